Source: an optimization exercise on an open RTL-to-GDS flow (aim: small area, a short achievable clock period and few clock cycles). Production flows keep margins and buffers that such runs may drop. RTL that was checked went through simulation tests only; none was proved equivalent to the original. Order is by start time. A run may have started before the one above it ended, and the first run may already hold edits. Some runs may be left out. An edit can pass the tests and still lose a function that they never use. No functional check of the RTL was part of runs 5, 6, 14 to 16, 24, 25, 28 and 33. No activity file was given, so power comes from the tool's default toggle rates.

File: design.v
`timescale 1ns/1ps
module mx_frame_tx (
    input  wire       clk,
    input  wire       rst,
    input  wire       cmd_valid,
    output wire       cmd_ready,
    input  wire [7:0] cmd_len,
    input  wire       in_valid,
    output wire       in_ready,
    input  wire [7:0] in_data,
    output reg        w_valid,
    input  wire       w_ready,
    output reg  [7:0] w_data,
    output reg        w_last,
    output reg        rej
);
    localparam integer M    = 5;
    localparam integer MAXF = 160;
    localparam [7:0] SENT_END   = 8'h00;
    localparam [7:0] SENT_BEGIN = 8'h01;
    localparam [7:0] SENT_ENC   = 8'hFE;
    localparam [31:0] FNV_OFFSET = 32'h811C9DC5;
    localparam [2:0] S_IDLE   = 3'd0;
    localparam [2:0] S_LOAD   = 3'd1;
    localparam [2:0] S_BLK    = 3'd2;
    localparam [2:0] S_SENT   = 3'd3;
    localparam [2:0] S_GATHER = 3'd4;
    localparam [2:0] S_SYM    = 3'd5;
    reg [2:0]  state;
    reg [7:0]  rem;           
    reg [4:0]  sn;
    reg        first;
    reg [7:0]  pbuf [0:M-1];  
    reg [2:0]  plen;          
    reg [2:0]  pcnt;          
    reg        bin;           
    reg [7:0]  hdr;
    reg [3:0]  bi;            
    reg [31:0] hash;
    reg [23:0] gbuf;          
    reg [1:0]  gcnt;          
    reg [1:0]  sidx;          
    function [31:0] fnv_up;
        input [31:0] h;
        input [7:0]  b;
        reg   [31:0] x;
        begin
            x = h ^ {24'd0, b};
            fnv_up = x * 32'h01000193;
        end
    endfunction
    function [7:0] b64_sym;
        input [5:0] v;
        begin
            if (v < 6'd26)       b64_sym = 8'h41 + {2'b00, v};
            else if (v < 6'd52)  b64_sym = 8'h61 + {2'b00, v} - 8'd26;
            else if (v < 6'd62)  b64_sym = 8'h30 + {2'b00, v} - 8'd52;
            else if (v == 6'd62) b64_sym = 8'h2B;
            else                 b64_sym = 8'h2F;
        end
    endfunction
    function is_sent;
        input [7:0] b;
        begin
            is_sent = (b == SENT_END) || (b == SENT_BEGIN) || (b == SENT_ENC);
        end
    endfunction
    wire [3:0] blen    = {1'b0, plen} + 4'd4;
    reg  [7:0] blk_byte;
    always @(*) begin
        if (bi == 4'd0)
            blk_byte = hdr;
        else if (bi <= {1'b0, plen})
            blk_byte = pbuf[bi - 4'd1];
        else if (bi == {1'b0, plen} + 4'd1)
            blk_byte = hash[7:0];
        else if (bi == {1'b0, plen} + 4'd2)
            blk_byte = hash[15:8];
        else
            blk_byte = hash[23:16] ^ hash[31:24];
    end
    wire hashed = (bi <= {1'b0, plen});    
    reg [7:0] sym;
    always @(*) begin
        case (sidx)
        2'd0:    sym = b64_sym(gbuf[23:18]);
        2'd1:    sym = b64_sym(gbuf[17:12]);
        2'd2:    sym = (gcnt > 2'd1) ? b64_sym(gbuf[11:6]) : 8'h3D;
        default: sym = (gcnt > 2'd2) ? b64_sym(gbuf[5:0])  : 8'h3D;
        endcase
    end
    assign cmd_ready = (state == S_IDLE);
    assign in_ready  = (state == S_LOAD) && (pcnt != plen);
    wire [7:0] rem_next = rem - {5'd0, plen};
    always @(*) begin
        w_valid = 1'b0;
        w_data  = 8'd0;
        w_last  = 1'b0;
        case (state)
        S_BLK: begin
            w_valid = 1'b1;
            w_data  = blk_byte;
            w_last  = (bi == blen - 4'd1);
        end
        S_SENT: begin
            w_valid = 1'b1;
            w_data  = SENT_ENC;
        end
        S_SYM: begin
            w_valid = 1'b1;
            w_data  = sym;
            w_last  = (sidx == 2'd3) && (bi == blen);
        end
        default: ;
        endcase
    end
    always @(posedge clk) begin
        if (in_valid && in_ready)
            pbuf[pcnt] <= in_data;
    end
    always @(posedge clk) begin
        if (rst) begin
            state <= S_IDLE;
            rem   <= 8'd0;
            sn    <= 5'd0;
            first <= 1'b0;
            plen  <= 3'd0;
            pcnt  <= 3'd0;
            bin   <= 1'b0;
            hdr   <= 8'd0;
            bi    <= 4'd0;
            hash  <= FNV_OFFSET;
            gbuf  <= 24'd0;
            gcnt  <= 2'd0;
            sidx  <= 2'd0;
            rej   <= 1'b0;
        end else begin
            rej <= 1'b0;
            case (state)
            S_IDLE: begin
                if (cmd_valid) begin
                    if (cmd_len > MAXF) begin
                        rej <= 1'b1;
                    end else begin
                        rem   <= cmd_len;
                        sn    <= 5'd0;
                        first <= 1'b1;
                        plen  <= (cmd_len > M) ? M[2:0] : cmd_len[2:0];
                        pcnt  <= 3'd0;
                        bin   <= 1'b0;
                        state <= S_LOAD;
                    end
                end
            end
            S_LOAD: begin
                if (in_valid && in_ready) begin
                    pcnt <= pcnt + 3'd1;
                    if (is_sent(in_data)) bin <= 1'b1;
                end
                if (pcnt == plen) begin
                    hdr   <= {rem == {5'd0, plen}, first, bin, sn};
                    bi    <= 4'd0;
                    hash  <= FNV_OFFSET;
                    state <= bin ? S_SENT : S_BLK;
                end
            end
            S_BLK: begin
                if (w_ready) begin
                    if (hashed) hash <= fnv_up(hash, blk_byte);
                    bi <= bi + 4'd1;
                    if (bi == blen - 4'd1) begin
                        rem   <= rem_next;
                        sn    <= sn + 5'd1;
                        first <= 1'b0;
                        plen  <= (rem_next > M) ? M[2:0] : rem_next[2:0];
                        pcnt  <= 3'd0;
                        bin   <= 1'b0;
                        state <= (rem_next == 8'd0) ? S_IDLE : S_LOAD;
                    end
                end
            end
            S_SENT: begin
                if (w_ready) begin
                    gcnt  <= 2'd0;
                    gbuf  <= 24'd0;
                    state <= S_GATHER;
                end
            end
            S_GATHER: begin
                if (hashed) hash <= fnv_up(hash, blk_byte);
                case (gcnt)
                2'd0:    gbuf[23:16] <= blk_byte;
                2'd1:    gbuf[15:8]  <= blk_byte;
                default: gbuf[7:0]   <= blk_byte;
                endcase
                bi   <= bi + 4'd1;
                gcnt <= gcnt + 2'd1;
                if (gcnt == 2'd2 || bi == blen - 4'd1) begin
                    sidx  <= 2'd0;
                    state <= S_SYM;
                end
            end
            S_SYM: begin
                if (w_ready) begin
                    sidx <= sidx + 2'd1;
                    if (sidx == 2'd3) begin
                        if (bi == blen) begin
                            rem   <= rem_next;
                            sn    <= sn + 5'd1;
                            first <= 1'b0;
                            plen  <= (rem_next > M) ? M[2:0] : rem_next[2:0];
                            pcnt  <= 3'd0;
                            bin   <= 1'b0;
                            state <= (rem_next == 8'd0) ? S_IDLE : S_LOAD;
                        end else begin
                            gcnt  <= 2'd0;
                            gbuf  <= 24'd0;
                            state <= S_GATHER;
                        end
                    end
                end
            end
            default: state <= S_IDLE;
            endcase
        end
    end
endmodule
File: run.sh
#!/bin/bash
# synth_recipe.tcl (not shown) runs the flow's synth.tcl, then flattens the netlist and writes it again
# the make line also repeats each setting of config.mk as NAME=value (left out here)
make -C /OpenROAD-flow-scripts/flow DESIGN_CONFIG=/design/flow/config.mk WORK_HOME=/design/flow/orfs CLKGATE_MAP_FILE= SYNTH_SCRIPT=/design/flow/synth_recipe.tcl finish
File: config.mk
export PLATFORM = sky130hd
export DESIGN_NAME = mx_frame_tx
export DESIGN_NICKNAME = mx_frame_tx
export VERILOG_FILES = /design/flow/design.v
export SDC_FILE = /design/flow/constraint.sdc
export NUM_CORES = 4
export LEC_CHECK = 0
export CAP_MARGIN = 20
export CORE_MARGIN = 2
export CORE_UTILIZATION = 40
export SLEW_MARGIN = 20
File: constraint.sdc
create_clock -name core_clock -period 10.0 [get_ports {clk}]
set_input_delay 2.0000 -clock core_clock [delete_from_list [all_inputs] [get_ports {clk}]]
set_output_delay 2.0000 -clock core_clock [all_outputs]
set_load 0.01 [all_outputs]
==> results of run 1 <==
-- kinds of logic after synthesis --
family,count (synthesis),synth area share
flip-flops,137,0.225
adder cells (fa/ha/maj),303,0.312
XOR/XNOR,96,0.0641
buffers and inverters,318,0.0887
AND/OR/NAND/NOR,354,0.118
multiplexers,21,0.0231
AO/OA/AOI/OAI,360,0.168
-- per-layer routing --
metal  wire length (um)  GRT usage
met4                670     0.0552
met1              17000      0.284
met5                  0          0
met2              16300      0.326
met3               1580     0.0250
-- area by class of cell --
type,count,area (um2),area share
clock inverters,14,150,0.00982
clock buffers,18,450,0.0295
flip-flops and latches,137,3140,0.206
inverters,260,976,0.0639
multi-input cells,1134,9570,0.626
repair buffers,46,423,0.0277
well taps,455,569,0.0372
-- cells in the mapped netlist, types with 11 or more instances --
master    count
nand2b_1     15
nor2_1      116
a31oi_1      19
o21ai_0      63
clkbuf_1     45
o21ai_1      11
inv_1       260
a21oi_1      98
nand3_1      22
dfxtp_1      97
a211oi_1     18
xnor2_1      54
nand2_1     116
edfxtp_1     40
xor2_1       38
a21o_1       21
o22ai_1      11
fa_1         75
ha_1        228
nor3_1       25
a22oi_1      35
-- per-stage QoR --
step,hold slack (ns),area (um2)
after floorplan,0.436,13900
after global placement,0.446,14700
after detailed placement,0.451,14700
after CTS,0.460,15300
after global routing,0.483,15300
final,0.459,15300
-- registers in the layout, indices dropped and copies added (netlist names) --
name / flops
sidx: 2
sn: 5
gcnt: 2
pcnt: 3
rem: 8
hdr: 8
rej: 1
plen: 3
bi: 4
bin: 1
state: 3
first: 1
hash: 32
gbuf: 24
pbuf: 40
-- worst min path at each step --
stage	start	end	slack, ns	depth (start not counted)
detailed placement	hdr[1]	hdr[1]	0.45	2
global placement	hdr[5]	hdr[5]	0.45	2
CTS	hdr[1]	hdr[1]	0.46	2
finish	hdr[1]	hdr[1]	0.46	2
global route	hdr[2]	hdr[2]	0.48	2
floorplan	hdr[4]	hdr[4]	0.44	2
-- worst max-delay path: cells and delay by family, from the launching register on --
kind            cells  cell delay, ns
compound gates     11            2.28
flops               1            0.68
buf+inv             4            0.54
fa+ha+maj           9            3.45
xor+xnor            2            0.72
simple gates        2            0.38
==> flow_metrics.py, run 1 <==
metrics = {
    "placement": {
        "gp_congestion": 0.896,
        "io_buffers": 33,
        "hpwl_mm": 27.7,
        "dp_slack_ns": 1.79,
        "dp.cells": 2032,
    },
    "yosys": {
        "synthCells": 1589,
        "synth_edf_count": 40,
        "synth_fp_nets": 1913,
        "ys_ff_latch": 137,
        "synth_area_um2": 13900,
        "async_flop_share": 0,
        "yosysTopAreaCellShare": 0.205,
        "yosysSeqAreaShare": 0.225,
        "ys_types": 78,
        "ys.flop_type": "dfxtp_1",
        "synth.top_cells.by_area": "ha_1 20%, dfxtp_1 14%, fa_1 11%",
        "yosysWarnings": 1,
        "avgSynthCellArea_um2": 8.77,
        "yosysTopAreaCell": "ha_1",
    },
    "final_layout": {
        "final_common_cell": "inv_1",
        "final_core_utilization": 0.444,
        "layout-drive-gt1-share": 0.0597,
        "fin_cells": 2064,
        "final_cell_mix": "260 x inv_1, 228 x ha_1, 116 x nand2_1, 116 x nor2_1, 98 x a21oi_1",
        "antenna_cells": 0,
        "nets": 1920,
        "n_fill_cell": 3367,
        "area_growth_pct": 9.66,
    },
    "run": {
        "drv_cap": 0,
    },
    "floorplan": {
        "design.die.area_um2": 36400,
        "initial_core_util": 0.405,
        "num_rows": 68,
        "core_area_um2": 34500,
        "die_x_um": 191,
        "io_pins": 34,
        "fp.dieH_um": 191,
    },
    "setup_path": {
        "crit_top_cell": "ha_1",
        "reg2reg_slack_ns": 1.81,
        "critPathRequiredTime_ns": 10.32,
        "endpoint": "hash[30]",
        "cp.arrival_ns": 8.51,
        "endpoint_kind": "flop",
        "worstPathMaxFanout": 17,
        "reg2reg_depth": 28,
        "cp-start-kind": "flop",
        "path_class": "flop to flop",
        "r2r_start": "bi[0]",
        "cp_slowest_stage_delay_ns": 0.68,
        "slowest_stage": "dfxtp_1",
        "timing.rr.end": "hash[30]",
        "cp-startpoint": "bi[0]",
    },
    "global_routing": {
        "grt_overflow": 0,
        "track_usage": 0.202,
        "grt_pass1_wl_mm": 58.1,
        "antenna_found_initial": 0,
        "grt_pass1_vias": 10831,
        "grt_max_degree": 82,
    },
    "clock_tree": {
        "cts_resized": 0,
        "root_buffer": "clkbuf_16",
        "clk_pin_slew_ns": 0.07,
        "cts_tree": "built",
        "cts_max_level": 4,
        "cts_hold_buf": 0,
        "clockBufferDepth": 2,
        "cts_buffers": 17,
        "clkLatencyLatePin_ns": 0.43,
        "cts.sinks": 137,
        "cts_setup_buffers": 0,
    },
    "sta": {
        "clock.fmax_mhz": 122,
        "rsz0062_at_grt": "no",
        "tightest_slew_ns": 0.950,
        "setup_ws_ns": 1.81,
        "slew_headroom": 0.364,
        "hold_viol": 0,
        "tns_ns": 0,
        "timing.final.crit_share": 0.819,
        "finalClockSkew_ns": 0.0115,
        "setup_violations": 0,
        "layout_min_cycle_time_ns": 8.19,
        "slew_violations": 0,
    },
    "route": {
        "wl_mm": 35.6,
        "routedWlPerCell_um": 17.2,
        "drt_iter0_drc": 685,
        "drt_pass1_iterations": 5,
        "post-route-drc-count": 0,
        "num_vias": 11020,
        "vias_per_cell": 5.34,
        "postRouteAntennaNets": 0,
    },
    "status": {
        "status": "no timing/DRC/antenna violations",
    },
    "min_path": {
        "hold_path_class": "flop to flop",
    },
}
Testbench counts, summed over its fixed seeds: cycles 43,083.
Power of run 1 is not shown: default switching activity piles up to over one toggle a cycle in this logic, so the estimate is an artifact.
==> run 2, diff against run 1 <==
==> design.v (replaced) <==
`timescale 1ns/1ps
module mx_frame_tx (
    input  wire       clk,
    input  wire       rst,
    input  wire       cmd_valid,
    output wire       cmd_ready,
    input  wire [7:0] cmd_len,
    input  wire       in_valid,
    output wire       in_ready,
    input  wire [7:0] in_data,
    output reg        w_valid,
    input  wire       w_ready,
    output reg  [7:0] w_data,
    output reg        w_last,
    output reg        rej
);
    localparam integer M    = 5;
    localparam integer MAXF = 160;
    localparam [7:0] SENT_END   = 8'h00;
    localparam [7:0] SENT_BEGIN = 8'h01;
    localparam [7:0] SENT_ENC   = 8'hFE;
    localparam [31:0] FNV_OFFSET = 32'h811C9DC5;
    function [31:0] fnv_up;
        input [31:0] h;
        input [7:0]  b;
        reg   [31:0] x;
        begin
            x = h ^ {24'd0, b};
            fnv_up = x * 32'h01000193;
        end
    endfunction
    function [7:0] b64_sym;
        input [5:0] v;
        begin
            if (v < 6'd26)       b64_sym = 8'h41 + {2'b00, v};
            else if (v < 6'd52)  b64_sym = 8'h61 + {2'b00, v} - 8'd26;
            else if (v < 6'd62)  b64_sym = 8'h30 + {2'b00, v} - 8'd52;
            else if (v == 6'd62) b64_sym = 8'h2B;
            else                 b64_sym = 8'h2F;
        end
    endfunction
    function is_sent;
        input [7:0] b;
        begin
            is_sent = (b == SENT_END) || (b == SENT_BEGIN) || (b == SENT_ENC);
        end
    endfunction
    reg  [7:0]  rem;      
    reg  [4:0]  sn;       
    reg         pend;     
    reg         lact;     
    reg  [2:0]  lplen;    
    reg  [2:0]  lidx;     
    reg  [7:0]  lhdr;     
    reg  [7:0]  lpay [0:M-1];
    wire lfull = lact && (lidx == lplen);
    wire take;            
    wire lstart = pend && (!lact || take);
    assign cmd_ready = !pend && !(lact && !lfull);
    assign in_ready  = lact && (lidx != lplen);
    wire       rem_le5 = (rem <= 8'd5);
    wire [2:0] rem_p   = rem_le5 ? rem[2:0] : 3'd5;
    always @(posedge clk) begin
        if (in_valid && in_ready)
            lpay[lidx] <= in_data;
    end
    always @(posedge clk) begin
        if (rst) begin
            rem   <= 8'd0;
            sn    <= 5'd0;
            pend  <= 1'b0;
            lact  <= 1'b0;
            lplen <= 3'd0;
            lidx  <= 3'd0;
            lhdr  <= 8'd0;
            rej   <= 1'b0;
        end else begin
            rej <= 1'b0;
            if (cmd_valid && cmd_ready) begin
                if (cmd_len > MAXF) begin
                    rej <= 1'b1;
                end else begin
                    rem  <= cmd_len;
                    sn   <= 5'd0;
                    pend <= 1'b1;
                end
            end
            if (lstart) begin
                lact  <= 1'b1;
                lplen <= rem_p;
                lidx  <= 3'd0;
                lhdr  <= {rem_le5, sn == 5'd0, 1'b0, sn};
                rem   <= rem - {5'd0, rem_p};
                sn    <= sn + 5'd1;
                pend  <= !rem_le5;
            end else begin
                if (take)
                    lact <= 1'b0;
                if (in_valid && in_ready) begin
                    lidx <= lidx + 3'd1;
                    if (is_sent(in_data)) lhdr[5] <= 1'b1;
                end
            end
        end
    end
    reg         eact;     
    reg         ebin;     
    reg         efe;      
    reg  [3:0]  cnt;      
    reg  [47:0] sreg;     
    reg  [31:0] hash;
    reg  [1:0]  ph;       
    reg  [5:0]  lo;       
    reg         eq;       
    reg  [7:0] sb;
    always @(*) begin
        case (cnt)
        4'd0:    sb = 8'd0;
        4'd1:    sb = hash[23:16] ^ hash[31:24];
        4'd2:    sb = hash[15:8];
        4'd3:    sb = hash[7:0];
        default: sb = sreg[47:40];
        endcase
    end
    wire hashing = (cnt >= 4'd4);
    reg  [5:0] sv;
    reg  [5:0] lo_n;
    always @(*) begin
        case (ph)
        2'd0:    begin sv = sb[7:2];            lo_n = {sb[1:0], 4'd0}; end
        2'd1:    begin sv = {lo[5:4], sb[7:4]}; lo_n = {sb[3:0], 2'd0}; end
        2'd2:    begin sv = {lo[5:2], sb[7:6]}; lo_n = sb[5:0];         end
        default: begin sv = lo;                 lo_n = lo;              end
        endcase
    end
    wire t_end  = (cnt == 4'd1);
    wire b_end  = (ph == 2'd3) && (cnt == 4'd0);
    wire c_end  = ebin ? (!efe && b_end) : t_end;
    wire adv    = eact && w_ready;
    wire consume = adv && (ebin ? (!efe && ph != 2'd3 && cnt != 4'd0) : 1'b1);
    assign take = lfull && (!eact || (adv && c_end));
    always @(*) begin
        w_valid = eact;
        w_last  = 1'b0;
        if (!ebin) begin
            w_data = sb;
            w_last = t_end;
        end else if (efe) begin
            w_data = SENT_ENC;
        end else begin
            w_data = eq ? 8'h3D : b64_sym(sv);
            w_last = b_end;
        end
    end
    always @(posedge clk) begin
        if (rst) begin
            eact <= 1'b0;
            ebin <= 1'b0;
            efe  <= 1'b0;
            cnt  <= 4'd0;
            sreg <= 48'd0;
            hash <= FNV_OFFSET;
            ph   <= 2'd0;
            lo   <= 6'd0;
            eq   <= 1'b0;
        end else begin
            if (consume) begin
                cnt  <= cnt - 4'd1;
                sreg <= {sreg[39:0], 8'd0};
                if (hashing)
                    hash <= fnv_up(hash, sreg[47:40]);
                else if (t_end)
                    hash <= FNV_OFFSET;
            end
            if (adv && ebin) begin
                if (efe) begin
                    efe <= 1'b0;
                end else begin
                    ph <= ph + 2'd1;
                    lo <= lo_n;
                    if (cnt == 4'd0 && (ph == 2'd1 || ph == 2'd2))
                        eq <= 1'b1;
                end
            end
            if (take) begin
                eact <= 1'b1;
                ebin <= lhdr[5];
                efe  <= lhdr[5];
                cnt  <= {1'b0, lplen} + 4'd4;
                sreg <= {lhdr, lpay[0], lpay[1], lpay[2], lpay[3], lpay[4]};
                ph   <= 2'd0;
                eq   <= 1'b0;
            end else if (adv && c_end) begin
                eact <= 1'b0;
            end
        end
    end
endmodule
==> run 2 against run 1 <==
Net effect: still clean on timing, DRC and antenna; worst hold slack improved by 0.00051 ns; die area fell by 4.9%; first-iteration DRC count fell by 4.2%; synthesized cell count fell by 11%; critical path depth fell by 13; area after synthesis fell by 5.0%; flip-flop and latch count rose by 29; global-route usage fell by 2.1 points; critical path type is now flop to primary output; critical endpoint is now w_data[2].
==> flow_metrics.py, run 2 <==
metrics = {
    "global_routing": {
        "grt_overflow": 0,
        "grt_pass1_vias": 9614,
        "grt_pass1_wl_mm": 49.5,
        "antenna_found_initial": 0,
        "track_usage": 0.181,
        "grt_max_degree": 99,
    },
    "placement": {
        "hpwl_mm": 22.9,
        "gp_congestion": 0.827,
        "io_buffers": 33,
    },
    "final_layout": {
        "largest_registers": "sreg: 48 flops, lpay: 40 flops, hash: 32 flops",
        "layout-drive-gt1-share": 0.0469,
        "nets": 1713,
        "top_register": "sreg",
        "final_cell_mix": "205 x inv_1, 202 x ha_1, 126 x dfxtp_1, 111 x nor2_1, 74 x fa_1",
        "n_fill_cell": 3199,
        "final_common_cell": "inv_1",
        "antenna_cells": 0,
        "area_growth_pct": 10.2,
        "largest_reg_flops": 48,
    },
    "floorplan": {
        "num_rows": 66,
        "die_x_um": 186,
        "initial_core_util": 0.407,
        "design.die.area_um2": 34600,
        "io_pins": 34,
        "core_area_um2": 32500,
        "fp.dieH_um": 186,
    },
    "sta": {
        "timing.final.crit_share": 0.677,
        "slew_violations": 0,
        "tns_ns": 0,
        "finalClockSkew_ns": 0.0170,
        "rsz0062_at_grt": "no",
        "clock.fmax_mhz": 148,
        "tightest_slew_ns": 1.00,
        "hold_viol": 0,
        "layout_min_cycle_time_ns": 6.77,
        "slew_headroom": 0.332,
        "setup_violations": 0,
    },
    "min_path": {
        "hold_path_class": "flop to flop",
    },
    "run": {
        "drv_cap": 0,
    },
    "yosys": {
        "yosysSeqAreaShare": 0.281,
        "synth_area_um2": 13200,
        "ys_types": 78,
        "yosysTopAreaCell": "ha_1",
        "synth.top_cells.by_area": "ha_1 19%, dfxtp_1 19%, fa_1 11%",
        "synthCells": 1407,
        "synth_edf_count": 40,
        "yosysMostFrequentCell": "inv_1",
        "ys.flop_type": "dfxtp_1",
        "async_flop_share": 0,
        "avgSynthCellArea_um2": 9.41,
        "yosysWarnings": 1,
        "ys_ff_latch": 166,
        "synth_common_cells": "205 x inv_1, 202 x ha_1, 126 x dfxtp_1",
        "synth_fp_nets": 1704,
        "yosysTopAreaCellShare": 0.191,
    },
    "route": {
        "vias_per_cell": 5.25,
        "postRouteAntennaNets": 0,
        "drt_pass1_iterations": 5,
        "drt_iter0_drc": 656,
        "num_vias": 9830,
        "post-route-drc-count": 0,
        "wl_mm": 30.4,
        "routedWlPerCell_um": 16.2,
    },
    "clock_tree": {
        "clockBufferDepth": 2,
        "cts_setup_buffers": 0,
        "root_buffer": "clkbuf_16",
        "cts_hold_buf": 0,
        "cts_max_level": 4,
        "cts_resized": 0,
        "clk_pin_slew_ns": 0.07,
        "cts_tree": "built",
        "cts.sinks": 166,
        "cts_buffers": 17,
        "clkLatencyLatePin_ns": 0.44,
    },
    "setup_path": {
        "endpoint_kind": "primary output",
        "slowest_stage": "or4_1",
        "cp_slowest_stage_delay_ns": 0.68,
        "cp.arrival_ns": 4.77,
        "critPathRequiredTime_ns": 8.00,
        "cp_cell_sequence": "inv_1, ha_1, or4_1, a21boi_1, or2_1, a22oi_1, o21ai_2, inv_1, ha_1, or3_1, nand2b_1, mux2_4, o211ai_2, a21oi_2, clkdlybuf4s50_1",
        "worstPathMaxFanout": 9,
        "cp-start-kind": "flop",
        "path_class": "flop to primary output",
    },
    "status": {
        "status": "no timing/DRC/antenna violations",
    },
}
-- run 2: cell count changes in the layout (fill, tap and decap cells not counted), moves of 12 or more --
cell / previous run / this run
a31oi_1: 19 / 5
a211oi_1: 18 / 52
a21oi_1: 98 / 70
nand2_1: 116 / 70
mux2i_1: 10 / 41
inv_1: 260 / 205
xor2_1: 38 / 26
o21ai_0: 62 / 25
a22oi_1: 35 / 16
ha_1: 228 / 202
dfxtp_1: 97 / 126
-- run 2: cell type report --
cell class                      count  area, um2  share of cell area
Clock buffer                       18        429              0.0294
Timing Repair Buffer               43        423              0.0290
Inverter                          205        769              0.0527
Multi-Input combinational cell    983       8550               0.586
Sequential cell                   166       3720               0.255
Clock inverter                     14        144             0.00986
Tap cell                          442        553              0.0379
-- run 2: logic make-up (layout without fill, tap and decap cells) --
family / Yosys count / count (layout) / synth area share
muxes: 44 / 44 / 0.0338
AOI/OAI and AO/OA: 289 / 289 / 0.154
xor gates and xnor gates: 71 / 71 / 0.0470
buffers and inverters: 258 / 280 / 0.0743
adders and majority gates: 276 / 276 / 0.303
DFF: 166 / 166 / 0.281
and+or+nand+nor: 303 / 303 / 0.107
-- run 2: metal layers --
metal / GRT usage / part of all wire / up-vias
li1: - / - / 4897
met2: 0.303 / 0.48 / 176
met1: 0.250 / 0.48 / 4735
met4: 0.0365 / 0.010 / 0
met5: 0 / 0 / -
met3: 0.0245 / 0.030 / 22
-- run 2: worst paths after layout --
path	to	startpoint	slack, ns	cells past startpoint
hold / removal	lhdr[2]	lhdr[2]	0.46	2
setup reg to reg	hash[31]	hash[6]	4.03	18
hold reg to reg	lhdr[2]	lhdr[2]	0.46	2
setup / recovery	w_data[2]	cnt[0]	3.23	15
-- run 2: critical path: cells and delay by family (launching register included) --
kind / cells / cell delay [ns]
simple gates: 4 / 1.50
mux: 1 / 0.16
compound gates: 5 / 0.90
flops: 1 / 0.38
buf+inv: 3 / 0.79
fa+ha+maj: 2 / 0.62
-- run 2: metrics by stage --
stage	instance area, um2	worst slack (ns)	instances	hold slack, ns	utilization
CTS	14600	3.25	1870	0.458	0.448
finish	14600	3.23	1871	0.460	0.448
global placement	14000	3.91	1838	0.444	0.430
global route	14600	2.92	1871	0.484	0.448
floorplan	13200	4.61	1407	0.432	-
detailed placement	14000	3.75	1838	0.447	0.430
Testbench counts for the RTL of run 2, summed over its fixed seeds: cycles 23,712.
Power of run 2 is not shown: the default activity estimate is doubtful for this run.
==> run 3, diff against run 2 <==
--- a/design.v
+++ b/design.v
@@ -25,6 +25,13 @@
         input [7:0]  b;
-        reg   [31:0] x;
+        reg   [31:0] x, r0, r1, r2, r3, r4, r5;
+        reg   [31:0] s1, c1, s2, c2, s3, c3, s4, c4;
         begin
-            x = h ^ {24'd0, b};
-            fnv_up = x * 32'h01000193;
+            x  = h ^ {24'd0, b};
+            r0 = x;       r1 = x << 1;  r2 = x << 4;
+            r3 = x << 7;  r4 = x << 8;  r5 = x << 24;
+            s1 = r0 ^ r1 ^ r2;  c1 = ((r0 & r1) | (r0 & r2) | (r1 & r2)) << 1;
+            s2 = r3 ^ r4 ^ r5;  c2 = ((r3 & r4) | (r3 & r5) | (r4 & r5)) << 1;
+            s3 = s1 ^ c1 ^ s2;  c3 = ((s1 & c1) | (s1 & s2) | (c1 & s2)) << 1;
+            s4 = s3 ^ c3 ^ c2;  c4 = ((s3 & c3) | (s3 & c2) | (c3 & c2)) << 1;
+            fnv_up = s4 + c4;
         end
==> run 3 against run 2 <==
Net effect: setup slack gained 0.43 ns; global-route usage grew 0.93 points; critical path depth grew 1; highest routed layer unchanged; synthesized cell count shrank 14%; non-clock buffer count shrank 1; final cell count shrank 14%.
==> flow_metrics.py, run 3 <==
metrics = {
    "status": {
        "status": "no timing/DRC/antenna violations",
    },
    "sta": {
        "timing.final.crit_share": 0.634,
        "finalClockSkew_ns": 0.0136,
        "clock.fmax_mhz": 158,
        "slew_headroom": 0.333,
        "tightest_slew_ns": 1.00,
        "rsz0062_at_grt": "no",
        "slew_violations": 0,
        "hold_viol": 0,
        "tns_ns": 0,
        "setup_violations": 0,
        "whs_ns": 0.462,
        "layout_min_cycle_time_ns": 6.34,
    },
    "min_path": {
        "min_from": "lhdr[1]",
        "hold_path_class": "flop to flop",
    },
    "setup_path": {
        "cp-start-kind": "flop",
        "path_depth": 16,
        "r2r_start": "sreg[47]",
        "cp_cell_sequence": "inv_1, ha_1, or4_4, a21boi_1, or2_2, nand2_1, and3_1, clkinv_1, ha_1, a21oi_2, o21ai_4, mux2i_1, o21ai_1, a21oi_1, a21oi_1, clkdlybuf4s50_1",
        "crit_buf_inv": 3,
        "cp_slowest_stage_delay_ns": 0.62,
        "worstPathMaxFanout": 9,
        "critPathTopFamily": "simple AND/OR/NAND/NOR gates",
        "endpoint_kind": "primary output",
        "critPathRequiredTime_ns": 8.00,
        "reg2reg_depth": 18,
        "path_class": "flop to primary output",
        "reg2reg_slack_ns": 4.44,
        "slowest_stage": "or4_4",
        "endpoint": "w_data[1]",
        "cp-startpoint": "cnt[0]",
        "timing.rr.end": "hash[31]",
        "cp.arrival_ns": 4.34,
    },
    "clock_tree": {
        "cts_buffers": 17,
        "cts_max_level": 4,
        "cts_tree": "built",
        "root_buffer": "clkbuf_16",
        "clk_pin_slew_ns": 0.07,
        "clkLatencyLatePin_ns": 0.43,
        "cts_hold_buf": 0,
        "cts_setup_buffers": 0,
        "cts_resized": 0,
        "clockBufferDepth": 2,
        "cts.sinks": 166,
    },
    "yosys": {
        "synth_xor_xnor_area_share": 0.0567,
        "synth_compound_area_frac": 0.172,
        "ys_ff_latch": 166,
        "synth.top_cells.by_area": "dfxtp_1 22%, fa_1 13%, edfxtp_1 11%",
        "synthCells": 1204,
        "synth-simple-area-share": 0.131,
        "ys_types": 79,
        "yosysSeqAreaShare": 0.330,
        "yosysTopAreaCell": "dfxtp_1",
        "synth_mux_area_frac": 0.0401,
        "synth_fp_nets": 1370,
        "ys.flop_type": "dfxtp_1",
        "synth_comb_area_leader": "adder cells",
        "avgSynthCellArea_um2": 9.37,
        "yosysWarnings": 1,
        "synth_common_cells": "130 x nor2_1, 126 x dfxtp_1, 122 x inv_1",
        "async_flop_share": 0,
        "yosysMostFrequentCell": "nor2_1",
        "synth_fa_ha_area_frac": 0.209,
        "yosysTopAreaCellShare": 0.224,
        "synth_edf_count": 40,
        "synth_area_um2": 11300,
    },
    "power_and_ir_drop": {
        "p_clk_frac": 0.264,
        "switching_share": 0.397,
        "power-per-cell-area_nw_per_um2": 204,
        "leakagePower_nw": 5.30,
        "peakVddDrop_mv": 0.128,
        "pwr-share-comb": 0.441,
        "p_seq_frac": 0.296,
        "p_sw_w": 0.00103,
        "p_int_w": 0.00156,
    },
    "run": {
        "drv_cap": 0,
    },
    "route": {
        "post-route-drc-count": 0,
        "drt_pass1_iterations": 6,
        "drt_iter0_drc": 534,
        "num_vias": 8642,
        "postRouteAntennaNets": 0,
        "vias_per_cell": 5.37,
        "wl_mm": 27.1,
        "routedWlPerCell_um": 16.9,
    },
    "floorplan": {
        "num_rows": 61,
        "initial_core_util": 0.406,
        "core_area_um2": 27800,
        "io_pins": 34,
        "die_x_um": 172,
        "design.die.area_um2": 29600,
        "fp.dieH_um": 172,
    },
    "global_routing": {
        "grt_pass1_vias": 8377,
        "track_usage": 0.190,
        "antenna_found_initial": 0,
        "grt_pass1_wl_mm": 44.1,
        "grt_overflow": 0,
        "grt_max_degree": 104,
    },
    "final_layout": {
        "nets": 1383,
        "final_cell_mix": "130 x nor2_1, 126 x dfxtp_1, 122 x inv_1, 88 x a21oi_1, 73 x fa_1",
        "largest_registers": "sreg: 48 flops, lpay: 40 flops, hash: 32 flops",
        "final_core_utilization": 0.455,
        "seq_area_um2": 3720,
        "final_common_cell": "nor2_1",
        "top_register": "sreg",
        "area_growth_pct": 12.1,
        "largest_reg_flops": 48,
        "antenna_cells": 0,
        "layout-drive-gt1-share": 0.0610,
        "multi_input_comb_area_um2": 6910,
        "n_fill_cell": 2729,
    },
    "placement": {
        "gp_congestion": 0.877,
        "io_buffers": 33,
        "hpwl_mm": 20.2,
    },
}
-- run 3: changes by cell type after synthesis, moves of 6 or more --
| cell | previous run | this run |
|---|---|---|
| o211ai_1 | 7 | 0 |
| xor2_1 | 26 | 20 |
| o21bai_1 | 3 | 10 |
| nor2_1 | 111 | 130 |
| clkbuf_1 | 39 | 32 |
| inv_1 | 205 | 122 |
| a21oi_1 | 70 | 88 |
| nand2b_1 | 21 | 13 |
| xnor2_1 | 45 | 53 |
| ha_1 | 202 | 72 |
-- run 3: how the worst min path moves through the flow --
stage / end / slack (ns) / cells past startpoint
after CTS: lo[2] / 0.46 / 2
after detailed placement: lo[2] / 0.45 / 2
after global placement: lo[2] / 0.44 / 2
final: lhdr[1] / 0.46 / 2
after global routing: lhdr[1] / 0.48 / 2
after floorplan: lo[2] / 0.43 / 2
-- run 3: worst min-delay path: cells and delay by family, from the launching register on --
family,cells,cell delay [ns]
AOI/OAI and AO/OA,1,0.05
DFF,1,0.32
and+or+nand+nor,1,0.05
-- run 3: routing by layer --
metal  GRT usage  vias to the layer above  wire length (um)
met5           0                        -                 0
met4      0.0427                        0               242
met1       0.256                     4187             12500
met2       0.329                      194             13400
li1            -                     4233                 -
met3      0.0224                       28               961
-- run 3: kinds of logic (layout without fill, tap and decap cells) --
family                   after synthesis  after routing
AND/OR/NAND/NOR                      319            319
AO/OA/AOI/OAI                        283            283
buffers and inverters                173            199
flip-flops                           166            166
adder cells (fa/ha/maj)              145            145
XOR/XNOR                              73             73
multiplexers                          45             45
-- run 3: final cells by class --
cell class / instances / share of cell area
timing repair buffer: 42 / 0.0344
clock buffer: 17 / 0.0337
multi-input combinational: 865 / 0.547
sequential: 166 / 0.295
tap: 378 / 0.0374
clock inverter: 15 / 0.0162
inverter: 125 / 0.0371
-- run 3: through the flow --
step                      setup WS, ns  total power [W]  cells  instance area, um2
after floorplan                   4.73          0.00160   1204               11300
after global placement            4.09          0.00190   1574               11900
after detailed placement          4.01          0.00190   1574               11900
after CTS                         3.67          0.00259   1606               12600
after global routing              3.28          0.00275   1608               12600
final                             3.66          0.00258   1608               12600
-- run 3: power by group through the flow --
stage          sequential, W  combinational (W)  clock (W)
6_report            0.000763            0.00114   0.000681
5_1_grt             0.000768            0.00126   0.000722
4_1_cts             0.000763            0.00114   0.000697
3_5_place_dp        0.000778            0.00113          0
3_3_place_gp        0.000778            0.00112          0
2_1_floorplan       0.000763           0.000839          0
Testbench counts for the RTL of run 3, summed over its fixed seeds: cycles 23,712.
==> run 4, diff against run 3 <==
--- a/design.v
+++ b/design.v
@@ -61,3 +61,4 @@
     reg  [7:0]  lhdr;     
-    reg  [7:0]  lpay [0:M-1];
+    reg  [7:0]  q [0:M-1];
+    reg  [2:0]  qn;
     wire lfull = lact && (lidx == lplen);
@@ -66,9 +67,6 @@
     assign cmd_ready = !pend && !(lact && !lfull);
-    assign in_ready  = lact && (lidx != lplen);
+    assign in_ready  = lact && (lidx != lplen) && (qn != 3'd5);
     wire       rem_le5 = (rem <= 8'd5);
     wire [2:0] rem_p   = rem_le5 ? rem[2:0] : 3'd5;
-    always @(posedge clk) begin
-        if (in_valid && in_ready)
-            lpay[lidx] <= in_data;
-    end
+    wire       wr      = in_valid && in_ready;
     always @(posedge clk) begin
@@ -81,3 +79,2 @@
             lidx  <= 3'd0;
-            lhdr  <= 8'd0;
             rej   <= 1'b0;
@@ -98,3 +95,2 @@
                 lidx  <= 3'd0;
-                lhdr  <= {rem_le5, sn == 5'd0, 1'b0, sn};
                 rem   <= rem - {5'd0, rem_p};
@@ -105,8 +101,12 @@
                     lact <= 1'b0;
-                if (in_valid && in_ready) begin
+                if (wr)
                     lidx <= lidx + 3'd1;
-                    if (is_sent(in_data)) lhdr[5] <= 1'b1;
-                end
-            end
-        end
+            end
+        end
+    end
+    always @(posedge clk) begin
+        if (lstart)
+            lhdr <= {rem_le5, sn == 5'd0, 1'b0, sn};
+        else if (wr && is_sent(in_data))
+            lhdr[5] <= 1'b1;
     end
@@ -116,3 +116,3 @@
     reg  [3:0]  cnt;      
-    reg  [47:0] sreg;     
+    reg  [7:0]  sbr;      
     reg  [31:0] hash;
@@ -121,13 +121,11 @@
     reg         eq;       
-    reg  [7:0] sb;
-    always @(*) begin
-        case (cnt)
-        4'd0:    sb = 8'd0;
-        4'd1:    sb = hash[23:16] ^ hash[31:24];
-        4'd2:    sb = hash[15:8];
-        4'd3:    sb = hash[7:0];
-        default: sb = sreg[47:40];
-        endcase
-    end
-    wire hashing = (cnt >= 4'd4);
+    wire step    = eact && (!w_valid || w_ready);
+    wire consume = step && (ebin ? (!efe && ph != 2'd3 && cnt != 4'd0) : 1'b1);
+    wire hashing = (cnt >= 4'd4);                  
+    wire pop     = consume && (cnt >= 4'd5);       
+    wire t_end = (cnt == 4'd1);
+    wire b_end = (ph == 2'd3) && (cnt == 4'd0);
+    wire c_end = step && (ebin ? (!efe && b_end) : t_end);
+    assign take = lfull && (!eact || c_end);
+    wire [31:0] hash_n = fnv_up(hash, sbr);
     reg  [5:0] sv;
@@ -136,48 +134,25 @@
         case (ph)
-        2'd0:    begin sv = sb[7:2];            lo_n = {sb[1:0], 4'd0}; end
-        2'd1:    begin sv = {lo[5:4], sb[7:4]}; lo_n = {sb[3:0], 2'd0}; end
-        2'd2:    begin sv = {lo[5:2], sb[7:6]}; lo_n = sb[5:0];         end
-        default: begin sv = lo;                 lo_n = lo;              end
+        2'd0:    begin sv = sbr[7:2];            lo_n = {sbr[1:0], 4'd0}; end
+        2'd1:    begin sv = {lo[5:4], sbr[7:4]}; lo_n = {sbr[3:0], 2'd0}; end
+        2'd2:    begin sv = {lo[5:2], sbr[7:6]}; lo_n = sbr[5:0];         end
+        default: begin sv = lo;                  lo_n = lo;               end
         endcase
     end
-    wire t_end  = (cnt == 4'd1);
-    wire b_end  = (ph == 2'd3) && (cnt == 4'd0);
-    wire c_end  = ebin ? (!efe && b_end) : t_end;
-    wire adv    = eact && w_ready;
-    wire consume = adv && (ebin ? (!efe && ph != 2'd3 && cnt != 4'd0) : 1'b1);
-    assign take = lfull && (!eact || (adv && c_end));
-    always @(*) begin
-        w_valid = eact;
-        w_last  = 1'b0;
-        if (!ebin) begin
-            w_data = sb;
-            w_last = t_end;
-        end else if (efe) begin
-            w_data = SENT_ENC;
+    always @(posedge clk) begin
+        if (rst) begin
+            eact    <= 1'b0;
+            ebin    <= 1'b0;
+            efe     <= 1'b0;
+            cnt     <= 4'd0;
+            ph      <= 2'd0;
+            eq      <= 1'b0;
+            w_valid <= 1'b0;
         end else begin
-            w_data = eq ? 8'h3D : b64_sym(sv);
-            w_last = b_end;
-        end
-    end
-    always @(posedge clk) begin
-        if (rst) begin
-            eact <= 1'b0;
-            ebin <= 1'b0;
-            efe  <= 1'b0;
-            cnt  <= 4'd0;
-            sreg <= 48'd0;
-            hash <= FNV_OFFSET;
-            ph   <= 2'd0;
-            lo   <= 6'd0;
-            eq   <= 1'b0;
-        end else begin
-            if (consume) begin
-                cnt  <= cnt - 4'd1;
-                sreg <= {sreg[39:0], 8'd0};
-                if (hashing)
-                    hash <= fnv_up(hash, sreg[47:40]);
-                else if (t_end)
-                    hash <= FNV_OFFSET;
-            end
-            if (adv && ebin) begin
+            if (step)
+                w_valid <= 1'b1;
+            else if (w_ready)
+                w_valid <= 1'b0;
+            if (consume)
+                cnt <= cnt - 4'd1;
+            if (step && ebin) begin
                 if (efe) begin
@@ -186,3 +161,2 @@
                     ph <= ph + 2'd1;
-                    lo <= lo_n;
                     if (cnt == 4'd0 && (ph == 2'd1 || ph == 2'd2))
@@ -196,6 +170,5 @@
                 cnt  <= {1'b0, lplen} + 4'd4;
-                sreg <= {lhdr, lpay[0], lpay[1], lpay[2], lpay[3], lpay[4]};
                 ph   <= 2'd0;
                 eq   <= 1'b0;
-            end else if (adv && c_end) begin
+            end else if (c_end) begin
                 eact <= 1'b0;
@@ -204,2 +177,52 @@
     end
+    always @(posedge clk) begin
+        if (take)
+            hash <= FNV_OFFSET;
+        else if (consume && hashing)
+            hash <= hash_n;
+        if (take)
+            sbr <= lhdr;
+        else if (consume) begin
+            case (cnt)
+            4'd4:    sbr <= hash_n[7:0];
+            4'd3:    sbr <= hash[15:8];
+            4'd2:    sbr <= hash[23:16] ^ hash[31:24];
+            4'd1:    sbr <= 8'd0;
+            default: sbr <= q[0];
+            endcase
+        end
+        if (step && ebin && !efe)
+            lo <= lo_n;
+        if (step) begin
+            if (!ebin) begin
+                w_data <= sbr;
+                w_last <= t_end;
+            end else if (efe) begin
+                w_data <= SENT_ENC;
+                w_last <= 1'b0;
+            end else begin
+                w_data <= eq ? 8'h3D : b64_sym(sv);
+                w_last <= b_end;
+            end
+        end
+    end
+    integer k;
+    always @(posedge clk) begin
+        for (k = 0; k < M; k = k + 1) begin
+            if (pop) begin
+                if (wr && ({1'b0, qn} == k + 1))
+                    q[k] <= in_data;
+                else if (k < M - 1)
+                    q[k] <= q[k + 1];
+            end else if (wr && ({1'b0, qn} == k)) begin
+                q[k] <= in_data;
+            end
+        end
+    end
+    always @(posedge clk) begin
+        if (rst)
+            qn <= 3'd0;
+        else
+            qn <= qn + {2'd0, wr} - {2'd0, pop};
+    end
 endmodule
==> run 4 against run 3 <==
Net effect: count of clock-buffer cells in the layout is the same; critical path depth shrank 2; area after synthesis shrank 3.5%; synthesized cell count is essentially flat; clock skew down 0.0072 ns; flip-flop and latch count shrank 27; final cell count is 2.8% lower; non-clock buffer count fell by 4; maximum frequency increased by 21%; setup slack improved by 1.1 ns; largest cell class unchanged.
==> flow_metrics.py, run 4 <==
metrics = {
    "sta": {
        "finalClockSkew_ns": 0.00644,
        "setup_violations": 0,
        "clock.fmax_mhz": 190,
        "slew_headroom": 0.386,
        "tightest_slew_ns": 0.918,
        "slew_violations": 0,
        "rsz0062_at_grt": "no",
        "hold_viol": 0,
        "layout_min_cycle_time_ns": 5.26,
        "timing.final.crit_share": 0.526,
        "tns_ns": 0,
    },
    "clock_tree": {
        "cts_tree": "built",
        "clockBufferDepth": 2,
        "cts.sinks": 139,
        "cts_hold_buf": 0,
        "clkLatencyLatePin_ns": 0.42,
        "root_buffer": "clkbuf_16",
        "clk_pin_slew_ns": 0.06,
        "cts_max_level": 4,
        "cts_resized": 0,
        "cts_setup_buffers": 0,
        "cts_buffers": 17,
    },
    "route": {
        "vias_per_cell": 5.44,
        "wl_met3_mm": 1.05,
        "wl_met2_mm": 12.1,
        "routedWlPerCell_um": 16.9,
        "postRouteAntennaNets": 0,
        "num_vias": 8510,
        "wl_mm": 26.4,
        "dr.max_layer_used": "met4",
        "post-route-drc-count": 0,
        "drt_iter0_drc": 592,
        "met1_length_mm": 12.8,
        "drt_pass1_iterations": 5,
    },
    "run": {
        "drv_cap": 0,
    },
    "min_path": {
        "hold_path_class": "flop to flop",
        "min_to": "hash[3]",
        "min_from": "hash[3]",
        "whs_path_depth": 2,
    },
    "yosys": {
        "synth_area_um2": 10900,
        "ys_ff_latch": 139,
        "ys.flop_type": "dfxtp_1",
        "yosysTopAreaCellShare": 0.171,
        "ys_types": 81,
        "yosysWarnings": 2,
        "synth_fp_nets": 1377,
        "yosysSeqAreaShare": 0.298,
        "yosysTopAreaCell": "dfxtp_1",
        "avgSynthCellArea_um2": 9.03,
        "yosysMostFrequentCell": "inv_1",
        "synth_edf_count": 46,
        "synth_common_cells": "133 x inv_1, 105 x nor2_1, 93 x dfxtp_1",
        "synth.top_cells.by_area": "dfxtp_1 17%, fa_1 14%, edfxtp_1 13%",
        "async_flop_share": 0,
        "synthCells": 1205,
    },
    "placement": {
        "io_buffers": 33,
        "gp_congestion": 0.879,
        "hpwl_mm": 19.9,
    },
    "floorplan": {
        "initial_core_util": 0.406,
        "die_x_um": 169,
        "design.die.area_um2": 28500,
        "num_rows": 60,
        "fp.dieH_um": 169,
        "core_area_um2": 26800,
        "io_pins": 34,
    },
    "setup_path": {
        "cp_cell_sequence": "xnor2_1, inv_1, fa_1, inv_1, fa_1, fa_1, inv_1, ha_1, and3_1, o211ai_1, a2111oi_2, o31ai_1, xor2_1, a211oi_1",
        "cp-start-kind": "flop",
        "cp_slowest_stage_delay_ns": 0.71,
        "reg2reg_depth": 14,
        "path_class": "flop to flop",
        "endpoint_kind": "flop",
        "timing.rr.end": "hash[27]",
        "r2r_start": "sbr[7]",
        "slowest_stage": "a2111oi_2",
        "cp.arrival_ns": 5.60,
        "reg2reg_slack_ns": 4.74,
        "critPathRequiredTime_ns": 10.34,
        "worstPathMaxFanout": 6,
    },
    "global_routing": {
        "grt_overflow": 0,
        "grt_max_degree": 37,
        "track_usage": 0.193,
        "antenna_found_initial": 0,
        "grt_pass1_wl_mm": 44.2,
        "grt_pass1_vias": 8424,
    },
    "final_layout": {
        "area_growth_pct": 10.9,
        "final_cell_mix": "133 x inv_1, 103 x nor2_1, 93 x dfxtp_1, 91 x a21oi_1, 89 x nand2_1",
        "antenna_cells": 0,
        "layout-drive-gt1-share": 0.0687,
        "top_register": "q",
        "largest_registers": "q: 40 flops, hash: 32 flops",
        "nets": 1381,
        "largest_reg_flops": 40,
        "final_core_utilization": 0.450,
        "final_common_cell": "inv_1",
    },
    "status": {
        "status": "no timing/DRC/antenna violations",
    },
}
run 4: cell count changes in the layout (fill, tap and decap cells not counted), moves of 9 or more:
cell / before / now
a211oi_1: 50 / 9
o211ai_1: 0 / 9
o21ai_0: 24 / 52
nand2_1: 72 / 89
xor2_1: 20 / 29
mux2_2: 1 / 16
o22a_1: 0 / 10
inv_1: 122 / 133
nor2_1: 130 / 103
mux2i_1: 44 / 5
dfxtp_1: 126 / 93
xnor2_1: 53 / 38
nor3_1: 23 / 37
run 4: through the flow:
stage | instances | area, um2 | worst slack, ns | hold slack (ns)
2_1_floorplan | 1205 | 10900 | 5.59 | 0.448
6_report | 1563 | 12100 | 4.74 | 0.467
3_5_place_dp | 1531 | 11400 | 4.37 | 0.462
5_1_grt | 1563 | 12100 | 4.46 | 0.501
3_3_place_gp | 1531 | 11400 | 4.39 | 0.457
4_1_cts | 1563 | 12100 | 4.82 | 0.471
run 4: cell type report:
type                       count  area [um2]
clock inverter                15         195
timing repair buffer          38         368
multi-input combinational    879        6900
sequential                   139        3240
clock buffer                  17         425
tap                          341         427
inverter                     134         503
fill                        2564       14700
run 4: cells by family (layout without fill, tap and decap cells):
group | count (synthesis) | count (layout) | synth area share
DFF | 139 | 139 | 0.298
adders and majority gates | 151 | 151 | 0.228
and+or+nand+nor | 333 | 333 | 0.144
AOI/OAI and AO/OA | 307 | 307 | 0.187
buffers and inverters | 187 | 204 | 0.0679
xor gates and xnor gates | 67 | 67 | 0.0539
muxes | 21 | 21 | 0.0212
run 4: worst max-delay path: cells and delay by family (launching register included):
family / cells / cell delay [ns]
xor gates and xnor gates: 2 / 0.85
buffers and inverters: 3 / 0.28
AOI/OAI and AO/OA: 4 / 1.39
adders and majority gates: 4 / 1.96
and+or+nand+nor: 1 / 0.22
DFF: 1 / 0.48
run 4: layer usage:
metal / track usage / vias up
met3: 0.0316 / 29
met5: 0 / -
met1: 0.273 / 4108
li1: - / 4198
met4: 0.0465 / 0
met2: 0.308 / 175
run 4: worst max-delay path by stage:
stage,startpoint,endpoint,slack [ns],cells past startpoint
6_report,sbr[7],hash[27],4.74,14
5_1_grt,sbr[7],hash[28],4.46,15
4_1_cts,w_ready,qn[2],4.82,13
3_5_place_dp,w_ready,qn[2],4.37,13
3_3_place_gp,w_ready,qn[2],4.39,13
2_1_floorplan,w_ready,qn[2],5.59,15
Testbench counts for the RTL of run 4, summed over its fixed seeds: cycles 23,720.
Power of run 4 is not shown: default switching activity piles up to over one toggle a cycle in this logic, so the estimate is an artifact.
==> run 5, diff against run 4 <==
--- a/design.v
+++ b/design.v
@@ -22,18 +22,2 @@
     localparam [31:0] FNV_OFFSET = 32'h811C9DC5;
-    function [31:0] fnv_up;
-        input [31:0] h;
-        input [7:0]  b;
-        reg   [31:0] x, r0, r1, r2, r3, r4, r5;
-        reg   [31:0] s1, c1, s2, c2, s3, c3, s4, c4;
-        begin
-            x  = h ^ {24'd0, b};
-            r0 = x;       r1 = x << 1;  r2 = x << 4;
-            r3 = x << 7;  r4 = x << 8;  r5 = x << 24;
-            s1 = r0 ^ r1 ^ r2;  c1 = ((r0 & r1) | (r0 & r2) | (r1 & r2)) << 1;
-            s2 = r3 ^ r4 ^ r5;  c2 = ((r3 & r4) | (r3 & r5) | (r4 & r5)) << 1;
-            s3 = s1 ^ c1 ^ s2;  c3 = ((s1 & c1) | (s1 & s2) | (c1 & s2)) << 1;
-            s4 = s3 ^ c3 ^ c2;  c4 = ((s3 & c3) | (s3 & c2) | (c3 & c2)) << 1;
-            fnv_up = s4 + c4;
-        end
-    endfunction
     function [7:0] b64_sym;
@@ -41,7 +25,69 @@
         begin
-            if (v < 6'd26)       b64_sym = 8'h41 + {2'b00, v};
-            else if (v < 6'd52)  b64_sym = 8'h61 + {2'b00, v} - 8'd26;
-            else if (v < 6'd62)  b64_sym = 8'h30 + {2'b00, v} - 8'd52;
-            else if (v == 6'd62) b64_sym = 8'h2B;
-            else                 b64_sym = 8'h2F;
+            case (v)
+            6'd0: b64_sym = 8'h41;
+            6'd1: b64_sym = 8'h42;
+            6'd2: b64_sym = 8'h43;
+            6'd3: b64_sym = 8'h44;
+            6'd4: b64_sym = 8'h45;
+            6'd5: b64_sym = 8'h46;
+            6'd6: b64_sym = 8'h47;
+            6'd7: b64_sym = 8'h48;
+            6'd8: b64_sym = 8'h49;
+            6'd9: b64_sym = 8'h4A;
+            6'd10: b64_sym = 8'h4B;
+            6'd11: b64_sym = 8'h4C;
+            6'd12: b64_sym = 8'h4D;
+            6'd13: b64_sym = 8'h4E;
+            6'd14: b64_sym = 8'h4F;
+            6'd15: b64_sym = 8'h50;
+            6'd16: b64_sym = 8'h51;
+            6'd17: b64_sym = 8'h52;
+            6'd18: b64_sym = 8'h53;
+            6'd19: b64_sym = 8'h54;
+            6'd20: b64_sym = 8'h55;
+            6'd21: b64_sym = 8'h56;
+            6'd22: b64_sym = 8'h57;
+            6'd23: b64_sym = 8'h58;
+            6'd24: b64_sym = 8'h59;
+            6'd25: b64_sym = 8'h5A;
+            6'd26: b64_sym = 8'h61;
+            6'd27: b64_sym = 8'h62;
+            6'd28: b64_sym = 8'h63;
+            6'd29: b64_sym = 8'h64;
+            6'd30: b64_sym = 8'h65;
+            6'd31: b64_sym = 8'h66;
+            6'd32: b64_sym = 8'h67;
+            6'd33: b64_sym = 8'h68;
+            6'd34: b64_sym = 8'h69;
+            6'd35: b64_sym = 8'h6A;
+            6'd36: b64_sym = 8'h6B;
+            6'd37: b64_sym = 8'h6C;
+            6'd38: b64_sym = 8'h6D;
+            6'd39: b64_sym = 8'h6E;
+            6'd40: b64_sym = 8'h6F;
+            6'd41: b64_sym = 8'h70;
+            6'd42: b64_sym = 8'h71;
+            6'd43: b64_sym = 8'h72;
+            6'd44: b64_sym = 8'h73;
+            6'd45: b64_sym = 8'h74;
+            6'd46: b64_sym = 8'h75;
+            6'd47: b64_sym = 8'h76;
+            6'd48: b64_sym = 8'h77;
+            6'd49: b64_sym = 8'h78;
+            6'd50: b64_sym = 8'h79;
+            6'd51: b64_sym = 8'h7A;
+            6'd52: b64_sym = 8'h30;
+            6'd53: b64_sym = 8'h31;
+            6'd54: b64_sym = 8'h32;
+            6'd55: b64_sym = 8'h33;
+            6'd56: b64_sym = 8'h34;
+            6'd57: b64_sym = 8'h35;
+            6'd58: b64_sym = 8'h36;
+            6'd59: b64_sym = 8'h37;
+            6'd60: b64_sym = 8'h38;
+            6'd61: b64_sym = 8'h39;
+            6'd62: b64_sym = 8'h2B;
+            6'd63: b64_sym = 8'h2F;
+            default: b64_sym = 8'h2F;
+            endcase
         end
@@ -129,3 +175,347 @@
     assign take = lfull && (!eact || c_end);
-    wire [31:0] hash_n = fnv_up(hash, sbr);
+    wire [31:0] fy = hash ^ {24'd0, sbr};
+    wire [31:0] hash_n;
+    wire hs1;
+    wire hc2;
+    assign hs1 = fy[8] ^ fy[7];
+    assign hc2 = fy[8] & fy[7];
+    wire fs3;
+    wire fc4;
+    assign fs3 = fy[9] ^ fy[8] ^ fy[5];
+    assign fc4 = (fy[9] & fy[8]) | (fy[9] & fy[5]) | (fy[8] & fy[5]);
+    wire fs5;
+    wire fc6;
+    assign fs5 = fy[10] ^ fy[9] ^ fy[6];
+    assign fc6 = (fy[10] & fy[9]) | (fy[10] & fy[6]) | (fy[9] & fy[6]);
+    wire fs7;
+    wire fc8;
+    assign fs7 = fy[11] ^ fy[10] ^ fy[7];
+    assign fc8 = (fy[11] & fy[10]) | (fy[11] & fy[7]) | (fy[10] & fy[7]);
+    wire fs9;
+    wire fc10;
+    assign fs9 = fy[12] ^ fy[11] ^ fy[8];
+    assign fc10 = (fy[12] & fy[11]) | (fy[12] & fy[8]) | (fy[11] & fy[8]);
+    wire fs11;
+    wire fc12;
+    assign fs11 = fy[13] ^ fy[12] ^ fy[9];
+    assign fc12 = (fy[13] & fy[12]) | (fy[13] & fy[9]) | (fy[12] & fy[9]);
+    wire fs13;
+    wire fc14;
+    assign fs13 = fy[14] ^ fy[13] ^ fy[10];
+    assign fc14 = (fy[14] & fy[13]) | (fy[14] & fy[10]) | (fy[13] & fy[10]);
+    wire fs15;
+    wire fc16;
+    assign fs15 = fy[15] ^ fy[14] ^ fy[11];
+    assign fc16 = (fy[15] & fy[14]) | (fy[15] & fy[11]) | (fy[14] & fy[11]);
+    wire fs17;
+    wire fc18;
+    assign fs17 = fy[16] ^ fy[15] ^ fy[12];
+    assign fc18 = (fy[16] & fy[15]) | (fy[16] & fy[12]) | (fy[15] & fy[12]);
+    wire fs19;
+    wire fc20;
+    assign fs19 = fy[17] ^ fy[16] ^ fy[13];
+    assign fc20 = (fy[17] & fy[16]) | (fy[17] & fy[13]) | (fy[16] & fy[13]);
+    wire fs21;
+    wire fc22;
+    assign fs21 = fy[18] ^ fy[17] ^ fy[14];
+    assign fc22 = (fy[18] & fy[17]) | (fy[18] & fy[14]) | (fy[17] & fy[14]);
+    wire fs23;
+    wire fc24;
+    assign fs23 = fy[19] ^ fy[18] ^ fy[15];
+    assign fc24 = (fy[19] & fy[18]) | (fy[19] & fy[15]) | (fy[18] & fy[15]);
+    wire fs25;
+    wire fc26;
+    assign fs25 = fy[20] ^ fy[19] ^ fy[16];
+    assign fc26 = (fy[20] & fy[19]) | (fy[20] & fy[16]) | (fy[19] & fy[16]);
+    wire fs27;
+    wire fc28;
+    assign fs27 = fy[21] ^ fy[20] ^ fy[17];
+    assign fc28 = (fy[21] & fy[20]) | (fy[21] & fy[17]) | (fy[20] & fy[17]);
+    wire fs29;
+    wire fc30;
+    assign fs29 = fy[22] ^ fy[21] ^ fy[18];
+    assign fc30 = (fy[22] & fy[21]) | (fy[22] & fy[18]) | (fy[21] & fy[18]);
+    wire fs31;
+    wire fc32;
+    assign fs31 = fy[23] ^ fy[22] ^ fy[19];
+    assign fc32 = (fy[23] & fy[22]) | (fy[23] & fy[19]) | (fy[22] & fy[19]);
+    wire fs33;
+    wire fc34;
+    assign fs33 = fy[24] ^ fy[23] ^ fy[20];
+    assign fc34 = (fy[24] & fy[23]) | (fy[24] & fy[20]) | (fy[23] & fy[20]);
+    wire hs35;
+    wire hc36;
+    assign hs35 = fy[17] ^ fy[16];
+    assign hc36 = fy[17] & fy[16];
+    wire fs37;
+    wire fc38;
+    assign fs37 = fy[25] ^ fy[24] ^ fy[21];
+    assign fc38 = (fy[25] & fy[24]) | (fy[25] & fy[21]) | (fy[24] & fy[21]);
+    wire fs39;
+    wire fc40;
+    assign fs39 = fy[18] ^ fy[17] ^ fy[1];
+    assign fc40 = (fy[18] & fy[17]) | (fy[18] & fy[1]) | (fy[17] & fy[1]);
+    wire fs41;
+    wire fc42;
+    assign fs41 = fy[26] ^ fy[25] ^ fy[22];
+    assign fc42 = (fy[26] & fy[25]) | (fy[26] & fy[22]) | (fy[25] & fy[22]);
+    wire fs43;
+    wire fc44;
+    assign fs43 = fy[19] ^ fy[18] ^ fy[2];
+    assign fc44 = (fy[19] & fy[18]) | (fy[19] & fy[2]) | (fy[18] & fy[2]);
+    wire fs45;
+    wire fc46;
+    assign fs45 = fy[27] ^ fy[26] ^ fy[23];
+    assign fc46 = (fy[27] & fy[26]) | (fy[27] & fy[23]) | (fy[26] & fy[23]);
+    wire fs47;
+    wire fc48;
+    assign fs47 = fy[20] ^ fy[19] ^ fy[3];
+    assign fc48 = (fy[20] & fy[19]) | (fy[20] & fy[3]) | (fy[19] & fy[3]);
+    wire fs49;
+    wire fc50;
+    assign fs49 = fy[28] ^ fy[27] ^ fy[24];
+    assign fc50 = (fy[28] & fy[27]) | (fy[28] & fy[24]) | (fy[27] & fy[24]);
+    wire fs51;
+    wire fc52;
+    assign fs51 = fy[21] ^ fy[20] ^ fy[4];
+    assign fc52 = (fy[21] & fy[20]) | (fy[21] & fy[4]) | (fy[20] & fy[4]);
+    wire fs53;
+    wire fc54;
+    assign fs53 = fy[29] ^ fy[28] ^ fy[25];
+    assign fc54 = (fy[29] & fy[28]) | (fy[29] & fy[25]) | (fy[28] & fy[25]);
+    wire fs55;
+    wire fc56;
+    assign fs55 = fy[22] ^ fy[21] ^ fy[5];
+    assign fc56 = (fy[22] & fy[21]) | (fy[22] & fy[5]) | (fy[21] & fy[5]);
+    wire fs57;
+    wire fc58;
+    assign fs57 = fy[30] ^ fy[29] ^ fy[26];
+    assign fc58 = (fy[30] & fy[29]) | (fy[30] & fy[26]) | (fy[29] & fy[26]);
+    wire fs59;
+    wire fc60;
+    assign fs59 = fy[23] ^ fy[22] ^ fy[6];
+    assign fc60 = (fy[23] & fy[22]) | (fy[23] & fy[6]) | (fy[22] & fy[6]);
+    wire fs61;
+    wire fc62;
+    assign fs61 = fy[31] ^ fy[30] ^ fy[27];
+    assign fc62 = (fy[31] & fy[30]) | (fy[31] & fy[27]) | (fy[30] & fy[27]);
+    wire fs63;
+    wire fc64;
+    assign fs63 = fy[24] ^ fy[23] ^ fy[7];
+    assign fc64 = (fy[24] & fy[23]) | (fy[24] & fy[7]) | (fy[23] & fy[7]);
+    wire hs65;
+    wire hc66;
+    assign hs65 = fy[7] ^ fy[6];
+    assign hc66 = fy[7] & fy[6];
+    wire fs67;
+    wire fc68;
+    assign fs67 = hs1 ^ fy[4] ^ fy[1];
+    assign fc68 = (hs1 & fy[4]) | (hs1 & fy[1]) | (fy[4] & fy[1]);
+    wire fs69;
+    wire fc70;
+    assign fs69 = fs3 ^ fy[2] ^ fy[1];
+    assign fc70 = (fs3 & fy[2]) | (fs3 & fy[1]) | (fy[2] & fy[1]);
+    wire fs71;
+    wire fc72;
+    assign fs71 = fs5 ^ fy[3] ^ fy[2];
+    assign fc72 = (fs5 & fy[3]) | (fs5 & fy[2]) | (fy[3] & fy[2]);
+    wire fs73;
+    wire fc74;
+    assign fs73 = fs7 ^ fy[4] ^ fy[3];
+    assign fc74 = (fs7 & fy[4]) | (fs7 & fy[3]) | (fy[4] & fy[3]);
+    wire fs75;
+    wire fc76;
+    assign fs75 = fs9 ^ fy[5] ^ fy[4];
+    assign fc76 = (fs9 & fy[5]) | (fs9 & fy[4]) | (fy[5] & fy[4]);
+    wire fs77;
+    wire fc78;
+    assign fs77 = fs11 ^ fy[6] ^ fy[5];
+    assign fc78 = (fs11 & fy[6]) | (fs11 & fy[5]) | (fy[6] & fy[5]);
+    wire fs79;
+    wire fc80;
+    assign fs79 = fs13 ^ fy[7] ^ fy[6];
+    assign fc80 = (fs13 & fy[7]) | (fs13 & fy[6]) | (fy[7] & fy[6]);
+    wire fs81;
+    wire fc82;
+    assign fs81 = fs15 ^ fy[8] ^ fy[7];
+    assign fc82 = (fs15 & fy[8]) | (fs15 & fy[7]) | (fy[8] & fy[7]);
+    wire fs83;
+    wire fc84;
+    assign fs83 = fs17 ^ fy[9] ^ fy[8];
+    assign fc84 = (fs17 & fy[9]) | (fs17 & fy[8]) | (fy[9] & fy[8]);
+    wire fs85;
+    wire fc86;
+    assign fs85 = fs19 ^ fy[10] ^ fy[9];
+    assign fc86 = (fs19 & fy[10]) | (fs19 & fy[9]) | (fy[10] & fy[9]);
+    wire fs87;
+    wire fc88;
+    assign fs87 = fs21 ^ fy[11] ^ fy[10];
+    assign fc88 = (fs21 & fy[11]) | (fs21 & fy[10]) | (fy[11] & fy[10]);
+    wire fs89;
+    wire fc90;
+    assign fs89 = fs23 ^ fy[12] ^ fy[11];
+    assign fc90 = (fs23 & fy[12]) | (fs23 & fy[11]) | (fy[12] & fy[11]);
+    wire fs91;
+    wire fc92;
+    assign fs91 = fs25 ^ fy[13] ^ fy[12];
+    assign fc92 = (fs25 & fy[13]) | (fs25 & fy[12]) | (fy[13] & fy[12]);
+    wire fs93;
+    wire fc94;
+    assign fs93 = fs27 ^ fy[14] ^ fy[13];
+    assign fc94 = (fs27 & fy[14]) | (fs27 & fy[13]) | (fy[14] & fy[13]);
+    wire fs95;
+    wire fc96;
+    assign fs95 = fs29 ^ fy[15] ^ fy[14];
+    assign fc96 = (fs29 & fy[15]) | (fs29 & fy[14]) | (fy[15] & fy[14]);
+    wire fs97;
+    wire fc98;
+    assign fs97 = fs31 ^ fy[16] ^ fy[15];
+    assign fc98 = (fs31 & fy[16]) | (fs31 & fy[15]) | (fy[16] & fy[15]);
+    wire fs99;
+    wire fc100;
+    assign fs99 = fs33 ^ hs35 ^ fy[0];
+    assign fc100 = (fs33 & hs35) | (fs33 & fy[0]) | (hs35 & fy[0]);
+    wire fs101;
+    wire fc102;
+    assign fs101 = fs37 ^ fs39 ^ fc34;
+    assign fc102 = (fs37 & fs39) | (fs37 & fc34) | (fs39 & fc34);
+    wire fs103;
+    wire fc104;
+    assign fs103 = fs41 ^ fs43 ^ fc38;
+    assign fc104 = (fs41 & fs43) | (fs41 & fc38) | (fs43 & fc38);
+    wire fs105;
+    wire fc106;
+    assign fs105 = fs45 ^ fs47 ^ fc42;
+    assign fc106 = (fs45 & fs47) | (fs45 & fc42) | (fs47 & fc42);
+    wire fs107;
+    wire fc108;
+    assign fs107 = fs49 ^ fs51 ^ fc46;
+    assign fc108 = (fs49 & fs51) | (fs49 & fc46) | (fs51 & fc46);
+    wire fs109;
+    wire fc110;
+    assign fs109 = fs53 ^ fs55 ^ fc50;
+    assign fc110 = (fs53 & fs55) | (fs53 & fc50) | (fs55 & fc50);
+    wire fs111;
+    wire fc112;
+    assign fs111 = fs57 ^ fs59 ^ fc54;
+    assign fc112 = (fs57 & fs59) | (fs57 & fc54) | (fs59 & fc54);
+    wire fs113;
+    wire fc114;
+    assign fs113 = fs61 ^ fs63 ^ fc58;
+    assign fc114 = (fs61 & fs63) | (fs61 & fc58) | (fs63 & fc58);
+    wire hs115;
+    wire hc116;
+    assign hs115 = fy[4] ^ fy[3];
+    assign hc116 = fy[4] & fy[3];
+    wire fs117;
+    wire fc118;
+    assign fs117 = fy[5] ^ fy[4] ^ fy[1];
+    assign fc118 = (fy[5] & fy[4]) | (fy[5] & fy[1]) | (fy[4] & fy[1]);
+    wire fs119;
+    wire fc120;
+    assign fs119 = fy[6] ^ fy[5] ^ fy[2];
+    assign fc120 = (fy[6] & fy[5]) | (fy[6] & fy[2]) | (fy[5] & fy[2]);
+    wire fs121;
+    wire fc122;
+    assign fs121 = hs65 ^ fy[3] ^ fy[0];
+    assign fc122 = (hs65 & fy[3]) | (hs65 & fy[0]) | (fy[3] & fy[0]);
+    wire fs123;
+    wire fc124;
+    assign fs123 = fs67 ^ fy[0] ^ hc66;
+    assign fc124 = (fs67 & fy[0]) | (fs67 & hc66) | (fy[0] & hc66);
+    wire fs125;
+    wire fc126;
+    assign fs125 = fs69 ^ hc2 ^ fc68;
+    assign fc126 = (fs69 & hc2) | (fs69 & fc68) | (hc2 & fc68);
+    wire fs127;
+    wire fc128;
+    assign fs127 = fs71 ^ fc4 ^ fc70;
+    assign fc128 = (fs71 & fc4) | (fs71 & fc70) | (fc4 & fc70);
+    wire fs129;
+    wire fc130;
+    assign fs129 = fs73 ^ fc6 ^ fc72;
+    assign fc130 = (fs73 & fc6) | (fs73 & fc72) | (fc6 & fc72);
+    wire fs131;
+    wire fc132;
+    assign fs131 = fs75 ^ fc8 ^ fc74;
+    assign fc132 = (fs75 & fc8) | (fs75 & fc74) | (fc8 & fc74);
+    wire fs133;
+    wire fc134;
+    assign fs133 = fs77 ^ fc10 ^ fc76;
+    assign fc134 = (fs77 & fc10) | (fs77 & fc76) | (fc10 & fc76);
+    wire fs135;
+    wire fc136;
+    assign fs135 = fs79 ^ fc12 ^ fc78;
+    assign fc136 = (fs79 & fc12) | (fs79 & fc78) | (fc12 & fc78);
+    wire fs137;
+    wire fc138;
+    assign fs137 = fs81 ^ fc14 ^ fc80;
+    assign fc138 = (fs81 & fc14) | (fs81 & fc80) | (fc14 & fc80);
+    wire fs139;
+    wire fc140;
+    assign fs139 = fs83 ^ fc16 ^ fc82;
+    assign fc140 = (fs83 & fc16) | (fs83 & fc82) | (fc16 & fc82);
+    wire fs141;
+    wire fc142;
+    assign fs141 = fs85 ^ fc18 ^ fc84;
+    assign fc142 = (fs85 & fc18) | (fs85 & fc84) | (fc18 & fc84);
+    wire fs143;
+    wire fc144;
+    assign fs143 = fs87 ^ fc20 ^ fc86;
+    assign fc144 = (fs87 & fc20) | (fs87 & fc86) | (fc20 & fc86);
+    wire fs145;
+    wire fc146;
+    assign fs145 = fs89 ^ fc22 ^ fc88;
+    assign fc146 = (fs89 & fc22) | (fs89 & fc88) | (fc22 & fc88);
+    wire fs147;
+    wire fc148;
+    assign fs147 = fs91 ^ fc24 ^ fc90;
+    assign fc148 = (fs91 & fc24) | (fs91 & fc90) | (fc24 & fc90);
+    wire fs149;
+    wire fc150;
+    assign fs149 = fs93 ^ fc26 ^ fc92;
+    assign fc150 = (fs93 & fc26) | (fs93 & fc92) | (fc26 & fc92);
+    wire fs151;
+    wire fc152;
+    assign fs151 = fs95 ^ fc28 ^ fc94;
+    assign fc152 = (fs95 & fc28) | (fs95 & fc94) | (fc28 & fc94);
+    wire fs153;
+    wire fc154;
+    assign fs153 = fs97 ^ fc30 ^ fc96;
+    assign fc154 = (fs97 & fc30) | (fs97 & fc96) | (fc30 & fc96);
+    wire fs155;
+    wire fc156;
+    assign fs155 = fs99 ^ fc32 ^ fc98;
+    assign fc156 = (fs99 & fc32) | (fs99 & fc98) | (fc32 & fc98);
+    wire fs157;
+    wire fc158;
+    assign fs157 = fs101 ^ hc36 ^ fc100;
+    assign fc158 = (fs101 & hc36) | (fs101 & fc100) | (hc36 & fc100);
+    wire fs159;
+    wire fc160;
+    assign fs159 = fs103 ^ fc40 ^ fc102;
+    assign fc160 = (fs103 & fc40) | (fs103 & fc102) | (fc40 & fc102);
+    wire fs161;
+    wire fc162;
+    assign fs161 = fs105 ^ fc44 ^ fc104;
+    assign fc162 = (fs105 & fc44) | (fs105 & fc104) | (fc44 & fc104);
+    wire fs163;
+    wire fc164;
+    assign fs163 = fs107 ^ fc48 ^ fc106;
+    assign fc164 = (fs107 & fc48) | (fs107 & fc106) | (fc48 & fc106);
+    wire fs165;
+    wire fc166;
+    assign fs165 = fs109 ^ fc52 ^ fc108;
+    assign fc166 = (fs109 & fc52) | (fs109 & fc108) | (fc52 & fc108);
+    wire fs167;
+    wire fc168;
+    assign fs167 = fs111 ^ fc56 ^ fc110;
+    assign fc168 = (fs111 & fc56) | (fs111 & fc110) | (fc56 & fc110);
+    wire fs169;
+    wire fc170;
+    assign fs169 = fs113 ^ fc60 ^ fc112;
+    assign fc170 = (fs113 & fc60) | (fs113 & fc112) | (fc60 & fc112);
+    wire [31:0] ra = {fs169, fs167, fs165, fs163, fs161, fs159, fs157, fs155, fs153, fs151, fs149, fs147, fs145, fs143, fs141, fs139, fs137, fs135, fs133, fs131, fs129, fs127, fs125, fs123, fs121, fs119, fs117, hs115, fy[3], fy[2], fy[1], fy[0]};
+    wire [31:0] rb = {fc168, fc166, fc164, fc162, fc160, fc158, fc156, fc154, fc152, fc150, fc148, fc146, fc144, fc142, fc140, fc138, fc136, fc134, fc132, fc130, fc128, fc126, fc124, fc122, fc120, fc118, hc116, fy[0], fy[2], fy[1], fy[0], 1'b0};
+    assign hash_n = ra + rb;
     reg  [5:0] sv;
==> run 5 against run 4 <==
Net effect: area after synthesis shrank 3.5%; first-iteration DRC count grew 11%; non-clock buffer count grew 5; count of clock-buffer cells in the layout grew 4; critical path type is now primary input to flop.
==> flow_metrics.py, run 5 <==
metrics = {
    "status": {
        "status": "no timing/DRC/antenna violations",
    },
    "route": {
        "vias_per_cell": 5.49,
        "num_vias": 8262,
        "postRouteAntennaNets": 0,
        "post-route-drc-count": 0,
        "wl_mm": 25.1,
        "routedWlPerCell_um": 16.7,
        "drt_iter0_drc": 655,
        "drt_pass1_iterations": 9,
    },
    "sta": {
        "rsz0062_at_grt": "no",
        "timing.final.crit_share": 0.573,
        "slew_violations": 0,
        "clock.fmax_mhz": 174,
        "slew_headroom": 0.343,
        "setup_violations": 0,
        "tns_ns": 0,
        "layout_min_cycle_time_ns": 5.73,
        "hold_viol": 0,
        "tightest_slew_ns": 0.985,
        "setup_ws_ns": 4.27,
        "finalClockSkew_ns": 0.00817,
    },
    "final_layout": {
        "nets": 1308,
        "largest_registers": "q: 40 flops, hash: 32 flops",
        "fin_area_um2": 11700,
        "antenna_cells": 0,
        "area_growth_pct": 11.4,
        "final_cell_mix": "115 x inv_1, 101 x nand2_1, 94 x a21oi_1, 93 x dfxtp_1, 79 x nor2_1",
        "top_register": "q",
        "final_common_cell": "inv_1",
        "layout-drive-gt1-share": 0.0752,
        "largest_reg_flops": 40,
    },
    "setup_path": {
        "crit_buf_inv": 6,
        "cp_cell_sequence": "clkdlybuf4s50_1, inv_1, a21oi_4, and3_1, o21ai_2, buf_4, inv_1, ha_1, inv_1, ha_1, inv_1, fa_1, xnor2_1, nor2_1",
        "timing.rr.end": "hash[31]",
        "path_class": "primary input to flop",
        "worstPathMaxFanout": 34,
        "critPathTopFamily": "buffers and inverters",
        "cp-start-kind": "primary input",
        "r2r_start": "sbr[7]",
        "slowest_stage": "and3_1",
        "crit_top_cell": "inv_1",
        "cp_slowest_stage_delay_ns": 0.90,
        "reg2reg_slack_ns": 5.12,
        "cp.arrival_ns": 6.03,
        "critPathRequiredTime_ns": 10.29,
        "endpoint_kind": "flop",
        "reg2reg_depth": 15,
    },
    "placement": {
        "hpwl_mm": 18.6,
        "place_area_um2": 11100,
        "dp_slack_ns": 3.89,
        "gp_congestion": 0.870,
        "io_buffers": 33,
    },
    "global_routing": {
        "grt_pass1_vias": 7974,
        "grt_overflow": 0,
        "grt_pass1_wl_mm": 42.1,
        "antenna_found_initial": 0,
        "track_usage": 0.187,
        "grt_max_degree": 46,
    },
    "clock_tree": {
        "root_buffer": "clkbuf_16",
        "clockBufferDepth": 2,
        "clk_pin_slew_ns": 0.06,
        "cts_resized": 0,
        "cts_setup_buffers": 0,
        "cts_hold_buf": 0,
        "cts_tree": "built",
        "clkLatencyLatePin_ns": 0.42,
        "cts_buffers": 17,
        "cts_max_level": 4,
        "cts.sinks": 139,
    },
    "yosys": {
        "synth.top_cells.by_area": "dfxtp_1 18%, edfxtp_1 13%, fa_1 13%",
        "yosysSeqAreaShare": 0.309,
        "synth_edf_count": 46,
        "ys_ff_latch": 139,
        "synthCells": 1141,
        "avgSynthCellArea_um2": 9.20,
        "yosysWarnings": 2,
        "yosysTopAreaCell": "dfxtp_1",
        "yosysMostFrequentCell": "inv_1",
        "yosysTopAreaCellShare": 0.177,
        "synth_area_um2": 10500,
        "ys.flop_type": "dfxtp_1",
        "ys_types": 80,
        "async_flop_share": 0,
        "synth_common_cells": "115 x inv_1, 101 x nand2_1, 94 x a21oi_1",
        "synth_fp_nets": 1292,
    },
    "floorplan": {
        "initial_core_util": 0.405,
        "fp.dieH_um": 166,
        "design.die.area_um2": 27600,
        "die_x_um": 166,
        "io_pins": 34,
        "core_area_um2": 25900,
        "num_rows": 59,
    },
    "min_path": {
        "min_to": "rem[6]",
        "min_from": "rem[6]",
        "whs_path_depth": 2,
        "hold_path_class": "flop to flop",
    },
    "run": {
        "drv_cap": 0,
    },
}
[run 5: final cells by class]
cell class	count	area [um2]
repair buffers	43	405
clock inverters	11	81.3
multi-input cells	839	6610
fillers	2500	14200
well taps	335	419
inverters	117	439
clock buffers	21	493
flip-flops and latches	139	3240
[run 5: worst max path at each step]
stage | endpoint | slack, ns | cells after the start | from
after floorplan | qn[2] | 5.62 | 14 | w_ready
after global placement | qn[2] | 3.98 | 14 | w_ready
after detailed placement | qn[2] | 3.89 | 14 | w_ready
after CTS | qn[2] | 4.30 | 14 | w_ready
after global routing | qn[2] | 4.00 | 14 | w_ready
final | qn[2] | 4.27 | 14 | w_ready
[run 5: metal layers]
| layer | track usage | routed length, um | vias up |
|---|---|---|---|
| li1 | - | - | 4070 |
| met1 | 0.273 | 12600 | 4014 |
| met2 | 0.294 | 11400 | 161 |
| met3 | 0.0274 | 801 | 17 |
| met4 | 0.0431 | 295 | 0 |
| met5 | 0 | 0 | - |
[run 5: stage by stage]
stage	hold slack, ns	utilization	std cells
after global placement	0.449	0.429	1473
after global routing	0.478	0.451	1505
after floorplan	0.427	-	1141
after CTS	0.465	0.451	1505
final	0.459	0.451	1505
after detailed placement	0.446	0.429	1473
[run 5: cells by family (layout without fill, tap and decap cells)]
| family | after synthesis | count (layout) | synth area share |
|---|---|---|---|
| buf+inv | 163 | 192 | 0.0613 |
| xor+xnor | 74 | 74 | 0.0625 |
| mux | 22 | 22 | 0.0231 |
| flops | 139 | 139 | 0.309 |
| compound gates | 317 | 317 | 0.209 |
| fa+ha+maj | 130 | 130 | 0.204 |
| simple gates | 296 | 296 | 0.131 |
[run 5: tightest hold or removal path, cell delays in order, from the launching register on]
cell,delay (ns)
dfxtp_1,0.30
nand3_1,0.06
a21oi_1,0.05
Power of run 5 is left out for the same reason.
==> run 6, diff against run 5 <==
--- a/config.mk
+++ b/config.mk
@@ -10,2 +10,3 @@
 export CORE_UTILIZATION = 40
+export SETUP_SLACK_MARGIN = 5
 export SLEW_MARGIN = 20
==> run 6 against run 5 <==
Net effect: via count grew 0.58%; area after synthesis did not move; setup slack better by 0.94 ns; clock skew increased by 0.00059 ns; non-clock buffer count rose by 5; maximum frequency increased by 20%; global-route usage did not move; critical path depth unchanged; critical endpoint unchanged; highest routed layer unchanged.
==> flow_metrics.py, run 6 <==
metrics = {
    "yosys": {
        "synthCells": 1141,
        "yosysTopAreaCell": "dfxtp_1",
        "avgSynthCellArea_um2": 9.20,
        "yosysSeqAreaShare": 0.309,
        "ys_ff_latch": 139,
        "synth_area_um2": 10500,
        "yosysWarnings": 2,
        "synth_edf_count": 46,
        "ys.flop_type": "dfxtp_1",
        "async_flop_share": 0,
        "synth_fp_nets": 1292,
        "yosysTopAreaCellShare": 0.177,
        "synth.top_cells.by_area": "dfxtp_1 18%, edfxtp_1 13%, fa_1 13%",
        "yosysMostFrequentCell": "inv_1",
        "synth_common_cells": "115 x inv_1, 101 x nand2_1, 94 x a21oi_1",
        "ys_types": 80,
    },
    "floorplan": {
        "initial_core_util": 0.405,
        "die_x_um": 166,
        "io_pins": 34,
        "core_area_um2": 25900,
        "design.die.area_um2": 27600,
        "num_rows": 59,
        "fp.dieH_um": 166,
    },
    "route": {
        "vias_per_cell": 5.50,
        "wl_mm": 25.1,
        "num_vias": 8310,
        "routedWlPerCell_um": 16.6,
        "drt_iter0_drc": 658,
        "postRouteAntennaNets": 0,
        "drt_pass1_iterations": 6,
        "post-route-drc-count": 0,
    },
    "final_layout": {
        "final_core_utilization": 0.454,
        "nets": 1313,
        "area_growth_pct": 12.0,
        "layout-drive-gt1-share": 0.0834,
        "top_register": "q",
        "antenna_cells": 0,
        "final_cell_mix": "114 x inv_1, 101 x nand2_1, 94 x a21oi_1, 92 x dfxtp_1, 79 x nor2_1",
        "largest_registers": "q: 40 flops, hash: 32 flops",
        "largest_reg_flops": 40,
        "final_common_cell": "inv_1",
    },
    "clock_tree": {
        "cts_buffers": 17,
        "cts_tree": "built",
        "root_buffer": "clkbuf_16",
        "cts.sinks": 139,
        "clk_pin_slew_ns": 0.06,
        "cts_max_level": 4,
        "clockBufferDepth": 2,
        "clkLatencyLatePin_ns": 0.42,
        "cts_hold_buf": 0,
    },
    "setup_path": {
        "cp_slowest_stage_delay_ns": 0.45,
        "critPathTopFamily": "buffers and inverters",
        "endpoint_kind": "flop",
        "critPathRequiredTime_ns": 10.29,
        "worstPathMaxFanout": 34,
        "cp-start-kind": "primary input",
        "crit_buf_inv": 6,
        "crit_top_cell": "inv_1",
        "cp.arrival_ns": 5.09,
        "cp_cell_sequence": "clkdlybuf4s50_1, inv_1, a21oi_4, and3_4, o21ai_2, buf_4, clkinvlp_4, ha_1, inv_1, ha_1, inv_1, fa_1, xnor2_1, nor2_1",
        "path_class": "primary input to flop",
        "slowest_stage": "clkinvlp_4",
    },
    "global_routing": {
        "grt_pass1_vias": 7968,
        "grt_pass1_wl_mm": 42.1,
        "antenna_found_initial": 0,
        "track_usage": 0.187,
        "grt_max_degree": 46,
        "grt_overflow": 0,
    },
    "sta": {
        "tightest_slew_ns": 0.829,
        "finalClockSkew_ns": 0.00876,
        "tns_ns": 0,
        "hold_viol": 0,
        "rsz0062_at_grt": "no",
        "slew_headroom": 0.443,
        "timing.final.crit_share": 0.480,
        "slew_violations": 0,
        "clock.fmax_mhz": 208,
        "setup_violations": 0,
        "layout_min_cycle_time_ns": 4.80,
    },
    "min_path": {
        "hold_path_class": "flop to flop",
    },
    "placement": {
        "hpwl_mm": 18.6,
        "gp_congestion": 0.870,
        "io_buffers": 33,
    },
    "run": {
        "drv_cap": 0,
    },
    "status": {
        "status": "no timing/DRC/antenna violations",
    },
}
run 6: worst paths after layout:
path	start	endpoint	slack, ns	cells past startpoint
setup / recovery	w_ready	qn[2]	5.20	14
hold / removal	rem[6]	rem[6]	0.46	2
setup reg to reg	sbr[2]	hash[29]	5.22	14
hold reg to reg	rem[6]	rem[6]	0.46	2
run 6: cells by family after synthesis:
kind of cell / share of synthesized area
fa+ha+maj: 0.204
flops: 0.309
simple gates: 0.131
buf+inv: 0.0613
xor+xnor: 0.0625
mux: 0.0231
compound gates: 0.209
run 6: stage by stage:
| stage | hold WS, ns | setup WS [ns] | cells | cell area (um2) |
|---|---|---|---|---|
| after CTS | 0.465 | 5.01 | 1505 | 11700 |
| final | 0.459 | 5.20 | 1510 | 11800 |
| after global routing | 0.478 | 5.02 | 1510 | 11800 |
| after global placement | 0.449 | 3.98 | 1473 | 11100 |
| after detailed placement | 0.446 | 3.89 | 1473 | 11100 |
| after floorplan | 0.427 | 5.62 | 1141 | 10500 |
run 6: repair_timing:
action | in CTS | in global routing
pin swaps | 0 | 1
gates resized for setup | 3 | 5
setup endpoints to repair | 35 | 11
setup buffers | 0 | 5
run 6: worst min-delay path, stage by stage, from the launching register on:
cell and delay (ns):
dfxtp_1 0.30, nand3_1 0.06, a21oi_1 0.05
run 6: layout make-up:
cell class	count	area (um2)
clock inverter	11	81.3
inverter	117	443
sequential	139	3240
clock buffer	21	493
fill	2493	14100
timing repair buffer	48	443
tap	335	419
multi-input combinational	839	6640
run 6: routing by layer:
metal | part of all wire | vias up | GRT usage
met5 | 0 | - | 0
met4 | 0.011 | 0 | 0.0431
met3 | 0.040 | 17 | 0.0274
met2 | 0.46 | 185 | 0.293
met1 | 0.49 | 4019 | 0.273
li1 | - | 4089 | -
Power of run 6 is left out for the same reason.
==> run 7, diff against run 6 <==
--- a/design.v
+++ b/design.v
@@ -108,3 +108,3 @@
     reg  [7:0]  q [0:M-1];
-    reg  [2:0]  qn;
+    reg  [M-1:0] qt;      
     wire lfull = lact && (lidx == lplen);
@@ -113,3 +113,3 @@
     assign cmd_ready = !pend && !(lact && !lfull);
-    assign in_ready  = lact && (lidx != lplen) && (qn != 3'd5);
+    assign in_ready  = lact && (lidx != lplen) && !qt[M-1];
     wire       rem_le5 = (rem <= 8'd5);
@@ -133,3 +133,2 @@
                     rem  <= cmd_len;
-                    sn   <= 5'd0;
                     pend <= 1'b1;
@@ -142,3 +141,3 @@
                 rem   <= rem - {5'd0, rem_p};
-                sn    <= sn + 5'd1;
+                sn    <= rem_le5 ? 5'd0 : sn + 5'd1;
                 pend  <= !rem_le5;
@@ -163,3 +162,3 @@
     reg  [7:0]  sbr;      
-    reg  [31:0] hash;
+    reg  [31:0] hf;       
     reg  [1:0]  ph;       
@@ -175,3 +174,3 @@
     assign take = lfull && (!eact || c_end);
-    wire [31:0] fy = hash ^ {24'd0, sbr};
+    wire [31:0] fy = hf;
     wire [31:0] hash_n;
@@ -569,5 +568,5 @@
         if (take)
-            hash <= FNV_OFFSET;
+            hf <= FNV_OFFSET ^ {24'd0, lhdr};
         else if (consume && hashing)
-            hash <= hash_n;
+            hf <= hash_n ^ {24'd0, q[0]};
         if (take)
@@ -577,4 +576,4 @@
             4'd4:    sbr <= hash_n[7:0];
-            4'd3:    sbr <= hash[15:8];
-            4'd2:    sbr <= hash[23:16] ^ hash[31:24];
+            4'd3:    sbr <= hf[15:8];
+            4'd2:    sbr <= hf[23:16] ^ hf[31:24];
             4'd1:    sbr <= 8'd0;
@@ -602,3 +601,3 @@
             if (pop) begin
-                if (wr && ({1'b0, qn} == k + 1))
+                if (wr && qt[k] && (k == M - 1 || !qt[k + 1]))
                     q[k] <= in_data;
@@ -606,3 +605,3 @@
                     q[k] <= q[k + 1];
-            end else if (wr && ({1'b0, qn} == k)) begin
+            end else if (wr && !qt[k] && (k == 0 || qt[k - 1])) begin
                 q[k] <= in_data;
@@ -613,5 +612,7 @@
         if (rst)
-            qn <= 3'd0;
-        else
-            qn <= qn + {2'd0, wr} - {2'd0, pop};
+            qt <= {M{1'b0}};
+        else if (wr && !pop)
+            qt <= {qt[M-2:0], 1'b1};
+        else if (pop && !wr)
+            qt <= {1'b0, qt[M-1:1]};
     end
==> run 7 against run 6 <==
Net effect: sequential share of layout area grew 4.2 points; non-clock buffer count shrank 12; count of clock-buffer cells in the layout up 2; utilization down 0.25 points; die area shrank 0.65%; final cell count decreased by 7.5%.
==> flow_metrics.py, run 7 <==
metrics = {
    "final_layout": {
        "final_common_cell": "inv_1",
        "top_register": "q",
        "antenna_cells": 0,
        "final_cell_mix": "120 x inv_1, 88 x edfxtp_1, 78 x fa_1, 71 x nor2_1, 66 x a21oi_1",
        "largest_reg_flops": 40,
        "nets": 1200,
        "area_growth_pct": 11.9,
        "largest_registers": "q: 40 flops, hf: 32 flops",
        "layout-drive-gt1-share": 0.0847,
    },
    "floorplan": {
        "initial_core_util": 0.404,
        "design.die.area_um2": 27400,
        "fp.dieH_um": 165,
        "io_pins": 34,
        "num_rows": 59,
        "die_x_um": 165,
        "core_area_um2": 25800,
    },
    "setup_path": {
        "worstPathMaxFanout": 34,
        "timing.rr.end": "hf[30]",
        "endpoint_kind": "flop",
        "path_class": "primary input to flop",
        "critPathRequiredTime_ns": 10.03,
        "r2r_start": "hf[6]",
        "cp.arrival_ns": 4.87,
        "endpoint": "hf[3]",
        "cp-start-kind": "primary input",
        "reg2reg_slack_ns": 5.40,
        "reg2reg_depth": 12,
        "cp-startpoint": "w_ready",
    },
    "clock_tree": {
        "clk_pin_slew_ns": 0.06,
        "cts_buffers": 17,
        "clkLatencyLatePin_ns": 0.42,
        "cts.sinks": 141,
        "cts_setup_buffers": 0,
        "cts_max_level": 4,
        "cts_hold_buf": 0,
        "cts_tree": "built",
        "clockBufferDepth": 2,
        "cts_resized": 0,
        "root_buffer": "clkbuf_16",
    },
    "yosys": {
        "ys.flop_type": "edfxtp_1",
        "yosysTopAreaCell": "edfxtp_1",
        "synth.top_cells.by_area": "edfxtp_1 25%, fa_1 15%, dfxtp_1 10%",
        "yosysSeqAreaShare": 0.355,
        "yosysTopAreaCellShare": 0.253,
        "synth_area_um2": 10400,
        "synthCells": 1029,
        "ys_ff_latch": 141,
        "avgSynthCellArea_um2": 10.1,
        "synth_common_cells": "120 x inv_1, 88 x edfxtp_1, 78 x fa_1",
        "ys_types": 69,
        "synth_edf_count": 88,
        "yosysMostFrequentCell": "inv_1",
        "synth_fp_nets": 1180,
        "async_flop_share": 0,
        "yosysWarnings": 4,
    },
    "sta": {
        "slew_violations": 0,
        "finalClockSkew_ns": 0.00895,
        "setup_violations": 0,
        "timing.final.crit_share": 0.484,
        "clock.fmax_mhz": 207,
        "tightest_slew_ns": 1.02,
        "tns_ns": 0,
        "rsz0062_at_grt": "no",
        "layout_min_cycle_time_ns": 4.84,
        "slew_headroom": 0.314,
        "hold_viol": 0,
    },
    "run": {
        "drv_cap": 0,
    },
    "global_routing": {
        "grt_pass1_wl_mm": 38.6,
        "antenna_found_initial": 0,
        "track_usage": 0.180,
        "grt_pass1_vias": 7477,
        "grt_max_degree": 42,
        "grt_overflow": 0,
    },
    "route": {
        "vias_per_cell": 5.33,
        "drt_iter0_drc": 515,
        "dr.max_layer_used": "met4",
        "met1_length_mm": 11.1,
        "post-route-drc-count": 0,
        "wl_met3_um": 983,
        "wl_met2_mm": 10.6,
        "routedWlPerCell_um": 16.5,
        "postRouteAntennaNets": 0,
        "num_vias": 7442,
        "drt_pass1_iterations": 5,
        "wl_mm": 23.0,
    },
    "placement": {
        "io_buffers": 33,
        "hpwl_mm": 17.8,
        "gp_congestion": 0.860,
    },
    "status": {
        "status": "no timing/DRC/antenna violations",
    },
    "min_path": {
        "whs_path_depth": 0,
        "hold_path_class": "flop to flop",
    },
}
run 7: final cells by class:
| class | count | area, um2 |
|---|---|---|
| sequential | 141 | 3700 |
| multi-input combinational | 731 | 6120 |
| inverter | 122 | 458 |
| timing repair buffer | 36 | 353 |
| clock inverter | 9 | 133 |
| tap | 335 | 419 |
| clock buffer | 23 | 479 |
| fill | 2479 | 14200 |
run 7: logic make-up after synthesis:
logic type | synth area share
AOI/OAI and AO/OA | 0.174
and+or+nand+nor | 0.106
buffers and inverters | 0.0590
DFF | 0.355
adders and majority gates | 0.212
xor gates and xnor gates | 0.0538
muxes | 0.0395
run 7: through the flow:
step	cells	area (um2)	setup WS, ns	utilization	hold slack [ns]
floorplan	1029	10400	5.87	-	0.451
global placement	1365	11000	4.78	0.427	0.465
detailed placement	1365	11000	4.71	0.427	0.471
CTS	1397	11700	5.17	0.451	0.485
global route	1397	11700	5.01	0.451	0.512
finish	1397	11700	5.16	0.451	0.486
run 7: layer usage:
metal  global-route usage  vias up
li1                     -     3691
met1                0.251     3571
met2                0.288      156
met3               0.0332       24
met4               0.0509        0
met5                    0        -
run 7: worst min-delay path by stage:
stage,from,to,slack [ns]
after detailed placement,sn[4],lhdr[4],0.47
after floorplan,sn[4],lhdr[4],0.45
final,sn[4],lhdr[4],0.49
after global placement,sn[4],lhdr[4],0.46
after global routing,eact,w_valid,0.51
after CTS,sn[4],lhdr[4],0.49
run 7: critical path: stages:
cell	delay [ns]
clkdlybuf4s50_1	0.44
nand2b_1	0.14
and2_1	0.54
nand2_1	0.13
or2_2	0.54
and2_1	0.30
inv_1	0.75
Testbench counts for the RTL of run 7, summed over its fixed seeds: cycles 23,720.
Power of run 7 is not shown: the default activity estimate is doubtful for this run.
==> run 8, diff against run 7 <==
==> flow/run.sh (new file) <==
#!/bin/bash
bash standard.sh SETUP_SLACK_MARGIN=7.5 finish > standard.log 2>&1
==> standard.sh (new file) <==
#!/bin/bash
# synth_recipe.tcl (not shown) runs the flow's synth.tcl, then flattens the netlist and writes it again
# the make line also repeats each setting of config.mk as NAME=value (left out here)
make -C /OpenROAD-flow-scripts/flow DESIGN_CONFIG=/design/flow/config.mk WORK_HOME=/design/flow/orfs CLKGATE_MAP_FILE= SYNTH_SCRIPT=/design/flow/synth_recipe.tcl "${@:-finish}"
removed: run.sh
==> run 8 against run 7 <==
Net effect: still clean; utilization increased by 14 points; sequential share of layout area decreased by 7.2 points; area after synthesis unchanged; first-iteration DRC count increased by 56%; register-to-register slack improved by 0.51 ns; final cell count increased by 13%; highest routed layer unchanged.
==> flow_metrics.py, run 8 <==
metrics = {
    "status": {
        "status": "no timing/DRC/antenna violations",
    },
    "global_routing": {
        "antenna_found_initial": 0,
        "grt_max_degree": 35,
        "grt_overflow": 0,
        "grt_pass1_vias": 8854,
        "track_usage": 0.221,
        "grt_pass1_wl_mm": 46.7,
    },
    "placement": {
        "io_buffers": 33,
        "gp_congestion": 0.857,
        "hpwl_mm": 18.5,
    },
    "route": {
        "post-route-drc-count": 0,
        "wl_mm": 31.1,
        "drt_iter0_drc": 803,
        "num_vias": 8852,
        "vias_per_cell": 5.62,
        "drt_pass1_iterations": 6,
        "routedWlPerCell_um": 19.8,
        "postRouteAntennaNets": 0,
    },
    "sta": {
        "tns_ns": 0,
        "timing.final.crit_share": 0.409,
        "hold_viol": 0,
        "rsz0062_at_grt": "yes",
        "tightest_slew_ns": 0.898,
        "layout_min_cycle_time_ns": 4.09,
        "clock.fmax_mhz": 244,
        "slew_violations": 0,
        "slew_headroom": 0.401,
        "setup_violations": 0,
        "whs_ns": 0.484,
        "finalClockSkew_ns": 0.00797,
    },
    "clock_tree": {
        "clk_pin_slew_ns": 0.06,
        "cts_tree": "built",
        "cts_max_level": 4,
        "clkLatencyLatePin_ns": 0.43,
        "root_buffer": "clkbuf_16",
        "clockBufferDepth": 2,
        "cts.sinks": 141,
        "cts_buffers": 17,
    },
    "floorplan": {
        "die_x_um": 165,
        "initial_core_util": 0.404,
        "io_pins": 34,
        "design.die.area_um2": 27400,
        "core_area_um2": 25800,
        "fp.dieH_um": 165,
        "num_rows": 59,
    },
    "yosys": {
        "synth_area_um2": 10400,
        "synth_edf_count": 88,
        "yosysTopAreaCellShare": 0.253,
        "ys_types": 69,
        "yosysWarnings": 4,
        "synth_fp_nets": 1180,
        "avgSynthCellArea_um2": 10.1,
        "synth_common_cells": "120 x inv_1, 88 x edfxtp_1, 78 x fa_1",
        "yosysMostFrequentCell": "inv_1",
        "yosysTopAreaCell": "edfxtp_1",
        "synth.top_cells.by_area": "edfxtp_1 25%, fa_1 15%, dfxtp_1 10%",
        "async_flop_share": 0,
        "ys.flop_type": "edfxtp_1",
        "ys_ff_latch": 141,
        "yosysSeqAreaShare": 0.355,
        "synthCells": 1029,
    },
    "setup_path": {
        "worstPathMaxFanout": 3,
        "path_class": "flop to flop",
        "critPathRequiredTime_ns": 10.30,
        "cp.arrival_ns": 4.39,
        "endpoint_kind": "flop",
        "cp-start-kind": "flop",
    },
    "final_layout": {
        "area_growth_pct": 46.8,
        "n_fill_cell": 2018,
        "layout-drive-gt1-share": 0.423,
        "antenna_cells": 0,
        "final_cell_mix": "106 x inv_1, 104 x buf_4, 88 x edfxtp_1, 75 x fa_1, 50 x nor2_1",
        "top_register": "q",
        "largest_reg_flops": 40,
        "largest_registers": "q: 40 flops, hf: 32 flops",
        "final_common_cell": "inv_1",
        "nets": 1377,
    },
    "run": {
        "drv_cap": 0,
    },
    "min_path": {
        "hold_path_class": "flop to flop",
    },
}
[run 8: what timing repair did]
action,in CTS,in global routing
pin swaps,73,81
setup buffers,130,32
resized for setup,283,144
hold buffers,0,0
gates cloned,14,1
endpoints found under the setup margin,216,207
hold endpoints to repair,0,0
[run 8: final cells by class]
class                      instances  area [um2]  share of cell area
clock buffer                      23         531              0.0347
clock inverter                     9        66.3             0.00433
inverter                         122         485              0.0317
multi-input combinational        732        7830               0.511
sequential                       141        3750               0.245
tap                              335         419              0.0274
timing repair buffer             207        2170               0.142
timing repair inverter             5        53.8             0.00352
[run 8: kinds of logic after synthesis]
group,count (synthesis),synth area share
adder cells (fa/ha/maj),130,0.212
AND/OR/NAND/NOR,233,0.106
flip-flops,141,0.355
XOR/XNOR,64,0.0538
AO/OA/AOI/OAI,267,0.174
buffers and inverters,157,0.0590
multiplexers,37,0.0395
[run 8: critical path: stages, from the launching register on]
cell and delay, ns:
edfxtp_1 0.45, fa_1 0.57, fa_1 0.45, fa_1 0.56, ha_4 0.23, a21o_1 0.20
a21o_1 0.24, a31o_4 0.23, a21o_4 0.23, buf_4 0.13, a31oi_2 0.19, o21ai_1 0.11
xnor2_1 0.25, o22ai_1 0.12
[run 8: final timing paths]
kind,endpoint,from,slack (ns),depth (start not counted)
worst max-delay path,hf[23],hf[8],5.91,13
worst min-delay path,rem[7],rem[7],0.48,2
worst max register to register,hf[23],hf[8],5.91,13
worst min register to register,rem[7],rem[7],0.48,2
[run 8: metal layers]
metal  global-route usage  vias up  part of all wire
met3               0.0372       76             0.052
li1                     -     4067                 -
met2                0.375      324              0.50
met4               0.0647        0             0.026
met1                0.292     4385              0.42
met5                    0        -                 0
[run 8: metrics by stage]
step                      utilization  setup slack, ns  cell area (um2)  std cells
after floorplan                     -             6.16            11300       1029
after global placement          0.452             5.41            11700       1365
after detailed placement        0.452             5.38            11700       1365
after CTS                       0.556             6.00            14400       1541
after global routing            0.592             5.81            15300       1574
final                           0.592             5.91            15300       1574
Power of run 8 is not shown: the default activity estimate is doubtful for this run.
==> run 9, diff against run 8 <==
==> flow/run.sh (replaced) <==
#!/bin/bash
bash standard.sh SETUP_SLACK_MARGIN=6.5 finish > standard.log 2>&1
==> run 9 against run 8 <==
Net effect: highest routed layer unchanged; flip-flop and latch count unchanged; area after synthesis unchanged; non-clock buffer count down 94.
==> flow_metrics.py, run 9 <==
metrics = {
    "status": {
        "status": "no timing/DRC/antenna violations",
    },
    "yosys": {
        "yosysWarnings": 4,
        "synth.top_cells.by_area": "edfxtp_1 25%, fa_1 15%, dfxtp_1 10%",
        "yosysTopAreaCell": "edfxtp_1",
        "yosysSeqAreaShare": 0.355,
        "synthCells": 1029,
        "avgSynthCellArea_um2": 10.1,
        "yosysMostFrequentCell": "inv_1",
        "ys_types": 69,
        "yosysTopAreaCellShare": 0.253,
        "synth_fp_nets": 1180,
        "ys.flop_type": "edfxtp_1",
        "ys_ff_latch": 141,
        "synth_common_cells": "120 x inv_1, 88 x edfxtp_1, 78 x fa_1",
        "async_flop_share": 0,
        "synth_edf_count": 88,
        "synth_area_um2": 10400,
    },
    "final_layout": {
        "fin_area_um2": 13100,
        "final_cell_mix": "107 x inv_1, 88 x edfxtp_1, 76 x fa_1, 68 x nor2_1, 68 x buf_4",
        "nets": 1277,
        "area_growth_pct": 25.7,
        "final_common_cell": "inv_1",
        "multi_input_comb_area_um2": 6870,
        "largest_registers": "q: 40 flops, hf: 32 flops",
        "largest_reg_flops": 40,
        "n_fill_cell": 2315,
        "layout-drive-gt1-share": 0.248,
        "top_register": "q",
        "seq_area_um2": 3740,
        "antenna_cells": 0,
    },
    "global_routing": {
        "grt_pass1_wl_mm": 39.8,
        "grt_max_degree": 42,
        "antenna_found_initial": 0,
        "grt_pass1_vias": 7617,
        "grt_overflow": 0,
        "track_usage": 0.187,
    },
    "route": {
        "drt_pass1_iterations": 5,
        "postRouteAntennaNets": 0,
        "num_vias": 7874,
        "wl_mm": 24.9,
        "post-route-drc-count": 0,
        "routedWlPerCell_um": 16.9,
        "vias_per_cell": 5.34,
        "drt_iter0_drc": 537,
    },
    "run": {
        "drv_cap": 0,
    },
    "clock_tree": {
        "cts_max_level": 4,
        "clockBufferDepth": 2,
        "root_buffer": "clkbuf_16",
        "clkLatencyLatePin_ns": 0.42,
        "cts_buffers": 17,
        "cts_hold_buf": 0,
        "cts.sinks": 141,
        "cts_tree": "built",
        "clk_pin_slew_ns": 0.06,
    },
    "sta": {
        "rsz0062_at_grt": "yes",
        "layout_min_cycle_time_ns": 4.06,
        "finalClockSkew_ns": 0.00863,
        "slew_violations": 0,
        "timing.final.crit_share": 0.406,
        "hold_viol": 0,
        "slew_headroom": 0.509,
        "tns_ns": 0,
        "setup_violations": 0,
        "tightest_slew_ns": 0.732,
        "clock.fmax_mhz": 246,
    },
    "floorplan": {
        "design.die.area_um2": 27400,
        "io_pins": 34,
        "core_area_um2": 25800,
        "initial_core_util": 0.404,
        "die_x_um": 165,
        "fp.dieH_um": 165,
        "num_rows": 59,
    },
    "min_path": {
        "min_from": "sn[4]",
        "min_to": "lhdr[4]",
        "hold_path_class": "flop to flop",
        "whs_path_depth": 0,
    },
    "setup_path": {
        "timing.rr.end": "hf[31]",
        "reg2reg_depth": 12,
        "cp_slowest_stage_delay_ns": 0.58,
        "path_class": "flop to flop",
        "cp-start-kind": "flop",
        "endpoint_kind": "flop",
        "cp.arrival_ns": 4.23,
        "cp_cell_sequence": "fa_1, fa_1, fa_1, ha_4, a21o_1, a21o_1, a31o_4, a21o_4, a31o_4, a21oi_4, or4_4, a31oi_4",
        "reg2reg_slack_ns": 5.94,
        "crit_top_cell": "fa_1",
        "slowest_stage": "fa_1",
        "critPathRequiredTime_ns": 10.16,
        "r2r_start": "hf[8]",
        "worstPathMaxFanout": 4,
    },
    "placement": {
        "gp_congestion": 0.835,
        "io_buffers": 33,
        "hpwl_mm": 17.8,
        "place_area_um2": 11400,
    },
}
[run 9: cell type report]
type,instances,share of cell area
flip-flops and latches,141,0.285
well taps,335,0.0320
inverters,122,0.0365
multi-input cells,731,0.524
repair buffers,113,0.0769
clock buffers,20,0.0349
clock inverters,12,0.0103
[run 9: kinds of logic (layout without fill, tap and decap cells)]
kind of cell	count (synthesis)	after routing	synth area share
compound gates	267	267	0.174
simple gates	233	233	0.106
buf+inv	157	267	0.0590
flops	141	141	0.355
fa+ha+maj	130	130	0.212
xor+xnor	64	64	0.0538
mux	37	37	0.0395
[run 9: metal layers]
metal  track usage  routed length (um)  vias up
met4        0.0404                 377        0
li1              -                   -     3840
met5             0                   0        -
met2         0.299               11900      166
met1         0.263               11600     3839
met3        0.0360                1010       29
[run 9: worst max-delay path, delay by kind of cell, from the launching register on]
family | cells | cell delay, ns
adder cells (fa/ha/maj) | 4 | 1.81
AND/OR/NAND/NOR | 1 | 0.17
flip-flops | 1 | 0.46
AO/OA/AOI/OAI | 7 | 1.38
[run 9: how the worst max path moves through the flow]
stage	cells after the start	slack, ns	from	endpoint
2_1_floorplan	12	6.16	hf[8]	hf[31]
3_3_place_gp	6	5.34	w_ready	q[1][0]
3_5_place_dp	6	5.27	w_ready	q[0][2]
4_1_cts	12	5.96	hf[8]	hf[25]
5_1_grt	13	5.80	hf[20]	hf[25]
6_report	12	5.94	hf[8]	hf[31]
[run 9: metrics by stage]
| stage | util | setup slack (ns) | instances | hold slack (ns) |
|---|---|---|---|---|
| 2_1_floorplan | - | 6.16 | 1029 | 0.451 |
| 3_3_place_gp | 0.441 | 5.34 | 1365 | 0.469 |
| 3_5_place_dp | 0.441 | 5.27 | 1365 | 0.475 |
| 4_1_cts | 0.490 | 5.96 | 1445 | 0.490 |
| 5_1_grt | 0.507 | 5.80 | 1474 | 0.509 |
| 6_report | 0.507 | 5.94 | 1474 | 0.485 |
[run 9: what timing repair did]
item	4_1_cts	5_1_grt
gates resized for setup	89	55
pin swaps	38	60
setup buffers	48	28
gates cloned	0	1
hold endpoints to repair	0	0
endpoints found under the setup margin	147	78
Power of run 9 is not shown: the default activity estimate is doubtful for this run.
==> run 10, diff against run 9 <==
==> flow/run.sh (replaced) <==
#!/bin/bash
bash standard.sh SETUP_SLACK_MARGIN=6 finish > standard.log 2>&1
==> run 10 against run 9 <==
Net effect: setup slack got worse by 0.077 ns; utilization fell by 1.8 points; count of clock-buffer cells in the layout fell by 2; first-iteration DRC count fell by 7.6%; flip-flop and latch count did not move; final cell count fell by 1.5%; highest routed layer unchanged.
==> flow_metrics.py, run 10 <==
metrics = {
    "placement": {
        "io_buffers": 33,
        "hpwl_mm": 17.7,
        "gp_congestion": 0.853,
    },
    "route": {
        "postRouteAntennaNets": 0,
        "wl_mm": 24.4,
        "post-route-drc-count": 0,
        "drt_iter0_drc": 496,
        "vias_per_cell": 5.36,
        "num_vias": 7782,
        "drt_pass1_iterations": 7,
        "routedWlPerCell_um": 16.8,
    },
    "clock_tree": {
        "clkLatencyLatePin_ns": 0.42,
        "cts_buffers": 17,
        "cts.sinks": 141,
        "clockBufferDepth": 2,
        "cts_tree": "built",
        "clk_pin_slew_ns": 0.06,
        "cts_max_level": 4,
        "root_buffer": "clkbuf_16",
    },
    "sta": {
        "rsz0062_at_grt": "yes",
        "tns_ns": 0,
        "layout_min_cycle_time_ns": 4.14,
        "tightest_slew_ns": 1.06,
        "slew_headroom": 0.286,
        "timing.final.crit_share": 0.414,
        "slew_violations": 0,
        "hold_viol": 0,
        "clock.fmax_mhz": 242,
        "setup_violations": 0,
        "finalClockSkew_ns": 0.0113,
    },
    "global_routing": {
        "grt_pass1_vias": 7798,
        "antenna_found_initial": 0,
        "grt_pass1_wl_mm": 40.0,
        "grt_max_degree": 42,
        "track_usage": 0.186,
        "grt_overflow": 0,
    },
    "yosys": {
        "ys.flop_type": "edfxtp_1",
        "ys_types": 69,
        "yosysTopAreaCell": "edfxtp_1",
        "synth.top_cells.by_area": "edfxtp_1 25%, fa_1 15%, dfxtp_1 10%",
        "synth_fp_nets": 1180,
        "ys_ff_latch": 141,
        "synthCells": 1029,
        "synth_area_um2": 10400,
        "synth_common_cells": "120 x inv_1, 88 x edfxtp_1, 78 x fa_1",
        "yosysWarnings": 4,
        "yosysSeqAreaShare": 0.355,
        "async_flop_share": 0,
        "yosysMostFrequentCell": "inv_1",
        "synth_edf_count": 88,
        "yosysTopAreaCellShare": 0.253,
        "avgSynthCellArea_um2": 10.1,
    },
    "min_path": {
        "whs_path_depth": 2,
        "min_to": "w_valid",
        "hold_path_class": "flop to flop",
        "min_from": "eact",
    },
    "setup_path": {
        "reg2reg_slack_ns": 5.86,
        "r2r_start": "hf[11]",
        "endpoint_kind": "flop",
        "worstPathMaxFanout": 6,
        "reg2reg_depth": 15,
        "timing.rr.end": "hf[28]",
        "path_class": "flop to flop",
        "critPathRequiredTime_ns": 10.29,
        "cp-start-kind": "flop",
        "cp.arrival_ns": 4.43,
    },
    "final_layout": {
        "largest_registers": "q: 40 flops, hf: 32 flops",
        "layout-drive-gt1-share": 0.201,
        "largest_reg_flops": 40,
        "multi_input_comb_area_um2": 6600,
        "nets": 1255,
        "seq_area_um2": 3730,
        "final_cell_mix": "113 x inv_1, 88 x edfxtp_1, 75 x fa_1, 69 x nor2_1, 63 x nand2_1",
        "final_common_cell": "inv_1",
        "final_core_utilization": 0.489,
        "n_fill_cell": 2335,
        "antenna_cells": 0,
        "area_growth_pct": 21.2,
        "top_register": "q",
    },
    "floorplan": {
        "initial_core_util": 0.404,
        "core_area_um2": 25800,
        "design.die.area_um2": 27400,
        "fp.dieH_um": 165,
        "io_pins": 34,
        "die_x_um": 165,
        "num_rows": 59,
    },
    "status": {
        "status": "no timing/DRC/antenna violations",
    },
    "run": {
        "drv_cap": 0,
    },
}
run 10: cell families (layout without fill, tap and decap cells):
family | after synthesis | count (layout) | synth area share
mux | 37 | 37 | 0.0395
xor+xnor | 64 | 64 | 0.0538
simple gates | 233 | 233 | 0.106
compound gates | 267 | 267 | 0.174
buf+inv | 157 | 245 | 0.0590
fa+ha+maj | 130 | 130 | 0.212
flops | 141 | 141 | 0.355
run 10: metrics by stage:
| stage | area (um2) | instances | worst slack, ns | hold WS [ns] |
|---|---|---|---|---|
| floorplan | 10400 | 1029 | 6.02 | 0.451 |
| global placement | 11000 | 1365 | 4.75 | 0.466 |
| detailed placement | 11000 | 1365 | 4.70 | 0.483 |
| CTS | 12400 | 1440 | 5.86 | 0.489 |
| global route | 12600 | 1452 | 5.74 | 0.505 |
| finish | 12600 | 1452 | 5.86 | 0.492 |
run 10: layout make-up:
| type | count | share of cell area |
|---|---|---|
| inverter | 122 | 0.0375 |
| tap | 335 | 0.0332 |
| sequential | 141 | 0.295 |
| multi-input combinational | 731 | 0.522 |
| clock buffer | 18 | 0.0340 |
| timing repair buffer | 90 | 0.0624 |
| timing repair inverter | 1 | 0.000594 |
| clock inverter | 14 | 0.0152 |
run 10: worst max path at each step:
stage,start,to,slack [ns],cells after the start
3_5_place_dp,w_ready,hf[15],4.70,7
3_3_place_gp,w_ready,hf[10],4.75,7
5_1_grt,hf[11],hf[30],5.74,14
4_1_cts,hf[17],hf[28],5.86,17
2_1_floorplan,hf[5],hf[31],6.02,12
6_report,hf[11],hf[28],5.86,15
run 10: what timing repair did:
item / 4_1_cts / 5_1_grt
hold buffers: 0 / 0
cloned: 1 / 0
gates resized for setup: 87 / 35
hold endpoints to repair: 0 / 0
endpoints found under the setup margin: 117 / 52
setup buffers: 42 / 12
pin swaps: 26 / 23
run 10: critical path: stages, from the launching register on:
cell and delay [ns]:
edfxtp_1 0.42, buf_4 0.16, buf_4 0.13, fa_1 0.49, fa_1 0.44, fa_1 0.59
ha_4 0.23, a21oi_4 0.14, nand2_1 0.08, a311oi_2 0.33, nor2_2 0.13, o21ai_4 0.25
buf_6 0.15, o21ba_4 0.14, mux2i_2 0.23, o22ai_1 0.09
run 10: routing by layer:
metal  share of wire  GRT usage
met1            0.47      0.255
met2            0.48      0.306
met3           0.037     0.0325
met4           0.016     0.0486
met5               0          0
Power of run 10 is not shown: the default activity estimate is doubtful for this run.
==> run 11, diff against run 10 <==
==> flow/run.sh (replaced) <==
#!/bin/bash
bash standard.sh SETUP_SLACK_MARGIN=6 "BUFFER_PORTS_ARGS=-buffer_cell sky130_fd_sc_hd__buf_2" finish > standard.log 2>&1
--- a/config.mk
+++ b/config.mk
@@ -9,3 +9,5 @@
 export CORE_MARGIN = 2
-export CORE_UTILIZATION = 40
+export CORE_UTILIZATION = 60
+export CTS_BUF_LIST = sky130_fd_sc_hd__clkbuf_8
+export CTS_CLUSTER_SIZE = 40
 export SETUP_SLACK_MARGIN = 5
==> run 11 against run 10 <==
Net effect: still clean on timing, DRC and antenna; maximum frequency rose by 0.24%; register-to-register slack barely moved; global-route usage rose by 9.3 points; count of clock-buffer cells in the layout fell by 1; critical path depth fell by 2; design area fell by 5.0%; largest cell class unchanged.
==> flow_metrics.py, run 11 <==
metrics = {
    "status": {
        "status": "no timing/DRC/antenna violations",
    },
    "sta": {
        "timing.final.crit_share": 0.413,
        "tns_ns": 0,
        "hold_viol": 0,
        "tightest_slew_ns": 0.773,
        "layout_min_cycle_time_ns": 4.13,
        "rsz0062_at_grt": "yes",
        "finalClockSkew_ns": 0.0179,
        "whs_ns": 0.494,
        "clock.fmax_mhz": 242,
        "setup_ws_ns": 5.87,
        "slew_violations": 0,
        "slew_headroom": 0.481,
        "setup_violations": 0,
    },
    "floorplan": {
        "initial_core_util": 0.609,
        "die_x_um": 136,
        "io_pins": 34,
        "design.die.area_um2": 18400,
        "core_area_um2": 17100,
        "num_rows": 48,
        "fp.dieH_um": 136,
    },
    "clock_tree": {
        "cts_max_level": 4,
        "cts_buffers": 17,
        "clk_pin_slew_ns": 0.09,
        "clkLatencyLatePin_ns": 0.45,
        "cts.sinks": 141,
        "cts_hold_buf": 0,
        "cts_tree": "built",
        "clockBufferDepth": 2,
        "root_buffer": "clkbuf_8",
    },
    "global_routing": {
        "antenna_found_initial": 0,
        "grt_pass1_wl_mm": 39.4,
        "track_usage": 0.280,
        "grt_pass1_vias": 7499,
        "grt_max_degree": 42,
        "grt_overflow": 0,
    },
    "setup_path": {
        "cp.arrival_ns": 4.31,
        "worstPathMaxFanout": 4,
        "reg2reg_depth": 13,
        "endpoint_kind": "flop",
        "critPathRequiredTime_ns": 10.18,
        "path_class": "flop to flop",
        "cp-start-kind": "flop",
    },
    "yosys": {
        "yosysTopAreaCellShare": 0.253,
        "async_flop_share": 0,
        "synth_edf_count": 88,
        "ys.flop_type": "edfxtp_1",
        "yosysWarnings": 4,
        "yosysMostFrequentCell": "inv_1",
        "ys_types": 69,
        "ys_ff_latch": 141,
        "yosysSeqAreaShare": 0.355,
        "yosysTopAreaCell": "edfxtp_1",
        "avgSynthCellArea_um2": 10.1,
        "synthCells": 1029,
        "synth_area_um2": 10400,
        "synth_common_cells": "120 x inv_1, 88 x edfxtp_1, 78 x fa_1",
        "synth.top_cells.by_area": "edfxtp_1 25%, fa_1 15%, dfxtp_1 10%",
        "synth_fp_nets": 1180,
    },
    "final_layout": {
        "top_register": "q",
        "layout-drive-gt1-share": 0.217,
        "final_cell_mix": "109 x inv_1, 88 x edfxtp_1, 77 x fa_1, 70 x nor2_1, 61 x nand2_1",
        "antenna_cells": 0,
        "largest_reg_flops": 40,
        "nets": 1257,
        "area_growth_pct": 15.1,
        "final_common_cell": "inv_1",
        "largest_registers": "q: 40 flops, hf: 32 flops",
        "n_fill_cell": 1331,
    },
    "route": {
        "drt_iter0_drc": 519,
        "postRouteAntennaNets": 0,
        "drt_pass1_iterations": 7,
        "routedWlPerCell_um": 18.8,
        "num_vias": 7996,
        "wl_mm": 25.3,
        "vias_per_cell": 5.95,
        "post-route-drc-count": 0,
    },
    "placement": {
        "io_buffers": 33,
        "hpwl_mm": 17.6,
        "gp_congestion": 0.907,
        "dp_slack_ns": 5.09,
    },
    "run": {
        "drv_cap": 0,
    },
    "min_path": {
        "whs_path_depth": 2,
        "hold_path_class": "flop to flop",
    },
}
[run 11: changes by cell type in the layout (fill, tap and decap cells not counted), moves of 5 or more]
| cell | previous run | this run |
|---|---|---|
| ha_1 | 34 | 39 |
| clkbuf_8 | 0 | 17 |
| clkdlybuf4s50_1 | 32 | 0 |
| buf_2 | 0 | 33 |
| clkbuf_16 | 17 | 0 |
| buf_6 | 4 | 10 |
| buf_4 | 52 | 47 |
[run 11: final timing paths]
check | from | end | slack, ns
max reg2reg | hf[8] | hf[31] | 5.87
min | eact | w_valid | 0.49
min reg2reg | eact | w_valid | 0.49
max | hf[8] | hf[31] | 5.87
[run 11: kinds of logic after synthesis]
| kind of cell | share of synthesized area |
|---|---|
| AND/OR/NAND/NOR | 0.106 |
| multiplexers | 0.0395 |
| AO/OA/AOI/OAI | 0.174 |
| flip-flops | 0.355 |
| adder cells (fa/ha/maj) | 0.212 |
| buffers and inverters | 0.0590 |
| XOR/XNOR | 0.0538 |
[run 11: area by class of cell]
cell class	instances	area, um2	share of cell area
multi-input combinational	731	6470	0.539
tap	225	282	0.0234
clock buffer	17	234	0.0195
sequential	141	3730	0.311
inverter	122	467	0.0389
timing repair inverter	1	7.51	0.000625
timing repair buffer	92	656	0.0546
clock inverter	15	161	0.0134
[run 11: routing by layer]
metal	track usage	part of all wire	vias to the layer above
met1	0.388	0.44	3913
met5	0	0	-
met2	0.459	0.49	242
li1	-	-	3809
met4	0.0729	0.016	0
met3	0.0485	0.055	32
[run 11: stage by stage]
step | instances | utilization | cell area [um2]
finish | 1344 | 0.701 | 12000
global route | 1344 | 0.701 | 12000
CTS | 1321 | 0.679 | 11600
detailed placement | 1254 | 0.628 | 10700
global placement | 1254 | 0.627 | 10700
floorplan | 1029 | - | 10400
[run 11: timing repair]
item,4_1_cts,5_1_grt
gates cloned,1,0
resized for setup,55,47
setup buffers,34,22
pin swaps,23,37
setup endpoints to repair,89,33
[run 11: worst max-delay path: stages, from the launching register on]
cell      delay, ns
edfxtp_1       0.47
buf_6          0.16
fa_1           0.51
fa_1           0.44
fa_1           0.57
ha_4           0.24
a21o_1         0.20
a21o_1         0.20
a31o_4         0.23
a21o_4         0.21
a31o_4         0.23
a21oi_4        0.19
or4_1          0.14
a31oi_1        0.06
Power of run 11 is not shown: the default activity estimate is doubtful for this run.
==> run 12, diff against run 11 <==
==> run.sh (new file) <==
#!/bin/bash
# synth_recipe.tcl (not shown) runs the flow's synth.tcl, then flattens the netlist and writes it again
# the make line also repeats each setting of config.mk as NAME=value (left out here)
make -C /OpenROAD-flow-scripts/flow DESIGN_CONFIG=/design/flow/config.mk WORK_HOME=/design/flow/orfs CLKGATE_MAP_FILE= SYNTH_SCRIPT=/design/flow/synth_recipe.tcl finish
--- a/config.mk
+++ b/config.mk
@@ -7,2 +7,3 @@
 export LEC_CHECK = 0
+export ABC_AREA = 1
 export CAP_MARGIN = 20
removed: flow/run.sh
removed: standard.sh
==> run 12 against run 11 <==
Net effect: count of clock-buffer cells in the layout is the same; still clean on timing, DRC and antenna; area after synthesis is 5.9% higher; maximum frequency decreased by 8.3%; global-route usage rose by 1.4 points; routed wire length is 8.6% higher; via count grew 14%; clock skew down 0.0038 ns; synthesized cell count rose by 32%; final cell count is 21% higher; die area rose by 5.7%; setup slack got worse by 0.37 ns; non-clock buffer count decreased by 58.
==> flow_metrics.py, run 12 <==
metrics = {
    "placement": {
        "dp.cells": 1600,
        "io_buffers": 33,
        "hpwl_mm": 21.9,
        "dp_slack_ns": 5.26,
        "gp_congestion": 0.940,
    },
    "clock_tree": {
        "cts_resized": 0,
        "cts_setup_buffers": 0,
        "root_buffer": "clkbuf_8",
        "cts_buffers": 17,
        "cts_max_level": 4,
        "clk_pin_slew_ns": 0.09,
        "cts.sinks": 141,
        "cts_hold_buf": 0,
        "clkLatencyLatePin_ns": 0.45,
        "cts_tree": "built",
        "clockBufferDepth": 2,
    },
    "yosys": {
        "avgSynthCellArea_um2": 8.11,
        "synth_common_cells": "334 x nand2_1, 199 x inv_1, 111 x nand3_1",
        "yosysWarnings": 4,
        "yosysTopAreaCellShare": 0.239,
        "ys_types": 51,
        "ys.flop_type": "edfxtp_1",
        "synth.top_cells.by_area": "edfxtp_1 24%, fa_1 14%, nand2_1 11%",
        "async_flop_share": 0,
        "ys_ff_latch": 141,
        "synthCells": 1361,
        "yosysMostFrequentCell": "nand2_1",
        "synth_edf_count": 88,
        "synth_area_um2": 11000,
        "yosysTopAreaCell": "edfxtp_1",
        "synth_fp_nets": 1512,
        "yosysSeqAreaShare": 0.335,
    },
    "sta": {
        "layout_min_cycle_time_ns": 4.50,
        "tightest_slew_ns": 1.00,
        "setup_ws_ns": 5.50,
        "tns_ns": 0,
        "clock.fmax_mhz": 222,
        "slew_headroom": 0.326,
        "slew_violations": 0,
        "setup_violations": 0,
        "finalClockSkew_ns": 0.0141,
        "timing.final.crit_share": 0.450,
        "hold_viol": 0,
        "rsz0062_at_grt": "no",
        "whs_ns": 0.494,
    },
    "final_layout": {
        "final_common_cell": "nand2_1",
        "largest_reg_flops": 40,
        "layout-drive-gt1-share": 0.0527,
        "final_cell_mix": "334 x nand2_1, 199 x inv_1, 111 x nand3_1, 102 x nor2_1",
        "top_register": "q",
        "area_growth_pct": 7.42,
        "antenna_cells": 0,
        "largest_registers": "q: 40 flops, hf: 32 flops",
        "fin_cells": 1632,
        "nets": 1541,
    },
    "route": {
        "num_vias": 9151,
        "vias_per_cell": 5.61,
        "drt_iter0_drc": 611,
        "post-route-drc-count": 0,
        "postRouteAntennaNets": 0,
        "wl_mm": 27.5,
        "drt_pass1_iterations": 7,
        "routedWlPerCell_um": 16.9,
    },
    "setup_path": {
        "cp-start-kind": "flop",
        "endpoint_kind": "primary output",
        "cp.arrival_ns": 2.50,
        "path_class": "flop to primary output",
        "worstPathMaxFanout": 11,
        "critPathRequiredTime_ns": 8.00,
    },
    "floorplan": {
        "initial_core_util": 0.613,
        "fp.dieH_um": 140,
        "core_area_um2": 18000,
        "num_rows": 49,
        "design.die.area_um2": 19500,
        "io_pins": 34,
        "die_x_um": 140,
    },
    "global_routing": {
        "track_usage": 0.294,
        "antenna_found_initial": 0,
        "grt_max_degree": 38,
        "grt_pass1_wl_mm": 45.2,
        "grt_overflow": 0,
        "grt_pass1_vias": 8840,
    },
    "run": {
        "drv_cap": 0,
    },
    "min_path": {
        "hold_path_class": "flop to flop",
    },
    "status": {
        "status": "no timing/DRC/antenna violations",
    },
}
[run 12: cells by family (layout without fill, tap and decap cells)]
logic type,Yosys count,count (layout),share of synthesized area
buffers and inverters,231,273,0.0866
flip-flops,141,141,0.335
adder cells (fa/ha/maj),130,130,0.200
AND/OR/NAND/NOR,609,609,0.240
AO/OA/AOI/OAI,215,215,0.110
XOR/XNOR,35,35,0.0278
[run 12: layout make-up]
cell class,instances,area [um2]
timing repair buffer,34,338
clock buffer,17,234
tap,229,287
fill,1596,6160
clock inverter,15,134
multi-input combinational,989,6380
inverter,207,783
sequential,141,3700
[run 12: metrics by stage]
step | util | area (um2)
final | 0.658 | 11900
after global routing | 0.658 | 11900
after CTS | 0.658 | 11900
after detailed placement | 0.638 | 11500
after global placement | 0.638 | 11500
after floorplan | - | 11000
[run 12: routing by layer]
metal / up-vias / global-route usage / part of all wire
met5: - / 0 / 0
met4: 0 / 0.108 / 0.034
met3: 53 / 0.0509 / 0.052
met2: 269 / 0.465 / 0.46
met1: 4307 / 0.410 / 0.46
li1: 4522 / - / -
[run 12: critical path, stage by stage, from the launching register on]
cell,delay (ns)
dfxtp_1,0.40
xnor2_1,0.13
nand3_1,0.16
a21oi_1,0.68
clkdlybuf4s50_1,0.68
[run 12: path summary, 6_finish.rpt]
path / start / endpoint / slack [ns] / depth (start not counted)
hold reg to reg: rem[2] / lplen[2] / 0.49 / 2
setup / recovery: lplen[2] / cmd_ready / 5.50 / 4
hold / removal: rem[2] / lplen[2] / 0.49 / 2
setup reg to reg: hf[14] / hf[31] / 5.69 / 16
Power of run 12 is not shown: the default activity estimate is doubtful for this run.
==> run 13, diff against run 12 <==
==> flow/run.sh (new file) <==
#!/bin/bash
bash standard.sh SETUP_SLACK_MARGIN=6 "BUFFER_PORTS_ARGS=-buffer_cell sky130_fd_sc_hd__buf_2" finish > standard.log 2>&1
==> standard.sh (new file) <==
#!/bin/bash
# synth_recipe.tcl (not shown) runs the flow's synth.tcl, then flattens the netlist and writes it again
# the make line also repeats each setting of config.mk as NAME=value (left out here)
make -C /OpenROAD-flow-scripts/flow DESIGN_CONFIG=/design/flow/config.mk WORK_HOME=/design/flow/orfs CLKGATE_MAP_FILE= SYNTH_SCRIPT=/design/flow/synth_recipe.tcl "${@:-finish}"
removed: run.sh
==> run 13 against run 12 <==
Net effect: utilization is 1.3 points higher; sequential share of layout area decreased by 0.43 points; count of clock-buffer cells in the layout is the same; flip-flop and latch count did not move; design area up 2.0%; worst hold slack lost 0.0084 ns; clock skew hardly changed; non-clock buffer count rose by 33; synthesized cell count unchanged; critical path depth up 11; setup slack better by 0.59 ns.
==> flow_metrics.py, run 13 <==
metrics = {
    "status": {
        "status": "no timing/DRC/antenna violations",
    },
    "final_layout": {
        "final_cell_mix": "331 x nand2_1, 198 x inv_1, 111 x nand3_1, 89 x nor2_1, 88 x edfxtp_1",
        "layout-drive-gt1-share": 0.130,
        "final_core_utilization": 0.671,
        "largest_registers": "q: 40 flops, hf: 32 flops",
        "area_growth_pct": 9.58,
        "largest_reg_flops": 40,
        "final_common_cell": "nand2_1",
        "antenna_cells": 0,
        "top_register": "q",
        "nets": 1574,
    },
    "yosys": {
        "yosysTopAreaCellShare": 0.239,
        "yosysMostFrequentCell": "nand2_1",
        "async_flop_share": 0,
        "synth_area_um2": 11000,
        "ys_types": 51,
        "synth.top_cells.by_area": "edfxtp_1 24%, fa_1 14%, nand2_1 11%",
        "ys_ff_latch": 141,
        "synth_fp_nets": 1512,
        "avgSynthCellArea_um2": 8.11,
        "ys.flop_type": "edfxtp_1",
        "synth_common_cells": "334 x nand2_1, 199 x inv_1, 111 x nand3_1",
        "yosysTopAreaCell": "edfxtp_1",
        "yosysWarnings": 4,
        "yosysSeqAreaShare": 0.335,
        "synth_edf_count": 88,
        "synthCells": 1361,
    },
    "route": {
        "num_vias": 9359,
        "drt_iter0_drc": 713,
        "routedWlPerCell_um": 17.2,
        "post-route-drc-count": 0,
        "vias_per_cell": 5.62,
        "drt_pass1_iterations": 5,
        "wl_mm": 28.6,
        "postRouteAntennaNets": 0,
    },
    "setup_path": {
        "worstPathMaxFanout": 6,
        "crit_buf_inv": 1,
        "cp.arrival_ns": 4.10,
        "path_class": "flop to flop",
        "cp_cell_sequence": "fa_1, fa_1, fa_1, ha_1, nand2_1, nor2_1, inv_1, nor3_2, nand2_1, nand2_1, nand2_1, nand2_1, nand2_1, nand3_1, nand2_1",
        "cp-start-kind": "flop",
        "cp_slowest_stage_delay_ns": 0.61,
        "r2r_start": "hf[7]",
        "critPathTopFamily": "adder cells",
        "endpoint_kind": "flop",
        "cp-startpoint": "hf[7]",
        "critPathRequiredTime_ns": 10.18,
        "crit_top_cell": "nand2_1",
        "slowest_stage": "fa_1",
    },
    "floorplan": {
        "io_pins": 34,
        "fp.dieH_um": 140,
        "core_area_um2": 18000,
        "initial_core_util": 0.613,
        "num_rows": 49,
        "die_x_um": 140,
        "design.die.area_um2": 19500,
    },
    "global_routing": {
        "grt_pass1_wl_mm": 46.2,
        "grt_max_degree": 38,
        "grt_pass1_vias": 8929,
        "grt_overflow": 0,
        "antenna_found_initial": 0,
        "track_usage": 0.300,
    },
    "clock_tree": {
        "root_buffer": "clkbuf_8",
        "clockBufferDepth": 2,
        "clkLatencyLatePin_ns": 0.44,
        "clk_pin_slew_ns": 0.08,
        "cts.sinks": 141,
        "cts_buffers": 17,
        "cts_tree": "built",
        "cts_max_level": 4,
    },
    "placement": {
        "io_buffers": 33,
        "hpwl_mm": 22.3,
        "gp_congestion": 0.959,
    },
    "sta": {
        "finalClockSkew_ns": 0.0139,
        "layout_min_cycle_time_ns": 3.92,
        "tightest_slew_ns": 0.691,
        "rsz0062_at_grt": "yes",
        "slew_headroom": 0.536,
        "clock.fmax_mhz": 255,
        "slew_violations": 0,
        "hold_viol": 0,
        "tns_ns": 0,
        "setup_violations": 0,
        "timing.final.crit_share": 0.392,
    },
    "min_path": {
        "min_from": "w_valid",
        "hold_path_class": "flop to flop",
    },
    "run": {
        "drv_cap": 0,
    },
}
-- run 13: cell counts after synthesis --
Identical to the previous run, type by type.
-- run 13: cell type report --
cell class	count	area, um2
Clock inverter	15	125
Inverter	207	790
Clock buffer	17	234
Sequential cell	141	3730
Timing Repair Buffer	67	420
Multi-Input combinational cell	989	6520
Tap cell	229	287
Fill cell	1592	5920
-- run 13: worst min-delay path: cells and delay by family (launching register included) --
kind            cells  cell delay (ns)
compound gates      1             0.06
simple gates        1             0.07
flops               1             0.31
-- run 13: per-stage QoR --
| step | hold slack, ns | area [um2] | worst slack [ns] | cells |
|---|---|---|---|---|
| 4_1_cts | 0.493 | 11700 | 5.95 | 1637 |
| 3_3_place_gp | 0.480 | 11300 | 5.68 | 1599 |
| 5_1_grt | 0.519 | 12100 | 5.94 | 1665 |
| 6_report | 0.486 | 12100 | 6.08 | 1665 |
| 3_5_place_dp | 0.480 | 11300 | 5.62 | 1599 |
| 2_1_floorplan | 0.442 | 11000 | 6.39 | 1361 |
-- run 13: metal layers --
layer  global-route usage  up-vias  wire length, um
met4               0.0711        0              580
met2                0.495      317            13700
met5                    0        -                0
met1                0.424     4419            12600
met3               0.0406       33             1680
li1                     -     4590                -
-- run 13: worst paths after layout --
kind	to	slack (ns)	cells past startpoint
worst max-delay path	hf[31]	6.08	15
worst min-delay path	w_valid	0.49	2
worst max register to register	hf[31]	6.08	15
worst min register to register	w_valid	0.49	2
-- run 13: kinds of logic (layout without fill, tap and decap cells) --
group                    count (synthesis)  after routing  share of synthesized area
AND/OR/NAND/NOR                        609            609                      0.240
flip-flops                             141            141                      0.335
XOR/XNOR                                35             35                     0.0278
AO/OA/AOI/OAI                          215            215                      0.110
adder cells (fa/ha/maj)                130            130                      0.200
buffers and inverters                  231            306                     0.0866
-- run 13: repair_timing --
action | 4_1_cts | 5_1_grt
pin swaps | 0 | 4
gates resized for setup | 6 | 58
setup endpoints to repair | 7 | 49
endpoints found under the hold margin | 0 | 0
setup buffers | 6 | 28
gates cloned | 0 | 0
hold buffers | 0 | 0
Power of run 13 is not shown: the default activity estimate is doubtful for this run.
==> run 14, diff against run 13 <==
--- a/design.v
+++ b/design.v
@@ -519,2 +519,5 @@
     assign hash_n = ra + rb;
+    wire        hupd   = consume && hashing;
+    wire [31:0] hf_oth = ({32{take}} & (FNV_OFFSET ^ {24'd0, lhdr})) | ({32{!take}} & hf);
+    wire [31:0] hf_d   = hupd ? (hash_n ^ {24'd0, q[0]}) : hf_oth;
     reg  [5:0] sv;
@@ -567,6 +570,3 @@
     always @(posedge clk) begin
-        if (take)
-            hf <= FNV_OFFSET ^ {24'd0, lhdr};
-        else if (consume && hashing)
-            hf <= hash_n ^ {24'd0, q[0]};
+        hf <= hf_d;
         if (take)
--- a/config.mk
+++ b/config.mk
@@ -7,3 +7,2 @@
 export LEC_CHECK = 0
-export ABC_AREA = 1
 export CAP_MARGIN = 20
==> run 14 against run 13 <==
Net effect: still clean on timing, DRC and antenna; count of clock-buffer cells in the layout is the same; sequential share of layout area up 0.64 points; setup slack got worse by 0.20 ns; maximum frequency down 4.8%; worst hold slack better by 0.0057 ns; design area decreased by 4.0%; routed wire length down 18%; die area is 7.7% lower; area after synthesis shrank 7.9%; flip-flop and latch count did not move; first-iteration DRC count shrank 31%; clock skew up 0.0021 ns; largest cell class unchanged.
==> flow_metrics.py, run 14 <==
metrics = {
    "status": {
        "status": "no timing/DRC/antenna violations",
    },
    "sta": {
        "finalClockSkew_ns": 0.0160,
        "slew_violations": 0,
        "tns_ns": 0,
        "layout_min_cycle_time_ns": 4.12,
        "setup_violations": 0,
        "tightest_slew_ns": 0.743,
        "timing.final.crit_share": 0.412,
        "clock.fmax_mhz": 243,
        "rsz0062_at_grt": "yes",
        "slew_headroom": 0.503,
        "hold_viol": 0,
    },
    "setup_path": {
        "cp.arrival_ns": 4.46,
        "path_class": "flop to flop",
        "critPathTopFamily": "adder cells",
        "crit_buf_inv": 2,
        "cp_cell_sequence": "buf_4, fa_1, fa_1, fa_2, ha_4, nand2_1, o21ai_0, a32oi_2, buf_4, a21oi_4, o21ai_4, a21oi_2, or3_4, a32o_1",
        "path_depth": 14,
        "timing.rr.end": "hf[29]",
        "endpoint": "hf[29]",
        "r2r_start": "hf[11]",
        "reg2reg_slack_ns": 5.88,
        "reg2reg_depth": 14,
        "critPathRequiredTime_ns": 10.34,
        "cp-startpoint": "hf[11]",
        "worstPathMaxFanout": 6,
        "cp_slowest_stage_delay_ns": 0.60,
        "slowest_stage": "fa_2",
        "endpoint_kind": "flop",
        "cp-start-kind": "flop",
    },
    "yosys": {
        "synth_area_um2": 10200,
        "synth_common_cells": "119 x inv_1, 83 x a21oi_1, 81 x nor2_1",
        "ys_types": 70,
        "synth.top_cells.by_area": "edfxtp_1 23%, fa_1 15%, dfxtp_1 12%",
        "synth_edf_count": 78,
        "avgSynthCellArea_um2": 9.90,
        "synthCells": 1027,
        "synth_fp_nets": 1178,
        "ys_ff_latch": 141,
        "async_flop_share": 0,
        "yosysTopAreaCell": "edfxtp_1",
        "yosysSeqAreaShare": 0.354,
        "yosysMostFrequentCell": "inv_1",
        "yosysTopAreaCellShare": 0.230,
        "ys.flop_type": "edfxtp_1",
        "yosysWarnings": 4,
    },
    "floorplan": {
        "num_rows": 47,
        "initial_core_util": 0.613,
        "die_x_um": 134,
        "io_pins": 34,
        "design.die.area_um2": 18000,
        "fp.dieH_um": 134,
        "core_area_um2": 16600,
    },
    "global_routing": {
        "grt_pass1_vias": 7325,
        "grt_max_degree": 37,
        "antenna_found_initial": 0,
        "grt_overflow": 0,
        "track_usage": 0.269,
        "grt_pass1_wl_mm": 37.8,
    },
    "route": {
        "drt_iter0_drc": 490,
        "post-route-drc-count": 0,
        "dr.max_layer_used": "met4",
        "met1_length_mm": 11.0,
        "wl_met2_mm": 11.0,
        "routedWlPerCell_um": 17.9,
        "num_vias": 7755,
        "vias_per_cell": 5.89,
        "wl_met3_um": 995,
        "postRouteAntennaNets": 0,
        "wl_mm": 23.6,
        "drt_pass1_iterations": 5,
    },
    "clock_tree": {
        "cts.sinks": 141,
        "root_buffer": "clkbuf_8",
        "cts_max_level": 4,
        "cts_buffers": 17,
        "clkLatencyLatePin_ns": 0.45,
        "cts_tree": "built",
        "clockBufferDepth": 2,
        "clk_pin_slew_ns": 0.08,
    },
    "run": {
        "drv_cap": 0,
    },
    "final_layout": {
        "largest_registers": "q: 40 flops, hf: 24 flops",
        "final_common_cell": "inv_1",
        "final_cell_mix": "111 x inv_1, 80 x nor2_1, 78 x edfxtp_1, 76 x fa_1, 71 x a21oi_1",
        "largest_reg_flops": 40,
        "layout-drive-gt1-share": 0.202,
        "area_growth_pct": 14.2,
        "top_register": "q",
        "nets": 1235,
        "antenna_cells": 0,
    },
    "min_path": {
        "hold_path_class": "flop to flop",
    },
    "placement": {
        "gp_congestion": 0.838,
        "hpwl_mm": 17.2,
        "io_buffers": 33,
    },
}
[run 14: metrics by stage]
step                hold WS, ns  area (um2)  worst slack (ns)  instances  utilization
floorplan                 0.450       10200              6.01       1027            -
global placement          0.471       10500              5.41       1251        0.635
detailed placement        0.475       10500              5.34       1251        0.635
CTS                       0.493       11300              5.96       1300        0.682
finish                    0.492       11600              5.88       1317        0.701
global route              0.506       11600              5.78       1317        0.701
[run 14: kinds of logic (layout without fill, tap and decap cells)]
group / after synthesis / in the layout / synth area share
AND/OR/NAND/NOR: 252 / 252 / 0.116
XOR/XNOR: 60 / 60 / 0.0517
multiplexers: 43 / 43 / 0.0467
buffers and inverters: 157 / 227 / 0.0593
flip-flops: 141 / 141 / 0.354
AO/OA/AOI/OAI: 244 / 244 / 0.154
adder cells (fa/ha/maj): 130 / 130 / 0.217
[run 14: how the worst min path moves through the flow]
stage                        start  endpoint  slack (ns)  cells past startpoint
after detailed placement     sn[4]   lhdr[4]        0.47                      0
after CTS                    sn[4]   lhdr[4]        0.49                      0
final                        sn[4]   lhdr[4]        0.49                      0
after global placement       sn[4]   lhdr[4]        0.47                      0
after global routing      lplen[1]  lplen[1]        0.51                      2
after floorplan             rem[7]    rem[7]        0.45                      2
[run 14: metal layers]
metal / global-route usage / vias to the layer above
met2: 0.422 / 192
met1: 0.391 / 3791
met5: 0 / -
met3: 0.0393 / 38
met4: 0.0836 / 0
li1: - / 3734
[run 14: cell type report]
| cell class | count | area (um2) |
|---|---|---|
| timing repair inverter | 1 | 8.76 |
| fill | 1304 | 4970 |
| tap | 220 | 275 |
| inverter | 124 | 482 |
| clock buffer | 17 | 234 |
| sequential | 141 | 3650 |
| clock inverter | 15 | 201 |
| timing repair buffer | 70 | 447 |
| multi-input combinational | 729 | 6320 |
[run 14: worst register-to-register path: stages, from the launching register on]
cell	delay, ns
dfxtp_4	0.38
buf_4	0.14
fa_1	0.55
fa_1	0.44
fa_2	0.60
ha_4	0.22
nand2_1	0.10
o21ai_0	0.13
a32oi_2	0.25
buf_4	0.18
a21oi_4	0.08
o21ai_4	0.22
a21oi_2	0.09
or3_4	0.38
a32o_1	0.25
[run 14: what timing repair did]
item,CTS,global route
pin swaps,17,14
setup buffers,17,16
gates cloned,0,1
hold buffers,0,0
setup endpoints to repair,63,65
gates resized for setup,65,42
Power of run 14 is not shown: default switching activity piles up to over one toggle a cycle in this logic, so the estimate is an artifact.
==> run 15, diff against run 14 <==
==> flow/run.sh (replaced) <==
#!/bin/bash
bash standard.sh SETUP_SLACK_MARGIN=6.5 "BUFFER_PORTS_ARGS=-buffer_cell sky130_fd_sc_hd__buf_2" finish > standard.log 2>&1
--- a/config.mk
+++ b/config.mk
@@ -7,2 +7,3 @@
 export LEC_CHECK = 0
+export ABC_AREA = 1
 export CAP_MARGIN = 20
==> run 15 against run 14 <==
Net effect: worst hold slack improved by 0.0047 ns; still clean; setup slack gained 0.39 ns; highest routed layer unchanged; maximum frequency grew 10%; routed wire length grew 28%; critical endpoint is now hf[25]; area after synthesis grew 8.4%; first-iteration DRC count rose by 67%; sequential share of layout area is 3.5 points lower; global-route usage grew 4.4 points.
==> flow_metrics.py, run 15 <==
metrics = {
    "status": {
        "status": "no timing/DRC/antenna violations",
    },
    "global_routing": {
        "met3_usage": 0.0709,
        "grt_busiest_layer": "met2",
        "grt_max_degree": 37,
        "global_route.usage.met1": 0.419,
        "grt_pass1_wl_mm": 48.3,
        "grt_overflow": 0,
        "antenna_found_initial": 0,
        "track_usage": 0.313,
        "grt_pass1_vias": 9344,
        "met2_usage": 0.495,
    },
    "floorplan": {
        "design.die.area_um2": 19500,
        "core_area_um2": 18000,
        "num_rows": 49,
        "fp.dieH_um": 140,
        "die_x_um": 140,
        "initial_core_util": 0.613,
        "io_pins": 34,
    },
    "sta": {
        "layout_min_cycle_time_ns": 3.73,
        "timing.final.crit_share": 0.373,
        "clock.fmax_mhz": 268,
        "slew_violations": 0,
        "rsz0062_at_grt": "yes",
        "setup_violations": 0,
        "hold_viol": 0,
        "tightest_slew_ns": 0.969,
        "slew_headroom": 0.348,
        "tns_ns": 0,
        "finalClockSkew_ns": 0.0156,
    },
    "setup_path": {
        "cp_slowest_stage_delay_ns": 0.54,
        "slowest_stage": "fa_1",
        "endpoint_kind": "flop",
        "reg2reg_slack_ns": 6.27,
        "reg2reg_depth": 18,
        "cp.arrival_ns": 4.06,
        "crit_top_cell": "fa_1",
        "cp-startpoint": "hf[18]",
        "critPathRequiredTime_ns": 10.33,
        "path_class": "flop to flop",
        "cp_cell_sequence": "clkinvlp_4, buf_6, fa_1, inv_1, fa_1, inv_1, fa_1, inv_2, ha_4, nand2_2, nor2_2, nand2_2, nor2_1, nand2_1, nand3_1, nand2_1, nand3_1, o21ai_0",
        "endpoint": "hf[25]",
        "r2r_start": "hf[18]",
        "cp-start-kind": "flop",
        "timing.rr.end": "hf[25]",
        "worstPathMaxFanout": 5,
    },
    "route": {
        "postRouteAntennaNets": 0,
        "drt_pass1_iterations": 5,
        "num_vias": 9915,
        "drt_iter0_drc": 820,
        "vias_per_cell": 5.70,
        "post-route-drc-count": 0,
        "routedWlPerCell_um": 17.3,
        "wl_mm": 30.1,
    },
    "placement": {
        "io_buffers": 33,
        "hpwl_mm": 22.3,
        "gp_congestion": 1.03,
    },
    "yosys": {
        "ys_ff_latch": 141,
        "async_flop_share": 0,
        "yosysTopAreaCell": "edfxtp_1",
        "yosysTopAreaCellShare": 0.213,
        "synth_area_um2": 11000,
        "ys_types": 48,
        "ys.flop_type": "edfxtp_1",
        "synth_fp_nets": 1556,
        "synth_edf_count": 78,
        "synthCells": 1405,
        "synth_common_cells": "355 x nand2_1, 225 x inv_1, 114 x nand3_1",
        "yosysSeqAreaShare": 0.327,
        "avgSynthCellArea_um2": 7.84,
        "yosysWarnings": 4,
        "yosysMostFrequentCell": "nand2_1",
        "synth.top_cells.by_area": "edfxtp_1 21%, fa_1 14%, nand2_1 12%",
    },
    "run": {
        "drv_cap": 0,
    },
    "final_layout": {
        "antenna_cells": 0,
        "largest_reg_flops": 40,
        "layout-drive-gt1-share": 0.211,
        "area_growth_pct": 19.0,
        "final_cell_mix": "329 x nand2_1, 209 x inv_1, 107 x nand3_1, 78 x edfxtp_1, 75 x fa_1",
        "top_register": "q",
        "nets": 1647,
        "largest_registers": "q: 40 flops, hf: 24 flops",
        "final_common_cell": "nand2_1",
    },
    "clock_tree": {
        "clkLatencyLatePin_ns": 0.46,
        "clockBufferDepth": 2,
        "clk_pin_slew_ns": 0.09,
        "root_buffer": "clkbuf_8",
        "cts_hold_buf": 0,
        "cts_tree": "built",
        "cts_buffers": 17,
        "cts.sinks": 141,
        "cts_max_level": 4,
    },
    "min_path": {
        "hold_path_class": "flop to flop",
        "min_from": "lidx[2]",
    },
}
-- run 15: changes by cell type after synthesis, sizes merged, moves of 17 or more --
cell    delta
nand3     +96
clkbuf    -17
xnor2     -25
mux2      -36
o21ai     +40
inv      +113
nand2    +299
nor2      +20
-- run 15: repair_timing --
item                                    4_1_cts  5_1_grt
endpoints found under the setup margin      139      101
pin swaps                                    50       35
gates resized for setup                     168       78
cloned                                        0        1
setup buffers                                40       20
-- run 15: layer usage --
layer  part of all wire  wire (um)  vias to the layer above
met5                  0          0                        -
met4              0.041       1230                        0
met1               0.42      12700                     4658
met3              0.080       2420                       78
met2               0.46      13700                      419
li1                   -          -                     4760
-- run 15: cells by family (layout without fill, tap and decap cells) --
kind of cell | count (synthesis) | count (layout) | synth area share
fa+ha+maj | 130 | 130 | 0.201
compound gates | 217 | 217 | 0.109
buf+inv | 256 | 359 | 0.0924
xor+xnor | 37 | 37 | 0.0294
simple gates | 624 | 625 | 0.241
flops | 141 | 141 | 0.327
-- run 15: cell type report --
cell class	count	area [um2]
Timing Repair Buffer	93	648
Sequential cell	141	3660
Clock inverter	15	150
Fill cell	1403	4850
Multi-Input combinational cell	1009	7220
Inverter	234	908
Clock buffer	17	234
Tap cell	229	287
-- run 15: worst min path at each step --
| stage | end | cells past startpoint | slack, ns |
|---|---|---|---|
| floorplan | lhdr[5] | 2 | 0.44 |
| global placement | lidx[2] | 2 | 0.48 |
| detailed placement | lhdr[1] | 0 | 0.48 |
| CTS | lhdr[1] | 0 | 0.49 |
| global route | lidx[2] | 2 | 0.51 |
| finish | lidx[2] | 2 | 0.50 |
-- run 15: worst max-delay path: cells and delay by family, from the launching register on --
kind | cells | cell delay [ns]
adders and majority gates | 4 | 1.81
and+or+nand+nor | 8 | 0.78
buffers and inverters | 5 | 0.54
DFF | 1 | 0.37
AOI/OAI and AO/OA | 1 | 0.08
-- run 15: through the flow --
stage               hold slack [ns]   util  std cells  cell area, um2  setup slack, ns
floorplan                     0.442      -       1405           11000             6.50
global placement              0.475  0.633       1645           11400             5.80
detailed placement            0.477  0.633       1645           11400             5.75
CTS                           0.493  0.705       1717           12700             6.32
global route                  0.507  0.730       1738           13100             6.13
finish                        0.496  0.730       1738           13100             6.27
Power of run 15 is left out for the same reason.
==> run 16, diff against run 15 <==
==> flow/run.sh (replaced) <==
#!/bin/bash
bash standard.sh SETUP_SLACK_MARGIN=6 "BUFFER_PORTS_ARGS=-buffer_cell sky130_fd_sc_hd__buf_2" finish > standard.log 2>&1
==> run 16 against run 15 <==
Net effect: critical path depth stayed put; register-to-register slack worse by 0.16 ns; utilization is 5.3 points lower; count of clock-buffer cells in the layout is 1 higher; area after synthesis stayed put; design area is 7.2% lower; critical path type unchanged; critical endpoint is now hf[23].
==> flow_metrics.py, run 16 <==
metrics = {
    "status": {
        "status": "no timing/DRC/antenna violations",
    },
    "sta": {
        "slew_headroom": 0.339,
        "rsz0062_at_grt": "yes",
        "clock.fmax_mhz": 257,
        "tns_ns": 0,
        "timing.final.crit_share": 0.389,
        "layout_min_cycle_time_ns": 3.89,
        "slew_violations": 0,
        "finalClockSkew_ns": 0.0153,
        "tightest_slew_ns": 0.984,
        "hold_viol": 0,
        "setup_violations": 0,
    },
    "setup_path": {
        "cp_slowest_stage_delay_ns": 0.53,
        "slowest_stage": "fa_1",
        "reg2reg_depth": 18,
        "cp.arrival_ns": 4.24,
        "path_depth": 18,
        "cp-start-kind": "flop",
        "path_class": "flop to flop",
        "critPathRequiredTime_ns": 10.35,
        "critPathTopFamily": "adder cells",
        "cp_cell_sequence": "clkinvlp_4, buf_4, fa_1, inv_1, fa_1, inv_1, fa_1, inv_1, ha_4, nand2_1, o21ai_0, inv_1, nand2_1, inv_1, nand2_1, nand2_1, nand2_1, o21ai_0",
        "worstPathMaxFanout": 6,
        "crit_buf_inv": 7,
        "endpoint_kind": "flop",
        "reg2reg_slack_ns": 6.11,
    },
    "final_layout": {
        "nets": 1609,
        "final_common_cell": "nand2_1",
        "antenna_cells": 0,
        "n_fill_cell": 1555,
        "area_growth_pct": 10.4,
        "largest_registers": "q: 40 flops, hf: 24 flops",
        "largest_reg_flops": 40,
        "seq_area_um2": 3630,
        "final_cell_mix": "351 x nand2_1, 219 x inv_1, 113 x nand3_1, 90 x nor2_1, 90 x a21oi_1",
        "multi_input_comb_area_um2": 6530,
        "final_core_utilization": 0.677,
        "layout-drive-gt1-share": 0.112,
        "top_register": "q",
    },
    "route": {
        "num_vias": 9637,
        "drt_iter0_drc": 778,
        "wl_mm": 29.1,
        "drt_pass1_iterations": 5,
        "vias_per_cell": 5.67,
        "routedWlPerCell_um": 17.1,
        "post-route-drc-count": 0,
        "postRouteAntennaNets": 0,
    },
    "yosys": {
        "synthCells": 1405,
        "synth_area_um2": 11000,
        "synth_comb_area_leader": "simple AND/OR/NAND/NOR gates",
        "yosysMostFrequentCell": "nand2_1",
        "avgSynthCellArea_um2": 7.84,
        "synth.top_cells.by_area": "edfxtp_1 21%, fa_1 14%, nand2_1 12%",
        "ys_ff_latch": 141,
        "synth_compound_area_frac": 0.109,
        "yosysTopAreaCell": "edfxtp_1",
        "synth_edf_count": 78,
        "synth_common_cells": "355 x nand2_1, 225 x inv_1, 114 x nand3_1",
        "async_flop_share": 0,
        "synth_mux_area_frac": 0,
        "ys_types": 48,
        "synth_xor_xnor_area_share": 0.0294,
        "ys.flop_type": "edfxtp_1",
        "yosysWarnings": 4,
        "synth-simple-area-share": 0.241,
        "synth_fp_nets": 1556,
        "yosysSeqAreaShare": 0.327,
        "yosysTopAreaCellShare": 0.213,
        "synth_fa_ha_area_frac": 0.201,
    },
    "run": {
        "drv_cap": 0,
    },
    "clock_tree": {
        "cts_max_level": 4,
        "cts.sinks": 141,
        "cts_buffers": 17,
        "clockBufferDepth": 2,
        "cts_tree": "built",
        "root_buffer": "clkbuf_8",
        "clkLatencyLatePin_ns": 0.46,
        "clk_pin_slew_ns": 0.09,
    },
    "min_path": {
        "whs_path_depth": 2,
        "hold_path_class": "flop to flop",
    },
    "placement": {
        "gp_congestion": 1.02,
        "io_buffers": 33,
        "hpwl_mm": 22.6,
    },
    "floorplan": {
        "core_area_um2": 18000,
        "fp.dieH_um": 140,
        "num_rows": 49,
        "initial_core_util": 0.613,
        "die_x_um": 140,
        "io_pins": 34,
        "design.die.area_um2": 19500,
    },
    "global_routing": {
        "antenna_found_initial": 0,
        "grt_pass1_vias": 9213,
        "grt_overflow": 0,
        "grt_pass1_wl_mm": 47.4,
        "grt_max_degree": 37,
        "track_usage": 0.307,
    },
}
## run 16: cell counts after synthesis
Identical to the previous run, type by type.
## run 16: cell families after synthesis
group	Yosys count
AOI/OAI and AO/OA	217
buffers and inverters	256
DFF	141
xor gates and xnor gates	37
adders and majority gates	130
and+or+nand+nor	624
## run 16: worst paths after layout
path,start,endpoint
hold / removal,w_valid,w_valid
setup / recovery,hf[17],hf[23]
hold reg to reg,w_valid,w_valid
setup reg to reg,hf[17],hf[23]
## run 16: area by class of cell
cell class,instances,area share
Multi-Input combinational cell,1008,0.537
Sequential cell,141,0.299
Inverter,234,0.0738
Timing Repair Buffer,56,0.0278
Tap cell,229,0.0236
Clock buffer,18,0.0204
Clock inverter,14,0.0188
## run 16: layer usage
metal | vias to the layer above | global-route usage | routed length (um)
li1 | 4669 | - | -
met1 | 4572 | 0.415 | 12600
met2 | 336 | 0.497 | 13800
met3 | 60 | 0.0526 | 1850
met4 | 0 | 0.115 | 889
met5 | - | 0 | 0
## run 16: worst min-delay path: cells and delay by family (launching register included)
kind | cells | cell delay, ns
flip-flops | 1 | 0.32
AO/OA/AOI/OAI | 1 | 0.05
AND/OR/NAND/NOR | 1 | 0.06
## run 16: what timing repair did
action | in CTS | in global routing
resized for setup | 7 | 50
endpoints found under the setup margin | 6 | 16
pin swaps | 0 | 2
setup buffers | 4 | 18
hold buffers | 0 | 0
cloned | 0 | 0
## run 16: through the flow
| step | hold slack (ns) | cells | worst slack [ns] | cell area, um2 |
|---|---|---|---|---|
| after global placement | 0.463 | 1646 | 5.57 | 11300 |
| after global routing | 0.518 | 1700 | 5.96 | 12200 |
| after CTS | 0.481 | 1682 | 5.98 | 11900 |
| final | 0.476 | 1700 | 6.11 | 12200 |
| after floorplan | 0.442 | 1405 | 6.02 | 11000 |
| after detailed placement | 0.470 | 1646 | 5.62 | 11300 |
Power of run 16 is left out for the same reason.
==> run 17, diff against run 16 <==
--- a/design.v
+++ b/design.v
@@ -101,3 +101,3 @@
     reg  [7:0]  rem;      
-    reg  [4:0]  sn;       
+    reg         lfirst;   
     reg         pend;     
@@ -120,3 +120,3 @@
             rem   <= 8'd0;
-            sn    <= 5'd0;
+            lfirst <= 1'b1;
             pend  <= 1'b0;
@@ -141,3 +141,3 @@
                 rem   <= rem - {5'd0, rem_p};
-                sn    <= rem_le5 ? 5'd0 : sn + 5'd1;
+                lfirst <= rem_le5;
                 pend  <= !rem_le5;
@@ -153,3 +153,3 @@
         if (lstart)
-            lhdr <= {rem_le5, sn == 5'd0, 1'b0, sn};
+            lhdr <= {rem_le5, lfirst, 1'b0, lfirst ? 5'd0 : lhdr[4:0] + 5'd1};
         else if (wr && is_sent(in_data))
--- a/config.mk
+++ b/config.mk
@@ -12,3 +12,4 @@
 export CTS_BUF_LIST = sky130_fd_sc_hd__clkbuf_8
-export CTS_CLUSTER_SIZE = 40
+export CTS_CLUSTER_DIAMETER = 100
+export CTS_CLUSTER_SIZE = 50
 export SETUP_SLACK_MARGIN = 5
==> run 17 against run 16 <==
Net effect: still clean; global-route usage down 0.15 points; worst hold slack better by 0.0013 ns; clock skew grew 0.0018 ns; final cell count decreased by 0.24%; area after synthesis fell by 2.2%; register-to-register slack got worse by 0.04 ns; via count fell by 0.12%; die area is 2.2% lower; routed wire length shrank 1.1%; utilization hardly changed; synthesized cell count down 1.5%.
==> flow_metrics.py, run 17 <==
metrics = {
    "min_path": {
        "whs_path_depth": 2,
        "hold_path_class": "flop to flop",
    },
    "global_routing": {
        "antenna_found_initial": 0,
        "grt_max_degree": 38,
        "track_usage": 0.305,
        "grt_pass1_wl_mm": 46.4,
        "grt_overflow": 0,
        "grt_pass1_vias": 8964,
    },
    "yosys": {
        "yosysWarnings": 4,
        "yosysTopAreaCellShare": 0.217,
        "avgSynthCellArea_um2": 7.79,
        "ys_ff_latch": 137,
        "synthCells": 1384,
        "yosysSeqAreaShare": 0.327,
        "ys_types": 44,
        "yosysMostFrequentCell": "nand2_1",
        "ys.flop_type": "edfxtp_1",
        "synth.top_cells.by_area": "edfxtp_1 22%, fa_1 14%, nand2_1 13%",
        "synth_area_um2": 10800,
        "async_flop_share": 0,
        "synth_common_cells": "363 x nand2_1, 224 x inv_1, 111 x nand3_1",
        "yosysTopAreaCell": "edfxtp_1",
        "synth_fp_nets": 1534,
        "synth_edf_count": 78,
    },
    "placement": {
        "hpwl_mm": 22.2,
        "place_area_um2": 11100,
        "gp_congestion": 1.02,
        "io_buffers": 33,
        "dp_slack_ns": 4.93,
    },
    "setup_path": {
        "slowest_stage": "fa_1",
        "cp_slowest_stage_delay_ns": 0.56,
        "path_class": "flop to flop",
        "endpoint_kind": "flop",
        "cp-start-kind": "flop",
        "worstPathMaxFanout": 5,
        "reg2reg_depth": 17,
        "cp_cell_sequence": "clkinvlp_4, buf_4, fa_1, inv_1, fa_1, inv_1, fa_1, inv_1, ha_4, a21oi_1, o21ai_0, a21oi_2, nor2_1, nor2_1, nand3_1, nand3_1, nand2_1",
        "critPathRequiredTime_ns": 10.34,
        "cp.arrival_ns": 4.27,
    },
    "clock_tree": {
        "cts_hold_buf": 0,
        "cts_max_level": 4,
        "clkLatencyLatePin_ns": 0.46,
        "cts_tree": "built",
        "cts_buffers": 17,
        "clk_pin_slew_ns": 0.08,
        "cts.sinks": 137,
        "root_buffer": "clkbuf_8",
        "clockBufferDepth": 2,
    },
    "final_layout": {
        "top_register": "q",
        "n_fill_cell": 1540,
        "largest_reg_flops": 40,
        "largest_registers": "q: 40 flops, hf: 24 flops",
        "antenna_cells": 0,
        "area_growth_pct": 11.7,
        "layout-drive-gt1-share": 0.117,
        "nets": 1604,
        "final_common_cell": "nand2_1",
        "fin_area_um2": 12000,
        "final_cell_mix": "359 x nand2_1, 216 x inv_1, 111 x nand3_1, 87 x nor2_1, 85 x a21oi_1",
    },
    "sta": {
        "hold_viol": 0,
        "tns_ns": 0,
        "setup_ws_ns": 6.07,
        "slew_violations": 0,
        "layout_min_cycle_time_ns": 3.93,
        "timing.final.crit_share": 0.393,
        "setup_violations": 0,
        "rsz0062_at_grt": "yes",
        "slew_headroom": 0.398,
        "finalClockSkew_ns": 0.0171,
        "clock.fmax_mhz": 255,
        "tightest_slew_ns": 0.896,
    },
    "status": {
        "status": "no timing/DRC/antenna violations",
    },
    "route": {
        "drt_pass1_iterations": 7,
        "postRouteAntennaNets": 0,
        "post-route-drc-count": 0,
        "num_vias": 9625,
        "wl_mm": 28.8,
        "drt_iter0_drc": 979,
        "vias_per_cell": 5.68,
        "routedWlPerCell_um": 17.0,
    },
    "floorplan": {
        "die_x_um": 138,
        "num_rows": 49,
        "fp.dieH_um": 138,
        "initial_core_util": 0.606,
        "core_area_um2": 17800,
        "io_pins": 34,
        "design.die.area_um2": 19000,
    },
    "run": {
        "drv_cap": 0,
    },
}
run 17: cell count changes after synthesis, moves of 3 or more:
cell,previous run,this run
buf_6,4,0
o211ai_1,1,4
nand3_1,114,111
a21oi_1,95,91
dfxtp_1,63,59
nand2_1,355,363
nor2_1,96,93
nand2_2,6,1
run 17: layout make-up:
class / instances / area, um2 / share of cell area
inverter: 232 / 892 / 0.0741
multi-input combinational: 997 / 6450 / 0.536
timing repair buffer: 69 / 439 / 0.0365
clock buffer: 17 / 234 / 0.0194
sequential: 137 / 3560 / 0.296
clock inverter: 15 / 175 / 0.0146
tap: 229 / 287 / 0.0238
run 17: cells by family (layout without fill, tap and decap cells):
kind of cell             Yosys count  count (layout)  synth area share
AO/OA/AOI/OAI                    213             213             0.110
XOR/XNOR                          36              36            0.0293
adder cells (fa/ha/maj)          129             129             0.204
buffers and inverters            251             333            0.0892
flip-flops                       137             137             0.327
AND/OR/NAND/NOR                  618             619             0.241
run 17: path summary, 6_finish.rpt:
check	slack (ns)	endpoint	from
max	6.07	hf[28]	hf[18]
min	0.48	lplen[0]	rem[0]
min reg2reg	0.48	lplen[0]	rem[0]
max reg2reg	6.07	hf[28]	hf[18]
run 17: what timing repair did:
action / in CTS / in global routing
setup buffers: 0 / 36
pin swaps: 1 / 10
cloned: 1 / 0
endpoints found under the setup margin: 135 / 88
resized for setup: 13 / 54
run 17: routing by layer:
metal  wire length, um  global-route usage
met1             12600               0.431
met2             13300               0.477
met3              2200              0.0606
met4               735              0.0999
met5                 0                   0
run 17: through the flow:
stage / instances / hold slack [ns] / util
after floorplan: 1384 / 0.442 / -
after global placement: 1627 / 0.469 / 0.627
after detailed placement: 1627 / 0.467 / 0.627
after CTS: 1660 / 0.480 / 0.652
after global routing: 1696 / 0.507 / 0.677
final: 1696 / 0.477 / 0.677
run 17: worst max-delay path, delay by kind of cell, from the launching register on:
family                   cells  cell delay [ns]
AO/OA/AOI/OAI                3             0.59
flip-flops                   1             0.37
adder cells (fa/ha/maj)      4             1.76
buffers and inverters        5             0.54
AND/OR/NAND/NOR              5             0.57
Testbench counts for the RTL of run 17, summed over its fixed seeds: cycles 23,720.
Power of run 17 is left out for the same reason.
==> run 18, diff against run 17 <==
--- a/config.mk
+++ b/config.mk
@@ -7,3 +7,2 @@
 export LEC_CHECK = 0
-export ABC_AREA = 1
 export CAP_MARGIN = 20
@@ -12,4 +11,3 @@
 export CTS_BUF_LIST = sky130_fd_sc_hd__clkbuf_8
-export CTS_CLUSTER_DIAMETER = 100
-export CTS_CLUSTER_SIZE = 50
+export CTS_CLUSTER_SIZE = 40
 export SETUP_SLACK_MARGIN = 5
==> run 18 against run 17 <==
Net effect: still clean on timing, DRC and antenna; final cell count down 24%; setup slack worse by 0.083 ns; design area down 5.8%; critical path depth down 5; count of clock-buffer cells in the layout unchanged; clock skew down 0.0052 ns; flip-flop and latch count unchanged; non-clock buffer count down 10; sequential share of layout area up 2.0 points; largest cell class unchanged; highest routed layer unchanged.
==> flow_metrics.py, run 18 <==
metrics = {
    "yosys": {
        "synth_area_um2": 10100,
        "yosysSeqAreaShare": 0.350,
        "async_flop_share": 0,
        "yosysTopAreaCellShare": 0.233,
        "synthCells": 1018,
        "ys_ff_latch": 137,
        "synth_common_cells": "120 x inv_1, 78 x edfxtp_1, 78 x fa_1",
        "avgSynthCellArea_um2": 9.88,
        "yosysTopAreaCell": "edfxtp_1",
        "synth_fp_nets": 1168,
        "yosysMostFrequentCell": "inv_1",
        "ys.flop_type": "edfxtp_1",
        "synth_edf_count": 78,
        "yosysWarnings": 4,
        "synth.top_cells.by_area": "edfxtp_1 23%, fa_1 16%, dfxtp_1 12%",
        "ys_types": 64,
    },
    "sta": {
        "layout_min_cycle_time_ns": 4.01,
        "timing.final.crit_share": 0.401,
        "hold_viol": 0,
        "slew_headroom": 0.435,
        "tns_ns": 0,
        "rsz0062_at_grt": "yes",
        "finalClockSkew_ns": 0.0119,
        "clock.fmax_mhz": 249,
        "slew_violations": 0,
        "tightest_slew_ns": 0.842,
        "setup_violations": 0,
    },
    "route": {
        "routedWlPerCell_um": 18.0,
        "vias_per_cell": 5.85,
        "wl_mm": 23.3,
        "drt_iter0_drc": 682,
        "num_vias": 7574,
        "drt_pass1_iterations": 6,
        "post-route-drc-count": 0,
        "postRouteAntennaNets": 0,
    },
    "global_routing": {
        "grt_pass1_wl_mm": 38.2,
        "antenna_found_initial": 0,
        "track_usage": 0.276,
        "grt_pass1_vias": 7417,
        "grt_overflow": 0,
        "grt_max_degree": 35,
    },
    "clock_tree": {
        "cts_hold_buf": 0,
        "cts_max_level": 4,
        "root_buffer": "clkbuf_8",
        "clk_pin_slew_ns": 0.09,
        "clkLatencyLatePin_ns": 0.47,
        "cts.sinks": 137,
        "cts_tree": "built",
        "cts_buffers": 17,
        "clockBufferDepth": 2,
    },
    "setup_path": {
        "cp.arrival_ns": 4.34,
        "path_class": "flop to flop",
        "endpoint_kind": "flop",
        "cp_slowest_stage_delay_ns": 0.60,
        "slowest_stage": "fa_1",
        "cp_cell_sequence": "fa_1, fa_1, fa_1, ha_4, a21oi_1, o21ai_1, a21o_1, a311o_1, a21o_1, a21oi_1, xor2_1, a22oi_1",
        "crit_top_cell": "fa_1",
        "cp-start-kind": "flop",
        "critPathRequiredTime_ns": 10.33,
        "worstPathMaxFanout": 5,
    },
    "final_layout": {
        "final_common_cell": "inv_1",
        "fin_area_um2": 11300,
        "nets": 1212,
        "final_cell_mix": "108 x inv_1, 78 x edfxtp_1, 77 x fa_1, 69 x nand2_1, 68 x nor2_1",
        "n_fill_cell": 1319,
        "top_register": "q",
        "largest_registers": "q: 40 flops, hf: 24 flops",
        "fin_cells": 1295,
        "antenna_cells": 0,
        "layout-drive-gt1-share": 0.201,
        "largest_reg_flops": 40,
        "area_growth_pct": 12.8,
    },
    "floorplan": {
        "fp.dieH_um": 133,
        "io_pins": 34,
        "die_x_um": 133,
        "num_rows": 47,
        "design.die.area_um2": 17800,
        "core_area_um2": 16500,
        "initial_core_util": 0.611,
    },
    "run": {
        "drv_cap": 0,
    },
    "placement": {
        "place_area_um2": 10400,
        "hpwl_mm": 17.2,
        "dp.cells": 1239,
        "io_buffers": 33,
        "gp_congestion": 0.853,
    },
    "min_path": {
        "hold_path_class": "flop to flop",
    },
    "status": {
        "status": "no timing/DRC/antenna violations",
    },
}
[run 18: changes by cell type after synthesis, sizes merged, moves of 14 or more]
cell / delta
o21ai: -26
a21o: +21
nand3: -91
nor2: -22
a21oi: -16
nand2: -294
nand4: -15
inv: -109
mux2: +36
xnor2: +26
clkbuf: +14
[run 18: cells by family after synthesis]
family,share of synthesized area
flops,0.350
compound gates,0.147
xor+xnor,0.0540
mux,0.0483
buf+inv,0.0605
simple gates,0.121
fa+ha+maj,0.219
[run 18: what timing repair did]
item | 4_1_cts | 5_1_grt
endpoints found under the setup margin | 29 | 17
pin swaps | 16 | 41
cloned | 1 | 0
setup buffers | 15 | 8
gates resized for setup | 70 | 46
[run 18: through the flow]
stage               worst slack, ns   util  hold WS (ns)
global placement               5.18  0.630         0.467
CTS                            5.95  0.676         0.480
floorplan                      6.00      -         0.448
detailed placement             5.07  0.630         0.468
global route                   5.88  0.689         0.500
finish                         5.99  0.689         0.479
[run 18: metal layers]
layer  GRT usage  vias up  wire (um)
met5           0        -          0
met4      0.0691        0        359
met3      0.0613       41       1590
met2       0.432      231      11000
met1       0.396     3670      10400
li1            -     3632          -
[run 18: final cells by class]
cell class | count | area, um2 | share of cell area
clock inverters | 15 | 153 | 0.0135
clock buffers | 17 | 234 | 0.0206
flip-flops and latches | 137 | 3580 | 0.316
multi-input cells | 723 | 6240 | 0.550
inverters | 123 | 478 | 0.0421
repair inverters | 1 | 7.51 | 0.000662
repair buffers | 59 | 373 | 0.0329
well taps | 220 | 275 | 0.0243
[run 18: worst paths after layout]
path / startpoint / to / cells after the start / slack, ns
min reg2reg: rem[6] / rem[6] / 2 / 0.48
max: flop / hf[19] / 12 / 5.99
max reg2reg: flop / hf[19] / 12 / 5.99
min: rem[6] / rem[6] / 2 / 0.48
[run 18: worst max-delay path: cells and delay by family, from the launching register on]
kind | cells | cell delay (ns)
DFF | 1 | 0.49
adders and majority gates | 4 | 1.79
xor gates and xnor gates | 1 | 0.20
AOI/OAI and AO/OA | 7 | 1.38
Power of run 18 is not shown: the default activity estimate is doubtful for this run.
==> run 19, diff against run 18 <==
==> flow/run.sh (replaced) <==
#!/bin/bash
bash standard.sh SETUP_SLACK_MARGIN=5.5 "BUFFER_PORTS_ARGS=-buffer_cell sky130_fd_sc_hd__buf_2" finish > standard.log 2>&1
==> run 19 against run 18 <==
Net effect: still clean; clock skew shrank 0.0025 ns; utilization decreased by 2.5 points; first-iteration DRC count is 18% lower; via count decreased by 2.9%; worst hold slack worse by 0.0016 ns; sequential share of layout area is 0.89 points higher; non-clock buffer count decreased by 19; critical endpoint is now hf[26]; largest cell class unchanged.
==> flow_metrics.py, run 19 <==
metrics = {
    "yosys": {
        "synth_fa_ha_area_frac": 0.219,
        "synth.top_cells.by_area": "edfxtp_1 23%, fa_1 16%, dfxtp_1 12%",
        "yosysTopAreaCell": "edfxtp_1",
        "ys.flop_type": "edfxtp_1",
        "synth_area_um2": 10100,
        "synth-simple-area-share": 0.121,
        "ys_types": 64,
        "synth_xor_xnor_area_share": 0.0540,
        "ys_ff_latch": 137,
        "synth_mux_area_frac": 0.0483,
        "synth_comb_area_leader": "adder cells",
        "yosysTopAreaCellShare": 0.233,
        "yosysMostFrequentCell": "inv_1",
        "synth_compound_area_frac": 0.147,
        "async_flop_share": 0,
        "yosysSeqAreaShare": 0.350,
        "yosysWarnings": 4,
        "synth_common_cells": "120 x inv_1, 78 x edfxtp_1, 78 x fa_1",
        "synth_fp_nets": 1168,
        "avgSynthCellArea_um2": 9.88,
        "synthCells": 1018,
        "synth_edf_count": 78,
    },
    "sta": {
        "tightest_slew_ns": 0.792,
        "tns_ns": 0,
        "timing.final.crit_share": 0.437,
        "setup_violations": 0,
        "slew_headroom": 0.468,
        "rsz0062_at_grt": "yes",
        "clock.fmax_mhz": 229,
        "finalClockSkew_ns": 0.00943,
        "hold_viol": 0,
        "whs_ns": 0.477,
        "layout_min_cycle_time_ns": 4.37,
        "slew_violations": 0,
    },
    "placement": {
        "io_buffers": 33,
        "gp_congestion": 0.837,
        "hpwl_mm": 17.0,
        "dp.cells": 1240,
    },
    "floorplan": {
        "core_area_um2": 16500,
        "design.die.area_um2": 17800,
        "io_pins": 34,
        "die_x_um": 133,
        "num_rows": 47,
        "initial_core_util": 0.611,
        "fp.dieH_um": 133,
    },
    "route": {
        "postRouteAntennaNets": 0,
        "vias_per_cell": 5.77,
        "routedWlPerCell_um": 17.3,
        "drt_pass1_iterations": 5,
        "num_vias": 7351,
        "post-route-drc-count": 0,
        "drt_iter0_drc": 559,
        "wl_mm": 22.1,
    },
    "setup_path": {
        "reg2reg_depth": 13,
        "cp.arrival_ns": 4.68,
        "cp-start-kind": "flop",
        "critPathRequiredTime_ns": 10.31,
        "worstPathMaxFanout": 5,
        "path_class": "flop to flop",
        "endpoint_kind": "flop",
    },
    "clock_tree": {
        "cts_hold_buf": 0,
        "clockBufferDepth": 2,
        "clk_pin_slew_ns": 0.08,
        "cts.sinks": 137,
        "root_buffer": "clkbuf_8",
        "cts_buffers": 17,
        "cts_tree": "built",
        "cts_max_level": 4,
        "clkLatencyLatePin_ns": 0.45,
    },
    "global_routing": {
        "track_usage": 0.263,
        "grt_pass1_vias": 6946,
        "grt_pass1_wl_mm": 36.4,
        "antenna_found_initial": 0,
        "grt_max_degree": 34,
        "grt_overflow": 0,
    },
    "final_layout": {
        "final_common_cell": "inv_1",
        "fin_cells": 1275,
        "antenna_cells": 0,
        "top_register": "q",
        "area_growth_pct": 8.66,
        "largest_registers": "q: 40 flops, hf: 24 flops",
        "final_cell_mix": "116 x inv_1, 78 x fa_1, 78 x edfxtp_1, 72 x a21oi_1",
        "layout-drive-gt1-share": 0.134,
        "largest_reg_flops": 40,
        "nets": 1192,
    },
    "run": {
        "drv_cap": 0,
    },
    "status": {
        "status": "no timing/DRC/antenna violations",
    },
    "min_path": {
        "hold_path_class": "flop to flop",
        "whs_path_depth": 2,
    },
}
## run 19: timing repair
action | in CTS | in global routing
setup buffers | 1 | 2
endpoints found under the setup margin | 3 | 23
cloned | 0 | 0
pin swaps | 0 | 1
endpoints found under the hold margin | 0 | 0
resized for setup | 2 | 27
## run 19: critical path: stages (launching register included)
cell      delay (ns)
edfxtp_1        0.56
fa_1            0.61
fa_1            0.44
fa_1            0.49
ha_1            0.36
and3_1          0.21
nor2b_1         0.13
a32oi_1         0.31
a21oi_2         0.17
nor3b_2         0.27
o21bai_1        0.15
a31oi_1         0.23
xor2_1          0.19
o22ai_1         0.11
## run 19: kinds of logic (layout without fill, tap and decap cells)
| family | after synthesis | count (layout) |
|---|---|---|
| multiplexers | 44 | 44 |
| AND/OR/NAND/NOR | 255 | 255 |
| buffers and inverters | 158 | 195 |
| adder cells (fa/ha/maj) | 129 | 129 |
| flip-flops | 137 | 137 |
| XOR/XNOR | 62 | 62 |
| AO/OA/AOI/OAI | 233 | 233 |
## run 19: area by class of cell
type                       count  area (um2)
multi-input combinational    723        5950
inverter                     123         462
clock inverter                15         246
timing repair buffer          40         215
sequential                   137        3550
clock buffer                  17         234
fill                        1347        5540
tap                          220         275
## run 19: worst paths after layout
path	start	slack, ns	endpoint
worst max-delay path	flop	5.63	hf[26]
worst min-delay path	rem[6]	0.48	rem[6]
worst max register to register	flop	5.63	hf[26]
worst min register to register	rem[6]	0.48	rem[6]
## run 19: stage by stage
stage	instance area, um2	setup slack (ns)	utilization
6_report	10900	5.63	0.664
4_1_cts	10900	5.50	0.660
3_5_place_dp	10400	5.07	0.630
2_1_floorplan	10100	5.89	-
5_1_grt	10900	5.47	0.664
3_3_place_gp	10400	5.20	0.630
## run 19: routing by layer
layer,track usage,up-vias,share of wire
li1,-,3591,-
met1,0.404,3554,0.49
met2,0.391,185,0.45
met3,0.0434,21,0.048
met4,0.0650,0,0.010
met5,0,-,0
Power of run 19 is not shown: the default activity estimate is doubtful for this run.
==> run 20, diff against run 19 <==
==> flow/run.sh (replaced) <==
#!/bin/bash
bash standard.sh SETUP_SLACK_MARGIN=6 "BUFFER_PORTS_ARGS=-buffer_cell sky130_fd_sc_hd__buf_2" finish > standard.log 2>&1
--- a/config.mk
+++ b/config.mk
@@ -9,3 +9,3 @@
 export CORE_MARGIN = 2
-export CORE_UTILIZATION = 60
+export CORE_UTILIZATION = 75
 export CTS_BUF_LIST = sky130_fd_sc_hd__clkbuf_8
==> run 20 against run 19 <==
Net effect: still clean; die area shrank 19%; final cell count decreased by 1.9%; sequential share of layout area is 0.79 points lower; register-to-register slack better by 0.29 ns; routed wire length is 17% higher; area after synthesis unchanged; count of clock-buffer cells in the layout unchanged; via count rose by 11%; setup slack improved by 0.29 ns; non-clock buffer count rose by 19; maximum frequency increased by 7.1%.
==> flow_metrics.py, run 20 <==
metrics = {
    "sta": {
        "rsz0062_at_grt": "yes",
        "clock.fmax_mhz": 245,
        "hold_viol": 0,
        "tightest_slew_ns": 0.803,
        "setup_violations": 0,
        "timing.final.crit_share": 0.408,
        "slew_headroom": 0.460,
        "finalClockSkew_ns": 0.0109,
        "tns_ns": 0,
        "layout_min_cycle_time_ns": 4.08,
        "slew_violations": 0,
    },
    "final_layout": {
        "layout-drive-gt1-share": 0.208,
        "nets": 1212,
        "multi_input_comb_area_um2": 6300,
        "final_common_cell": "inv_1",
        "largest_registers": "q: 40 flops, hf: 24 flops",
        "n_fill_cell": 725,
        "area_growth_pct": 12.4,
        "final_cell_mix": "107 x inv_1, 78 x fa_1, 78 x edfxtp_1, 69 x nand2_1, 69 x nor2_1",
        "largest_reg_flops": 40,
        "top_register": "q",
        "antenna_cells": 0,
        "seq_area_um2": 3580,
    },
    "setup_path": {
        "crit_buf_inv": 3,
        "critPathRequiredTime_ns": 10.33,
        "endpoint": "hf[19]",
        "cp-start-kind": "flop",
        "path_class": "flop to flop",
        "worstPathMaxFanout": 5,
        "cp.arrival_ns": 4.42,
        "path_depth": 15,
        "cp_slowest_stage_delay_ns": 0.51,
        "reg2reg_depth": 15,
        "endpoint_kind": "flop",
        "timing.rr.end": "hf[19]",
        "slowest_stage": "fa_1",
        "cp_cell_sequence": "buf_4, ha_1, inv_1, fa_1, fa_1, inv_1, ha_1, o21ai_1, a21oi_4, a21o_1, a311o_1, a21o_1, a21oi_2, xor2_1, a22oi_1",
        "critPathTopFamily": "adder cells",
        "reg2reg_slack_ns": 5.92,
    },
    "yosys": {
        "yosysTopAreaCell": "edfxtp_1",
        "synthCells": 1018,
        "synth_area_um2": 10100,
        "ys_ff_latch": 137,
        "yosysMostFrequentCell": "inv_1",
        "synth_fp_nets": 1168,
        "ys_types": 64,
        "synth_edf_count": 78,
        "avgSynthCellArea_um2": 9.88,
        "yosysTopAreaCellShare": 0.233,
        "yosysWarnings": 4,
        "synth.top_cells.by_area": "edfxtp_1 23%, fa_1 16%, dfxtp_1 12%",
        "synth_common_cells": "120 x inv_1, 78 x edfxtp_1, 78 x fa_1",
        "ys.flop_type": "edfxtp_1",
        "async_flop_share": 0,
        "yosysSeqAreaShare": 0.350,
    },
    "placement": {
        "hpwl_mm": 17.0,
        "gp_congestion": 0.917,
        "io_buffers": 33,
    },
    "global_routing": {
        "grt_max_degree": 35,
        "grt_pass1_vias": 7619,
        "grt_overflow": 0,
        "track_usage": 0.347,
        "grt_pass1_wl_mm": 38.4,
        "antenna_found_initial": 0,
    },
    "min_path": {
        "hold_path_class": "flop to flop",
    },
    "clock_tree": {
        "cts_tree": "built",
        "cts_buffers": 17,
        "cts.sinks": 137,
        "clockBufferDepth": 2,
        "cts_hold_buf": 0,
        "clkLatencyLatePin_ns": 0.47,
        "cts_max_level": 4,
        "root_buffer": "clkbuf_8",
        "clk_pin_slew_ns": 0.09,
    },
    "route": {
        "post-route-drc-count": 0,
        "postRouteAntennaNets": 0,
        "vias_per_cell": 6.51,
        "num_vias": 8140,
        "drt_iter0_drc": 702,
        "wl_mm": 25.9,
        "routedWlPerCell_um": 20.7,
        "drt_pass1_iterations": 18,
    },
    "floorplan": {
        "die_x_um": 120,
        "initial_core_util": 0.762,
        "design.die.area_um2": 14300,
        "io_pins": 34,
        "num_rows": 42,
        "fp.dieH_um": 120,
        "core_area_um2": 13200,
    },
    "run": {
        "drv_cap": 0,
    },
    "status": {
        "status": "no timing/DRC/antenna violations",
    },
}
-- run 20: cell counts after synthesis --
Identical to the previous run, type by type.
-- run 20: cells by family after synthesis --
kind of cell | share of synthesized area
adders and majority gates | 0.219
DFF | 0.350
buffers and inverters | 0.0605
xor gates and xnor gates | 0.0540
AOI/OAI and AO/OA | 0.147
and+or+nand+nor | 0.121
muxes | 0.0483
-- run 20: what timing repair did --
item,in CTS,in global routing
pin swaps,8,35
setup buffers,11,13
setup endpoints to repair,28,31
resized for setup,56,72
gates cloned,0,1
-- run 20: metrics by stage --
step,std cells,hold slack [ns],worst slack (ns),area [um2],util
after floorplan,1018,0.448,6.00,10100,-
after global placement,1194,0.462,5.31,10300,0.782
after detailed placement,1194,0.465,5.17,10300,0.782
after CTS,1237,0.478,5.99,10900,0.829
after global routing,1251,0.515,5.80,11300,0.857
final,1251,0.473,5.92,11300,0.857
-- run 20: worst min-delay path by stage --
stage / startpoint / end / cells past startpoint
2_1_floorplan: eact / w_valid / 2
3_3_place_gp: eact / w_valid / 2
3_5_place_dp: eact / w_valid / 2
4_1_cts: eact / w_valid / 2
5_1_grt: eact / w_valid / 2
6_report: eact / w_valid / 2
-- run 20: worst register-to-register path, stage by stage, from the launching register on --
cell and delay [ns]:
edfxtp_1 0.49, buf_4 0.22, ha_1 0.29, inv_1 0.06, fa_1 0.43, fa_1 0.51, inv_1 0.05, ha_1 0.35
o21ai_1 0.21, a21oi_4 0.12, a21o_1 0.19, a311o_1 0.35, a21o_1 0.21, a21oi_2 0.15, xor2_1 0.23, a22oi_1 0.11
-- run 20: area by class of cell --
class                   count  area share
repair buffers             59      0.0325
clock buffers              17      0.0207
well taps                 176      0.0195
repair inverters            1    0.000664
inverters                 123      0.0421
multi-input cells         723       0.557
flip-flops and latches    137       0.317
clock inverters            15      0.0106
-- run 20: metal layers --
metal | up-vias | routed length (um) | global-route usage
li1 | 3630 | - | -
met1 | 3916 | 9960 | 0.479
met2 | 486 | 12300 | 0.550
met3 | 108 | 2590 | 0.0851
met4 | 0 | 998 | 0.105
met5 | - | 0 | 0
Power of run 20 is left out: the tool's default activity adds up to more than one toggle a clock period on the data nets, which glitch-free logic cannot reach.
==> run 21, diff against run 20 <==
==> flow/run.sh (replaced) <==
#!/bin/bash
bash standard.sh SETUP_SLACK_MARGIN=6 \
  "BUFFER_PORTS_ARGS=-buffer_cell sky130_fd_sc_hd__buf_2" \
  "CTS_ARGS=-sink_clustering_enable -repair_clock_nets -sink_clustering_size 40 -buf_list sky130_fd_sc_hd__clkbuf_4 -dont_use_dummy_load" \
  finish > standard.log 2>&1
--- a/config.mk
+++ b/config.mk
@@ -9,4 +9,4 @@
 export CORE_MARGIN = 2
-export CORE_UTILIZATION = 75
-export CTS_BUF_LIST = sky130_fd_sc_hd__clkbuf_8
+export CORE_UTILIZATION = 60
+export CTS_BUF_LIST = sky130_fd_sc_hd__clkbuf_4
 export CTS_CLUSTER_SIZE = 40
==> run 21 against run 20 <==
Net effect: still clean; sequential share of layout area is 0.15 points higher; register-to-register slack better by 0.02 ns; area after synthesis unchanged; non-clock buffer count is 6 higher; die area rose by 24%; setup slack better by 0.018 ns; critical path type unchanged.
==> flow_metrics.py, run 21 <==
metrics = {
    "status": {
        "status": "no timing/DRC/antenna violations",
    },
    "yosys": {
        "synth.top_cells.by_area": "edfxtp_1 23%, fa_1 16%, dfxtp_1 12%",
        "synthCells": 1018,
        "ys_types": 64,
        "yosysTopAreaCell": "edfxtp_1",
        "ys.flop_type": "edfxtp_1",
        "yosysWarnings": 4,
        "synth_edf_count": 78,
        "yosysMostFrequentCell": "inv_1",
        "synth_fp_nets": 1168,
        "yosysSeqAreaShare": 0.350,
        "synth_area_um2": 10100,
        "yosysTopAreaCellShare": 0.233,
        "synth_common_cells": "120 x inv_1, 78 x edfxtp_1, 78 x fa_1",
        "avgSynthCellArea_um2": 9.88,
        "async_flop_share": 0,
        "ys_ff_latch": 137,
    },
    "clock_tree": {
        "root_buffer": "clkbuf_4",
        "clockBufferDepth": 2,
        "cts.sinks": 137,
        "cts_hold_buf": 0,
        "cts_tree": "built",
        "cts_buffers": 17,
        "clkLatencyLatePin_ns": 0.54,
        "clk_pin_slew_ns": 0.11,
        "cts_max_level": 4,
    },
    "setup_path": {
        "endpoint_kind": "flop",
        "crit_top_cell": "fa_1",
        "reg2reg_depth": 12,
        "slowest_stage": "fa_1",
        "cp.arrival_ns": 4.45,
        "worstPathMaxFanout": 5,
        "cp-start-kind": "flop",
        "crit_buf_inv": 0,
        "path_class": "flop to flop",
        "cp_cell_sequence": "fa_1, fa_1, fa_1, ha_4, a21oi_1, o21ai_1, a21o_1, a311o_1, a21o_1, a21oi_1, xor2_1, a22oi_1",
        "cp_slowest_stage_delay_ns": 0.60,
        "path_depth": 12,
        "critPathTopFamily": "adder cells",
        "critPathRequiredTime_ns": 10.39,
    },
    "sta": {
        "tightest_slew_ns": 0.846,
        "tns_ns": 0,
        "clock.fmax_mhz": 246,
        "setup_violations": 0,
        "hold_viol": 0,
        "slew_headroom": 0.432,
        "timing.final.crit_share": 0.407,
        "finalClockSkew_ns": 0.0320,
        "rsz0062_at_grt": "yes",
        "layout_min_cycle_time_ns": 4.07,
        "slew_violations": 0,
    },
    "route": {
        "wl_mm": 23.3,
        "routedWlPerCell_um": 18.1,
        "num_vias": 7524,
        "postRouteAntennaNets": 0,
        "drt_pass1_iterations": 8,
        "vias_per_cell": 5.85,
        "post-route-drc-count": 0,
        "drt_iter0_drc": 634,
    },
    "min_path": {
        "whs_path_depth": 2,
        "hold_path_class": "flop to flop",
        "min_from": "eact",
    },
    "global_routing": {
        "track_usage": 0.271,
        "grt_pass1_vias": 7328,
        "antenna_found_initial": 1,
        "grt_max_degree": 35,
        "grt_pass1_wl_mm": 37.5,
        "grt_overflow": 0,
    },
    "final_layout": {
        "largest_registers": "q: 40 flops, hf: 24 flops",
        "top_register": "q",
        "area_growth_pct": 11.9,
        "seq_area_um2": 3580,
        "n_fill_cell": 1318,
        "final_cell_mix": "107 x inv_1, 78 x fa_1, 78 x edfxtp_1, 69 x nand2_1, 68 x nor2_1",
        "layout-drive-gt1-share": 0.203,
        "multi_input_comb_area_um2": 6340,
        "largest_reg_flops": 40,
        "final_common_cell": "inv_1",
        "nets": 1218,
    },
    "floorplan": {
        "core_area_um2": 16500,
        "design.die.area_um2": 17800,
        "io_pins": 34,
        "initial_core_util": 0.611,
        "fp.dieH_um": 133,
        "die_x_um": 133,
        "num_rows": 47,
    },
    "placement": {
        "hpwl_mm": 17.2,
        "gp_congestion": 0.853,
        "io_buffers": 33,
    },
    "run": {
        "drv_cap": 0,
    },
}
==> run 21: final timing paths <==
kind / endpoint / slack, ns
setup / recovery: hf[19] / 5.93
hold / removal: w_valid / 0.48
setup reg to reg: hf[19] / 5.93
hold reg to reg: w_valid / 0.48
==> run 21: stage by stage <==
step	worst slack (ns)	util	instances	area, um2	hold slack, ns
floorplan	6.00	-	1018	10100	0.448
global placement	5.18	0.630	1239	10400	0.467
detailed placement	5.07	0.630	1239	10400	0.468
CTS	5.93	0.656	1269	10800	0.482
global route	5.83	0.683	1287	11200	0.503
finish	5.93	0.683	1287	11200	0.483
==> run 21: cells by family after synthesis <==
family                   share of synthesized area
XOR/XNOR                                    0.0540
AO/OA/AOI/OAI                                0.147
flip-flops                                   0.350
multiplexers                                0.0483
AND/OR/NAND/NOR                              0.121
buffers and inverters                       0.0605
adder cells (fa/ha/maj)                      0.219
==> run 21: final cells by class <==
cell class / count / area share
multi-input combinational: 723 / 0.564
sequential: 137 / 0.318
inverter: 123 / 0.0429
timing repair buffer: 65 / 0.0382
tap: 220 / 0.0245
clock buffer: 17 / 0.0113
timing repair inverter: 1 / 0.000667
antenna: 1 / 0.000222
==> run 21: worst reg2reg max path: cells and delay by family (launching register included) <==
kind,cells,cell delay (ns)
adders and majority gates,4,1.79
xor gates and xnor gates,1,0.21
DFF,1,0.50
AOI/OAI and AO/OA,7,1.42
==> run 21: timing repair <==
item	4_1_cts	5_1_grt
resized for setup	60	78
setup endpoints to repair	28	32
endpoints found under the hold margin	0	0
pin swaps	10	53
setup buffers	13	16
cloned	0	1
==> run 21: routing by layer <==
layer,routed length [um],global-route usage
met1,10700,0.392
met2,11000,0.418
met3,1380,0.0628
met4,220,0.0638
met5,0,0
Power of run 21 is left out for the same reason.
==> run 22, diff against run 21 <==
==> flow/run.sh (replaced) <==
#!/bin/bash
bash standard.sh SETUP_SLACK_MARGIN=6 \
  "BUFFER_PORTS_ARGS=-buffer_cell sky130_fd_sc_hd__buf_2" \
  "CTS_ARGS=-sink_clustering_enable -repair_clock_nets -sink_clustering_size 40 -buf_list sky130_fd_sc_hd__clkbuf_8 -dont_use_dummy_load" \
  finish > standard.log 2>&1
--- a/config.mk
+++ b/config.mk
@@ -7,8 +7,8 @@
 export LEC_CHECK = 0
-export CAP_MARGIN = 20
+export CAP_MARGIN = 10
 export CORE_MARGIN = 2
 export CORE_UTILIZATION = 60
-export CTS_BUF_LIST = sky130_fd_sc_hd__clkbuf_4
+export CTS_BUF_LIST = sky130_fd_sc_hd__clkbuf_8
 export CTS_CLUSTER_SIZE = 40
 export SETUP_SLACK_MARGIN = 5
-export SLEW_MARGIN = 20
+export SLEW_MARGIN = 10
==> run 22 against run 21 <==
Net effect: clock skew decreased by 0.014 ns; design area decreased by 0.54%; critical path depth increased by 1; register-to-register slack improved by 0.07 ns; die area unchanged; count of clock-buffer cells in the layout unchanged; maximum frequency increased by 1.7%; non-clock buffer count decreased by 8; global-route usage increased by 0.12 points; sequential share of layout area increased by 0.15 points; worst hold slack got worse by 0.0078 ns.
==> flow_metrics.py, run 22 <==
metrics = {
    "global_routing": {
        "grt_overflow": 0,
        "antenna_found_initial": 0,
        "track_usage": 0.272,
        "grt_pass1_wl_mm": 37.6,
        "grt_max_degree": 35,
        "grt_pass1_vias": 7305,
    },
    "final_layout": {
        "largest_reg_flops": 40,
        "area_growth_pct": 11.2,
        "fin_area_um2": 11200,
        "top_register": "q",
        "largest_registers": "q: 40 flops, hf: 24 flops",
        "final_common_cell": "inv_1",
        "nets": 1210,
        "antenna_cells": 0,
        "layout-drive-gt1-share": 0.192,
        "final_cell_mix": "108 x inv_1, 78 x fa_1, 78 x edfxtp_1, 69 x nand2_1, 68 x nor2_1",
    },
    "status": {
        "status": "no timing/DRC/antenna violations",
    },
    "sta": {
        "rsz0062_at_grt": "yes",
        "timing.final.crit_share": 0.400,
        "setup_ws_ns": 6.00,
        "clock.fmax_mhz": 250,
        "hold_viol": 0,
        "setup_violations": 0,
        "slew_violations": 0,
        "tns_ns": 0,
        "finalClockSkew_ns": 0.0177,
        "tightest_slew_ns": 1.12,
        "layout_min_cycle_time_ns": 4.00,
        "slew_headroom": 0.248,
    },
    "route": {
        "vias_per_cell": 5.86,
        "post-route-drc-count": 0,
        "num_vias": 7495,
        "routedWlPerCell_um": 18.0,
        "drt_iter0_drc": 561,
        "drt_pass1_iterations": 5,
        "wl_mm": 23.0,
        "postRouteAntennaNets": 0,
    },
    "floorplan": {
        "initial_core_util": 0.611,
        "core_area_um2": 16500,
        "io_pins": 34,
        "fp.dieH_um": 133,
        "num_rows": 47,
        "design.die.area_um2": 17800,
        "die_x_um": 133,
    },
    "yosys": {
        "synth_edf_count": 78,
        "yosysTopAreaCell": "edfxtp_1",
        "synth_comb_area_leader": "adder cells",
        "synth_fp_nets": 1168,
        "synth.top_cells.by_area": "edfxtp_1 23%, fa_1 16%, dfxtp_1 12%",
        "yosysSeqAreaShare": 0.350,
        "ys.flop_type": "edfxtp_1",
        "synth_xor_xnor_area_share": 0.0540,
        "yosysWarnings": 4,
        "synthCells": 1018,
        "async_flop_share": 0,
        "synth_compound_area_frac": 0.147,
        "yosysMostFrequentCell": "inv_1",
        "synth_mux_area_frac": 0.0483,
        "synth-simple-area-share": 0.121,
        "avgSynthCellArea_um2": 9.88,
        "ys_types": 64,
        "synth_common_cells": "120 x inv_1, 78 x edfxtp_1, 78 x fa_1",
        "yosysTopAreaCellShare": 0.233,
        "ys_ff_latch": 137,
        "synth_fa_ha_area_frac": 0.219,
        "synth_area_um2": 10100,
    },
    "placement": {
        "dp_slack_ns": 5.12,
        "place_area_um2": 10400,
        "gp_congestion": 0.853,
        "hpwl_mm": 17.2,
        "io_buffers": 33,
    },
    "clock_tree": {
        "cts_hold_buf": 0,
        "cts_tree": "built",
        "clockBufferDepth": 2,
        "clkLatencyLatePin_ns": 0.44,
        "cts_buffers": 17,
        "root_buffer": "clkbuf_8",
        "clk_pin_slew_ns": 0.07,
        "cts_max_level": 4,
        "cts.sinks": 137,
    },
    "setup_path": {
        "critPathRequiredTime_ns": 10.30,
        "cp.arrival_ns": 4.29,
        "path_class": "flop to flop",
        "worstPathMaxFanout": 5,
        "endpoint_kind": "flop",
        "cp-start-kind": "flop",
    },
    "min_path": {
        "hold_path_class": "flop to flop",
    },
    "run": {
        "drv_cap": 0,
    },
}
-- run 22: area by class of cell --
type	instances	area, um2
clock buffer	17	234
fill	1327	5280
inverter	123	478
multi-input combinational	723	6260
sequential	137	3580
tap	220	275
timing repair buffer	57	358
timing repair inverter	1	7.51
-- run 22: worst paths after layout --
kind,start,endpoint,cells after the start,slack (ns)
setup reg to reg,flop,hf[16],13,6.00
hold / removal,rem[6],rem[6],2,0.48
hold reg to reg,rem[6],rem[6],2,0.48
setup / recovery,flop,hf[16],13,6.00
-- run 22: cells by family (layout without fill, tap and decap cells) --
kind of cell | after synthesis | in the layout
and+or+nand+nor | 255 | 255
adders and majority gates | 129 | 129
AOI/OAI and AO/OA | 233 | 233
buffers and inverters | 158 | 198
muxes | 44 | 44
DFF | 137 | 137
xor gates and xnor gates | 62 | 62
-- run 22: worst max-delay path: stages (launching register included) --
cell and delay (ns):
edfxtp_1 0.45, fa_1 0.54, fa_1 0.45, fa_1 0.60, ha_4 0.24, and3_4 0.19, nor2b_1 0.14, a32oi_2 0.25
and2_4 0.20, o21ai_2 0.08, a21o_1 0.21, a21oi_2 0.15, xor2_1 0.22, o22ai_1 0.13
-- run 22: repair_timing --
item,4_1_cts,5_1_grt
cloned,1,0
endpoints found under the setup margin,28,21
setup buffers,10,11
resized for setup,65,53
hold endpoints to repair,0,0
pin swaps,11,26
-- run 22: layer usage --
layer  global-route usage  share of wire
met1                0.395           0.47
met2                0.421           0.47
met3               0.0567          0.051
met4               0.0697          0.015
met5                    0              0
-- run 22: per-stage QoR --
stage | util | cells | hold WS, ns
2_1_floorplan | - | 1018 | 0.448
3_3_place_gp | 0.630 | 1239 | 0.467
3_5_place_dp | 0.630 | 1239 | 0.468
4_1_cts | 0.662 | 1267 | 0.479
5_1_grt | 0.679 | 1278 | 0.503
6_report | 0.679 | 1278 | 0.475
Power of run 22 is not shown: the default activity estimate is doubtful for this run.
==> run 23, diff against run 22 <==
--- a/config.mk
+++ b/config.mk
@@ -7,3 +7,3 @@
 export LEC_CHECK = 0
-export CAP_MARGIN = 10
+export CAP_MARGIN = 20
 export CORE_MARGIN = 2
@@ -13,2 +13,2 @@
 export SETUP_SLACK_MARGIN = 5
-export SLEW_MARGIN = 10
+export SLEW_MARGIN = 20
==> run 23 against run 22 <==
Net effect: sequential share of layout area shrank 0.17 points; maximum frequency up 0.20%; routed wire length rose by 0.45%; synthesized cell count stayed put; flip-flop and latch count did not move; global-route usage is essentially flat; critical endpoint unchanged; setup slack better by 0.0079 ns; clock skew rose by 0.0027 ns; critical path type unchanged; count of clock-buffer cells in the layout is the same; via count up 0.21%.
==> flow_metrics.py, run 23 <==
metrics = {
    "yosys": {
        "yosysWarnings": 4,
        "synth.top_cells.by_area": "edfxtp_1 23%, fa_1 16%, dfxtp_1 12%",
        "synth_common_cells": "120 x inv_1, 78 x edfxtp_1, 78 x fa_1",
        "yosysSeqAreaShare": 0.350,
        "yosysTopAreaCellShare": 0.233,
        "synth_area_um2": 10100,
        "avgSynthCellArea_um2": 9.88,
        "synth_edf_count": 78,
        "synthCells": 1018,
        "synth_fp_nets": 1168,
        "async_flop_share": 0,
        "ys.flop_type": "edfxtp_1",
        "ys_types": 64,
        "ys_ff_latch": 137,
        "yosysMostFrequentCell": "inv_1",
        "yosysTopAreaCell": "edfxtp_1",
    },
    "global_routing": {
        "grt_pass1_wl_mm": 37.7,
        "antenna_found_initial": 0,
        "track_usage": 0.272,
        "grt_max_degree": 35,
        "grt_overflow": 0,
        "grt_pass1_vias": 7363,
    },
    "floorplan": {
        "design.die.area_um2": 17800,
        "initial_core_util": 0.611,
        "core_area_um2": 16500,
        "io_pins": 34,
        "num_rows": 47,
        "die_x_um": 133,
        "fp.dieH_um": 133,
    },
    "status": {
        "status": "no timing/DRC/antenna violations",
    },
    "final_layout": {
        "largest_registers": "q: 40 flops, hf: 24 flops",
        "layout-drive-gt1-share": 0.203,
        "nets": 1218,
        "final_cell_mix": "104 x inv_1, 78 x edfxtp_1, 77 x fa_1, 69 x nand2_1, 68 x nor2_1",
        "largest_reg_flops": 40,
        "top_register": "q",
        "area_growth_pct": 11.9,
        "final_common_cell": "inv_1",
        "antenna_cells": 0,
    },
    "clock_tree": {
        "clockBufferDepth": 2,
        "cts_tree": "built",
        "clkLatencyLatePin_ns": 0.45,
        "cts_hold_buf": 0,
        "cts.sinks": 137,
        "cts_buffers": 17,
        "clk_pin_slew_ns": 0.07,
        "root_buffer": "clkbuf_8",
        "cts_max_level": 4,
    },
    "setup_path": {
        "worstPathMaxFanout": 4,
        "cp-start-kind": "flop",
        "critPathRequiredTime_ns": 10.31,
        "path_class": "flop to flop",
        "cp.arrival_ns": 4.30,
        "endpoint_kind": "flop",
    },
    "run": {
        "drv_cap": 0,
    },
    "route": {
        "wl_mm": 23.1,
        "drt_iter0_drc": 702,
        "postRouteAntennaNets": 0,
        "routedWlPerCell_um": 18.0,
        "vias_per_cell": 5.84,
        "post-route-drc-count": 0,
        "num_vias": 7511,
        "drt_pass1_iterations": 5,
    },
    "sta": {
        "layout_min_cycle_time_ns": 3.99,
        "finalClockSkew_ns": 0.0205,
        "rsz0062_at_grt": "yes",
        "hold_viol": 0,
        "tns_ns": 0,
        "clock.fmax_mhz": 251,
        "tightest_slew_ns": 0.842,
        "slew_violations": 0,
        "slew_headroom": 0.434,
        "setup_violations": 0,
        "timing.final.crit_share": 0.399,
    },
    "placement": {
        "io_buffers": 33,
        "hpwl_mm": 17.2,
        "gp_congestion": 0.853,
    },
    "min_path": {
        "min_from": "rem[6]",
        "hold_path_class": "flop to flop",
    },
}
==> run 23: final timing paths <==
check	to	slack, ns	depth (start not counted)
hold / removal	rem[6]	0.48	2
setup reg to reg	hf[16]	6.01	13
setup / recovery	hf[16]	6.01	13
hold reg to reg	rem[6]	0.48	2
==> run 23: cell families (layout without fill, tap and decap cells) <==
kind of cell               after synthesis  count (layout)  synth area share
AOI/OAI and AO/OA                      233             233             0.147
adders and majority gates              129             129             0.219
DFF                                    137             137             0.350
muxes                                   44              44            0.0483
buffers and inverters                  158             206            0.0605
and+or+nand+nor                        255             255             0.121
xor gates and xnor gates                62              62            0.0540
==> run 23: worst max-delay path, cell delays in order (launching register included) <==
cell	delay, ns
edfxtp_1	0.48
fa_1	0.50
fa_1	0.53
fa_1	0.62
ha_4	0.24
and3_4	0.16
nor2b_4	0.13
a32oi_4	0.22
and2_4	0.21
o21ai_4	0.07
a21o_1	0.19
a21oi_2	0.17
xor2_1	0.21
o22ai_1	0.11
==> run 23: layout make-up <==
cell class / count / area [um2]
clock buffers: 17 / 234
fillers: 1302 / 5210
inverters: 123 / 485
multi-input cells: 723 / 6270
flip-flops and latches: 137 / 3580
well taps: 220 / 275
repair buffers: 65 / 405
repair inverters: 1 / 7.51
==> run 23: metal layers <==
| layer | up-vias | wire length [um] | track usage |
|---|---|---|---|
| met1 | 3628 | 10400 | 0.390 |
| li1 | 3625 | - | - |
| met4 | 0 | 278 | 0.0656 |
| met2 | 230 | 10900 | 0.421 |
| met5 | - | 0 | 0 |
| met3 | 28 | 1530 | 0.0674 |
==> run 23: stage by stage <==
step                hold WS, ns  setup slack, ns  cell area [um2]  utilization  instances
CTS                       0.478             5.94            10900        0.663       1268
floorplan                 0.448             6.00            10100            -       1018
finish                    0.477             6.01            11300        0.684       1286
detailed placement        0.468             5.07            10400        0.630       1239
global route              0.498             5.89            11300        0.684       1286
global placement          0.467             5.18            10400        0.630       1239
==> run 23: what timing repair did <==
item | CTS | global route
cloned | 1 | 0
setup endpoints to repair | 28 | 17
setup buffers | 11 | 18
resized for setup | 67 | 62
pin swaps | 16 | 40
Power of run 23 is not shown: the default activity estimate is doubtful for this run.
==> run 24, diff against run 23 <==
--- a/design.v
+++ b/design.v
@@ -166,3 +166,6 @@
     reg         eq;       
-    wire step    = eact && (!w_valid || w_ready);
+    reg         s_valid;
+    reg  [7:0]  s_data;
+    reg         s_last;
+    wire step    = eact && !s_valid;
     wire consume = step && (ebin ? (!efe && ph != 2'd3 && cnt != 4'd0) : 1'b1);
@@ -519,2 +522,16 @@
     assign hash_n = ra + rb;
+    reg  [7:0] o_data;
+    reg        o_last;
+    always @(*) begin
+        if (!ebin) begin
+            o_data = sbr;
+            o_last = t_end;
+        end else if (efe) begin
+            o_data = SENT_ENC;
+            o_last = 1'b0;
+        end else begin
+            o_data = eq ? 8'h3D : b64_sym(sv);
+            o_last = b_end;
+        end
+    end
     wire        hupd   = consume && hashing;
@@ -541,7 +558,10 @@
             w_valid <= 1'b0;
+            s_valid <= 1'b0;
         end else begin
-            if (step)
-                w_valid <= 1'b1;
-            else if (w_ready)
-                w_valid <= 1'b0;
+            if (!w_valid || w_ready) begin
+                w_valid <= s_valid || step;
+                s_valid <= 1'b0;
+            end else if (step) begin
+                s_valid <= 1'b1;
+            end
             if (consume)
@@ -584,13 +604,8 @@
             lo <= lo_n;
-        if (step) begin
-            if (!ebin) begin
-                w_data <= sbr;
-                w_last <= t_end;
-            end else if (efe) begin
-                w_data <= SENT_ENC;
-                w_last <= 1'b0;
-            end else begin
-                w_data <= eq ? 8'h3D : b64_sym(sv);
-                w_last <= b_end;
-            end
+        if (!w_valid || w_ready) begin
+            w_data <= s_valid ? s_data : o_data;
+            w_last <= s_valid ? s_last : o_last;
+        end else if (step) begin
+            s_data <= o_data;
+            s_last <= o_last;
         end
==> run 24 against run 23 <==
Net effect: worst hold slack gained 0.0028 ns; largest cell class unchanged; register-to-register slack lost 0.07 ns; critical path type unchanged; clock skew grew 0.0079 ns; critical endpoint is now hf[31].
==> flow_metrics.py, run 24 <==
metrics = {
    "status": {
        "status": "no timing/DRC/antenna violations",
    },
    "clock_tree": {
        "root_buffer": "clkbuf_8",
        "clockBufferDepth": 2,
        "cts_tree": "built",
        "cts_hold_buf": 0,
        "clk_pin_slew_ns": 0.08,
        "cts_buffers": 17,
        "clkLatencyLatePin_ns": 0.45,
        "cts_max_level": 4,
        "cts.sinks": 147,
    },
    "global_routing": {
        "grt_pass1_vias": 7736,
        "grt_max_degree": 35,
        "met2_usage": 0.444,
        "grt_pass1_wl_mm": 39.6,
        "grt_busiest_layer": "met2",
        "track_usage": 0.279,
        "grt_overflow": 0,
        "antenna_found_initial": 0,
        "global_route.usage.met1": 0.385,
        "met3_usage": 0.0548,
    },
    "sta": {
        "rsz0062_at_grt": "yes",
        "setup_violations": 0,
        "slew_violations": 0,
        "timing.final.crit_share": 0.406,
        "tightest_slew_ns": 0.886,
        "tns_ns": 0,
        "layout_min_cycle_time_ns": 4.06,
        "slew_headroom": 0.409,
        "hold_viol": 0,
        "finalClockSkew_ns": 0.0284,
        "clock.fmax_mhz": 246,
    },
    "final_layout": {
        "top_register": "q",
        "largest_reg_flops": 40,
        "final_core_utilization": 0.680,
        "n_fill_cell": 1358,
        "area_growth_pct": 10.9,
        "final_common_cell": "inv_1",
        "final_cell_mix": "126 x inv_1, 87 x edfxtp_1, 78 x fa_1, 65 x nand2_1, 62 x a21oi_1",
        "nets": 1240,
        "seq_area_um2": 3860,
        "antenna_cells": 0,
        "largest_registers": "q: 40 flops, hf: 24 flops",
        "layout-drive-gt1-share": 0.171,
        "multi_input_comb_area_um2": 6410,
    },
    "yosys": {
        "synth.top_cells.by_area": "edfxtp_1 25%, fa_1 15%, dfxtp_1 11%",
        "async_flop_share": 0,
        "ys.flop_type": "edfxtp_1",
        "yosysTopAreaCell": "edfxtp_1",
        "synth_fp_nets": 1187,
        "yosysSeqAreaShare": 0.361,
        "synthCells": 1035,
        "synth_common_cells": "136 x inv_1, 87 x edfxtp_1, 78 x fa_1",
        "synth_edf_count": 87,
        "synth_area_um2": 10600,
        "yosysTopAreaCellShare": 0.247,
        "yosysWarnings": 4,
        "avgSynthCellArea_um2": 10.2,
        "ys_types": 81,
        "yosysMostFrequentCell": "inv_1",
        "ys_ff_latch": 147,
    },
    "floorplan": {
        "core_area_um2": 17200,
        "design.die.area_um2": 18700,
        "initial_core_util": 0.614,
        "die_x_um": 137,
        "fp.dieH_um": 137,
        "io_pins": 34,
        "num_rows": 48,
    },
    "route": {
        "postRouteAntennaNets": 0,
        "wl_mm": 24.9,
        "post-route-drc-count": 0,
        "num_vias": 7890,
        "vias_per_cell": 6.02,
        "drt_pass1_iterations": 6,
        "routedWlPerCell_um": 19.0,
        "drt_iter0_drc": 632,
    },
    "setup_path": {
        "cp-start-kind": "flop",
        "critPathRequiredTime_ns": 10.31,
        "endpoint_kind": "flop",
        "worstPathMaxFanout": 3,
        "cp.arrival_ns": 4.37,
        "path_class": "flop to flop",
    },
    "placement": {
        "gp_congestion": 0.889,
        "hpwl_mm": 18.4,
        "io_buffers": 33,
    },
    "min_path": {
        "hold_path_class": "flop to flop",
    },
    "run": {
        "drv_cap": 0,
    },
}
## run 24: final timing paths
kind	from	to	slack, ns	cells past startpoint
setup reg to reg	flop	hf[31]	5.94	15
hold reg to reg	rem[7]	rem[7]	0.48	2
setup / recovery	flop	hf[31]	5.94	15
hold / removal	rem[7]	rem[7]	0.48	2
## run 24: kinds of logic (layout without fill, tap and decap cells)
family / after synthesis / after routing / synth area share
buf+inv: 170 / 221 / 0.0627
xor+xnor: 59 / 59 / 0.0489
compound gates: 246 / 246 / 0.161
fa+ha+maj: 131 / 131 / 0.210
simple gates: 238 / 238 / 0.109
mux: 44 / 44 / 0.0467
flops: 147 / 147 / 0.361
## run 24: worst max-delay path, stage by stage, from the launching register on
cell	delay [ns]
edfxtp_1	0.45
fa_1	0.53
inv_1	0.05
fa_1	0.49
inv_2	0.04
fa_1	0.49
ha_4	0.31
nand3_4	0.07
a211o_1	0.30
o21a_4	0.25
nor3b_4	0.26
nor4b_2	0.09
buf_4	0.16
o31ai_2	0.23
xnor2_1	0.14
a21oi_1	0.08
## run 24: metal layers
metal,vias up,routed length (um),share of wire
met2,251,11600,0.46
met4,0,554,0.022
met1,3864,11200,0.45
met5,-,0,0
li1,3742,-,-
met3,33,1540,0.062
## run 24: what timing repair did
action,CTS,global route
resized for setup,55,43
setup buffers,12,13
pin swaps,11,34
endpoints found under the setup margin,17,15
## run 24: metrics by stage
stage	hold slack, ns	std cells	setup slack [ns]	instance area [um2]
6_report	0.479	1311	5.94	11700
5_1_grt	0.511	1311	5.76	11700
4_1_cts	0.483	1297	5.98	11400
3_5_place_dp	0.473	1268	5.49	10900
3_3_place_gp	0.472	1268	5.59	10900
2_1_floorplan	0.454	1035	6.03	10600
## run 24: final cells by class
cell class / count / share of cell area
Inverter: 140 / 0.0459
Tap cell: 225 / 0.0240
Clock buffer: 17 / 0.0200
Timing Repair Buffer: 64 / 0.0337
Multi-Input combinational cell: 718 / 0.547
Sequential cell: 147 / 0.329
Power of run 24 is left out: the tool's default activity adds up to more than one toggle a clock period on the data nets, which glitch-free logic cannot reach.
==> run 25, diff against run 24 <==
--- a/design.v
+++ b/design.v
@@ -166,6 +166,3 @@
     reg         eq;       
-    reg         s_valid;
-    reg  [7:0]  s_data;
-    reg         s_last;
-    wire step    = eact && !s_valid;
+    wire step    = eact && (!w_valid || w_ready);
     wire consume = step && (ebin ? (!efe && ph != 2'd3 && cnt != 4'd0) : 1'b1);
@@ -521,17 +518,226 @@
     wire [31:0] rb = {fc168, fc166, fc164, fc162, fc160, fc158, fc156, fc154, fc152, fc150, fc148, fc146, fc144, fc142, fc140, fc138, fc136, fc134, fc132, fc130, fc128, fc126, fc124, fc122, fc120, fc118, hc116, fy[0], fy[2], fy[1], fy[0], 1'b0};
-    assign hash_n = ra + rb;
-    reg  [7:0] o_data;
-    reg        o_last;
-    always @(*) begin
-        if (!ebin) begin
-            o_data = sbr;
-            o_last = t_end;
-        end else if (efe) begin
-            o_data = SENT_ENC;
-            o_last = 1'b0;
-        end else begin
-            o_data = eq ? 8'h3D : b64_sym(sv);
-            o_last = b_end;
-        end
-    end
+    wire g0_0 = (ra[0] & rb[0]); wire p0_0 = (ra[0] ^ rb[0]);
+    wire g0_1 = (ra[1] & rb[1]); wire p0_1 = (ra[1] ^ rb[1]);
+    wire g0_2 = (ra[2] & rb[2]); wire p0_2 = (ra[2] ^ rb[2]);
+    wire g0_3 = (ra[3] & rb[3]); wire p0_3 = (ra[3] ^ rb[3]);
+    wire g0_4 = (ra[4] & rb[4]); wire p0_4 = (ra[4] ^ rb[4]);
+    wire g0_5 = (ra[5] & rb[5]); wire p0_5 = (ra[5] ^ rb[5]);
+    wire g0_6 = (ra[6] & rb[6]); wire p0_6 = (ra[6] ^ rb[6]);
+    wire g0_7 = (ra[7] & rb[7]); wire p0_7 = (ra[7] ^ rb[7]);
+    wire g0_8 = (ra[8] & rb[8]); wire p0_8 = (ra[8] ^ rb[8]);
+    wire g0_9 = (ra[9] & rb[9]); wire p0_9 = (ra[9] ^ rb[9]);
+    wire g0_10 = (ra[10] & rb[10]); wire p0_10 = (ra[10] ^ rb[10]);
+    wire g0_11 = (ra[11] & rb[11]); wire p0_11 = (ra[11] ^ rb[11]);
+    wire g0_12 = (ra[12] & rb[12]); wire p0_12 = (ra[12] ^ rb[12]);
+    wire g0_13 = (ra[13] & rb[13]); wire p0_13 = (ra[13] ^ rb[13]);
+    wire g0_14 = (ra[14] & rb[14]); wire p0_14 = (ra[14] ^ rb[14]);
+    wire g0_15 = (ra[15] & rb[15]); wire p0_15 = (ra[15] ^ rb[15]);
+    wire g0_16 = (ra[16] & rb[16]); wire p0_16 = (ra[16] ^ rb[16]);
+    wire g0_17 = (ra[17] & rb[17]); wire p0_17 = (ra[17] ^ rb[17]);
+    wire g0_18 = (ra[18] & rb[18]); wire p0_18 = (ra[18] ^ rb[18]);
+    wire g0_19 = (ra[19] & rb[19]); wire p0_19 = (ra[19] ^ rb[19]);
+    wire g0_20 = (ra[20] & rb[20]); wire p0_20 = (ra[20] ^ rb[20]);
+    wire g0_21 = (ra[21] & rb[21]); wire p0_21 = (ra[21] ^ rb[21]);
+    wire g0_22 = (ra[22] & rb[22]); wire p0_22 = (ra[22] ^ rb[22]);
+    wire g0_23 = (ra[23] & rb[23]); wire p0_23 = (ra[23] ^ rb[23]);
+    wire g0_24 = (ra[24] & rb[24]); wire p0_24 = (ra[24] ^ rb[24]);
+    wire g0_25 = (ra[25] & rb[25]); wire p0_25 = (ra[25] ^ rb[25]);
+    wire g0_26 = (ra[26] & rb[26]); wire p0_26 = (ra[26] ^ rb[26]);
+    wire g0_27 = (ra[27] & rb[27]); wire p0_27 = (ra[27] ^ rb[27]);
+    wire g0_28 = (ra[28] & rb[28]); wire p0_28 = (ra[28] ^ rb[28]);
+    wire g0_29 = (ra[29] & rb[29]); wire p0_29 = (ra[29] ^ rb[29]);
+    wire g0_30 = (ra[30] & rb[30]); wire p0_30 = (ra[30] ^ rb[30]);
+    wire g0_31 = (ra[31] & rb[31]); wire p0_31 = (ra[31] ^ rb[31]);
+    wire gs1_1 = g0_1 | (p0_1 & g0_0);
+    wire ps1_1 = p0_1 & p0_0;
+    wire gs1_3 = g0_3 | (p0_3 & g0_2);
+    wire ps1_3 = p0_3 & p0_2;
+    wire gs1_5 = g0_5 | (p0_5 & g0_4);
+    wire ps1_5 = p0_5 & p0_4;
+    wire gs1_7 = g0_7 | (p0_7 & g0_6);
+    wire ps1_7 = p0_7 & p0_6;
+    wire gs1_9 = g0_9 | (p0_9 & g0_8);
+    wire ps1_9 = p0_9 & p0_8;
+    wire gs1_11 = g0_11 | (p0_11 & g0_10);
+    wire ps1_11 = p0_11 & p0_10;
+    wire gs1_13 = g0_13 | (p0_13 & g0_12);
+    wire ps1_13 = p0_13 & p0_12;
+    wire gs1_15 = g0_15 | (p0_15 & g0_14);
+    wire ps1_15 = p0_15 & p0_14;
+    wire gs1_17 = g0_17 | (p0_17 & g0_16);
+    wire ps1_17 = p0_17 & p0_16;
+    wire gs1_19 = g0_19 | (p0_19 & g0_18);
+    wire ps1_19 = p0_19 & p0_18;
+    wire gs1_21 = g0_21 | (p0_21 & g0_20);
+    wire ps1_21 = p0_21 & p0_20;
+    wire gs1_23 = g0_23 | (p0_23 & g0_22);
+    wire ps1_23 = p0_23 & p0_22;
+    wire gs1_25 = g0_25 | (p0_25 & g0_24);
+    wire ps1_25 = p0_25 & p0_24;
+    wire gs1_27 = g0_27 | (p0_27 & g0_26);
+    wire ps1_27 = p0_27 & p0_26;
+    wire gs1_29 = g0_29 | (p0_29 & g0_28);
+    wire ps1_29 = p0_29 & p0_28;
+    wire gs1_31 = g0_31 | (p0_31 & g0_30);
+    wire ps1_31 = p0_31 & p0_30;
+    wire gs2_2 = g0_2 | (p0_2 & gs1_1);
+    wire ps2_2 = p0_2 & ps1_1;
+    wire gs2_3 = gs1_3 | (ps1_3 & gs1_1);
+    wire ps2_3 = ps1_3 & ps1_1;
+    wire gs2_6 = g0_6 | (p0_6 & gs1_5);
+    wire ps2_6 = p0_6 & ps1_5;
+    wire gs2_7 = gs1_7 | (ps1_7 & gs1_5);
+    wire ps2_7 = ps1_7 & ps1_5;
+    wire gs2_10 = g0_10 | (p0_10 & gs1_9);
+    wire ps2_10 = p0_10 & ps1_9;
+    wire gs2_11 = gs1_11 | (ps1_11 & gs1_9);
+    wire ps2_11 = ps1_11 & ps1_9;
+    wire gs2_14 = g0_14 | (p0_14 & gs1_13);
+    wire ps2_14 = p0_14 & ps1_13;
+    wire gs2_15 = gs1_15 | (ps1_15 & gs1_13);
+    wire ps2_15 = ps1_15 & ps1_13;
+    wire gs2_18 = g0_18 | (p0_18 & gs1_17);
+    wire ps2_18 = p0_18 & ps1_17;
+    wire gs2_19 = gs1_19 | (ps1_19 & gs1_17);
+    wire ps2_19 = ps1_19 & ps1_17;
+    wire gs2_22 = g0_22 | (p0_22 & gs1_21);
+    wire ps2_22 = p0_22 & ps1_21;
+    wire gs2_23 = gs1_23 | (ps1_23 & gs1_21);
+    wire ps2_23 = ps1_23 & ps1_21;
+    wire gs2_26 = g0_26 | (p0_26 & gs1_25);
+    wire ps2_26 = p0_26 & ps1_25;
+    wire gs2_27 = gs1_27 | (ps1_27 & gs1_25);
+    wire ps2_27 = ps1_27 & ps1_25;
+    wire gs2_30 = g0_30 | (p0_30 & gs1_29);
+    wire ps2_30 = p0_30 & ps1_29;
+    wire gs2_31 = gs1_31 | (ps1_31 & gs1_29);
+    wire ps2_31 = ps1_31 & ps1_29;
+    wire gs3_4 = g0_4 | (p0_4 & gs2_3);
+    wire ps3_4 = p0_4 & ps2_3;
+    wire gs3_5 = gs1_5 | (ps1_5 & gs2_3);
+    wire ps3_5 = ps1_5 & ps2_3;
+    wire gs3_6 = gs2_6 | (ps2_6 & gs2_3);
+    wire ps3_6 = ps2_6 & ps2_3;
+    wire gs3_7 = gs2_7 | (ps2_7 & gs2_3);
+    wire ps3_7 = ps2_7 & ps2_3;
+    wire gs3_12 = g0_12 | (p0_12 & gs2_11);
+    wire ps3_12 = p0_12 & ps2_11;
+    wire gs3_13 = gs1_13 | (ps1_13 & gs2_11);
+    wire ps3_13 = ps1_13 & ps2_11;
+    wire gs3_14 = gs2_14 | (ps2_14 & gs2_11);
+    wire ps3_14 = ps2_14 & ps2_11;
+    wire gs3_15 = gs2_15 | (ps2_15 & gs2_11);
+    wire ps3_15 = ps2_15 & ps2_11;
+    wire gs3_20 = g0_20 | (p0_20 & gs2_19);
+    wire ps3_20 = p0_20 & ps2_19;
+    wire gs3_21 = gs1_21 | (ps1_21 & gs2_19);
+    wire ps3_21 = ps1_21 & ps2_19;
+    wire gs3_22 = gs2_22 | (ps2_22 & gs2_19);
+    wire ps3_22 = ps2_22 & ps2_19;
+    wire gs3_23 = gs2_23 | (ps2_23 & gs2_19);
+    wire ps3_23 = ps2_23 & ps2_19;
+    wire gs3_28 = g0_28 | (p0_28 & gs2_27);
+    wire ps3_28 = p0_28 & ps2_27;
+    wire gs3_29 = gs1_29 | (ps1_29 & gs2_27);
+    wire ps3_29 = ps1_29 & ps2_27;
+    wire gs3_30 = gs2_30 | (ps2_30 & gs2_27);
+    wire ps3_30 = ps2_30 & ps2_27;
+    wire gs3_31 = gs2_31 | (ps2_31 & gs2_27);
+    wire ps3_31 = ps2_31 & ps2_27;
+    wire gs4_8 = g0_8 | (p0_8 & gs3_7);
+    wire ps4_8 = p0_8 & ps3_7;
+    wire gs4_9 = gs1_9 | (ps1_9 & gs3_7);
+    wire ps4_9 = ps1_9 & ps3_7;
+    wire gs4_10 = gs2_10 | (ps2_10 & gs3_7);
+    wire ps4_10 = ps2_10 & ps3_7;
+    wire gs4_11 = gs2_11 | (ps2_11 & gs3_7);
+    wire ps4_11 = ps2_11 & ps3_7;
+    wire gs4_12 = gs3_12 | (ps3_12 & gs3_7);
+    wire ps4_12 = ps3_12 & ps3_7;
+    wire gs4_13 = gs3_13 | (ps3_13 & gs3_7);
+    wire ps4_13 = ps3_13 & ps3_7;
+    wire gs4_14 = gs3_14 | (ps3_14 & gs3_7);
+    wire ps4_14 = ps3_14 & ps3_7;
+    wire gs4_15 = gs3_15 | (ps3_15 & gs3_7);
+    wire ps4_15 = ps3_15 & ps3_7;
+    wire gs4_24 = g0_24 | (p0_24 & gs3_23);
+    wire ps4_24 = p0_24 & ps3_23;
+    wire gs4_25 = gs1_25 | (ps1_25 & gs3_23);
+    wire ps4_25 = ps1_25 & ps3_23;
+    wire gs4_26 = gs2_26 | (ps2_26 & gs3_23);
+    wire ps4_26 = ps2_26 & ps3_23;
+    wire gs4_27 = gs2_27 | (ps2_27 & gs3_23);
+    wire ps4_27 = ps2_27 & ps3_23;
+    wire gs4_28 = gs3_28 | (ps3_28 & gs3_23);
+    wire ps4_28 = ps3_28 & ps3_23;
+    wire gs4_29 = gs3_29 | (ps3_29 & gs3_23);
+    wire ps4_29 = ps3_29 & ps3_23;
+    wire gs4_30 = gs3_30 | (ps3_30 & gs3_23);
+    wire ps4_30 = ps3_30 & ps3_23;
+    wire gs4_31 = gs3_31 | (ps3_31 & gs3_23);
+    wire ps4_31 = ps3_31 & ps3_23;
+    wire gs5_16 = g0_16 | (p0_16 & gs4_15);
+    wire ps5_16 = p0_16 & ps4_15;
+    wire gs5_17 = gs1_17 | (ps1_17 & gs4_15);
+    wire ps5_17 = ps1_17 & ps4_15;
+    wire gs5_18 = gs2_18 | (ps2_18 & gs4_15);
+    wire ps5_18 = ps2_18 & ps4_15;
+    wire gs5_19 = gs2_19 | (ps2_19 & gs4_15);
+    wire ps5_19 = ps2_19 & ps4_15;
+    wire gs5_20 = gs3_20 | (ps3_20 & gs4_15);
+    wire ps5_20 = ps3_20 & ps4_15;
+    wire gs5_21 = gs3_21 | (ps3_21 & gs4_15);
+    wire ps5_21 = ps3_21 & ps4_15;
+    wire gs5_22 = gs3_22 | (ps3_22 & gs4_15);
+    wire ps5_22 = ps3_22 & ps4_15;
+    wire gs5_23 = gs3_23 | (ps3_23 & gs4_15);
+    wire ps5_23 = ps3_23 & ps4_15;
+    wire gs5_24 = gs4_24 | (ps4_24 & gs4_15);
+    wire ps5_24 = ps4_24 & ps4_15;
+    wire gs5_25 = gs4_25 | (ps4_25 & gs4_15);
+    wire ps5_25 = ps4_25 & ps4_15;
+    wire gs5_26 = gs4_26 | (ps4_26 & gs4_15);
+    wire ps5_26 = ps4_26 & ps4_15;
+    wire gs5_27 = gs4_27 | (ps4_27 & gs4_15);
+    wire ps5_27 = ps4_27 & ps4_15;
+    wire gs5_28 = gs4_28 | (ps4_28 & gs4_15);
+    wire ps5_28 = ps4_28 & ps4_15;
+    wire gs5_29 = gs4_29 | (ps4_29 & gs4_15);
+    wire ps5_29 = ps4_29 & ps4_15;
+    wire gs5_30 = gs4_30 | (ps4_30 & gs4_15);
+    wire ps5_30 = ps4_30 & ps4_15;
+    wire gs5_31 = gs4_31 | (ps4_31 & gs4_15);
+    wire ps5_31 = ps4_31 & ps4_15;
+    assign hash_n[0] = p0_0;
+    assign hash_n[1] = p0_1 ^ g0_0;
+    assign hash_n[2] = p0_2 ^ gs1_1;
+    assign hash_n[3] = p0_3 ^ gs2_2;
+    assign hash_n[4] = p0_4 ^ gs2_3;
+    assign hash_n[5] = p0_5 ^ gs3_4;
+    assign hash_n[6] = p0_6 ^ gs3_5;
+    assign hash_n[7] = p0_7 ^ gs3_6;
+    assign hash_n[8] = p0_8 ^ gs3_7;
+    assign hash_n[9] = p0_9 ^ gs4_8;
+    assign hash_n[10] = p0_10 ^ gs4_9;
+    assign hash_n[11] = p0_11 ^ gs4_10;
+    assign hash_n[12] = p0_12 ^ gs4_11;
+    assign hash_n[13] = p0_13 ^ gs4_12;
+    assign hash_n[14] = p0_14 ^ gs4_13;
+    assign hash_n[15] = p0_15 ^ gs4_14;
+    assign hash_n[16] = p0_16 ^ gs4_15;
+    assign hash_n[17] = p0_17 ^ gs5_16;
+    assign hash_n[18] = p0_18 ^ gs5_17;
+    assign hash_n[19] = p0_19 ^ gs5_18;
+    assign hash_n[20] = p0_20 ^ gs5_19;
+    assign hash_n[21] = p0_21 ^ gs5_20;
+    assign hash_n[22] = p0_22 ^ gs5_21;
+    assign hash_n[23] = p0_23 ^ gs5_22;
+    assign hash_n[24] = p0_24 ^ gs5_23;
+    assign hash_n[25] = p0_25 ^ gs5_24;
+    assign hash_n[26] = p0_26 ^ gs5_25;
+    assign hash_n[27] = p0_27 ^ gs5_26;
+    assign hash_n[28] = p0_28 ^ gs5_27;
+    assign hash_n[29] = p0_29 ^ gs5_28;
+    assign hash_n[30] = p0_30 ^ gs5_29;
+    assign hash_n[31] = p0_31 ^ gs5_30;
     wire        hupd   = consume && hashing;
@@ -558,10 +764,7 @@
             w_valid <= 1'b0;
-            s_valid <= 1'b0;
         end else begin
-            if (!w_valid || w_ready) begin
-                w_valid <= s_valid || step;
-                s_valid <= 1'b0;
-            end else if (step) begin
-                s_valid <= 1'b1;
-            end
+            if (step)
+                w_valid <= 1'b1;
+            else if (w_ready)
+                w_valid <= 1'b0;
             if (consume)
@@ -604,8 +807,13 @@
             lo <= lo_n;
-        if (!w_valid || w_ready) begin
-            w_data <= s_valid ? s_data : o_data;
-            w_last <= s_valid ? s_last : o_last;
-        end else if (step) begin
-            s_data <= o_data;
-            s_last <= o_last;
+        if (step) begin
+            if (!ebin) begin
+                w_data <= sbr;
+                w_last <= t_end;
+            end else if (efe) begin
+                w_data <= SENT_ENC;
+                w_last <= 1'b0;
+            end else begin
+                w_data <= eq ? 8'h3D : b64_sym(sv);
+                w_last <= b_end;
+            end
         end
==> run 25 against run 24 <==
Net effect: area after synthesis down 6.4%; register-to-register slack worse by 0.05 ns; flip-flop and latch count down 10; still clean on timing, DRC and antenna; maximum frequency down 1.3%; highest routed layer unchanged; critical path depth unchanged; first-iteration DRC count down 18%.
==> flow_metrics.py, run 25 <==
metrics = {
    "status": {
        "status": "no timing/DRC/antenna violations",
    },
    "run": {
        "drv_cap": 0,
    },
    "clock_tree": {
        "clk_pin_slew_ns": 0.07,
        "clockBufferDepth": 2,
        "cts.sinks": 137,
        "clkLatencyLatePin_ns": 0.44,
        "cts_max_level": 4,
        "cts_buffers": 17,
        "root_buffer": "clkbuf_8",
        "cts_tree": "built",
        "cts_hold_buf": 0,
    },
    "final_layout": {
        "nets": 1185,
        "seq_area_um2": 3570,
        "top_register": "q",
        "largest_registers": "q: 40 flops, hf: 24 flops",
        "largest_reg_flops": 40,
        "area_growth_pct": 13.3,
        "fin_area_um2": 11200,
        "multi_input_comb_area_um2": 6100,
        "antenna_cells": 0,
        "final_cell_mix": "121 x inv_1, 80 x fa_1, 78 x edfxtp_1, 63 x nor2_1, 59 x a21oi_1",
        "n_fill_cell": 1217,
        "final_core_utilization": 0.701,
        "layout-drive-gt1-share": 0.208,
        "fin_cells": 1246,
        "final_common_cell": "inv_1",
    },
    "floorplan": {
        "initial_core_util": 0.619,
        "design.die.area_um2": 17500,
        "core_area_um2": 16000,
        "fp.dieH_um": 132,
        "num_rows": 46,
        "die_x_um": 132,
        "io_pins": 34,
    },
    "yosys": {
        "synth_area_um2": 9900,
        "yosysMostFrequentCell": "inv_1",
        "yosysTopAreaCellShare": 0.237,
        "yosysSeqAreaShare": 0.356,
        "synth_xor_xnor_area_share": 0.0478,
        "synth_common_cells": "136 x inv_1, 81 x fa_1, 78 x edfxtp_1",
        "yosysTopAreaCell": "edfxtp_1",
        "ys.flop_type": "edfxtp_1",
        "ys_ff_latch": 137,
        "synth_fa_ha_area_frac": 0.228,
        "async_flop_share": 0,
        "synth_edf_count": 78,
        "synth.top_cells.by_area": "edfxtp_1 24%, fa_1 16%, dfxtp_1 12%",
        "ys_types": 72,
        "yosysWarnings": 4,
        "synth_fp_nets": 1122,
        "avgSynthCellArea_um2": 10.2,
        "synth_compound_area_frac": 0.155,
        "synth-simple-area-share": 0.106,
        "synth_mux_area_frac": 0.0427,
        "synthCells": 969,
        "synth_comb_area_leader": "adder cells",
    },
    "sta": {
        "rsz0062_at_grt": "yes",
        "tns_ns": 0,
        "tightest_slew_ns": 0.818,
        "finalClockSkew_ns": 0.0302,
        "slew_headroom": 0.452,
        "hold_viol": 0,
        "timing.final.crit_share": 0.411,
        "slew_violations": 0,
        "clock.fmax_mhz": 243,
        "setup_violations": 0,
        "layout_min_cycle_time_ns": 4.11,
    },
    "route": {
        "drt_pass1_iterations": 5,
        "vias_per_cell": 5.99,
        "drt_iter0_drc": 520,
        "postRouteAntennaNets": 0,
        "routedWlPerCell_um": 18.4,
        "post-route-drc-count": 0,
        "num_vias": 7458,
        "wl_mm": 23.0,
    },
    "global_routing": {
        "grt_max_degree": 35,
        "grt_overflow": 0,
        "grt_pass1_vias": 7495,
        "antenna_found_initial": 0,
        "track_usage": 0.270,
        "grt_pass1_wl_mm": 37.7,
    },
    "setup_path": {
        "cp.arrival_ns": 4.43,
        "path_class": "flop to flop",
        "critPathRequiredTime_ns": 10.32,
        "endpoint_kind": "flop",
        "worstPathMaxFanout": 4,
        "cp-start-kind": "flop",
    },
    "placement": {
        "dp.cells": 1193,
        "place_area_um2": 10300,
        "io_buffers": 33,
        "gp_congestion": 0.899,
        "hpwl_mm": 17.0,
    },
    "min_path": {
        "hold_path_class": "flop to flop",
    },
}
[run 25: layout make-up]
class	instances	area share
Clock buffer	17	0.0209
Inverter	136	0.0471
Multi-Input combinational cell	666	0.544
Sequential cell	137	0.319
Tap cell	216	0.0241
Timing Repair Buffer	74	0.0453
[run 25: cell families after synthesis]
logic type               count (synthesis)
XOR/XNOR                                54
multiplexers                            38
AND/OR/NAND/NOR                        217
adder cells (fa/ha/maj)                132
AO/OA/AOI/OAI                          225
flip-flops                             137
buffers and inverters                  166
[run 25: final timing paths]
check	from	endpoint	slack (ns)	cells past startpoint
setup reg to reg	hf[17]	hf[27]	5.89	15
setup / recovery	hf[17]	hf[27]	5.89	15
hold reg to reg	eact	w_valid	0.48	2
hold / removal	eact	w_valid	0.48	2
[run 25: worst max-delay path, cell delays in order, from the launching register on]
cell        delay, ns
dfxtp_4          0.36
clkinvlp_4       0.11
fa_1             0.54
inv_1            0.05
fa_1             0.48
inv_1            0.05
fa_1             0.49
inv_2            0.05
ha_4             0.24
a21o_1           0.17
a31o_1           0.21
a221o_1          0.39
nand2_4          0.12
a21boi_2         0.07
or3_1            0.37
a32o_1           0.26
[run 25: routing by layer]
metal / up-vias / routed length [um] / global-route usage
met4: 0 / 320 / 0.0681
met3: 31 / 1320 / 0.0586
met1: 3661 / 10100 / 0.364
li1: 3531 / - / -
met2: 235 / 11200 / 0.446
met5: - / 0 / 0
[run 25: through the flow]
step | worst slack, ns | hold slack (ns)
6_report | 5.89 | 0.477
5_1_grt | 5.74 | 0.520
4_1_cts | 5.89 | 0.483
3_5_place_dp | 5.31 | 0.474
3_3_place_gp | 5.40 | 0.463
2_1_floorplan | 6.01 | 0.448
[run 25: repair_timing]
item,4_1_cts,5_1_grt
setup buffers,28,8
resized for setup,41,49
gates cloned,0,0
pin swaps,24,31
endpoints found under the setup margin,56,81
Power of run 25 is left out for the same reason.
==> run 26, diff against run 25 <==
==> design.v: back to that of run 17 <==
--- a/flow/run.sh
+++ b/flow/run.sh
@@ -1,3 +1,3 @@
 #!/bin/bash
-bash standard.sh SETUP_SLACK_MARGIN=6 \
+bash standard.sh SETUP_SLACK_MARGIN=6.5 \
   "BUFFER_PORTS_ARGS=-buffer_cell sky130_fd_sc_hd__buf_2" \
==> run 26 against run 25 <==
Net effect: still clean on timing, DRC and antenna; worst hold slack improved by 0.011 ns; utilization increased by 1.1 points; via count increased by 2.5%; synthesized cell count increased by 5.1%; area after synthesis increased by 1.6%; design area increased by 4.5%; global-route usage increased by 0.91 points; non-clock buffer count increased by 4; maximum frequency increased by 3.2%; sequential share of layout area decreased by 1.2 points.
==> flow_metrics.py, run 26 <==
metrics = {
    "status": {
        "status": "no timing/DRC/antenna violations",
    },
    "sta": {
        "clock.fmax_mhz": 251,
        "slew_violations": 0,
        "tns_ns": 0,
        "finalClockSkew_ns": 0.0236,
        "tightest_slew_ns": 0.833,
        "setup_violations": 0,
        "hold_viol": 0,
        "timing.final.crit_share": 0.398,
        "rsz0062_at_grt": "yes",
        "slew_headroom": 0.441,
        "layout_min_cycle_time_ns": 3.98,
    },
    "yosys": {
        "synth_area_um2": 10100,
        "yosysWarnings": 4,
        "yosysTopAreaCellShare": 0.233,
        "synth_common_cells": "120 x inv_1, 78 x edfxtp_1, 78 x fa_1",
        "synthCells": 1018,
        "ys.flop_type": "edfxtp_1",
        "async_flop_share": 0,
        "ys_types": 64,
        "yosysSeqAreaShare": 0.350,
        "avgSynthCellArea_um2": 9.88,
        "synth_fp_nets": 1168,
        "synth_edf_count": 78,
        "ys_ff_latch": 137,
        "yosysMostFrequentCell": "inv_1",
        "yosysTopAreaCell": "edfxtp_1",
        "synth.top_cells.by_area": "edfxtp_1 23%, fa_1 16%, dfxtp_1 12%",
    },
    "placement": {
        "io_buffers": 33,
        "hpwl_mm": 17.6,
        "gp_congestion": 0.861,
    },
    "clock_tree": {
        "clkLatencyLatePin_ns": 0.45,
        "cts.sinks": 137,
        "cts_max_level": 4,
        "clockBufferDepth": 2,
        "cts_tree": "built",
        "clk_pin_slew_ns": 0.06,
        "cts_buffers": 17,
        "root_buffer": "clkbuf_8",
    },
    "global_routing": {
        "grt_overflow": 0,
        "grt_max_degree": 35,
        "grt_pass1_vias": 7545,
        "grt_pass1_wl_mm": 38.6,
        "antenna_found_initial": 0,
        "track_usage": 0.279,
    },
    "setup_path": {
        "reg2reg_depth": 17,
        "timing.rr.end": "hf[24]",
        "reg2reg_slack_ns": 6.02,
        "cp-start-kind": "flop",
        "worstPathMaxFanout": 5,
        "endpoint_kind": "flop",
        "cp.arrival_ns": 4.33,
        "path_class": "flop to flop",
        "critPathRequiredTime_ns": 10.34,
    },
    "final_layout": {
        "antenna_cells": 0,
        "multi_input_comb_area_um2": 6580,
        "final_cell_mix": "104 x inv_1, 78 x fa_1, 78 x edfxtp_1, 68 x nor2_1, 65 x nand2_1",
        "nets": 1233,
        "seq_area_um2": 3590,
        "largest_registers": "q: 40 flops, hf: 24 flops",
        "area_growth_pct": 16.5,
        "layout-drive-gt1-share": 0.248,
        "n_fill_cell": 1264,
        "final_common_cell": "inv_1",
        "top_register": "q",
        "largest_reg_flops": 40,
    },
    "floorplan": {
        "die_x_um": 133,
        "num_rows": 47,
        "io_pins": 34,
        "design.die.area_um2": 17800,
        "initial_core_util": 0.611,
        "core_area_um2": 16500,
        "fp.dieH_um": 133,
    },
    "route": {
        "wl_mm": 24.0,
        "postRouteAntennaNets": 0,
        "num_vias": 7642,
        "drt_iter0_drc": 551,
        "routedWlPerCell_um": 18.4,
        "drt_pass1_iterations": 6,
        "vias_per_cell": 5.87,
        "post-route-drc-count": 0,
    },
    "min_path": {
        "min_to": "cnt[1]",
        "hold_path_class": "flop to flop",
        "min_from": "lplen[1]",
        "whs_path_depth": 2,
    },
    "run": {
        "drv_cap": 0,
    },
}
[run 26: metal layers]
metal	global-route usage	share of wire	wire length [um]
met5	0	0	0
met1	0.403	0.46	11000
met3	0.0563	0.055	1320
met4	0.0768	0.017	409
met2	0.433	0.47	11300
[run 26: how the worst max path moves through the flow]
| stage | from | slack (ns) | end |
|---|---|---|---|
| 6_report | flop | 6.02 | hf[24] |
| 5_1_grt | hf[15] | 5.89 | hf[26] |
| 4_1_cts | flop | 6.11 | hf[26] |
| 3_5_place_dp | w_ready | 5.33 | hf[18] |
| 3_3_place_gp | w_ready | 5.41 | hf[24] |
| 2_1_floorplan | flop | 6.23 | hf[26] |
[run 26: cells by family (layout without fill, tap and decap cells)]
group | count (synthesis) | in the layout | synth area share
mux | 44 | 44 | 0.0483
xor+xnor | 62 | 62 | 0.0540
buf+inv | 158 | 220 | 0.0605
simple gates | 255 | 256 | 0.121
flops | 137 | 137 | 0.350
compound gates | 233 | 233 | 0.147
fa+ha+maj | 129 | 129 | 0.219
[run 26: cell type report]
type	instances	share of cell area
Inverter	123	0.0410
Multi-Input combinational cell	724	0.562
Sequential cell	137	0.306
Timing Repair inverter	2	0.000961
Clock buffer	17	0.0200
Timing Repair Buffer	78	0.0467
Tap cell	220	0.0235
[run 26: critical path, cell delays in order, from the launching register on]
cell and delay [ns]:
edfxtp_1 0.43, fa_1 0.53, inv_1 0.05, fa_1 0.47
inv_1 0.05, fa_1 0.52, ha_4 0.22, and3_4 0.16
nor2b_4 0.13, a32oi_4 0.23, a21oi_4 0.13, nor3b_4 0.23
o21bai_2 0.13, buf_4 0.15, buf_6 0.12, a21oi_4 0.15
nor2_1 0.05, a211oi_1 0.16
[run 26: repair_timing]
item | in CTS | in global routing
resized for setup | 93 | 33
endpoints found under the setup margin | 62 | 55
setup buffers | 33 | 9
pin swaps | 42 | 32
gates cloned | 2 | 1
hold buffers | 0 | 0
[run 26: metrics by stage]
step,utilization,std cells,instance area (um2),worst slack (ns),hold slack [ns]
after floorplan,-,1018,10300,6.23,0.454
after global placement,0.643,1239,10600,5.41,0.476
after detailed placement,0.643,1239,10600,5.33,0.478
after CTS,0.698,1291,11500,6.11,0.489
after global routing,0.711,1301,11700,5.89,0.498
final,0.711,1301,11700,6.02,0.488
Testbench counts for the RTL of run 26, summed over its fixed seeds: cycles 23,720.
Power of run 26 is left out for the same reason.
==> run 27, diff against run 26 <==
--- a/flow/run.sh
+++ b/flow/run.sh
@@ -1,3 +1,3 @@
 #!/bin/bash
-bash standard.sh SETUP_SLACK_MARGIN=6.5 \
+bash standard.sh SETUP_SLACK_MARGIN=6 \
   "BUFFER_PORTS_ARGS=-buffer_cell sky130_fd_sc_hd__buf_2" \
--- a/config.mk
+++ b/config.mk
@@ -12,2 +12,3 @@
 export CTS_CLUSTER_SIZE = 40
+export PLACE_DENSITY = 0.75
 export SETUP_SLACK_MARGIN = 5
==> run 27 against run 26 <==
Net effect: still clean; count of clock-buffer cells in the layout unchanged; critical path depth decreased by 2; synthesized cell count unchanged; setup slack got worse by 0.0026 ns; clock skew decreased by 0.0048 ns; first-iteration DRC count increased by 18%; worst hold slack got worse by 0.016 ns; maximum frequency about the same; utilization decreased by 3.3 points; routed wire length decreased by 3.7%; global-route usage decreased by 1.5 points; design area decreased by 4.6%.
==> flow_metrics.py, run 27 <==
metrics = {
    "status": {
        "status": "no timing/DRC/antenna violations",
    },
    "floorplan": {
        "die_x_um": 133,
        "design.die.area_um2": 17800,
        "initial_core_util": 0.611,
        "fp.dieH_um": 133,
        "io_pins": 34,
        "core_area_um2": 16500,
        "num_rows": 47,
    },
    "sta": {
        "timing.final.crit_share": 0.399,
        "slew_headroom": 0.447,
        "whs_ns": 0.472,
        "slew_violations": 0,
        "finalClockSkew_ns": 0.0188,
        "rsz0062_at_grt": "yes",
        "tns_ns": 0,
        "setup_violations": 0,
        "layout_min_cycle_time_ns": 3.99,
        "clock.fmax_mhz": 251,
        "tightest_slew_ns": 0.824,
        "hold_viol": 0,
    },
    "clock_tree": {
        "clk_pin_slew_ns": 0.06,
        "cts_buffers": 17,
        "clkLatencyLatePin_ns": 0.44,
        "cts.sinks": 137,
        "root_buffer": "clkbuf_8",
        "clockBufferDepth": 2,
        "cts_max_level": 4,
        "cts_tree": "built",
    },
    "setup_path": {
        "cp_slowest_stage_delay_ns": 0.53,
        "critPathTopFamily": "adder cells",
        "crit_top_cell": "fa_1",
        "critPathRequiredTime_ns": 10.29,
        "path_class": "flop to flop",
        "slowest_stage": "fa_1",
        "cp-start-kind": "flop",
        "cp.arrival_ns": 4.28,
        "endpoint_kind": "flop",
        "crit_buf_inv": 2,
        "worstPathMaxFanout": 5,
        "cp_cell_sequence": "fa_1, inv_1, fa_1, inv_1, fa_1, ha_4, and3_4, nor2b_1, a32oi_2, and2_4, o21ai_2, a21o_1, a21oi_2, xor2_1, o22ai_1",
    },
    "yosys": {
        "synth_fp_nets": 1168,
        "async_flop_share": 0,
        "yosysTopAreaCell": "edfxtp_1",
        "ys_types": 64,
        "yosysMostFrequentCell": "inv_1",
        "avgSynthCellArea_um2": 9.88,
        "synth_common_cells": "120 x inv_1, 78 x edfxtp_1, 78 x fa_1",
        "synthCells": 1018,
        "yosysSeqAreaShare": 0.350,
        "synth.top_cells.by_area": "edfxtp_1 23%, fa_1 16%, dfxtp_1 12%",
        "synth_edf_count": 78,
        "synth_area_um2": 10100,
        "ys_ff_latch": 137,
        "ys.flop_type": "edfxtp_1",
        "yosysWarnings": 4,
        "yosysTopAreaCellShare": 0.233,
    },
    "global_routing": {
        "grt_pass1_wl_mm": 36.8,
        "grt_max_degree": 35,
        "antenna_found_initial": 0,
        "track_usage": 0.264,
        "grt_overflow": 0,
        "grt_pass1_vias": 7292,
    },
    "route": {
        "routedWlPerCell_um": 18.1,
        "postRouteAntennaNets": 0,
        "wl_mm": 23.1,
        "post-route-drc-count": 0,
        "vias_per_cell": 5.98,
        "num_vias": 7631,
        "drt_pass1_iterations": 5,
        "drt_iter0_drc": 651,
    },
    "final_layout": {
        "multi_input_comb_area_um2": 6260,
        "area_growth_pct": 11.1,
        "layout-drive-gt1-share": 0.190,
        "largest_reg_flops": 40,
        "largest_registers": "q: 40 flops, hf: 24 flops",
        "nets": 1209,
        "final_common_cell": "inv_1",
        "seq_area_um2": 3580,
        "top_register": "q",
        "antenna_cells": 0,
        "n_fill_cell": 1278,
        "final_cell_mix": "108 x inv_1, 78 x fa_1, 78 x edfxtp_1, 70 x nand2_1, 68 x nor2_1",
        "fin_area_um2": 11200,
    },
    "min_path": {
        "hold_path_class": "flop to flop",
        "min_from": "eact",
    },
    "placement": {
        "io_buffers": 33,
        "gp_congestion": 0.932,
        "hpwl_mm": 16.8,
        "place_area_um2": 10400,
    },
    "run": {
        "drv_cap": 0,
    },
}
## run 27: worst register-to-register path, cell delays in order, from the launching register on
cell	delay (ns)
edfxtp_1	0.44
fa_1	0.53
inv_1	0.05
fa_1	0.47
inv_1	0.05
fa_1	0.49
ha_4	0.29
and3_4	0.15
nor2b_1	0.13
a32oi_2	0.27
and2_4	0.22
o21ai_2	0.08
a21o_1	0.19
a21oi_2	0.16
xor2_1	0.21
o22ai_1	0.12
## run 27: logic make-up after synthesis
logic type	Yosys count	synth area share
buffers and inverters	158	0.0605
adders and majority gates	129	0.219
DFF	137	0.350
AOI/OAI and AO/OA	233	0.147
and+or+nand+nor	255	0.121
muxes	44	0.0483
xor gates and xnor gates	62	0.0540
## run 27: final timing paths
path / endpoint / slack [ns] / cells past startpoint
worst max-delay path: hf[16] / 6.01 / 15
worst max register to register: hf[16] / 6.01 / 15
worst min register to register: w_valid / 0.47 / 2
worst min-delay path: w_valid / 0.47 / 2
## run 27: repair_timing
| action | 4_1_cts | 5_1_grt |
|---|---|---|
| resized for setup | 61 | 61 |
| hold buffers | 0 | 0 |
| setup buffers | 10 | 11 |
| pin swaps | 9 | 42 |
| setup endpoints to repair | 28 | 21 |
| cloned | 1 | 0 |
## run 27: metrics by stage
step / setup WS [ns] / utilization / std cells
final: 6.01 / 0.679 / 1277
after global routing: 5.92 / 0.679 / 1277
after CTS: 5.96 / 0.660 / 1266
after detailed placement: 5.16 / 0.630 / 1238
after global placement: 5.31 / 0.630 / 1238
after floorplan: 6.00 / - / 1018
## run 27: layer usage
| layer | GRT usage | part of all wire | wire length [um] | vias to the layer above |
|---|---|---|---|---|
| met3 | 0.0586 | 0.062 | 1420 | 42 |
| met1 | 0.366 | 0.44 | 10100 | 3718 |
| met4 | 0.0739 | 0.022 | 501 | 0 |
| li1 | - | - | - | 3608 |
| met5 | 0 | 0 | 0 | - |
| met2 | 0.422 | 0.48 | 11100 | 263 |
## run 27: cell type report
type	instances	area share
clock buffer	17	0.0209
inverter	123	0.0428
multi-input combinational	723	0.560
sequential	137	0.320
tap	220	0.0246
timing repair buffer	56	0.0306
timing repair inverter	1	0.000672
Power of run 27 is not shown: the default activity estimate is doubtful for this run.
==> run 28, diff against run 27 <==
--- a/design.v
+++ b/design.v
@@ -164,3 +164,3 @@
     reg  [1:0]  ph;       
-    reg  [5:0]  lo;       
+    reg  [7:0]  pb;       
     reg         eq;       
@@ -523,9 +523,8 @@
     reg  [5:0] sv;
-    reg  [5:0] lo_n;
     always @(*) begin
         case (ph)
-        2'd0:    begin sv = sbr[7:2];            lo_n = {sbr[1:0], 4'd0}; end
-        2'd1:    begin sv = {lo[5:4], sbr[7:4]}; lo_n = {sbr[3:0], 2'd0}; end
-        2'd2:    begin sv = {lo[5:2], sbr[7:6]}; lo_n = sbr[5:0];         end
-        default: begin sv = lo;                  lo_n = lo;               end
+        2'd0:    sv = sbr[7:2];
+        2'd1:    sv = {pb[1:0], sbr[7:4]};
+        2'd2:    sv = {pb[3:0], sbr[7:6]};
+        default: sv = pb[5:0];
         endcase
@@ -582,4 +581,4 @@
         end
-        if (step && ebin && !efe)
-            lo <= lo_n;
+        if (consume)
+            pb <= sbr;
         if (step) begin
--- a/config.mk
+++ b/config.mk
@@ -12,3 +12,2 @@
 export CTS_CLUSTER_SIZE = 40
-export PLACE_DENSITY = 0.75
 export SETUP_SLACK_MARGIN = 5
==> run 28 against run 27 <==
Net effect: synthesized cell count is 1.7% lower; non-clock buffer count is 22 higher; largest cell class unchanged; critical path depth stayed put; clock skew is 0.0051 ns higher; sequential share of layout area is 0.77 points lower; critical path type unchanged; flip-flop and latch count stayed put; utilization is 1.3 points higher; highest routed layer unchanged; die area is 0.35% lower; worst hold slack worse by 0.020 ns; routed wire length is 3.7% higher; maximum frequency is 4.8% lower.
==> flow_metrics.py, run 28 <==
metrics = {
    "clock_tree": {
        "clockBufferDepth": 2,
        "cts.sinks": 137,
        "root_buffer": "clkbuf_8",
        "cts_buffers": 17,
        "cts_max_level": 4,
        "cts_tree": "built",
        "cts_hold_buf": 0,
        "clk_pin_slew_ns": 0.06,
        "clkLatencyLatePin_ns": 0.46,
    },
    "yosys": {
        "synth_fp_nets": 1151,
        "synth.top_cells.by_area": "edfxtp_1 23%, fa_1 16%, dfxtp_1 12%",
        "avgSynthCellArea_um2": 10.0,
        "yosysTopAreaCell": "edfxtp_1",
        "yosysWarnings": 4,
        "ys.flop_type": "edfxtp_1",
        "ys_ff_latch": 137,
        "ys_types": 76,
        "synthCells": 1001,
        "synth_edf_count": 78,
        "synth_area_um2": 10000,
        "async_flop_share": 0,
        "yosysMostFrequentCell": "inv_1",
        "yosysTopAreaCellShare": 0.234,
        "synth_common_cells": "124 x inv_1, 78 x edfxtp_1, 78 x fa_1",
        "yosysSeqAreaShare": 0.352,
    },
    "floorplan": {
        "design.die.area_um2": 17700,
        "num_rows": 47,
        "die_x_um": 133,
        "initial_core_util": 0.609,
        "core_area_um2": 16500,
        "io_pins": 34,
        "fp.dieH_um": 133,
    },
    "final_layout": {
        "nets": 1221,
        "final_common_cell": "inv_1",
        "antenna_cells": 0,
        "layout-drive-gt1-share": 0.202,
        "top_register": "q",
        "largest_reg_flops": 40,
        "largest_registers": "q: 40 flops, hf: 24 flops",
        "area_growth_pct": 13.6,
        "final_cell_mix": "117 x inv_1, 78 x fa_1, 78 x edfxtp_1, 67 x nand2_1, 67 x nor2_1",
    },
    "sta": {
        "rsz0062_at_grt": "yes",
        "tightest_slew_ns": 0.735,
        "setup_ws_ns": 5.81,
        "timing.final.crit_share": 0.419,
        "layout_min_cycle_time_ns": 4.19,
        "slew_headroom": 0.510,
        "finalClockSkew_ns": 0.0239,
        "hold_viol": 0,
        "tns_ns": 0,
        "slew_violations": 0,
        "clock.fmax_mhz": 239,
        "setup_violations": 0,
    },
    "route": {
        "post-route-drc-count": 0,
        "vias_per_cell": 5.84,
        "num_vias": 7530,
        "postRouteAntennaNets": 0,
        "routedWlPerCell_um": 18.6,
        "wl_mm": 23.9,
        "drt_pass1_iterations": 5,
        "drt_iter0_drc": 584,
    },
    "setup_path": {
        "endpoint_kind": "flop",
        "cp.arrival_ns": 4.50,
        "critPathRequiredTime_ns": 10.31,
        "cp-start-kind": "flop",
        "path_class": "flop to flop",
        "worstPathMaxFanout": 3,
    },
    "placement": {
        "dp_slack_ns": 5.20,
        "io_buffers": 33,
        "gp_congestion": 0.865,
        "hpwl_mm": 17.7,
    },
    "global_routing": {
        "antenna_found_initial": 0,
        "track_usage": 0.278,
        "grt_pass1_vias": 7420,
        "grt_max_degree": 38,
        "grt_pass1_wl_mm": 38.3,
        "grt_overflow": 0,
    },
    "min_path": {
        "hold_path_class": "flop to flop",
    },
    "status": {
        "status": "no timing/DRC/antenna violations",
    },
    "run": {
        "drv_cap": 0,
    },
}
==> run 28: final cells by class <==
class / instances / area [um2]
inverters: 127 / 482
fillers: 1310 / 5080
multi-input cells: 710 / 6310
clock buffers: 17 / 234
flip-flops and latches: 137 / 3560
repair buffers: 78 / 526
well taps: 220 / 275
==> run 28: cell families after synthesis <==
family / count (synthesis) / synth area share
and+or+nand+nor: 243 / 0.116
AOI/OAI and AO/OA: 234 / 0.154
buffers and inverters: 154 / 0.0586
DFF: 137 / 0.352
adders and majority gates: 129 / 0.220
xor gates and xnor gates: 62 / 0.0542
muxes: 42 / 0.0462
==> run 28: path summary, 6_finish.rpt <==
check                           startpoint  endpoint  slack, ns  depth (start not counted)
worst min-delay path                sbr[0]     pb[0]       0.45                          0
worst max-delay path                  flop    hf[27]       5.81                         15
worst max register to register        flop    hf[27]       5.81                         15
worst min register to register      sbr[0]     pb[0]       0.45                          0
==> run 28: per-stage QoR <==
step                      hold WS [ns]  cell area, um2  cells   util
after floorplan                  0.426           10000   1001      -
after global placement           0.436           10400   1232  0.632
after detailed placement         0.443           10400   1232  0.632
after CTS                        0.451           11000   1268  0.668
after global routing             0.449           11400   1289  0.692
final                            0.452           11400   1289  0.692
==> run 28: what timing repair did <==
item | CTS | global route
resized for setup | 53 | 54
setup buffers | 19 | 21
endpoints found under the setup margin | 47 | 70
pin swaps | 15 | 29
==> run 28: worst max-delay path: stages (launching register included) <==
cell      delay, ns
edfxtp_1       0.44
fa_1           0.54
inv_2          0.04
fa_1           0.47
inv_1          0.05
fa_1           0.47
ha_4           0.32
nand3_4        0.06
a211o_1        0.32
or3_4          0.35
buf_4          0.15
a31oi_4        0.19
a41oi_4        0.19
o21ai_2        0.23
xnor2_2        0.15
o22ai_1        0.08
==> run 28: metal layers <==
| layer | GRT usage | up-vias | part of all wire |
|---|---|---|---|
| li1 | - | 3637 | - |
| met1 | 0.381 | 3637 | 0.45 |
| met2 | 0.444 | 218 | 0.48 |
| met3 | 0.0609 | 38 | 0.055 |
| met4 | 0.0892 | 0 | 0.019 |
| met5 | 0 | - | 0 |
Power of run 28 is not shown: default switching activity piles up to over one toggle a cycle in this logic, so the estimate is an artifact.
==> run 29, diff against run 28 <==
--- a/design.v
+++ b/design.v
@@ -164,3 +164,3 @@
     reg  [1:0]  ph;       
-    reg  [7:0]  pb;       
+    reg  [5:0]  lo;       
     reg         eq;       
@@ -523,8 +523,9 @@
     reg  [5:0] sv;
+    reg  [5:0] lo_n;
     always @(*) begin
         case (ph)
-        2'd0:    sv = sbr[7:2];
-        2'd1:    sv = {pb[1:0], sbr[7:4]};
-        2'd2:    sv = {pb[3:0], sbr[7:6]};
-        default: sv = pb[5:0];
+        2'd0:    begin sv = sbr[7:2];            lo_n = {sbr[1:0], 4'd0}; end
+        2'd1:    begin sv = {lo[5:4], sbr[7:4]}; lo_n = {sbr[3:0], 2'd0}; end
+        2'd2:    begin sv = {lo[5:2], sbr[7:6]}; lo_n = sbr[5:0];         end
+        default: begin sv = lo;                  lo_n = lo;               end
         endcase
@@ -581,4 +582,4 @@
         end
-        if (consume)
-            pb <= sbr;
+        if (step && ebin && !efe)
+            lo <= lo_n;
         if (step) begin
==> flow/run.sh (replaced) <==
#!/bin/bash
bash standard.sh SETUP_SLACK_MARGIN=6 \
  "BUFFER_PORTS_ARGS=-buffer_cell sky130_fd_sc_hd__buf_1" \
  "CTS_ARGS=-sink_clustering_enable -repair_clock_nets -sink_clustering_size 40 -buf_list sky130_fd_sc_hd__clkbuf_8 -dont_use_dummy_load" \
  finish > standard.log 2>&1
==> run 29 against run 28 <==
Net effect: count of clock-buffer cells in the layout unchanged; register-to-register slack better by 0.17 ns; critical endpoint is now hf[28]; critical path depth is 1 higher; routed wire length down 3.4%; largest cell class unchanged; still clean.
==> flow_metrics.py, run 29 <==
metrics = {
    "route": {
        "post-route-drc-count": 0,
        "drt_iter0_drc": 586,
        "postRouteAntennaNets": 0,
        "wl_mm": 23.1,
        "num_vias": 7500,
        "vias_per_cell": 5.85,
        "drt_pass1_iterations": 6,
        "routedWlPerCell_um": 18.0,
    },
    "final_layout": {
        "n_fill_cell": 1329,
        "nets": 1215,
        "largest_reg_flops": 40,
        "top_register": "q",
        "layout-drive-gt1-share": 0.162,
        "final_cell_mix": "108 x inv_1, 78 x fa_1, 78 x edfxtp_1, 70 x nand2_1, 68 x nor2_1",
        "seq_area_um2": 3570,
        "multi_input_comb_area_um2": 6250,
        "final_common_cell": "inv_1",
        "area_growth_pct": 11.0,
        "largest_registers": "q: 40 flops, hf: 24 flops",
        "antenna_cells": 0,
    },
    "yosys": {
        "ys_ff_latch": 137,
        "synth_area_um2": 10100,
        "yosysTopAreaCellShare": 0.233,
        "synth_common_cells": "120 x inv_1, 78 x edfxtp_1, 78 x fa_1",
        "async_flop_share": 0,
        "yosysTopAreaCell": "edfxtp_1",
        "synth_fp_nets": 1168,
        "avgSynthCellArea_um2": 9.88,
        "synth.top_cells.by_area": "edfxtp_1 23%, fa_1 16%, dfxtp_1 12%",
        "synthCells": 1018,
        "yosysSeqAreaShare": 0.350,
        "yosysWarnings": 4,
        "ys.flop_type": "edfxtp_1",
        "yosysMostFrequentCell": "inv_1",
        "ys_types": 64,
        "synth_edf_count": 78,
    },
    "global_routing": {
        "grt_pass1_wl_mm": 37.5,
        "grt_pass1_vias": 7246,
        "grt_overflow": 0,
        "grt_max_degree": 35,
        "track_usage": 0.272,
        "antenna_found_initial": 0,
    },
    "clock_tree": {
        "clkLatencyLatePin_ns": 0.44,
        "clockBufferDepth": 2,
        "cts_buffers": 17,
        "cts_max_level": 4,
        "clk_pin_slew_ns": 0.07,
        "root_buffer": "clkbuf_8",
        "cts_hold_buf": 0,
        "cts.sinks": 137,
        "cts_tree": "built",
    },
    "min_path": {
        "hold_path_class": "flop to flop",
        "min_to": "w_valid",
        "min_from": "eact",
        "whs_path_depth": 2,
    },
    "setup_path": {
        "cp.arrival_ns": 4.31,
        "crit_top_cell": "fa_1",
        "cp_cell_sequence": "fa_1, inv_1, fa_1, inv_2, fa_1, ha_4, and3_4, nor2b_4, a32oi_4, a21oi_4, buf_4, o21bai_2, nand3_1, a21oi_2, xor2_1, o22ai_1",
        "critPathRequiredTime_ns": 10.29,
        "reg2reg_depth": 16,
        "slowest_stage": "fa_1",
        "path_class": "flop to flop",
        "cp-start-kind": "flop",
        "reg2reg_slack_ns": 5.98,
        "cp_slowest_stage_delay_ns": 0.55,
        "endpoint_kind": "flop",
        "worstPathMaxFanout": 4,
        "timing.rr.end": "hf[28]",
    },
    "sta": {
        "hold_viol": 0,
        "slew_headroom": 0.420,
        "timing.final.crit_share": 0.402,
        "finalClockSkew_ns": 0.0162,
        "tightest_slew_ns": 0.864,
        "clock.fmax_mhz": 249,
        "setup_violations": 0,
        "layout_min_cycle_time_ns": 4.02,
        "rsz0062_at_grt": "yes",
        "tns_ns": 0,
        "slew_violations": 0,
    },
    "floorplan": {
        "fp.dieH_um": 133,
        "io_pins": 34,
        "design.die.area_um2": 17800,
        "die_x_um": 133,
        "core_area_um2": 16500,
        "initial_core_util": 0.611,
        "num_rows": 47,
    },
    "status": {
        "status": "no timing/DRC/antenna violations",
    },
    "placement": {
        "gp_congestion": 0.842,
        "hpwl_mm": 17.2,
        "io_buffers": 33,
    },
    "run": {
        "drv_cap": 0,
    },
}
[run 29: stage by stage]
step / area [um2] / std cells / hold slack, ns / setup WS (ns) / util
CTS: 10900 / 1272 / 0.481 / 5.96 / 0.661
floorplan: 10100 / 1018 / 0.448 / 6.00 / -
finish: 11200 / 1283 / 0.474 / 5.98 / 0.678
detailed placement: 10300 / 1240 / 0.470 / 5.05 / 0.628
global placement: 10300 / 1240 / 0.467 / 5.20 / 0.628
global route: 11200 / 1283 / 0.508 / 5.84 / 0.678
[run 29: cells by family after synthesis]
family / synth area share
flip-flops: 0.350
AND/OR/NAND/NOR: 0.121
adder cells (fa/ha/maj): 0.219
XOR/XNOR: 0.0540
multiplexers: 0.0483
buffers and inverters: 0.0605
AO/OA/AOI/OAI: 0.147
[run 29: worst max-delay path by stage]
| stage | start | end | slack, ns | depth (start not counted) |
|---|---|---|---|---|
| finish | flop | hf[28] | 5.98 | 16 |
| global route | hf[15] | hf[26] | 5.84 | 16 |
| CTS | flop | hf[28] | 5.96 | 15 |
| detailed placement | w_ready | hf[24] | 5.05 | 10 |
| global placement | w_ready | hf[24] | 5.20 | 10 |
| floorplan | hf[14] | hf[25] | 6.00 | 18 |
[run 29: area by class of cell]
type,instances,area share
well taps,220,0.0247
clock buffers,17,0.0210
inverters,123,0.0430
repair inverters,1,0.000673
flip-flops and latches,137,0.320
repair buffers,62,0.0309
multi-input cells,723,0.560
[run 29: repair_timing]
action                                  in CTS  in global routing
pin swaps                                   12                 32
cloned                                       1                  0
setup buffers                               14                 11
gates resized for setup                     67                 51
endpoints found under the setup margin      29                 16
[run 29: critical path, delay by kind of cell, from the launching register on]
kind                     cells  cell delay, ns
AO/OA/AOI/OAI                5            0.77
XOR/XNOR                     1            0.24
buffers and inverters        3            0.25
flip-flops                   1            0.43
AND/OR/NAND/NOR              3            0.39
adder cells (fa/ha/maj)      4            1.80
[run 29: layer usage]
layer | vias up | part of all wire | GRT usage | wire length [um]
met5 | - | 0 | 0 | 0
met4 | 0 | 0.013 | 0.0697 | 296
li1 | 3625 | - | - | -
met2 | 203 | 0.46 | 0.420 | 10700
met1 | 3643 | 0.46 | 0.389 | 10600
met3 | 29 | 0.067 | 0.0693 | 1550
Testbench counts for the RTL of run 29, summed over its fixed seeds: cycles 23,720.
Power of run 29 is not shown: the default activity estimate is doubtful for this run.
==> run 30, diff against run 29 <==
==> flow/run.sh (replaced) <==
#!/bin/bash
bash standard.sh SETUP_SLACK_MARGIN=6 \
  "BUFFER_PORTS_ARGS=-buffer_cell sky130_fd_sc_hd__buf_2" \
  "CTS_ARGS=-sink_clustering_enable -repair_clock_nets -sink_clustering_size 40 -buf_list sky130_fd_sc_hd__clkbuf_8 -dont_use_dummy_load" \
  finish > standard.log 2>&1
--- a/config.mk
+++ b/config.mk
@@ -7,2 +7,3 @@
 export LEC_CHECK = 0
+export ABC_AREA = 1
 export CAP_MARGIN = 20
==> run 30 against run 29 <==
Net effect: largest cell class unchanged; setup slack better by 0.11 ns; flip-flop and latch count unchanged; worst hold slack hardly changed; clock skew up 0.016 ns.
==> flow_metrics.py, run 30 <==
metrics = {
    "sta": {
        "clock.fmax_mhz": 256,
        "layout_min_cycle_time_ns": 3.91,
        "tightest_slew_ns": 0.894,
        "slew_headroom": 0.400,
        "slew_violations": 0,
        "rsz0062_at_grt": "yes",
        "hold_viol": 0,
        "whs_ns": 0.475,
        "setup_violations": 0,
        "tns_ns": 0,
        "finalClockSkew_ns": 0.0320,
        "timing.final.crit_share": 0.391,
    },
    "yosys": {
        "ys.flop_type": "edfxtp_1",
        "synth_xor_xnor_area_share": 0.0293,
        "ys_ff_latch": 137,
        "avgSynthCellArea_um2": 7.79,
        "synth_comb_area_leader": "simple AND/OR/NAND/NOR gates",
        "yosysTopAreaCell": "edfxtp_1",
        "async_flop_share": 0,
        "ys_types": 44,
        "synth_edf_count": 78,
        "synth.top_cells.by_area": "edfxtp_1 22%, fa_1 14%, nand2_1 13%",
        "yosysSeqAreaShare": 0.327,
        "synth_mux_area_frac": 0,
        "synth-simple-area-share": 0.241,
        "synth_fa_ha_area_frac": 0.204,
        "synth_compound_area_frac": 0.110,
        "synthCells": 1384,
        "synth_common_cells": "363 x nand2_1, 224 x inv_1, 111 x nand3_1",
        "yosysMostFrequentCell": "nand2_1",
        "synth_fp_nets": 1534,
        "yosysTopAreaCellShare": 0.217,
        "synth_area_um2": 10800,
        "yosysWarnings": 4,
    },
    "min_path": {
        "hold_path_class": "flop to flop",
        "min_from": "rem[0]",
    },
    "route": {
        "postRouteAntennaNets": 0,
        "drt_iter0_drc": 895,
        "drt_pass1_iterations": 5,
        "num_vias": 9580,
        "routedWlPerCell_um": 17.0,
        "post-route-drc-count": 0,
        "vias_per_cell": 5.72,
        "wl_mm": 28.6,
    },
    "run": {
        "drv_cap": 0,
    },
    "global_routing": {
        "grt_busiest_layer": "met2",
        "grt_pass1_vias": 8934,
        "antenna_found_initial": 0,
        "met2_usage": 0.469,
        "grt_overflow": 0,
        "global_route.usage.met1": 0.429,
        "met3_usage": 0.0585,
        "track_usage": 0.303,
        "grt_max_degree": 38,
        "grt_pass1_wl_mm": 46.2,
    },
    "final_layout": {
        "n_fill_cell": 1557,
        "fin_area_um2": 11800,
        "fin_cells": 1676,
        "layout-drive-gt1-share": 0.102,
        "largest_reg_flops": 40,
        "final_common_cell": "nand2_1",
        "final_cell_mix": "359 x nand2_1, 216 x inv_1, 110 x nand3_1, 89 x nor2_1, 88 x a21oi_1",
        "seq_area_um2": 3560,
        "area_growth_pct": 9.64,
        "antenna_cells": 0,
        "multi_input_comb_area_um2": 6440,
        "nets": 1599,
        "largest_registers": "q: 40 flops, hf: 24 flops",
        "top_register": "q",
    },
    "clock_tree": {
        "cts_tree": "built",
        "clk_pin_slew_ns": 0.07,
        "cts_hold_buf": 0,
        "cts_max_level": 4,
        "cts_buffers": 17,
        "clockBufferDepth": 2,
        "clkLatencyLatePin_ns": 0.45,
        "root_buffer": "clkbuf_8",
        "cts.sinks": 137,
    },
    "floorplan": {
        "num_rows": 49,
        "design.die.area_um2": 19000,
        "core_area_um2": 17800,
        "die_x_um": 138,
        "fp.dieH_um": 138,
        "initial_core_util": 0.606,
        "io_pins": 34,
    },
    "setup_path": {
        "path_class": "flop to flop",
        "critPathRequiredTime_ns": 10.30,
        "cp-start-kind": "flop",
        "endpoint_kind": "flop",
        "worstPathMaxFanout": 6,
        "cp.arrival_ns": 4.21,
    },
    "placement": {
        "hpwl_mm": 22.2,
        "dp.cells": 1627,
        "gp_congestion": 1.02,
        "place_area_um2": 11100,
        "io_buffers": 33,
    },
    "status": {
        "status": "no timing/DRC/antenna violations",
    },
}
==> run 30: final timing paths <==
kind                            cells after the start  slack, ns        to
worst max-delay path                               16       6.09    hf[30]
worst min-delay path                                2       0.47  lplen[0]
worst max register to register                     16       6.09    hf[30]
worst min register to register                      2       0.47  lplen[0]
==> run 30: cell type report <==
cell class                      instances  share of cell area
Clock buffer                           17              0.0198
Inverter                              232              0.0758
Multi-Input combinational cell        997               0.545
Sequential cell                       137               0.301
Tap cell                              229              0.0243
Timing Repair Buffer                   64              0.0340
==> run 30: per-layer routing <==
layer  part of all wire  routed length (um)  vias to the layer above
met5                  0                   0                        -
met4              0.031                 880                        0
met3              0.078                2220                       52
met2               0.45               12900                      395
met1               0.44               12500                     4517
li1                   -                   -                     4616
==> run 30: through the flow <==
step	worst slack, ns	utilization
after floorplan	6.17	-
after global placement	5.05	0.627
after detailed placement	4.93	0.627
after CTS	5.98	0.642
after global routing	5.88	0.664
final	6.09	0.664
==> run 30: timing repair <==
item / 4_1_cts / 5_1_grt
setup endpoints to repair: 144 / 95
setup buffers: 0 / 31
gates resized for setup: 13 / 47
pin swaps: 1 / 5
gates cloned: 1 / 0
==> run 30: logic make-up after synthesis <==
group | count (synthesis)
buffers and inverters | 251
adder cells (fa/ha/maj) | 129
AND/OR/NAND/NOR | 618
XOR/XNOR | 36
flip-flops | 137
AO/OA/AOI/OAI | 213
==> run 30: worst max-delay path, stage by stage (launching register included) <==
cell and delay [ns]:
edfxtp_1 0.49, inv_1 0.23, fa_1 0.58, inv_1 0.05
fa_1 0.48, fa_1 0.50, ha_1 0.39, nand2_1 0.16
inv_1 0.05, nand3_1 0.11, inv_1 0.06, nand2_1 0.06
nand3_1 0.06, a21oi_1 0.24, nand3_1 0.12, nand3_1 0.11
nand2_1 0.07
Power of run 30 is left out: the tool's default activity adds up to more than one toggle a clock period on the data nets, which glitch-free logic cannot reach.
==> run 31, diff against run 30 <==
--- a/config.mk
+++ b/config.mk
@@ -7,3 +7,2 @@
 export LEC_CHECK = 0
-export ABC_AREA = 1
 export CAP_MARGIN = 20
@@ -13,2 +12,3 @@
 export CTS_CLUSTER_SIZE = 40
+export GPL_TIMING_DRIVEN = 0
 export SETUP_SLACK_MARGIN = 5
==> run 31 against run 30 <==
Net effect: critical path depth is 2 higher; non-clock buffer count is 41 higher; global-route usage is 2.4 points lower; first-iteration DRC count is 35% lower; utilization is 3.5 points higher; setup slack worse by 0.12 ns; area after synthesis is 6.7% lower; critical path type unchanged; critical endpoint is now hf[29].
==> flow_metrics.py, run 31 <==
metrics = {
    "status": {
        "status": "no timing/DRC/antenna violations",
    },
    "final_layout": {
        "final_cell_mix": "106 x inv_1, 78 x edfxtp_1, 76 x fa_1, 69 x nor2_1, 68 x nand2_1",
        "final_common_cell": "inv_1",
        "antenna_cells": 0,
        "fin_area_um2": 11500,
        "n_fill_cell": 1282,
        "nets": 1257,
        "largest_reg_flops": 40,
        "largest_registers": "q: 40 flops, hf: 24 flops",
        "area_growth_pct": 14.5,
        "layout-drive-gt1-share": 0.214,
        "top_register": "q",
    },
    "global_routing": {
        "track_usage": 0.279,
        "grt_pass1_vias": 7425,
        "grt_max_degree": 18,
        "antenna_found_initial": 0,
        "grt_pass1_wl_mm": 38.3,
        "grt_overflow": 0,
    },
    "floorplan": {
        "die_x_um": 133,
        "initial_core_util": 0.611,
        "io_pins": 34,
        "design.die.area_um2": 17800,
        "core_area_um2": 16500,
        "fp.dieH_um": 133,
        "num_rows": 47,
    },
    "sta": {
        "slew_headroom": 0.426,
        "layout_min_cycle_time_ns": 4.03,
        "finalClockSkew_ns": 0.0219,
        "slew_violations": 0,
        "clock.fmax_mhz": 248,
        "setup_violations": 0,
        "rsz0062_at_grt": "yes",
        "tightest_slew_ns": 0.855,
        "whs_ns": 0.459,
        "timing.final.crit_share": 0.403,
        "setup_ws_ns": 5.97,
        "tns_ns": 0,
        "hold_viol": 0,
    },
    "setup_path": {
        "reg2reg_slack_ns": 5.97,
        "cp.arrival_ns": 4.34,
        "r2r_start": "hf[19]",
        "endpoint_kind": "flop",
        "worstPathMaxFanout": 5,
        "path_class": "flop to flop",
        "cp-start-kind": "flop",
        "endpoint": "hf[29]",
        "cp-startpoint": "hf[19]",
        "reg2reg_depth": 18,
        "critPathRequiredTime_ns": 10.31,
        "timing.rr.end": "hf[29]",
    },
    "clock_tree": {
        "cts_hold_buf": 0,
        "cts_tree": "built",
        "cts.sinks": 137,
        "cts_max_level": 4,
        "clkLatencyLatePin_ns": 0.44,
        "clk_pin_slew_ns": 0.07,
        "cts_buffers": 17,
        "root_buffer": "clkbuf_8",
        "clockBufferDepth": 2,
    },
    "yosys": {
        "yosysSeqAreaShare": 0.350,
        "async_flop_share": 0,
        "ys_types": 64,
        "yosysWarnings": 4,
        "ys.flop_type": "edfxtp_1",
        "synth_area_um2": 10100,
        "synth.top_cells.by_area": "edfxtp_1 23%, fa_1 16%, dfxtp_1 12%",
        "avgSynthCellArea_um2": 9.88,
        "synthCells": 1018,
        "synth_common_cells": "120 x inv_1, 78 x edfxtp_1, 78 x fa_1",
        "yosysMostFrequentCell": "inv_1",
        "yosysTopAreaCellShare": 0.233,
        "ys_ff_latch": 137,
        "yosysTopAreaCell": "edfxtp_1",
        "synth_edf_count": 78,
        "synth_fp_nets": 1168,
    },
    "placement": {
        "hpwl_mm": 17.6,
        "dp_slack_ns": 5.27,
        "place_area_um2": 10500,
        "io_buffers": 32,
        "gp_congestion": 0.890,
    },
    "route": {
        "wl_mm": 24.1,
        "postRouteAntennaNets": 0,
        "routedWlPerCell_um": 18.2,
        "post-route-drc-count": 0,
        "vias_per_cell": 5.79,
        "num_vias": 7671,
        "drt_iter0_drc": 579,
        "drt_pass1_iterations": 8,
    },
    "run": {
        "drv_cap": 0,
    },
    "min_path": {
        "hold_path_class": "flop to flop",
    },
}
[run 31: worst min path at each step]
stage	from	endpoint	cells past startpoint
after global routing	eact	w_valid	2
after global placement	rem[6]	rem[6]	2
after floorplan	eact	w_valid	2
after CTS	eact	w_valid	2
final	eact	w_valid	2
after detailed placement	eact	w_valid	2
[run 31: metrics by stage]
step,std cells,utilization
finish,1325,0.699
global route,1325,0.699
global placement,1270,0.637
detailed placement,1270,0.637
CTS,1308,0.679
floorplan,1018,-
[run 31: area by class of cell]
type | instances | area [um2] | area share
inverters | 123 | 469 | 0.0407
clock buffers | 17 | 234 | 0.0203
repair buffers | 70 | 482 | 0.0418
well taps | 220 | 275 | 0.0239
plain buffers | 35 | 198 | 0.0172
multi-input cells | 723 | 6280 | 0.545
flip-flops and latches | 137 | 3580 | 0.311
[run 31: metal layers]
metal  track usage  part of all wire  up-vias
li1              -                 -     3703
met1         0.400              0.46     3681
met2         0.420              0.45      237
met3        0.0738             0.069       50
met4        0.0798             0.023        0
met5             0                 0        -
[run 31: critical path, cell delays in order (launching register included)]
cell      delay, ns
dfxtp_4        0.37
buf_4          0.12
inv_4          0.05
fa_1           0.48
inv_1          0.05
fa_1           0.47
inv_1          0.05
fa_1           0.53
inv_1          0.06
ha_4           0.30
and3_4         0.19
and3_4         0.18
nand3_1        0.07
and2_4         0.19
o21a_4         0.24
buf_6          0.12
o21bai_1       0.16
mux2i_1        0.20
nand3_1        0.07
[run 31: cells by family after synthesis]
kind of cell               Yosys count  synth area share
AOI/OAI and AO/OA                  233             0.147
buffers and inverters              158            0.0605
adders and majority gates          129             0.219
xor gates and xnor gates            62            0.0540
and+or+nand+nor                    255             0.121
DFF                                137             0.350
muxes                               44            0.0483
[run 31: repair_timing]
| action | in CTS | in global routing |
|---|---|---|
| setup buffers | 21 | 17 |
| resized for setup | 93 | 53 |
| setup endpoints to repair | 27 | 22 |
| pin swaps | 28 | 40 |
Power of run 31 is left out for the same reason.
==> run 32, diff against run 31 <==
--- a/config.mk
+++ b/config.mk
@@ -12,3 +12,3 @@
 export CTS_CLUSTER_SIZE = 40
-export GPL_TIMING_DRIVEN = 0
+export GPL_ROUTABILITY_DRIVEN = 0
 export SETUP_SLACK_MARGIN = 5
==> run 32 against run 31 <==
Net effect: still clean; clock skew decreased by 0.0014 ns; via count decreased by 2.1%; final cell count decreased by 2.9%; critical path depth decreased by 5; design area decreased by 2.3%; worst hold slack improved by 0.017 ns; die area unchanged.
==> flow_metrics.py, run 32 <==
metrics = {
    "yosys": {
        "yosysWarnings": 4,
        "synth.top_cells.by_area": "edfxtp_1 23%, fa_1 16%, dfxtp_1 12%",
        "synth_common_cells": "120 x inv_1, 78 x edfxtp_1, 78 x fa_1",
        "ys.flop_type": "edfxtp_1",
        "yosysSeqAreaShare": 0.350,
        "synthCells": 1018,
        "yosysMostFrequentCell": "inv_1",
        "ys_ff_latch": 137,
        "ys_types": 64,
        "synth_edf_count": 78,
        "synth_fp_nets": 1168,
        "yosysTopAreaCell": "edfxtp_1",
        "yosysTopAreaCellShare": 0.233,
        "avgSynthCellArea_um2": 9.88,
        "synth_area_um2": 10100,
        "async_flop_share": 0,
    },
    "setup_path": {
        "cp-start-kind": "flop",
        "crit_buf_inv": 0,
        "endpoint": "hf[16]",
        "slowest_stage": "fa_1",
        "timing.rr.end": "hf[16]",
        "crit_top_cell": "fa_1",
        "endpoint_kind": "flop",
        "cp_cell_sequence": "fa_1, fa_1, fa_1, ha_4, and3_4, nor2b_4, a32oi_4, and2_4, o21ai_4, a21o_1, a21oi_2, xor2_1, o22ai_1",
        "reg2reg_slack_ns": 6.01,
        "path_class": "flop to flop",
        "critPathTopFamily": "adder cells",
        "path_depth": 13,
        "reg2reg_depth": 13,
        "worstPathMaxFanout": 4,
        "cp.arrival_ns": 4.30,
        "cp_slowest_stage_delay_ns": 0.62,
        "critPathRequiredTime_ns": 10.31,
    },
    "final_layout": {
        "nets": 1218,
        "final_core_utilization": 0.684,
        "largest_reg_flops": 40,
        "layout-drive-gt1-share": 0.203,
        "antenna_cells": 0,
        "n_fill_cell": 1302,
        "top_register": "q",
        "area_growth_pct": 11.9,
        "fin_area_um2": 11300,
        "final_common_cell": "inv_1",
        "final_cell_mix": "104 x inv_1, 78 x edfxtp_1, 77 x fa_1, 69 x nand2_1, 68 x nor2_1",
        "largest_registers": "q: 40 flops, hf: 24 flops",
    },
    "run": {
        "drv_cap": 0,
    },
    "route": {
        "num_vias": 7511,
        "routedWlPerCell_um": 18.0,
        "drt_pass1_iterations": 5,
        "drt_iter0_drc": 702,
        "post-route-drc-count": 0,
        "vias_per_cell": 5.84,
        "wl_mm": 23.1,
        "postRouteAntennaNets": 0,
    },
    "clock_tree": {
        "cts_tree": "built",
        "root_buffer": "clkbuf_8",
        "clockBufferDepth": 2,
        "clk_pin_slew_ns": 0.07,
        "cts_hold_buf": 0,
        "cts_max_level": 4,
        "cts_buffers": 17,
        "clkLatencyLatePin_ns": 0.45,
        "cts.sinks": 137,
    },
    "status": {
        "status": "no timing/DRC/antenna violations",
    },
    "sta": {
        "clock.fmax_mhz": 251,
        "slew_violations": 0,
        "slew_headroom": 0.434,
        "whs_ns": 0.477,
        "tns_ns": 0,
        "rsz0062_at_grt": "yes",
        "timing.final.crit_share": 0.399,
        "hold_viol": 0,
        "layout_min_cycle_time_ns": 3.99,
        "finalClockSkew_ns": 0.0205,
        "setup_violations": 0,
        "tightest_slew_ns": 0.842,
    },
    "global_routing": {
        "track_usage": 0.272,
        "antenna_found_initial": 0,
        "grt_pass1_vias": 7363,
        "grt_max_degree": 35,
        "grt_overflow": 0,
        "grt_pass1_wl_mm": 37.7,
    },
    "floorplan": {
        "fp.dieH_um": 133,
        "core_area_um2": 16500,
        "io_pins": 34,
        "initial_core_util": 0.611,
        "design.die.area_um2": 17800,
        "die_x_um": 133,
        "num_rows": 47,
    },
    "placement": {
        "io_buffers": 33,
        "hpwl_mm": 17.2,
        "place_area_um2": 10400,
    },
    "min_path": {
        "hold_path_class": "flop to flop",
    },
}
[run 32: cell counts after synthesis]
Identical to the previous run, type by type.
[run 32: kinds of logic after synthesis]
logic type      share of synthesized area
compound gates                      0.147
xor+xnor                           0.0540
fa+ha+maj                           0.219
buf+inv                            0.0605
flops                               0.350
mux                                0.0483
simple gates                        0.121
[run 32: worst register-to-register path, cell delays in order, from the launching register on]
cell and delay, ns:
edfxtp_1 0.48, fa_1 0.50, fa_1 0.53, fa_1 0.62
ha_4 0.24, and3_4 0.16, nor2b_4 0.13, a32oi_4 0.22
and2_4 0.21, o21ai_4 0.07, a21o_1 0.19, a21oi_2 0.17
xor2_1 0.21, o22ai_1 0.11
[run 32: stage by stage]
step | std cells | setup slack (ns)
final | 1286 | 6.01
after global routing | 1286 | 5.89
after CTS | 1268 | 5.94
after floorplan | 1018 | 6.00
after detailed placement | 1239 | 5.07
after global placement | 1239 | 5.18
[run 32: layout make-up]
type	instances	area [um2]	share of cell area
clock buffers	17	234	0.0208
inverters	123	485	0.0431
multi-input cells	723	6270	0.557
flip-flops and latches	137	3580	0.318
well taps	220	275	0.0245
repair buffers	65	405	0.0360
repair inverters	1	7.51	0.000667
[run 32: worst min-delay path by stage]
stage                start  cells after the start      end
detailed placement    eact                      2  w_valid
global route          eact                      2  w_valid
finish              rem[6]                      2   rem[6]
CTS                   eact                      2  w_valid
floorplan             eact                      2  w_valid
global placement      eact                      2  w_valid
[run 32: timing repair]
action	in CTS	in global routing
endpoints found under the setup margin	28	17
cloned	1	0
setup buffers	11	18
pin swaps	16	40
hold endpoints to repair	0	0
gates resized for setup	67	62
[run 32: routing by layer]
layer / GRT usage / vias up / part of all wire
met4: 0.0656 / 0 / 0.012
li1: - / 3625 / -
met5: 0 / - / 0
met2: 0.421 / 230 / 0.47
met3: 0.0674 / 28 / 0.066
met1: 0.390 / 3628 / 0.45
Power of run 32 is not shown: the default activity estimate is doubtful for this run.
==> run 33, diff against run 32 <==
--- a/design.v
+++ b/design.v
@@ -109,2 +109,10 @@
     reg  [M-1:0] qt;      
+    reg  [7:0]  qh;
+    integer j;
+    always @(*) begin
+        qh = 8'd0;
+        for (j = 0; j < M; j = j + 1)
+            if (qt[M-1-j] && (j == 0 || !qt[(j == 0) ? 0 : M-j]))
+                qh = qh | q[j];
+    end
     wire lfull = lact && (lidx == lplen);
@@ -521,3 +529,3 @@
     wire [31:0] hf_oth = ({32{take}} & (FNV_OFFSET ^ {24'd0, lhdr})) | ({32{!take}} & hf);
-    wire [31:0] hf_d   = hupd ? (hash_n ^ {24'd0, q[0]}) : hf_oth;
+    wire [31:0] hf_d   = hupd ? (hash_n ^ {24'd0, qh}) : hf_oth;
     reg  [5:0] sv;
@@ -579,3 +587,3 @@
             4'd1:    sbr <= 8'd0;
-            default: sbr <= q[0];
+            default: sbr <= qh;
             endcase
@@ -599,11 +607,6 @@
     always @(posedge clk) begin
-        for (k = 0; k < M; k = k + 1) begin
-            if (pop) begin
-                if (wr && qt[k] && (k == M - 1 || !qt[k + 1]))
-                    q[k] <= in_data;
-                else if (k < M - 1)
-                    q[k] <= q[k + 1];
-            end else if (wr && !qt[k] && (k == 0 || qt[k - 1])) begin
-                q[k] <= in_data;
-            end
+        if (wr) begin
+            for (k = 0; k < M - 1; k = k + 1)
+                q[k] <= q[k + 1];
+            q[M-1] <= in_data;
         end
--- a/config.mk
+++ b/config.mk
@@ -12,3 +12,2 @@
 export CTS_CLUSTER_SIZE = 40
-export GPL_ROUTABILITY_DRIVEN = 0
 export SETUP_SLACK_MARGIN = 5
==> run 33 against run 32 <==
Net effect: still clean on timing, DRC and antenna; clock skew is 0.0034 ns lower; via count is 3.6% higher; routed wire length is 7.1% higher; synthesized cell count is 1.1% higher; design area is 1.5% higher; critical endpoint is now hf[19]; largest cell class unchanged.
==> flow_metrics.py, run 33 <==
metrics = {
    "clock_tree": {
        "root_buffer": "clkbuf_8",
        "clockBufferDepth": 2,
        "cts.sinks": 137,
        "cts_max_level": 4,
        "cts_hold_buf": 0,
        "cts_tree": "built",
        "cts_buffers": 17,
        "clk_pin_slew_ns": 0.07,
        "clkLatencyLatePin_ns": 0.44,
    },
    "final_layout": {
        "top_register": "q",
        "final_common_cell": "inv_1",
        "area_growth_pct": 14.6,
        "largest_registers": "q: 40 flops, hf: 24 flops",
        "final_cell_mix": "108 x inv_1, 82 x nand2_1, 78 x edfxtp_1, 76 x fa_1, 69 x a21oi_1",
        "antenna_cells": 0,
        "largest_reg_flops": 40,
        "layout-drive-gt1-share": 0.200,
        "nets": 1244,
    },
    "sta": {
        "clock.fmax_mhz": 242,
        "finalClockSkew_ns": 0.0171,
        "slew_violations": 0,
        "tightest_slew_ns": 0.970,
        "timing.final.crit_share": 0.412,
        "tns_ns": 0,
        "layout_min_cycle_time_ns": 4.12,
        "hold_viol": 0,
        "slew_headroom": 0.353,
        "setup_violations": 0,
        "rsz0062_at_grt": "yes",
    },
    "floorplan": {
        "io_pins": 34,
        "fp.dieH_um": 133,
        "initial_core_util": 0.607,
        "die_x_um": 133,
        "num_rows": 47,
        "design.die.area_um2": 17700,
        "core_area_um2": 16400,
    },
    "yosys": {
        "yosysSeqAreaShare": 0.354,
        "avgSynthCellArea_um2": 9.69,
        "async_flop_share": 0,
        "ys.flop_type": "edfxtp_1",
        "yosysMostFrequentCell": "inv_1",
        "ys_ff_latch": 137,
        "synth.top_cells.by_area": "edfxtp_1 23%, fa_1 16%, dfxtp_1 12%",
        "synth_fp_nets": 1179,
        "synth_common_cells": "121 x inv_1, 85 x nand2_1, 80 x a21oi_1",
        "synthCells": 1029,
        "yosysTopAreaCellShare": 0.235,
        "ys_types": 66,
        "yosysWarnings": 2,
        "synth_edf_count": 78,
        "yosysTopAreaCell": "edfxtp_1",
        "synth_area_um2": 9970,
    },
    "global_routing": {
        "grt_pass1_wl_mm": 39.0,
        "grt_pass1_vias": 7415,
        "grt_overflow": 0,
        "antenna_found_initial": 0,
        "track_usage": 0.284,
        "grt_max_degree": 46,
    },
    "route": {
        "drt_pass1_iterations": 9,
        "wl_mm": 24.8,
        "routedWlPerCell_um": 18.9,
        "drt_iter0_drc": 628,
        "num_vias": 7784,
        "post-route-drc-count": 0,
        "vias_per_cell": 5.93,
        "postRouteAntennaNets": 0,
    },
    "setup_path": {
        "endpoint_kind": "flop",
        "critPathRequiredTime_ns": 10.29,
        "cp-start-kind": "flop",
        "cp.arrival_ns": 4.41,
        "worstPathMaxFanout": 4,
        "path_class": "flop to flop",
    },
    "run": {
        "drv_cap": 0,
    },
    "placement": {
        "hpwl_mm": 17.7,
        "io_buffers": 33,
        "gp_congestion": 0.874,
    },
    "status": {
        "status": "no timing/DRC/antenna violations",
    },
    "min_path": {
        "hold_path_class": "flop to flop",
    },
}
==> run 33: cell types whose count changed after synthesis, sizes merged, moves of 11 or more <==
cell    previous run  this run
a22oi             12        24
a21o              21        10
nor2              74        61
mux2              36         4
nand2             70        85
clkbuf            24        37
==> run 33: per-stage QoR <==
stage                     cell area, um2  cells  utilization  setup slack [ns]  hold WS [ns]
after floorplan                     9980   1029            -              5.96         0.426
after CTS                          11000   1289        0.668              5.84         0.433
final                              11400   1312        0.696              5.88         0.433
after global placement             10300   1242        0.626              5.54         0.430
after detailed placement           10300   1242        0.626              5.54         0.433
after global routing               11400   1312        0.696              5.78         0.431
==> run 33: area by class of cell <==
| type | instances | area, um2 |
|---|---|---|
| well taps | 220 | 275 |
| fillers | 1234 | 4980 |
| multi-input cells | 728 | 6290 |
| flip-flops and latches | 137 | 3570 |
| clock buffers | 17 | 234 |
| repair buffers | 89 | 589 |
| inverters | 121 | 464 |
==> run 33: what timing repair did <==
action / in CTS / in global routing
pin swaps: 20 / 40
gates resized for setup: 67 / 65
endpoints found under the setup margin: 19 / 25
setup buffers: 30 / 23
==> run 33: cells by family (layout without fill, tap and decap cells) <==
family / after synthesis / after routing / synth area share
buffers and inverters: 164 / 227 / 0.0628
XOR/XNOR: 62 / 62 / 0.0545
flip-flops: 137 / 137 / 0.354
adder cells (fa/ha/maj): 129 / 129 / 0.221
AO/OA/AOI/OAI: 267 / 267 / 0.175
AND/OR/NAND/NOR: 258 / 258 / 0.121
multiplexers: 12 / 12 / 0.0126
==> run 33: per-layer routing <==
| layer | track usage | part of all wire | wire, um |
|---|---|---|---|
| met1 | 0.411 | 0.44 | 10900 |
| met2 | 0.436 | 0.47 | 11600 |
| met3 | 0.0594 | 0.073 | 1800 |
| met4 | 0.0812 | 0.019 | 483 |
| met5 | 0 | 0 | 0 |
==> run 33: path summary, 6_finish.rpt <==
check	endpoint	slack [ns]	start	depth (start not counted)
worst min register to register	q[3][1]	0.43	q[4][1]	0
worst max-delay path	hf[19]	5.88	flop	15
worst max register to register	hf[19]	5.88	flop	15
worst min-delay path	q[3][1]	0.43	q[4][1]	0
==> run 33: critical path: stages, from the launching register on <==
cell,delay [ns]
edfxtp_1,0.51
buf_6,0.17
ha_4,0.25
inv_2,0.03
fa_1,0.51
fa_1,0.54
inv_2,0.05
ha_4,0.25
a211o_1,0.30
a21oi_4,0.21
o211ai_1,0.21
a21oi_2,0.21
o21ai_1,0.09
a31oi_1,0.21
xor2_1,0.32
a22oi_1,0.11
Power of run 33 is left out: the tool's default activity adds up to more than one toggle a clock period on the data nets, which glitch-free logic cannot reach.
==> run 34, diff against run 33 <==
--- a/design.v
+++ b/design.v
@@ -109,10 +109,2 @@
     reg  [M-1:0] qt;      
-    reg  [7:0]  qh;
-    integer j;
-    always @(*) begin
-        qh = 8'd0;
-        for (j = 0; j < M; j = j + 1)
-            if (qt[M-1-j] && (j == 0 || !qt[(j == 0) ? 0 : M-j]))
-                qh = qh | q[j];
-    end
     wire lfull = lact && (lidx == lplen);
@@ -529,3 +521,3 @@
     wire [31:0] hf_oth = ({32{take}} & (FNV_OFFSET ^ {24'd0, lhdr})) | ({32{!take}} & hf);
-    wire [31:0] hf_d   = hupd ? (hash_n ^ {24'd0, qh}) : hf_oth;
+    wire [31:0] hf_d   = hupd ? (hash_n ^ {24'd0, q[0]}) : hf_oth;
     reg  [5:0] sv;
@@ -587,3 +579,3 @@
             4'd1:    sbr <= 8'd0;
-            default: sbr <= qh;
+            default: sbr <= q[0];
             endcase
@@ -607,6 +599,11 @@
     always @(posedge clk) begin
-        if (wr) begin
-            for (k = 0; k < M - 1; k = k + 1)
-                q[k] <= q[k + 1];
-            q[M-1] <= in_data;
+        for (k = 0; k < M; k = k + 1) begin
+            if (pop) begin
+                if (wr && qt[k] && (k == M - 1 || !qt[k + 1]))
+                    q[k] <= in_data;
+                else if (k < M - 1)
+                    q[k] <= q[k + 1];
+            end else if (wr && !qt[k] && (k == 0 || qt[k - 1])) begin
+                q[k] <= in_data;
+            end
         end
--- a/flow/run.sh
+++ b/flow/run.sh
@@ -1,3 +1,3 @@
 #!/bin/bash
-bash standard.sh SETUP_SLACK_MARGIN=6 \
+bash standard.sh SETUP_SLACK_MARGIN=6 SKIP_GATE_CLONING=1 \
   "BUFFER_PORTS_ARGS=-buffer_cell sky130_fd_sc_hd__buf_2" \
==> run 34 against run 33 <==
Net effect: register-to-register slack gained 0.14 ns; synthesized cell count shrank 1.1%; final cell count shrank 1.9%; clock skew is essentially flat; non-clock buffer count shrank 22; via count shrank 3.1%; worst hold slack gained 0.045 ns; critical endpoint unchanged.
==> flow_metrics.py, run 34 <==
metrics = {
    "clock_tree": {
        "cts_buffers": 17,
        "clk_pin_slew_ns": 0.07,
        "clockBufferDepth": 2,
        "clkLatencyLatePin_ns": 0.45,
        "cts_max_level": 4,
        "cts_tree": "built",
        "root_buffer": "clkbuf_8",
        "cts_hold_buf": 0,
        "cts.sinks": 137,
    },
    "setup_path": {
        "path_class": "flop to flop",
        "cp.arrival_ns": 4.29,
        "endpoint_kind": "flop",
        "critPathTopFamily": "adder cells",
        "crit_buf_inv": 0,
        "cp_cell_sequence": "fa_1, fa_1, fa_1, ha_4, a21oi_1, o21ai_2, a21o_1, a311o_1, a21o_1, a21oi_2, xor2_1, a22oi_1",
        "cp-start-kind": "flop",
        "slowest_stage": "fa_1",
        "worstPathMaxFanout": 5,
        "critPathRequiredTime_ns": 10.31,
        "crit_top_cell": "fa_1",
        "cp_slowest_stage_delay_ns": 0.59,
    },
    "route": {
        "drt_pass1_iterations": 8,
        "num_vias": 7539,
        "wl_mm": 23.2,
        "postRouteAntennaNets": 0,
        "routedWlPerCell_um": 18.1,
        "vias_per_cell": 5.86,
        "post-route-drc-count": 0,
        "drt_iter0_drc": 691,
    },
    "yosys": {
        "synth.top_cells.by_area": "edfxtp_1 23%, fa_1 16%, dfxtp_1 12%",
        "synthCells": 1018,
        "synth_compound_area_frac": 0.147,
        "synth_edf_count": 78,
        "synth-simple-area-share": 0.121,
        "yosysTopAreaCellShare": 0.233,
        "synth_mux_area_frac": 0.0483,
        "yosysMostFrequentCell": "inv_1",
        "yosysWarnings": 4,
        "synth_fp_nets": 1168,
        "synth_common_cells": "120 x inv_1, 78 x edfxtp_1, 78 x fa_1",
        "yosysSeqAreaShare": 0.350,
        "async_flop_share": 0,
        "synth_comb_area_leader": "adder cells",
        "synth_area_um2": 10100,
        "synth_fa_ha_area_frac": 0.219,
        "ys_types": 64,
        "avgSynthCellArea_um2": 9.88,
        "ys.flop_type": "edfxtp_1",
        "ys_ff_latch": 137,
        "synth_xor_xnor_area_share": 0.0540,
        "yosysTopAreaCell": "edfxtp_1",
    },
    "final_layout": {
        "area_growth_pct": 11.8,
        "final_common_cell": "inv_1",
        "largest_reg_flops": 40,
        "nets": 1219,
        "n_fill_cell": 1301,
        "layout-drive-gt1-share": 0.201,
        "final_cell_mix": "104 x inv_1, 78 x edfxtp_1, 77 x fa_1, 69 x nand2_1, 68 x nor2_1",
        "largest_registers": "q: 40 flops, hf: 24 flops",
        "antenna_cells": 0,
        "multi_input_comb_area_um2": 6250,
        "top_register": "q",
        "seq_area_um2": 3580,
    },
    "sta": {
        "slew_violations": 0,
        "hold_viol": 0,
        "finalClockSkew_ns": 0.0174,
        "slew_headroom": 0.428,
        "rsz0062_at_grt": "yes",
        "tns_ns": 0,
        "setup_violations": 0,
        "clock.fmax_mhz": 251,
        "timing.final.crit_share": 0.399,
        "layout_min_cycle_time_ns": 3.99,
        "tightest_slew_ns": 0.851,
    },
    "status": {
        "status": "no timing/DRC/antenna violations",
    },
    "global_routing": {
        "track_usage": 0.272,
        "grt_overflow": 0,
        "met2_usage": 0.419,
        "grt_pass1_wl_mm": 37.7,
        "antenna_found_initial": 0,
        "met3_usage": 0.0689,
        "grt_pass1_vias": 7366,
        "grt_busiest_layer": "met2",
        "grt_max_degree": 35,
        "global_route.usage.met1": 0.390,
    },
    "floorplan": {
        "num_rows": 47,
        "die_x_um": 133,
        "initial_core_util": 0.611,
        "fp.dieH_um": 133,
        "io_pins": 34,
        "core_area_um2": 16500,
        "design.die.area_um2": 17800,
    },
    "min_path": {
        "min_from": "rem[6]",
        "hold_path_class": "flop to flop",
    },
    "placement": {
        "io_buffers": 33,
        "hpwl_mm": 17.2,
        "gp_congestion": 0.853,
    },
    "run": {
        "drv_cap": 0,
    },
}
[run 34: kinds of logic (layout without fill, tap and decap cells)]
logic type	after synthesis	in the layout
xor gates and xnor gates	62	62
AOI/OAI and AO/OA	233	233
buffers and inverters	158	207
muxes	44	44
adders and majority gates	129	129
DFF	137	137
and+or+nand+nor	255	255
[run 34: path summary, 6_finish.rpt]
check                 to  slack, ns  cells after the start
setup / recovery  hf[19]       6.01                     12
hold / removal    rem[6]       0.48                      2
setup reg to reg  hf[19]       6.01                     12
hold reg to reg   rem[6]       0.48                      2
[run 34: final cells by class]
cell class                      count  share of cell area
Sequential cell                   137               0.318
Multi-Input combinational cell    723               0.556
Inverter                          123              0.0432
Timing Repair Buffer               67              0.0374
Clock buffer                       17              0.0208
Tap cell                          220              0.0245
[run 34: routing by layer]
| layer | vias up | routed length, um |
|---|---|---|
| li1 | 3630 | - |
| met1 | 3680 | 10600 |
| met4 | 0 | 356 |
| met3 | 37 | 1390 |
| met5 | - | 0 |
| met2 | 192 | 10900 |
[run 34: worst min-delay path, cell delays in order, from the launching register on]
cell,delay [ns]
dfxtp_1,0.31
o21ai_0,0.07
a21oi_1,0.06
[run 34: timing repair]
action,CTS,global route
pin swaps,16,43
setup endpoints to repair,28,26
endpoints found under the hold margin,0,0
gates resized for setup,65,60
setup buffers,12,19
[run 34: through the flow]
| step | std cells | hold WS, ns | util | area [um2] | setup slack [ns] |
|---|---|---|---|---|---|
| after floorplan | 1018 | 0.448 | - | 10100 | 6.00 |
| after global placement | 1239 | 0.467 | 0.630 | 10400 | 5.18 |
| after detailed placement | 1239 | 0.468 | 0.630 | 10400 | 5.07 |
| after CTS | 1268 | 0.478 | 0.662 | 10900 | 5.94 |
| after global routing | 1287 | 0.498 | 0.683 | 11200 | 5.90 |
| final | 1287 | 0.479 | 0.683 | 11200 | 6.01 |
Testbench counts for the RTL of run 34, summed over its fixed seeds: cycles 23,720.
Power of run 34 is not shown: the default activity estimate is doubtful for this run.
==> run 35, diff against run 34 <==
--- a/flow/run.sh
+++ b/flow/run.sh
@@ -1,3 +1,3 @@
 #!/bin/bash
-bash standard.sh SETUP_SLACK_MARGIN=6 SKIP_GATE_CLONING=1 \
+bash standard.sh SETUP_SLACK_MARGIN=6 SETUP_MOVE_SEQUENCE=unbuffer,sizeup,swap \
   "BUFFER_PORTS_ARGS=-buffer_cell sky130_fd_sc_hd__buf_2" \
==> run 35 against run 34 <==
Net effect: register-to-register slack got worse by 0.18 ns; via count shrank 2.3%; maximum frequency decreased by 4.4%; synthesized cell count is the same; critical path type unchanged.
==> flow_metrics.py, run 35 <==
metrics = {
    "status": {
        "status": "no timing/DRC/antenna violations",
    },
    "floorplan": {
        "initial_core_util": 0.611,
        "die_x_um": 133,
        "io_pins": 34,
        "num_rows": 47,
        "core_area_um2": 16500,
        "fp.dieH_um": 133,
        "design.die.area_um2": 17800,
    },
    "setup_path": {
        "critPathTopFamily": "adder cells",
        "timing.rr.end": "hf[19]",
        "cp_slowest_stage_delay_ns": 0.62,
        "critPathRequiredTime_ns": 10.31,
        "reg2reg_slack_ns": 5.83,
        "crit_buf_inv": 0,
        "endpoint_kind": "flop",
        "crit_top_cell": "fa_1",
        "cp_cell_sequence": "fa_1, fa_1, fa_1, ha_4, a21oi_1, o21ai_1, a21o_1, a311o_1, a21o_1, a21oi_2, xor2_1, a22oi_1",
        "reg2reg_depth": 12,
        "cp.arrival_ns": 4.48,
        "worstPathMaxFanout": 5,
        "path_class": "flop to flop",
        "cp-start-kind": "flop",
        "slowest_stage": "fa_1",
    },
    "min_path": {
        "whs_path_depth": 2,
        "min_to": "rem[6]",
        "hold_path_class": "flop to flop",
        "min_from": "rem[6]",
    },
    "final_layout": {
        "final_common_cell": "inv_1",
        "n_fill_cell": 1341,
        "top_register": "q",
        "nets": 1188,
        "layout-drive-gt1-share": 0.172,
        "final_cell_mix": "107 x inv_1, 78 x edfxtp_1, 77 x fa_1, 70 x nand2_1, 68 x nor2_1",
        "largest_reg_flops": 40,
        "largest_registers": "q: 40 flops, hf: 24 flops",
        "area_growth_pct": 9.56,
        "antenna_cells": 0,
        "fin_cells": 1256,
    },
    "global_routing": {
        "grt_pass1_vias": 7339,
        "grt_overflow": 0,
        "grt_pass1_wl_mm": 37.4,
        "antenna_found_initial": 0,
        "track_usage": 0.269,
        "grt_max_degree": 35,
    },
    "yosys": {
        "synth_fp_nets": 1168,
        "synthCells": 1018,
        "synth_common_cells": "120 x inv_1, 78 x edfxtp_1, 78 x fa_1",
        "yosysWarnings": 4,
        "yosysMostFrequentCell": "inv_1",
        "synth_edf_count": 78,
        "ys_ff_latch": 137,
        "ys.flop_type": "edfxtp_1",
        "yosysTopAreaCell": "edfxtp_1",
        "ys_types": 64,
        "synth.top_cells.by_area": "edfxtp_1 23%, fa_1 16%, dfxtp_1 12%",
        "yosysTopAreaCellShare": 0.233,
        "async_flop_share": 0,
        "yosysSeqAreaShare": 0.350,
        "avgSynthCellArea_um2": 9.88,
        "synth_area_um2": 10100,
    },
    "clock_tree": {
        "cts.sinks": 137,
        "clockBufferDepth": 2,
        "cts_max_level": 4,
        "clkLatencyLatePin_ns": 0.45,
        "cts_setup_buffers": 0,
        "cts_buffers": 17,
        "cts_tree": "built",
        "clk_pin_slew_ns": 0.07,
        "root_buffer": "clkbuf_8",
    },
    "route": {
        "num_vias": 7365,
        "drt_iter0_drc": 641,
        "vias_per_cell": 5.86,
        "post-route-drc-count": 0,
        "drt_pass1_iterations": 6,
        "wl_mm": 22.3,
        "postRouteAntennaNets": 0,
        "routedWlPerCell_um": 17.8,
    },
    "sta": {
        "finalClockSkew_ns": 0.0170,
        "layout_min_cycle_time_ns": 4.17,
        "timing.final.crit_share": 0.417,
        "slew_violations": 0,
        "clock.fmax_mhz": 240,
        "hold_viol": 0,
        "setup_violations": 0,
        "slew_headroom": 0.430,
        "tns_ns": 0,
        "rsz0062_at_grt": "yes",
        "tightest_slew_ns": 0.849,
    },
    "placement": {
        "io_buffers": 33,
        "hpwl_mm": 17.2,
        "gp_congestion": 0.853,
        "dp.cells": 1239,
    },
    "run": {
        "drv_cap": 0,
    },
}
[run 35: kinds of logic (layout without fill, tap and decap cells)]
| logic type | Yosys count | count (layout) | share of synthesized area |
|---|---|---|---|
| buffers and inverters | 158 | 176 | 0.0605 |
| flip-flops | 137 | 137 | 0.350 |
| AND/OR/NAND/NOR | 255 | 255 | 0.121 |
| multiplexers | 44 | 44 | 0.0483 |
| XOR/XNOR | 62 | 62 | 0.0540 |
| AO/OA/AOI/OAI | 233 | 233 | 0.147 |
| adder cells (fa/ha/maj) | 129 | 129 | 0.219 |
[run 35: per-stage QoR]
stage	utilization	setup WS, ns	hold slack [ns]	area (um2)
5_1_grt	0.669	5.65	0.498	11000
3_3_place_gp	0.630	5.18	0.467	10400
2_1_floorplan	-	6.00	0.448	10100
3_5_place_dp	0.630	5.07	0.468	10400
4_1_cts	0.659	5.84	0.478	10900
6_report	0.669	5.83	0.477	11000
[run 35: area by class of cell]
| class | instances | area, um2 | area share |
|---|---|---|---|
| clock buffer | 17 | 234 | 0.0212 |
| inverter | 123 | 474 | 0.0430 |
| multi-input combinational | 723 | 6280 | 0.570 |
| sequential | 137 | 3560 | 0.323 |
| tap | 220 | 275 | 0.0250 |
| timing repair buffer | 36 | 188 | 0.0170 |
[run 35: worst reg2reg max path, cell delays in order (launching register included)]
cell	delay (ns)
edfxtp_1	0.58
fa_1	0.62
fa_1	0.44
fa_1	0.59
ha_4	0.23
a21oi_1	0.19
o21ai_1	0.20
a21o_1	0.20
a311o_1	0.34
a21o_1	0.20
a21oi_2	0.14
xor2_1	0.20
a22oi_1	0.10
[run 35: worst max path at each step]
stage / start / to / cells after the start / slack, ns
after global routing: flop / hf[26] / 15 / 5.65
after detailed placement: w_ready / hf[24] / 10 / 5.07
after floorplan: hf[14] / hf[25] / 18 / 6.00
after CTS: flop / hf[26] / 15 / 5.84
after global placement: w_ready / hf[24] / 10 / 5.18
final: flop / hf[19] / 12 / 5.83
[run 35: what timing repair did]
item / 4_1_cts / 5_1_grt
setup endpoints to repair: 28 / 20
resized for setup: 67 / 40
hold buffers: 0 / 0
pin swaps: 27 / 14
cloned: 0 / 0
[run 35: routing by layer]
| layer | up-vias | part of all wire | GRT usage |
|---|---|---|---|
| met5 | - | 0 | 0 |
| met4 | 0 | 0.012 | 0.0632 |
| met3 | 32 | 0.061 | 0.0647 |
| met2 | 200 | 0.46 | 0.418 |
| met1 | 3573 | 0.46 | 0.386 |
| li1 | 3560 | - | - |
Power of run 35 is not shown: the default activity estimate is doubtful for this run.

-- separate check: timing with driven ports --
Ports are ideal in the flow. The routed layouts listed here were re-timed in OpenROAD.
Step 1, drivers: a clkbuf_16 drives clk and a buf_2 each remaining input, both assumed.
Step 2 moves the port delays by t, midway between the first and last clock arrival at a register: inputs arrive t later, outputs are due t later. That takes back most of the time a late clock gives input paths.
a / b / c = ideal / step 1 / step 2; a / b = the first two.
run | t (ns) | slack for setup (ns) | slew at the worst register clock pin (ns)
run 1 | 0.471 | 1.808 / 1.808 / 1.808 | 0.07 / 0.07
run 2 | 0.483 | 3.228 / 3.179 / 3.663 | 0.08 / 0.08
run 3 | 0.472 | 3.656 / 3.608 / 4.080 | 0.08 / 0.08
run 4 | 0.466 | 4.741 / 4.741 / 4.362 | 0.06 / 0.06
run 5 | 0.464 | 4.267 / 4.277 / 3.813 | 0.06 / 0.06
run 6 | 0.463 | 5.203 / 5.215 / 4.752 | 0.06 / 0.06
run 7 | 0.458 | 5.164 / 5.182 / 4.724 | 0.06 / 0.06
run 8 | 0.475 | 5.908 / 5.908 / 5.908 | 0.06 / 0.06
run 9 | 0.455 | 5.938 / 5.938 / 5.938 | 0.06 / 0.06
run 10 | 0.460 | 5.861 / 5.861 / 5.683 | 0.06 / 0.06
run 11 | 0.480 | 5.871 / 5.871 / 5.695 | 0.09 / 0.09
run 12 | 0.481 | 5.496 / 5.453 / 5.187 | 0.09 / 0.09
run 13 | 0.474 | 6.081 / 6.081 / 5.678 | 0.09 / 0.09
run 14 | 0.483 | 5.884 / 5.884 / 5.677 | 0.09 / 0.09
run 15 | 0.497 | 6.274 / 6.274 / 6.165 | 0.09 / 0.09
run 16 | 0.498 | 6.113 / 6.113 / 5.844 | 0.10 / 0.10
run 17 | 0.491 | 6.072 / 6.072 / 5.795 | 0.09 / 0.09
run 18 | 0.499 | 5.989 / 5.989 / 5.650 | 0.09 / 0.09
run 19 | 0.483 | 5.626 / 5.626 / 5.331 | 0.08 / 0.08
run 20 | 0.498 | 5.917 / 5.917 / 5.610 | 0.09 / 0.09
run 21 | 0.559 | 5.935 / 5.935 / 5.626 | 0.12 / 0.12
run 22 | 0.473 | 6.004 / 6.004 / 5.689 | 0.08 / 0.08
run 23 | 0.480 | 6.012 / 6.012 / 5.643 | 0.08 / 0.08
run 24 | 0.475 | 5.942 / 5.942 / 5.942 | 0.08 / 0.08
run 25 | 0.462 | 5.888 / 5.888 / 5.699 | 0.08 / 0.08
run 26 | 0.470 | 6.015 / 6.015 / 5.974 | 0.08 / 0.08
run 27 | 0.472 | 6.013 / 6.013 / 5.709 | 0.08 / 0.08
run 28 | 0.480 | 5.812 / 5.812 / 5.757 | 0.08 / 0.08
run 29 | 0.473 | 5.980 / 5.980 / 5.642 | 0.08 / 0.08
run 30 | 0.472 | 6.091 / 6.091 / 5.771 | 0.09 / 0.09
run 31 | 0.467 | 5.974 / 5.974 / 5.650 | 0.08 / 0.08
run 32 | 0.480 | 6.012 / 6.012 / 5.643 | 0.08 / 0.08
run 33 | 0.472 | 5.876 / 5.876 / 5.783 | 0.07 / 0.07
run 34 | 0.479 | 6.013 / 6.013 / 5.668 | 0.08 / 0.08
run 35 | 0.481 | 5.829 / 5.829 / 5.588 | 0.08 / 0.08
After both steps setup and hold are still met in every run listed. For run 5, which loses most, drivers alone change the setup slack by +0.010 ns; drivers and shift together by -0.454 ns.
